Context: an optimization exercise on an open-source flow, tuned for small area and a short achievable clock period. The choices shown serve that exercise and are no tape-out recipe. Only simulation tests tie the RTL to the original design; equivalence was not proved. Runs are listed by start time; runs that overlapped did not see each other's results, and the first one shown may already differ from the original design. The series may have gaps, and a smaller design here may also do less where the tests do not look. The clock port is modelled as an ideal driver; clocking choices that lean on that would not hold on a real chip.

$ cat flow/constraint.sdc
create_clock -name core_clock -period 180.0 [get_ports {clk}]
set_input_delay 36.0000 -clock core_clock [delete_from_list [all_inputs] [get_ports {clk}]]
set_output_delay 36.0000 -clock core_clock [all_outputs]
set_load 0.01 [all_outputs]
$ cat flow/config.mk
export PLATFORM = sky130hd
export DESIGN_NAME = fixed_point_field_packer
export DESIGN_NICKNAME = fixed_point_field_packer
export VERILOG_FILES = /design/flow/design.v
export SDC_FILE = /design/flow/constraint.sdc
export NUM_CORES = 4
export LEC_CHECK = 0
export CAP_MARGIN = 20
export CORE_MARGIN = 2
export CORE_UTILIZATION = 18
export PLACE_DENSITY = 0.35
export SLEW_MARGIN = 20
$ cat flow/design.v
module fpfp_frac (
    input  wire [31:0] t,
    input  wire [2:0]  h,
    input  wire        do_sub,
    output reg  [31:0] y
);
    localparam G = 3;   
    wire       s  = t[31];
    wire [7:0] e  = t[30:23];
    wire [22:0] f = t[22:0];
    wire [23:0] f24 = {1'b0, f};
    wire t_nan  = (e == 8'hFF) && (f != 23'd0);
    wire t_inf  = (e == 8'hFF) && (f == 23'd0);
    wire t_zero = (e == 8'h00) && (f == 23'd0);
    reg [4:0]  lz;
    reg [23:0] m;
    reg signed [9:0] ex;
    integer i;
    always @* begin
        lz = 5'd0;
        for (i = 0; i < 24; i = i + 1)
            if (f24[i]) lz = 5'd23 - i[4:0];
        if (e != 8'd0) begin
            m  = {1'b1, f};
            ex = $signed({2'b00, e}) - 10'sd127;
        end else begin
            m  = f24 << lz;
            ex = -10'sd126 - $signed({5'b00000, lz});
        end
    end
    wire ovf = (ex + $signed({7'd0, h})) >= 10'sd128;
    wire [7:0]  d = (8'd1 << h) + 8'd1;
    wire [33:0] n = {10'd0, m} << (h + G);
    reg  [33:0] q;
    reg  [8:0]  r;
    integer k;
    always @* begin
        r = 9'd0;
        q = 34'd0;
        for (k = 33; k >= 0; k = k - 1) begin
            r = {r[7:0], n[k]};
            if (r >= {1'b0, d}) begin
                r    = r - {1'b0, d};
                q[k] = 1'b1;
            end
        end
    end
    reg [23:0] sig;
    reg        gd, st;
    reg signed [9:0] be;
    always @* begin
        if (q[26]) begin
            sig = q[26:3];
            gd  = q[2];
            st  = (q[1:0] != 2'd0) || (r != 9'd0);
            be  = ex + 10'sd127;
        end else begin
            sig = q[25:2];
            gd  = q[1];
            st  = q[0] || (r != 9'd0);
            be  = ex + 10'sd126;
        end
    end
    reg [25:0] ext, shd;
    reg [4:0]  dsh;
    reg        lost;
    reg [30:0] base;
    reg        gd2, st2, rup;
    reg [30:0] mag_q;
    integer j;
    always @* begin
        ext = {sig, gd, st};
        if (be >= 10'sd1) dsh = 5'd0;
        else if (be <= -10'sd24) dsh = 5'd25;
        else dsh = 5'd1 - be[4:0];
        shd  = ext >> dsh;
        lost = 1'b0;
        for (j = 0; j < 26; j = j + 1)
            if (j < dsh && ext[j]) lost = 1'b1;
        gd2  = shd[1];
        st2  = shd[0] | lost;
        base = {(be >= 10'sd1) ? be[7:0] : 8'd0, shd[24:2]};
        rup  = gd2 & (st2 | base[0]);
        mag_q = base + {30'd0, rup};
    end
    reg [31:0] fr;
    always @* begin
        if (t_nan)       fr = 32'h7FC00000;
        else if (t_inf)  fr = {s, 8'hFF, 23'd0};
        else if (t_zero) fr = {s, 31'd0};
        else if (ovf)    fr = {s, 8'hFF, 23'd0};
        else             fr = {s, mag_q};
    end
    wire [7:0]  ea  = (e == 8'd0) ? 8'd1 : e;
    wire [7:0]  eb  = (fr[30:23] == 8'd0) ? 8'd1 : fr[30:23];
    wire [23:0] ma  = {(e != 8'd0), f};
    wire [23:0] mb  = {(fr[30:23] != 8'd0), fr[22:0]};
    wire [7:0]  kd  = ea - eb;
    wire [24:0] bsh = (kd > 8'd25) ? 25'd0 : ({mb, 1'b0} >> kd);
    wire [24:0] dif = {ma, 1'b0} - bsh;
    reg [4:0]  dlz;
    reg [4:0]  nsh;
    reg [24:0] sn;
    reg [31:0] sb;
    integer p;
    always @* begin
        dlz = 5'd25;
        for (p = 0; p < 25; p = p + 1)
            if (dif[p]) dlz = 5'd24 - p[4:0];
        nsh = ({3'd0, dlz} < ea - 8'd1) ? dlz : (ea[4:0] - 5'd1);
        sn  = dif << nsh;
        if (dif == 25'd0)
            sb = 32'h00000000;
        else
            sb = {s, sn[24] ? (ea - {3'd0, nsh}) : 8'd0, sn[23:1]};
    end
    reg [31:0] sub_res;
    always @* begin
        if (t_nan || t_inf)  sub_res = 32'h7FC00000;
        else if (t_zero)     sub_res = 32'h00000000;
        else if (ovf)        sub_res = {~s, 8'hFF, 23'd0};
        else                 sub_res = sb;
    end
    always @* y = do_sub ? sub_res : fr;
endmodule
module fixed_point_field_packer #(
    parameter W_REGION = 4
) (
    input  wire                clk,
    input  wire                rst,           
    input  wire                req_valid,
    input  wire [31:0]         cmd,
    input  wire [63:0]         a,
    input  wire [63:0]         b,
    input  wire [63:0]         f_pt,
    input  wire [63:0]         f_eta,
    input  wire [63:0]         f_phi,
    input  wire [63:0]         f_hoe,
    input  wire [63:0]         f_hoeflag,
    input  wire [63:0]         f_iso,
    input  wire [63:0]         f_isoflag,
    input  wire [63:0]         f_fb,
    input  wire [63:0]         f_timing,
    input  wire [63:0]         f_shapeflag,
    input  wire [63:0]         f_brems,
    input  wire [W_REGION-1:0] f_region,
    output reg                 rsp_valid,
    output reg                 o_illegal,
    output reg  [63:0]         o_word,
    output reg  [W_REGION-1:0] o_region,
    output reg  [64:0]         o_ival,
    output reg                 o_sign,
    output reg  [63:0]         o_mag,
    output reg                 o_ok,
    output reg  [31:0]         o_fval,
    output reg  [11:0]         d_pt,
    output reg  [31:0]         d_ptfloat,
    output reg  [15:0]         d_eta,
    output reg  [15:0]         d_phi,
    output reg  [15:0]         d_etatc,
    output reg  [15:0]         d_phitc,
    output reg                 d_etasign,
    output reg                 d_phisign,
    output reg  [6:0]          d_etamag,
    output reg  [5:0]          d_phimag,
    output reg  [3:0]          d_hoe,
    output reg  [1:0]          d_hoeflag,
    output reg  [2:0]          d_iso,
    output reg  [1:0]          d_isoflag,
    output reg  [5:0]          d_fb,
    output reg  [4:0]          d_timing,
    output reg  [1:0]          d_shapeflag,
    output reg  [1:0]          d_brems,
    output reg                 d_isostandalone,
    output reg                 d_isoloosetrack,
    output reg                 d_shapestandalone,
    output reg                 d_shapeloosetrack,
    output reg  [W_REGION-1:0] d_region,
    output reg  [31:0]         e_hwpt,
    output reg  [15:0]         e_hweta,
    output reg  [15:0]         e_hwphi,
    output reg                 e_isembigger,
    output reg  [2:0]          e_hoecode,
    output reg  [31:0]         e_hwempt
);
    localparam OP_EXTU  = 5'h00, OP_EXTSM = 5'h01, OP_EXTTC = 5'h02,
               OP_PACKU = 5'h03, OP_SMENC = 5'h04, OP_SMDEC = 5'h05,
               OP_ENCPF = 5'h08, OP_ENCV1 = 5'h09, OP_ENCV2 = 5'h0A,
               OP_ENCV3 = 5'h0B, OP_DECPF = 5'h0C, OP_DECV1 = 5'h0D,
               OP_DECV2 = 5'h0E, OP_DECV3 = 5'h0F, OP_CHKPF = 5'h10,
               OP_CHKV1 = 5'h11, OP_CHKV2 = 5'h12, OP_CHKV3 = 5'h13,
               OP_ZERO  = 5'h14, OP_FRAC  = 5'h18, OP_SPLIT = 5'h19,
               OP_EMUEM = 5'h1A, OP_EMUHD = 5'h1B;
    wire [4:0] op  = cmd[4:0];
    wire [5:0] off = cmd[10:5];
    wire [6:0] wid = cmd[17:11];
    wire [5:0] sbp = cmd[23:18];
    wire [7:0] rsv = cmd[31:24];
    wire [7:0] ow  = {2'b00, off} + {1'b0, wid};
    reg legal;
    always @* begin
        if (rsv != 8'd0) legal = 1'b0;
        else case (op)
            OP_EXTU, OP_PACKU:
                legal = (sbp == 6'd0) && (ow <= 8'd64);
            OP_EXTTC:
                legal = (sbp == 6'd0) && (ow <= 8'd64) && (wid != 7'd0);
            OP_EXTSM:
                legal = (ow <= 8'd64) && !((sbp >= off) && ({2'b00, sbp} < ow));
            OP_SMENC, OP_SMDEC:
                legal = (off == 6'd0) && (sbp == 6'd0) && (wid <= 7'd64);
            OP_ENCPF, OP_ENCV1, OP_ENCV2, OP_ENCV3,
            OP_DECPF, OP_DECV1, OP_DECV2, OP_DECV3,
            OP_CHKPF, OP_CHKV1, OP_CHKV2, OP_CHKV3,
            OP_ZERO, OP_FRAC, OP_SPLIT, OP_EMUEM, OP_EMUHD:
                legal = (cmd[23:5] == 19'd0);
            default:
                legal = 1'b0;
        endcase
    end
    wire [63:0] wmask  = (wid >= 7'd64) ? {64{1'b1}} : ((64'd1 << wid) - 64'd1);
    wire [63:0] field  = (a >> off) & wmask;              
    wire [6:0]  wid_m1 = wid - 7'd1;
    wire        tc_neg = (wid != 7'd0) && field[wid_m1[5:0]];
    wire [64:0] ext_tc = {1'b0, field} | (tc_neg ? ~{1'b0, wmask} : 65'd0);
    wire [64:0] ext_sm = a[sbp] ? {1'b0, field} : (65'd0 - {1'b0, field});
    wire [63:0] pack_w = (a & wmask) << off;              
    wire        sm_sign = !a[63] && (a != 64'd0);         
    wire [63:0] a_abs   = a[63] ? (64'd0 - a) : a;
    wire [63:0] sm_mag  = a_abs & wmask;
    wire [63:0] smd_m   = a & wmask;                      
    wire [64:0] smd_val = b[0] ? {1'b0, smd_m} : (65'd0 - {1'b0, smd_m});
    wire [63:0] enc_pf = {34'd0, f_hoe[3:0], f_phi[6:0], f_eta[6:0], f_pt[11:0]};
    wire [63:0] enc_v1 = {12'd0, f_brems[1:0], f_shapeflag[1:0], f_timing[4:0],
                          f_fb[5:0], f_isoflag[1:0], f_iso[2:0], f_hoeflag[1:0],
                          f_hoe[3:0], f_phi[6:0], f_eta[6:0], f_pt[11:0]};
    wire        eta_pos = !f_eta[63] && (f_eta != 64'd0);
    wire [63:0] eta_abs = f_eta[63] ? (64'd0 - f_eta) : f_eta;
    wire        phi_pos = !f_phi[63] && (f_phi != 64'd0);
    wire [63:0] phi_abs = f_phi[63] ? (64'd0 - f_phi) : f_phi;
    wire [63:0] enc_v3 = {11'd0, f_brems[1:0], f_shapeflag[1:0], f_timing[4:0],
                          f_fb[5:0], f_isoflag[1:0], f_iso[2:0], f_hoeflag[1:0],
                          f_hoe[3:0], phi_pos, phi_abs[5:0], eta_pos, eta_abs[6:0],
                          f_pt[11:0]};
    function [31:0] pt_to_float;
        input [11:0] pt;
        reg   [3:0]  msb;
        reg   [11:0] nrm;
        integer i;
        begin
            msb = 4'd0;
            for (i = 0; i < 12; i = i + 1)
                if (pt[i]) msb = i[3:0];
            nrm = pt << (4'd11 - msb);
            if (pt == 12'd0)
                pt_to_float = 32'd0;
            else
                pt_to_float = {1'b0, 8'd126 + {4'd0, msb}, nrm[10:0], 12'd0};
        end
    endfunction
    function [15:0] sm16;
        input       sgn;
        input [6:0] mag;
        begin
            sm16 = sgn ? {9'd0, mag} : (16'd0 - {9'd0, mag});
        end
    endfunction
    wire [31:0] a_ptf = pt_to_float(a[11:0]);
    wire [15:0] v3_eta = sm16(a[19], a[18:12]);
    wire [15:0] v3_phi = sm16(a[26], {1'b0, a[25:20]});
    reg  [31:0] fr_t;
    reg  [2:0]  fr_h;
    reg         fr_sub;
    always @* begin
        case (op)
            OP_FRAC:  begin fr_t = a[31:0]; fr_h = b[2:0]; fr_sub = 1'b0;   end
            OP_SPLIT: begin fr_t = a[31:0]; fr_h = b[3:1]; fr_sub = !b[0];  end
            default:  begin fr_t = a_ptf;   fr_h = a[30:28]; fr_sub = !a[27]; end
        endcase
    end
    wire [31:0] fr_y;
    fpfp_frac u_frac (
        .t      (fr_t),
        .h      (fr_h),
        .do_sub (fr_sub),
        .y      (fr_y)
    );
    always @(posedge clk) begin
        if (rst) rsp_valid <= 1'b0;
        else     rsp_valid <= req_valid;
    end
    always @(posedge clk) begin
        o_illegal <= !legal;
        case (op)
            OP_EXTU:  o_ival <= {1'b0, field};
            OP_EXTSM: o_ival <= ext_sm;
            OP_EXTTC: o_ival <= ext_tc;
            default:  o_ival <= smd_val;
        endcase
        case (op)
            OP_PACKU: o_word <= pack_w;
            OP_ENCPF: o_word <= enc_pf;
            OP_ENCV3: o_word <= enc_v3;
            OP_ZERO:  o_word <= 64'd0;
            default:  o_word <= enc_v1;
        endcase
        o_region <= f_region;
        o_sign <= sm_sign;
        o_mag  <= sm_mag;
        case (op)
            OP_CHKPF: o_ok <= (a[63:31] == 33'd0);
            default:  o_ok <= (a[63:52] == 12'd0);
        endcase
        o_fval <= fr_y;
        d_pt      <= a[11:0];
        d_ptfloat <= a_ptf;
        d_region  <= f_region;
        case (op)
            OP_DECPF: begin
                d_eta <= {9'd0, a[18:12]};
                d_phi <= {{9{a[25]}}, a[25:19]};
                d_hoe <= a[29:26];
            end
            OP_DECV3: begin
                d_eta <= v3_eta;
                d_phi <= v3_phi;
                d_hoe <= a[30:27];
            end
            OP_DECV2: begin
                d_eta <= {8'd0, a[19:12]};
                d_phi <= {9'd0, a[25:19]};
                d_hoe <= a[29:26];
            end
            default: begin
                d_eta <= {9'd0, a[18:12]};
                d_phi <= {9'd0, a[25:19]};
                d_hoe <= a[29:26];
            end
        endcase
        d_etatc   <= (op == OP_DECV2) ? {{8{a[19]}}, a[19:12]} : {{9{a[18]}}, a[18:12]};
        d_phitc   <= {{9{a[25]}}, a[25:19]};
        d_etasign <= a[19];
        d_phisign <= a[26];
        d_etamag  <= a[18:12];
        d_phimag  <= a[25:20];
        if (op == OP_DECV3) begin
            d_hoeflag   <= a[32:31];
            d_iso       <= a[35:33];
            d_isoflag   <= a[37:36];
            d_fb        <= a[43:38];
            d_timing    <= a[48:44];
            d_shapeflag <= a[50:49];
            d_brems     <= a[52:51];
            d_isostandalone   <= a[36];
            d_isoloosetrack   <= a[37];
            d_shapestandalone <= a[49];
            d_shapeloosetrack <= a[50];
        end else begin
            d_hoeflag   <= a[31:30];
            d_iso       <= a[34:32];
            d_isoflag   <= a[36:35];
            d_fb        <= a[42:37];
            d_timing    <= a[47:43];
            d_shapeflag <= a[49:48];
            d_brems     <= a[51:50];
            d_isostandalone   <= a[35];
            d_isoloosetrack   <= a[36];
            d_shapestandalone <= a[48];
            d_shapeloosetrack <= a[49];
        end
        e_hwpt       <= a_ptf;
        e_hweta      <= {v3_eta[13:0], 2'b00};
        e_hwphi      <= {v3_phi[13:0], 2'b00};
        e_isembigger <= a[27];
        e_hoecode    <= a[30:28];
        e_hwempt     <= fr_y;
    end
endmodule
$ cat flow/run.sh
#!/bin/bash
# synth_recipe.tcl (not shown) runs the flow's synth.tcl, then flattens the netlist and writes it again
# the make line also repeats each setting of config.mk as NAME=value (left out here)
make -C /OpenROAD-flow-scripts/flow DESIGN_CONFIG=/design/flow/config.mk WORK_HOME=/design/flow/orfs CLKGATE_MAP_FILE= SYNTH_SCRIPT=/design/flow/synth_recipe.tcl finish
==> flow_metrics.env, run 1 <==
export IMPL_effective_utilization_at_floorplan_pct=18.1
export IMPL_synth_largest_type_area_fraction_pct=11.8
export IMPL_clockRootBuffer="clkbuf_16"
export IMPL_drive_above_1_share_pct=8.12
export IMPL_synthSimpleGateAreaFrac_pct=23.7
export IMPL_critical_path_top_cell_by_count="a21o_1"
export IMPL_postCtsSetupRepairBufs=0
export IMPL_post_synth_most_frequent_cells="nand2_1, nor2_1, a21oi_1"
export IMPL_synth_comb_area_leader="compound AO/OA/AOI/OAI gates"
export IMPL_synth_top_cell_by_area="dfxtp_1"
export IMPL_post_cts_resized_instances=0
export IMPL_synth_sequential_area_ratio_pct=11.8
export IMPL_syn_cell_area_mm2=0.0578
export IMPL_first_global_vias=64368
export IMPL_dr_total_vias=66636
export IMPL_number_of_flops_mapped_to_enable_cells_by_yosys=0
export IMPL_chip_width_um=570
export IMPL_layout_worst_path_cycle_share_pct=88.3
export IMPL_critical_path_max_stage_delay_ns=0.89
export IMPL_fmax_mhz=6.29
export IMPL_path_class="in -> reg"
export IMPL_post_synth_top_count_cell="nand2_1"
export IMPL_final_seq_area_mm2=0.00679
export IMPL_postCtsHoldBufs=0
export IMPL_route_final_wire_length_um=376000
export IMPL_clk_pin_slew_ns=0.06
export IMPL_cts_tree="built"
export IMPL_cp_required_ns=180.50
export IMPL_timing_hold_worst_class="in -> reg"
export IMPL_tritoncts_num_buffers=42
export IMPL_post_synth_fa_ha_maj_area_fraction_pct=9.27
export IMPL_setup_violations=0
export IMPL_firstDrtPassIters=7
export IMPL_detailedPlacementHpwl_um=310000
export IMPL_finalWorstPathRequiredPeriod_ns=158.97
export IMPL_max_slew_worst_pin_slew_ns=1.33
export IMPL_drt_first_iter_violations=5967
export IMPL_muxShareOfSynthArea_pct=11.6
export IMPL_post_route_drc_count=0
export IMPL_cpMaxStageDelayCell="a2111oi_1"
export IMPL_synth_async_reset_ratio_pct=0
export IMPL_floorplan_io_pins=1361
export IMPL_path_max_fanout=49
export IMPL_synth_avg_cell_area_um2=7.08
export IMPL_fp_dieH_um=570
export IMPL_grt_overflow_total=0
export IMPL_final_hold_violations=0
export IMPL_core_region_area_mm2=0.319
export IMPL_critPathCaptureType="flip-flop"
export IMPL_setup_tns_final_ns=0
export IMPL_max_cap_viols=0
export IMPL_synth_cells=8158
export IMPL_synth_top_cells_by_area="dfxtp_1, ha_1, nand2_1"
export IMPL_row_count=207
export IMPL_initial_antenna_violation_count=53
export IMPL_outcome="finished clean"
export IMPL_synth_to_final_area_change_pct=22.1
export IMPL_grt_max_degree=68
export IMPL_total_of_warnings_raised_by_yosys=2
export IMPL_fin_nets=9820
export IMPL_timing_max_slew_rel_slack_pct=10.8
export IMPL_synth_flop_cell="dfxtp_1"
export IMPL_timing_critical_path_arrival_ns=159.46
export IMPL_grt_pass1_wl_um=516000
export IMPL_synth_ff_latch_count=339
export IMPL_rsz0062_at_grt="false"
export IMPL_setup_worst_path_start_class="input port"
export IMPL_synth_cell_types=144
export IMPL_buffer_ports_inserted=732
export IMPL_htree_num_levels=2
export IMPL_filler_cell_count=35591
export IMPL_multi_input_comb_area_mm2=0.0469
export IMPL_tritoncts_num_sinks=339
export IMPL_routedWlPerCell_um=29.4
export IMPL_vias_per_cell=5.21
export IMPL_grt_usage_pct=22.1
export IMPL_max_buffers_root_to_sink=3
export IMPL_synth_xor_area_share_pct=7.34
export IMPL_slew_viol_final=0
export IMPL_drtAntennaViolNets=0
export IMPL_routabilityCongestion=0.971
export IMPL_dieArea_mm2=0.325
export IMPL_post_synthesis_compound_gate_area_fraction_pct=28.9
metrics by stage:
| step | hold slack (ns) | util, % | cells | setup slack, ns | instance area [um2] |
|---|---|---|---|---|---|
| finish | 35.77 | 22.1 | 12791 | 21.03 | 70500 |
| global route | 35.77 | 22.1 | 12778 | 10.89 | 70500 |
| CTS | 35.73 | 22.1 | 12752 | 21.45 | 70400 |
| detailed placement | 36.45 | 21.7 | 12678 | 21.33 | 69000 |
| global placement | 36.45 | 21.7 | 12678 | 21.10 | 69000 |
| floorplan | 36.03 | - | 8187 | 43.47 | 57900 |
layout make-up:
| cell class | count | area share, % |
|---|---|---|
| repair buffers | 958 | 12.7 |
| clock inverters | 20 | 0.287 |
| clock buffers | 54 | 1.63 |
| inverters | 305 | 1.63 |
| multi-input cells | 6898 | 66.5 |
| diodes | 37 | 0.131 |
| well taps | 4180 | 7.42 |
| flip-flops and latches | 339 | 9.63 |
critical path: cells and delay by family:
kind / cells / cell delay, ns
and+or+nand+nor: 86 / 21.76
adders and majority gates: 41 / 13.55
muxes: 25 / 10.72
buffers and inverters: 25 / 5.26
AOI/OAI and AO/OA: 327 / 70.95
xor gates and xnor gates: 3 / 0.97
routing by layer:
| layer | GRT usage, % | up-vias | wire, um |
|---|---|---|---|
| met3 | 3.48 | 644 | 23700 |
| met1 | 25.8 | 32678 | 148000 |
| met2 | 38.3 | 2692 | 181000 |
| met4 | 12.2 | 10 | 23300 |
| li1 | - | 30612 | - |
| met5 | 0 | - | 58 |
registers in the layout, summed over array words and instances (netlist names), 5 cells and up:
register / flops
d_pt: 12
d_phi: 8
d_etamag: 6
e_hwphi: 6
d_timing: 5
d_eta: 9
o_word: 64
e_hwpt: 18
o_ival: 65
d_phimag: 5
d_fb: 6
e_hwempt: 32
o_mag: 64
e_hweta: 7
cell usage in the layout (no fill, tap or decap), drive strengths merged, types with 67 or more instances in the layout:
cell,Yosys,routed
nand2b,71,71
nor2,872,872
or3,80,80
inv,302,304
buf,297,235
dfxtp,339,339
a211oi,125,125
xor2,212,212
nor3,222,222
o31ai,67,67
mux2,96,96
nand2,988,988
a21oi,667,667
xnor2,272,272
mux2i,329,329
o22ai,103,103
and2,88,88
clkdlybuf4s50,0,721
nand4,80,80
a21o,182,182
o211ai,95,95
nand3,194,194
a31oi,116,116
ha,368,368
o21ai,527,527
nor4,80,80
o21bai,85,85
mux4,101,101
final timing paths:
path | from | end | slack (ns) | cells after the start
max | a[11] | e_hwempt[30] | 21.03 | 507
min | f_region[1] | d_region[1] | 35.77 | 1
cell families (layout without fill, tap and decap cells):
family	after synthesis	in the layout
xor gates and xnor gates	484	484
muxes	526	526
and+or+nand+nor	2946	2946
buffers and inverters	950	1337
AOI/OAI and AO/OA	2506	2506
other	1	67
DFF	339	339
adders and majority gates	406	406
Power of run 1 is left out: the tool's default activity adds up to more than one toggle a clock period on the data nets, which glitch-free logic cannot reach.
==> inputs of run 2 (changes only) <==
==> flow/design.v (replaced) <==
module fpfp_divrows #(
    parameter HI = 25,
    parameter LO = 0
) (
    input  wire [7:0]     r_in,     
    input  wire [HI:LO]   x,        
    input  wire [7:0]     inj,      
    input  wire [6:0]     t7,       
    output reg  [7:0]     r_out,
    output reg  [HI:LO]   q
);
    reg [8:0] rp;
    reg [6:0] low, pz;
    reg [7:0] r;
    reg       c;
    integer k, i;
    always @* begin
        r = r_in;
        for (k = HI; k >= LO; k = k - 1) begin
            rp  = {r, 1'b0} | (x[k] ? {1'b0, inj} : 9'd0);
            low = rp[6:0];
            c   = rp[8] | (rp[7] & (|low));
            pz[0] = 1'b1;
            for (i = 1; i < 7; i = i + 1) pz[i] = pz[i-1] & ~low[i-1];
            q[k] = c;
            if (!c)         r = rp[7:0];
            else if (rp[8]) r = x[k] ? 8'd128 : {1'b0, t7};
            else            r = {1'b0, low ^ (pz & t7)};
        end
        r_out = r;
    end
endmodule
module fpfp_divconst (
    input  wire [2:0] h,
    output wire [7:0] inj,
    output wire [6:0] t7
);
    assign inj = 8'd1 << (3'd7 - h);
    assign t7  = ~(inj[6:0] - 7'd1);
endmodule
module fpfp_frac_fin (
    input  wire        s,
    input  wire [7:0]  e,
    input  wire [23:0] M,        
    input  wire [2:0]  h,
    input  wire        sub,
    input  wire [25:0] Z,        
    input  wire        nz,       
    output wire [31:0] y
);
    wire        e_ff   = &e;
    wire        fz     = ~|M[22:0];
    wire        t_nan  = e_ff & ~fz;
    wire        t_inf  = e_ff & fz;
    wire        t_zero = ~M[23] & fz;
    wire        ovf    = ({1'b0, e} + {6'd0, h}) >= 9'd255;
    wire        e1     = ~|e[7:1];
    wire [6:0]  hm    = ~(7'h7F >> h);
    wire        caseA = e1 | (|(M[22:16] & hm));
    wire [2:0]  wl  = {M[0], 2'b00} - Z[2:0] - {2'd0, nz};
    wire        lsb = caseA ? wl[2] : wl[1];
    wire        g   = caseA ? wl[1] : wl[0];
    wire        st  = caseA ? (wl[0] | nz) : nz;
    wire        rup = g & (st | lsb);
    wire [24:0] zs   = caseA ? {1'b0, Z[25:2]} : Z[25:1];
    wire        zc   = caseA ? ((|Z[1:0]) | nz) : (Z[0] | nz);
    wire [24:0] diff = zs + {24'd0, zc} - {24'd0, rup};
    wire [24:0] Mc   = caseA ? {1'b0, M} : {M, 1'b0};
    wire [24:0] Rr   = Mc - diff;                        
    wire [7:0]  ebase  = e1 ? 8'd0 : (caseA ? e - 8'd1 : e - 8'd2);
    wire [30:0] fr_mag = {ebase, 23'd0} + {6'd0, Rr};
    wire [7:0]  elim = ebase;
    wire [2:0]  sh   = (elim < {5'd0, h}) ? elim[2:0] : h;
    wire [24:0] dn   = diff << sh;
    wire [30:0] sub_mag = {elim - {5'd0, sh}, 23'd0} + {6'd0, dn};
    wire        dnz  = |diff;
    reg [31:0] fr, sb;
    always @* begin
        if (t_nan)       fr = 32'h7FC00000;
        else if (t_inf)  fr = {s, 8'hFF, 23'd0};
        else if (t_zero) fr = {s, 31'd0};
        else if (ovf)    fr = {s, 8'hFF, 23'd0};
        else             fr = {s, fr_mag};
        if (t_nan | t_inf) sb = 32'h7FC00000;
        else if (t_zero)   sb = 32'd0;
        else if (ovf)      sb = {~s, 8'hFF, 23'd0};
        else               sb = {s & dnz, sub_mag};
    end
    assign y = sub ? sb : fr;
endmodule
module fixed_point_field_packer #(
    parameter W_REGION = 4
) (
    input  wire                clk,
    input  wire                rst,           
    input  wire                req_valid,
    input  wire [31:0]         cmd,
    input  wire [63:0]         a,
    input  wire [63:0]         b,
    input  wire [63:0]         f_pt,
    input  wire [63:0]         f_eta,
    input  wire [63:0]         f_phi,
    input  wire [63:0]         f_hoe,
    input  wire [63:0]         f_hoeflag,
    input  wire [63:0]         f_iso,
    input  wire [63:0]         f_isoflag,
    input  wire [63:0]         f_fb,
    input  wire [63:0]         f_timing,
    input  wire [63:0]         f_shapeflag,
    input  wire [63:0]         f_brems,
    input  wire [W_REGION-1:0] f_region,
    output reg                 rsp_valid,
    output reg                 o_illegal,
    output wire [63:0]         o_word,
    output wire [W_REGION-1:0] o_region,
    output wire [64:0]         o_ival,
    output reg                 o_sign,
    output wire [63:0]         o_mag,
    output wire                o_ok,
    output wire [31:0]         o_fval,
    output wire [11:0]         d_pt,
    output wire [31:0]         d_ptfloat,
    output wire [15:0]         d_eta,
    output wire [15:0]         d_phi,
    output wire [15:0]         d_etatc,
    output wire [15:0]         d_phitc,
    output wire                d_etasign,
    output wire                d_phisign,
    output wire [6:0]          d_etamag,
    output wire [5:0]          d_phimag,
    output wire [3:0]          d_hoe,
    output wire [1:0]          d_hoeflag,
    output wire [2:0]          d_iso,
    output wire [1:0]          d_isoflag,
    output wire [5:0]          d_fb,
    output wire [4:0]          d_timing,
    output wire [1:0]          d_shapeflag,
    output wire [1:0]          d_brems,
    output wire                d_isostandalone,
    output wire                d_isoloosetrack,
    output wire                d_shapestandalone,
    output wire                d_shapeloosetrack,
    output wire [W_REGION-1:0] d_region,
    output wire [31:0]         e_hwpt,
    output wire [15:0]         e_hweta,
    output wire [15:0]         e_hwphi,
    output wire                e_isembigger,
    output wire [2:0]          e_hoecode,
    output wire [31:0]         e_hwempt
);
    localparam KDIV = 12;    
    localparam OP_EXTU  = 5'h00, OP_EXTSM = 5'h01, OP_EXTTC = 5'h02,
               OP_PACKU = 5'h03, OP_SMENC = 5'h04, OP_SMDEC = 5'h05,
               OP_ENCPF = 5'h08, OP_ENCV1 = 5'h09, OP_ENCV2 = 5'h0A,
               OP_ENCV3 = 5'h0B, OP_DECPF = 5'h0C, OP_DECV1 = 5'h0D,
               OP_DECV2 = 5'h0E, OP_DECV3 = 5'h0F, OP_CHKPF = 5'h10,
               OP_CHKV1 = 5'h11, OP_CHKV2 = 5'h12, OP_CHKV3 = 5'h13,
               OP_ZERO  = 5'h14, OP_FRAC  = 5'h18, OP_SPLIT = 5'h19,
               OP_EMUEM = 5'h1A, OP_EMUHD = 5'h1B;
    wire [4:0] op  = cmd[4:0];
    wire [5:0] off = cmd[10:5];
    wire [6:0] wid = cmd[17:11];
    wire [5:0] sbp = cmd[23:18];
    wire [7:0] rsv = cmd[31:24];
    wire [7:0] ow  = {2'b00, off} + {1'b0, wid};
    reg legal;
    always @* begin
        if (rsv != 8'd0) legal = 1'b0;
        else case (op)
            OP_EXTU, OP_PACKU:
                legal = (sbp == 6'd0) && (ow <= 8'd64);
            OP_EXTTC:
                legal = (sbp == 6'd0) && (ow <= 8'd64) && (wid != 7'd0);
            OP_EXTSM:
                legal = (ow <= 8'd64) && !((sbp >= off) && ({2'b00, sbp} < ow));
            OP_SMENC, OP_SMDEC:
                legal = (off == 6'd0) && (sbp == 6'd0) && (wid <= 7'd64);
            OP_ENCPF, OP_ENCV1, OP_ENCV2, OP_ENCV3,
            OP_DECPF, OP_DECV1, OP_DECV2, OP_DECV3,
            OP_CHKPF, OP_CHKV1, OP_CHKV2, OP_CHKV3,
            OP_ZERO, OP_FRAC, OP_SPLIT, OP_EMUEM, OP_EMUHD:
                legal = (cmd[23:5] == 19'd0);
            default:
                legal = 1'b0;
        endcase
    end
    wire is_extsm = (op == OP_EXTSM);
    wire is_exttc = (op == OP_EXTTC);
    wire is_pack  = (op == OP_PACKU);
    wire is_smenc = (op == OP_SMENC);
    wire is_smdec = (op == OP_SMDEC);
    wire is_enc   = (op[4:2] == 3'b010);
    wire is_dec   = (op[4:2] == 3'b011);
    wire is_emu   = (op[4:1] == 4'b1101);
    wire keep_a   = is_dec | (op[4] & (op[3:2] != 2'b01));    
    wire [7:0]  mn    = is_pack ? {1'b0, wid} : (keep_a ? 8'd64 : ow);
    wire [63:0] mask  = (mn >= 8'd64) ? {64{1'b1}} : ((64'd1 << mn[5:0]) - 64'd1);
    wire [63:0] am    = a & mask;
    wire [5:0]  bidx  = is_extsm ? sbp : (ow[5:0] - 6'd1);
    wire        bsel  = a[bidx];                    
    wire        inv   = is_extsm ? ~bsel :
                        is_smdec ? ~b[0] :
                        is_smenc ? (a[63] & (|am)) : 1'b0;
    wire        fill  = is_exttc ? bsel : (inv & ~is_smenc);
    wire        inc   = inv;
    wire        eta_pos = !f_eta[63] && (f_eta != 64'd0);
    wire [6:0]  eta_abs = f_eta[63] ? (7'd0 - f_eta[6:0]) : f_eta[6:0];
    wire        phi_pos = !f_phi[63] && (f_phi != 64'd0);
    wire [5:0]  phi_abs = f_phi[63] ? (6'd0 - f_phi[5:0]) : f_phi[5:0];
    wire [63:0] enc_pf = {34'd0, f_hoe[3:0], f_phi[6:0], f_eta[6:0], f_pt[11:0]};
    wire [63:0] enc_v1 = {12'd0, f_brems[1:0], f_shapeflag[1:0], f_timing[4:0],
                          f_fb[5:0], f_isoflag[1:0], f_iso[2:0], f_hoeflag[1:0],
                          f_hoe[3:0], f_phi[6:0], f_eta[6:0], f_pt[11:0]};
    wire [63:0] enc_v3 = {11'd0, f_brems[1:0], f_shapeflag[1:0], f_timing[4:0],
                          f_fb[5:0], f_isoflag[1:0], f_iso[2:0], f_hoeflag[1:0],
                          f_hoe[3:0], phi_pos, phi_abs, eta_pos, eta_abs,
                          f_pt[11:0]};
    wire [63:0] enc_w  = (op[1:0] == 2'b00) ? enc_pf :
                         (op[1:0] == 2'b11) ? enc_v3 : enc_v1;
    reg [63:0] pre;
    integer i;
    always @* begin
        for (i = 0; i < 64; i = i + 1) begin
            if (is_enc)       pre[i] = enc_w[63-i];
            else if (is_pack) pre[i] = am[63-i];
            else              pre[i] = mask[i] ? (a[i] ^ inv) : fill;
        end
    end
    wire [127:0] shx = {{64{fill}}, pre} >> off;
    reg [3:0]  pmsb;
    integer j;
    always @* begin
        pmsb = 4'd0;
        for (j = 0; j < 12; j = j + 1)
            if (a[j]) pmsb = j[3:0];
    end
    wire [11:0] pnrm = a[11:0] << (4'd11 - pmsb);
    wire [63:0] a_in = {(is_dec | is_emu) ? pnrm[10:0] : shx[63:53], shx[52:0]};
    wire [2:0]  fh   = op[1] ? a[30:28] : (op[0] ? b[3:1] : b[2:0]);
    wire        fsub = op[1] ? ~a[27] : (op[0] & ~b[0]);
    wire [23:0] fm   = op[1] ? {|a[11:0], pnrm[10:0], 12'd0} : {|a[30:23], a[22:0]};
    wire [7:0]  inj_p;
    wire [6:0]  t7_p;
    fpfp_divconst u_dc_p (.h(fh), .inj(inj_p), .t7(t7_p));
    wire [7:0]  r_p;
    wire [25:KDIV] q_p;
    wire [25:0] x_p = {fm, 2'b00};
    fpfp_divrows #(.HI(25), .LO(KDIV)) u_rows_p (
        .r_in(8'd0), .x(x_p[25:KDIV]), .inj(inj_p), .t7(t7_p),
        .r_out(r_p), .q(q_p)
    );
    reg [63:0]     A;
    reg            r_fill, r_inc;
    reg [1:0]      r_op;
    reg [W_REGION-1:0] r_region;
    reg [2:0]      r_h;
    reg            r_sub;
    reg [7:0]      r_rem;
    reg [25:KDIV]  r_q;
    always @(posedge clk) begin
        if (rst) rsp_valid <= 1'b0;
        else     rsp_valid <= req_valid;
    end
    always @(posedge clk) begin
        o_illegal <= !legal;
        o_sign    <= !a[63] && (a != 64'd0);
        A         <= a_in;
        r_fill    <= fill;
        r_inc     <= inc;
        r_op      <= op[1:0];
        r_region  <= f_region;
        r_h       <= fh;
        r_sub     <= fsub;
        r_rem     <= r_p;
        r_q       <= q_p;
    end
    genvar g;
    generate
        for (g = 0; g < 64; g = g + 1) begin : g_rev
            assign o_word[g] = A[63-g];
        end
    endgenerate
    assign o_ival   = {r_fill, A} + {64'd0, r_inc};
    assign o_mag    = o_ival[63:0];
    assign o_region = r_region;
    assign d_region = r_region;
    wire r_v3 = (r_op == 2'b11);
    wire r_v2 = (r_op == 2'b10);
    wire r_pf = (r_op == 2'b00);
    assign o_ok = (A[63:52] == 12'd0) && (!r_pf || (A[51:31] == 21'd0));
    reg [3:0] qmsb;
    integer m;
    always @* begin
        qmsb = 4'd0;
        for (m = 0; m < 12; m = m + 1)
            if (A[m]) qmsb = m[3:0];
    end
    wire        pt_nz  = |A[11:0];
    wire [7:0]  pt_exp = pt_nz ? (8'd126 + {4'd0, qmsb}) : 8'd0;
    wire [31:0] ptf    = {1'b0, pt_exp, A[63:53], 12'd0};
    wire [6:0]  eta_m  = A[18:12];
    wire [5:0]  phi_m  = A[25:20];
    wire [15:0] v3_eta = A[19] ? {9'd0, eta_m} : (16'd0 - {9'd0, eta_m});
    wire [15:0] v3_phi = A[26] ? {10'd0, phi_m} : (16'd0 - {10'd0, phi_m});
    assign d_pt      = A[11:0];
    assign d_ptfloat = ptf;
    assign d_eta     = r_v3 ? v3_eta :
                       r_v2 ? {8'd0, A[19:12]} : {9'd0, A[18:12]};
    assign d_phi     = r_v3 ? v3_phi :
                       r_pf ? {{9{A[25]}}, A[25:19]} : {9'd0, A[25:19]};
    assign d_etatc   = r_v2 ? {{8{A[19]}}, A[19:12]} : {{9{A[18]}}, A[18:12]};
    assign d_phitc   = {{9{A[25]}}, A[25:19]};
    assign d_etasign = A[19];
    assign d_phisign = A[26];
    assign d_etamag  = A[18:12];
    assign d_phimag  = A[25:20];
    assign d_hoe       = r_v3 ? A[30:27] : A[29:26];
    assign d_hoeflag   = r_v3 ? A[32:31] : A[31:30];
    assign d_iso       = r_v3 ? A[35:33] : A[34:32];
    assign d_isoflag   = r_v3 ? A[37:36] : A[36:35];
    assign d_fb        = r_v3 ? A[43:38] : A[42:37];
    assign d_timing    = r_v3 ? A[48:44] : A[47:43];
    assign d_shapeflag = r_v3 ? A[50:49] : A[49:48];
    assign d_brems     = r_v3 ? A[52:51] : A[51:50];
    assign d_isostandalone   = d_isoflag[0];
    assign d_isoloosetrack   = d_isoflag[1];
    assign d_shapestandalone = d_shapeflag[0];
    assign d_shapeloosetrack = d_shapeflag[1];
    assign e_hwpt       = ptf;
    assign e_hweta      = {v3_eta[13:0], 2'b00};
    assign e_hwphi      = {v3_phi[13:0], 2'b00};
    assign e_isembigger = A[27];
    assign e_hoecode    = A[30:28];
    wire        f_emu = r_op[1];
    wire [23:0] fm_q  = f_emu ? {pt_nz, A[63:53], 12'd0} : {|A[30:23], A[22:0]};
    wire [7:0]  fe_q  = f_emu ? pt_exp : A[30:23];
    wire        fs_q  = ~f_emu & A[31];
    wire [7:0]  inj_q;
    wire [6:0]  t7_q;
    fpfp_divconst u_dc_q (.h(r_h), .inj(inj_q), .t7(t7_q));
    wire [7:0]  r_f;
    wire [25:0] zq;
    wire [25:0] x_q = {fm_q, 2'b00};
    fpfp_divrows #(.HI(KDIV-1), .LO(0)) u_rows_q (
        .r_in(r_rem), .x(x_q[KDIV-1:0]), .inj(inj_q), .t7(t7_q),
        .r_out(r_f), .q(zq[KDIV-1:0])
    );
    assign zq[25:KDIV] = r_q;
    wire [31:0] fr_y;
    fpfp_frac_fin u_fin (
        .s(fs_q), .e(fe_q), .M(fm_q), .h(r_h), .sub(r_sub),
        .Z(zq), .nz(|r_f), .y(fr_y)
    );
    assign o_fval   = fr_y;
    assign e_hwempt = fr_y;
endmodule
--- a/flow/config.mk
+++ b/flow/config.mk
@@ -6,4 +6,5 @@
 export NUM_CORES = 4
 export LEC_CHECK = 0
+export ABC_AREA = 1
 export CAP_MARGIN = 20
 export CORE_MARGIN = 2
==> flow_metrics.env, run 2 <==
export IMPL_detailedPlacementHpwl_um=199000
export IMPL_drive_above_1_share_pct=8.22
export IMPL_fmax_mhz=17.1
export IMPL_synthSimpleGateAreaFrac_pct=43.6
export IMPL_numPlacedInstances=8970
export IMPL_timing_hold_worst_class="in -> reg"
export IMPL_critical_path_top_cell_by_count="nand2_1"
export IMPL_muxShareOfSynthArea_pct=0.784
export IMPL_postCtsSetupRepairBufs=0
export IMPL_final_common_cell="nand2_1"
export IMPL_synth_sequential_area_ratio_pct=6.09
export IMPL_slew_viol_final=0
export IMPL_post_synth_top_count_cell="nand2_1"
export IMPL_routedWlPerCell_um=26.2
export IMPL_timing_max_slew_rel_slack_pct=10.3
export IMPL_largest_register="A"
export IMPL_worst_path_dominant_cell_family="simple AND/OR/NAND/NOR gates"
export IMPL_tritoncts_num_sinks=101
export IMPL_fp_dieH_um=433
export IMPL_syn_cell_area_mm2=0.0332
export IMPL_first_global_vias=40770
export IMPL_critical_path_max_stage_delay_ns=0.69
export IMPL_chip_width_um=433
export IMPL_layout_worst_path_cycle_share_pct=32.4
export IMPL_core_region_area_mm2=0.183
export IMPL_post_route_drc_count=0
export IMPL_post_synth_most_frequent_cells="nand2_1, inv_1, o21ai_0"
export IMPL_setup_tns_final_ns=0
export IMPL_firstDrtPassIters=6
export IMPL_postCtsHoldBufs=0
export IMPL_dr_total_vias=42757
export IMPL_rsz0062_at_grt="false"
export IMPL_synth_flop_cell="dfxtp_1"
export IMPL_met2_usage_pct=43.0
export IMPL_synth_top_cell_by_area="nand2_1"
export IMPL_path_max_fanout=20
export IMPL_synth_ff_latch_count=101
export IMPL_critical_path_buf_inv_count=23
export IMPL_max_slew_worst_pin_slew_ns=1.34
export IMPL_largest_reg_flops=64
export IMPL_synth_xor_area_share_pct=4.51
export IMPL_total_of_warnings_raised_by_yosys=4
export IMPL_dieArea_mm2=0.188
export IMPL_vias_per_cell=4.75
export IMPL_path_class="reg -> out"
export IMPL_tritoncts_num_buffers=9
export IMPL_final_cell_count_no_fill=8995
export IMPL_globalRoute_busiestLayer="met2"
export IMPL_drtAntennaViolNets=0
export IMPL_cts_tree="built"
export IMPL_post_synthesis_compound_gate_area_fraction_pct=22.7
export IMPL_registers_with_the_most_flip_flops="A (64), r_q (14), r_rem (8)"
export IMPL_outcome="finished clean"
export IMPL_timing_critical_path_arrival_ns=22.32
export IMPL_synth_async_reset_ratio_pct=0
export IMPL_max_buffers_root_to_sink=2
export IMPL_grt_pass1_wl_um=320000
export IMPL_synth_to_final_area_change_pct=26.7
export IMPL_synth_comb_area_leader="simple AND/OR/NAND/NOR gates"
export IMPL_setup_violations=0
export IMPL_synth_top_cells_by_area="nand2_1, o21ai_0, inv_1"
export IMPL_synth_largest_type_area_fraction_pct=17.2
export IMPL_route_final_wire_length_um=235000
export IMPL_setup_worst_path_start_class="flip-flop"
export IMPL_number_of_flops_mapped_to_enable_cells_by_yosys=0
export IMPL_fin_nets=7494
export IMPL_finalWorstPathRequiredPeriod_ns=58.32
export IMPL_max_cap_viols=0
export IMPL_synth_cell_types=87
export IMPL_synth_cells=6116
export IMPL_htree_num_levels=3
export IMPL_effective_utilization_at_floorplan_pct=18.1
export IMPL_cpMaxStageDelayCell="nor2_1"
export IMPL_global_route_usage_met3_pct=3.21
export IMPL_clockRootBuffer="clkbuf_16"
export IMPL_routabilityCongestion=0.950
export IMPL_critPathCaptureType="output port"
export IMPL_finalCoreUtilization_pct=23.0
export IMPL_buffer_ports_inserted=732
export IMPL_layout_common_cells="nand2_1, clkdlybuf4s50_1, inv_1, o21ai_0, nor2_1"
export IMPL_final_hold_violations=0
export IMPL_synth_avg_cell_area_um2=5.42
export IMPL_drt_first_iter_violations=3291
export IMPL_grt_max_degree=72
export IMPL_grt_overflow_total=0
export IMPL_post_synth_fa_ha_maj_area_fraction_pct=4.16
export IMPL_grt_usage_pct=24.1
export IMPL_clk_pin_slew_ns=0.09
export IMPL_initial_antenna_violation_count=20
export IMPL_post_cts_resized_instances=0
export IMPL_groute_layer_met1_usage_pct=26.8
export IMPL_row_count=157
export IMPL_floorplan_io_pins=1361
export IMPL_cp_required_ns=144.00
[run 2: per-stage QoR]
stage / hold WS (ns) / instance area (um2) / worst slack [ns]
3_3_place_gp: 36.45 / 41700 / 122.11
4_1_cts: 36.01 / 42000 / 121.80
5_1_grt: 36.01 / 42000 / 119.63
6_report: 36.03 / 42000 / 121.68
3_5_place_dp: 36.45 / 41700 / 122.34
2_1_floorplan: 36.03 / 33300 / 127.31
[run 2: logic make-up (layout without fill, tap and decap cells)]
group,after synthesis,after routing
buf+inv,1274,1650
flops,101,101
simple gates,3118,3118
compound gates,1319,1319
xor+xnor,171,171
other cells,1,40
mux,26,26
fa+ha+maj,106,106
[run 2: metal layers]
metal	up-vias	wire (um)
met2	1560	116000
met4	14	17100
li1	20749	-
met5	-	254
met3	346	11400
met1	20088	90200
[run 2: area by class of cell]
type,count,area (um2)
Clock buffer,9,225
Sequential cell,101,2030
Fill cell,21353,141000
Timing Repair Buffer,865,8300
Antenna cell,9,22.5
Clock inverter,7,86.3
Multi-Input combinational cell,4771,25400
Tap cell,2464,3080
Inverter,769,2920
[run 2: path summary, 6_finish.rpt]
| path | start | to | slack, ns | depth (start not counted) |
|---|---|---|---|---|
| worst max-delay path | r_h[1] | e_hwempt[30] | 121.68 | 144 |
| worst min-delay path | f_region[0] | r_region[0] | 36.03 | 1 |
Power of run 2 is left out for the same reason.
==> inputs of run 3 (changes only) <==
==> flow/flow/run.sh (new file) <==
#!/bin/bash
# Own layout flow: the standard flow, with an area-only technology
# mapping script for ABC and the smallest buffer on the ports.
set -euo pipefail
here=$(pwd)
rm -rf "$here/scripts_lean"
cp -r "$FLOW_HOME/scripts" "$here/scripts_lean"
cp "$here/flow/abc_lean.script" "$here/scripts_lean/abc_area.script"
bash standard.sh SCRIPTS_DIR="$here/scripts_lean" ABC_AREA=1 synth > "$here/synth.log" 2>&1
bash standard.sh "BUFFER_PORTS_ARGS=-buffer_cell sky130_fd_sc_hd__buf_1" finish > "$here/layout.log" 2>&1
==> flow/flow/abc_lean.script (new file) <==
strash
dch
map -a
topo
stime -c
==> flow/standard.sh (new file) <==
#!/bin/bash
# synth_recipe.tcl (not shown) runs the flow's synth.tcl, then flattens the netlist and writes it again
# the make line also repeats each setting of config.mk as NAME=value (left out here)
make -C /OpenROAD-flow-scripts/flow DESIGN_CONFIG=/design/flow/config.mk WORK_HOME=/design/flow/orfs CLKGATE_MAP_FILE= SYNTH_SCRIPT=/design/flow/synth_recipe.tcl "${@:-finish}"
removed: flow/run.sh
==> flow_metrics.env, run 3 <==
export IMPL_outcome="finished clean"
export IMPL_timing_max_slew_rel_slack_pct=18.3
export IMPL_drtAntennaViolNets=0
export IMPL_final_common_cell="nand2_1"
export IMPL_post_synth_top_count_cell="nand2_1"
export IMPL_postCtsHoldBufs=0
export IMPL_fp_dieH_um=403
export IMPL_global_route_usage_met3_pct=5.46
export IMPL_fin_nets=6963
export IMPL_largest_register="A"
export IMPL_grt_max_degree=78
export IMPL_cts_tree="built"
export IMPL_cp_required_ns=144.00
export IMPL_critical_path_top_cell_by_count="clkinv_1"
export IMPL_largest_reg_flops=64
export IMPL_synth_to_final_area_change_pct=17.0
export IMPL_chip_width_um=403
export IMPL_drive_above_1_share_pct=3.41
export IMPL_synth_cell_types=53
export IMPL_vias_per_cell=5.08
export IMPL_initial_antenna_violation_count=35
export IMPL_filler_cell_count=18849
export IMPL_slew_viol_final=0
export IMPL_htree_num_levels=3
export IMPL_grt_usage_pct=26.4
export IMPL_drt_first_iter_violations=3833
export IMPL_setup_worst_path_start_class="flip-flop"
export IMPL_synth_async_reset_ratio_pct=0
export IMPL_core_region_area_mm2=0.158
export IMPL_max_buffers_root_to_sink=2
export IMPL_path_class="reg -> out"
export IMPL_synth_sequential_area_ratio_pct=7.04
export IMPL_globalRoute_busiestLayer="met2"
export IMPL_post_cts_resized_instances=0
export IMPL_layout_common_cells="nand2_1, nor2_1, o21ai_0, buf_1, clkinv_1"
export IMPL_critical_path_max_stage_delay_ns=0.69
export IMPL_synth_avg_cell_area_um2=5.37
export IMPL_grt_pass1_wl_um=302000
export IMPL_floorplan_io_pins=1361
export IMPL_routabilityCongestion=0.980
export IMPL_hp_start="f_region[1]"
export IMPL_tritoncts_num_sinks=101
export IMPL_post_synth_most_frequent_cells="nand2_1, nor2_1, o21ai_0"
export IMPL_total_of_warnings_raised_by_yosys=4
export IMPL_setup_ws_ns=109.08
export IMPL_cpMaxStageDelayCell="a2111oi_0"
export IMPL_max_cap_viols=0
export IMPL_synth_ff_latch_count=101
export IMPL_route_final_wire_length_um=225000
export IMPL_final_seq_area_mm2=0.00202
export IMPL_rsz0062_at_grt="false"
export IMPL_layout_worst_path_cycle_share_pct=39.4
export IMPL_critPathCaptureType="output port"
export IMPL_synth_top_cells_by_area="nand2_1, o21ai_0, nor2_1"
export IMPL_registers_with_the_most_flip_flops="A (64), r_q (14), r_rem (8)"
export IMPL_multi_input_comb_area_mm2=0.0223
export IMPL_detailedPlacementHpwl_um=190000
export IMPL_synth_top_cell_by_area="nand2_1"
export IMPL_met2_usage_pct=42.6
export IMPL_effective_utilization_at_floorplan_pct=18.1
export IMPL_setup_tns_final_ns=0
export IMPL_timing_critical_path_arrival_ns=34.92
export IMPL_first_global_vias=37627
export IMPL_routedWlPerCell_um=27.8
export IMPL_dieArea_mm2=0.163
export IMPL_dr_total_vias=41071
export IMPL_max_slew_worst_pin_slew_ns=1.21
export IMPL_setup_violations=0
export IMPL_synth_largest_type_area_fraction_pct=13.7
export IMPL_clk_pin_slew_ns=0.10
export IMPL_worstSetupStartpoint="r_h[2]"
export IMPL_timing_hold_worst_class="in -> reg"
export IMPL_synth_flop_cell="dfxtp_1"
export IMPL_number_of_flops_mapped_to_enable_cells_by_yosys=0
export IMPL_post_route_drc_count=0
export IMPL_buffer_ports_inserted=732
export IMPL_syn_cell_area_mm2=0.0287
export IMPL_path_max_fanout=18
export IMPL_pre_cts_ws_ns=110.63
export IMPL_grt_overflow_total=0
export IMPL_groute_layer_met1_usage_pct=31.3
export IMPL_final_hold_violations=0
export IMPL_fmax_mhz=14.1
export IMPL_postCtsSetupRepairBufs=0
export IMPL_clockRootBuffer="clkbuf_16"
export IMPL_synth_cells=5352
export IMPL_tritoncts_num_buffers=9
export IMPL_finalWorstPathRequiredPeriod_ns=70.92
export IMPL_firstDrtPassIters=6
export IMPL_row_count=146
-- run 3: cell types whose count changed in the layout (fill, tap and decap cells not counted), sizes merged, moves of 25 or more --
cell           previous run  this run
inv                     750         7
clkdlybuf4s50           726         0
buf                     139       845
clkinv                   25       716
nand2                  1632      1051
nand3                   489       212
nor2                    686       808
a21oi                   299       368
nor3                    100       152
o21ai                   714       764
a31oi                    34        73
o221ai                   18        55
nand4                    93        60
o211ai                   83        58
-- run 3: kinds of logic after synthesis --
logic type	count (synthesis)	synth area share (%)
fa+ha+maj	106	4.80
other cells	1	0.0131
flops	101	7.04
mux	17	0.592
simple gates	2402	34.6
buf+inv	974	16.1
xor+xnor	189	5.76
compound gates	1562	31.1
-- run 3: final timing paths --
kind / endpoint / slack (ns) / cells after the start
worst max-delay path: o_fval[30] / 109.08 / 176
worst min-delay path: r_region[1] / 35.66 / 1
-- run 3: stage by stage --
stage | utilization [%] | area, um2 | std cells | hold slack (ns)
final | 21.2 | 33600 | 8080 | 35.66
after global routing | 21.2 | 33600 | 8070 | 35.65
after CTS | 21.2 | 33600 | 8062 | 35.63
after detailed placement | 21.0 | 33200 | 8046 | 36.10
after global placement | 21.0 | 33200 | 8046 | 36.09
after floorplan | - | 28800 | 5382 | 36.03
-- run 3: routing by layer --
layer / wire [um] / vias to the layer above
li1: - / 19451
met1: 88500 / 19419
met2: 101000 / 1830
met3: 17600 / 359
met4: 18100 / 12
met5: 73 / -
-- run 3: critical path: cells and delay by family (launching register included) --
family                     cells  cell delay [ns]
and+or+nand+nor               88            15.35
buffers and inverters         41             7.60
AOI/OAI and AO/OA             35             7.58
adders and majority gates      7             2.13
xor gates and xnor gates       5             1.43
DFF                            1             0.31
-- run 3: area by class of cell --
type	instances	area share [%]
Multi-Input combinational cell	4307	66.4
Timing Repair Buffer	851	10.9
Inverter	716	7.99
Tap cell	2072	7.71
Sequential cell	101	6.02
Clock buffer	9	0.670
Clock inverter	7	0.257
Antenna cell	17	0.127
Power of run 3 is left out for the same reason.
==> inputs of run 4 (changes only) <==
--- a/flow/design.v
+++ b/flow/design.v
@@ -65,9 +65,9 @@
     wire [24:0] zs   = caseA ? {1'b0, Z[25:2]} : Z[25:1];
     wire        zc   = caseA ? ((|Z[1:0]) | nz) : (Z[0] | nz);
-    wire [24:0] diff = zs + {24'd0, zc} - {24'd0, rup};
     wire [24:0] Mc   = caseA ? {1'b0, M} : {M, 1'b0};
-    wire [24:0] Rr   = Mc - diff;                        
-    wire [7:0]  ebase  = e1 ? 8'd0 : (caseA ? e - 8'd1 : e - 8'd2);
-    wire [30:0] fr_mag = {ebase, 23'd0} + {6'd0, Rr};
+    wire [7:0]  ebase = e1 ? 8'd0 : (caseA ? e - 8'd1 : e - 8'd2);
+    wire [30:0] fr_pre = {ebase, 23'd0} + {6'd0, Mc} + {6'h3F, ~zs} + {30'd0, ~zc};
+    wire [30:0] fr_mag = fr_pre + {30'd0, rup};
+    wire [24:0] diff = zs + {{24{zc & ~rup ? 1'b0 : (~zc & rup)}}, zc ^ rup};
     wire [7:0]  elim = ebase;
     wire [2:0]  sh   = (elim < {5'd0, h}) ? elim[2:0] : h;
@@ -149,5 +149,5 @@
     output wire [31:0]         e_hwempt
 );
-    localparam KDIV = 12;    
+    localparam KDIV = 10;    
     localparam OP_EXTU  = 5'h00, OP_EXTSM = 5'h01, OP_EXTTC = 5'h02,
                OP_PACKU = 5'h03, OP_SMENC = 5'h04, OP_SMDEC = 5'h05,
@@ -195,5 +195,17 @@
     wire keep_a   = is_dec | (op[4] & (op[3:2] != 2'b01));    
     wire [7:0]  mn    = is_pack ? {1'b0, wid} : (keep_a ? 8'd64 : ow);
-    wire [63:0] mask  = (mn >= 8'd64) ? {64{1'b1}} : ((64'd1 << mn[5:0]) - 64'd1);
+    wire       m_all = |mn[7:6];
+    reg [7:0]  m_hi, m_heq, m_lo;
+    reg [63:0] mask;
+    integer t;
+    always @* begin
+        for (t = 0; t < 8; t = t + 1) begin
+            m_hi[t]  = m_all | (mn[5:3] > t[2:0]);
+            m_heq[t] = ~m_all & (mn[5:3] == t[2:0]);
+            m_lo[t]  = mn[2:0] > t[2:0];
+        end
+        for (t = 0; t < 64; t = t + 1)
+            mask[t] = m_hi[t/8] | (m_heq[t/8] & m_lo[t%8]);
+    end
     wire [63:0] am    = a & mask;
     wire [5:0]  bidx  = is_extsm ? sbp : (ow[5:0] - 6'd1);
@@ -281,5 +293,23 @@
         end
     endgenerate
-    assign o_ival   = {r_fill, A} + {64'd0, r_inc};
+    reg [7:0]  byte_ones;
+    reg [8:0]  byte_c;
+    reg [64:0] ival;
+    reg        run;
+    integer u, v;
+    always @* begin
+        for (u = 0; u < 8; u = u + 1) byte_ones[u] = &A[8*u +: 8];
+        byte_c[0] = r_inc;
+        for (u = 0; u < 8; u = u + 1) byte_c[u+1] = byte_c[u] & byte_ones[u];
+        for (u = 0; u < 8; u = u + 1) begin
+            run = byte_c[u];
+            for (v = 0; v < 8; v = v + 1) begin
+                ival[8*u+v] = A[8*u+v] ^ run;
+                run = run & A[8*u+v];
+            end
+        end
+        ival[64] = r_fill ^ byte_c[8];
+    end
+    assign o_ival   = ival;
     assign o_mag    = o_ival[63:0];
     assign o_region = r_region;
==> flow/run.sh (new file) <==
#!/bin/bash
# synth_recipe.tcl (not shown) runs the flow's synth.tcl, then flattens the netlist and writes it again
# the make line also repeats each setting of config.mk as NAME=value (left out here)
make -C /OpenROAD-flow-scripts/flow DESIGN_CONFIG=/design/flow/config.mk WORK_HOME=/design/flow/orfs CLKGATE_MAP_FILE= SYNTH_SCRIPT=/design/flow/synth_recipe.tcl finish
removed: flow/flow/run.sh
removed: flow/flow/abc_lean.script
removed: flow/standard.sh
==> flow_metrics.env, run 4 <==
export IMPL_min_delay_worst_endpoint="r_region[1]"
export IMPL_registers_with_the_most_flip_flops="A (64), r_q (16), r_rem (8)"
export IMPL_cts_tree="built"
export IMPL_setup_ws_ns=121.15
export IMPL_timing_critical_path_arrival_ns=22.85
export IMPL_max_slew_worst_pin_slew_ns=1.15
export IMPL_final_common_cell="nand2_1"
export IMPL_synth_top_cells_by_area="nand2_1, o21ai_0, ha_1"
export IMPL_first_global_vias=37366
export IMPL_post_cts_resized_instances=0
export IMPL_hold_path_cell_count=1
export IMPL_synth_top_cell_by_area="nand2_1"
export IMPL_setup_worst_path_start_class="flip-flop"
export IMPL_groute_layer_met1_usage_pct=28.6
export IMPL_fin_nets=7051
export IMPL_max_buffers_root_to_sink=2
export IMPL_layout_worst_path_cycle_share_pct=32.7
export IMPL_synth_to_final_area_change_pct=28.3
export IMPL_timing_max_slew_rel_slack_pct=23.3
export IMPL_routabilityCongestion=0.951
export IMPL_worst_path_dominant_cell_family="simple AND/OR/NAND/NOR gates"
export IMPL_dr_total_vias=39461
export IMPL_core_region_area_mm2=0.172
export IMPL_largest_register="A"
export IMPL_hp_start="f_region[1]"
export IMPL_max_cap_viols=0
export IMPL_syn_cell_area_mm2=0.0311
export IMPL_number_of_flops_mapped_to_enable_cells_by_yosys=0
export IMPL_drt_first_iter_violations=3014
export IMPL_finalWorstPathRequiredPeriod_ns=58.85
export IMPL_rsz0062_at_grt="false"
export IMPL_synth_cell_types=91
export IMPL_postCtsHoldBufs=0
export IMPL_synth_ff_latch_count=103
export IMPL_fmax_mhz=17.0
export IMPL_cp_required_ns=144.00
export IMPL_critical_path_buf_inv_count=19
export IMPL_drtAntennaViolNets=0
export IMPL_route_final_wire_length_um=219000
export IMPL_effective_utilization_at_floorplan_pct=18.1
export IMPL_synth_largest_type_area_fraction_pct=16.7
export IMPL_slew_viol_final=0
export IMPL_cpMaxStageDelayCell="dfxtp_1"
export IMPL_grt_overflow_total=0
export IMPL_grt_max_degree=84
export IMPL_detailedPlacementHpwl_um=185000
export IMPL_critical_path_top_cell_by_count="nand2_1"
export IMPL_post_synth_top_count_cell="nand2_1"
export IMPL_drive_above_1_share_pct=8.26
export IMPL_row_count=152
export IMPL_postCtsSetupRepairBufs=0
export IMPL_layout_common_cells="nand2_1, clkdlybuf4s50_1, o21ai_0, inv_1, nor2_1"
export IMPL_setup_violations=0
export IMPL_global_route_usage_met3_pct=3.43
export IMPL_synth_avg_cell_area_um2=5.58
export IMPL_chip_width_um=420
export IMPL_dieArea_mm2=0.176
export IMPL_synth_cells=5570
export IMPL_critical_path_max_stage_delay_ns=0.85
export IMPL_firstDrtPassIters=6
export IMPL_worstSetupStartpoint="r_h[2]"
export IMPL_path_class="reg -> out"
export IMPL_worst_path_stages=151
export IMPL_clk_pin_slew_ns=0.09
export IMPL_grt_pass1_wl_um=296000
export IMPL_post_synth_most_frequent_cells="nand2_1, o21ai_0, inv_1"
export IMPL_tritoncts_num_sinks=103
export IMPL_clockRootBuffer="clkbuf_16"
export IMPL_met2_usage_pct=41.3
export IMPL_critPathCaptureType="output port"
export IMPL_numPlacedInstances=8288
export IMPL_floorplan_io_pins=1361
export IMPL_post_route_drc_count=0
export IMPL_final_cell_count_no_fill=8331
export IMPL_fp_dieH_um=420
export IMPL_routedWlPerCell_um=26.2
export IMPL_final_hold_violations=0
export IMPL_htree_num_levels=3
export IMPL_synth_flop_cell="dfxtp_1"
export IMPL_buffer_ports_inserted=732
export IMPL_timing_hold_worst_class="in -> reg"
export IMPL_outcome="finished clean"
export IMPL_grt_usage_pct=23.8
export IMPL_tritoncts_num_buffers=9
export IMPL_synth_sequential_area_ratio_pct=6.63
export IMPL_vias_per_cell=4.74
export IMPL_setup_tns_final_ns=0
export IMPL_synth_async_reset_ratio_pct=0
export IMPL_globalRoute_busiestLayer="met2"
export IMPL_total_of_warnings_raised_by_yosys=4
export IMPL_path_max_fanout=24
export IMPL_largest_reg_flops=64
export IMPL_pre_cts_ws_ns=121.66
export IMPL_initial_antenna_violation_count=42
export IMPL_filler_cell_count=19957
## run 4: cell count changes in the layout (fill, tap and decap cells not counted), moves of 44 or more
cell	previous run	this run
a21oi_1	368	267
a31oi_1	73	24
buf_1	726	1
clkdlybuf4s50_1	0	726
clkinv_1	713	11
ha_1	99	182
inv_1	0	571
inv_2	3	54
nand2_1	1050	1381
nand2_2	1	68
nand3_1	212	355
nor2_1	801	483
nor3_1	151	59
o21ai_0	737	693
## run 4: cell families (layout without fill, tap and decap cells)
group / count (synthesis) / in the layout / share of synthesized area, %
AND/OR/NAND/NOR: 2687 / 2687 / 39.8
AO/OA/AOI/OAI: 1307 / 1307 / 23.9
buffers and inverters: 1127 / 1521 / 17.3
adder cells (fa/ha/maj): 191 / 191 / 7.90
XOR/XNOR: 136 / 136 / 3.83
flip-flops: 103 / 103 / 6.63
multiplexers: 18 / 18 / 0.579
other: 1 / 58 / 0.0121
## run 4: final cells by class
type / instances / area, um2 / area share, %
diodes: 27 / 67.6 / 0.169
clock buffers: 9 / 225 / 0.564
clock inverters: 7 / 91.3 / 0.229
inverters: 644 / 2460 / 6.16
multi-input cells: 4370 / 23800 / 59.8
flip-flops and latches: 103 / 2060 / 5.17
well taps: 2310 / 2890 / 7.24
repair buffers: 861 / 8260 / 20.7
## run 4: worst max-delay path by stage
stage | endpoint | slack [ns]
3_3_place_gp | e_hwempt[30] | 121.63
6_report | o_fval[30] | 121.15
4_1_cts | o_fval[30] | 121.10
5_1_grt | o_fval[30] | 118.56
3_5_place_dp | e_hwempt[30] | 121.66
2_1_floorplan | o_fval[30] | 127.57
## run 4: per-layer routing
metal  up-vias  wire [um]
li1      19161          -
met1     18685      89900
met2      1362     105000
met3       241      11500
met4        12      11600
met5         -         71
## run 4: through the flow
step                hold slack, ns  utilization, %  cell area [um2]
floorplan                    36.03               -            31200
global placement             36.45            23.0            39500
detailed placement           36.45            23.0            39500
CTS                          35.99            23.2            39800
global route                 36.00            23.2            39900
finish                       36.01            23.2            39900
Power of run 4 is left out for the same reason.
==> inputs of run 5 (changes only) <==
--- a/flow/design.v
+++ b/flow/design.v
@@ -10,21 +10,26 @@
     output reg  [HI:LO]   q
 );
-    reg [8:0] rp;
-    reg [6:0] low, pz;
-    reg [7:0] r;
-    reg       c;
+    reg [7:0] r, rn;
+    reg [6:0] z, zn, m;
+    reg       c, xb, ssel;
     integer k, i;
     always @* begin
         r = r_in;
+        for (i = 0; i < 7; i = i + 1) z[i] = ~|(r_in & ((8'd2 << i) - 8'd1));
         for (k = HI; k >= LO; k = k - 1) begin
-            rp  = {r, 1'b0} | (x[k] ? {1'b0, inj} : 9'd0);
-            low = rp[6:0];
-            c   = rp[8] | (rp[7] & (|low));
-            pz[0] = 1'b1;
-            for (i = 1; i < 7; i = i + 1) pz[i] = pz[i-1] & ~low[i-1];
+            xb = x[k];
+            c  = r[7] | ((r[6] | (xb & inj[7])) & (~z[5] | (xb & ~inj[7])));
             q[k] = c;
-            if (!c)         r = rp[7:0];
-            else if (rp[8]) r = x[k] ? 8'd128 : {1'b0, t7};
-            else            r = {1'b0, low ^ (pz & t7)};
+            for (i = 0; i < 7; i = i + 1)
+                m[i] = c ? (~xb & t7[i] & ((i < 2) ? 1'b1 : z[(i < 2) ? 0 : i-2]))
+                         : (xb & inj[i]);
+            rn[0] = m[0];
+            for (i = 1; i < 7; i = i + 1) rn[i] = r[i-1] ^ m[i];
+            rn[7] = c ? (r[7] & xb) : (r[6] | (xb & inj[7]));
+            ssel = xb ? (c & ~r[7]) : ~c;
+            if (ssel)            zn = {z[5:0], 1'b1};
+            else if (xb & c)     zn = 7'h7F;
+            else                 zn = ~t7;
+            r = rn; z = zn;
         end
         r_out = r;
@@ -63,11 +68,13 @@
     wire        st  = caseA ? (wl[0] | nz) : nz;
     wire        rup = g & (st | lsb);
-    wire [24:0] zs   = caseA ? {1'b0, Z[25:2]} : Z[25:1];
+    wire [24:0] zh   = caseA ? {1'b0, Z[25:3], 1'b0} : {Z[25:3], 2'b00};
+    wire [1:0]  zl   = caseA ? {1'b0, Z[2]} : Z[2:1];
     wire        zc   = caseA ? ((|Z[1:0]) | nz) : (Z[0] | nz);
     wire [24:0] Mc   = caseA ? {1'b0, M} : {M, 1'b0};
     wire [7:0]  ebase = e1 ? 8'd0 : (caseA ? e - 8'd1 : e - 8'd2);
-    wire [30:0] fr_pre = {ebase, 23'd0} + {6'd0, Mc} + {6'h3F, ~zs} + {30'd0, ~zc};
-    wire [30:0] fr_mag = fr_pre + {30'd0, rup};
-    wire [24:0] diff = zs + {{24{zc & ~rup ? 1'b0 : (~zc & rup)}}, zc ^ rup};
+    wire [30:0] fr_hi  = {ebase, 23'd0} + {6'd0, Mc} - {6'd0, zh};
+    wire [3:0]  dl     = {3'd0, rup} - {3'd0, zc} - {2'd0, zl};      
+    wire [30:0] fr_mag = fr_hi + {{27{dl[3]}}, dl};
+    wire [24:0] diff = zh - {{21{dl[3]}}, dl};
     wire [7:0]  elim = ebase;
     wire [2:0]  sh   = (elim < {5'd0, h}) ? elim[2:0] : h;
==> flow/flow/run.sh (new file) <==
#!/bin/bash
# Own layout flow: the standard flow, except
#  - technology mapping by ABC without its blanket up-sizing (flow/abc_area.script),
#  - the smallest buffer cell on the input and output ports,
#  - timing repair aiming at a shorter period than the clock's, so that only
#    the critical paths get larger cells.
# Each tool's output goes to a log of its own in this folder.
set -euo pipefail
here=$(pwd)
margin=${REPAIR_MARGIN:-132}
rm -rf "$here/scripts_own"
cp -r "$FLOW_HOME/scripts" "$here/scripts_own"
cp "$here/flow/abc_area.script" "$here/scripts_own/abc_area.script"
bash standard.sh SCRIPTS_DIR="$here/scripts_own" synth > "$here/synth.log" 2>&1
bash standard.sh "BUFFER_PORTS_ARGS=-buffer_cell sky130_fd_sc_hd__buf_1" \
    "SETUP_SLACK_MARGIN=$margin" finish > "$here/layout.log" 2>&1
==> flow/flow/abc_area.script (new file) <==
strash
dch
map -B 0.9
topo
stime -c
==> flow/standard.sh (new file) <==
#!/bin/bash
# synth_recipe.tcl (not shown) runs the flow's synth.tcl, then flattens the netlist and writes it again
# the make line also repeats each setting of config.mk as NAME=value (left out here)
make -C /OpenROAD-flow-scripts/flow DESIGN_CONFIG=/design/flow/config.mk WORK_HOME=/design/flow/orfs CLKGATE_MAP_FILE= SYNTH_SCRIPT=/design/flow/synth_recipe.tcl "${@:-finish}"
--- a/flow/config.mk
+++ b/flow/config.mk
@@ -8,6 +8,6 @@
 export ABC_AREA = 1
 export CAP_MARGIN = 20
-export CORE_MARGIN = 2
-export CORE_UTILIZATION = 18
+export CORE_AREA = 2.3 2.72 431.02 429.76
+export DIE_AREA = 0 0 433.33 433.33
 export PLACE_DENSITY = 0.35
 export SLEW_MARGIN = 20
removed: flow/run.sh
==> flow_metrics.env, run 5 <==
export IMPL_detailedPlacementHpwl_um=164000
export IMPL_synth_async_reset_ratio_pct=0
export IMPL_vias_per_cell=4.63
export IMPL_final_hold_violations=0
export IMPL_synth_ff_latch_count=103
export IMPL_postCtsHoldBufs=0
export IMPL_multi_input_comb_area_mm2=0.0241
export IMPL_syn_cell_area_mm2=0.0283
export IMPL_floorplan_io_pins=1361
export IMPL_dr_total_vias=38697
export IMPL_critical_path_buf_inv_count=34
export IMPL_fin_nets=6970
export IMPL_synth_to_final_area_change_pct=32.9
export IMPL_outcome="finished clean"
export IMPL_setup_tns_final_ns=0
export IMPL_critical_path_max_stage_delay_ns=0.59
export IMPL_grt_overflow_total=0
export IMPL_filler_cell_count=21554
export IMPL_critical_path_top_cell_by_count="nand2_2"
export IMPL_first_global_vias=36445
export IMPL_numPlacedInstances=8140
export IMPL_largest_reg_flops=64
export IMPL_timing_hold_worst_class="in -> reg"
export IMPL_final_common_cell="nand2_1"
export IMPL_cts_tree="built"
export IMPL_chip_width_um=433
export IMPL_effective_utilization_at_floorplan_pct=15.5
export IMPL_synth_cells=5043
export IMPL_cpMaxStageDelayCell="fa_1"
export IMPL_layout_worst_path_cycle_share_pct=28.9
export IMPL_worst_path_dominant_cell_family="simple AND/OR/NAND/NOR gates"
export IMPL_registers_with_the_most_flip_flops="A (64), r_q (16), r_rem (8)"
export IMPL_clockRootBuffer="clkbuf_16"
export IMPL_grt_usage_pct=20.5
export IMPL_buffer_ports_inserted=732
export IMPL_drtAntennaViolNets=0
export IMPL_setup_violations=0
export IMPL_critPathCaptureType="output port"
export IMPL_route_final_wire_length_um=201000
export IMPL_clk_pin_slew_ns=0.11
export IMPL_htree_num_levels=3
export IMPL_path_class="reg -> out"
export IMPL_cp_required_ns=144.00
export IMPL_synth_largest_type_area_fraction_pct=17.4
export IMPL_routabilityCongestion=0.964
export IMPL_timing_critical_path_arrival_ns=16.02
export IMPL_initial_antenna_violation_count=36
export IMPL_rsz0062_at_grt="true"
export IMPL_total_of_warnings_raised_by_yosys=4
export IMPL_max_cap_viols=0
export IMPL_dieArea_mm2=0.188
export IMPL_path_max_fanout=16
export IMPL_row_count=157
export IMPL_final_design_area_no_fill_mm2=0.0377
export IMPL_max_slew_worst_pin_slew_ns=1.35
export IMPL_synth_top_cell_by_area="nand2_1"
export IMPL_fp_dieH_um=433
export IMPL_tritoncts_num_sinks=103
export IMPL_grt_max_degree=69
export IMPL_placement_cell_area_mm2=0.0339
export IMPL_timing_max_slew_rel_slack_pct=8.71
export IMPL_final_cell_count_no_fill=8356
export IMPL_final_seq_area_mm2=0.00208
export IMPL_layout_common_cells="nand2_1, o21ai_0, buf_1, clkinv_1, nor2_1"
export IMPL_routedWlPerCell_um=24.1
export IMPL_max_buffers_root_to_sink=2
export IMPL_slew_viol_final=0
export IMPL_drive_above_1_share_pct=14.6
export IMPL_finalWorstPathRequiredPeriod_ns=52.02
export IMPL_synth_sequential_area_ratio_pct=7.27
export IMPL_post_synth_top_count_cell="nand2_1"
export IMPL_largest_register="A"
export IMPL_core_region_area_mm2=0.183
export IMPL_synth_avg_cell_area_um2=5.62
export IMPL_synth_cell_types=47
export IMPL_post_synth_most_frequent_cells="nand2_1, o21ai_0, clkinv_1"
export IMPL_firstDrtPassIters=5
export IMPL_drt_first_iter_violations=2760
export IMPL_number_of_flops_mapped_to_enable_cells_by_yosys=0
export IMPL_tritoncts_num_buffers=9
export IMPL_grt_pass1_wl_um=276000
export IMPL_fmax_mhz=19.2
export IMPL_synth_top_cells_by_area="nand2_1, o21ai_0, ha_1"
export IMPL_synth_flop_cell="dfxtp_1"
export IMPL_setup_worst_path_start_class="flip-flop"
export IMPL_post_route_drc_count=0
==> run 5: layout make-up <==
cell class                      instances  area share [%]
Antenna cell                           13          0.0863
Clock buffer                            9           0.598
Clock inverter                          7           0.219
Inverter                              615            6.66
Multi-Input combinational cell       4097            63.9
Sequential cell                       103            5.52
Tap cell                             2464            8.18
Timing Repair Buffer                 1047            14.8
Timing Repair inverter                  1          0.0432
==> run 5: logic make-up after synthesis <==
| kind of cell | after synthesis | share of synthesized area, % |
|---|---|---|
| AO/OA/AOI/OAI | 1377 | 27.2 |
| XOR/XNOR | 177 | 5.47 |
| adder cells (fa/ha/maj) | 225 | 10.8 |
| buffers and inverters | 873 | 15.0 |
| flip-flops | 103 | 7.27 |
| multiplexers | 30 | 1.06 |
| other | 1 | 0.0132 |
| AND/OR/NAND/NOR | 2257 | 33.2 |
==> run 5: worst paths after layout <==
check / from / endpoint / cells after the start
worst max-delay path: r_h[1] / e_hwempt[28] / 130
worst min-delay path: f_region[3] / r_region[3] / 1
==> run 5: what timing repair did <==
item / 4_1_cts / 5_1_grt
pin swaps: 112 / 106
setup buffers: 138 / 45
endpoints found under the hold margin: 0 / 0
resized for setup: 342 / 252
endpoints found under the setup margin: 77 / 135
cloned: 2 / 1
==> run 5: metrics by stage <==
stage	worst slack, ns	util [%]	hold slack, ns
after floorplan	128.16	-	36.03
after global placement	124.52	18.5	36.10
after detailed placement	124.53	18.5	36.10
after CTS	128.10	19.9	35.65
after global routing	126.91	20.6	35.66
final	127.98	20.6	35.67
==> run 5: per-layer routing <==
metal  part of all wire [%]  wire length [um]  GRT usage (%)
met1                     38             76900           23.3
met2                     50            101000           36.5
met3                    4.7              9400           1.95
met4                    7.2             14500           13.3
met5                  0.037                75              0
Power of run 5 is left out for the same reason.
==> inputs of run 6 (changes only) <==
==> flow/run.sh (new file) <==
#!/bin/bash
# synth_recipe.tcl (not shown) runs the flow's synth.tcl, then flattens the netlist and writes it again
# the make line also repeats each setting of config.mk as NAME=value (left out here)
make -C /OpenROAD-flow-scripts/flow DESIGN_CONFIG=/design/flow/config.mk WORK_HOME=/design/flow/orfs CLKGATE_MAP_FILE= SYNTH_SCRIPT=/design/flow/synth_recipe.tcl finish
removed: flow/flow/run.sh
removed: flow/flow/abc_area.script
removed: flow/standard.sh
==> flow_metrics.env, run 6 <==
export IMPL_clockRootBuffer="clkbuf_16"
export IMPL_routedWlPerCell_um=25.5
export IMPL_total_of_warnings_raised_by_yosys=4
export IMPL_grt_overflow_total=0
export IMPL_layout_common_cells="nand2_1, o21ai_0, clkdlybuf4s50_1, inv_1, nor2_1"
export IMPL_path_class="reg -> out"
export IMPL_synth_cells=5269
export IMPL_setup_worst_path_start_class="flip-flop"
export IMPL_setup_tns_final_ns=0
export IMPL_drtAntennaViolNets=0
export IMPL_fmax_mhz=17.2
export IMPL_layout_worst_path_cycle_share_pct=32.2
export IMPL_rsz0062_at_grt="false"
export IMPL_clk_pin_slew_ns=0.08
export IMPL_tritoncts_num_buffers=9
export IMPL_multi_input_comb_area_mm2=0.0228
export IMPL_first_global_vias=35943
export IMPL_cp_required_ns=144.00
export IMPL_final_hold_violations=0
export IMPL_synth_avg_cell_area_um2=5.67
export IMPL_post_synth_most_frequent_cells="nand2_1, o21ai_0, inv_1"
export IMPL_timing_hold_worst_class="in -> reg"
export IMPL_route_final_wire_length_um=209000
export IMPL_numPlacedInstances=8147
export IMPL_largest_reg_flops=64
export IMPL_number_of_flops_mapped_to_enable_cells_by_yosys=0
export IMPL_synth_top_cells_by_area="nand2_1, o21ai_0, ha_1"
export IMPL_synth_top_cell_by_area="nand2_1"
export IMPL_synth_async_reset_ratio_pct=0
export IMPL_dr_total_vias=37889
export IMPL_registers_with_the_most_flip_flops="A (64), r_q (16), r_rem (8)"
export IMPL_max_buffers_root_to_sink=2
export IMPL_post_synth_top_count_cell="nand2_1"
export IMPL_grt_max_degree=72
export IMPL_synth_ff_latch_count=103
export IMPL_tritoncts_num_sinks=103
export IMPL_synth_sequential_area_ratio_pct=6.90
export IMPL_grt_pass1_wl_um=286000
export IMPL_effective_utilization_at_floorplan_pct=16.3
export IMPL_initial_antenna_violation_count=21
export IMPL_critical_path_max_stage_delay_ns=0.79
export IMPL_filler_cell_count=21423
export IMPL_syn_cell_area_mm2=0.0299
export IMPL_cts_tree="built"
export IMPL_final_cell_count_no_fill=8172
export IMPL_max_slew_worst_pin_slew_ns=1.29
export IMPL_slew_viol_final=0
export IMPL_synth_to_final_area_change_pct=30.3
export IMPL_final_seq_area_mm2=0.00206
export IMPL_fin_nets=6790
export IMPL_path_max_fanout=29
export IMPL_core_region_area_mm2=0.183
export IMPL_critPathCaptureType="output port"
export IMPL_cpMaxStageDelayCell="clkdlybuf4s50_1"
export IMPL_postCtsHoldBufs=0
export IMPL_largest_register="A"
export IMPL_routabilityCongestion=0.962
export IMPL_drt_first_iter_violations=3066
export IMPL_postCtsSetupRepairBufs=0
export IMPL_final_common_cell="nand2_1"
export IMPL_setup_violations=0
export IMPL_critical_path_top_cell_by_count="nand2_1"
export IMPL_synth_flop_cell="dfxtp_1"
export IMPL_outcome="finished clean"
export IMPL_finalCoreUtilization_pct=21.3
export IMPL_floorplan_io_pins=1361
export IMPL_timing_max_slew_rel_slack_pct=13.0
export IMPL_buffer_ports_inserted=732
export IMPL_post_route_drc_count=0
export IMPL_row_count=157
export IMPL_drive_above_1_share_pct=6.46
export IMPL_htree_num_levels=3
export IMPL_fp_dieH_um=433
export IMPL_max_cap_viols=0
export IMPL_dieArea_mm2=0.188
export IMPL_chip_width_um=433
export IMPL_detailedPlacementHpwl_um=176000
export IMPL_grt_usage_pct=21.3
export IMPL_vias_per_cell=4.64
export IMPL_finalWorstPathRequiredPeriod_ns=57.99
export IMPL_timing_critical_path_arrival_ns=21.99
export IMPL_synth_cell_types=72
export IMPL_post_cts_resized_instances=0
export IMPL_firstDrtPassIters=6
export IMPL_synth_largest_type_area_fraction_pct=15.6
==> run 6: cell types whose count changed after synthesis, sizes merged <==
cell | before | now
clkinv | 615 | 20
clkbuf | 0 | 180
bufinv | 0 | 1
inv | 0 | 594
buf | 258 | 304
==> run 6: kinds of logic after synthesis <==
group | synth area share (%)
AO/OA/AOI/OAI | 25.9
XOR/XNOR | 5.19
adder cells (fa/ha/maj) | 10.2
buffers and inverters | 17.4
flip-flops | 6.90
multiplexers | 1.01
other | 0.0125
AND/OR/NAND/NOR | 33.4
==> run 6: worst paths after layout <==
check,start,to,slack [ns],depth (start not counted)
setup / recovery,r_h[1],o_fval[30],122.01,133
hold / removal,f_region[3],r_region[3],36.02,1
==> run 6: metrics by stage <==
| step | cell area [um2] | setup WS (ns) | hold slack [ns] |
|---|---|---|---|
| finish | 38900 | 122.01 | 36.02 |
| CTS | 38900 | 122.07 | 36.01 |
| floorplan | 30000 | 126.53 | 36.03 |
| global route | 38900 | 119.84 | 36.01 |
| detailed placement | 38600 | 122.64 | 36.45 |
| global placement | 38600 | 122.59 | 36.45 |
==> run 6: area by class of cell <==
type                       count  share of cell area (%)
antenna                        9                  0.0578
clock inverter                 6                   0.215
tap                         2464                    7.92
inverter                     615                    5.99
multi-input combinational   4097                    58.6
clock buffer                  10                   0.614
timing repair buffer         868                    21.4
sequential                   103                    5.30
==> run 6: critical path, delay by kind of cell (launching register included) <==
| kind | cells | cell delay (ns) |
|---|---|---|
| AO/OA/AOI/OAI | 28 | 4.28 |
| adder cells (fa/ha/maj) | 7 | 2.13 |
| flip-flops | 1 | 0.52 |
| AND/OR/NAND/NOR | 70 | 9.61 |
| XOR/XNOR | 2 | 0.47 |
| buffers and inverters | 26 | 4.44 |
==> run 6: routing by layer <==
metal	wire length, um	global-route usage [%]	up-vias	part of all wire (%)
li1	-	-	18270	-
met1	83300	25.2	17997	40
met2	102000	37.1	1343	49
met3	9520	1.99	271	4.6
met4	13700	12.8	8	6.6
met5	54	0	-	0.026
Power of run 6 is left out for the same reason.
==> inputs of run 7 (changes only) <==
--- a/flow/design.v
+++ b/flow/design.v
@@ -41,6 +41,38 @@
     output wire [6:0] t7
 );
-    assign inj = 8'd1 << (3'd7 - h);
-    assign t7  = ~(inj[6:0] - 7'd1);
+    genvar i;
+    generate
+        for (i = 0; i < 8; i = i + 1) begin : g_inj
+            assign inj[i] = (h == 3'd7 - i);
+        end
+        for (i = 0; i < 7; i = i + 1) begin : g_t7
+            assign t7[i] = (h >= 3'd7 - i);
+        end
+    endgenerate
+endmodule
+module fpfp_addsmall #(
+    parameter W = 31
+) (
+    input  wire [W-1:0] x,
+    input  wire [3:0]   d,        
+    output reg  [W-1:0] y
+);
+    wire [4:0] lo = {2'b00, x[2:0]} + {d[3], d};
+    wire       inc = ~lo[4] & lo[3];             
+    wire       dec = lo[4];                      
+    reg [W-1:0] hi_ones, hi_zeros;      
+    integer k, j;
+    always @* begin
+        y[2:0] = lo[2:0];
+        for (k = 3; k < W; k = k + 1) begin
+            hi_ones[k] = 1'b1; hi_zeros[k] = 1'b1;
+            for (j = 3; j < k; j = j + 1) begin
+                hi_ones[k]  = hi_ones[k] & x[j];
+                hi_zeros[k] = hi_zeros[k] & ~x[j];
+            end
+            y[k] = x[k] ^ ((inc & hi_ones[k]) | (dec & hi_zeros[k]));
+        end
+        hi_ones[2:0] = 3'd0; hi_zeros[2:0] = 3'd0;
+    end
 endmodule
 module fpfp_frac_fin (
@@ -59,5 +91,6 @@
     wire        t_inf  = e_ff & fz;
     wire        t_zero = ~M[23] & fz;
-    wire        ovf    = ({1'b0, e} + {6'd0, h}) >= 9'd255;
+    wire [3:0]  eh     = {1'b0, e[2:0]} + {1'b0, h};
+    wire        ovf    = (&e[7:3]) & (eh >= 4'd7);        
     wire        e1     = ~|e[7:1];
     wire [6:0]  hm    = ~(7'h7F >> h);
@@ -72,13 +105,16 @@
     wire        zc   = caseA ? ((|Z[1:0]) | nz) : (Z[0] | nz);
     wire [24:0] Mc   = caseA ? {1'b0, M} : {M, 1'b0};
-    wire [7:0]  ebase = e1 ? 8'd0 : (caseA ? e - 8'd1 : e - 8'd2);
-    wire [30:0] fr_hi  = {ebase, 23'd0} + {6'd0, Mc} - {6'd0, zh};
-    wire [3:0]  dl     = {3'd0, rup} - {3'd0, zc} - {2'd0, zl};      
-    wire [30:0] fr_mag = fr_hi + {{27{dl[3]}}, dl};
-    wire [24:0] diff = zh - {{21{dl[3]}}, dl};
+    wire [7:0]  ebase = e1 ? 8'd0 : (e - {6'd0, ~caseA, caseA});
+    wire [3:0]  dl    = {3'd0, rup} - {3'd0, zc} - {2'd0, zl};      
+    wire [24:0] ym     = Mc - zh;
+    wire [30:0] fr_hi  = {ebase + {6'd0, ym[24:23]}, ym[22:0]};
+    wire [30:0] fr_mag;
+    fpfp_addsmall #(.W(31)) u_fr (.x(fr_hi), .d(dl), .y(fr_mag));
+    wire [24:0] diff;
+    fpfp_addsmall #(.W(25)) u_df (.x(zh), .d(4'd0 - dl), .y(diff));
     wire [7:0]  elim = ebase;
-    wire [2:0]  sh   = (elim < {5'd0, h}) ? elim[2:0] : h;
+    wire [2:0]  sh   = ((elim[7:3] == 5'd0) && (elim[2:0] < h)) ? elim[2:0] : h;
     wire [24:0] dn   = diff << sh;
-    wire [30:0] sub_mag = {elim - {5'd0, sh}, 23'd0} + {6'd0, dn};
+    wire [30:0] sub_mag = {(elim - {5'd0, sh}) + {6'd0, dn[24:23]}, dn[22:0]};
     wire        dnz  = |diff;
     reg [31:0] fr, sb;
@@ -156,5 +192,5 @@
     output wire [31:0]         e_hwempt
 );
-    localparam KDIV = 10;    
+    localparam KDIV = 8;    
     localparam OP_EXTU  = 5'h00, OP_EXTSM = 5'h01, OP_EXTTC = 5'h02,
                OP_PACKU = 5'h03, OP_SMENC = 5'h04, OP_SMDEC = 5'h05,
==> flow/flow/run.sh (new file) <==
#!/bin/bash
# Own layout flow: the standard flow, except
#  - technology mapping by ABC without its blanket up-sizing (flow/abc_area.script),
#  - the smallest buffer cell on the input and output ports,
#  - timing repair aiming at a shorter period than the clock's, so that only
#    the critical paths get larger cells.
# Each tool's output goes to a log of its own in this folder.
set -euo pipefail
here=$(pwd)
margin=124
rm -rf "$here/scripts_own"
cp -r "$FLOW_HOME/scripts" "$here/scripts_own"
cp "$here/flow/abc_area.script" "$here/scripts_own/abc_area.script"
bash standard.sh SCRIPTS_DIR="$here/scripts_own" synth > "$here/synth.log" 2>&1
bash standard.sh "BUFFER_PORTS_ARGS=-buffer_cell sky130_fd_sc_hd__buf_1" \
    "SETUP_SLACK_MARGIN=$margin" finish > "$here/layout.log" 2>&1
==> flow/flow/abc_area.script (new file) <==
strash
dch
map -B 0.9
topo
stime -c
==> flow/standard.sh (new file) <==
#!/bin/bash
# synth_recipe.tcl (not shown) runs the flow's synth.tcl, then flattens the netlist and writes it again
# the make line also repeats each setting of config.mk as NAME=value (left out here)
make -C /OpenROAD-flow-scripts/flow DESIGN_CONFIG=/design/flow/config.mk WORK_HOME=/design/flow/orfs CLKGATE_MAP_FILE= SYNTH_SCRIPT=/design/flow/synth_recipe.tcl "${@:-finish}"
removed: flow/run.sh
==> flow_metrics.env, run 7 <==
export IMPL_outcome="finished clean"
export IMPL_filler_cell_count=21750
export IMPL_critical_path_top_cell_by_count="clkinv_1"
export IMPL_synth_top_cell_by_area="nand2_1"
export IMPL_core_region_area_mm2=0.183
export IMPL_final_common_cell="nand2_1"
export IMPL_cts_tree="built"
export IMPL_initial_antenna_violation_count=53
export IMPL_row_count=157
export IMPL_path_class="reg -> out"
export IMPL_largest_register="A"
export IMPL_tritoncts_num_sinks=105
export IMPL_total_of_warnings_raised_by_yosys=6
export IMPL_detailedPlacementHpwl_um=174000
export IMPL_grt_usage_pct=21.0
export IMPL_registers_with_the_most_flip_flops="A (64), r_q (18), r_rem (8)"
export IMPL_floorplan_io_pins=1361
export IMPL_synth_avg_cell_area_um2=5.50
export IMPL_setup_worst_path_start_class="flip-flop"
export IMPL_critical_path_max_stage_delay_ns=0.63
export IMPL_firstDrtPassIters=6
export IMPL_critPathCaptureType="output port"
export IMPL_path_max_fanout=14
export IMPL_max_cap_viols=0
export IMPL_setup_tns_final_ns=0
export IMPL_postCtsHoldBufs=0
export IMPL_layout_common_cells="nand2_1, o21ai_0, buf_1, clkinv_1, nor2_1"
export IMPL_finalWorstPathRequiredPeriod_ns=54.35
export IMPL_timing_critical_path_arrival_ns=18.35
export IMPL_grt_overflow_total=0
export IMPL_synth_ff_latch_count=105
export IMPL_cp_required_ns=144.00
export IMPL_rsz0062_at_grt="false"
export IMPL_fp_dieH_um=433
export IMPL_final_hold_violations=0
export IMPL_routedWlPerCell_um=25.2
export IMPL_timing_critical_path_to="o_fval[30]"
export IMPL_effective_utilization_at_floorplan_pct=15.1
export IMPL_max_slew_worst_pin_slew_ns=1.18
export IMPL_first_global_vias=34694
export IMPL_clk_pin_slew_ns=0.09
export IMPL_setup_violations=0
export IMPL_post_synth_top_count_cell="nand2_1"
export IMPL_grt_max_degree=85
export IMPL_layout_worst_path_cycle_share_pct=30.2
export IMPL_synth_async_reset_ratio_pct=0
export IMPL_post_synth_most_frequent_cells="nand2_1, o21ai_0, clkinv_1"
export IMPL_cpMaxStageDelayCell="fa_1"
export IMPL_drtAntennaViolNets=0
export IMPL_routabilityCongestion=0.980
export IMPL_slew_viol_final=0
export IMPL_fin_nets=6730
export IMPL_synth_cell_types=49
export IMPL_drive_above_1_share_pct=5.25
export IMPL_grt_pass1_wl_um=278000
export IMPL_tritoncts_num_buffers=9
export IMPL_number_of_flops_mapped_to_enable_cells_by_yosys=0
export IMPL_worstSetupStartpoint="r_h[2]"
export IMPL_route_final_wire_length_um=206000
export IMPL_vias_per_cell=4.63
export IMPL_synth_cells=5040
export IMPL_synth_top_cells_by_area="nand2_1, o21ai_0, clkinv_1"
export IMPL_synth_to_final_area_change_pct=21.2
export IMPL_max_buffers_root_to_sink=2
export IMPL_htree_num_levels=3
export IMPL_largest_reg_flops=64
export IMPL_synth_largest_type_area_fraction_pct=18.4
export IMPL_buffer_ports_inserted=732
export IMPL_dieArea_mm2=0.188
export IMPL_drt_first_iter_violations=3539
export IMPL_fmax_mhz=18.4
export IMPL_syn_cell_area_mm2=0.0277
export IMPL_dr_total_vias=38002
export IMPL_synth_sequential_area_ratio_pct=7.58
export IMPL_clockRootBuffer="clkbuf_16"
export IMPL_synth_flop_cell="dfxtp_1"
export IMPL_chip_width_um=433
export IMPL_post_route_drc_count=0
export IMPL_timing_hold_worst_class="in -> reg"
export IMPL_timing_max_slew_rel_slack_pct=20.5
run 7: worst min-delay path by stage:
stage,from,endpoint,slack [ns],cells after the start
global placement,f_region[0],r_region[0],36.10,1
CTS,f_region[1],r_region[1],35.68,1
finish,f_region[1],r_region[1],35.69,1
floorplan,cmd[0],r_op[0],36.03,0
global route,f_region[1],r_region[1],35.69,1
detailed placement,f_region[1],r_region[1],36.10,1
run 7: area by class of cell:
cell class	count	area [um2]	share of cell area, %
Inverter	660	2500	7.44
Clock buffer	9	225	0.670
Tap cell	2464	3080	9.18
Multi-Input combinational cell	4047	21600	64.2
Clock inverter	7	91.3	0.272
Sequential cell	105	2120	6.30
Antenna cell	24	60.1	0.179
Timing Repair Buffer	886	3950	11.7
run 7: cell families after synthesis:
group / count (synthesis) / share of synthesized area (%)
xor+xnor: 222 / 7.01
buf+inv: 918 / 15.9
fa+ha+maj: 150 / 7.04
compound gates: 1309 / 26.7
other cells: 1 / 0.0135
simple gates: 2307 / 34.7
mux: 28 / 1.01
flops: 105 / 7.58
run 7: metrics by stage:
step / util, % / hold slack (ns) / instance area [um2] / std cells / setup slack, ns
6_report: 18.4 / 35.69 / 33600 / 8202 / 125.65
5_1_grt: 18.3 / 35.69 / 33600 / 8191 / 123.88
4_1_cts: 18.2 / 35.68 / 33200 / 8158 / 124.06
3_5_place_dp: 17.9 / 36.10 / 32800 / 8139 / 120.05
3_3_place_gp: 17.9 / 36.10 / 32800 / 8138 / 119.93
2_1_floorplan: - / 36.03 / 27800 / 5070 / 125.18
run 7: critical path, delay by kind of cell, from the launching register on:
kind	cells	cell delay (ns)
DFF	1	0.34
buffers and inverters	30	3.32
and+or+nand+nor	48	5.91
adders and majority gates	10	3.24
AOI/OAI and AO/OA	22	3.60
xor gates and xnor gates	8	1.55
run 7: what timing repair did:
action,in CTS,in global routing
pin swaps,1,12
resized for setup,34,52
setup endpoints to repair,51,20
setup buffers,3,19
cloned,0,1
run 7: metal layers:
layer	vias up	global-route usage, %	routed length [um]
met2	1657	36.3	100000
met1	17731	24.3	80300
li1	18277	-	-
met3	335	2.79	11200
met4	2	13.6	14700
met5	-	0.625	9
Power of run 7 is left out for the same reason.
==> inputs of run 8 (changes only) <==
--- a/flow/config.mk
+++ b/flow/config.mk
@@ -10,4 +10,4 @@
 export CORE_AREA = 2.3 2.72 431.02 429.76
 export DIE_AREA = 0 0 433.33 433.33
-export PLACE_DENSITY = 0.35
+export PLACE_DENSITY = 0.6
 export SLEW_MARGIN = 20
==> flow_metrics.env, run 8 <==
export IMPL_outcome="finished clean"
export IMPL_synth_cell_types=49
export IMPL_grt_pass1_wl_um=270000
export IMPL_max_slew_worst_pin_slew_ns=1.15
export IMPL_first_global_vias=33751
export IMPL_synth_ff_latch_count=105
export IMPL_synth_largest_type_area_fraction_pct=18.4
export IMPL_path_class="reg -> out"
export IMPL_synth_top_cell_by_area="nand2_1"
export IMPL_fp_dieH_um=433
export IMPL_grt_max_degree=85
export IMPL_layout_worst_path_cycle_share_pct=30.2
export IMPL_post_synth_top_count_cell="nand2_1"
export IMPL_final_common_cell="nand2_1"
export IMPL_clk_pin_slew_ns=0.09
export IMPL_chip_width_um=433
export IMPL_drive_above_1_share_pct=4.41
export IMPL_grt_overflow_total=0
export IMPL_path_max_fanout=14
export IMPL_detailedPlacementHpwl_um=174000
export IMPL_layout_common_cells="nand2_1, o21ai_0, buf_1, clkinv_1, nor2_1"
export IMPL_initial_antenna_violation_count=68
export IMPL_buffer_ports_inserted=732
export IMPL_row_count=157
export IMPL_dr_total_vias=38526
export IMPL_slew_viol_final=0
export IMPL_critPathCaptureType="output port"
export IMPL_dieArea_mm2=0.188
export IMPL_timing_critical_path_to="o_fval[30]"
export IMPL_synth_async_reset_ratio_pct=0
export IMPL_registers_with_the_most_flip_flops="A (64), r_q (18), r_rem (8)"
export IMPL_syn_cell_area_mm2=0.0277
export IMPL_timing_hold_worst_class="in -> reg"
export IMPL_number_of_flops_mapped_to_enable_cells_by_yosys=0
export IMPL_fin_nets=6705
export IMPL_finalWorstPathRequiredPeriod_ns=54.39
export IMPL_timing_max_slew_rel_slack_pct=23.2
export IMPL_total_of_warnings_raised_by_yosys=6
export IMPL_final_hold_violations=0
export IMPL_largest_register="A"
export IMPL_synth_cells=5040
export IMPL_timing_critical_path_arrival_ns=18.39
export IMPL_cpMaxStageDelayCell="fa_1"
export IMPL_cp_required_ns=144.00
export IMPL_worstSetupStartpoint="r_h[2]"
export IMPL_critical_path_top_cell_by_count="clkinv_1"
export IMPL_filler_cell_count=21908
export IMPL_cts_tree="built"
export IMPL_setup_tns_final_ns=0
export IMPL_tritoncts_num_buffers=9
export IMPL_setup_worst_path_start_class="flip-flop"
export IMPL_effective_utilization_at_floorplan_pct=15.1
export IMPL_setup_violations=0
export IMPL_synth_avg_cell_area_um2=5.50
export IMPL_synth_top_cells_by_area="nand2_1, o21ai_0, clkinv_1"
export IMPL_max_cap_viols=0
export IMPL_fmax_mhz=18.4
export IMPL_clockRootBuffer="clkbuf_16"
export IMPL_routedWlPerCell_um=24.8
export IMPL_largest_reg_flops=64
export IMPL_rsz0062_at_grt="false"
export IMPL_htree_num_levels=3
export IMPL_route_final_wire_length_um=203000
export IMPL_tritoncts_num_sinks=105
export IMPL_drtAntennaViolNets=0
export IMPL_synth_sequential_area_ratio_pct=7.58
export IMPL_synth_to_final_area_change_pct=20.1
export IMPL_routabilityCongestion=1.05
export IMPL_drt_first_iter_violations=4625
export IMPL_pre_cts_ws_ns=120.86
export IMPL_floorplan_io_pins=1361
export IMPL_grt_usage_pct=20.6
export IMPL_critical_path_max_stage_delay_ns=0.60
export IMPL_synth_flop_cell="dfxtp_1"
export IMPL_firstDrtPassIters=9
export IMPL_core_region_area_mm2=0.183
export IMPL_post_route_drc_count=0
export IMPL_max_buffers_root_to_sink=2
export IMPL_post_synth_most_frequent_cells="nand2_1, o21ai_0, clkinv_1"
export IMPL_postCtsHoldBufs=0
export IMPL_setup_ws_ns=125.61
export IMPL_vias_per_cell=4.71
[run 8: through the flow]
stage	utilization [%]	instances	hold slack, ns	area (um2)
3_5_place_dp	17.8	8118	36.10	32600
4_1_cts	18.0	8136	35.67	33000
5_1_grt	18.2	8174	35.68	33300
6_report	18.2	8184	35.68	33300
2_1_floorplan	-	5070	36.03	27800
3_3_place_gp	17.8	8118	36.10	32600
[run 8: how the worst min path moves through the flow]
stage,slack [ns],cells past startpoint,start,to
2_1_floorplan,36.03,0,cmd[0],r_op[0]
3_3_place_gp,36.10,1,f_region[2],r_region[2]
3_5_place_dp,36.10,1,f_region[1],r_region[1]
4_1_cts,35.67,2,rst,rsp_valid
5_1_grt,35.68,2,rst,rsp_valid
6_report,35.68,1,f_region[3],r_region[3]
[run 8: kinds of logic after synthesis]
group                    synth area share, %
AO/OA/AOI/OAI                           26.7
XOR/XNOR                                7.01
buffers and inverters                   15.9
AND/OR/NAND/NOR                         34.7
multiplexers                            1.01
flip-flops                              7.58
other                                 0.0135
adder cells (fa/ha/maj)                 7.04
[run 8: layout make-up]
cell class                      count  area [um2]  share of cell area, %
Sequential cell                   105        2110                   6.33
Timing Repair Buffer              861        3730                   11.2
Inverter                          660        2490                   7.47
Antenna cell                       32        80.1                  0.241
Clock buffer                        9         225                  0.676
Tap cell                         2464        3080                   9.26
Multi-Input combinational cell   4047       21500                   64.6
Clock inverter                      6        83.8                  0.252
[run 8: metal layers]
layer | vias to the layer above | part of all wire (%) | wire length (um) | GRT usage [%]
li1 | 18200 | - | - | -
met1 | 17627 | 36 | 73800 | 23.2
met2 | 2188 | 43 | 88100 | 31.7
met3 | 491 | 9.8 | 19900 | 5.66
met4 | 20 | 10 | 20600 | 18.1
met5 | - | 0.080 | 163 | 0
[run 8: what timing repair did]
action	CTS	global route
endpoints found under the setup margin	46	18
pin swaps	1	10
gates resized for setup	23	38
setup buffers	3	16
[run 8: worst max-delay path, delay by kind of cell, from the launching register on]
family	cells	cell delay [ns]
DFF	1	0.30
and+or+nand+nor	44	5.24
AOI/OAI and AO/OA	27	4.30
adders and majority gates	10	3.21
buffers and inverters	32	3.50
xor gates and xnor gates	6	1.41
Power of run 8 is left out for the same reason.
==> inputs of run 9 (changes only) <==
--- a/flow/design.v
+++ b/flow/design.v
@@ -51,29 +51,4 @@
     endgenerate
 endmodule
-module fpfp_addsmall #(
-    parameter W = 31
-) (
-    input  wire [W-1:0] x,
-    input  wire [3:0]   d,        
-    output reg  [W-1:0] y
-);
-    wire [4:0] lo = {2'b00, x[2:0]} + {d[3], d};
-    wire       inc = ~lo[4] & lo[3];             
-    wire       dec = lo[4];                      
-    reg [W-1:0] hi_ones, hi_zeros;      
-    integer k, j;
-    always @* begin
-        y[2:0] = lo[2:0];
-        for (k = 3; k < W; k = k + 1) begin
-            hi_ones[k] = 1'b1; hi_zeros[k] = 1'b1;
-            for (j = 3; j < k; j = j + 1) begin
-                hi_ones[k]  = hi_ones[k] & x[j];
-                hi_zeros[k] = hi_zeros[k] & ~x[j];
-            end
-            y[k] = x[k] ^ ((inc & hi_ones[k]) | (dec & hi_zeros[k]));
-        end
-        hi_ones[2:0] = 3'd0; hi_zeros[2:0] = 3'd0;
-    end
-endmodule
 module fpfp_frac_fin (
     input  wire        s,
@@ -96,25 +71,26 @@
     wire [6:0]  hm    = ~(7'h7F >> h);
     wire        caseA = e1 | (|(M[22:16] & hm));
-    wire [2:0]  wl  = {M[0], 2'b00} - Z[2:0] - {2'd0, nz};
-    wire        lsb = caseA ? wl[2] : wl[1];
-    wire        g   = caseA ? wl[1] : wl[0];
-    wire        st  = caseA ? (wl[0] | nz) : nz;
-    wire        rup = g & (st | lsb);
-    wire [24:0] zh   = caseA ? {1'b0, Z[25:3], 1'b0} : {Z[25:3], 2'b00};
-    wire [1:0]  zl   = caseA ? {1'b0, Z[2]} : Z[2:1];
-    wire        zc   = caseA ? ((|Z[1:0]) | nz) : (Z[0] | nz);
-    wire [24:0] Mc   = caseA ? {1'b0, M} : {M, 1'b0};
+    wire [24:0] zh    = caseA ? {1'b0, Z[25:3], 1'b0} : {Z[25:3], 2'b00};
+    wire [24:0] Mc    = caseA ? {1'b0, M} : {M, 1'b0};
     wire [7:0]  ebase = e1 ? 8'd0 : (e - {6'd0, ~caseA, caseA});
-    wire [3:0]  dl    = {3'd0, rup} - {3'd0, zc} - {2'd0, zl};      
     wire [24:0] ym     = Mc - zh;
     wire [30:0] fr_hi  = {ebase + {6'd0, ym[24:23]}, ym[22:0]};
-    wire [30:0] fr_mag;
-    fpfp_addsmall #(.W(31)) u_fr (.x(fr_hi), .d(dl), .y(fr_mag));
-    wire [24:0] diff;
-    fpfp_addsmall #(.W(25)) u_df (.x(zh), .d(4'd0 - dl), .y(diff));
+    wire [27:0] fr_up  = fr_hi[30:3] + 28'd1;
+    wire [27:0] fr_dn  = fr_hi[30:3] - 28'd1;
+    wire [4:0]  fr_lo;
+    fpfp_round_fr u_rfr (.i({caseA, Z[2:0], nz, M[0], ym[2:0]}), .o(fr_lo));
+    wire [30:0] fr_mag = {fr_lo[4] ? fr_dn : (fr_lo[3] ? fr_up : fr_hi[30:3]), fr_lo[2:0]};
+    wire [21:0] zh_up = zh[24:3] + 22'd1;
+    wire [21:0] zh_dn = zh[24:3] - 22'd1;
+    wire [4:0]  df_lo;
+    fpfp_round_df u_rdf (.i({caseA, Z[4:0], nz, M[0]}), .o(df_lo));
+    wire [24:0] diff = {df_lo[4] ? zh_dn : (df_lo[3] ? zh_up : zh[24:3]), df_lo[2:0]};
     wire [7:0]  elim = ebase;
     wire [2:0]  sh   = ((elim[7:3] == 5'd0) && (elim[2:0] < h)) ? elim[2:0] : h;
     wire [24:0] dn   = diff << sh;
-    wire [30:0] sub_mag = {(elim - {5'd0, sh}) + {6'd0, dn[24:23]}, dn[22:0]};
+    wire [7:0]  se0  = elim - {5'd0, sh};
+    wire [7:0]  se1  = se0 + 8'd1;
+    wire [7:0]  se2  = se0 + 8'd2;
+    wire [30:0] sub_mag = {dn[24] ? se2 : (dn[23] ? se1 : se0), dn[22:0]};
     wire        dnz  = |diff;
     reg [31:0] fr, sb;
@@ -132,4 +108,792 @@
     assign y = sub ? sb : fr;
 endmodule
+module fpfp_round_fr (
+    input  wire [8:0] i,
+    output reg  [4:0] o       
+);
+    always @* begin
+        case (i)
+            9'd0: o = 5'd0;
+            9'd1: o = 5'd1;
+            9'd2: o = 5'd2;
+            9'd3: o = 5'd3;
+            9'd4: o = 5'd4;
+            9'd5: o = 5'd5;
+            9'd6: o = 5'd6;
+            9'd7: o = 5'd7;
+            9'd8: o = 5'd0;
+            9'd9: o = 5'd1;
+            9'd10: o = 5'd2;
+            9'd11: o = 5'd3;
+            9'd12: o = 5'd4;
+            9'd13: o = 5'd5;
+            9'd14: o = 5'd6;
+            9'd15: o = 5'd7;
+            9'd16: o = 5'd0;
+            9'd17: o = 5'd1;
+            9'd18: o = 5'd2;
+            9'd19: o = 5'd3;
+            9'd20: o = 5'd4;
+            9'd21: o = 5'd5;
+            9'd22: o = 5'd6;
+            9'd23: o = 5'd7;
+            9'd24: o = 5'd0;
+            9'd25: o = 5'd1;
+            9'd26: o = 5'd2;
+            9'd27: o = 5'd3;
+            9'd28: o = 5'd4;
+            9'd29: o = 5'd5;
+            9'd30: o = 5'd6;
+            9'd31: o = 5'd7;
+            9'd32: o = 5'd0;
+            9'd33: o = 5'd1;
+            9'd34: o = 5'd2;
+            9'd35: o = 5'd3;
+            9'd36: o = 5'd4;
+            9'd37: o = 5'd5;
+            9'd38: o = 5'd6;
+            9'd39: o = 5'd7;
+            9'd40: o = 5'd0;
+            9'd41: o = 5'd1;
+            9'd42: o = 5'd2;
+            9'd43: o = 5'd3;
+            9'd44: o = 5'd4;
+            9'd45: o = 5'd5;
+            9'd46: o = 5'd6;
+            9'd47: o = 5'd7;
+            9'd48: o = 5'd23;
+            9'd49: o = 5'd0;
+            9'd50: o = 5'd1;
+            9'd51: o = 5'd2;
+            9'd52: o = 5'd3;
+            9'd53: o = 5'd4;
+            9'd54: o = 5'd5;
+            9'd55: o = 5'd6;
+            9'd56: o = 5'd23;
+            9'd57: o = 5'd0;
+            9'd58: o = 5'd1;
+            9'd59: o = 5'd2;
+            9'd60: o = 5'd3;
+            9'd61: o = 5'd4;
+            9'd62: o = 5'd5;
+            9'd63: o = 5'd6;
+            9'd64: o = 5'd23;
+            9'd65: o = 5'd0;
+            9'd66: o = 5'd1;
+            9'd67: o = 5'd2;
+            9'd68: o = 5'd3;
+            9'd69: o = 5'd4;
+            9'd70: o = 5'd5;
+            9'd71: o = 5'd6;
+            9'd72: o = 5'd23;
+            9'd73: o = 5'd0;
+            9'd74: o = 5'd1;
+            9'd75: o = 5'd2;
+            9'd76: o = 5'd3;
+            9'd77: o = 5'd4;
+            9'd78: o = 5'd5;
+            9'd79: o = 5'd6;
+            9'd80: o = 5'd23;
+            9'd81: o = 5'd0;
+            9'd82: o = 5'd1;
+            9'd83: o = 5'd2;
+            9'd84: o = 5'd3;
+            9'd85: o = 5'd4;
+            9'd86: o = 5'd5;
+            9'd87: o = 5'd6;
+            9'd88: o = 5'd23;
+            9'd89: o = 5'd0;
+            9'd90: o = 5'd1;
+            9'd91: o = 5'd2;
+            9'd92: o = 5'd3;
+            9'd93: o = 5'd4;
+            9'd94: o = 5'd5;
+            9'd95: o = 5'd6;
+            9'd96: o = 5'd22;
+            9'd97: o = 5'd23;
+            9'd98: o = 5'd0;
+            9'd99: o = 5'd1;
+            9'd100: o = 5'd2;
+            9'd101: o = 5'd3;
+            9'd102: o = 5'd4;
+            9'd103: o = 5'd5;
+            9'd104: o = 5'd22;
+            9'd105: o = 5'd23;
+            9'd106: o = 5'd0;
+            9'd107: o = 5'd1;
+            9'd108: o = 5'd2;
+            9'd109: o = 5'd3;
+            9'd110: o = 5'd4;
+            9'd111: o = 5'd5;
+            9'd112: o = 5'd22;
+            9'd113: o = 5'd23;
+            9'd114: o = 5'd0;
+            9'd115: o = 5'd1;
+            9'd116: o = 5'd2;
+            9'd117: o = 5'd3;
+            9'd118: o = 5'd4;
+            9'd119: o = 5'd5;
+            9'd120: o = 5'd22;
+            9'd121: o = 5'd23;
+            9'd122: o = 5'd0;
+            9'd123: o = 5'd1;
+            9'd124: o = 5'd2;
+            9'd125: o = 5'd3;
+            9'd126: o = 5'd4;
+            9'd127: o = 5'd5;
+            9'd128: o = 5'd22;
+            9'd129: o = 5'd23;
+            9'd130: o = 5'd0;
+            9'd131: o = 5'd1;
+            9'd132: o = 5'd2;
+            9'd133: o = 5'd3;
+            9'd134: o = 5'd4;
+            9'd135: o = 5'd5;
+            9'd136: o = 5'd22;
+            9'd137: o = 5'd23;
+            9'd138: o = 5'd0;
+            9'd139: o = 5'd1;
+            9'd140: o = 5'd2;
+            9'd141: o = 5'd3;
+            9'd142: o = 5'd4;
+            9'd143: o = 5'd5;
+            9'd144: o = 5'd22;
+            9'd145: o = 5'd23;
+            9'd146: o = 5'd0;
+            9'd147: o = 5'd1;
+            9'd148: o = 5'd2;
+            9'd149: o = 5'd3;
+            9'd150: o = 5'd4;
+            9'd151: o = 5'd5;
+            9'd152: o = 5'd22;
+            9'd153: o = 5'd23;
+            9'd154: o = 5'd0;
+            9'd155: o = 5'd1;
+            9'd156: o = 5'd2;
+            9'd157: o = 5'd3;
+            9'd158: o = 5'd4;
+            9'd159: o = 5'd5;
+            9'd160: o = 5'd22;
+            9'd161: o = 5'd23;
+            9'd162: o = 5'd0;
+            9'd163: o = 5'd1;
+            9'd164: o = 5'd2;
+            9'd165: o = 5'd3;
+            9'd166: o = 5'd4;
+            9'd167: o = 5'd5;
+            9'd168: o = 5'd22;
+            9'd169: o = 5'd23;
+            9'd170: o = 5'd0;
+            9'd171: o = 5'd1;
+            9'd172: o = 5'd2;
+            9'd173: o = 5'd3;
+            9'd174: o = 5'd4;
+            9'd175: o = 5'd5;
+            9'd176: o = 5'd21;
+            9'd177: o = 5'd22;
+            9'd178: o = 5'd23;
+            9'd179: o = 5'd0;
+            9'd180: o = 5'd1;
+            9'd181: o = 5'd2;
+            9'd182: o = 5'd3;
+            9'd183: o = 5'd4;
+            9'd184: o = 5'd21;
+            9'd185: o = 5'd22;
+            9'd186: o = 5'd23;
+            9'd187: o = 5'd0;
+            9'd188: o = 5'd1;
+            9'd189: o = 5'd2;
+            9'd190: o = 5'd3;
+            9'd191: o = 5'd4;
+            9'd192: o = 5'd21;
+            9'd193: o = 5'd22;
+            9'd194: o = 5'd23;
+            9'd195: o = 5'd0;
+            9'd196: o = 5'd1;
+            9'd197: o = 5'd2;
+            9'd198: o = 5'd3;
+            9'd199: o = 5'd4;
+            9'd200: o = 5'd21;
+            9'd201: o = 5'd22;
+            9'd202: o = 5'd23;
+            9'd203: o = 5'd0;
+            9'd204: o = 5'd1;
+            9'd205: o = 5'd2;
+            9'd206: o = 5'd3;
+            9'd207: o = 5'd4;
+            9'd208: o = 5'd21;
+            9'd209: o = 5'd22;
+            9'd210: o = 5'd23;
+            9'd211: o = 5'd0;
+            9'd212: o = 5'd1;
+            9'd213: o = 5'd2;
+            9'd214: o = 5'd3;
+            9'd215: o = 5'd4;
+            9'd216: o = 5'd21;
+            9'd217: o = 5'd22;
+            9'd218: o = 5'd23;
+            9'd219: o = 5'd0;
+            9'd220: o = 5'd1;
+            9'd221: o = 5'd2;
+            9'd222: o = 5'd3;
+            9'd223: o = 5'd4;
+            9'd224: o = 5'd20;
+            9'd225: o = 5'd21;
+            9'd226: o = 5'd22;
+            9'd227: o = 5'd23;
+            9'd228: o = 5'd0;
+            9'd229: o = 5'd1;
+            9'd230: o = 5'd2;
+            9'd231: o = 5'd3;
+            9'd232: o = 5'd20;
+            9'd233: o = 5'd21;
+            9'd234: o = 5'd22;
+            9'd235: o = 5'd23;
+            9'd236: o = 5'd0;
+            9'd237: o = 5'd1;
+            9'd238: o = 5'd2;
+            9'd239: o = 5'd3;
+            9'd240: o = 5'd20;
+            9'd241: o = 5'd21;
+            9'd242: o = 5'd22;
+            9'd243: o = 5'd23;
+            9'd244: o = 5'd0;
+            9'd245: o = 5'd1;
+            9'd246: o = 5'd2;
+            9'd247: o = 5'd3;
+            9'd248: o = 5'd20;
+            9'd249: o = 5'd21;
+            9'd250: o = 5'd22;
+            9'd251: o = 5'd23;
+            9'd252: o = 5'd0;
+            9'd253: o = 5'd1;
+            9'd254: o = 5'd2;
+            9'd255: o = 5'd3;
+            9'd256: o = 5'd0;
+            9'd257: o = 5'd1;
+            9'd258: o = 5'd2;
+            9'd259: o = 5'd3;
+            9'd260: o = 5'd4;
+            9'd261: o = 5'd5;
+            9'd262: o = 5'd6;
+            9'd263: o = 5'd7;
+            9'd264: o = 5'd0;
+            9'd265: o = 5'd1;
+            9'd266: o = 5'd2;
+            9'd267: o = 5'd3;
+            9'd268: o = 5'd4;
+            9'd269: o = 5'd5;
+            9'd270: o = 5'd6;
+            9'd271: o = 5'd7;
+            9'd272: o = 5'd0;
+            9'd273: o = 5'd1;
+            9'd274: o = 5'd2;
+            9'd275: o = 5'd3;
+            9'd276: o = 5'd4;
+            9'd277: o = 5'd5;
+            9'd278: o = 5'd6;
+            9'd279: o = 5'd7;
+            9'd280: o = 5'd0;
+            9'd281: o = 5'd1;
+            9'd282: o = 5'd2;
+            9'd283: o = 5'd3;
+            9'd284: o = 5'd4;
+            9'd285: o = 5'd5;
+            9'd286: o = 5'd6;
+            9'd287: o = 5'd7;
+            9'd288: o = 5'd0;
+            9'd289: o = 5'd1;
+            9'd290: o = 5'd2;
+            9'd291: o = 5'd3;
+            9'd292: o = 5'd4;
+            9'd293: o = 5'd5;
+            9'd294: o = 5'd6;
+            9'd295: o = 5'd7;
+            9'd296: o = 5'd0;
+            9'd297: o = 5'd1;
+            9'd298: o = 5'd2;
+            9'd299: o = 5'd3;
+            9'd300: o = 5'd4;
+            9'd301: o = 5'd5;
+            9'd302: o = 5'd6;
+            9'd303: o = 5'd7;
+            9'd304: o = 5'd0;
+            9'd305: o = 5'd1;
+            9'd306: o = 5'd2;
+            9'd307: o = 5'd3;
+            9'd308: o = 5'd4;
+            9'd309: o = 5'd5;
+            9'd310: o = 5'd6;
+            9'd311: o = 5'd7;
+            9'd312: o = 5'd0;
+            9'd313: o = 5'd1;
+            9'd314: o = 5'd2;
+            9'd315: o = 5'd3;
+            9'd316: o = 5'd4;
+            9'd317: o = 5'd5;
+            9'd318: o = 5'd6;
+            9'd319: o = 5'd7;
+            9'd320: o = 5'd0;
+            9'd321: o = 5'd1;
+            9'd322: o = 5'd2;
+            9'd323: o = 5'd3;
+            9'd324: o = 5'd4;
+            9'd325: o = 5'd5;
+            9'd326: o = 5'd6;
+            9'd327: o = 5'd7;
+            9'd328: o = 5'd23;
+            9'd329: o = 5'd0;
+            9'd330: o = 5'd1;
+            9'd331: o = 5'd2;
+            9'd332: o = 5'd3;
+            9'd333: o = 5'd4;
+            9'd334: o = 5'd5;
+            9'd335: o = 5'd6;
+            9'd336: o = 5'd23;
+            9'd337: o = 5'd0;
+            9'd338: o = 5'd1;
+            9'd339: o = 5'd2;
+            9'd340: o = 5'd3;
+            9'd341: o = 5'd4;
+            9'd342: o = 5'd5;
+            9'd343: o = 5'd6;
+            9'd344: o = 5'd23;
+            9'd345: o = 5'd0;
+            9'd346: o = 5'd1;
+            9'd347: o = 5'd2;
+            9'd348: o = 5'd3;
+            9'd349: o = 5'd4;
+            9'd350: o = 5'd5;
+            9'd351: o = 5'd6;
+            9'd352: o = 5'd23;
+            9'd353: o = 5'd0;
+            9'd354: o = 5'd1;
+            9'd355: o = 5'd2;
+            9'd356: o = 5'd3;
+            9'd357: o = 5'd4;
+            9'd358: o = 5'd5;
+            9'd359: o = 5'd6;
+            9'd360: o = 5'd23;
+            9'd361: o = 5'd0;
+            9'd362: o = 5'd1;
+            9'd363: o = 5'd2;
+            9'd364: o = 5'd3;
+            9'd365: o = 5'd4;
+            9'd366: o = 5'd5;
+            9'd367: o = 5'd6;
+            9'd368: o = 5'd23;
+            9'd369: o = 5'd0;
+            9'd370: o = 5'd1;
+            9'd371: o = 5'd2;
+            9'd372: o = 5'd3;
+            9'd373: o = 5'd4;
+            9'd374: o = 5'd5;
+            9'd375: o = 5'd6;
+            9'd376: o = 5'd23;
+            9'd377: o = 5'd0;
+            9'd378: o = 5'd1;
+            9'd379: o = 5'd2;
+            9'd380: o = 5'd3;
+            9'd381: o = 5'd4;
+            9'd382: o = 5'd5;
+            9'd383: o = 5'd6;
+            9'd384: o = 5'd23;
+            9'd385: o = 5'd0;
+            9'd386: o = 5'd1;
+            9'd387: o = 5'd2;
+            9'd388: o = 5'd3;
+            9'd389: o = 5'd4;
+            9'd390: o = 5'd5;
+            9'd391: o = 5'd6;
+            9'd392: o = 5'd23;
+            9'd393: o = 5'd0;
+            9'd394: o = 5'd1;
+            9'd395: o = 5'd2;
+            9'd396: o = 5'd3;
+            9'd397: o = 5'd4;
+            9'd398: o = 5'd5;
+            9'd399: o = 5'd6;
+            9'd400: o = 5'd23;
+            9'd401: o = 5'd0;
+            9'd402: o = 5'd1;
+            9'd403: o = 5'd2;
+            9'd404: o = 5'd3;
+            9'd405: o = 5'd4;
+            9'd406: o = 5'd5;
+            9'd407: o = 5'd6;
+            9'd408: o = 5'd23;
+            9'd409: o = 5'd0;
+            9'd410: o = 5'd1;
+            9'd411: o = 5'd2;
+            9'd412: o = 5'd3;
+            9'd413: o = 5'd4;
+            9'd414: o = 5'd5;
+            9'd415: o = 5'd6;
+            9'd416: o = 5'd23;
+            9'd417: o = 5'd0;
+            9'd418: o = 5'd1;
+            9'd419: o = 5'd2;
+            9'd420: o = 5'd3;
+            9'd421: o = 5'd4;
+            9'd422: o = 5'd5;
+            9'd423: o = 5'd6;
+            9'd424: o = 5'd23;
+            9'd425: o = 5'd0;
+            9'd426: o = 5'd1;
+            9'd427: o = 5'd2;
+            9'd428: o = 5'd3;
+            9'd429: o = 5'd4;
+            9'd430: o = 5'd5;
+            9'd431: o = 5'd6;
+            9'd432: o = 5'd23;
+            9'd433: o = 5'd0;
+            9'd434: o = 5'd1;
+            9'd435: o = 5'd2;
+            9'd436: o = 5'd3;
+            9'd437: o = 5'd4;
+            9'd438: o = 5'd5;
+            9'd439: o = 5'd6;
+            9'd440: o = 5'd23;
+            9'd441: o = 5'd0;
+            9'd442: o = 5'd1;
+            9'd443: o = 5'd2;
+            9'd444: o = 5'd3;
+            9'd445: o = 5'd4;
+            9'd446: o = 5'd5;
+            9'd447: o = 5'd6;
+            9'd448: o = 5'd22;
+            9'd449: o = 5'd23;
+            9'd450: o = 5'd0;
+            9'd451: o = 5'd1;
+            9'd452: o = 5'd2;
+            9'd453: o = 5'd3;
+            9'd454: o = 5'd4;
+            9'd455: o = 5'd5;
+            9'd456: o = 5'd23;
+            9'd457: o = 5'd0;
+            9'd458: o = 5'd1;
+            9'd459: o = 5'd2;
+            9'd460: o = 5'd3;
+            9'd461: o = 5'd4;
+            9'd462: o = 5'd5;
+            9'd463: o = 5'd6;
+            9'd464: o = 5'd22;
+            9'd465: o = 5'd23;
+            9'd466: o = 5'd0;
+            9'd467: o = 5'd1;
+            9'd468: o = 5'd2;
+            9'd469: o = 5'd3;
+            9'd470: o = 5'd4;
+            9'd471: o = 5'd5;
+            9'd472: o = 5'd22;
+            9'd473: o = 5'd23;
+            9'd474: o = 5'd0;
+            9'd475: o = 5'd1;
+            9'd476: o = 5'd2;
+            9'd477: o = 5'd3;
+            9'd478: o = 5'd4;
+            9'd479: o = 5'd5;
+            9'd480: o = 5'd22;
+            9'd481: o = 5'd23;
+            9'd482: o = 5'd0;
+            9'd483: o = 5'd1;
+            9'd484: o = 5'd2;
+            9'd485: o = 5'd3;
+            9'd486: o = 5'd4;
+            9'd487: o = 5'd5;
+            9'd488: o = 5'd22;
+            9'd489: o = 5'd23;
+            9'd490: o = 5'd0;
+            9'd491: o = 5'd1;
+            9'd492: o = 5'd2;
+            9'd493: o = 5'd3;
+            9'd494: o = 5'd4;
+            9'd495: o = 5'd5;
+            9'd496: o = 5'd22;
+            9'd497: o = 5'd23;
+            9'd498: o = 5'd0;
+            9'd499: o = 5'd1;
+            9'd500: o = 5'd2;
+            9'd501: o = 5'd3;
+            9'd502: o = 5'd4;
+            9'd503: o = 5'd5;
+            9'd504: o = 5'd22;
+            9'd505: o = 5'd23;
+            9'd506: o = 5'd0;
+            9'd507: o = 5'd1;
+            9'd508: o = 5'd2;
+            9'd509: o = 5'd3;
+            9'd510: o = 5'd4;
+            9'd511: o = 5'd5;
+            default: o = 5'd0;
+        endcase
+    end
+endmodule
+module fpfp_round_df (
+    input  wire [7:0] i,
+    output reg  [4:0] o       
+);
+    always @* begin
+        case (i)
+            8'd0: o = 5'd0;
+            8'd1: o = 5'd0;
+            8'd2: o = 5'd0;
+            8'd3: o = 5'd0;
+            8'd4: o = 5'd0;
+            8'd5: o = 5'd0;
+            8'd6: o = 5'd1;
+            8'd7: o = 5'd1;
+            8'd8: o = 5'd1;
+            8'd9: o = 5'd1;
+            8'd10: o = 5'd1;
+            8'd11: o = 5'd1;
+            8'd12: o = 5'd2;
+            8'd13: o = 5'd2;
+            8'd14: o = 5'd2;
+            8'd15: o = 5'd2;
+            8'd16: o = 5'd2;
+            8'd17: o = 5'd2;
+            8'd18: o = 5'd2;
+            8'd19: o = 5'd2;
+            8'd20: o = 5'd2;
+            8'd21: o = 5'd2;
+            8'd22: o = 5'd3;
+            8'd23: o = 5'd3;
+            8'd24: o = 5'd3;
+            8'd25: o = 5'd3;
+            8'd26: o = 5'd3;
+            8'd27: o = 5'd3;
+            8'd28: o = 5'd4;
+            8'd29: o = 5'd4;
+            8'd30: o = 5'd4;
+            8'd31: o = 5'd4;
+            8'd32: o = 5'd4;
+            8'd33: o = 5'd4;
+            8'd34: o = 5'd4;
+            8'd35: o = 5'd4;
+            8'd36: o = 5'd4;
+            8'd37: o = 5'd4;
+            8'd38: o = 5'd5;
+            8'd39: o = 5'd5;
+            8'd40: o = 5'd5;
+            8'd41: o = 5'd5;
+            8'd42: o = 5'd5;
+            8'd43: o = 5'd5;
+            8'd44: o = 5'd6;
+            8'd45: o = 5'd6;
+            8'd46: o = 5'd6;
+            8'd47: o = 5'd6;
+            8'd48: o = 5'd6;
+            8'd49: o = 5'd6;
+            8'd50: o = 5'd6;
+            8'd51: o = 5'd6;
+            8'd52: o = 5'd6;
+            8'd53: o = 5'd6;
+            8'd54: o = 5'd7;
+            8'd55: o = 5'd7;
+            8'd56: o = 5'd7;
+            8'd57: o = 5'd7;
+            8'd58: o = 5'd7;
+            8'd59: o = 5'd7;
+            8'd60: o = 5'd8;
+            8'd61: o = 5'd8;
+            8'd62: o = 5'd8;
+            8'd63: o = 5'd8;
+            8'd64: o = 5'd0;
+            8'd65: o = 5'd0;
+            8'd66: o = 5'd0;
+            8'd67: o = 5'd0;
+            8'd68: o = 5'd0;
+            8'd69: o = 5'd0;
+            8'd70: o = 5'd1;
+            8'd71: o = 5'd1;
+            8'd72: o = 5'd1;
+            8'd73: o = 5'd1;
+            8'd74: o = 5'd1;
+            8'd75: o = 5'd1;
+            8'd76: o = 5'd2;
+            8'd77: o = 5'd2;
+            8'd78: o = 5'd2;
+            8'd79: o = 5'd2;
+            8'd80: o = 5'd2;
+            8'd81: o = 5'd2;
+            8'd82: o = 5'd2;
+            8'd83: o = 5'd2;
+            8'd84: o = 5'd2;
+            8'd85: o = 5'd2;
+            8'd86: o = 5'd3;
+            8'd87: o = 5'd3;
+            8'd88: o = 5'd3;
+            8'd89: o = 5'd3;
+            8'd90: o = 5'd3;
+            8'd91: o = 5'd3;
+            8'd92: o = 5'd4;
+            8'd93: o = 5'd4;
+            8'd94: o = 5'd4;
+            8'd95: o = 5'd4;
+            8'd96: o = 5'd4;
+            8'd97: o = 5'd4;
+            8'd98: o = 5'd4;
+            8'd99: o = 5'd4;
+            8'd100: o = 5'd4;
+            8'd101: o = 5'd4;
+            8'd102: o = 5'd5;
+            8'd103: o = 5'd5;
+            8'd104: o = 5'd5;
+            8'd105: o = 5'd5;
+            8'd106: o = 5'd5;
+            8'd107: o = 5'd5;
+            8'd108: o = 5'd6;
+            8'd109: o = 5'd6;
+            8'd110: o = 5'd6;
+            8'd111: o = 5'd6;
+            8'd112: o = 5'd6;
+            8'd113: o = 5'd6;
+            8'd114: o = 5'd6;
+            8'd115: o = 5'd6;
+            8'd116: o = 5'd6;
+            8'd117: o = 5'd6;
+            8'd118: o = 5'd7;
+            8'd119: o = 5'd7;
+            8'd120: o = 5'd7;
+            8'd121: o = 5'd7;
+            8'd122: o = 5'd7;
+            8'd123: o = 5'd7;
+            8'd124: o = 5'd8;
+            8'd125: o = 5'd8;
+            8'd126: o = 5'd8;
+            8'd127: o = 5'd8;
+            8'd128: o = 5'd0;
+            8'd129: o = 5'd0;
+            8'd130: o = 5'd0;
+            8'd131: o = 5'd0;
+            8'd132: o = 5'd0;
+            8'd133: o = 5'd0;
+            8'd134: o = 5'd0;
+            8'd135: o = 5'd0;
+            8'd136: o = 5'd0;
+            8'd137: o = 5'd1;
+            8'd138: o = 5'd1;
+            8'd139: o = 5'd1;
+            8'd140: o = 5'd1;
+            8'd141: o = 5'd1;
+            8'd142: o = 5'd1;
+            8'd143: o = 5'd1;
+            8'd144: o = 5'd1;
+            8'd145: o = 5'd1;
+            8'd146: o = 5'd1;
+            8'd147: o = 5'd1;
+            8'd148: o = 5'd1;
+            8'd149: o = 5'd1;
+            8'd150: o = 5'd1;
+            8'd151: o = 5'd1;
+            8'd152: o = 5'd2;
+            8'd153: o = 5'd1;
+            8'd154: o = 5'd2;
+            8'd155: o = 5'd2;
+            8'd156: o = 5'd2;
+            8'd157: o = 5'd2;
+            8'd158: o = 5'd2;
+            8'd159: o = 5'd2;
+            8'd160: o = 5'd2;
+            8'd161: o = 5'd2;
+            8'd162: o = 5'd2;
+            8'd163: o = 5'd2;
+            8'd164: o = 5'd2;
+            8'd165: o = 5'd2;
+            8'd166: o = 5'd2;
+            8'd167: o = 5'd2;
+            8'd168: o = 5'd2;
+            8'd169: o = 5'd3;
+            8'd170: o = 5'd3;
+            8'd171: o = 5'd3;
+            8'd172: o = 5'd3;
+            8'd173: o = 5'd3;
+            8'd174: o = 5'd3;
+            8'd175: o = 5'd3;
+            8'd176: o = 5'd3;
+            8'd177: o = 5'd3;
+            8'd178: o = 5'd3;
+            8'd179: o = 5'd3;
+            8'd180: o = 5'd3;
+            8'd181: o = 5'd3;
+            8'd182: o = 5'd3;
+            8'd183: o = 5'd3;
+            8'd184: o = 5'd4;
+            8'd185: o = 5'd3;
+            8'd186: o = 5'd4;
+            8'd187: o = 5'd4;
+            8'd188: o = 5'd4;
+            8'd189: o = 5'd4;
+            8'd190: o = 5'd4;
+            8'd191: o = 5'd4;
+            8'd192: o = 5'd4;
+            8'd193: o = 5'd4;
+            8'd194: o = 5'd4;
+            8'd195: o = 5'd4;
+            8'd196: o = 5'd4;
+            8'd197: o = 5'd4;
+            8'd198: o = 5'd4;
+            8'd199: o = 5'd4;
+            8'd200: o = 5'd4;
+            8'd201: o = 5'd5;
+            8'd202: o = 5'd5;
+            8'd203: o = 5'd5;
+            8'd204: o = 5'd5;
+            8'd205: o = 5'd5;
+            8'd206: o = 5'd5;
+            8'd207: o = 5'd5;
+            8'd208: o = 5'd5;
+            8'd209: o = 5'd5;
+            8'd210: o = 5'd5;
+            8'd211: o = 5'd5;
+            8'd212: o = 5'd5;
+            8'd213: o = 5'd5;
+            8'd214: o = 5'd5;
+            8'd215: o = 5'd5;
+            8'd216: o = 5'd6;
+            8'd217: o = 5'd5;
+            8'd218: o = 5'd6;
+            8'd219: o = 5'd6;
+            8'd220: o = 5'd6;
+            8'd221: o = 5'd6;
+            8'd222: o = 5'd6;
+            8'd223: o = 5'd6;
+            8'd224: o = 5'd6;
+            8'd225: o = 5'd6;
+            8'd226: o = 5'd6;
+            8'd227: o = 5'd6;
+            8'd228: o = 5'd6;
+            8'd229: o = 5'd6;
+            8'd230: o = 5'd6;
+            8'd231: o = 5'd6;
+            8'd232: o = 5'd6;
+            8'd233: o = 5'd7;
+            8'd234: o = 5'd7;
+            8'd235: o = 5'd7;
+            8'd236: o = 5'd7;
+            8'd237: o = 5'd7;
+            8'd238: o = 5'd7;
+            8'd239: o = 5'd7;
+            8'd240: o = 5'd7;
+            8'd241: o = 5'd7;
+            8'd242: o = 5'd7;
+            8'd243: o = 5'd7;
+            8'd244: o = 5'd7;
+            8'd245: o = 5'd7;
+            8'd246: o = 5'd7;
+            8'd247: o = 5'd7;
+            8'd248: o = 5'd8;
+            8'd249: o = 5'd7;
+            8'd250: o = 5'd8;
+            8'd251: o = 5'd8;
+            8'd252: o = 5'd8;
+            8'd253: o = 5'd8;
+            8'd254: o = 5'd8;
+            8'd255: o = 5'd8;
+            default: o = 5'd0;
+        endcase
+    end
+endmodule
 module fixed_point_field_packer #(
     parameter W_REGION = 4
--- a/flow/config.mk
+++ b/flow/config.mk
@@ -9,5 +9,7 @@
 export CAP_MARGIN = 20
 export CORE_AREA = 2.3 2.72 431.02 429.76
+export CTS_CLUSTER_DIAMETER = 40
+export CTS_CLUSTER_SIZE = 8
 export DIE_AREA = 0 0 433.33 433.33
-export PLACE_DENSITY = 0.6
+export PLACE_DENSITY = 0.35
 export SLEW_MARGIN = 20
==> flow_metrics.env, run 9 <==
export IMPL_fin_nets=6675
export IMPL_post_synthesis_compound_gate_area_fraction_pct=27.3
export IMPL_path_class="reg -> out"
export IMPL_hold_slack_ns=35.68
export IMPL_initial_antenna_violation_count=44
export IMPL_effective_utilization_at_floorplan_pct=14.9
export IMPL_post_synth_top_count_cell="nand2_1"
export IMPL_path_max_fanout=18
export IMPL_setup_tns_final_ns=0
export IMPL_post_synth_most_frequent_cells="nand2_1, o21ai_0, clkinv_1"
export IMPL_layout_common_cells="nand2_1, o21ai_0, buf_1, clkinv_1, nor2_1"
export IMPL_synth_ff_latch_count=105
export IMPL_muxShareOfSynthArea_pct=0.989
export IMPL_floorplan_io_pins=1361
export IMPL_finalCoreUtilization_pct=17.9
export IMPL_number_of_flops_mapped_to_enable_cells_by_yosys=0
export IMPL_total_of_warnings_raised_by_yosys=6
export IMPL_timing_hold_worst_class="in -> reg"
export IMPL_firstDrtPassIters=6
export IMPL_first_global_vias=34157
export IMPL_route_layer_met1_wl_um=77500
export IMPL_syn_cell_area_mm2=0.0273
export IMPL_final_design_area_no_fill_mm2=0.0329
export IMPL_post_route_drc_count=0
export IMPL_cpMaxStageDelayCell="dfxtp_1"
export IMPL_timing_critical_path_arrival_ns=17.87
export IMPL_detailedPlacementHpwl_um=167000
export IMPL_timing_max_slew_rel_slack_pct=18.8
export IMPL_met3RoutedLength_um=10100
export IMPL_dr_total_vias=37778
export IMPL_buffer_ports_inserted=732
export IMPL_synth_comb_area_leader="simple AND/OR/NAND/NOR gates"
export IMPL_postCtsSetupRepairBufs=0
export IMPL_synth_xor_area_share_pct=6.06
export IMPL_grt_max_degree=85
export IMPL_tritoncts_num_buffers=9
export IMPL_setup_worst_path_start_class="flip-flop"
export IMPL_top_layer_used="met5"
export IMPL_largest_reg_flops=64
export IMPL_hp_start="f_region[0]"
export IMPL_registers_with_the_most_flip_flops="A (64), r_q (18), r_rem (8)"
export IMPL_grt_pass1_wl_um=267000
export IMPL_synthSimpleGateAreaFrac_pct=36.5
export IMPL_route_final_wire_length_um=199000
export IMPL_routed_wl_met2_um=95700
export IMPL_synth_largest_type_area_fraction_pct=19.5
export IMPL_outcome="finished clean"
export IMPL_routabilityCongestion=0.952
export IMPL_critPathCaptureType="output port"
export IMPL_synth_to_final_area_change_pct=20.2
export IMPL_placement_cell_area_mm2=0.0325
export IMPL_vias_per_cell=4.62
export IMPL_synth_top_cells_by_area="nand2_1, o21ai_0, clkinv_1"
export IMPL_synth_top_cell_by_area="nand2_1"
export IMPL_min_delay_worst_endpoint="r_region[0]"
export IMPL_routedWlPerCell_um=24.3
export IMPL_synth_cell_types=48
export IMPL_drive_above_1_share_pct=4.16
export IMPL_clk_pin_slew_ns=0.10
export IMPL_final_common_cell="nand2_1"
export IMPL_cts_tree="built"
export IMPL_chip_width_um=433
export IMPL_htree_num_levels=3
export IMPL_grt_usage_pct=20.1
export IMPL_max_buffers_root_to_sink=2
export IMPL_synth_avg_cell_area_um2=5.45
export IMPL_layout_worst_path_cycle_share_pct=29.9
export IMPL_rsz0062_at_grt="false"
export IMPL_largest_register="A"
export IMPL_synth_flop_cell="dfxtp_1"
export IMPL_cp_required_ns=144.00
export IMPL_final_hold_violations=0
export IMPL_post_synth_fa_ha_maj_area_fraction_pct=6.21
export IMPL_fp_dieH_um=433
export IMPL_synth_async_reset_ratio_pct=0
export IMPL_max_cap_viols=0
export IMPL_fmax_mhz=18.6
export IMPL_hold_path_cell_count=1
export IMPL_critical_path_top_cell_by_count="nand2_1"
export IMPL_max_slew_worst_pin_slew_ns=1.21
export IMPL_synth_sequential_area_ratio_pct=7.69
export IMPL_setup_violations=0
export IMPL_drt_first_iter_violations=3050
export IMPL_core_region_area_mm2=0.183
export IMPL_finalWorstPathRequiredPeriod_ns=53.87
export IMPL_critical_path_max_stage_delay_ns=0.82
export IMPL_slew_viol_final=0
export IMPL_synth_cells=5014
export IMPL_row_count=157
export IMPL_dieArea_mm2=0.188
export IMPL_tritoncts_num_sinks=105
export IMPL_drtAntennaViolNets=0
export IMPL_grt_overflow_total=0
export IMPL_clockRootBuffer="clkbuf_16"
-- run 9: cell count changes after synthesis, sizes merged, moves of 9 or more --
cell / delta
clkinv: -60
ha: -14
o211ai: +15
nor3: -14
nand4: +20
o311ai: +12
a21oi: -9
o21a: -15
xnor2: -10
nor2: +10
xor2: -23
nand2: +66
-- run 9: timing repair --
action                                  in CTS  in global routing
endpoints found under the hold margin        0                  0
gates resized for setup                      0                  1
hold buffers                                 0                  0
endpoints found under the setup margin       0                  2
-- run 9: logic make-up after synthesis --
family          Yosys count
simple gates           2389
compound gates         1313
buf+inv                 858
xor+xnor                189
fa+ha+maj               132
flops                   105
mux                      27
other cells               1
-- run 9: final cells by class --
class,count,area (um2)
diodes,30,75.1
clock buffers,10,239
clock inverters,6,65.1
fillers,21861,150000
inverters,600,2250
multi-input cells,4081,21200
flip-flops and latches,105,2100
well taps,2464,3080
repair buffers,875,3830
-- run 9: how the worst max path moves through the flow --
stage                   end  cells past startpoint  startpoint
5_1_grt        e_hwempt[30]                     78      r_h[1]
6_report       e_hwempt[30]                     78      r_h[1]
2_1_floorplan         A[58]                     32      cmd[1]
3_5_place_dp   e_hwempt[30]                     78      r_h[1]
4_1_cts        e_hwempt[30]                     78      r_h[1]
3_3_place_gp   e_hwempt[30]                     78      r_h[1]
-- run 9: critical path: cells and delay by family (launching register included) --
family          cells  cell delay, ns
buf+inv            15            3.68
simple gates       44            9.13
xor+xnor            2            0.36
compound gates     17            3.44
flops               1            0.82
-- run 9: routing by layer --
metal	up-vias	global-route usage, %
met5	-	0.572
met4	7	14.8
met3	308	2.74
met2	1559	34.0
met1	17635	23.2
li1	18269	-
-- run 9: stage by stage --
stage | setup WS (ns) | std cells
after floorplan | 131.10 | 5044
after detailed placement | 126.48 | 8125
after global routing | 124.04 | 8160
after CTS | 125.94 | 8141
final | 126.13 | 8171
after global placement | 126.41 | 8125
Power of run 9 is left out for the same reason.
==> inputs of run 10 (changes only) <==
==> flow/flow/abc_area.script (replaced) <==
&get -n
&st
&dch
&nf
&put
topo
stime -c
--- a/flow/config.mk
+++ b/flow/config.mk
@@ -12,4 +12,4 @@
 export CTS_CLUSTER_SIZE = 8
 export DIE_AREA = 0 0 433.33 433.33
-export PLACE_DENSITY = 0.35
+export PLACE_DENSITY = 0.6
 export SLEW_MARGIN = 20
==> flow_metrics.env, run 10 <==
export IMPL_fin_nets=5642
export IMPL_cpMaxStageDelayCell="nor3_1"
export IMPL_setup_worst_path_start_class="input port"
export IMPL_htree_num_levels=3
export IMPL_setup_violations=0
export IMPL_filler_cell_count=21277
export IMPL_muxShareOfSynthArea_pct=11.5
export IMPL_layout_common_cells="buf_1, nand2_1, a21oi_1, nor2_1, o21ai_0"
export IMPL_fp_dieH_um=433
export IMPL_row_count=157
export IMPL_final_common_cell="buf_1"
export IMPL_setup_ws_ns=125.21
export IMPL_synth_top_cells_by_area="mux2i_1, a21oi_1, nand2_1"
export IMPL_grt_pass1_wl_um=255000
export IMPL_post_synth_top_count_cell="nand2_1"
export IMPL_synth_sequential_area_ratio_pct=7.96
export IMPL_clockRootBuffer="clkbuf_16"
export IMPL_drive_above_1_share_pct=4.26
export IMPL_rsz0062_at_grt="false"
export IMPL_registers_with_the_most_flip_flops="A (64), r_q (18), r_rem (8)"
export IMPL_post_route_drc_count=0
export IMPL_final_hold_violations=0
export IMPL_total_of_warnings_raised_by_yosys=6
export IMPL_postCtsHoldBufs=0
export IMPL_max_buffers_root_to_sink=2
export IMPL_layout_worst_path_cycle_share_pct=30.4
export IMPL_synthSimpleGateAreaFrac_pct=24.3
export IMPL_slew_viol_final=0
export IMPL_pre_cts_ws_ns=124.08
export IMPL_synth_comb_area_leader="compound AO/OA/AOI/OAI gates"
export IMPL_synth_avg_cell_area_um2=6.64
export IMPL_post_synth_most_frequent_cells="nand2_1, a21oi_1, nor2_1"
export IMPL_floorplan_io_pins=1361
export IMPL_final_seq_area_mm2=0.00210
export IMPL_path_class="in -> reg"
export IMPL_outcome="finished clean"
export IMPL_timing_max_slew_rel_slack_pct=22.8
export IMPL_cts_tree="built"
export IMPL_grt_usage_pct=19.3
export IMPL_firstDrtPassIters=6
export IMPL_timing_hold_worst_class="in -> reg"
export IMPL_post_synth_fa_ha_maj_area_fraction_pct=6.43
export IMPL_path_max_fanout=14
export IMPL_dr_total_vias=35170
export IMPL_synth_async_reset_ratio_pct=0
export IMPL_timing_critical_path_arrival_ns=55.13
export IMPL_max_slew_worst_pin_slew_ns=1.15
export IMPL_synth_ff_latch_count=105
export IMPL_effective_utilization_at_floorplan_pct=14.4
export IMPL_critical_path_buf_inv_count=6
export IMPL_dieArea_mm2=0.188
export IMPL_routedWlPerCell_um=26.8
export IMPL_buffer_ports_inserted=732
export IMPL_synth_cells=3976
export IMPL_drt_first_iter_violations=3693
export IMPL_post_synthesis_compound_gate_area_fraction_pct=30.6
export IMPL_multi_input_comb_area_mm2=0.0222
export IMPL_synth_flop_cell="dfxtp_1"
export IMPL_synth_top_cell_by_area="mux2i_1"
export IMPL_setup_tns_final_ns=0
export IMPL_finalWorstPathRequiredPeriod_ns=54.79
export IMPL_synth_to_final_area_change_pct=21.4
export IMPL_number_of_flops_mapped_to_enable_cells_by_yosys=0
export IMPL_core_region_area_mm2=0.183
export IMPL_detailedPlacementHpwl_um=157000
export IMPL_chip_width_um=433
export IMPL_critical_path_max_stage_delay_ns=0.76
export IMPL_largest_register="A"
export IMPL_tritoncts_num_sinks=105
export IMPL_synth_xor_area_share_pct=10.3
export IMPL_drtAntennaViolNets=0
export IMPL_syn_cell_area_mm2=0.0264
export IMPL_postCtsSetupRepairBufs=0
export IMPL_route_final_wire_length_um=191000
export IMPL_vias_per_cell=4.93
export IMPL_clk_pin_slew_ns=0.10
export IMPL_synth_largest_type_area_fraction_pct=8.83
export IMPL_worst_path_dominant_cell_family="compound AO/OA/AOI/OAI gates"
export IMPL_synth_cell_types=73
export IMPL_critPathCaptureType="flip-flop"
export IMPL_largest_reg_flops=64
export IMPL_routabilityCongestion=0.996
export IMPL_grt_max_degree=84
export IMPL_cp_required_ns=180.34
export IMPL_fmax_mhz=18.3
export IMPL_tritoncts_num_buffers=9
export IMPL_grt_overflow_total=0
export IMPL_max_cap_viols=0
export IMPL_initial_antenna_violation_count=43
export IMPL_first_global_vias=31579
-- run 10: layer usage --
| metal | track usage (%) | wire (um) |
|---|---|---|
| met2 | 31.0 | 88200 |
| met1 | 22.5 | 72400 |
| met4 | 13.0 | 13400 |
| met3 | 4.59 | 17300 |
| met5 | 0.859 | 201 |
-- run 10: layout make-up --
cell class / instances / share of cell area, %
Tap cell: 2464 / 9.62
Timing Repair Buffer: 880 / 12.1
Clock buffer: 9 / 0.703
Clock inverter: 7 / 0.285
Sequential cell: 105 / 6.57
Inverter: 108 / 1.26
Multi-Input combinational cell: 3535 / 69.3
Antenna cell: 29 / 0.226
-- run 10: through the flow --
stage / cell area [um2] / hold WS (ns) / std cells / util (%)
2_1_floorplan: 26500 / 36.03 / 4006 / -
3_3_place_gp: 31600 / 36.09 / 7091 / 17.3
3_5_place_dp: 31600 / 36.10 / 7092 / 17.3
4_1_cts: 31900 / 35.68 / 7108 / 17.4
5_1_grt: 32000 / 35.69 / 7121 / 17.5
6_report: 32100 / 35.69 / 7137 / 17.5
-- run 10: cell families after synthesis --
group	Yosys count
flops	105
simple gates	1450
compound gates	1316
mux	296
buf+inv	366
xor+xnor	310
fa+ha+maj	132
other cells	1
-- run 10: final timing paths --
check                          to  cells after the start   startpoint  slack (ns)
worst max-delay path     r_rem[1]                     64        a[11]      125.21
worst min-delay path  r_region[2]                      1  f_region[2]       35.69
-- run 10: repair_timing --
item | in CTS | in global routing
resized for setup | 0 | 13
setup endpoints to repair | 0 | 10
hold endpoints to repair | 0 | 0
Power of run 10 is left out for the same reason.
==> inputs of run 11 (changes only) <==
--- a/flow/flow/run.sh
+++ b/flow/flow/run.sh
@@ -8,5 +8,5 @@
 set -euo pipefail
 here=$(pwd)
-margin=124
+margin=130
 rm -rf "$here/scripts_own"
 cp -r "$FLOW_HOME/scripts" "$here/scripts_own"
==> flow/flow/abc_area.script (replaced) <==
strash
dch
map -B 0.9
topo
stime -c
--- a/flow/config.mk
+++ b/flow/config.mk
@@ -12,4 +12,4 @@
 export CTS_CLUSTER_SIZE = 8
 export DIE_AREA = 0 0 433.33 433.33
-export PLACE_DENSITY = 0.6
+export PLACE_DENSITY = 0.35
 export SLEW_MARGIN = 20
==> flow_metrics.env, run 11 <==
export IMPL_outcome="finished clean"
export IMPL_final_cell_count_no_fill=8200
export IMPL_fmax_mhz=20.5
export IMPL_chip_width_um=433
export IMPL_multi_input_comb_area_mm2=0.0215
export IMPL_layout_worst_path_cycle_share_pct=27.2
export IMPL_routabilityCongestion=0.952
export IMPL_synth_sequential_area_ratio_pct=7.69
export IMPL_synth_avg_cell_area_um2=5.45
export IMPL_effective_utilization_at_floorplan_pct=14.9
export IMPL_grt_max_degree=85
export IMPL_syn_cell_area_mm2=0.0273
export IMPL_tritoncts_num_buffers=9
export IMPL_postCtsHoldBufs=0
export IMPL_core_region_area_mm2=0.183
export IMPL_dieArea_mm2=0.188
export IMPL_drt_first_iter_violations=3090
export IMPL_largest_register="A"
export IMPL_synth_comb_area_leader="simple AND/OR/NAND/NOR gates"
export IMPL_timing_max_slew_rel_slack_pct=22.4
export IMPL_total_of_warnings_raised_by_yosys=6
export IMPL_synth_ff_latch_count=105
export IMPL_path_max_fanout=12
export IMPL_critical_path_top_cell_by_count="nand2_1"
export IMPL_synth_largest_type_area_fraction_pct=19.5
export IMPL_muxShareOfSynthArea_pct=0.989
export IMPL_synth_flop_cell="dfxtp_1"
export IMPL_final_common_cell="nand2_1"
export IMPL_synthSimpleGateAreaFrac_pct=36.5
export IMPL_firstDrtPassIters=6
export IMPL_layout_common_cells="nand2_1, o21ai_0, buf_1, clkinv_1, nor2_1"
export IMPL_max_slew_worst_pin_slew_ns=1.16
export IMPL_fp_dieH_um=433
export IMPL_synth_cells=5014
export IMPL_final_hold_violations=0
export IMPL_post_synth_most_frequent_cells="nand2_1, o21ai_0, clkinv_1"
export IMPL_numPlacedInstances=8125
export IMPL_critical_path_max_stage_delay_ns=0.68
export IMPL_registers_with_the_most_flip_flops="A (64), r_q (18), r_rem (8)"
export IMPL_synth_cell_types=48
export IMPL_finalWorstPathRequiredPeriod_ns=48.88
export IMPL_route_layer_met1_wl_um=77700
export IMPL_dr_total_vias=37793
export IMPL_timing_critical_path_arrival_ns=12.88
export IMPL_initial_antenna_violation_count=45
export IMPL_number_of_flops_mapped_to_enable_cells_by_yosys=0
export IMPL_synth_top_cells_by_area="nand2_1, o21ai_0, clkinv_1"
export IMPL_drtAntennaViolNets=0
export IMPL_first_global_vias=34223
export IMPL_setup_worst_path_start_class="flip-flop"
export IMPL_grt_usage_pct=20.2
export IMPL_htree_num_levels=3
export IMPL_post_synthesis_compound_gate_area_fraction_pct=27.3
export IMPL_top_layer_used="met5"
export IMPL_filler_cell_count=21844
export IMPL_post_synth_top_count_cell="nand2_1"
export IMPL_cp_required_ns=144.00
export IMPL_tritoncts_num_sinks=105
export IMPL_vias_per_cell=4.61
export IMPL_detailedPlacementHpwl_um=167000
export IMPL_largest_reg_flops=64
export IMPL_rsz0062_at_grt="false"
export IMPL_finalCoreUtilization_pct=18.3
export IMPL_max_cap_viols=0
export IMPL_post_route_drc_count=0
export IMPL_max_buffers_root_to_sink=2
export IMPL_post_synth_fa_ha_maj_area_fraction_pct=6.21
export IMPL_drive_above_1_share_pct=6.28
export IMPL_synth_async_reset_ratio_pct=0
export IMPL_row_count=157
export IMPL_synth_to_final_area_change_pct=22.4
export IMPL_final_seq_area_mm2=0.00211
export IMPL_clk_pin_slew_ns=0.09
export IMPL_timing_hold_worst_class="in -> reg"
export IMPL_route_final_wire_length_um=199000
export IMPL_cts_tree="built"
export IMPL_met3RoutedLength_um=10000
export IMPL_slew_viol_final=0
export IMPL_setup_violations=0
export IMPL_grt_overflow_total=0
export IMPL_grt_pass1_wl_um=268000
export IMPL_clockRootBuffer="clkbuf_16"
export IMPL_routed_wl_met2_um=96000
export IMPL_buffer_ports_inserted=732
export IMPL_critPathCaptureType="output port"
export IMPL_floorplan_io_pins=1361
export IMPL_path_class="reg -> out"
export IMPL_fin_nets=6703
export IMPL_routedWlPerCell_um=24.3
export IMPL_setup_tns_final_ns=0
export IMPL_synth_top_cell_by_area="nand2_1"
export IMPL_cpMaxStageDelayCell="or4_2"
export IMPL_synth_xor_area_share_pct=6.06
-- run 11: cells by family (layout without fill, tap and decap cells) --
kind of cell             Yosys count  after routing
other                              1             62
flip-flops                       105            105
AO/OA/AOI/OAI                   1313           1313
adder cells (fa/ha/maj)          132            132
buffers and inverters            858           1518
AND/OR/NAND/NOR                 2389           2390
multiplexers                      27             27
XOR/XNOR                         189            189
-- run 11: stage by stage --
stage,cell area (um2),setup slack [ns],hold slack (ns)
6_report,33400,131.12,35.68
3_3_place_gp,32500,126.41,36.10
3_5_place_dp,32500,126.48,36.10
4_1_cts,33000,130.03,35.66
5_1_grt,33400,129.95,35.69
2_1_floorplan,27400,131.10,36.03
-- run 11: metal layers --
metal	GRT usage, %	up-vias
li1	-	18324
met1	23.2	17693
met2	34.1	1475
met3	2.75	292
met4	14.9	9
met5	0.572	-
-- run 11: final cells by class --
class / instances / share of cell area (%)
flip-flops and latches: 105 / 6.30
diodes: 31 / 0.232
well taps: 2464 / 9.22
repair buffers: 902 / 12.1
clock buffers: 10 / 0.714
inverters: 600 / 6.87
clock inverters: 6 / 0.195
multi-input cells: 4082 / 64.4
-- run 11: worst max-delay path: cells and delay by family (launching register included) --
family / cells / cell delay (ns)
xor+xnor: 3 / 0.72
flops: 1 / 0.61
compound gates: 16 / 2.86
buf+inv: 16 / 2.15
simple gates: 44 / 6.10
-- run 11: repair_timing --
item                                    4_1_cts  5_1_grt
pin swaps                                     4       10
gates cloned                                  1        0
setup buffers                                 3       24
gates resized for setup                      54       87
endpoints found under the setup margin       73       59
-- run 11: worst paths after layout --
kind | from | to | slack, ns | depth (start not counted)
worst min-delay path | f_region[0] | r_region[0] | 35.68 | 1
worst max-delay path | r_h[1] | o_fval[31] | 131.12 | 79
Power of run 11 is left out for the same reason.
==> inputs of run 12 (changes only) <==
--- a/flow/flow/run.sh
+++ b/flow/flow/run.sh
@@ -8,5 +8,5 @@
 set -euo pipefail
 here=$(pwd)
-margin=130
+margin=135
 rm -rf "$here/scripts_own"
 cp -r "$FLOW_HOME/scripts" "$here/scripts_own"
==> flow_metrics.env, run 12 <==
export IMPL_fin_nets=7034
export IMPL_clk_pin_slew_ns=0.11
export IMPL_outcome="finished clean"
export IMPL_routedWlPerCell_um=24.2
export IMPL_setup_violations=0
export IMPL_setup_worst_path_start_class="flip-flop"
export IMPL_routabilityCongestion=0.950
export IMPL_synth_largest_type_area_fraction_pct=19.5
export IMPL_post_route_drc_count=0
export IMPL_drive_above_1_share_pct=23.2
export IMPL_layout_common_cells="nand2_1, buf_1, o21ai_0, clkinv_1, buf_4"
export IMPL_largest_reg_flops=64
export IMPL_rsz0062_at_grt="true"
export IMPL_final_hold_violations=0
export IMPL_timing_hold_worst_class="in -> reg"
export IMPL_htree_num_levels=3
export IMPL_layout_worst_path_cycle_share_pct=26.0
export IMPL_slew_viol_final=0
export IMPL_initial_antenna_violation_count=36
export IMPL_synth_cell_types=48
export IMPL_largest_register="A"
export IMPL_row_count=157
export IMPL_clockRootBuffer="clkbuf_16"
export IMPL_path_class="reg -> out"
export IMPL_grt_usage_pct=20.7
export IMPL_fmax_mhz=21.4
export IMPL_buffer_ports_inserted=732
export IMPL_path_max_fanout=6
export IMPL_registers_with_the_most_flip_flops="A (64), r_q (18), r_rem (8)"
export IMPL_post_synth_top_count_cell="nand2_1"
export IMPL_synth_top_cells_by_area="nand2_1, o21ai_0, clkinv_1"
export IMPL_route_final_wire_length_um=206000
export IMPL_dieArea_mm2=0.188
export IMPL_post_synth_most_frequent_cells="nand2_1, o21ai_0, clkinv_1"
export IMPL_max_cap_viols=0
export IMPL_synth_avg_cell_area_um2=5.45
export IMPL_grt_pass1_wl_um=278000
export IMPL_finalWorstPathRequiredPeriod_ns=46.73
export IMPL_vias_per_cell=4.62
export IMPL_core_region_area_mm2=0.183
export IMPL_final_common_cell="nand2_1"
export IMPL_critical_path_top_cell_by_count="nand2_2"
export IMPL_synth_flop_cell="dfxtp_1"
export IMPL_grt_overflow_total=0
export IMPL_timing_critical_path_arrival_ns=10.73
export IMPL_critical_path_max_stage_delay_ns=0.37
export IMPL_synth_async_reset_ratio_pct=0
export IMPL_postCtsHoldBufs=0
export IMPL_cpMaxStageDelayCell="dfxtp_4"
export IMPL_synth_top_cell_by_area="nand2_1"
export IMPL_effective_utilization_at_floorplan_pct=14.9
export IMPL_synth_cells=5014
export IMPL_tritoncts_num_sinks=105
export IMPL_detailedPlacementHpwl_um=166000
export IMPL_floorplan_io_pins=1361
export IMPL_critPathCaptureType="output port"
export IMPL_number_of_flops_mapped_to_enable_cells_by_yosys=0
export IMPL_tritoncts_num_buffers=9
export IMPL_fp_dieH_um=433
export IMPL_cts_tree="built"
export IMPL_synth_sequential_area_ratio_pct=7.69
export IMPL_drt_first_iter_violations=2915
export IMPL_synth_to_final_area_change_pct=49.7
export IMPL_drtAntennaViolNets=0
export IMPL_max_buffers_root_to_sink=2
export IMPL_chip_width_um=433
export IMPL_syn_cell_area_mm2=0.0273
export IMPL_total_of_warnings_raised_by_yosys=6
export IMPL_grt_max_degree=85
export IMPL_cp_required_ns=144.00
export IMPL_firstDrtPassIters=8
export IMPL_dr_total_vias=39371
export IMPL_synth_ff_latch_count=105
export IMPL_timing_max_slew_rel_slack_pct=21.4
export IMPL_setup_tns_final_ns=0
export IMPL_first_global_vias=36549
export IMPL_max_slew_worst_pin_slew_ns=1.18
==> run 12: cell counts after synthesis <==
No cell type changed its count.
==> run 12: metrics by stage <==
step           std cells  cell area [um2]  hold WS (ns)  util, %  setup slack (ns)
2_1_floorplan       5044            28500         36.03        -            134.30
3_3_place_gp        8114            33400         36.09     18.2            130.44
3_5_place_dp        8114            33400         36.09     18.2            130.44
4_1_cts             8411            38700         35.62     21.2            133.28
5_1_grt             8509            40900         35.64     22.3            132.64
6_report            8515            40900         35.64     22.3            133.27
==> run 12: final timing paths <==
path | start | endpoint | slack (ns) | cells after the start
worst max-delay path | r_h[2] | o_fval[27] | 133.27 | 77
worst min-delay path | f_region[1] | r_region[1] | 35.64 | 1
==> run 12: routing by layer <==
layer | global-route usage (%) | vias up | routed length (um)
li1 | - | 18997 | -
met1 | 23.2 | 18559 | 77200
met2 | 36.1 | 1458 | 101000
met3 | 2.33 | 351 | 10100
met4 | 15.5 | 6 | 17500
met5 | 0 | - | 46
==> run 12: cells by family after synthesis <==
| group | synth area share (%) |
|---|---|
| flip-flops | 7.69 |
| adder cells (fa/ha/maj) | 6.21 |
| XOR/XNOR | 6.06 |
| AO/OA/AOI/OAI | 27.3 |
| multiplexers | 0.989 |
| AND/OR/NAND/NOR | 36.5 |
| buffers and inverters | 15.3 |
| other | 0.0137 |
==> run 12: critical path, delay by kind of cell, from the launching register on <==
family | cells | cell delay [ns]
AND/OR/NAND/NOR | 44 | 5.79
XOR/XNOR | 4 | 0.67
buffers and inverters | 13 | 1.23
AO/OA/AOI/OAI | 16 | 2.19
flip-flops | 1 | 0.37
==> run 12: layout make-up <==
type / count / area, um2
repair inverters: 2 / 13.8
fillers: 21252 / 142000
clock inverters: 7 / 93.8
well taps: 2464 / 3080
multi-input cells: 4086 / 25300
diodes: 15 / 37.5
inverters: 600 / 2660
clock buffers: 9 / 225
flip-flops and latches: 105 / 2120
repair buffers: 1227 / 7400
==> run 12: timing repair <==
action | 4_1_cts | 5_1_grt
cloned | 8 | 1
setup buffers | 273 | 88
pin swaps | 238 | 214
gates resized for setup | 789 | 386
setup endpoints to repair | 140 | 137
Power of run 12 is left out for the same reason.
==> inputs of run 13 (changes only) <==
--- a/flow/flow/run.sh
+++ b/flow/flow/run.sh
@@ -8,5 +8,5 @@
 set -euo pipefail
 here=$(pwd)
-margin=135
+margin=132
 rm -rf "$here/scripts_own"
 cp -r "$FLOW_HOME/scripts" "$here/scripts_own"
==> flow_metrics.env, run 13 <==
export IMPL_max_slew_worst_pin_slew_ns=1.23
export IMPL_final_common_cell="nand2_1"
export IMPL_cts_tree="built"
export IMPL_layout_common_cells="nand2_1, o21ai_0, buf_1, clkinv_1, nor2_1"
export IMPL_cpMaxStageDelayCell="o41ai_2"
export IMPL_syn_cell_area_mm2=0.0273
export IMPL_fin_nets=6768
export IMPL_layout_worst_path_cycle_share_pct=26.2
export IMPL_fp_dieH_um=433
export IMPL_fmax_mhz=21.2
export IMPL_clockRootBuffer="clkbuf_16"
export IMPL_synth_sequential_area_ratio_pct=7.69
export IMPL_tritoncts_num_sinks=105
export IMPL_finalWorstPathRequiredPeriod_ns=47.18
export IMPL_synth_cells=5014
export IMPL_floorplan_io_pins=1361
export IMPL_number_of_flops_mapped_to_enable_cells_by_yosys=0
export IMPL_setup_violations=0
export IMPL_synth_top_cells_by_area="nand2_1, o21ai_0, clkinv_1"
export IMPL_synth_ff_latch_count=105
export IMPL_synth_to_final_area_change_pct=27.3
export IMPL_cp_required_ns=144.00
export IMPL_max_cap_viols=0
export IMPL_grt_usage_pct=20.3
export IMPL_synth_avg_cell_area_um2=5.45
export IMPL_initial_antenna_violation_count=51
export IMPL_route_final_wire_length_um=200000
export IMPL_synth_flop_cell="dfxtp_1"
export IMPL_setup_tns_final_ns=0
export IMPL_drtAntennaViolNets=0
export IMPL_drt_first_iter_violations=3313
export IMPL_path_max_fanout=14
export IMPL_rsz0062_at_grt="true"
export IMPL_setup_worst_path_start_class="flip-flop"
export IMPL_outcome="finished clean"
export IMPL_post_synth_most_frequent_cells="nand2_1, o21ai_0, clkinv_1"
export IMPL_slew_viol_final=0
export IMPL_drive_above_1_share_pct=10.1
export IMPL_dieArea_mm2=0.188
export IMPL_largest_register="A"
export IMPL_timing_max_slew_rel_slack_pct=17.5
export IMPL_timing_critical_path_arrival_ns=11.18
export IMPL_buffer_ports_inserted=732
export IMPL_tritoncts_num_buffers=9
export IMPL_critical_path_max_stage_delay_ns=0.35
export IMPL_max_buffers_root_to_sink=2
export IMPL_chip_width_um=433
export IMPL_grt_pass1_wl_um=270000
export IMPL_synth_cell_types=48
export IMPL_worst_path_dominant_cell_family="simple AND/OR/NAND/NOR gates"
export IMPL_effective_utilization_at_floorplan_pct=14.9
export IMPL_synth_largest_type_area_fraction_pct=19.5
export IMPL_first_global_vias=34912
export IMPL_clk_pin_slew_ns=0.10
export IMPL_critPathCaptureType="output port"
export IMPL_htree_num_levels=3
export IMPL_firstDrtPassIters=6
export IMPL_row_count=157
export IMPL_core_region_area_mm2=0.183
export IMPL_critical_path_buf_inv_count=20
export IMPL_grt_overflow_total=0
export IMPL_grt_max_degree=85
export IMPL_timing_hold_worst_class="in -> reg"
export IMPL_total_of_warnings_raised_by_yosys=6
export IMPL_dr_total_vias=38294
export IMPL_synth_top_cell_by_area="nand2_1"
export IMPL_routedWlPerCell_um=24.3
export IMPL_post_synth_top_count_cell="nand2_1"
export IMPL_path_class="reg -> out"
export IMPL_critical_path_top_cell_by_count="nand2_1"
export IMPL_routabilityCongestion=0.952
export IMPL_vias_per_cell=4.64
export IMPL_largest_reg_flops=64
export IMPL_post_route_drc_count=0
export IMPL_final_hold_violations=0
export IMPL_detailedPlacementHpwl_um=167000
export IMPL_registers_with_the_most_flip_flops="A (64), r_q (18), r_rem (8)"
export IMPL_synth_async_reset_ratio_pct=0
run 13: layout make-up:
cell class / count / area [um2]
tap: 2464 / 3080
inverter: 600 / 2370
sequential: 105 / 2110
clock buffer: 9 / 225
clock inverter: 7 / 103
multi-input combinational: 4083 / 22200
antenna: 22 / 55.1
timing repair buffer: 966 / 4610
fill: 21862 / 148000
run 13: through the flow:
step	hold WS [ns]	area (um2)	setup slack [ns]	utilization (%)	std cells
floorplan	36.03	27500	132.01	-	5044
global placement	36.10	32400	126.10	17.7	8114
detailed placement	36.12	32400	126.27	17.7	8114
CTS	35.65	33700	132.01	18.4	8173
global route	35.68	34800	131.93	19.0	8248
finish	35.67	34800	132.82	19.0	8256
run 13: per-layer routing:
metal,vias to the layer above,routed length [um],global-route usage [%]
met5,-,169,0
met4,24,19000,16.7
met3,377,10500,2.92
met2,1514,95100,34.2
met1,17935,75400,22.5
li1,18444,-,-
run 13: repair_timing:
item / in CTS / in global routing
pin swaps: 25 / 72
setup buffers: 42 / 60
resized for setup: 192 / 196
cloned: 1 / 1
endpoints found under the setup margin: 77 / 78
hold buffers: 0 / 0
run 13: worst paths after layout:
check,from,endpoint,slack (ns),depth (start not counted)
setup / recovery,r_h[2],o_fval[31],132.82,84
hold / removal,f_region[1],r_region[1],35.67,1
run 13: kinds of logic after synthesis:
family	synth area share, %
AOI/OAI and AO/OA	27.3
xor gates and xnor gates	6.06
adders and majority gates	6.21
buffers and inverters	15.3
DFF	7.69
muxes	0.989
other	0.0137
and+or+nand+nor	36.5
Power of run 13 is left out for the same reason.
==> inputs of run 14 (changes only) <==
--- a/flow/flow/run.sh
+++ b/flow/flow/run.sh
@@ -8,5 +8,5 @@
 set -euo pipefail
 here=$(pwd)
-margin=132
+margin=130
 rm -rf "$here/scripts_own"
 cp -r "$FLOW_HOME/scripts" "$here/scripts_own"
@@ -14,3 +14,3 @@
 bash standard.sh SCRIPTS_DIR="$here/scripts_own" synth > "$here/synth.log" 2>&1
 bash standard.sh "BUFFER_PORTS_ARGS=-buffer_cell sky130_fd_sc_hd__buf_1" \
-    "SETUP_SLACK_MARGIN=$margin" finish > "$here/layout.log" 2>&1
+    "SETUP_SLACK_MARGIN=$margin" "PRE_CTS_TCL=$here/flow/pre_cts.tcl" finish > "$here/layout.log" 2>&1
==> flow/flow/abc_area.script (replaced) <==
&get -n
&st
&dch
&nf
&put
topo
stime -c
==> flow/flow/pre_cts.tcl (new file) <==
set_max_fanout 8 [current_design]
==> flow_metrics.env, run 14 <==
export IMPL_grt_pass1_wl_um=263000
export IMPL_synth_largest_type_area_fraction_pct=8.83
export IMPL_worst_path_dominant_cell_family="compound AO/OA/AOI/OAI gates"
export IMPL_setup_tns_final_ns=0
export IMPL_globalRoute_busiestLayer="met2"
export IMPL_groute_layer_met1_usage_pct=24.9
export IMPL_fmax_mhz=19.7
export IMPL_final_hold_violations=0
export IMPL_outcome="finished clean"
export IMPL_path_max_fanout=8
export IMPL_synth_to_final_area_change_pct=50.7
export IMPL_critical_path_top_cell_by_count="buf_12"
export IMPL_setup_ws_ns=129.26
export IMPL_first_global_vias=32281
export IMPL_buffer_ports_inserted=732
export IMPL_layout_worst_path_cycle_share_pct=28.2
export IMPL_grt_max_degree=61
export IMPL_vias_per_cell=4.89
export IMPL_cp_required_ns=180.35
export IMPL_registers_with_the_most_flip_flops="A (64), r_q (18), r_rem (8)"
export IMPL_routedWlPerCell_um=27.8
export IMPL_synth_flop_cell="dfxtp_1"
export IMPL_clk_pin_slew_ns=0.07
export IMPL_firstDrtPassIters=8
export IMPL_synth_sequential_area_ratio_pct=7.96
export IMPL_slew_viol_final=0
export IMPL_synth_top_cells_by_area="mux2i_1, a21oi_1, nand2_1"
export IMPL_initial_antenna_violation_count=36
export IMPL_drtAntennaViolNets=0
export IMPL_timing_hold_worst_class="in -> reg"
export IMPL_row_count=157
export IMPL_dr_total_vias=37827
export IMPL_max_cap_viols=0
export IMPL_synth_comb_area_leader="compound AO/OA/AOI/OAI gates"
export IMPL_synth_ff_latch_count=105
export IMPL_rsz0062_at_grt="true"
export IMPL_synth_xor_area_share_pct=10.3
export IMPL_drive_above_1_share_pct=13.9
export IMPL_hold_slack_ns=35.62
export IMPL_critical_path_max_stage_delay_ns=0.44
export IMPL_largest_reg_flops=64
export IMPL_post_synth_most_frequent_cells="nand2_1, a21oi_1, nor2_1"
export IMPL_synth_async_reset_ratio_pct=0
export IMPL_global_route_usage_met3_pct=3.53
export IMPL_critical_path_buf_inv_count=21
export IMPL_number_of_flops_mapped_to_enable_cells_by_yosys=0
export IMPL_filler_cell_count=20885
export IMPL_synth_cell_types=73
export IMPL_final_seq_area_mm2=0.00211
export IMPL_post_synth_top_count_cell="nand2_1"
export IMPL_multi_input_comb_area_mm2=0.0240
export IMPL_post_route_drc_count=0
export IMPL_placement_cell_area_mm2=0.0320
export IMPL_timing_critical_path_arrival_ns=51.09
export IMPL_drt_first_iter_violations=3528
export IMPL_core_region_area_mm2=0.183
export IMPL_grt_overflow_total=0
export IMPL_routabilityCongestion=0.915
export IMPL_synth_top_cell_by_area="mux2i_1"
export IMPL_setup_worst_path_start_class="input port"
export IMPL_max_slew_worst_pin_slew_ns=1.06
export IMPL_detailedPlacementHpwl_um=158000
export IMPL_synthSimpleGateAreaFrac_pct=24.3
export IMPL_effective_utilization_at_floorplan_pct=14.4
export IMPL_muxShareOfSynthArea_pct=11.5
export IMPL_floorplan_io_pins=1361
export IMPL_pre_cts_ws_ns=125.75
export IMPL_synth_avg_cell_area_um2=6.64
export IMPL_final_design_area_no_fill_mm2=0.0398
export IMPL_layout_common_cells="buf_1, nand2_1, a21oi_1, nor2_1, buf_4"
export IMPL_route_final_wire_length_um=215000
export IMPL_fp_dieH_um=433
export IMPL_syn_cell_area_mm2=0.0264
export IMPL_post_synthesis_compound_gate_area_fraction_pct=30.6
export IMPL_fin_nets=6251
export IMPL_chip_width_um=433
export IMPL_hold_path_cell_count=1
export IMPL_tritoncts_num_buffers=17
export IMPL_grt_usage_pct=19.8
export IMPL_final_common_cell="buf_1"
export IMPL_total_of_warnings_raised_by_yosys=6
export IMPL_tritoncts_num_sinks=105
export IMPL_post_synth_fa_ha_maj_area_fraction_pct=6.43
export IMPL_min_delay_worst_endpoint="r_region[1]"
export IMPL_finalWorstPathRequiredPeriod_ns=50.74
export IMPL_cpMaxStageDelayCell="a21boi_0"
export IMPL_cts_tree="built"
export IMPL_postCtsHoldBufs=0
export IMPL_largest_register="A"
export IMPL_dieArea_mm2=0.188
export IMPL_path_class="in -> reg"
export IMPL_timing_max_slew_rel_slack_pct=28.5
export IMPL_synth_cells=3976
export IMPL_critPathCaptureType="flip-flop"
export IMPL_setup_violations=0
export IMPL_met2_usage_pct=32.2
export IMPL_hp_start="f_region[1]"
-- run 14: cell types whose count changed in the layout (fill, tap and decap cells not counted), sizes merged, moves of 151 or more --
cell,previous run,this run
clkdlybuf4s50,0,317
nand2,1423,582
o21ai,774,350
mux2i,27,233
buf,954,1105
clkinv,562,99
xnor2,41,215
a21oi,215,452
nand3,309,103
-- run 14: cells by family (layout without fill, tap and decap cells) --
group / count (synthesis) / in the layout
AND/OR/NAND/NOR: 1450 / 1450
AO/OA/AOI/OAI: 1316 / 1316
buffers and inverters: 366 / 1614
XOR/XNOR: 310 / 310
multiplexers: 296 / 296
adder cells (fa/ha/maj): 132 / 132
flip-flops: 105 / 105
other: 1 / 45
-- run 14: repair_timing --
action,in CTS,in global routing
resized for setup,228,517
setup buffers,99,86
pin swaps,93,121
endpoints found under the setup margin,76,148
-- run 14: worst max path at each step --
| stage | cells past startpoint | slack, ns | endpoint | startpoint |
|---|---|---|---|---|
| after detailed placement | 63 | 125.75 | e_hwempt[29] | r_h[0] |
| after CTS | 68 | 129.59 | r_rem[5] | a[2] |
| after global routing | 80 | 128.73 | r_rem[5] | cmd[0] |
| after global placement | 63 | 125.68 | o_fval[29] | r_h[0] |
| after floorplan | 63 | 129.99 | r_rem[1] | a[2] |
| final | 79 | 129.26 | r_rem[5] | cmd[1] |
-- run 14: cell type report --
type / instances / share of cell area (%)
multi-input combinational: 3535 / 60.4
timing repair buffer: 1481 / 24.2
tap: 2464 / 7.75
sequential: 105 / 5.30
inverter: 108 / 1.17
clock buffer: 25 / 1.14
antenna: 14 / 0.0880
-- run 14: layer usage --
layer,wire length [um],part of all wire [%]
met5,94,0.044
met3,16400,7.6
met4,14100,6.6
met1,86200,40
met2,98200,46
-- run 14: through the flow --
stage | instances | utilization (%)
2_1_floorplan | 4006 | -
3_3_place_gp | 7096 | 17.5
3_5_place_dp | 7096 | 17.5
4_1_cts | 7220 | 18.7
5_1_grt | 7725 | 21.7
6_report | 7732 | 21.7
Power of run 14 is left out for the same reason.
==> inputs of run 15 (changes only) <==
--- a/flow/flow/run.sh
+++ b/flow/flow/run.sh
@@ -14,3 +14,3 @@
 bash standard.sh SCRIPTS_DIR="$here/scripts_own" synth > "$here/synth.log" 2>&1
 bash standard.sh "BUFFER_PORTS_ARGS=-buffer_cell sky130_fd_sc_hd__buf_1" \
-    "SETUP_SLACK_MARGIN=$margin" "PRE_CTS_TCL=$here/flow/pre_cts.tcl" finish > "$here/layout.log" 2>&1
+    "SETUP_SLACK_MARGIN=$margin" finish > "$here/layout.log" 2>&1
==> flow/flow/abc_area.script (replaced) <==
strash
dch
map -a
topo
stime -c
removed: flow/flow/pre_cts.tcl
==> flow_metrics.env, run 15 <==
export IMPL_initial_antenna_violation_count=29
export IMPL_tritoncts_num_buffers=9
export IMPL_grt_pass1_wl_um=267000
export IMPL_timing_hold_worst_class="in -> reg"
export IMPL_synth_cell_types=50
export IMPL_grt_max_degree=83
export IMPL_htree_num_levels=3
export IMPL_filler_cell_count=21545
export IMPL_fmax_mhz=19.7
export IMPL_setup_worst_path_start_class="input port"
export IMPL_synth_largest_type_area_fraction_pct=14.0
export IMPL_largest_reg_flops=64
export IMPL_firstDrtPassIters=6
export IMPL_clk_pin_slew_ns=0.10
export IMPL_fp_dieH_um=433
export IMPL_hold_slack_ns=35.66
export IMPL_outcome="finished clean"
export IMPL_finalWorstPathRequiredPeriod_ns=50.85
export IMPL_setup_violations=0
export IMPL_critical_path_max_stage_delay_ns=0.26
export IMPL_route_final_wire_length_um=196000
export IMPL_total_of_warnings_raised_by_yosys=6
export IMPL_core_region_area_mm2=0.183
export IMPL_layout_common_cells="nand2_1, buf_1, o21ai_0, clkinv_1, nor2_1"
export IMPL_dr_total_vias=37207
export IMPL_post_synth_most_frequent_cells="nand2_1, o21ai_0, clkinv_1"
export IMPL_syn_cell_area_mm2=0.0266
export IMPL_path_class="in -> reg"
export IMPL_critPathCaptureType="flip-flop"
export IMPL_row_count=157
export IMPL_grt_overflow_total=0
export IMPL_synth_sequential_area_ratio_pct=7.92
export IMPL_detailedPlacementHpwl_um=161000
export IMPL_effective_utilization_at_floorplan_pct=14.5
export IMPL_layout_worst_path_cycle_share_pct=28.3
export IMPL_path_max_fanout=7
export IMPL_vias_per_cell=4.59
export IMPL_buffer_ports_inserted=732
export IMPL_cp_required_ns=180.28
export IMPL_routabilityCongestion=0.945
export IMPL_timing_critical_path_arrival_ns=51.14
export IMPL_synth_top_cell_by_area="nand2_1"
export IMPL_tritoncts_num_sinks=105
export IMPL_slew_viol_final=0
export IMPL_number_of_flops_mapped_to_enable_cells_by_yosys=0
export IMPL_drtAntennaViolNets=0
export IMPL_chip_width_um=433
export IMPL_synth_flop_cell="dfxtp_1"
export IMPL_drive_above_1_share_pct=13.4
export IMPL_max_slew_worst_pin_slew_ns=1.22
export IMPL_floorplan_io_pins=1361
export IMPL_synth_cells=4750
export IMPL_routedWlPerCell_um=24.2
export IMPL_max_buffers_root_to_sink=2
export IMPL_synth_async_reset_ratio_pct=0
export IMPL_final_hold_violations=0
export IMPL_final_common_cell="nand2_1"
export IMPL_post_synth_top_count_cell="nand2_1"
export IMPL_clockRootBuffer="clkbuf_16"
export IMPL_cpMaxStageDelayCell="a22oi_2"
export IMPL_largest_register="A"
export IMPL_rsz0062_at_grt="true"
export IMPL_setup_tns_final_ns=0
export IMPL_synth_to_final_area_change_pct=34.2
export IMPL_post_route_drc_count=0
export IMPL_synth_ff_latch_count=105
export IMPL_timing_max_slew_rel_slack_pct=17.8
export IMPL_synth_top_cells_by_area="nand2_1, o21ai_0, clkinv_1"
export IMPL_max_cap_viols=0
export IMPL_fin_nets=6630
export IMPL_synth_avg_cell_area_um2=5.59
export IMPL_drt_first_iter_violations=2927
export IMPL_critical_path_top_cell_by_count="nand2_4"
export IMPL_grt_usage_pct=19.9
export IMPL_dieArea_mm2=0.188
export IMPL_registers_with_the_most_flip_flops="A (64), r_q (18), r_rem (8)"
export IMPL_cts_tree="built"
export IMPL_first_global_vias=34807
## run 15: metal layers
metal | routed length [um] | vias up | part of all wire (%) | global-route usage (%)
li1 | - | 17998 | - | -
met4 | 15700 | 8 | 8.0 | 14.4
met3 | 8830 | 324 | 4.5 | 1.79
met1 | 76700 | 17481 | 39 | 23.2
met5 | 57 | - | 0.029 | 0
met2 | 95000 | 1396 | 48 | 34.2
## run 15: final cells by class
type | count | area (um2) | share of cell area, %
Timing Repair Buffer | 1086 | 5560 | 15.6
Inverter | 611 | 2550 | 7.17
Multi-Input combinational cell | 3811 | 22000 | 61.6
Clock buffer | 9 | 225 | 0.632
Timing Repair inverter | 3 | 26.3 | 0.0737
Tap cell | 2464 | 3080 | 8.65
Antenna cell | 14 | 35.0 | 0.0983
Clock inverter | 7 | 91.3 | 0.256
Sequential cell | 105 | 2100 | 5.91
## run 15: logic make-up (layout without fill, tap and decap cells)
| group | count (synthesis) | after routing | synth area share [%] |
|---|---|---|---|
| fa+ha+maj | 132 | 132 | 6.39 |
| other cells | 1 | 45 | 0.0141 |
| compound gates | 1458 | 1460 | 31.5 |
| mux | 24 | 24 | 0.905 |
| simple gates | 1939 | 1942 | 30.0 |
| flops | 105 | 105 | 7.92 |
| buf+inv | 869 | 1716 | 15.9 |
| xor+xnor | 222 | 222 | 7.32 |
## run 15: metrics by stage
| stage | worst slack (ns) | area [um2] | util (%) | instances |
|---|---|---|---|---|
| detailed placement | 123.56 | 32100 | 17.5 | 7851 |
| global placement | 123.44 | 32100 | 17.5 | 7851 |
| finish | 129.15 | 35600 | 19.5 | 8110 |
| floorplan | 129.31 | 27100 | - | 4780 |
| global route | 128.12 | 35600 | 19.5 | 8107 |
| CTS | 129.44 | 34700 | 18.9 | 8045 |
## run 15: worst max-delay path, delay by kind of cell
kind            cells  cell delay (ns)
compound gates     48             5.53
xor+xnor            8             1.35
buf+inv            27             2.75
simple gates       45             5.38
## run 15: worst paths after layout
kind	start	to	slack (ns)	depth (start not counted)
min	f_region[1]	r_region[1]	35.66	1
max	a[2]	r_rem[3]	129.15	128
## run 15: what timing repair did
item	4_1_cts	5_1_grt
gates cloned	8	1
setup buffers	170	50
pin swaps	56	63
setup endpoints to repair	79	67
hold buffers	0	0
resized for setup	245	167
Power of run 15 is left out for the same reason.
==> inputs of run 16 (changes only) <==
--- a/flow/flow/run.sh
+++ b/flow/flow/run.sh
@@ -14,3 +14,3 @@
 bash standard.sh SCRIPTS_DIR="$here/scripts_own" synth > "$here/synth.log" 2>&1
 bash standard.sh "BUFFER_PORTS_ARGS=-buffer_cell sky130_fd_sc_hd__buf_1" \
-    "SETUP_SLACK_MARGIN=$margin" finish > "$here/layout.log" 2>&1
+    "SETUP_SLACK_MARGIN=$margin" "PRE_CTS_TCL=$here/flow/pre_cts.tcl" "POST_CTS_TCL=$here/flow/post_cts.tcl" finish > "$here/layout.log" 2>&1
==> flow/flow/abc_area.script (replaced) <==
&get -n
&st
&dch
&nf
&put
topo
stime -c
==> flow/flow/post_cts.tcl (new file) <==
set_max_fanout 10000 [current_design]
==> flow/flow/pre_cts.tcl (new file) <==
set_max_fanout 8 [current_design]
==> flow_metrics.env, run 16 <==
export IMPL_outcome="finished clean"
export IMPL_setup_worst_path_start_class="input port"
export IMPL_timing_critical_path_arrival_ns=51.06
export IMPL_grt_overflow_total=0
export IMPL_clk_pin_slew_ns=0.07
export IMPL_number_of_flops_mapped_to_enable_cells_by_yosys=0
export IMPL_synth_top_cells_by_area="mux2i_1, a21oi_1, nand2_1"
export IMPL_chip_width_um=433
export IMPL_synth_largest_type_area_fraction_pct=8.83
export IMPL_total_of_warnings_raised_by_yosys=6
export IMPL_synth_ff_latch_count=105
export IMPL_drive_above_1_share_pct=11.7
export IMPL_synth_avg_cell_area_um2=6.64
export IMPL_dr_total_vias=34947
export IMPL_tritoncts_num_sinks=105
export IMPL_drt_first_iter_violations=2993
export IMPL_synth_cell_types=73
export IMPL_core_region_area_mm2=0.183
export IMPL_max_slew_worst_pin_slew_ns=1.16
export IMPL_synth_sequential_area_ratio_pct=7.96
export IMPL_dieArea_mm2=0.188
export IMPL_largest_register="A"
export IMPL_final_common_cell="buf_1"
export IMPL_row_count=157
export IMPL_fmax_mhz=19.7
export IMPL_buffer_ports_inserted=732
export IMPL_vias_per_cell=4.80
export IMPL_grt_pass1_wl_um=263000
export IMPL_post_route_drc_count=0
export IMPL_registers_with_the_most_flip_flops="A (64), r_q (18), r_rem (8)"
export IMPL_route_final_wire_length_um=196000
export IMPL_final_seq_area_mm2=0.00211
export IMPL_drtAntennaViolNets=0
export IMPL_cts_tree="built"
export IMPL_path_class="in -> reg"
export IMPL_fin_nets=5800
export IMPL_max_cap_viols=0
export IMPL_grt_usage_pct=19.8
export IMPL_final_hold_violations=0
export IMPL_slew_viol_final=0
export IMPL_detailedPlacementHpwl_um=158000
export IMPL_critical_path_top_cell_by_count="buf_4"
export IMPL_effective_utilization_at_floorplan_pct=14.4
export IMPL_routabilityCongestion=0.915
export IMPL_setup_tns_final_ns=0
export IMPL_critPathCaptureType="flip-flop"
export IMPL_layout_worst_path_cycle_share_pct=28.2
export IMPL_synth_async_reset_ratio_pct=0
export IMPL_cp_required_ns=180.35
export IMPL_timing_hold_worst_class="in -> reg"
export IMPL_synth_flop_cell="dfxtp_1"
export IMPL_multi_input_comb_area_mm2=0.0236
export IMPL_floorplan_io_pins=1361
export IMPL_rsz0062_at_grt="true"
export IMPL_post_synth_most_frequent_cells="nand2_1, a21oi_1, nor2_1"
export IMPL_largest_reg_flops=64
export IMPL_synth_cells=3976
export IMPL_layout_common_cells="buf_1, nand2_1, a21oi_1, nor2_1, o21ai_0"
export IMPL_grt_max_degree=61
export IMPL_setup_violations=0
export IMPL_synth_top_cell_by_area="mux2i_1"
export IMPL_timing_max_slew_rel_slack_pct=21.0
export IMPL_first_global_vias=32281
export IMPL_post_synth_top_count_cell="nand2_1"
export IMPL_routedWlPerCell_um=26.9
export IMPL_cpMaxStageDelayCell="a221o_1"
export IMPL_finalWorstPathRequiredPeriod_ns=50.70
export IMPL_initial_antenna_violation_count=30
export IMPL_filler_cell_count=21038
export IMPL_critical_path_max_stage_delay_ns=0.45
export IMPL_path_max_fanout=8
export IMPL_firstDrtPassIters=6
export IMPL_synth_to_final_area_change_pct=32.1
export IMPL_fp_dieH_um=433
export IMPL_syn_cell_area_mm2=0.0264
run 16: changes by cell type in the layout (fill, tap and decap cells not counted), moves of 26 or more:
cell and change:
o22ai_1 -32, mux2_1 +62, nor2_2 -29, nor2_1 -113, xor2_1 -78, a21o_1 +26, buf_4 -67, o21ai_0 -301
nand2_1 -362, a21oi_1 +106, clkinv_1 -449, xnor2_1 +153, mux2i_1 +200
run 16: path summary, 6_finish.rpt:
kind | from | endpoint | slack, ns | cells past startpoint
setup / recovery | a[2] | r_rem[5] | 129.30 | 72
hold / removal | f_region[1] | r_region[1] | 35.62 | 1
run 16: cell type report:
class | count | area share [%]
diodes | 14 | 0.100
clock buffers | 25 | 1.31
inverters | 108 | 1.31
multi-input cells | 3535 | 67.7
flip-flops and latches | 105 | 6.05
well taps | 2464 | 8.84
repair buffers | 1030 | 14.7
run 16: kinds of logic (layout without fill, tap and decap cells):
group                    after synthesis  count (layout)  synth area share (%)
AND/OR/NAND/NOR                     1450            1450                  24.3
XOR/XNOR                             310             310                  10.3
flip-flops                           105             105                  7.96
multiplexers                         296             296                  11.5
other                                  1              45                0.0142
adder cells (fa/ha/maj)              132             132                  6.43
buffers and inverters                366            1163                  8.87
AO/OA/AOI/OAI                       1316            1316                  30.6
run 16: stage by stage:
| step | cells | worst slack (ns) | instance area, um2 | util [%] | hold WS [ns] |
|---|---|---|---|---|---|
| floorplan | 4006 | 129.99 | 26900 | - | 36.03 |
| global placement | 7096 | 125.68 | 32000 | 17.5 | 36.10 |
| detailed placement | 7096 | 125.75 | 32000 | 17.5 | 36.10 |
| global route | 7274 | 128.69 | 34900 | 19.0 | 35.61 |
| finish | 7281 | 129.30 | 34900 | 19.1 | 35.62 |
run 16: layer usage:
metal  track usage [%]  vias to the layer above  routed length (um)  part of all wire, %
li1                  -                    16191                   -                    -
met3              3.53                      284               13300                  6.8
met5             0.572                        -                 228                 0.12
met4              10.0                       14               10600                  5.4
met2              32.2                     1581               90200                   46
met1              24.9                    16877               81200                   42
run 16: critical path, delay by kind of cell:
family                 cells  cell delay, ns
AND/OR/NAND/NOR           11            1.82
XOR/XNOR                   5            0.88
multiplexers               5            1.23
buffers and inverters     11            1.60
AO/OA/AOI/OAI             40            9.50
Power of run 16 is left out for the same reason.
==> inputs of run 17 (changes only) <==
==> flow/flow/abc_area.script (replaced) <==
strash
dch
map -B 0.9
topo
stime -c
--- a/flow/config.mk
+++ b/flow/config.mk
@@ -9,6 +9,4 @@
 export CAP_MARGIN = 20
 export CORE_AREA = 2.3 2.72 431.02 429.76
-export CTS_CLUSTER_DIAMETER = 40
-export CTS_CLUSTER_SIZE = 8
 export DIE_AREA = 0 0 433.33 433.33
 export PLACE_DENSITY = 0.35
==> flow_metrics.env, run 17 <==
export IMPL_setup_worst_path_start_class="flip-flop"
export IMPL_post_synthesis_compound_gate_area_fraction_pct=27.3
export IMPL_dieArea_mm2=0.188
export IMPL_final_cell_count_no_fill=8207
export IMPL_route_final_wire_length_um=199000
export IMPL_critPathCaptureType="output port"
export IMPL_post_synth_top_count_cell="nand2_1"
export IMPL_detailedPlacementHpwl_um=167000
export IMPL_synth_cell_types=48
export IMPL_synth_largest_type_area_fraction_pct=19.5
export IMPL_grt_max_degree=85
export IMPL_synth_top_cell_by_area="nand2_1"
export IMPL_synth_top_cells_by_area="nand2_1, o21ai_0, clkinv_1"
export IMPL_cpMaxStageDelayCell="or2_2"
export IMPL_final_hold_violations=0
export IMPL_initial_antenna_violation_count=46
export IMPL_synth_xor_area_share_pct=6.06
export IMPL_firstDrtPassIters=6
export IMPL_synth_async_reset_ratio_pct=0
export IMPL_clk_pin_slew_ns=0.06
export IMPL_vias_per_cell=4.61
export IMPL_chip_width_um=433
export IMPL_final_seq_area_mm2=0.00211
export IMPL_finalWorstPathRequiredPeriod_ns=48.88
export IMPL_synth_ff_latch_count=105
export IMPL_critical_path_top_cell_by_count="nand2_1"
export IMPL_hold_slack_ns=35.62
export IMPL_timing_max_slew_rel_slack_pct=18.7
export IMPL_grt_pass1_wl_um=268000
export IMPL_layout_common_cells="nand2_1, o21ai_0, buf_1, clkinv_1, nor2_1"
export IMPL_routabilityCongestion=0.952
export IMPL_path_max_fanout=14
export IMPL_multi_input_comb_area_mm2=0.0215
export IMPL_timing_critical_path_arrival_ns=12.88
export IMPL_path_class="reg -> out"
export IMPL_slew_viol_final=0
export IMPL_synth_cells=5014
export IMPL_synth_sequential_area_ratio_pct=7.69
export IMPL_tritoncts_num_sinks=105
export IMPL_cts_tree="built"
export IMPL_grt_usage_pct=20.2
export IMPL_final_design_area_no_fill_mm2=0.0336
export IMPL_setup_tns_final_ns=0
export IMPL_fmax_mhz=20.5
export IMPL_max_cap_viols=0
export IMPL_row_count=157
export IMPL_drt_first_iter_violations=3238
export IMPL_syn_cell_area_mm2=0.0273
export IMPL_timing_hold_worst_class="in -> reg"
export IMPL_max_slew_worst_pin_slew_ns=1.21
export IMPL_outcome="finished clean"
export IMPL_placement_cell_area_mm2=0.0325
export IMPL_registers_with_the_most_flip_flops="A (64), r_q (18), r_rem (8)"
export IMPL_layout_worst_path_cycle_share_pct=27.2
export IMPL_fp_dieH_um=433
export IMPL_final_common_cell="nand2_1"
export IMPL_dr_total_vias=37872
export IMPL_effective_utilization_at_floorplan_pct=14.9
export IMPL_buffer_ports_inserted=732
export IMPL_largest_register="A"
export IMPL_routedWlPerCell_um=24.3
export IMPL_muxShareOfSynthArea_pct=0.989
export IMPL_first_global_vias=34325
export IMPL_synth_avg_cell_area_um2=5.45
export IMPL_post_synth_fa_ha_maj_area_fraction_pct=6.21
export IMPL_critical_path_max_stage_delay_ns=0.32
export IMPL_synth_flop_cell="dfxtp_1"
export IMPL_post_route_drc_count=0
export IMPL_numPlacedInstances=8125
export IMPL_floorplan_io_pins=1361
export IMPL_core_region_area_mm2=0.183
export IMPL_fin_nets=6710
export IMPL_drtAntennaViolNets=0
export IMPL_synth_comb_area_leader="simple AND/OR/NAND/NOR gates"
export IMPL_total_of_warnings_raised_by_yosys=6
export IMPL_grt_overflow_total=0
export IMPL_synthSimpleGateAreaFrac_pct=36.5
export IMPL_post_synth_most_frequent_cells="nand2_1, o21ai_0, clkinv_1"
export IMPL_largest_reg_flops=64
export IMPL_cp_required_ns=144.00
export IMPL_rsz0062_at_grt="false"
export IMPL_filler_cell_count=21839
export IMPL_synth_to_final_area_change_pct=22.9
export IMPL_number_of_flops_mapped_to_enable_cells_by_yosys=0
export IMPL_drive_above_1_share_pct=6.27
export IMPL_setup_violations=0
-- run 17: kinds of logic (layout without fill, tap and decap cells) --
logic type      after synthesis  count (layout)
other cells                   1              62
mux                          27              27
flops                       105             105
fa+ha+maj                   132             132
buf+inv                     858            1525
compound gates             1313            1313
simple gates               2389            2390
xor+xnor                    189             189
-- run 17: critical path, delay by kind of cell, from the launching register on --
| family | cells | cell delay (ns) |
|---|---|---|
| AO/OA/AOI/OAI | 16 | 2.60 |
| flip-flops | 1 | 0.30 |
| XOR/XNOR | 2 | 0.51 |
| AND/OR/NAND/NOR | 52 | 6.55 |
| buffers and inverters | 18 | 2.38 |
-- run 17: cell type report --
| cell class | instances | share of cell area, % |
|---|---|---|
| Antenna cell | 31 | 0.231 |
| Clock buffer | 24 | 1.34 |
| Inverter | 600 | 6.84 |
| Multi-Input combinational cell | 4082 | 64.1 |
| Sequential cell | 105 | 6.28 |
| Tap cell | 2464 | 9.18 |
| Timing Repair Buffer | 901 | 12.1 |
-- run 17: metrics by stage --
step	worst slack [ns]	utilization [%]
after global placement	126.41	17.7
after global routing	129.93	18.3
after detailed placement	126.48	17.7
final	131.12	18.3
after floorplan	131.10	-
-- run 17: path summary, 6_finish.rpt --
kind | from | depth (start not counted) | endpoint
hold / removal | f_region[0] | 1 | r_region[0]
setup / recovery | r_h[2] | 88 | e_hwempt[29]
-- run 17: layer usage --
layer / global-route usage [%] / vias up / part of all wire (%)
li1: - / 18347 / -
met1: 23.1 / 17635 / 39
met2: 33.8 / 1535 / 48
met3: 2.98 / 342 / 5.3
met4: 15.5 / 13 / 8.1
met5: 0.572 / - / 0.10
Power of run 17 is left out for the same reason.
==> inputs of run 18 (changes only) <==
--- a/flow/config.mk
+++ b/flow/config.mk
@@ -12,2 +12,3 @@
 export PLACE_DENSITY = 0.35
 export SLEW_MARGIN = 20
+export TNS_END_PERCENT = 20
==> flow_metrics.env, run 18 <==
export IMPL_outcome="finished clean"
export IMPL_final_common_cell="nand2_1"
export IMPL_post_synth_most_frequent_cells="nand2_1, o21ai_0, clkinv_1"
export IMPL_post_synth_top_count_cell="nand2_1"
export IMPL_synth_sequential_area_ratio_pct=7.69
export IMPL_route_final_wire_length_um=199000
export IMPL_path_class="reg -> out"
export IMPL_cpMaxStageDelayCell="or4_2"
export IMPL_synth_top_cell_by_area="nand2_1"
export IMPL_synth_cell_types=48
export IMPL_critPathCaptureType="output port"
export IMPL_row_count=157
export IMPL_first_global_vias=34325
export IMPL_grt_max_degree=85
export IMPL_largest_reg_flops=64
export IMPL_layout_common_cells="nand2_1, o21ai_0, buf_1, clkinv_1, nor2_1"
export IMPL_synth_async_reset_ratio_pct=0
export IMPL_synth_xor_area_share_pct=6.06
export IMPL_setup_violations=0
export IMPL_grt_usage_pct=20.2
export IMPL_critical_path_top_cell_by_count="nand2_1"
export IMPL_chip_width_um=433
export IMPL_cts_tree="built"
export IMPL_timing_critical_path_arrival_ns=12.83
export IMPL_drt_first_iter_violations=3327
export IMPL_drtAntennaViolNets=0
export IMPL_synth_top_cells_by_area="nand2_1, o21ai_0, clkinv_1"
export IMPL_synth_ff_latch_count=105
export IMPL_vias_per_cell=4.62
export IMPL_dieArea_mm2=0.188
export IMPL_timing_hold_worst_class="in -> reg"
export IMPL_max_cap_viols=0
export IMPL_fin_nets=6710
export IMPL_clk_pin_slew_ns=0.06
export IMPL_fp_dieH_um=433
export IMPL_layout_worst_path_cycle_share_pct=27.1
export IMPL_tritoncts_num_sinks=105
export IMPL_synth_to_final_area_change_pct=22.8
export IMPL_effective_utilization_at_floorplan_pct=14.9
export IMPL_firstDrtPassIters=6
export IMPL_critical_path_max_stage_delay_ns=0.68
export IMPL_max_slew_worst_pin_slew_ns=1.20
export IMPL_routedWlPerCell_um=24.3
export IMPL_timing_max_slew_rel_slack_pct=19.2
export IMPL_filler_cell_count=21838
export IMPL_syn_cell_area_mm2=0.0273
export IMPL_post_synth_fa_ha_maj_area_fraction_pct=6.21
export IMPL_cp_required_ns=144.00
export IMPL_buffer_ports_inserted=732
export IMPL_drive_above_1_share_pct=6.23
export IMPL_post_route_drc_count=0
export IMPL_initial_antenna_violation_count=46
export IMPL_largest_register="A"
export IMPL_final_hold_violations=0
export IMPL_synthSimpleGateAreaFrac_pct=36.5
export IMPL_grt_pass1_wl_um=268000
export IMPL_muxShareOfSynthArea_pct=0.989
export IMPL_setup_tns_final_ns=0
export IMPL_synth_flop_cell="dfxtp_1"
export IMPL_detailedPlacementHpwl_um=167000
export IMPL_dr_total_vias=37877
export IMPL_routabilityCongestion=0.952
export IMPL_slew_viol_final=0
export IMPL_synth_cells=5014
export IMPL_path_max_fanout=14
export IMPL_synth_avg_cell_area_um2=5.45
export IMPL_post_synthesis_compound_gate_area_fraction_pct=27.3
export IMPL_rsz0062_at_grt="true"
export IMPL_fmax_mhz=20.5
export IMPL_floorplan_io_pins=1361
export IMPL_setup_worst_path_start_class="flip-flop"
export IMPL_synth_comb_area_leader="simple AND/OR/NAND/NOR gates"
export IMPL_grt_overflow_total=0
export IMPL_number_of_flops_mapped_to_enable_cells_by_yosys=0
export IMPL_finalWorstPathRequiredPeriod_ns=48.83
export IMPL_synth_largest_type_area_fraction_pct=19.5
export IMPL_total_of_warnings_raised_by_yosys=6
export IMPL_registers_with_the_most_flip_flops="A (64), r_q (18), r_rem (8)"
export IMPL_core_region_area_mm2=0.183
-- run 18: logic make-up after synthesis --
| group | Yosys count |
|---|---|
| other | 1 |
| adder cells (fa/ha/maj) | 132 |
| AO/OA/AOI/OAI | 1313 |
| AND/OR/NAND/NOR | 2389 |
| buffers and inverters | 858 |
| XOR/XNOR | 189 |
| multiplexers | 27 |
| flip-flops | 105 |
-- run 18: per-stage QoR --
stage                     hold slack (ns)  area, um2  instances  setup slack [ns]  util [%]
final                               35.62      33600       8203            131.17      18.3
after floorplan                     36.03      27400       5044            131.10         -
after global routing                35.62      33500       8194            129.93      18.3
after detailed placement            36.10      32500       8125            126.48      17.7
after global placement              36.10      32500       8125            126.41      17.7
-- run 18: layout make-up --
class	instances	area (um2)	share of cell area (%)
Clock buffer	24	452	1.35
Inverter	600	2300	6.84
Tap cell	2464	3080	9.18
Multi-Input combinational cell	4082	21500	64.1
Sequential cell	105	2110	6.28
Antenna cell	27	67.6	0.201
Timing Repair Buffer	901	4050	12.1
-- run 18: worst paths after layout --
path / slack [ns] / endpoint / from / depth (start not counted)
worst min-delay path: 35.62 / r_region[0] / f_region[0] / 1
worst max-delay path: 131.17 / o_fval[31] / r_h[2] / 80
-- run 18: per-layer routing --
| metal | track usage, % | up-vias | wire length (um) |
|---|---|---|---|
| met4 | 15.5 | 13 | 15800 |
| met3 | 2.98 | 318 | 10300 |
| met1 | 23.1 | 17734 | 77200 |
| met5 | 0.572 | - | 207 |
| li1 | - | 18346 | - |
| met2 | 33.8 | 1466 | 95400 |
-- run 18: worst max-delay path: cells and delay by family (launching register included) --
| family | cells | cell delay (ns) |
|---|---|---|
| flip-flops | 1 | 0.30 |
| AND/OR/NAND/NOR | 45 | 6.24 |
| buffers and inverters | 17 | 2.34 |
| XOR/XNOR | 2 | 0.48 |
| AO/OA/AOI/OAI | 16 | 2.91 |
Power of run 18 is left out for the same reason.
==> inputs of run 19 (changes only) <==
--- a/flow/flow/run.sh
+++ b/flow/flow/run.sh
@@ -8,5 +8,5 @@
 set -euo pipefail
 here=$(pwd)
-margin=130
+margin=131
 rm -rf "$here/scripts_own"
 cp -r "$FLOW_HOME/scripts" "$here/scripts_own"
==> flow_metrics.env, run 19 <==
export IMPL_outcome="finished clean"
export IMPL_grt_overflow_total=0
export IMPL_core_region_area_mm2=0.183
export IMPL_synth_cell_types=48
export IMPL_initial_antenna_violation_count=50
export IMPL_critical_path_buf_inv_count=14
export IMPL_registers_with_the_most_flip_flops="A (64), r_q (18), r_rem (8)"
export IMPL_routabilityCongestion=0.952
export IMPL_final_common_cell="nand2_1"
export IMPL_cp_required_ns=144.00
export IMPL_detailedPlacementHpwl_um=167000
export IMPL_synth_top_cell_by_area="nand2_1"
export IMPL_globalRoute_busiestLayer="met2"
export IMPL_layout_common_cells="nand2_1, o21ai_0, buf_1, clkinv_1, nor2_1"
export IMPL_final_hold_violations=0
export IMPL_largest_register="A"
export IMPL_first_global_vias=34562
export IMPL_synth_cells=5014
export IMPL_fp_dieH_um=433
export IMPL_tritoncts_num_sinks=105
export IMPL_groute_layer_met1_usage_pct=23.2
export IMPL_layout_worst_path_cycle_share_pct=26.7
export IMPL_timing_critical_path_arrival_ns=11.99
export IMPL_syn_cell_area_mm2=0.0273
export IMPL_synth_sequential_area_ratio_pct=7.69
export IMPL_timing_hold_worst_class="in -> reg"
export IMPL_setup_tns_final_ns=0
export IMPL_row_count=157
export IMPL_timing_max_slew_rel_slack_pct=17.8
export IMPL_global_route_usage_met3_pct=2.90
export IMPL_dr_total_vias=38097
export IMPL_synth_to_final_area_change_pct=24.8
export IMPL_chip_width_um=433
export IMPL_synth_largest_type_area_fraction_pct=19.5
export IMPL_max_slew_worst_pin_slew_ns=1.22
export IMPL_largest_reg_flops=64
export IMPL_vias_per_cell=4.63
export IMPL_critical_path_max_stage_delay_ns=0.31
export IMPL_worst_path_dominant_cell_family="simple AND/OR/NAND/NOR gates"
export IMPL_post_synth_most_frequent_cells="nand2_1, o21ai_0, clkinv_1"
export IMPL_rsz0062_at_grt="true"
export IMPL_number_of_flops_mapped_to_enable_cells_by_yosys=0
export IMPL_critical_path_top_cell_by_count="nand2_1"
export IMPL_floorplan_io_pins=1361
export IMPL_routedWlPerCell_um=24.3
export IMPL_slew_viol_final=0
export IMPL_buffer_ports_inserted=732
export IMPL_fmax_mhz=20.8
export IMPL_synth_top_cells_by_area="nand2_1, o21ai_0, clkinv_1"
export IMPL_filler_cell_count=21800
export IMPL_fin_nets=6736
export IMPL_cpMaxStageDelayCell="dfxtp_1"
export IMPL_grt_usage_pct=20.3
export IMPL_effective_utilization_at_floorplan_pct=14.9
export IMPL_max_cap_viols=0
export IMPL_synth_async_reset_ratio_pct=0
export IMPL_grt_max_degree=85
export IMPL_firstDrtPassIters=6
export IMPL_met2_usage_pct=33.8
export IMPL_grt_pass1_wl_um=269000
export IMPL_path_class="reg -> out"
export IMPL_path_max_fanout=14
export IMPL_post_route_drc_count=0
export IMPL_finalWorstPathRequiredPeriod_ns=47.99
export IMPL_dieArea_mm2=0.188
export IMPL_synth_avg_cell_area_um2=5.45
export IMPL_critPathCaptureType="output port"
export IMPL_clk_pin_slew_ns=0.06
export IMPL_drtAntennaViolNets=0
export IMPL_setup_violations=0
export IMPL_drive_above_1_share_pct=7.72
export IMPL_total_of_warnings_raised_by_yosys=6
export IMPL_post_synth_top_count_cell="nand2_1"
export IMPL_hold_slack_ns=35.62
export IMPL_drt_first_iter_violations=3219
export IMPL_synth_ff_latch_count=105
export IMPL_synth_flop_cell="dfxtp_1"
export IMPL_route_final_wire_length_um=200000
export IMPL_setup_worst_path_start_class="flip-flop"
export IMPL_cts_tree="built"
## run 19: cell counts after synthesis
Identical to the previous run, type by type.
## run 19: worst paths after layout
kind / to / cells after the start / start / slack, ns
setup / recovery: e_hwempt[27] / 80 / r_h[2] / 132.01
hold / removal: r_region[0] / 1 / f_region[0] / 35.62
## run 19: area by class of cell
cell class,count,area [um2],area share (%)
inverters,600,2330,6.82
diodes,29,72.6,0.213
clock buffers,24,452,1.32
repair buffers,927,4270,12.5
multi-input cells,4082,21800,63.9
well taps,2464,3080,9.04
flip-flops and latches,105,2110,6.18
## run 19: metrics by stage
step / worst slack, ns / instance area, um2 / std cells / util (%)
after floorplan: 131.10 / 27400 / 5044 / -
after global placement: 126.41 / 32500 / 8125 / 17.7
after detailed placement: 126.48 / 32500 / 8125 / 17.7
after global routing: 130.94 / 34100 / 8221 / 18.6
final: 132.01 / 34100 / 8231 / 18.6
## run 19: layer usage
layer	up-vias	wire [um]
met5	-	210
met4	13	16500
met3	324	10700
met2	1606	95400
met1	17760	77100
li1	18394	-
## run 19: cells by family after synthesis
logic type,Yosys count,synth area share [%]
simple gates,2389,36.5
compound gates,1313,27.3
buf+inv,858,15.3
xor+xnor,189,6.06
fa+ha+maj,132,6.21
flops,105,7.69
mux,27,0.989
other cells,1,0.0137
Power of run 19 is left out for the same reason.
==> inputs of run 20 (changes only) <==
--- a/flow/flow/run.sh
+++ b/flow/flow/run.sh
@@ -8,5 +8,5 @@
 set -euo pipefail
 here=$(pwd)
-margin=131
+margin=130
 rm -rf "$here/scripts_own"
 cp -r "$FLOW_HOME/scripts" "$here/scripts_own"
--- a/flow/config.mk
+++ b/flow/config.mk
@@ -10,5 +10,5 @@
 export CORE_AREA = 2.3 2.72 431.02 429.76
 export DIE_AREA = 0 0 433.33 433.33
-export PLACE_DENSITY = 0.35
+export PLACE_DENSITY = 0.5
 export SLEW_MARGIN = 20
 export TNS_END_PERCENT = 20
==> flow_metrics.env, run 20 <==
export IMPL_grt_overflow_total=0
export IMPL_max_slew_worst_pin_slew_ns=1.24
export IMPL_synth_largest_type_area_fraction_pct=19.5
export IMPL_chip_width_um=433
export IMPL_dieArea_mm2=0.188
export IMPL_fin_nets=6698
export IMPL_routedWlPerCell_um=25.3
export IMPL_synth_avg_cell_area_um2=5.45
export IMPL_tritoncts_num_sinks=105
export IMPL_final_common_cell="nand2_1"
export IMPL_clk_pin_slew_ns=0.07
export IMPL_cpMaxStageDelayCell="clkinv_1"
export IMPL_fp_dieH_um=433
export IMPL_first_global_vias=35302
export IMPL_path_max_fanout=34
export IMPL_final_hold_violations=0
export IMPL_drtAntennaViolNets=0
export IMPL_grt_pass1_wl_um=278000
export IMPL_grt_max_degree=85
export IMPL_setup_worst_path_start_class="input port"
export IMPL_synth_ff_latch_count=105
export IMPL_hp_start="f_region[2]"
export IMPL_core_region_area_mm2=0.183
export IMPL_critical_path_top_cell_by_count="nand2_1"
export IMPL_synth_async_reset_ratio_pct=0
export IMPL_finalWorstPathRequiredPeriod_ns=48.93
export IMPL_timing_critical_path_arrival_ns=49.26
export IMPL_post_synth_top_count_cell="nand2_1"
export IMPL_total_of_warnings_raised_by_yosys=6
export IMPL_post_synth_most_frequent_cells="nand2_1, o21ai_0, clkinv_1"
export IMPL_largest_register="A"
export IMPL_route_final_wire_length_um=207000
export IMPL_outcome="finished clean"
export IMPL_synth_cell_types=48
export IMPL_synth_cells=5014
export IMPL_critPathCaptureType="flip-flop"
export IMPL_detailedPlacementHpwl_um=174000
export IMPL_effective_utilization_at_floorplan_pct=14.9
export IMPL_timing_max_slew_rel_slack_pct=17.3
export IMPL_path_class="in -> reg"
export IMPL_firstDrtPassIters=8
export IMPL_drt_first_iter_violations=3822
export IMPL_final_seq_area_mm2=0.00211
export IMPL_cts_tree="built"
export IMPL_cp_required_ns=180.33
export IMPL_grt_usage_pct=21.0
export IMPL_buffer_ports_inserted=732
export IMPL_worstSetupStartpoint="cmd[1]"
export IMPL_timing_hold_worst_class="in -> reg"
export IMPL_routabilityCongestion=0.994
export IMPL_multi_input_comb_area_mm2=0.0215
export IMPL_initial_antenna_violation_count=56
export IMPL_largest_reg_flops=64
export IMPL_syn_cell_area_mm2=0.0273
export IMPL_max_cap_viols=0
export IMPL_setup_violations=0
export IMPL_dr_total_vias=38836
export IMPL_vias_per_cell=4.74
export IMPL_layout_worst_path_cycle_share_pct=27.2
export IMPL_synth_top_cells_by_area="nand2_1, o21ai_0, clkinv_1"
export IMPL_synth_sequential_area_ratio_pct=7.69
export IMPL_synth_flop_cell="dfxtp_1"
export IMPL_layout_common_cells="nand2_1, o21ai_0, buf_1, clkinv_1, nor2_1"
export IMPL_synth_to_final_area_change_pct=22.4
export IMPL_fmax_mhz=20.4
export IMPL_critical_path_max_stage_delay_ns=0.40
export IMPL_rsz0062_at_grt="true"
export IMPL_slew_viol_final=0
export IMPL_floorplan_io_pins=1361
export IMPL_registers_with_the_most_flip_flops="A (64), r_q (18), r_rem (8)"
export IMPL_filler_cell_count=21676
export IMPL_synth_top_cell_by_area="nand2_1"
export IMPL_post_route_drc_count=0
export IMPL_row_count=157
export IMPL_number_of_flops_mapped_to_enable_cells_by_yosys=0
export IMPL_setup_tns_final_ns=0
export IMPL_drive_above_1_share_pct=6.02
## run 20: cell counts after synthesis
No cell type changed its count.
## run 20: logic make-up after synthesis
group	count (synthesis)	synth area share, %
muxes	27	0.989
AOI/OAI and AO/OA	1313	27.3
xor gates and xnor gates	189	6.06
other	1	0.0137
and+or+nand+nor	2389	36.5
buffers and inverters	858	15.3
DFF	105	7.69
adders and majority gates	132	6.21
## run 20: routing by layer
| layer | vias up | GRT usage, % | part of all wire [%] |
|---|---|---|---|
| li1 | 18288 | - | - |
| met1 | 18198 | 22.5 | 36 |
| met2 | 1905 | 34.9 | 47 |
| met3 | 437 | 4.97 | 7.5 |
| met4 | 8 | 17.8 | 9.5 |
| met5 | - | 0.807 | 0.12 |
## run 20: area by class of cell
| cell class | count | area share (%) |
|---|---|---|
| antenna | 25 | 0.187 |
| clock buffer | 24 | 1.35 |
| inverter | 600 | 6.89 |
| multi-input combinational | 4082 | 64.2 |
| sequential | 105 | 6.30 |
| tap | 2464 | 9.22 |
| timing repair buffer | 889 | 11.9 |
## run 20: final timing paths
check | endpoint | slack [ns] | cells past startpoint
setup / recovery | r_rem[0] | 131.07 | 93
hold / removal | r_region[2] | 35.62 | 1
## run 20: stage by stage
step / cell area [um2] / instances / utilization, % / hold slack, ns / worst slack, ns
finish: 33500 / 8189 / 18.3 / 35.62 / 131.07
global route: 33400 / 8183 / 18.3 / 35.60 / 129.91
detailed placement: 32300 / 8108 / 17.7 / 36.09 / 126.41
global placement: 32300 / 8108 / 17.7 / 36.10 / 126.39
floorplan: 27400 / 5044 / - / 36.03 / 131.10
## run 20: worst max-delay path: cells and delay by family
family / cells / cell delay (ns)
and+or+nand+nor: 81 / 10.67
buffers and inverters: 8 / 1.85
AOI/OAI and AO/OA: 4 / 0.71
Power of run 20 is left out for the same reason.
==> inputs of run 21 (changes only) <==
--- a/flow/design.v
+++ b/flow/design.v
@@ -956,5 +956,5 @@
     output wire [31:0]         e_hwempt
 );
-    localparam KDIV = 8;    
+    localparam KDIV = 9;    
     localparam OP_EXTU  = 5'h00, OP_EXTSM = 5'h01, OP_EXTTC = 5'h02,
                OP_PACKU = 5'h03, OP_SMENC = 5'h04, OP_SMDEC = 5'h05,
--- a/flow/config.mk
+++ b/flow/config.mk
@@ -10,5 +10,5 @@
 export CORE_AREA = 2.3 2.72 431.02 429.76
 export DIE_AREA = 0 0 433.33 433.33
-export PLACE_DENSITY = 0.5
+export PLACE_DENSITY = 0.35
 export SLEW_MARGIN = 20
 export TNS_END_PERCENT = 20
==> flow_metrics.env, run 21 <==
export IMPL_outcome="finished clean"
export IMPL_synth_ff_latch_count=104
export IMPL_cpMaxStageDelayCell="dfxtp_4"
export IMPL_initial_antenna_violation_count=48
export IMPL_registers_with_the_most_flip_flops="A (64), r_q (17), r_rem (8)"
export IMPL_synth_top_cell_by_area="nand2_1"
export IMPL_routabilityCongestion=0.962
export IMPL_number_of_flops_mapped_to_enable_cells_by_yosys=0
export IMPL_filler_cell_count=21849
export IMPL_clk_pin_slew_ns=0.07
export IMPL_setup_violations=0
export IMPL_syn_cell_area_mm2=0.0278
export IMPL_row_count=157
export IMPL_synth_largest_type_area_fraction_pct=19.3
export IMPL_layout_common_cells="nand2_1, o21ai_0, buf_1, clkinv_1, nor2_1"
export IMPL_post_route_drc_count=0
export IMPL_synth_cell_types=48
export IMPL_drtAntennaViolNets=0
export IMPL_largest_reg_flops=64
export IMPL_hold_path_cell_count=1
export IMPL_rsz0062_at_grt="true"
export IMPL_multi_input_comb_area_mm2=0.0220
export IMPL_grt_usage_pct=20.5
export IMPL_critical_path_max_stage_delay_ns=0.45
export IMPL_firstDrtPassIters=6
export IMPL_worst_path_dominant_cell_family="simple AND/OR/NAND/NOR gates"
export IMPL_timing_hold_worst_class="in -> reg"
export IMPL_post_synth_top_count_cell="nand2_1"
export IMPL_timing_max_slew_rel_slack_pct=22.9
export IMPL_tritoncts_num_sinks=104
export IMPL_synth_top_cells_by_area="nand2_1, o21ai_0, clkinv_1"
export IMPL_placement_cell_area_mm2=0.0330
export IMPL_final_design_area_no_fill_mm2=0.0341
export IMPL_route_final_wire_length_um=202000
export IMPL_routedWlPerCell_um=24.3
export IMPL_effective_utilization_at_floorplan_pct=15.2
export IMPL_post_synth_most_frequent_cells="nand2_1, o21ai_0, clkinv_1"
export IMPL_grt_overflow_total=0
export IMPL_core_region_area_mm2=0.183
export IMPL_cp_required_ns=144.00
export IMPL_layout_worst_path_cycle_share_pct=27.2
export IMPL_floorplan_io_pins=1361
export IMPL_dieArea_mm2=0.188
export IMPL_grt_max_degree=81
export IMPL_synth_async_reset_ratio_pct=0
export IMPL_cts_tree="built"
export IMPL_setup_worst_path_start_class="flip-flop"
export IMPL_hp_start="f_region[0]"
export IMPL_path_max_fanout=14
export IMPL_finalWorstPathRequiredPeriod_ns=48.89
export IMPL_dr_total_vias=38817
export IMPL_synth_avg_cell_area_um2=5.44
export IMPL_path_class="reg -> out"
export IMPL_synth_cells=5116
export IMPL_timing_critical_path_arrival_ns=12.89
export IMPL_critical_path_buf_inv_count=17
export IMPL_synth_flop_cell="dfxtp_1"
export IMPL_drt_first_iter_violations=3357
export IMPL_slew_viol_final=0
export IMPL_final_seq_area_mm2=0.00209
export IMPL_buffer_ports_inserted=732
export IMPL_drive_above_1_share_pct=5.91
export IMPL_chip_width_um=433
export IMPL_fin_nets=6815
export IMPL_vias_per_cell=4.68
export IMPL_final_common_cell="nand2_1"
export IMPL_synth_sequential_area_ratio_pct=7.49
export IMPL_total_of_warnings_raised_by_yosys=6
export IMPL_first_global_vias=35287
export IMPL_detailedPlacementHpwl_um=169000
export IMPL_critical_path_top_cell_by_count="nand2_1"
export IMPL_final_hold_violations=0
export IMPL_min_delay_worst_endpoint="r_region[0]"
export IMPL_fp_dieH_um=433
export IMPL_critPathCaptureType="output port"
export IMPL_fmax_mhz=20.5
export IMPL_synth_to_final_area_change_pct=22.5
export IMPL_max_slew_worst_pin_slew_ns=1.15
export IMPL_grt_pass1_wl_um=275000
export IMPL_setup_tns_final_ns=0
export IMPL_largest_register="A"
export IMPL_max_cap_viols=0
## run 21: routing by layer
layer / global-route usage [%] / part of all wire, % / vias to the layer above / wire, um
met5: 0.572 / 0.086 / - / 174
met4: 13.3 / 7.5 / 6 / 15000
met3: 2.23 / 5.3 / 332 / 10800
met2: 34.7 / 47 / 1648 / 95400
met1: 24.5 / 40 / 18125 / 80300
li1: - / - / 18706 / -
## run 21: layout make-up
type	instances	share of cell area [%]
tap	2464	9.05
inverter	598	6.70
multi-input combinational	4188	64.7
clock buffer	25	1.34
sequential	104	6.12
antenna	21	0.154
timing repair buffer	903	11.9
## run 21: kinds of logic after synthesis
group                    count (synthesis)  share of synthesized area, %
AND/OR/NAND/NOR                       2497                          37.5
buffers and inverters                  856                          15.0
multiplexers                            26                         0.936
flip-flops                             104                          7.49
adder cells (fa/ha/maj)                132                          6.10
other                                    1                        0.0135
XOR/XNOR                               204                          6.42
AO/OA/AOI/OAI                         1296                          26.5
## run 21: worst max path at each step
stage | from | endpoint | cells past startpoint
floorplan | r_h[2] | o_fval[24] | 81
global placement | r_h[0] | o_fval[24] | 85
detailed placement | r_h[0] | o_fval[24] | 85
global route | r_h[0] | o_fval[30] | 81
finish | r_h[0] | o_fval[30] | 81
## run 21: stage by stage
step / worst slack, ns / hold WS, ns / utilization (%) / instances
after floorplan: 130.04 / 36.03 / - / 5146
after global placement: 125.75 / 36.09 / 18.0 / 8229
after detailed placement: 125.81 / 36.09 / 18.0 / 8229
after global routing: 129.86 / 35.64 / 18.6 / 8299
final: 131.11 / 35.65 / 18.6 / 8303
Power of run 21 is left out for the same reason.
==> inputs of run 22 (changes only) <==
--- a/flow/design.v
+++ b/flow/design.v
@@ -956,5 +956,5 @@
     output wire [31:0]         e_hwempt
 );
-    localparam KDIV = 9;    
+    localparam KDIV = 7;    
     localparam OP_EXTU  = 5'h00, OP_EXTSM = 5'h01, OP_EXTTC = 5'h02,
                OP_PACKU = 5'h03, OP_SMENC = 5'h04, OP_SMDEC = 5'h05,
==> flow_metrics.env, run 22 <==
export IMPL_outcome="finished clean"
export IMPL_drt_first_iter_violations=3503
export IMPL_synth_async_reset_ratio_pct=0
export IMPL_vias_per_cell=4.72
export IMPL_layout_worst_path_cycle_share_pct=27.2
export IMPL_routedWlPerCell_um=26.0
export IMPL_effective_utilization_at_floorplan_pct=15.0
export IMPL_filler_cell_count=21895
export IMPL_registers_with_the_most_flip_flops="A (64), r_q (19), r_rem (8)"
export IMPL_path_max_fanout=35
export IMPL_dr_total_vias=38786
export IMPL_largest_reg_flops=64
export IMPL_drive_above_1_share_pct=6.67
export IMPL_largest_register="A"
export IMPL_synth_to_final_area_change_pct=23.8
export IMPL_fin_nets=6728
export IMPL_syn_cell_area_mm2=0.0274
export IMPL_cp_required_ns=180.31
export IMPL_synth_cells=5030
export IMPL_synth_sequential_area_ratio_pct=7.75
export IMPL_total_of_warnings_raised_by_yosys=6
export IMPL_grt_usage_pct=21.7
export IMPL_max_cap_viols=0
export IMPL_worst_path_dominant_cell_family="simple AND/OR/NAND/NOR gates"
export IMPL_synth_cell_types=49
export IMPL_finalWorstPathRequiredPeriod_ns=49.02
export IMPL_hold_slack_ns=35.62
export IMPL_post_synth_top_count_cell="nand2_1"
export IMPL_critical_path_buf_inv_count=19
export IMPL_route_final_wire_length_um=214000
export IMPL_setup_tns_final_ns=0
export IMPL_initial_antenna_violation_count=63
export IMPL_path_class="in -> reg"
export IMPL_core_region_area_mm2=0.183
export IMPL_clk_pin_slew_ns=0.06
export IMPL_final_design_area_no_fill_mm2=0.0339
export IMPL_multi_input_comb_area_mm2=0.0217
export IMPL_synth_avg_cell_area_um2=5.44
export IMPL_cts_tree="built"
export IMPL_tritoncts_num_sinks=106
export IMPL_grt_pass1_wl_um=286000
export IMPL_timing_hold_worst_class="in -> reg"
export IMPL_grt_overflow_total=0
export IMPL_buffer_ports_inserted=732
export IMPL_final_seq_area_mm2=0.00213
export IMPL_setup_worst_path_start_class="input port"
export IMPL_critical_path_top_cell_by_count="nand2_1"
export IMPL_synth_largest_type_area_fraction_pct=19.2
export IMPL_synth_flop_cell="dfxtp_1"
export IMPL_synth_top_cells_by_area="nand2_1, o21ai_0, clkinv_1"
export IMPL_critPathCaptureType="flip-flop"
export IMPL_slew_viol_final=0
export IMPL_critical_path_max_stage_delay_ns=0.37
export IMPL_layout_common_cells="nand2_1, o21ai_0, buf_1, clkinv_1, nor2_1"
export IMPL_chip_width_um=433
export IMPL_synth_ff_latch_count=106
export IMPL_synth_top_cell_by_area="nand2_1"
export IMPL_firstDrtPassIters=6
export IMPL_grt_max_degree=75
export IMPL_floorplan_io_pins=1361
export IMPL_setup_violations=0
export IMPL_final_common_cell="nand2_1"
export IMPL_timing_max_slew_rel_slack_pct=20.0
export IMPL_dieArea_mm2=0.188
export IMPL_timing_critical_path_arrival_ns=49.33
export IMPL_max_slew_worst_pin_slew_ns=1.20
export IMPL_post_route_drc_count=0
export IMPL_cpMaxStageDelayCell="a221oi_4"
export IMPL_routabilityCongestion=0.958
export IMPL_first_global_vias=35238
export IMPL_number_of_flops_mapped_to_enable_cells_by_yosys=0
export IMPL_fp_dieH_um=433
export IMPL_placement_cell_area_mm2=0.0325
export IMPL_rsz0062_at_grt="true"
export IMPL_row_count=157
export IMPL_fmax_mhz=20.4
export IMPL_detailedPlacementHpwl_um=178000
export IMPL_final_hold_violations=0
export IMPL_post_synth_most_frequent_cells="nand2_1, o21ai_0, clkinv_1"
export IMPL_drtAntennaViolNets=0
## run 22: cell count changes after synthesis, sizes merged, moves of 17 or more
cell    change
o211ai     -37
a21oi      -29
nand2      -29
nor2       +27
nand3      -21
o32ai      +19
nor4       -17
## run 22: logic make-up after synthesis
logic type,Yosys count,share of synthesized area (%)
simple gates,2453,37.2
mux,29,1.06
fa+ha+maj,132,6.20
flops,106,7.75
compound gates,1260,26.4
other cells,1,0.0137
xor+xnor,186,5.95
buf+inv,863,15.4
## run 22: stage by stage
step,instances,utilization [%],worst slack (ns)
after global routing,8205,18.5,129.89
after global placement,8133,17.7,125.67
final,8213,18.5,130.98
after floorplan,5060,-,130.35
after detailed placement,8133,17.7,125.75
## run 22: cell type report
| type | count | share of cell area, % |
|---|---|---|
| inverter | 605 | 6.86 |
| timing repair buffer | 904 | 12.2 |
| antenna | 20 | 0.148 |
| multi-input combinational | 4091 | 64.1 |
| sequential | 106 | 6.27 |
| tap | 2464 | 9.10 |
| clock buffer | 23 | 1.32 |
## run 22: final timing paths
check / slack (ns) / endpoint / cells past startpoint / from
worst max-delay path: 130.98 / r_rem[4] / 97 / cmd[1]
worst min-delay path: 35.62 / r_region[1] / 1 / f_region[1]
## run 22: per-layer routing
layer | track usage [%] | up-vias | wire length [um] | share of wire [%]
met3 | 3.11 | 337 | 12700 | 6.0
met1 | 27.0 | 18379 | 88200 | 41
li1 | - | 18390 | - | -
met4 | 11.8 | 14 | 12900 | 6.0
met2 | 36.0 | 1666 | 99700 | 47
met5 | 0 | - | 98 | 0.046
Power of run 22 is left out for the same reason.
==> inputs of run 23 (changes only) <==
--- a/flow/design.v
+++ b/flow/design.v
@@ -36,4 +36,16 @@
     end
 endmodule
+module fpfp_divtail (
+    input  wire [7:0] r_in,     
+    input  wire [2:0] h,
+    output wire [1:0] q,        
+    output wire       nz        
+);
+    wire t1 = r_in > 8'd32;
+    wire t2 = r_in > 8'd64;
+    wire t3 = (r_in > 8'd96) & (h[2] | h[1]);
+    assign q  = {t2, t3 | (t1 & ~t2)};
+    assign nz = (|r_in) & (|h);
+endmodule
 module fpfp_divconst (
     input  wire [2:0] h,
@@ -956,5 +968,5 @@
     output wire [31:0]         e_hwempt
 );
-    localparam KDIV = 7;    
+    localparam KDIV = 8;    
     localparam OP_EXTU  = 5'h00, OP_EXTSM = 5'h01, OP_EXTTC = 5'h02,
                OP_PACKU = 5'h03, OP_SMENC = 5'h04, OP_SMDEC = 5'h05,
@@ -1179,13 +1191,15 @@
     wire [25:0] zq;
     wire [25:0] x_q = {fm_q, 2'b00};
-    fpfp_divrows #(.HI(KDIV-1), .LO(0)) u_rows_q (
-        .r_in(r_rem), .x(x_q[KDIV-1:0]), .inj(inj_q), .t7(t7_q),
-        .r_out(r_f), .q(zq[KDIV-1:0])
+    fpfp_divrows #(.HI(KDIV-1), .LO(2)) u_rows_q (
+        .r_in(r_rem), .x(x_q[KDIV-1:2]), .inj(inj_q), .t7(t7_q),
+        .r_out(r_f), .q(zq[KDIV-1:2])
     );
+    wire        f_nz;
+    fpfp_divtail u_tail (.r_in(r_f), .h(r_h), .q(zq[1:0]), .nz(f_nz));
     assign zq[25:KDIV] = r_q;
     wire [31:0] fr_y;
     fpfp_frac_fin u_fin (
         .s(fs_q), .e(fe_q), .M(fm_q), .h(r_h), .sub(r_sub),
-        .Z(zq), .nz(|r_f), .y(fr_y)
+        .Z(zq), .nz(f_nz), .y(fr_y)
     );
     assign o_fval   = fr_y;
==> flow_metrics.env, run 23 <==
export IMPL_outcome="finished clean"
export IMPL_route_final_wire_length_um=207000
export IMPL_pre_cts_ws_ns=127.66
export IMPL_grt_overflow_total=0
export IMPL_finalWorstPathRequiredPeriod_ns=48.75
export IMPL_synth_async_reset_ratio_pct=0
export IMPL_drt_first_iter_violations=3045
export IMPL_vias_per_cell=4.62
export IMPL_layout_worst_path_cycle_share_pct=27.1
export IMPL_worst_path_dominant_cell_family="simple AND/OR/NAND/NOR gates"
export IMPL_slew_viol_final=0
export IMPL_synth_largest_type_area_fraction_pct=18.8
export IMPL_floorplan_io_pins=1361
export IMPL_grt_max_degree=76
export IMPL_chip_width_um=433
export IMPL_synth_avg_cell_area_um2=5.44
export IMPL_max_slew_worst_pin_slew_ns=1.03
export IMPL_dr_total_vias=37607
export IMPL_core_region_area_mm2=0.183
export IMPL_layout_common_cells="nand2_1, o21ai_0, buf_1, clkinv_1, nor2_1"
export IMPL_post_route_drc_count=0
export IMPL_routabilityCongestion=0.968
export IMPL_largest_reg_flops=64
export IMPL_critical_path_top_cell_by_count="nand2_1"
export IMPL_setup_tns_final_ns=0
export IMPL_drtAntennaViolNets=0
export IMPL_path_class="in -> reg"
export IMPL_syn_cell_area_mm2=0.0271
export IMPL_first_global_vias=34589
export IMPL_firstDrtPassIters=6
export IMPL_fmax_mhz=20.5
export IMPL_clk_pin_slew_ns=0.06
export IMPL_tritoncts_num_sinks=105
export IMPL_drive_above_1_share_pct=5.64
export IMPL_effective_utilization_at_floorplan_pct=14.8
export IMPL_synth_top_cell_by_area="nand2_1"
export IMPL_registers_with_the_most_flip_flops="A (64), r_q (18), r_rem (8)"
export IMPL_largest_register="A"
export IMPL_buffer_ports_inserted=732
export IMPL_cpMaxStageDelayCell="a221oi_4"
export IMPL_path_max_fanout=32
export IMPL_detailedPlacementHpwl_um=174000
export IMPL_synth_to_final_area_change_pct=22.3
export IMPL_synth_top_cells_by_area="nand2_1, o21ai_0, clkinv_1"
export IMPL_synth_ff_latch_count=105
export IMPL_rsz0062_at_grt="false"
export IMPL_total_of_warnings_raised_by_yosys=6
export IMPL_setup_ws_ns=131.25
export IMPL_hold_slack_ns=35.64
export IMPL_final_common_cell="nand2_1"
export IMPL_critical_path_max_stage_delay_ns=0.34
export IMPL_number_of_flops_mapped_to_enable_cells_by_yosys=0
export IMPL_cts_tree="built"
export IMPL_critical_path_buf_inv_count=15
export IMPL_synth_cell_types=49
export IMPL_setup_violations=0
export IMPL_grt_pass1_wl_um=280000
export IMPL_fp_dieH_um=433
export IMPL_dieArea_mm2=0.188
export IMPL_initial_antenna_violation_count=47
export IMPL_setup_worst_path_start_class="input port"
export IMPL_timing_critical_path_arrival_ns=49.10
export IMPL_final_hold_violations=0
export IMPL_post_synth_top_count_cell="nand2_1"
export IMPL_timing_max_slew_rel_slack_pct=30.7
export IMPL_max_cap_viols=0
export IMPL_post_synth_most_frequent_cells="nand2_1, o21ai_0, clkinv_1"
export IMPL_synth_cells=4985
export IMPL_routedWlPerCell_um=25.5
export IMPL_synth_flop_cell="dfxtp_1"
export IMPL_cp_required_ns=180.35
export IMPL_timing_hold_worst_class="in -> reg"
export IMPL_fin_nets=6657
export IMPL_grt_usage_pct=21.2
export IMPL_critPathCaptureType="flip-flop"
export IMPL_synth_sequential_area_ratio_pct=7.75
export IMPL_row_count=157
run 23: cell types whose count changed after synthesis, sizes merged, moves of 6 or more:
cell    delta
o211ai    +27
o311ai     +9
xor2       +7
o221ai    -19
nand2     -41
nand3     -31
xnor2     -12
nor2      -23
clkinv    +26
o21ai      -6
o32ai     -11
a21oi     +38
run 23: through the flow:
step | util [%] | cells | cell area [um2]
after detailed placement | 17.6 | 8079 | 32100
after floorplan | - | 5015 | 27200
after global placement | 17.6 | 8079 | 32100
final | 18.1 | 8148 | 33200
after global routing | 18.1 | 8134 | 33100
run 23: cell families (layout without fill, tap and decap cells):
logic type                 count (synthesis)  in the layout  share of synthesized area, %
other                                      1             56                        0.0138
buffers and inverters                    889           1532                          15.9
and+or+nand+nor                         2354           2355                          36.0
DFF                                      105            105                          7.75
muxes                                     32             32                          1.18
xor gates and xnor gates                 181            181                          5.84
adders and majority gates                132            132                          6.25
AOI/OAI and AO/OA                       1291           1291                          27.1
run 23: final cells by class:
class                   instances  area (um2)
diodes                         25        62.6
clock buffers                  24         452
fillers                     22005      150000
inverters                     631        2420
multi-input cells            4022       21200
flip-flops and latches        105        2100
well taps                    2464        3080
repair buffers                877        3880
run 23: final timing paths:
check / startpoint / endpoint / slack (ns) / depth (start not counted)
max: cmd[1] / r_rem[2] / 131.25 / 95
min: f_region[1] / r_region[1] / 35.64 / 1
run 23: metal layers:
layer	up-vias	part of all wire (%)	wire length [um]	GRT usage, %
li1	18149	-	-	-
met1	17659	39	81000	24.8
met2	1475	47	98400	36.0
met3	310	5.5	11400	2.68
met4	14	8.0	16600	14.5
met5	-	0.096	200	0.468
Power of run 23 is left out for the same reason.
==> inputs of run 24 (changes only) <==
--- a/flow/design.v
+++ b/flow/design.v
@@ -908,4 +908,270 @@
     end
 endmodule
+module fpfp_divhead (
+    input  wire [7:0]  i,
+    output reg  [12:0] o       
+);
+    always @* begin
+        case (i)
+            8'd0: o = 13'd0;
+            8'd1: o = 13'd128;
+            8'd2: o = 13'd256;
+            8'd3: o = 13'd384;
+            8'd4: o = 13'd512;
+            8'd5: o = 13'd640;
+            8'd6: o = 13'd768;
+            8'd7: o = 13'd896;
+            8'd8: o = 13'd1024;
+            8'd9: o = 13'd1152;
+            8'd10: o = 13'd1280;
+            8'd11: o = 13'd1408;
+            8'd12: o = 13'd1536;
+            8'd13: o = 13'd1664;
+            8'd14: o = 13'd1792;
+            8'd15: o = 13'd1920;
+            8'd16: o = 13'd2048;
+            8'd17: o = 13'd2176;
+            8'd18: o = 13'd2304;
+            8'd19: o = 13'd2432;
+            8'd20: o = 13'd2560;
+            8'd21: o = 13'd2688;
+            8'd22: o = 13'd2816;
+            8'd23: o = 13'd2944;
+            8'd24: o = 13'd3072;
+            8'd25: o = 13'd3200;
+            8'd26: o = 13'd3328;
+            8'd27: o = 13'd3456;
+            8'd28: o = 13'd3584;
+            8'd29: o = 13'd3712;
+            8'd30: o = 13'd3840;
+            8'd31: o = 13'd3968;
+            8'd32: o = 13'd0;
+            8'd33: o = 13'd64;
+            8'd34: o = 13'd128;
+            8'd35: o = 13'd256;
+            8'd36: o = 13'd320;
+            8'd37: o = 13'd384;
+            8'd38: o = 13'd512;
+            8'd39: o = 13'd576;
+            8'd40: o = 13'd640;
+            8'd41: o = 13'd768;
+            8'd42: o = 13'd832;
+            8'd43: o = 13'd896;
+            8'd44: o = 13'd1024;
+            8'd45: o = 13'd1088;
+            8'd46: o = 13'd1152;
+            8'd47: o = 13'd1280;
+            8'd48: o = 13'd1344;
+            8'd49: o = 13'd1408;
+            8'd50: o = 13'd1536;
+            8'd51: o = 13'd1600;
+            8'd52: o = 13'd1664;
+            8'd53: o = 13'd1792;
+            8'd54: o = 13'd1856;
+            8'd55: o = 13'd1920;
+            8'd56: o = 13'd2048;
+            8'd57: o = 13'd2112;
+            8'd58: o = 13'd2176;
+            8'd59: o = 13'd2304;
+            8'd60: o = 13'd2368;
+            8'd61: o = 13'd2432;
+            8'd62: o = 13'd2560;
+            8'd63: o = 13'd2624;
+            8'd64: o = 13'd0;
+            8'd65: o = 13'd32;
+            8'd66: o = 13'd64;
+            8'd67: o = 13'd96;
+            8'd68: o = 13'd128;
+            8'd69: o = 13'd256;
+            8'd70: o = 13'd288;
+            8'd71: o = 13'd320;
+            8'd72: o = 13'd352;
+            8'd73: o = 13'd384;
+            8'd74: o = 13'd512;
+            8'd75: o = 13'd544;
+            8'd76: o = 13'd576;
+            8'd77: o = 13'd608;
+            8'd78: o = 13'd640;
+            8'd79: o = 13'd768;
+            8'd80: o = 13'd800;
+            8'd81: o = 13'd832;
+            8'd82: o = 13'd864;
+            8'd83: o = 13'd896;
+            8'd84: o = 13'd1024;
+            8'd85: o = 13'd1056;
+            8'd86: o = 13'd1088;
+            8'd87: o = 13'd1120;
+            8'd88: o = 13'd1152;
+            8'd89: o = 13'd1280;
+            8'd90: o = 13'd1312;
+            8'd91: o = 13'd1344;
+            8'd92: o = 13'd1376;
+            8'd93: o = 13'd1408;
+            8'd94: o = 13'd1536;
+            8'd95: o = 13'd1568;
+            8'd96: o = 13'd0;
+            8'd97: o = 13'd16;
+            8'd98: o = 13'd32;
+            8'd99: o = 13'd48;
+            8'd100: o = 13'd64;
+            8'd101: o = 13'd80;
+            8'd102: o = 13'd96;
+            8'd103: o = 13'd112;
+            8'd104: o = 13'd128;
+            8'd105: o = 13'd256;
+            8'd106: o = 13'd272;
+            8'd107: o = 13'd288;
+            8'd108: o = 13'd304;
+            8'd109: o = 13'd320;
+            8'd110: o = 13'd336;
+            8'd111: o = 13'd352;
+            8'd112: o = 13'd368;
+            8'd113: o = 13'd384;
+            8'd114: o = 13'd512;
+            8'd115: o = 13'd528;
+            8'd116: o = 13'd544;
+            8'd117: o = 13'd560;
+            8'd118: o = 13'd576;
+            8'd119: o = 13'd592;
+            8'd120: o = 13'd608;
+            8'd121: o = 13'd624;
+            8'd122: o = 13'd640;
+            8'd123: o = 13'd768;
+            8'd124: o = 13'd784;
+            8'd125: o = 13'd800;
+            8'd126: o = 13'd816;
+            8'd127: o = 13'd832;
+            8'd128: o = 13'd0;
+            8'd129: o = 13'd8;
+            8'd130: o = 13'd16;
+            8'd131: o = 13'd24;
+            8'd132: o = 13'd32;
+            8'd133: o = 13'd40;
+            8'd134: o = 13'd48;
+            8'd135: o = 13'd56;
+            8'd136: o = 13'd64;
+            8'd137: o = 13'd72;
+            8'd138: o = 13'd80;
+            8'd139: o = 13'd88;
+            8'd140: o = 13'd96;
+            8'd141: o = 13'd104;
+            8'd142: o = 13'd112;
+            8'd143: o = 13'd120;
+            8'd144: o = 13'd128;
+            8'd145: o = 13'd256;
+            8'd146: o = 13'd264;
+            8'd147: o = 13'd272;
+            8'd148: o = 13'd280;
+            8'd149: o = 13'd288;
+            8'd150: o = 13'd296;
+            8'd151: o = 13'd304;
+            8'd152: o = 13'd312;
+            8'd153: o = 13'd320;
+            8'd154: o = 13'd328;
+            8'd155: o = 13'd336;
+            8'd156: o = 13'd344;
+            8'd157: o = 13'd352;
+            8'd158: o = 13'd360;
+            8'd159: o = 13'd368;
+            8'd160: o = 13'd0;
+            8'd161: o = 13'd4;
+            8'd162: o = 13'd8;
+            8'd163: o = 13'd12;
+            8'd164: o = 13'd16;
+            8'd165: o = 13'd20;
+            8'd166: o = 13'd24;
+            8'd167: o = 13'd28;
+            8'd168: o = 13'd32;
+            8'd169: o = 13'd36;
+            8'd170: o = 13'd40;
+            8'd171: o = 13'd44;
+            8'd172: o = 13'd48;
+            8'd173: o = 13'd52;
+            8'd174: o = 13'd56;
+            8'd175: o = 13'd60;
+            8'd176: o = 13'd64;
+            8'd177: o = 13'd68;
+            8'd178: o = 13'd72;
+            8'd179: o = 13'd76;
+            8'd180: o = 13'd80;
+            8'd181: o = 13'd84;
+            8'd182: o = 13'd88;
+            8'd183: o = 13'd92;
+            8'd184: o = 13'd96;
+            8'd185: o = 13'd100;
+            8'd186: o = 13'd104;
+            8'd187: o = 13'd108;
+            8'd188: o = 13'd112;
+            8'd189: o = 13'd116;
+            8'd190: o = 13'd120;
+            8'd191: o = 13'd124;
+            8'd192: o = 13'd0;
+            8'd193: o = 13'd2;
+            8'd194: o = 13'd4;
+            8'd195: o = 13'd6;
+            8'd196: o = 13'd8;
+            8'd197: o = 13'd10;
+            8'd198: o = 13'd12;
+            8'd199: o = 13'd14;
+            8'd200: o = 13'd16;
+            8'd201: o = 13'd18;
+            8'd202: o = 13'd20;
+            8'd203: o = 13'd22;
+            8'd204: o = 13'd24;
+            8'd205: o = 13'd26;
+            8'd206: o = 13'd28;
+            8'd207: o = 13'd30;
+            8'd208: o = 13'd32;
+            8'd209: o = 13'd34;
+            8'd210: o = 13'd36;
+            8'd211: o = 13'd38;
+            8'd212: o = 13'd40;
+            8'd213: o = 13'd42;
+            8'd214: o = 13'd44;
+            8'd215: o = 13'd46;
+            8'd216: o = 13'd48;
+            8'd217: o = 13'd50;
+            8'd218: o = 13'd52;
+            8'd219: o = 13'd54;
+            8'd220: o = 13'd56;
+            8'd221: o = 13'd58;
+            8'd222: o = 13'd60;
+            8'd223: o = 13'd62;
+            8'd224: o = 13'd0;
+            8'd225: o = 13'd1;
+            8'd226: o = 13'd2;
+            8'd227: o = 13'd3;
+            8'd228: o = 13'd4;
+            8'd229: o = 13'd5;
+            8'd230: o = 13'd6;
+            8'd231: o = 13'd7;
+            8'd232: o = 13'd8;
+            8'd233: o = 13'd9;
+            8'd234: o = 13'd10;
+            8'd235: o = 13'd11;
+            8'd236: o = 13'd12;
+            8'd237: o = 13'd13;
+            8'd238: o = 13'd14;
+            8'd239: o = 13'd15;
+            8'd240: o = 13'd16;
+            8'd241: o = 13'd17;
+            8'd242: o = 13'd18;
+            8'd243: o = 13'd19;
+            8'd244: o = 13'd20;
+            8'd245: o = 13'd21;
+            8'd246: o = 13'd22;
+            8'd247: o = 13'd23;
+            8'd248: o = 13'd24;
+            8'd249: o = 13'd25;
+            8'd250: o = 13'd26;
+            8'd251: o = 13'd27;
+            8'd252: o = 13'd28;
+            8'd253: o = 13'd29;
+            8'd254: o = 13'd30;
+            8'd255: o = 13'd31;
+            default: o = 13'd0;
+        endcase
+    end
+endmodule
 module fixed_point_field_packer #(
     parameter W_REGION = 4
@@ -1074,11 +1340,14 @@
     wire [6:0]  t7_p;
     fpfp_divconst u_dc_p (.h(fh), .inj(inj_p), .t7(t7_p));
+    wire [12:0] hd_p;
+    fpfp_divhead u_head_p (.i({fh, fm[23:19]}), .o(hd_p));
     wire [7:0]  r_p;
     wire [25:KDIV] q_p;
     wire [25:0] x_p = {fm, 2'b00};
-    fpfp_divrows #(.HI(25), .LO(KDIV)) u_rows_p (
-        .r_in(8'd0), .x(x_p[25:KDIV]), .inj(inj_p), .t7(t7_p),
-        .r_out(r_p), .q(q_p)
+    fpfp_divrows #(.HI(20), .LO(KDIV)) u_rows_p (
+        .r_in(hd_p[7:0]), .x(x_p[20:KDIV]), .inj(inj_p), .t7(t7_p),
+        .r_out(r_p), .q(q_p[20:KDIV])
     );
+    assign q_p[25:21] = hd_p[12:8];
     reg [63:0]     A;
     reg            r_fill, r_inc;
==> flow_metrics.env, run 24 <==
export IMPL_finalWorstPathRequiredPeriod_ns=48.96
export IMPL_total_of_warnings_raised_by_yosys=7
export IMPL_registers_with_the_most_flip_flops="A (64), r_q (17), r_rem (8)"
export IMPL_post_route_drc_count=0
export IMPL_synth_cells=5024
export IMPL_synth_flop_cell="dfxtp_1"
export IMPL_grt_usage_pct=21.5
export IMPL_drive_above_1_share_pct=5.17
export IMPL_effective_utilization_at_floorplan_pct=15.0
export IMPL_synth_avg_cell_area_um2=5.45
export IMPL_number_of_flops_mapped_to_enable_cells_by_yosys=0
export IMPL_final_seq_area_mm2=0.00208
export IMPL_multi_input_comb_area_mm2=0.0216
export IMPL_cts_tree="built"
export IMPL_final_design_area_no_fill_mm2=0.0334
export IMPL_grt_max_degree=84
export IMPL_hold_path_cell_count=1
export IMPL_core_region_area_mm2=0.183
export IMPL_timing_max_slew_rel_slack_pct=20.5
export IMPL_worstSetupStartpoint="cmd[0]"
export IMPL_initial_antenna_violation_count=52
export IMPL_cp_required_ns=180.34
export IMPL_fin_nets=6695
export IMPL_slew_viol_final=0
export IMPL_detailedPlacementHpwl_um=177000
export IMPL_synth_to_final_area_change_pct=21.8
export IMPL_post_synth_top_count_cell="nand2_1"
export IMPL_synth_comb_area_leader="simple AND/OR/NAND/NOR gates"
export IMPL_drt_first_iter_violations=3196
export IMPL_synth_top_cell_by_area="nand2_1"
export IMPL_synthSimpleGateAreaFrac_pct=37.4
export IMPL_critPathCaptureType="flip-flop"
export IMPL_setup_worst_path_start_class="input port"
export IMPL_cpMaxStageDelayCell="nor2_2"
export IMPL_fmax_mhz=20.4
export IMPL_largest_reg_flops=64
export IMPL_max_slew_worst_pin_slew_ns=1.18
export IMPL_grt_overflow_total=0
export IMPL_drtAntennaViolNets=0
export IMPL_post_synth_fa_ha_maj_area_fraction_pct=6.47
export IMPL_routedWlPerCell_um=25.7
export IMPL_final_common_cell="nand2_1"
export IMPL_vias_per_cell=4.63
export IMPL_setup_tns_final_ns=0
export IMPL_path_max_fanout=21
export IMPL_floorplan_io_pins=1361
export IMPL_synth_top_cells_by_area="nand2_1, o21ai_0, clkinv_1"
export IMPL_routabilityCongestion=0.947
export IMPL_route_final_wire_length_um=210000
export IMPL_rsz0062_at_grt="true"
export IMPL_timing_hold_worst_class="in -> reg"
export IMPL_synth_ff_latch_count=104
export IMPL_synth_largest_type_area_fraction_pct=20.3
export IMPL_dieArea_mm2=0.188
export IMPL_outcome="finished clean"
export IMPL_critical_path_top_cell_by_count="nand2_1"
export IMPL_filler_cell_count=21845
export IMPL_max_cap_viols=0
export IMPL_layout_common_cells="nand2_1, buf_1, o21ai_0, clkinv_1, nor2_1"
export IMPL_firstDrtPassIters=7
export IMPL_path_class="in -> reg"
export IMPL_buffer_ports_inserted=732
export IMPL_setup_violations=0
export IMPL_placement_cell_area_mm2=0.0325
export IMPL_tritoncts_num_sinks=104
export IMPL_chip_width_um=433
export IMPL_clk_pin_slew_ns=0.05
export IMPL_layout_worst_path_cycle_share_pct=27.2
export IMPL_post_synthesis_compound_gate_area_fraction_pct=25.5
export IMPL_grt_pass1_wl_um=283000
export IMPL_synth_xor_area_share_pct=6.94
export IMPL_muxShareOfSynthArea_pct=0.954
export IMPL_largest_register="A"
export IMPL_timing_critical_path_arrival_ns=49.30
export IMPL_fp_dieH_um=433
export IMPL_synth_async_reset_ratio_pct=0
export IMPL_final_hold_violations=0
export IMPL_synth_sequential_area_ratio_pct=7.60
export IMPL_critical_path_max_stage_delay_ns=0.61
export IMPL_syn_cell_area_mm2=0.0274
export IMPL_dr_total_vias=37891
export IMPL_first_global_vias=34829
export IMPL_hp_start="f_region[2]"
export IMPL_synth_cell_types=48
export IMPL_post_synth_most_frequent_cells="nand2_1, o21ai_0, clkinv_1"
export IMPL_row_count=157
==> run 24: cell types whose count changed after synthesis, sizes merged, moves of 7 or more <==
cell    change
xor2       +27
a21oi      +27
xnor2       +9
clkinv     -47
o22ai      -11
nand2     +122
o211ai     +11
o221ai     -10
nand3      +58
mux2i       -7
nor2       -89
nand4       +8
nor3       -11
o21ai      -47
==> run 24: worst paths after layout <==
path / endpoint
min: r_region[2]
max: r_rem[5]
==> run 24: through the flow <==
step | setup slack, ns | cells | util, % | hold WS, ns
5_1_grt | 129.94 | 8180 | 18.2 | 35.62
3_5_place_dp | 127.74 | 8121 | 17.7 | 36.10
6_report | 131.04 | 8189 | 18.2 | 35.63
2_1_floorplan | 130.33 | 5053 | - | 36.03
3_3_place_gp | 127.18 | 8120 | 17.7 | 36.10
==> run 24: layout make-up <==
cell class                      instances  area share [%]
Clock buffer                           25            1.37
Timing Repair Buffer                  872            11.4
Inverter                              584            6.75
Antenna cell                           33           0.248
Tap cell                             2464            9.24
Multi-Input combinational cell       4107            64.7
Sequential cell                       104            6.25
==> run 24: logic make-up (layout without fill, tap and decap cells) <==
logic type,count (synthesis),count (layout)
compound gates,1240,1240
xor+xnor,217,217
fa+ha+maj,138,138
buf+inv,842,1481
flops,104,104
mux,26,26
other cells,1,63
simple gates,2456,2456
==> run 24: worst max-delay path, delay by kind of cell <==
| kind | cells | cell delay, ns |
|---|---|---|
| AND/OR/NAND/NOR | 61 | 9.02 |
| buffers and inverters | 9 | 2.53 |
| AO/OA/AOI/OAI | 7 | 1.50 |
| XOR/XNOR | 1 | 0.17 |
==> run 24: per-layer routing <==
layer	global-route usage [%]	part of all wire, %	up-vias
met5	0	0.029	-
met4	15.1	7.5	10
met3	3.20	5.7	318
met2	34.9	46	1504
met1	26.0	41	17813
li1	-	-	18246
Power of run 24 is left out for the same reason.
==> inputs of run 25 (changes only) <==
--- a/flow/design.v
+++ b/flow/design.v
@@ -1234,5 +1234,5 @@
     output wire [31:0]         e_hwempt
 );
-    localparam KDIV = 8;    
+    localparam KDIV = 7;    
     localparam OP_EXTU  = 5'h00, OP_EXTSM = 5'h01, OP_EXTTC = 5'h02,
                OP_PACKU = 5'h03, OP_SMENC = 5'h04, OP_SMDEC = 5'h05,
==> flow_metrics.env, run 25 <==
export IMPL_vias_per_cell=4.68
export IMPL_initial_antenna_violation_count=55
export IMPL_setup_worst_path_start_class="flip-flop"
export IMPL_timing_critical_path_arrival_ns=12.80
export IMPL_critical_path_max_stage_delay_ns=0.43
export IMPL_max_cap_viols=0
export IMPL_synth_avg_cell_area_um2=5.46
export IMPL_drive_above_1_share_pct=5.37
export IMPL_slew_viol_final=0
export IMPL_largest_register="A"
export IMPL_buffer_ports_inserted=732
export IMPL_rsz0062_at_grt="false"
export IMPL_grt_max_degree=76
export IMPL_synth_comb_area_leader="simple AND/OR/NAND/NOR gates"
export IMPL_synth_ff_latch_count=105
export IMPL_post_route_drc_count=0
export IMPL_timing_hold_worst_class="in -> reg"
export IMPL_routabilityCongestion=0.966
export IMPL_grt_pass1_wl_um=279000
export IMPL_path_max_fanout=14
export IMPL_fp_dieH_um=433
export IMPL_synthSimpleGateAreaFrac_pct=37.4
export IMPL_cp_required_ns=144.00
export IMPL_max_slew_worst_pin_slew_ns=1.12
export IMPL_critPathCaptureType="output port"
export IMPL_layout_worst_path_cycle_share_pct=27.1
export IMPL_timing_max_slew_rel_slack_pct=24.6
export IMPL_cts_tree="built"
export IMPL_route_final_wire_length_um=207000
export IMPL_synth_sequential_area_ratio_pct=7.68
export IMPL_post_synth_fa_ha_maj_area_fraction_pct=6.47
export IMPL_final_hold_violations=0
export IMPL_synth_top_cells_by_area="nand2_1, o21ai_0, clkinv_1"
export IMPL_dieArea_mm2=0.188
export IMPL_grt_overflow_total=0
export IMPL_routedWlPerCell_um=25.4
export IMPL_finalWorstPathRequiredPeriod_ns=48.80
export IMPL_synth_async_reset_ratio_pct=0
export IMPL_firstDrtPassIters=6
export IMPL_syn_cell_area_mm2=0.0274
export IMPL_row_count=157
export IMPL_first_global_vias=34805
export IMPL_post_synth_most_frequent_cells="nand2_1, o21ai_0, clkinv_1"
export IMPL_registers_with_the_most_flip_flops="A (64), r_q (18), r_rem (8)"
export IMPL_detailedPlacementHpwl_um=174000
export IMPL_fin_nets=6688
export IMPL_path_class="reg -> out"
export IMPL_critical_path_top_cell_by_count="nand2_1"
export IMPL_core_region_area_mm2=0.183
export IMPL_muxShareOfSynthArea_pct=0.987
export IMPL_synth_largest_type_area_fraction_pct=19.5
export IMPL_fmax_mhz=20.5
export IMPL_layout_common_cells="nand2_1, buf_1, o21ai_0, clkinv_1, nor2_1"
export IMPL_drtAntennaViolNets=0
export IMPL_post_synth_top_count_cell="nand2_1"
export IMPL_synth_cell_types=49
export IMPL_grt_usage_pct=21.1
export IMPL_final_common_cell="nand2_1"
export IMPL_total_of_warnings_raised_by_yosys=7
export IMPL_synth_cells=5017
export IMPL_post_synthesis_compound_gate_area_fraction_pct=26.2
export IMPL_drt_first_iter_violations=3081
export IMPL_cpMaxStageDelayCell="dfxtp_2"
export IMPL_tritoncts_num_sinks=105
export IMPL_setup_violations=0
export IMPL_outcome="finished clean"
export IMPL_dr_total_vias=38217
export IMPL_chip_width_um=433
export IMPL_synth_flop_cell="dfxtp_1"
export IMPL_largest_reg_flops=64
export IMPL_synth_top_cell_by_area="nand2_1"
export IMPL_synth_xor_area_share_pct=5.85
export IMPL_floorplan_io_pins=1361
export IMPL_synth_to_final_area_change_pct=21.5
export IMPL_number_of_flops_mapped_to_enable_cells_by_yosys=0
export IMPL_clk_pin_slew_ns=0.08
export IMPL_setup_tns_final_ns=0
export IMPL_effective_utilization_at_floorplan_pct=15.0
run 25: cell count changes in the layout (fill, tap and decap cells not counted), sizes merged, moves of 7 or more:
| cell | delta |
|---|---|
| o221ai | +12 |
| a211oi | +7 |
| diode | -13 |
| and2 | +7 |
| o22ai | +21 |
| nand2 | -61 |
| clkinv | +30 |
| nor2 | +51 |
| o211ai | -9 |
| a21oi | -35 |
| xor2 | -33 |
run 25: cell type report:
type                            count  area, um2
Sequential cell                   105       2110
Timing Repair Buffer              872       3810
Multi-Input combinational cell   4072      21400
Clock buffer                       24        452
Antenna cell                       20       50.0
Inverter                          611       2330
Tap cell                         2464       3080
Fill cell                       22049     150000
run 25: stage by stage:
stage	setup slack, ns	utilization (%)	hold slack, ns	instances	instance area (um2)
after detailed placement	128.29	17.7	36.10	8114	32400
after global routing	129.97	18.2	35.63	8165	33300
after global placement	128.11	17.7	36.10	8114	32400
final	131.20	18.2	35.64	8168	33300
after floorplan	130.90	-	36.03	5046	27500
run 25: worst paths after layout:
| path | start | to | slack (ns) | cells past startpoint |
|---|---|---|---|---|
| max | r_h[1] | e_hwempt[29] | 131.20 | 73 |
| min | f_region[3] | r_region[3] | 35.64 | 1 |
run 25: cell families (layout without fill, tap and decap cells):
group	Yosys count	after routing
flip-flops	105	105
multiplexers	27	27
AND/OR/NAND/NOR	2447	2447
buffers and inverters	869	1507
XOR/XNOR	183	183
other	1	50
AO/OA/AOI/OAI	1247	1247
adder cells (fa/ha/maj)	138	138
run 25: critical path, delay by kind of cell, from the launching register on:
kind / cells / cell delay [ns]
flops: 1 / 0.43
simple gates: 37 / 5.75
xor+xnor: 3 / 0.56
compound gates: 15 / 2.48
buf+inv: 18 / 3.04
run 25: layer usage:
layer / share of wire [%] / GRT usage [%] / vias to the layer above / wire length, um
li1: - / - / 18280 / -
met1: 39 / 24.8 / 18029 / 81900
met2: 47 / 35.2 / 1575 / 98200
met3: 5.7 / 3.13 / 322 / 11800
met4: 7.4 / 14.5 / 11 / 15300
met5: 0.13 / 0.885 / - / 264
Power of run 25 is left out for the same reason.
==> inputs of run 26 (changes only) <==
==> flow/design.v: back to that of run 23 <==
==> flow/flow/abc_area.script (replaced) <==
strash
ifraig
scorr
dc2
strash
dch -f
map -B 0.9
topo
stime -c
==> flow_metrics.env, run 26 <==
export IMPL_max_slew_worst_pin_slew_ns=1.27
export IMPL_path_max_fanout=11
export IMPL_row_count=157
export IMPL_synth_to_final_area_change_pct=23.1
export IMPL_synth_sequential_area_ratio_pct=7.85
export IMPL_critPathCaptureType="output port"
export IMPL_grt_usage_pct=20.4
export IMPL_final_hold_violations=0
export IMPL_fmax_mhz=20.5
export IMPL_synth_top_cell_by_area="nand2_1"
export IMPL_grt_overflow_total=0
export IMPL_synth_cell_types=49
export IMPL_rsz0062_at_grt="true"
export IMPL_effective_utilization_at_floorplan_pct=14.6
export IMPL_first_global_vias=33943
export IMPL_clk_pin_slew_ns=0.05
export IMPL_vias_per_cell=4.61
export IMPL_worstSetupStartpoint="r_h[1]"
export IMPL_post_route_drc_count=0
export IMPL_hp_start="f_region[1]"
export IMPL_timing_hold_worst_class="in -> reg"
export IMPL_cp_required_ns=144.00
export IMPL_final_common_cell="nand2_1"
export IMPL_initial_antenna_violation_count=50
export IMPL_dr_total_vias=37200
export IMPL_fin_nets=6576
export IMPL_timing_max_slew_rel_slack_pct=14.4
export IMPL_drive_above_1_share_pct=5.92
export IMPL_timing_critical_path_arrival_ns=12.71
export IMPL_drtAntennaViolNets=0
export IMPL_finalWorstPathRequiredPeriod_ns=48.71
export IMPL_route_final_wire_length_um=201000
export IMPL_synth_async_reset_ratio_pct=0
export IMPL_routabilityCongestion=0.939
export IMPL_cpMaxStageDelayCell="or4_2"
export IMPL_setup_worst_path_start_class="flip-flop"
export IMPL_critical_path_max_stage_delay_ns=0.72
export IMPL_number_of_flops_mapped_to_enable_cells_by_yosys=0
export IMPL_max_cap_viols=0
export IMPL_total_of_warnings_raised_by_yosys=6
export IMPL_firstDrtPassIters=6
export IMPL_cts_tree="built"
export IMPL_final_design_area_no_fill_mm2=0.0330
export IMPL_synth_avg_cell_area_um2=5.47
export IMPL_finalCoreUtilization_pct=18.0
export IMPL_fp_dieH_um=433
export IMPL_buffer_ports_inserted=732
export IMPL_setup_violations=0
export IMPL_synth_flop_cell="dfxtp_1"
export IMPL_grt_max_degree=77
export IMPL_registers_with_the_most_flip_flops="A (64), r_q (18), r_rem (8)"
export IMPL_chip_width_um=433
export IMPL_slew_viol_final=0
export IMPL_hold_slack_ns=35.61
export IMPL_critical_path_top_cell_by_count="nand2_1"
export IMPL_core_region_area_mm2=0.183
export IMPL_post_synth_most_frequent_cells="nand2_1, o21ai_0, clkinv_1"
export IMPL_outcome="finished clean"
export IMPL_layout_worst_path_cycle_share_pct=27.1
export IMPL_layout_common_cells="nand2_1, buf_1, o21ai_0, clkinv_1, nor2_1"
export IMPL_syn_cell_area_mm2=0.0268
export IMPL_dieArea_mm2=0.188
export IMPL_filler_cell_count=21850
export IMPL_detailedPlacementHpwl_um=168000
export IMPL_synth_cells=4898
export IMPL_placement_cell_area_mm2=0.0318
export IMPL_largest_register="A"
export IMPL_tritoncts_num_sinks=105
export IMPL_multi_input_comb_area_mm2=0.0209
export IMPL_path_class="reg -> out"
export IMPL_floorplan_io_pins=1361
export IMPL_synth_ff_latch_count=105
export IMPL_setup_tns_final_ns=0
export IMPL_grt_pass1_wl_um=270000
export IMPL_final_seq_area_mm2=0.00211
export IMPL_routedWlPerCell_um=24.9
export IMPL_synth_largest_type_area_fraction_pct=18.3
export IMPL_largest_reg_flops=64
export IMPL_post_synth_top_count_cell="nand2_1"
export IMPL_synth_top_cells_by_area="nand2_1, o21ai_0, clkinv_1"
export IMPL_drt_first_iter_violations=2991
[run 26: cell types whose count changed after synthesis, moves of 17 or more]
| cell | previous run | this run |
|---|---|---|
| clkinv_1 | 611 | 646 |
| nand2_1 | 1420 | 1304 |
| o211ai_1 | 67 | 85 |
| xor2_1 | 143 | 125 |
| o221ai_1 | 22 | 39 |
| a31oi_1 | 25 | 44 |
[run 26: logic make-up after synthesis]
group	after synthesis	share of synthesized area [%]
flip-flops	105	7.85
AO/OA/AOI/OAI	1272	27.5
XOR/XNOR	164	5.36
multiplexers	19	0.710
other	1	0.0140
AND/OR/NAND/NOR	2301	36.0
adder cells (fa/ha/maj)	132	6.33
buffers and inverters	904	16.3
[run 26: metrics by stage]
step / setup WS [ns] / std cells
floorplan: 130.08 / 4928
global placement: 126.94 / 7992
detailed placement: 127.07 / 7992
finish: 131.29 / 8064
global route: 129.95 / 8058
[run 26: area by class of cell]
type | instances | area share [%]
Multi-Input combinational cell | 3919 | 63.3
Timing Repair Buffer | 884 | 12.0
Tap cell | 2464 | 9.35
Inverter | 646 | 7.49
Sequential cell | 105 | 6.39
Clock buffer | 24 | 1.37
Antenna cell | 22 | 0.167
[run 26: layer usage]
metal / vias to the layer above / wire [um] / GRT usage [%]
li1: 18005 / - / -
met1: 17371 / 79200 / 23.9
met3: 331 / 10600 / 2.55
met5: - / 196 / 0.677
met4: 5 / 17000 / 15.9
met2: 1488 / 93700 / 33.8
[run 26: worst paths after layout]
check / to / slack, ns / depth (start not counted)
setup / recovery: o_fval[28] / 131.29 / 80
hold / removal: r_region[1] / 35.61 / 1
[run 26: critical path: cells and delay by family (launching register included)]
kind                       cells  cell delay [ns]
xor gates and xnor gates       3             0.57
and+or+nand+nor               32             4.39
adders and majority gates      2             0.65
DFF                            1             0.30
AOI/OAI and AO/OA             26             3.89
buffers and inverters         17             2.40
Power of run 26 is not shown: the default activity estimate is doubtful for this run.
==> inputs of run 27 (changes only) <==
--- a/flow/design.v
+++ b/flow/design.v
@@ -908,4 +908,270 @@
     end
 endmodule
+module fpfp_divhead (
+    input  wire [7:0]  i,
+    output reg  [12:0] o       
+);
+    always @* begin
+        case (i)
+            8'd0: o = 13'd0;
+            8'd1: o = 13'd128;
+            8'd2: o = 13'd256;
+            8'd3: o = 13'd384;
+            8'd4: o = 13'd512;
+            8'd5: o = 13'd640;
+            8'd6: o = 13'd768;
+            8'd7: o = 13'd896;
+            8'd8: o = 13'd1024;
+            8'd9: o = 13'd1152;
+            8'd10: o = 13'd1280;
+            8'd11: o = 13'd1408;
+            8'd12: o = 13'd1536;
+            8'd13: o = 13'd1664;
+            8'd14: o = 13'd1792;
+            8'd15: o = 13'd1920;
+            8'd16: o = 13'd2048;
+            8'd17: o = 13'd2176;
+            8'd18: o = 13'd2304;
+            8'd19: o = 13'd2432;
+            8'd20: o = 13'd2560;
+            8'd21: o = 13'd2688;
+            8'd22: o = 13'd2816;
+            8'd23: o = 13'd2944;
+            8'd24: o = 13'd3072;
+            8'd25: o = 13'd3200;
+            8'd26: o = 13'd3328;
+            8'd27: o = 13'd3456;
+            8'd28: o = 13'd3584;
+            8'd29: o = 13'd3712;
+            8'd30: o = 13'd3840;
+            8'd31: o = 13'd3968;
+            8'd32: o = 13'd0;
+            8'd33: o = 13'd64;
+            8'd34: o = 13'd128;
+            8'd35: o = 13'd256;
+            8'd36: o = 13'd320;
+            8'd37: o = 13'd384;
+            8'd38: o = 13'd512;
+            8'd39: o = 13'd576;
+            8'd40: o = 13'd640;
+            8'd41: o = 13'd768;
+            8'd42: o = 13'd832;
+            8'd43: o = 13'd896;
+            8'd44: o = 13'd1024;
+            8'd45: o = 13'd1088;
+            8'd46: o = 13'd1152;
+            8'd47: o = 13'd1280;
+            8'd48: o = 13'd1344;
+            8'd49: o = 13'd1408;
+            8'd50: o = 13'd1536;
+            8'd51: o = 13'd1600;
+            8'd52: o = 13'd1664;
+            8'd53: o = 13'd1792;
+            8'd54: o = 13'd1856;
+            8'd55: o = 13'd1920;
+            8'd56: o = 13'd2048;
+            8'd57: o = 13'd2112;
+            8'd58: o = 13'd2176;
+            8'd59: o = 13'd2304;
+            8'd60: o = 13'd2368;
+            8'd61: o = 13'd2432;
+            8'd62: o = 13'd2560;
+            8'd63: o = 13'd2624;
+            8'd64: o = 13'd0;
+            8'd65: o = 13'd32;
+            8'd66: o = 13'd64;
+            8'd67: o = 13'd96;
+            8'd68: o = 13'd128;
+            8'd69: o = 13'd256;
+            8'd70: o = 13'd288;
+            8'd71: o = 13'd320;
+            8'd72: o = 13'd352;
+            8'd73: o = 13'd384;
+            8'd74: o = 13'd512;
+            8'd75: o = 13'd544;
+            8'd76: o = 13'd576;
+            8'd77: o = 13'd608;
+            8'd78: o = 13'd640;
+            8'd79: o = 13'd768;
+            8'd80: o = 13'd800;
+            8'd81: o = 13'd832;
+            8'd82: o = 13'd864;
+            8'd83: o = 13'd896;
+            8'd84: o = 13'd1024;
+            8'd85: o = 13'd1056;
+            8'd86: o = 13'd1088;
+            8'd87: o = 13'd1120;
+            8'd88: o = 13'd1152;
+            8'd89: o = 13'd1280;
+            8'd90: o = 13'd1312;
+            8'd91: o = 13'd1344;
+            8'd92: o = 13'd1376;
+            8'd93: o = 13'd1408;
+            8'd94: o = 13'd1536;
+            8'd95: o = 13'd1568;
+            8'd96: o = 13'd0;
+            8'd97: o = 13'd16;
+            8'd98: o = 13'd32;
+            8'd99: o = 13'd48;
+            8'd100: o = 13'd64;
+            8'd101: o = 13'd80;
+            8'd102: o = 13'd96;
+            8'd103: o = 13'd112;
+            8'd104: o = 13'd128;
+            8'd105: o = 13'd256;
+            8'd106: o = 13'd272;
+            8'd107: o = 13'd288;
+            8'd108: o = 13'd304;
+            8'd109: o = 13'd320;
+            8'd110: o = 13'd336;
+            8'd111: o = 13'd352;
+            8'd112: o = 13'd368;
+            8'd113: o = 13'd384;
+            8'd114: o = 13'd512;
+            8'd115: o = 13'd528;
+            8'd116: o = 13'd544;
+            8'd117: o = 13'd560;
+            8'd118: o = 13'd576;
+            8'd119: o = 13'd592;
+            8'd120: o = 13'd608;
+            8'd121: o = 13'd624;
+            8'd122: o = 13'd640;
+            8'd123: o = 13'd768;
+            8'd124: o = 13'd784;
+            8'd125: o = 13'd800;
+            8'd126: o = 13'd816;
+            8'd127: o = 13'd832;
+            8'd128: o = 13'd0;
+            8'd129: o = 13'd8;
+            8'd130: o = 13'd16;
+            8'd131: o = 13'd24;
+            8'd132: o = 13'd32;
+            8'd133: o = 13'd40;
+            8'd134: o = 13'd48;
+            8'd135: o = 13'd56;
+            8'd136: o = 13'd64;
+            8'd137: o = 13'd72;
+            8'd138: o = 13'd80;
+            8'd139: o = 13'd88;
+            8'd140: o = 13'd96;
+            8'd141: o = 13'd104;
+            8'd142: o = 13'd112;
+            8'd143: o = 13'd120;
+            8'd144: o = 13'd128;
+            8'd145: o = 13'd256;
+            8'd146: o = 13'd264;
+            8'd147: o = 13'd272;
+            8'd148: o = 13'd280;
+            8'd149: o = 13'd288;
+            8'd150: o = 13'd296;
+            8'd151: o = 13'd304;
+            8'd152: o = 13'd312;
+            8'd153: o = 13'd320;
+            8'd154: o = 13'd328;
+            8'd155: o = 13'd336;
+            8'd156: o = 13'd344;
+            8'd157: o = 13'd352;
+            8'd158: o = 13'd360;
+            8'd159: o = 13'd368;
+            8'd160: o = 13'd0;
+            8'd161: o = 13'd4;
+            8'd162: o = 13'd8;
+            8'd163: o = 13'd12;
+            8'd164: o = 13'd16;
+            8'd165: o = 13'd20;
+            8'd166: o = 13'd24;
+            8'd167: o = 13'd28;
+            8'd168: o = 13'd32;
+            8'd169: o = 13'd36;
+            8'd170: o = 13'd40;
+            8'd171: o = 13'd44;
+            8'd172: o = 13'd48;
+            8'd173: o = 13'd52;
+            8'd174: o = 13'd56;
+            8'd175: o = 13'd60;
+            8'd176: o = 13'd64;
+            8'd177: o = 13'd68;
+            8'd178: o = 13'd72;
+            8'd179: o = 13'd76;
+            8'd180: o = 13'd80;
+            8'd181: o = 13'd84;
+            8'd182: o = 13'd88;
+            8'd183: o = 13'd92;
+            8'd184: o = 13'd96;
+            8'd185: o = 13'd100;
+            8'd186: o = 13'd104;
+            8'd187: o = 13'd108;
+            8'd188: o = 13'd112;
+            8'd189: o = 13'd116;
+            8'd190: o = 13'd120;
+            8'd191: o = 13'd124;
+            8'd192: o = 13'd0;
+            8'd193: o = 13'd2;
+            8'd194: o = 13'd4;
+            8'd195: o = 13'd6;
+            8'd196: o = 13'd8;
+            8'd197: o = 13'd10;
+            8'd198: o = 13'd12;
+            8'd199: o = 13'd14;
+            8'd200: o = 13'd16;
+            8'd201: o = 13'd18;
+            8'd202: o = 13'd20;
+            8'd203: o = 13'd22;
+            8'd204: o = 13'd24;
+            8'd205: o = 13'd26;
+            8'd206: o = 13'd28;
+            8'd207: o = 13'd30;
+            8'd208: o = 13'd32;
+            8'd209: o = 13'd34;
+            8'd210: o = 13'd36;
+            8'd211: o = 13'd38;
+            8'd212: o = 13'd40;
+            8'd213: o = 13'd42;
+            8'd214: o = 13'd44;
+            8'd215: o = 13'd46;
+            8'd216: o = 13'd48;
+            8'd217: o = 13'd50;
+            8'd218: o = 13'd52;
+            8'd219: o = 13'd54;
+            8'd220: o = 13'd56;
+            8'd221: o = 13'd58;
+            8'd222: o = 13'd60;
+            8'd223: o = 13'd62;
+            8'd224: o = 13'd0;
+            8'd225: o = 13'd1;
+            8'd226: o = 13'd2;
+            8'd227: o = 13'd3;
+            8'd228: o = 13'd4;
+            8'd229: o = 13'd5;
+            8'd230: o = 13'd6;
+            8'd231: o = 13'd7;
+            8'd232: o = 13'd8;
+            8'd233: o = 13'd9;
+            8'd234: o = 13'd10;
+            8'd235: o = 13'd11;
+            8'd236: o = 13'd12;
+            8'd237: o = 13'd13;
+            8'd238: o = 13'd14;
+            8'd239: o = 13'd15;
+            8'd240: o = 13'd16;
+            8'd241: o = 13'd17;
+            8'd242: o = 13'd18;
+            8'd243: o = 13'd19;
+            8'd244: o = 13'd20;
+            8'd245: o = 13'd21;
+            8'd246: o = 13'd22;
+            8'd247: o = 13'd23;
+            8'd248: o = 13'd24;
+            8'd249: o = 13'd25;
+            8'd250: o = 13'd26;
+            8'd251: o = 13'd27;
+            8'd252: o = 13'd28;
+            8'd253: o = 13'd29;
+            8'd254: o = 13'd30;
+            8'd255: o = 13'd31;
+            default: o = 13'd0;
+        endcase
+    end
+endmodule
 module fixed_point_field_packer #(
     parameter W_REGION = 4
@@ -968,5 +1234,5 @@
     output wire [31:0]         e_hwempt
 );
-    localparam KDIV = 8;    
+    localparam KDIV = 6;    
     localparam OP_EXTU  = 5'h00, OP_EXTSM = 5'h01, OP_EXTTC = 5'h02,
                OP_PACKU = 5'h03, OP_SMENC = 5'h04, OP_SMDEC = 5'h05,
@@ -1074,11 +1340,14 @@
     wire [6:0]  t7_p;
     fpfp_divconst u_dc_p (.h(fh), .inj(inj_p), .t7(t7_p));
+    wire [12:0] hd_p;
+    fpfp_divhead u_head_p (.i({fh, fm[23:19]}), .o(hd_p));
     wire [7:0]  r_p;
     wire [25:KDIV] q_p;
     wire [25:0] x_p = {fm, 2'b00};
-    fpfp_divrows #(.HI(25), .LO(KDIV)) u_rows_p (
-        .r_in(8'd0), .x(x_p[25:KDIV]), .inj(inj_p), .t7(t7_p),
-        .r_out(r_p), .q(q_p)
+    fpfp_divrows #(.HI(20), .LO(KDIV)) u_rows_p (
+        .r_in(hd_p[7:0]), .x(x_p[20:KDIV]), .inj(inj_p), .t7(t7_p),
+        .r_out(r_p), .q(q_p[20:KDIV])
     );
+    assign q_p[25:21] = hd_p[12:8];
     reg [63:0]     A;
     reg            r_fill, r_inc;
==> flow/flow/abc_area.script (replaced) <==
strash
dch
map -B 0.9
topo
stime -c
==> flow_metrics.env, run 27 <==
export IMPL_final_common_cell="nand2_1"
export IMPL_critical_path_max_stage_delay_ns=0.53
export IMPL_outcome="finished clean"
export IMPL_path_class="in -> reg"
export IMPL_critPathCaptureType="flip-flop"
export IMPL_largest_reg_flops=64
export IMPL_synth_top_cells_by_area="nand2_1, o21ai_0, clkinv_1"
export IMPL_cts_tree="built"
export IMPL_number_of_flops_mapped_to_enable_cells_by_yosys=0
export IMPL_drtAntennaViolNets=0
export IMPL_dieArea_mm2=0.188
export IMPL_grt_pass1_wl_um=283000
export IMPL_detailedPlacementHpwl_um=177000
export IMPL_synth_avg_cell_area_um2=5.46
export IMPL_grt_usage_pct=21.5
export IMPL_route_final_wire_length_um=212000
export IMPL_syn_cell_area_mm2=0.0273
export IMPL_timing_hold_worst_class="in -> reg"
export IMPL_multi_input_comb_area_mm2=0.0216
export IMPL_first_global_vias=34793
export IMPL_core_region_area_mm2=0.183
export IMPL_fmax_mhz=20.5
export IMPL_synth_cells=5004
export IMPL_drt_first_iter_violations=3457
export IMPL_synth_ff_latch_count=106
export IMPL_routabilityCongestion=0.960
export IMPL_setup_violations=0
export IMPL_setup_worst_path_start_class="input port"
export IMPL_timing_critical_path_arrival_ns=49.17
export IMPL_critical_path_top_cell_by_count="nand2_1"
export IMPL_registers_with_the_most_flip_flops="A (64), r_q (19), r_rem (8)"
export IMPL_chip_width_um=433
export IMPL_clk_pin_slew_ns=0.08
export IMPL_floorplan_io_pins=1361
export IMPL_synth_sequential_area_ratio_pct=7.77
export IMPL_rsz0062_at_grt="true"
export IMPL_slew_viol_final=0
export IMPL_buffer_ports_inserted=732
export IMPL_cpMaxStageDelayCell="clkinv_1"
export IMPL_timing_max_slew_rel_slack_pct=18.4
export IMPL_post_route_drc_count=0
export IMPL_filler_cell_count=21881
export IMPL_setup_tns_final_ns=0
export IMPL_max_cap_viols=0
export IMPL_synth_async_reset_ratio_pct=0
export IMPL_finalWorstPathRequiredPeriod_ns=48.82
export IMPL_synth_cell_types=49
export IMPL_grt_max_degree=76
export IMPL_synth_top_cell_by_area="nand2_1"
export IMPL_fin_nets=6665
export IMPL_routedWlPerCell_um=26.0
export IMPL_layout_worst_path_cycle_share_pct=27.1
export IMPL_largest_register="A"
export IMPL_synth_to_final_area_change_pct=21.8
export IMPL_total_of_warnings_raised_by_yosys=7
export IMPL_drive_above_1_share_pct=5.64
export IMPL_max_slew_worst_pin_slew_ns=1.21
export IMPL_effective_utilization_at_floorplan_pct=14.9
export IMPL_vias_per_cell=4.72
export IMPL_synth_largest_type_area_fraction_pct=18.8
export IMPL_final_hold_violations=0
export IMPL_fp_dieH_um=433
export IMPL_post_synth_most_frequent_cells="nand2_1, o21ai_0, clkinv_1"
export IMPL_initial_antenna_violation_count=49
export IMPL_synth_flop_cell="dfxtp_1"
export IMPL_tritoncts_num_sinks=106
export IMPL_dr_total_vias=38438
export IMPL_firstDrtPassIters=6
export IMPL_post_synth_top_count_cell="nand2_1"
export IMPL_cp_required_ns=180.35
export IMPL_final_seq_area_mm2=0.00212
export IMPL_grt_overflow_total=0
export IMPL_row_count=157
export IMPL_layout_common_cells="nand2_1, o21ai_0, buf_1, clkinv_1, nor2_1"
export IMPL_path_max_fanout=12
-- run 27: kinds of logic (layout without fill, tap and decap cells) --
group                      Yosys count  count (layout)  synth area share, %
and+or+nand+nor                   2407            2407                 36.7
buffers and inverters              848            1475                 15.2
xor gates and xnor gates           174             174                 5.58
muxes                               34              34                 1.25
AOI/OAI and AO/OA                 1296            1296                 27.0
DFF                                106             106                 7.77
adders and majority gates          138             138                 6.48
other                                1              47               0.0137
-- run 27: area by class of cell --
type	instances	share of cell area, %
Antenna cell	17	0.128
Clock buffer	23	1.35
Inverter	590	6.79
Multi-Input combinational cell	4079	64.8
Sequential cell	106	6.38
Tap cell	2464	9.26
Timing Repair Buffer	862	11.3
-- run 27: routing by layer --
metal	up-vias	share of wire, %	global-route usage (%)
li1	18260	-	-
met3	316	5.9	3.60
met2	1541	47	35.6
met1	18311	41	26.0
met5	-	0.035	0
met4	10	6.6	13.0
-- run 27: critical path, delay by kind of cell --
family                    cells  cell delay, ns
buffers and inverters         4            1.24
and+or+nand+nor              87           11.04
AOI/OAI and AO/OA             2            0.52
xor gates and xnor gates      1            0.32
-- run 27: worst paths after layout --
| path | from | endpoint | slack [ns] | cells past startpoint |
|---|---|---|---|---|
| setup / recovery | a[9] | r_rem[6] | 131.18 | 94 |
| hold / removal | rst | rsp_valid | 35.64 | 2 |
-- run 27: stage by stage --
stage / hold slack [ns] / utilization, % / std cells / setup WS [ns] / cell area (um2)
after global routing: 35.64 / 18.2 / 8132 / 129.89 / 33300
after floorplan: 36.03 / - / 5033 / 131.33 / 27400
after detailed placement: 36.16 / 17.7 / 8097 / 127.10 / 32300
final: 35.64 / 18.2 / 8141 / 131.18 / 33300
after global placement: 36.16 / 17.7 / 8097 / 126.92 / 32300
Power of run 27 is not shown: default switching activity piles up to over one toggle a cycle in this logic, so the estimate is an artifact.
==> inputs of run 28 (changes only) <==
==> flow/design.v: back to that of run 23 <==
==> flow/flow/abc_area.script (replaced) <==
strash
ifraig
scorr
dc2
strash
dch -f
map -B 0.9
strash
dch -f
map -B 0.9
topo
stime -c
==> flow_metrics.env, run 28 <==
export IMPL_timing_max_slew_rel_slack_pct=10.1
export IMPL_vias_per_cell=4.65
export IMPL_chip_width_um=433
export IMPL_fmax_mhz=20.5
export IMPL_finalWorstPathRequiredPeriod_ns=48.86
export IMPL_number_of_flops_mapped_to_enable_cells_by_yosys=0
export IMPL_row_count=157
export IMPL_synth_to_final_area_change_pct=23.5
export IMPL_synth_sequential_area_ratio_pct=7.88
export IMPL_synth_ff_latch_count=105
export IMPL_max_slew_worst_pin_slew_ns=1.35
export IMPL_fp_dieH_um=433
export IMPL_final_hold_violations=0
export IMPL_largest_reg_flops=64
export IMPL_grt_pass1_wl_um=272000
export IMPL_clk_pin_slew_ns=0.05
export IMPL_drive_above_1_share_pct=6.52
export IMPL_outcome="finished clean"
export IMPL_post_route_drc_count=0
export IMPL_first_global_vias=33760
export IMPL_core_region_area_mm2=0.183
export IMPL_min_delay_worst_endpoint="r_region[3]"
export IMPL_hold_path_cell_count=1
export IMPL_layout_worst_path_cycle_share_pct=27.1
export IMPL_effective_utilization_at_floorplan_pct=14.6
export IMPL_timing_critical_path_arrival_ns=49.24
export IMPL_dieArea_mm2=0.188
export IMPL_initial_antenna_violation_count=37
export IMPL_max_cap_viols=0
export IMPL_setup_worst_path_start_class="input port"
export IMPL_critPathCaptureType="flip-flop"
export IMPL_fin_nets=6537
export IMPL_filler_cell_count=21803
export IMPL_cts_tree="built"
export IMPL_drt_first_iter_violations=3231
export IMPL_syn_cell_area_mm2=0.0267
export IMPL_synth_flop_cell="dfxtp_1"
export IMPL_critical_path_buf_inv_count=8
export IMPL_floorplan_io_pins=1361
export IMPL_firstDrtPassIters=6
export IMPL_synth_top_cells_by_area="nand2_1, o21ai_0, clkinv_1"
export IMPL_buffer_ports_inserted=732
export IMPL_path_max_fanout=19
export IMPL_setup_tns_final_ns=0
export IMPL_routedWlPerCell_um=25.3
export IMPL_cp_required_ns=180.39
export IMPL_synth_avg_cell_area_um2=5.48
export IMPL_drtAntennaViolNets=0
export IMPL_hp_start="f_region[3]"
export IMPL_final_common_cell="nand2_1"
export IMPL_critical_path_max_stage_delay_ns=0.50
export IMPL_slew_viol_final=0
export IMPL_routabilityCongestion=0.947
export IMPL_path_class="in -> reg"
export IMPL_synth_cell_types=49
export IMPL_largest_register="A"
export IMPL_cpMaxStageDelayCell="clkinv_1"
export IMPL_synth_cells=4864
export IMPL_layout_common_cells="nand2_1, buf_1, o21ai_0, clkinv_1, nor2_1"
export IMPL_rsz0062_at_grt="true"
export IMPL_final_seq_area_mm2=0.00211
export IMPL_route_final_wire_length_um=203000
export IMPL_critical_path_top_cell_by_count="nand2_2"
export IMPL_grt_max_degree=84
export IMPL_post_synth_top_count_cell="nand2_1"
export IMPL_tritoncts_num_sinks=105
export IMPL_dr_total_vias=37316
export IMPL_timing_hold_worst_class="in -> reg"
export IMPL_setup_violations=0
export IMPL_synth_top_cell_by_area="nand2_1"
export IMPL_grt_overflow_total=0
export IMPL_detailedPlacementHpwl_um=170000
export IMPL_grt_usage_pct=20.6
export IMPL_synth_largest_type_area_fraction_pct=17.5
export IMPL_post_synth_most_frequent_cells="nand2_1, o21ai_0, clkinv_1"
export IMPL_total_of_warnings_raised_by_yosys=6
export IMPL_worst_path_dominant_cell_family="simple AND/OR/NAND/NOR gates"
export IMPL_synth_async_reset_ratio_pct=0
export IMPL_registers_with_the_most_flip_flops="A (64), r_q (18), r_rem (8)"
export IMPL_multi_input_comb_area_mm2=0.0207
export IMPL_hold_slack_ns=35.65
[run 28: how the worst max path moves through the flow]
stage	from	end	slack [ns]	cells past startpoint
6_report	cmd[1]	r_rem[4]	131.14	94
3_3_place_gp	cmd[0]	r_rem[4]	125.88	101
3_5_place_dp	cmd[0]	r_rem[4]	125.96	101
2_1_floorplan	cmd[0]	r_rem[4]	130.41	101
5_1_grt	a[5]	r_rem[4]	129.95	105
[run 28: metal layers]
metal / share of wire, % / wire length [um] / track usage, %
met5: 0.044 / 89 / 0
met3: 5.6 / 11400 / 2.49
met2: 48 / 96700 / 35.2
met4: 7.4 / 15100 / 13.1
met1: 39 / 79800 / 24.3
[run 28: per-stage QoR]
| step | cell area [um2] | setup WS (ns) | util [%] | instances |
|---|---|---|---|---|
| floorplan | 26800 | 130.41 | - | 4894 |
| global placement | 31700 | 125.88 | 17.3 | 7953 |
| detailed placement | 31700 | 125.96 | 17.3 | 7953 |
| global route | 32900 | 129.95 | 18.0 | 8011 |
| finish | 32900 | 131.14 | 18.0 | 8020 |
[run 28: layout make-up]
type                       count  area share [%]
multi-input combinational   3860            63.0
inverter                     672            7.78
antenna                       17           0.129
tap                         2464            9.36
clock buffer                  24            1.37
timing repair buffer         878            12.0
sequential                   105            6.41
[run 28: cell families after synthesis]
group,count (synthesis),synth area share (%)
flip-flops,105,7.88
XOR/XNOR,143,4.70
other,1,0.0141
multiplexers,20,0.751
AO/OA/AOI/OAI,1299,28.4
adder cells (fa/ha/maj),132,6.36
buffers and inverters,930,16.7
AND/OR/NAND/NOR,2234,35.2
Power of run 28 is not shown: the default activity estimate is doubtful for this run.
==> inputs of run 29 (changes only) <==
==> flow/flow/abc_area.script (replaced) <==
strash
ifraig
scorr
dc2
dc2
strash
dch -f
map -B 0.9
topo
stime -c
==> flow_metrics.env, run 29 <==
export IMPL_synth_top_cells_by_area="nand2_1, o21ai_0, clkinv_1"
export IMPL_grt_pass1_wl_um=278000
export IMPL_fin_nets=6479
export IMPL_dr_total_vias=37247
export IMPL_grt_overflow_total=0
export IMPL_filler_cell_count=21674
export IMPL_layout_common_cells="nand2_1, buf_1, o21ai_0, clkinv_1, nor2_1"
export IMPL_drtAntennaViolNets=0
export IMPL_final_common_cell="nand2_1"
export IMPL_initial_antenna_violation_count=37
export IMPL_routabilityCongestion=0.959
export IMPL_total_of_warnings_raised_by_yosys=6
export IMPL_layout_worst_path_cycle_share_pct=27.2
export IMPL_max_slew_worst_pin_slew_ns=1.13
export IMPL_timing_hold_worst_class="in -> reg"
export IMPL_fp_dieH_um=433
export IMPL_critPathCaptureType="output port"
export IMPL_top_layer_used="met5"
export IMPL_worst_path_dominant_cell_family="simple AND/OR/NAND/NOR gates"
export IMPL_route_final_wire_length_um=207000
export IMPL_synth_async_reset_ratio_pct=0
export IMPL_timing_critical_path_to="e_hwempt[29]"
export IMPL_cpMaxStageDelayCell="or4_2"
export IMPL_floorplan_io_pins=1361
export IMPL_core_region_area_mm2=0.183
export IMPL_met3RoutedLength_um=13300
export IMPL_post_route_drc_count=0
export IMPL_firstDrtPassIters=6
export IMPL_synth_ff_latch_count=105
export IMPL_buffer_ports_inserted=732
export IMPL_setup_worst_path_start_class="flip-flop"
export IMPL_dieArea_mm2=0.188
export IMPL_worstSetupStartpoint="A[5]"
export IMPL_setup_violations=0
export IMPL_outcome="finished clean"
export IMPL_synth_cell_types=53
export IMPL_synth_to_final_area_change_pct=23.6
export IMPL_syn_cell_area_mm2=0.0266
export IMPL_final_hold_violations=0
export IMPL_worst_path_stages=73
export IMPL_synth_cells=4805
export IMPL_fmax_mhz=20.4
export IMPL_tritoncts_num_sinks=105
export IMPL_synth_sequential_area_ratio_pct=7.90
export IMPL_slew_viol_final=0
export IMPL_synth_flop_cell="dfxtp_1"
export IMPL_drive_above_1_share_pct=6.93
export IMPL_effective_utilization_at_floorplan_pct=14.5
export IMPL_timing_critical_path_arrival_ns=12.94
export IMPL_registers_with_the_most_flip_flops="A (64), r_q (18), r_rem (8)"
export IMPL_post_synth_most_frequent_cells="nand2_1, o21ai_0, clkinv_1"
export IMPL_row_count=157
export IMPL_grt_max_degree=76
export IMPL_routed_wl_met2_um=95800
export IMPL_cts_tree="built"
export IMPL_rsz0062_at_grt="false"
export IMPL_setup_tns_final_ns=0
export IMPL_timing_max_slew_rel_slack_pct=24.1
export IMPL_largest_reg_flops=64
export IMPL_critical_path_max_stage_delay_ns=0.59
export IMPL_finalWorstPathRequiredPeriod_ns=48.94
export IMPL_drt_first_iter_violations=3255
export IMPL_cp_required_ns=144.00
export IMPL_critical_path_buf_inv_count=13
export IMPL_detailedPlacementHpwl_um=173000
export IMPL_routedWlPerCell_um=25.9
export IMPL_path_class="reg -> out"
export IMPL_post_synth_top_count_cell="nand2_1"
export IMPL_path_max_fanout=13
export IMPL_synth_largest_type_area_fraction_pct=18.1
export IMPL_grt_usage_pct=21.1
export IMPL_synth_top_cell_by_area="nand2_1"
export IMPL_critical_path_top_cell_by_count="nand2_1"
export IMPL_route_layer_met1_wl_um=83000
export IMPL_first_global_vias=33989
export IMPL_vias_per_cell=4.68
export IMPL_clk_pin_slew_ns=0.06
export IMPL_synth_avg_cell_area_um2=5.54
export IMPL_chip_width_um=433
export IMPL_max_cap_viols=0
export IMPL_largest_register="A"
export IMPL_number_of_flops_mapped_to_enable_cells_by_yosys=0
[run 29: cell types whose count changed after synthesis, sizes merged, moves of 24 or more]
| cell | delta |
|---|---|
| o211ai | +24 |
| clkinv | -52 |
| nand3 | -27 |
| nand2 | +42 |
| nor2 | -28 |
| o21ai | -66 |
[run 29: metrics by stage]
stage / std cells / util [%] / area, um2 / hold slack, ns / setup WS [ns]
after floorplan: 4835 / - / 26700 / 36.03 / 129.46
after global placement: 7896 / 17.3 / 31600 / 36.10 / 125.95
after detailed placement: 7896 / 17.3 / 31600 / 36.09 / 126.22
after global routing: 7955 / 18.0 / 32900 / 35.60 / 129.95
final: 7966 / 18.0 / 32900 / 35.63 / 131.06
[run 29: area by class of cell]
| class | count | area [um2] | share of cell area, % |
|---|---|---|---|
| tap | 2464 | 3080 | 9.37 |
| multi-input combinational | 3852 | 20900 | 63.5 |
| timing repair buffer | 880 | 3930 | 11.9 |
| antenna | 21 | 52.6 | 0.160 |
| inverter | 620 | 2380 | 7.23 |
| clock buffer | 24 | 452 | 1.37 |
| sequential | 105 | 2120 | 6.44 |
[run 29: logic make-up after synthesis]
group | share of synthesized area, %
AO/OA/AOI/OAI | 28.2
other | 0.0141
AND/OR/NAND/NOR | 35.8
multiplexers | 0.978
XOR/XNOR | 4.71
adder cells (fa/ha/maj) | 6.37
flip-flops | 7.90
buffers and inverters | 16.0
[run 29: worst min path at each step]
stage                     cells after the start   startpoint     endpoint  slack, ns
after floorplan                               0       cmd[0]      r_op[0]      36.03
after global placement                        1  f_region[2]  r_region[2]      36.10
after detailed placement                      1  f_region[3]  r_region[3]      36.09
after global routing                          1  f_region[3]  r_region[3]      35.60
final                                         1  f_region[3]  r_region[3]      35.63
[run 29: per-layer routing]
metal / track usage [%] / up-vias
met3: 3.84 / 292
met5: 0.390 / -
li1: - / 17765
met1: 25.4 / 17585
met4: 13.4 / 4
met2: 34.5 / 1601
Power of run 29 is not shown: the default activity estimate is doubtful for this run.
==> inputs of run 30 (changes only) <==
--- a/flow/flow/run.sh
+++ b/flow/flow/run.sh
@@ -8,5 +8,5 @@
 set -euo pipefail
 here=$(pwd)
-margin=130
+margin=129
 rm -rf "$here/scripts_own"
 cp -r "$FLOW_HOME/scripts" "$here/scripts_own"
==> flow/flow/abc_area.script (replaced) <==
strash
ifraig
scorr
dc2
strash
dch -f
map -B 0.9
topo
stime -c
==> flow_metrics.env, run 30 <==
export IMPL_outcome="finished clean"
export IMPL_clk_pin_slew_ns=0.08
export IMPL_filler_cell_count=21776
export IMPL_registers_with_the_most_flip_flops="A (64), r_q (18), r_rem (8)"
export IMPL_layout_common_cells="nand2_1, buf_1, o21ai_0, clkinv_1, nor2_1"
export IMPL_firstDrtPassIters=7
export IMPL_dr_total_vias=37162
export IMPL_grt_usage_pct=20.5
export IMPL_timing_critical_path_arrival_ns=13.43
export IMPL_synth_top_cells_by_area="nand2_1, o21ai_0, clkinv_1"
export IMPL_path_class="reg -> out"
export IMPL_multi_input_comb_area_mm2=0.0207
export IMPL_synth_flop_cell="dfxtp_1"
export IMPL_cpMaxStageDelayCell="clkinv_1"
export IMPL_max_slew_worst_pin_slew_ns=1.21
export IMPL_first_global_vias=33928
export IMPL_syn_cell_area_mm2=0.0268
export IMPL_max_cap_viols=0
export IMPL_setup_worst_path_start_class="flip-flop"
export IMPL_cts_tree="built"
export IMPL_buffer_ports_inserted=732
export IMPL_worstSetupStartpoint="r_h[1]"
export IMPL_total_of_warnings_raised_by_yosys=6
export IMPL_fin_nets=6557
export IMPL_largest_reg_flops=64
export IMPL_final_hold_violations=0
export IMPL_fmax_mhz=20.2
export IMPL_routedWlPerCell_um=25.0
export IMPL_critical_path_buf_inv_count=15
export IMPL_synth_cell_types=49
export IMPL_routabilityCongestion=0.951
export IMPL_synth_top_cell_by_area="nand2_1"
export IMPL_tritoncts_num_sinks=105
export IMPL_worst_path_dominant_cell_family="simple AND/OR/NAND/NOR gates"
export IMPL_synth_ff_latch_count=105
export IMPL_worst_path_stages=77
export IMPL_grt_overflow_total=0
export IMPL_rsz0062_at_grt="false"
export IMPL_post_synth_most_frequent_cells="nand2_1, o21ai_0, clkinv_1"
export IMPL_floorplan_io_pins=1361
export IMPL_grt_pass1_wl_um=271000
export IMPL_drive_above_1_share_pct=4.93
export IMPL_final_cell_count_no_fill=8039
export IMPL_synth_to_final_area_change_pct=21.8
export IMPL_finalWorstPathRequiredPeriod_ns=49.44
export IMPL_dieArea_mm2=0.188
export IMPL_slew_viol_final=0
export IMPL_post_synth_top_count_cell="nand2_1"
export IMPL_setup_tns_final_ns=0
export IMPL_critPathCaptureType="output port"
export IMPL_finalCoreUtilization_pct=17.8
export IMPL_critical_path_top_cell_by_count="nand2_1"
export IMPL_chip_width_um=433
export IMPL_effective_utilization_at_floorplan_pct=14.6
export IMPL_number_of_flops_mapped_to_enable_cells_by_yosys=0
export IMPL_initial_antenna_violation_count=45
export IMPL_vias_per_cell=4.62
export IMPL_route_final_wire_length_um=201000
export IMPL_synth_cells=4898
export IMPL_hold_slack_ns=35.62
export IMPL_final_seq_area_mm2=0.00210
export IMPL_timing_critical_path_to="o_fval[30]"
export IMPL_detailedPlacementHpwl_um=169000
export IMPL_core_region_area_mm2=0.183
export IMPL_row_count=157
export IMPL_fp_dieH_um=433
export IMPL_critical_path_max_stage_delay_ns=0.47
export IMPL_synth_async_reset_ratio_pct=0
export IMPL_numPlacedInstances=7991
export IMPL_setup_violations=0
export IMPL_largest_register="A"
export IMPL_path_max_fanout=22
export IMPL_grt_max_degree=71
export IMPL_drtAntennaViolNets=0
export IMPL_synth_avg_cell_area_um2=5.47
export IMPL_drt_first_iter_violations=3148
export IMPL_timing_hold_worst_class="in -> reg"
export IMPL_post_route_drc_count=0
export IMPL_synth_sequential_area_ratio_pct=7.85
export IMPL_synth_largest_type_area_fraction_pct=18.3
export IMPL_timing_max_slew_rel_slack_pct=18.4
export IMPL_layout_worst_path_cycle_share_pct=27.5
export IMPL_cp_required_ns=144.00
export IMPL_final_common_cell="nand2_1"
## run 30: layer usage
metal  up-vias  global-route usage (%)  wire length (um)
li1      17936                       -                 -
met1     17275                    23.8             79000
met2      1605                    33.8             93700
met3       340                    2.78             10800
met4         6                    16.0             17200
met5         -                   0.572               157
## run 30: logic make-up (layout without fill, tap and decap cells)
family	after synthesis	in the layout	synth area share [%]
AOI/OAI and AO/OA	1272	1272	27.5
xor gates and xnor gates	164	164	5.36
adders and majority gates	132	132	6.33
buffers and inverters	904	1535	16.3
DFF	105	105	7.85
muxes	19	19	0.710
other	1	47	0.0140
and+or+nand+nor	2301	2301	36.0
## run 30: layout make-up
| type | count | area share (%) |
|---|---|---|
| inverter | 646 | 7.49 |
| sequential | 105 | 6.45 |
| clock buffer | 24 | 1.38 |
| timing repair buffer | 865 | 11.7 |
| multi-input combinational | 3919 | 63.4 |
| tap | 2464 | 9.45 |
| antenna | 16 | 0.123 |
## run 30: stage by stage
step	setup slack (ns)	instance area [um2]
floorplan	129.74	26900
detailed placement	127.40	31800
global route	129.00	32600
finish	130.57	32600
global placement	127.40	31800
## run 30: how the worst min path moves through the flow
stage                           start           to  slack, ns  depth (start not counted)
final                     f_region[2]  r_region[2]      35.62                          1
after detailed placement  f_region[0]  r_region[0]      36.10                          1
after floorplan                cmd[0]      r_op[0]      36.03                          0
after global placement    f_region[3]  r_region[3]      36.10                          1
after global routing      f_region[0]  r_region[0]      35.61                          1
Power of run 30 is not shown: the default activity estimate is doubtful for this run.
==> inputs of run 31 (changes only) <==
--- a/flow/flow/run.sh
+++ b/flow/flow/run.sh
@@ -8,5 +8,5 @@
 set -euo pipefail
 here=$(pwd)
-margin=129
+margin=132
 rm -rf "$here/scripts_own"
 cp -r "$FLOW_HOME/scripts" "$here/scripts_own"
==> flow_metrics.env, run 31 <==
export IMPL_outcome="finished clean"
export IMPL_synth_top_cell_by_area="nand2_1"
export IMPL_buffer_ports_inserted=732
export IMPL_finalCoreUtilization_pct=18.7
export IMPL_grt_max_degree=75
export IMPL_setup_tns_final_ns=0
export IMPL_row_count=157
export IMPL_registers_with_the_most_flip_flops="A (64), r_q (18), r_rem (8)"
export IMPL_cp_required_ns=144.00
export IMPL_detailedPlacementHpwl_um=169000
export IMPL_vias_per_cell=4.62
export IMPL_post_synth_fa_ha_maj_area_fraction_pct=6.33
export IMPL_layout_worst_path_cycle_share_pct=26.2
export IMPL_grt_usage_pct=20.7
export IMPL_route_final_wire_length_um=203000
export IMPL_fin_nets=6645
export IMPL_synth_to_final_area_change_pct=27.9
export IMPL_slew_viol_final=0
export IMPL_timing_max_slew_rel_slack_pct=24.8
export IMPL_finalWorstPathRequiredPeriod_ns=47.13
export IMPL_grt_pass1_wl_um=274000
export IMPL_synth_largest_type_area_fraction_pct=18.3
export IMPL_synth_flop_cell="dfxtp_1"
export IMPL_multi_input_comb_area_mm2=0.0215
export IMPL_post_route_drc_count=0
export IMPL_first_global_vias=34304
export IMPL_path_class="reg -> out"
export IMPL_number_of_flops_mapped_to_enable_cells_by_yosys=0
export IMPL_filler_cell_count=21726
export IMPL_numPlacedInstances=7992
export IMPL_post_synth_most_frequent_cells="nand2_1, o21ai_0, clkinv_1"
export IMPL_drtAntennaViolNets=0
export IMPL_max_cap_viols=0
export IMPL_effective_utilization_at_floorplan_pct=14.6
export IMPL_core_region_area_mm2=0.183
export IMPL_synth_comb_area_leader="simple AND/OR/NAND/NOR gates"
export IMPL_final_hold_violations=0
export IMPL_synth_xor_area_share_pct=5.36
export IMPL_synth_avg_cell_area_um2=5.47
export IMPL_setup_violations=0
export IMPL_critical_path_top_cell_by_count="nand2_1"
export IMPL_grt_overflow_total=0
export IMPL_final_seq_area_mm2=0.00210
export IMPL_synth_async_reset_ratio_pct=0
export IMPL_final_cell_count_no_fill=8128
export IMPL_layout_common_cells="nand2_1, buf_1, o21ai_0, clkinv_1, nor2_1"
export IMPL_drive_above_1_share_pct=9.03
export IMPL_floorplan_io_pins=1361
export IMPL_placement_cell_area_mm2=0.0318
export IMPL_synth_cells=4898
export IMPL_synth_top_cells_by_area="nand2_1, o21ai_0, clkinv_1"
export IMPL_timing_hold_worst_class="in -> reg"
export IMPL_synth_ff_latch_count=105
export IMPL_synth_cell_types=49
export IMPL_cts_tree="built"
export IMPL_post_synthesis_compound_gate_area_fraction_pct=27.5
export IMPL_post_synth_top_count_cell="nand2_1"
export IMPL_largest_register="A"
export IMPL_cpMaxStageDelayCell="dfxtp_1"
export IMPL_dr_total_vias=37546
export IMPL_chip_width_um=433
export IMPL_routedWlPerCell_um=25.0
export IMPL_drt_first_iter_violations=3323
export IMPL_fp_dieH_um=433
export IMPL_critical_path_max_stage_delay_ns=0.29
export IMPL_clk_pin_slew_ns=0.06
export IMPL_final_common_cell="nand2_1"
export IMPL_max_slew_worst_pin_slew_ns=1.12
export IMPL_fmax_mhz=21.2
export IMPL_path_max_fanout=10
export IMPL_critPathCaptureType="output port"
export IMPL_largest_reg_flops=64
export IMPL_setup_worst_path_start_class="flip-flop"
export IMPL_timing_critical_path_arrival_ns=11.13
export IMPL_synthSimpleGateAreaFrac_pct=36.0
export IMPL_rsz0062_at_grt="true"
export IMPL_tritoncts_num_sinks=105
export IMPL_muxShareOfSynthArea_pct=0.710
export IMPL_dieArea_mm2=0.188
export IMPL_routabilityCongestion=0.947
export IMPL_synth_sequential_area_ratio_pct=7.85
export IMPL_total_of_warnings_raised_by_yosys=6
export IMPL_final_design_area_no_fill_mm2=0.0343
export IMPL_firstDrtPassIters=6
export IMPL_hold_path_cell_count=1
export IMPL_initial_antenna_violation_count=57
export IMPL_syn_cell_area_mm2=0.0268
[run 31: cell counts after synthesis]
Identical to the previous run, type by type.
[run 31: worst paths after layout]
path,endpoint,startpoint,slack [ns]
hold / removal,r_region[1],f_region[1],35.62
setup / recovery,o_fval[29],r_h[2],132.88
[run 31: layout make-up]
| cell class | instances | share of cell area, % |
|---|---|---|
| multi-input combinational | 3920 | 62.6 |
| antenna | 17 | 0.124 |
| timing repair buffer | 952 | 13.5 |
| sequential | 105 | 6.14 |
| tap | 2464 | 8.99 |
| inverter | 646 | 7.33 |
| clock buffer | 24 | 1.32 |
[run 31: logic make-up (layout without fill, tap and decap cells)]
group                      after synthesis  in the layout
and+or+nand+nor                       2301           2302
AOI/OAI and AO/OA                     1272           1272
buffers and inverters                  904           1622
xor gates and xnor gates               164            164
adders and majority gates              132            132
DFF                                    105            105
muxes                                   19             19
other                                    1             48
[run 31: through the flow]
| step | hold WS (ns) | worst slack, ns |
|---|---|---|
| 6_report | 35.62 | 132.88 |
| 5_1_grt | 35.61 | 131.94 |
| 3_5_place_dp | 36.09 | 126.57 |
| 3_3_place_gp | 36.10 | 126.60 |
| 2_1_floorplan | 36.03 | 131.59 |
[run 31: worst max-delay path, delay by kind of cell (launching register included)]
| kind | cells | cell delay [ns] |
|---|---|---|
| buffers and inverters | 12 | 1.69 |
| AO/OA/AOI/OAI | 20 | 2.79 |
| XOR/XNOR | 3 | 0.54 |
| AND/OR/NAND/NOR | 46 | 5.31 |
| flip-flops | 1 | 0.29 |
[run 31: routing by layer]
layer	up-vias	share of wire (%)	global-route usage (%)
li1	18111	-	-
met4	4	7.8	14.6
met1	17540	40	24.4
met3	341	5.0	2.36
met2	1550	47	34.9
met5	-	0.093	0.677
Power of run 31 is not shown: the default activity estimate is doubtful for this run.
==> inputs of run 32 (changes only) <==
==> flow/flow/run.sh (replaced) <==
#!/bin/bash
set -euo pipefail
here=$(pwd)
margin=130
rm -rf "$here/scripts_own"
cp -r "$FLOW_HOME/scripts" "$here/scripts_own"
cp "$here/flow/abc_area.script" "$here/scripts_own/abc_area.script"
bash standard.sh SCRIPTS_DIR="$here/scripts_own" synth > "$here/synth.log" 2>&1
bash standard.sh "BUFFER_PORTS_ARGS=-buffer_cell sky130_fd_sc_hd__buf_1" \
    "SETUP_SLACK_MARGIN=$margin" \
    "PRE_CTS_TCL=$here/flow/pre_cts.tcl" "POST_CTS_TCL=$here/flow/post_cts.tcl" \
    finish > "$here/layout.log" 2>&1
==> flow/flow/post_cts.tcl (replaced) <==
# Lift the fan-out limit again: it is only meant for the clock tree.
set_max_fanout 10000 [current_design]
==> flow/flow/pre_cts.tcl (replaced) <==
# Clock tree synthesis puts at most this many sinks on a clock buffer.
set_max_fanout 8 [current_design]
==> flow_metrics.env, run 32 <==
export IMPL_outcome="finished clean"
export IMPL_drive_above_1_share_pct=5.92
export IMPL_synth_avg_cell_area_um2=5.47
export IMPL_cp_required_ns=144.00
export IMPL_chip_width_um=433
export IMPL_critical_path_max_stage_delay_ns=0.72
export IMPL_detailedPlacementHpwl_um=168000
export IMPL_final_hold_violations=0
export IMPL_vias_per_cell=4.61
export IMPL_floorplan_io_pins=1361
export IMPL_slew_viol_final=0
export IMPL_filler_cell_count=21850
export IMPL_met2_usage_pct=33.8
export IMPL_syn_cell_area_mm2=0.0268
export IMPL_core_region_area_mm2=0.183
export IMPL_setup_worst_path_start_class="flip-flop"
export IMPL_path_class="reg -> out"
export IMPL_final_seq_area_mm2=0.00211
export IMPL_multi_input_comb_area_mm2=0.0209
export IMPL_clk_pin_slew_ns=0.05
export IMPL_timing_critical_path_arrival_ns=12.71
export IMPL_route_final_wire_length_um=201000
export IMPL_synth_top_cell_by_area="nand2_1"
export IMPL_path_max_fanout=11
export IMPL_globalRoute_busiestLayer="met2"
export IMPL_synth_sequential_area_ratio_pct=7.85
export IMPL_drt_first_iter_violations=2991
export IMPL_post_synth_top_count_cell="nand2_1"
export IMPL_groute_layer_met1_usage_pct=23.9
export IMPL_worstSetupStartpoint="r_h[1]"
export IMPL_synth_to_final_area_change_pct=23.1
export IMPL_buffer_ports_inserted=732
export IMPL_max_slew_worst_pin_slew_ns=1.27
export IMPL_synth_largest_type_area_fraction_pct=18.3
export IMPL_grt_usage_pct=20.4
export IMPL_fmax_mhz=20.5
export IMPL_timing_max_slew_rel_slack_pct=14.4
export IMPL_timing_hold_worst_class="in -> reg"
export IMPL_tritoncts_num_sinks=105
export IMPL_synth_async_reset_ratio_pct=0
export IMPL_cts_tree="built"
export IMPL_grt_overflow_total=0
export IMPL_final_common_cell="nand2_1"
export IMPL_max_cap_viols=0
export IMPL_largest_reg_flops=64
export IMPL_setup_violations=0
export IMPL_grt_pass1_wl_um=270000
export IMPL_layout_worst_path_cycle_share_pct=27.1
export IMPL_hp_start="f_region[1]"
export IMPL_synth_ff_latch_count=105
export IMPL_synth_cell_types=49
export IMPL_rsz0062_at_grt="true"
export IMPL_synth_cells=4898
export IMPL_registers_with_the_most_flip_flops="A (64), r_q (18), r_rem (8)"
export IMPL_effective_utilization_at_floorplan_pct=14.6
export IMPL_firstDrtPassIters=6
export IMPL_post_route_drc_count=0
export IMPL_number_of_flops_mapped_to_enable_cells_by_yosys=0
export IMPL_post_synth_most_frequent_cells="nand2_1, o21ai_0, clkinv_1"
export IMPL_finalWorstPathRequiredPeriod_ns=48.71
export IMPL_fp_dieH_um=433
export IMPL_drtAntennaViolNets=0
export IMPL_critPathCaptureType="output port"
export IMPL_synth_top_cells_by_area="nand2_1, o21ai_0, clkinv_1"
export IMPL_finalCoreUtilization_pct=18.0
export IMPL_initial_antenna_violation_count=50
export IMPL_routedWlPerCell_um=24.9
export IMPL_first_global_vias=33943
export IMPL_dieArea_mm2=0.188
export IMPL_dr_total_vias=37200
export IMPL_fin_nets=6576
export IMPL_synth_flop_cell="dfxtp_1"
export IMPL_largest_register="A"
export IMPL_total_of_warnings_raised_by_yosys=6
export IMPL_global_route_usage_met3_pct=2.55
export IMPL_cpMaxStageDelayCell="or4_2"
export IMPL_critical_path_top_cell_by_count="nand2_1"
export IMPL_setup_tns_final_ns=0
export IMPL_grt_max_degree=77
export IMPL_row_count=157
export IMPL_layout_common_cells="nand2_1, buf_1, o21ai_0, clkinv_1, nor2_1"
export IMPL_routabilityCongestion=0.939
-- run 32: cell counts after synthesis --
No cell type changed its count.
-- run 32: cell families (layout without fill, tap and decap cells) --
logic type	Yosys count	in the layout	synth area share (%)
AOI/OAI and AO/OA	1272	1272	27.5
xor gates and xnor gates	164	164	5.36
adders and majority gates	132	132	6.33
buffers and inverters	904	1554	16.3
DFF	105	105	7.85
muxes	19	19	0.710
other	1	53	0.0140
and+or+nand+nor	2301	2301	36.0
-- run 32: per-stage QoR --
step,hold WS (ns),instance area (um2),cells,worst slack (ns)
after floorplan,36.03,26900,4928,130.08
after global placement,36.10,31800,7992,126.94
after detailed placement,36.10,31800,7992,127.07
after global routing,35.59,33000,8058,129.95
final,35.61,33000,8064,131.29
-- run 32: final cells by class --
| type | count | area share [%] |
|---|---|---|
| antenna | 22 | 0.167 |
| inverter | 646 | 7.49 |
| clock buffer | 24 | 1.37 |
| tap | 2464 | 9.35 |
| sequential | 105 | 6.39 |
| timing repair buffer | 884 | 12.0 |
| multi-input combinational | 3919 | 63.3 |
-- run 32: critical path: cells and delay by family (launching register included) --
| family | cells | cell delay (ns) |
|---|---|---|
| and+or+nand+nor | 32 | 4.39 |
| AOI/OAI and AO/OA | 26 | 3.89 |
| buffers and inverters | 17 | 2.40 |
| adders and majority gates | 2 | 0.65 |
| xor gates and xnor gates | 3 | 0.57 |
| DFF | 1 | 0.30 |
-- run 32: path summary, 6_finish.rpt --
kind	slack [ns]	end	depth (start not counted)
setup / recovery	131.29	o_fval[28]	80
hold / removal	35.61	r_region[1]	1
-- run 32: routing by layer --
layer  vias up  share of wire, %
met1     17371                39
met4         5               8.5
li1      18005                 -
met3       331               5.3
met5         -             0.098
met2      1488                47
Power of run 32 is not shown: the default activity estimate is doubtful for this run.
==> inputs of run 33 (changes only) <==
--- a/flow/design.v
+++ b/flow/design.v
@@ -968,5 +968,5 @@
     output wire [31:0]         e_hwempt
 );
-    localparam KDIV = 8;    
+    localparam KDIV = 9;    
     localparam OP_EXTU  = 5'h00, OP_EXTSM = 5'h01, OP_EXTTC = 5'h02,
                OP_PACKU = 5'h03, OP_SMENC = 5'h04, OP_SMDEC = 5'h05,
==> flow/flow/run.sh (replaced) <==
#!/bin/bash
# Own layout flow: the standard flow, except
#  - technology mapping by ABC without its blanket up-sizing (flow/abc_area.script),
#  - the smallest buffer cell on the input and output ports,
#  - timing repair aiming at a shorter period than the clock's, so that only
#    the critical paths get larger cells.
# Each tool's output goes to a log of its own in this folder.
set -euo pipefail
here=$(pwd)
margin=130
rm -rf "$here/scripts_own"
cp -r "$FLOW_HOME/scripts" "$here/scripts_own"
cp "$here/flow/abc_area.script" "$here/scripts_own/abc_area.script"
bash standard.sh SCRIPTS_DIR="$here/scripts_own" synth > "$here/synth.log" 2>&1
bash standard.sh "BUFFER_PORTS_ARGS=-buffer_cell sky130_fd_sc_hd__buf_1" \
    "SETUP_SLACK_MARGIN=$margin" "PRE_CTS_TCL=$here/flow/pre_cts.tcl" "POST_CTS_TCL=$here/flow/post_cts.tcl" finish > "$here/layout.log" 2>&1
==> flow/flow/post_cts.tcl (replaced) <==
set_max_fanout 10000 [current_design]
==> flow/flow/pre_cts.tcl (replaced) <==
set_max_fanout 8 [current_design]
==> flow_metrics.env, run 33 <==
export IMPL_buffer_ports_inserted=732
export IMPL_final_design_area_no_fill_mm2=0.0329
export IMPL_vias_per_cell=4.62
export IMPL_fp_dieH_um=433
export IMPL_drt_first_iter_violations=3245
export IMPL_grt_max_degree=88
export IMPL_rsz0062_at_grt="true"
export IMPL_fin_nets=6580
export IMPL_core_region_area_mm2=0.183
export IMPL_synth_async_reset_ratio_pct=0
export IMPL_setup_worst_path_start_class="flip-flop"
export IMPL_drtAntennaViolNets=0
export IMPL_dr_total_vias=37306
export IMPL_tritoncts_num_sinks=104
export IMPL_worst_path_dominant_cell_family="simple AND/OR/NAND/NOR gates"
export IMPL_critPathCaptureType="output port"
export IMPL_timing_max_slew_rel_slack_pct=26.7
export IMPL_grt_usage_pct=20.7
export IMPL_grt_pass1_wl_um=273000
export IMPL_clk_pin_slew_ns=0.08
export IMPL_synth_flop_cell="dfxtp_1"
export IMPL_routabilityCongestion=0.935
export IMPL_number_of_flops_mapped_to_enable_cells_by_yosys=0
export IMPL_synth_cell_types=48
export IMPL_final_hold_violations=0
export IMPL_detailedPlacementHpwl_um=171000
export IMPL_layout_worst_path_cycle_share_pct=27.2
export IMPL_outcome="finished clean"
export IMPL_largest_reg_flops=64
export IMPL_floorplan_io_pins=1361
export IMPL_path_class="reg -> out"
export IMPL_initial_antenna_violation_count=46
export IMPL_synth_largest_type_area_fraction_pct=18.1
export IMPL_synth_ff_latch_count=104
export IMPL_max_slew_worst_pin_slew_ns=1.10
export IMPL_cts_tree="built"
export IMPL_synth_sequential_area_ratio_pct=7.78
export IMPL_timing_hold_worst_class="in -> reg"
export IMPL_cp_required_ns=144.00
export IMPL_post_synth_top_count_cell="nand2_1"
export IMPL_synth_top_cell_by_area="nand2_1"
export IMPL_setup_tns_final_ns=0
export IMPL_firstDrtPassIters=6
export IMPL_chip_width_um=433
export IMPL_path_max_fanout=17
export IMPL_grt_overflow_total=0
export IMPL_fmax_mhz=20.4
export IMPL_final_cell_count_no_fill=8067
export IMPL_total_of_warnings_raised_by_yosys=6
export IMPL_effective_utilization_at_floorplan_pct=14.6
export IMPL_syn_cell_area_mm2=0.0268
export IMPL_setup_violations=0
export IMPL_timing_critical_path_arrival_ns=12.94
export IMPL_routedWlPerCell_um=25.1
export IMPL_drive_above_1_share_pct=5.66
export IMPL_synth_to_final_area_change_pct=23.0
export IMPL_slew_viol_final=0
export IMPL_final_common_cell="nand2_1"
export IMPL_hold_slack_ns=35.63
export IMPL_dieArea_mm2=0.188
export IMPL_cpMaxStageDelayCell="fa_1"
export IMPL_max_cap_viols=0
export IMPL_synth_top_cells_by_area="nand2_1, o21ai_0, clkinv_1"
export IMPL_filler_cell_count=21808
export IMPL_layout_common_cells="nand2_1, buf_1, o21ai_0, clkinv_1, nor2_1"
export IMPL_first_global_vias=34146
export IMPL_finalWorstPathRequiredPeriod_ns=48.94
export IMPL_critical_path_max_stage_delay_ns=0.46
export IMPL_row_count=157
export IMPL_critical_path_top_cell_by_count="nand2_1"
export IMPL_numPlacedInstances=7998
export IMPL_placement_cell_area_mm2=0.0317
export IMPL_synth_cells=4913
export IMPL_route_final_wire_length_um=203000
export IMPL_post_route_drc_count=0
export IMPL_synth_avg_cell_area_um2=5.45
export IMPL_post_synth_most_frequent_cells="nand2_1, o21ai_0, clkinv_1"
export IMPL_critical_path_buf_inv_count=17
export IMPL_registers_with_the_most_flip_flops="A (64), r_q (17), r_rem (8)"
export IMPL_largest_register="A"
## run 33: cell count changes after synthesis, moves of 5 or more
cell	change
o21bai_1	+12
o31ai_1	-5
nor4_1	+6
o221ai_1	-20
o21ai_0	+27
nand4_1	-20
o211ai_1	+6
o2111ai_1	+6
o22ai_1	+5
nand2_1	-11
o21a_1	-6
o311ai_0	+7
nor2_1	+27
## run 33: final timing paths
check / start / endpoint / slack [ns] / cells past startpoint
max: r_h[2] / o_fval[29] / 131.06 / 88
min: f_region[2] / r_region[2] / 35.63 / 1
## run 33: cell type report
type / instances / area [um2] / area share, %
Multi-Input combinational cell: 3937 / 20900 / 63.5
Inverter: 644 / 2460 / 7.48
Antenna cell: 20 / 50.0 / 0.152
Clock buffer: 25 / 455 / 1.38
Timing Repair Buffer: 873 / 3870 / 11.8
Tap cell: 2464 / 3080 / 9.37
Sequential cell: 104 / 2080 / 6.33
## run 33: cells by family after synthesis
logic type	synth area share, %
fa+ha+maj	6.34
compound gates	27.9
mux	0.561
simple gates	35.9
other cells	0.0140
xor+xnor	5.24
flops	7.78
buf+inv	16.3
## run 33: metal layers
| layer | GRT usage, % | up-vias | part of all wire [%] |
|---|---|---|---|
| met1 | 24.8 | 17510 | 41 |
| met5 | 0.677 | - | 0.13 |
| met4 | 11.3 | 14 | 5.8 |
| li1 | - | 17964 | - |
| met2 | 34.6 | 1534 | 47 |
| met3 | 3.82 | 284 | 6.1 |
## run 33: through the flow
stage                     setup slack (ns)  util (%)
after detailed placement            127.47      17.3
final                               131.06      18.0
after floorplan                     130.72         -
after global routing                129.93      18.0
after global placement              127.54      17.3
Power of run 33 is not shown: the default activity estimate is doubtful for this run.
==> inputs of run 34 (changes only) <==
--- a/flow/design.v
+++ b/flow/design.v
@@ -968,5 +968,5 @@
     output wire [31:0]         e_hwempt
 );
-    localparam KDIV = 9;    
+    localparam KDIV = 8;    
     localparam OP_EXTU  = 5'h00, OP_EXTSM = 5'h01, OP_EXTTC = 5'h02,
                OP_PACKU = 5'h03, OP_SMENC = 5'h04, OP_SMDEC = 5'h05,
--- a/flow/flow/run.sh
+++ b/flow/flow/run.sh
@@ -8,5 +8,5 @@
 set -euo pipefail
 here=$(pwd)
-margin=130
+margin=128
 rm -rf "$here/scripts_own"
 cp -r "$FLOW_HOME/scripts" "$here/scripts_own"
==> flow/flow/abc_area.script (replaced) <==
strash
ifraig
scorr
dc2
strash
&get -n
&dch -f
&nf
&put
topo
stime -c
==> flow_metrics.env, run 34 <==
export IMPL_synth_top_cells_by_area="mux2i_1, a21oi_1, dfxtp_1"
export IMPL_largest_register="A"
export IMPL_synth_sequential_area_ratio_pct=8.19
export IMPL_layout_worst_path_cycle_share_pct=28.6
export IMPL_effective_utilization_at_floorplan_pct=14.0
export IMPL_synth_ff_latch_count=105
export IMPL_drt_first_iter_violations=3014
export IMPL_initial_antenna_violation_count=19
export IMPL_critPathCaptureType="flip-flop"
export IMPL_finalWorstPathRequiredPeriod_ns=51.47
export IMPL_min_delay_worst_endpoint="r_region[3]"
export IMPL_outcome="finished clean"
export IMPL_cpMaxStageDelayCell="or4_4"
export IMPL_cp_required_ns=180.32
export IMPL_rsz0062_at_grt="false"
export IMPL_grt_pass1_wl_um=255000
export IMPL_route_final_wire_length_um=190000
export IMPL_fp_dieH_um=433
export IMPL_max_cap_viols=0
export IMPL_final_common_cell="buf_1"
export IMPL_synth_to_final_area_change_pct=28.4
export IMPL_core_region_area_mm2=0.183
export IMPL_max_slew_worst_pin_slew_ns=1.32
export IMPL_syn_cell_area_mm2=0.0257
export IMPL_synth_cell_types=72
export IMPL_synth_async_reset_ratio_pct=0
export IMPL_post_synth_most_frequent_cells="nand2_1, a21oi_1, o21ai_0"
export IMPL_critical_path_max_stage_delay_ns=0.48
export IMPL_fin_nets=5566
export IMPL_setup_violations=0
export IMPL_buffer_ports_inserted=732
export IMPL_vias_per_cell=4.83
export IMPL_number_of_flops_mapped_to_enable_cells_by_yosys=0
export IMPL_drive_above_1_share_pct=9.30
export IMPL_timing_hold_worst_class="in -> reg"
export IMPL_synth_top_cell_by_area="mux2i_1"
export IMPL_final_hold_violations=0
export IMPL_synth_cells=3821
export IMPL_timing_max_slew_rel_slack_pct=11.3
export IMPL_path_class="in -> reg"
export IMPL_hp_start="f_region[3]"
export IMPL_dieArea_mm2=0.188
export IMPL_synth_avg_cell_area_um2=6.72
export IMPL_first_global_vias=31196
export IMPL_drtAntennaViolNets=0
export IMPL_cts_tree="built"
export IMPL_hold_slack_ns=35.63
export IMPL_synth_flop_cell="dfxtp_1"
export IMPL_routabilityCongestion=0.937
export IMPL_total_of_warnings_raised_by_yosys=6
export IMPL_chip_width_um=433
export IMPL_layout_common_cells="buf_1, nand2_1, a21oi_1, o21ai_0, nor2_1"
export IMPL_largest_reg_flops=64
export IMPL_floorplan_io_pins=1361
export IMPL_firstDrtPassIters=6
export IMPL_hold_path_cell_count=1
export IMPL_tritoncts_num_sinks=105
export IMPL_grt_usage_pct=19.2
export IMPL_detailedPlacementHpwl_um=153000
export IMPL_post_synth_top_count_cell="nand2_1"
export IMPL_registers_with_the_most_flip_flops="A (64), r_q (18), r_rem (8)"
export IMPL_grt_max_degree=78
export IMPL_clk_pin_slew_ns=0.06
export IMPL_post_route_drc_count=0
export IMPL_fmax_mhz=19.4
export IMPL_grt_overflow_total=0
export IMPL_synth_largest_type_area_fraction_pct=8.39
export IMPL_dr_total_vias=34031
export IMPL_finalCoreUtilization_pct=18.0
export IMPL_setup_worst_path_start_class="input port"
export IMPL_setup_tns_final_ns=0
export IMPL_routedWlPerCell_um=26.9
export IMPL_timing_critical_path_arrival_ns=51.79
export IMPL_slew_viol_final=0
export IMPL_path_max_fanout=8
export IMPL_row_count=157
run 34: cell types whose count changed after synthesis, moves of 57 or more:
cell	previous run	this run
nand2_1	1293	503
clkinv_1	644	104
o21ai_0	734	382
nand3_1	352	90
a21oi_1	185	424
mux2i_1	15	215
xnor2_1	35	140
o211ai_1	91	15
nor2_1	427	370
run 34: how the worst max path moves through the flow:
stage	start	endpoint	slack [ns]
3_3_place_gp	cmd[1]	r_rem[1]	122.63
5_1_grt	a[2]	r_rem[3]	127.88
6_report	a[2]	r_rem[3]	128.53
3_5_place_dp	cmd[1]	r_rem[1]	122.54
2_1_floorplan	cmd[0]	r_rem[1]	128.02
run 34: layout make-up:
| cell class | count | area, um2 |
|---|---|---|
| multi-input combinational | 3385 | 22400 |
| antenna | 10 | 25.0 |
| tap | 2464 | 3080 |
| fill | 21287 | 150000 |
| timing repair buffer | 950 | 4480 |
| sequential | 105 | 2110 |
| inverter | 104 | 424 |
| clock buffer | 24 | 452 |
run 34: cell families (layout without fill, tap and decap cells):
family | after synthesis | count (layout) | synth area share (%)
buffers and inverters | 362 | 1078 | 9.07
adder cells (fa/ha/maj) | 132 | 132 | 6.61
AO/OA/AOI/OAI | 1358 | 1358 | 32.8
XOR/XNOR | 268 | 268 | 9.15
other | 1 | 41 | 0.0146
flip-flops | 105 | 105 | 8.19
multiplexers | 262 | 262 | 10.7
AND/OR/NAND/NOR | 1333 | 1334 | 23.4
run 34: stage by stage:
stage	cells	setup WS, ns	area [um2]
2_1_floorplan	3851	128.02	25800
3_3_place_gp	6939	122.63	30900
6_report	7042	128.53	32900
3_5_place_dp	6939	122.54	30900
5_1_grt	7037	127.88	32900
run 34: layer usage:
metal  global-route usage, %  vias to the layer above  share of wire (%)
met3                    3.32                      238                6.9
li1                        -                    15602                  -
met1                    24.6                    16540                 42
met4                    8.17                        8                4.6
met2                    31.4                     1643                 46
met5                    1.09                        -               0.16
run 34: critical path: cells and delay by family:
family	cells	cell delay, ns
xor gates and xnor gates	4	0.99
and+or+nand+nor	14	2.74
muxes	4	0.90
AOI/OAI and AO/OA	43	9.84
buffers and inverters	9	1.27
Power of run 34 is not shown: the default activity estimate is doubtful for this run.
==> inputs of run 35 (changes only) <==
--- a/flow/flow/run.sh
+++ b/flow/flow/run.sh
@@ -8,5 +8,5 @@
 set -euo pipefail
 here=$(pwd)
-margin=128
+margin=130
 rm -rf "$here/scripts_own"
 cp -r "$FLOW_HOME/scripts" "$here/scripts_own"
==> flow_metrics.env, run 35 <==
export IMPL_grt_max_degree=72
export IMPL_initial_antenna_violation_count=28
export IMPL_timing_critical_path_arrival_ns=51.18
export IMPL_timing_hold_worst_class="in -> reg"
export IMPL_filler_cell_count=21212
export IMPL_post_synth_most_frequent_cells="nand2_1, a21oi_1, o21ai_0"
export IMPL_hold_path_cell_count=1
export IMPL_synth_to_final_area_change_pct=33.4
export IMPL_synth_avg_cell_area_um2=6.72
export IMPL_setup_worst_path_start_class="input port"
export IMPL_core_region_area_mm2=0.183
export IMPL_path_class="in -> reg"
export IMPL_registers_with_the_most_flip_flops="A (64), r_q (18), r_rem (8)"
export IMPL_dr_total_vias=34079
export IMPL_routabilityCongestion=0.934
export IMPL_global_route_usage_met3_pct=3.29
export IMPL_clk_pin_slew_ns=0.07
export IMPL_synth_cells=3821
export IMPL_multi_input_comb_area_mm2=0.0230
export IMPL_critical_path_max_stage_delay_ns=0.54
export IMPL_finalWorstPathRequiredPeriod_ns=50.85
export IMPL_first_global_vias=31858
export IMPL_dieArea_mm2=0.188
export IMPL_synth_ff_latch_count=105
export IMPL_timing_max_slew_rel_slack_pct=23.8
export IMPL_synth_async_reset_ratio_pct=0
export IMPL_critical_path_buf_inv_count=13
export IMPL_cts_tree="built"
export IMPL_routedWlPerCell_um=27.0
export IMPL_setup_ws_ns=129.16
export IMPL_synth_largest_type_area_fraction_pct=8.39
export IMPL_layout_common_cells="buf_1, nand2_1, a21oi_1, o21ai_0, nor2_1"
export IMPL_cp_required_ns=180.33
export IMPL_post_route_drc_count=0
export IMPL_grt_pass1_wl_um=259000
export IMPL_tritoncts_num_sinks=105
export IMPL_vias_per_cell=4.79
export IMPL_detailedPlacementHpwl_um=153000
export IMPL_final_common_cell="buf_1"
export IMPL_fp_dieH_um=433
export IMPL_max_cap_viols=0
export IMPL_drt_first_iter_violations=3162
export IMPL_rsz0062_at_grt="true"
export IMPL_final_seq_area_mm2=0.00211
export IMPL_synth_flop_cell="dfxtp_1"
export IMPL_synth_sequential_area_ratio_pct=8.19
export IMPL_final_design_area_no_fill_mm2=0.0342
export IMPL_setup_violations=0
export IMPL_grt_overflow_total=0
export IMPL_synth_top_cells_by_area="mux2i_1, a21oi_1, dfxtp_1"
export IMPL_fmax_mhz=19.7
export IMPL_largest_register="A"
export IMPL_layout_worst_path_cycle_share_pct=28.2
export IMPL_setup_tns_final_ns=0
export IMPL_number_of_flops_mapped_to_enable_cells_by_yosys=0
export IMPL_path_max_fanout=7
export IMPL_globalRoute_busiestLayer="met2"
export IMPL_largest_reg_flops=64
export IMPL_drive_above_1_share_pct=12.0
export IMPL_outcome="finished clean"
export IMPL_fin_nets=5626
export IMPL_max_slew_worst_pin_slew_ns=1.14
export IMPL_final_hold_violations=0
export IMPL_drtAntennaViolNets=0
export IMPL_cpMaxStageDelayCell="nor3_2"
export IMPL_total_of_warnings_raised_by_yosys=6
export IMPL_buffer_ports_inserted=732
export IMPL_syn_cell_area_mm2=0.0257
export IMPL_pre_cts_ws_ns=125.41
export IMPL_placement_cell_area_mm2=0.0311
export IMPL_worst_path_stages=73
export IMPL_synth_top_cell_by_area="mux2i_1"
export IMPL_worst_path_dominant_cell_family="compound AO/OA/AOI/OAI gates"
export IMPL_floorplan_io_pins=1361
export IMPL_grt_usage_pct=19.4
export IMPL_synth_cell_types=72
export IMPL_effective_utilization_at_floorplan_pct=14.0
export IMPL_critPathCaptureType="flip-flop"
export IMPL_route_final_wire_length_um=192000
export IMPL_groute_layer_met1_usage_pct=25.0
export IMPL_post_synth_top_count_cell="nand2_1"
export IMPL_firstDrtPassIters=7
export IMPL_met2_usage_pct=31.5
export IMPL_chip_width_um=433
export IMPL_slew_viol_final=0
export IMPL_row_count=157
## run 35: cell counts after synthesis
Identical to the previous run, type by type.
## run 35: area by class of cell
cell class	count	share of cell area [%]
Clock buffer	24	1.32
Tap cell	2464	9.01
Timing Repair Buffer	1011	14.8
Inverter	104	1.33
Antenna cell	17	0.124
Sequential cell	105	6.16
Multi-Input combinational cell	3384	67.2
## run 35: cells by family (layout without fill, tap and decap cells)
| kind of cell | count (synthesis) | count (layout) | share of synthesized area [%] |
|---|---|---|---|
| compound gates | 1358 | 1358 | 32.8 |
| simple gates | 1333 | 1333 | 23.4 |
| buf+inv | 362 | 1139 | 9.07 |
| xor+xnor | 268 | 268 | 9.15 |
| mux | 262 | 262 | 10.7 |
| fa+ha+maj | 132 | 132 | 6.61 |
| flops | 105 | 105 | 8.19 |
| other cells | 1 | 48 | 0.0146 |
## run 35: stage by stage
stage | util (%) | hold slack (ns) | cells
floorplan | - | 36.03 | 3851
global placement | 17.0 | 36.10 | 6934
detailed placement | 17.0 | 36.09 | 6934
global route | 18.7 | 35.62 | 7098
finish | 18.7 | 35.62 | 7109
## run 35: final timing paths
| path | start | endpoint | slack (ns) |
|---|---|---|---|
| setup / recovery | a[27] | r_rem[1] | 129.16 |
| hold / removal | f_region[1] | r_region[1] | 35.62 |
## run 35: layer usage
metal	vias to the layer above	routed length, um	part of all wire [%]
met4	8	9100	4.7
li1	15721	-	-
met1	16556	81900	43
met2	1554	88400	46
met3	240	12400	6.5
met5	-	152	0.079
Power of run 35 is not shown: default switching activity piles up to over one toggle a cycle in this logic, so the estimate is an artifact.

[afterwards: timing with drivers on the ports]
No port has a modelled driver above. Below, the same layouts with a new extraction and two added sets of constraints.
Step 1 assumes that a clkbuf_16 drives the clock port and a buf_2 every other input.
Step 2, shift: input delay + t, output delay - t, t = (earliest + latest rising clock arrival at the registers) / 2. This alone moves slack from input paths to output paths.
Three values: ideal ports, drivers, drivers and shift; two values: the first two.
| run | t, ns | setup slack, ns | worst setup path after step 2 | worst register clock-pin slew, ns | worst data-port slew with drivers (ns) |
|---|---|---|---|---|---|
| run 1 | 0.736 | 21.032 / 21.084 / 20.348 | input to register | 0.06 / 0.06 | 0.14 |
| run 2 | 0.472 | 121.684 / 121.611 / 122.083 | register to output | 0.10 / 0.10 | 0.15 |
| run 3 | 0.484 | 109.078 / 109.014 / 109.498 | register to output | 0.11 / 0.11 | 0.18 |
| run 4 | 0.497 | 121.154 / 121.085 / 121.582 | register to output | 0.12 / 0.12 | 0.17 |
| run 5 | 0.483 | 127.976 / 127.921 / 128.404 | register to output | 0.11 / 0.11 | 0.18 |
| run 6 | 0.474 | 122.012 / 121.954 / 122.428 | register to output | 0.10 / 0.10 | 0.20 |
| run 7 | 0.465 | 125.648 / 125.592 / 126.057 | register to output | 0.12 / 0.12 | 0.21 |
| run 8 | 0.488 | 125.610 / 125.535 / 126.023 | register to output | 0.12 / 0.12 | 0.27 |
| run 9 | 0.477 | 126.132 / 126.066 / 126.543 | register to output | 0.12 / 0.12 | 0.18 |
| run 10 | 0.487 | 125.208 / 125.229 / 124.742 | input to register | 0.12 / 0.12 | 0.20 |
| run 11 | 0.474 | 131.116 / 131.051 / 130.903 | input to register | 0.12 / 0.12 | 0.19 |
| run 12 | 0.494 | 133.268 / 133.204 / 133.698 | register to output | 0.12 / 0.12 | 0.21 |
| run 13 | 0.495 | 132.823 / 132.754 / 132.409 | input to register | 0.13 / 0.13 | 0.19 |
| run 14 | 0.538 | 129.256 / 129.193 / 128.655 | input to register | 0.09 / 0.09 | 0.21 |
| run 15 | 0.488 | 129.149 / 129.078 / 128.591 | input to register | 0.13 / 0.13 | 0.17 |
| run 16 | 0.536 | 129.298 / 129.181 / 128.645 | input to register | 0.09 / 0.09 | 0.21 |
| run 17 | 0.544 | 131.118 / 131.046 / 130.866 | input to register | 0.09 / 0.09 | 0.19 |
| run 18 | 0.542 | 131.167 / 131.094 / 130.850 | input to register | 0.09 / 0.09 | 0.19 |
| run 19 | 0.542 | 132.008 / 131.936 / 131.610 | input to register | 0.09 / 0.09 | 0.18 |
| run 20 | 0.521 | 131.068 / 131.092 / 130.571 | input to register | 0.08 / 0.08 | 0.23 |
| run 21 | 0.511 | 131.113 / 131.042 / 130.937 | input to register | 0.08 / 0.08 | 0.19 |
| run 22 | 0.544 | 130.982 / 130.987 / 130.443 | input to register | 0.10 / 0.10 | 0.20 |
| run 23 | 0.528 | 131.253 / 131.216 / 130.687 | input to register | 0.09 / 0.09 | 0.19 |
| run 24 | 0.534 | 131.040 / 131.053 / 130.519 | input to register | 0.08 / 0.08 | 0.20 |
| run 25 | 0.530 | 131.203 / 131.132 / 130.853 | input to register | 0.08 / 0.08 | 0.17 |
| run 26 | 0.554 | 131.294 / 131.227 / 130.857 | input to register | 0.10 / 0.10 | 0.16 |
| run 27 | 0.545 | 131.175 / 131.134 / 130.588 | input to register | 0.08 / 0.08 | 0.20 |
| run 28 | 0.521 | 131.141 / 131.146 / 130.625 | input to register | 0.09 / 0.09 | 0.21 |
| run 29 | 0.536 | 131.063 / 130.993 / 130.682 | input to register | 0.08 / 0.08 | 0.19 |
| run 30 | 0.551 | 130.565 / 130.499 / 130.078 | input to register | 0.09 / 0.09 | 0.17 |
| run 31 | 0.530 | 132.875 / 132.819 / 132.412 | input to register | 0.08 / 0.08 | 0.18 |
| run 32 | 0.554 | 131.294 / 131.227 / 130.857 | input to register | 0.10 / 0.10 | 0.16 |
| run 33 | 0.532 | 131.057 / 130.989 / 130.935 | input to register | 0.08 / 0.08 | 0.19 |
| run 34 | 0.504 | 128.531 / 128.556 / 128.053 | input to register | 0.08 / 0.08 | 0.18 |
| run 35 | 0.508 | 129.156 / 129.157 / 128.649 | input to register | 0.08 / 0.08 | 0.20 |
After both steps setup and hold are still met in every run listed. For run 1, which loses most, drivers alone change the setup slack by +0.052 ns; drivers and shift together by -0.684 ns.
